Background: an optimization exercise with open tools, aiming at small area. Do not read the settings as production practice. Where RTL was checked, it was by simulation tests only, not by an equivalence proof against the original. Runs are listed by start time; runs that overlapped did not see each other's results, and the first one shown may already differ from the original design. Some runs may be left out. An edit can pass the tests and still lose a function that they never use. For runs 14, 15, 20 and 25, only the layout was checked, not whether the RTL still works. The clock cells of runs 15 to 38 come from the design's own scripts or RTL, not from TritonCTS. The clock port is modelled as an ideal driver, which makes a skipped or thinned clock tree look cheaper than it is; a real chip needs a root buffer or a tree.

--- design/flow/config.mk ---
export PLATFORM = sky130hd
export DESIGN_NAME = ev1527_decoder
export DESIGN_NICKNAME = ev1527_decoder
export VERILOG_FILES = /design/flow/design.v
export SDC_FILE = /design/flow/constraint.sdc
export NUM_CORES = 4
export LEC_CHECK = 0
export CAP_MARGIN = 20
export CORE_MARGIN = 2
export CORE_UTILIZATION = 40
export SLEW_MARGIN = 20
--- design/flow/run.sh ---
#!/bin/bash
# synth_recipe.tcl (not shown) runs the flow's synth.tcl, then flattens the netlist and writes it again
# the make line also repeats each setting of config.mk as NAME=value (left out here)
make -C /OpenROAD-flow-scripts/flow DESIGN_CONFIG=/design/flow/config.mk WORK_HOME=/design/flow/orfs CLKGATE_MAP_FILE= SYNTH_SCRIPT=/design/flow/synth_recipe.tcl finish
--- design/flow/constraint.sdc ---
create_clock -name core_clock -period 6.0 [get_ports {clk}]
set_input_delay 1.2000 -clock core_clock [delete_from_list [all_inputs] [get_ports {clk}]]
set_output_delay 1.2000 -clock core_clock [all_outputs]
set_load 0.01 [all_outputs]
--- design/flow/design.v ---
module ev1527_classifier #(
    parameter TICK_W       = 16,
    parameter VALID_MIN    = 450,
    parameter VALID_MAX    = 8500,
    parameter RATIO_MIN    = 25,
    parameter RATIO_MAX    = 40,
    parameter PRE_HIGH_MIN = 480,
    parameter PRE_HIGH_MAX = 800
) (
    input  wire [TICK_W-1:0] low_i,
    input  wire [TICK_W-1:0] high_i,
    input  wire              preamble_found_i,
    output reg  [1:0]        verdict_o,
    output wire              bit_o
);
    localparam [1:0] V_MISS     = 2'd0;
    localparam [1:0] V_PREAMBLE = 2'd1;
    localparam [1:0] V_INVALID  = 2'd2;
    localparam [1:0] V_BIT      = 2'd3;
    localparam PW = TICK_W + 6;
    wire [PW-1:0] low_w  = {{6{1'b0}}, low_i};
    wire [PW-1:0] high_w = {{6{1'b0}}, high_i};
    wire valid_range = (low_w  >= VALID_MIN) && (low_w  <= VALID_MAX) &&
                       (high_w >= VALID_MIN) && (high_w <= VALID_MAX);
    wire [PW-1:0] high_x2 = high_w * 2;
    wire [PW-1:0] low_x3  = low_w * 3;
    assign bit_o = (high_x2 >= low_x3);
    wire [PW-1:0] high_rmin = high_w * RATIO_MIN;
    wire [PW-1:0] high_rmax = high_w * RATIO_MAX;
    wire is_preamble = (high_w >= PRE_HIGH_MIN) && (high_w <= PRE_HIGH_MAX) &&
                       (high_rmin <= low_w) && (low_w <= high_rmax);
    always @(*) begin
        if (!preamble_found_i)
            verdict_o = is_preamble ? V_PREAMBLE : V_MISS;
        else
            verdict_o = valid_range ? V_BIT : V_INVALID;
    end
endmodule
module ev1527_decoder #(
    parameter TICK_W       = 16,
    parameter VALID_MIN    = 450,
    parameter VALID_MAX    = 8500,
    parameter RATIO_MIN    = 25,
    parameter RATIO_MAX    = 40,
    parameter PRE_HIGH_MIN = 480,
    parameter PRE_HIGH_MAX = 800
) (
    input  wire        clk,
    input  wire        rst,         
    input  wire        line_i,      
    input  wire        tick_i,      
    input  wire        rearm_i,     
    input  wire        disable_i,   
    input  wire        clrdet_i,    
    output wire [19:0] address_o,
    output wire [3:0]  key_o,
    output wire        detected_o,
    output wire        enabled_o
);
    localparam [1:0] AWAIT_FIRST   = 2'd0;
    localparam [1:0] AWAIT_FALLING = 2'd1;
    localparam [1:0] AWAIT_RISING  = 2'd2;
    localparam [1:0] V_MISS     = 2'd0;
    localparam [1:0] V_PREAMBLE = 2'd1;
    localparam [1:0] V_INVALID  = 2'd2;
    localparam [1:0] V_BIT      = 2'd3;
    localparam [TICK_W-1:0] COUNT_MAX = {TICK_W{1'b1}};
    reg              line_q;
    reg              enabled;
    reg              armed_rising;
    reg [TICK_W-1:0] count;
    reg [1:0]        phase;
    reg              preamble_found;
    reg [4:0]        bit_index;
    reg [23:0]       accumulator;
    reg [TICK_W-1:0] hi_latch;
    reg [19:0]       address;
    reg [3:0]        key;
    reg              detected;
    wire rise_edge = line_i & ~line_q;
    wire fall_edge = ~line_i & line_q;
    wire edge_hit  = armed_rising ? rise_edge : fall_edge;
    wire notify    = enabled & edge_hit & ~rearm_i & ~disable_i;
    wire [1:0] verdict;
    wire       bit_value;
    ev1527_classifier #(
        .TICK_W      (TICK_W),
        .VALID_MIN   (VALID_MIN),
        .VALID_MAX   (VALID_MAX),
        .RATIO_MIN   (RATIO_MIN),
        .RATIO_MAX   (RATIO_MAX),
        .PRE_HIGH_MIN(PRE_HIGH_MIN),
        .PRE_HIGH_MAX(PRE_HIGH_MAX)
    ) u_classifier (
        .low_i           (count),
        .high_i          (hi_latch),
        .preamble_found_i(preamble_found),
        .verdict_o       (verdict),
        .bit_o           (bit_value)
    );
    wire [23:0] acc_with_bit = accumulator | ({23'd0, bit_value} << (5'd23 - bit_index));
    wire        last_bit     = (bit_index == 5'd23);
    always @(posedge clk) begin
        line_q <= line_i;
        if (rst) begin
            enabled        <= 1'b0;
            armed_rising   <= 1'b1;
            count          <= {TICK_W{1'b0}};
            phase          <= AWAIT_FIRST;
            preamble_found <= 1'b0;
            bit_index      <= 5'd0;
            accumulator    <= 24'd0;
            hi_latch       <= {TICK_W{1'b0}};
            address        <= 20'd0;
            key            <= 4'd0;
            detected       <= 1'b0;
        end else begin
            if (enabled && tick_i && count != COUNT_MAX)
                count <= count + 1'b1;
            if (clrdet_i)
                detected <= 1'b0;
            if (disable_i) begin
                enabled        <= 1'b0;
                phase          <= AWAIT_FIRST;
                preamble_found <= 1'b0;
                bit_index      <= 5'd0;
                accumulator    <= 24'd0;
                hi_latch       <= {TICK_W{1'b0}};
            end else if (rearm_i) begin
                enabled        <= 1'b1;
                armed_rising   <= 1'b1;
                phase          <= AWAIT_FIRST;
                preamble_found <= 1'b0;
                bit_index      <= 5'd0;
                accumulator    <= 24'd0;
                hi_latch       <= {TICK_W{1'b0}};
            end else if (notify) begin
                case (phase)
                    AWAIT_FIRST: begin
                        hi_latch     <= {TICK_W{1'b0}};
                        count        <= {TICK_W{1'b0}};
                        phase        <= AWAIT_FALLING;
                        armed_rising <= 1'b0;
                    end
                    AWAIT_FALLING: begin
                        hi_latch     <= count;
                        count        <= {TICK_W{1'b0}};
                        phase        <= AWAIT_RISING;
                        armed_rising <= 1'b1;
                    end
                    default: begin  
                        case (verdict)
                            V_MISS: begin
                                count        <= {TICK_W{1'b0}};
                                phase        <= AWAIT_FALLING;
                                armed_rising <= 1'b0;
                            end
                            V_PREAMBLE: begin
                                preamble_found <= 1'b1;
                                bit_index      <= 5'd0;
                                accumulator    <= 24'd0;
                                count          <= {TICK_W{1'b0}};
                                phase          <= AWAIT_FALLING;
                                armed_rising   <= 1'b0;
                            end
                            V_INVALID: begin
                                preamble_found <= 1'b0;
                                bit_index      <= 5'd0;
                                accumulator    <= 24'd0;
                                hi_latch       <= {TICK_W{1'b0}};
                                count          <= {TICK_W{1'b0}};
                                phase          <= AWAIT_RISING;
                                armed_rising   <= 1'b1;
                            end
                            default: begin  
                                if (!last_bit) begin
                                    accumulator  <= acc_with_bit;
                                    bit_index    <= bit_index + 5'd1;
                                    count        <= {TICK_W{1'b0}};
                                    phase        <= AWAIT_FALLING;
                                    armed_rising <= 1'b0;
                                end else begin
                                    address        <= acc_with_bit[23:4];
                                    key            <= acc_with_bit[3:0];
                                    detected       <= 1'b1;
                                    preamble_found <= 1'b0;
                                    phase          <= AWAIT_FIRST;
                                    bit_index      <= 5'd0;
                                    accumulator    <= 24'd0;
                                    hi_latch       <= {TICK_W{1'b0}};
                                    enabled        <= 1'b0;
                                end
                            end
                        endcase
                    end
                endcase
            end
        end
    end
    assign address_o  = address;
    assign key_o      = key;
    assign detected_o = detected;
    assign enabled_o  = enabled;
endmodule
==> flow_summary.toml, run 1 <==
[status]
outcome = "complete, no violations"

[synthesis]
async_flop_share = 0
yosysMostFrequentCell = "sky130_fd_sc_hd__ha_1"
synth_nets = 1232
synth_cells = 1028
yosys_warns = 2
synth_top_area_share = 0.2695
synth_ff_type = "sky130_fd_sc_hd__dfxtp_1"
most_numerous_cell_types_in_the_synthesized_netlist = "sky130_fd_sc_hd__ha_1 (184), sky130_fd_sc_hd__nor2_1 (124), sky130_fd_sc_hd__dfxtp_1 (92), sky130_fd_sc_hd__inv_1 (91), sky130_fd_sc_hd__a21oi_1 (70)"
synthDominantAreaCellType = "sky130_fd_sc_hd__ha_1"
synthesis.area_per_instance_um2 = 8.309
synth.lib_cells_used.distinct = 67
synth_enable_flop_cells = 0
netlist_top_cells_area = "sky130_fd_sc_hd__ha_1 (27%), sky130_fd_sc_hd__dfxtp_1 (22%), sky130_fd_sc_hd__nor2_1 (5.4%), sky130_fd_sc_hd__a21oi_1 (4.1%), sky130_fd_sc_hd__inv_1 (4.0%)"
synth.ff_latch_count = 92
syn_std_cell_area_um2 = 8542
synth.yosys.seq_area_share = 0.2156

[global_routing]
number_of_global_route_vias_before_repair = 6713
wire_length_of_the_first_global_routing_pass_um = 34810
number_of_antenna_violations_at_the_first_check_in_global_routing = 0
pin_count_of_the_biggest_net_entering_global_routing = 37
grt.total_usage = 0.1946
grt_overflow = 0

[floorplan]
fp.dieArea_um2 = 22540
design.portCount = 33
floorplan.initialDensity = 0.4063
die_x_extent_um = 150.1
num_rows = 53
height_of_the_die_um = 150.1
core_area_um2 = 21020

[placed_design]
post-place-cells = 1322
detailed_place_hpwl_um = 16870
routabilityCongestion = 0.8871
count_of_input_and_output_buffers = 32

[route]
detail_route.wl_per_cell_um = 15.71
drt_first_iter_violations = 379
drt-vias-per-instance = 5.306
detailedRoute.firstPassIterationCount = 5
via_count = 7099
final_antenna_net_count = 0
post-route-drc-count = 0
wl_um = 21020

[hold_path]
min-delay-path-class = "reg -> reg"

[sta]
hold_ws_ps = 470.9
final.min_clock_period_ps = 5521
slew_headroom = 0.3498
final.period_utilization = 0.9201
grt_setup_unrepaired = "false"
setup-violations-final = 0
achievable-frequency_ghz = 0.1811
timing.final.max_slew_violations = 0
final_skew_ps = 8.170
finalHoldViolations = 0
finalSetupTns_ps = 0
worst_pin_slew_ps = 962.7

[cts]
clk_path_buf_depth = 2
clk_pin_slew_worst_paths_ps = 70
cts_tree = "done"
worstSkewPairLatency_ps = 360
cts_hold_buffers = 0
post-cts-setup-buffers = 0
htreeDepth = 3
cts.repair.resized = 0
cts_sinks = 92
clock_tree.root_cell = "sky130_fd_sc_hd__clkbuf_16"
numCtsBuffers = 9

[finish]
post_route_cells_drive_above_1_share = 0.03951
layout.nets = 1262
fin_util = 0.4527
antennaDiodeCount = 0
flow.area_growth_from_synthesis_pct = 11.41
fin_cells = 1338
nFillCells = 2110

[setup_path]
timing.critical_path.fanout_max = 12
timing_worst_setup_path_type = "reg -> reg"
startpoint_kind_of_the_worst_setup_timing_path = "flip-flop"
worst-endpoint-arrival_ps = 5820
endpoint_kind = "flip-flop"
cp.required_ps = 6290

[flow_run]
timing.max_cap.violations = 0
flip-flops by register name (all words and copies together), names as in the netlist:
register        count
accumulator        24
address            20
count              16
hi_latch           16
bit_index           5
key                 4
phase               2
armed_rising        1
detected            1
enabled             1
line_q              1
preamble_found      1
cells by family after synthesis:
group,Yosys count,share of synthesized area
AND/OR/NAND/NOR,321,0.1835
AO/OA/AOI/OAI,237,0.1821
adder cells (fa/ha/maj),197,0.3000
buffers and inverters,122,0.05625
flip-flops,92,0.2156
XOR/XNOR,51,0.05229
multiplexers,8,0.01025
stage by stage:
step / area, um^2 / worst slack, ps
2_1_floorplan: 8542 / 996.3
3_3_place_gp: 9204 / 571.9
3_5_place_dp: 9204 / 519.0
4_1_cts: 9509 / 473.7
5_1_grt: 9517 / 83.33
6_report: 9517 / 479.2
path summary, 6_finish.rpt:
kind	startpoint	endpoint	slack, ps	cells past startpoint
setup / recovery	hi_latch[5]	accumulator[18]	480	22
hold / removal	accumulator[17]	accumulator[17]	470	2
setup reg to reg	hi_latch[5]	accumulator[18]	480	22
hold reg to reg	accumulator[17]	accumulator[17]	470	2
layer usage:
layer / GRT usage / vias to the layer above / wire length (um)
met3: 0.02697 / 24 / 516
met5: 0 / - / 0
met4: 0.04717 / 0 / 355
met2: 0.3395 / 90 / 10120
li1: - / 3699 / -
met1: 0.2534 / 3286 / 10030
cell usage in the layout, fill, tap and decap left out, types with 3 or more instances in the layout:
master	count
sky130_fd_sc_hd__xor2_1	12
sky130_fd_sc_hd__a21boi_1	3
sky130_fd_sc_hd__o31ai_1	3
sky130_fd_sc_hd__or3_1	7
sky130_fd_sc_hd__a31oi_1	33
sky130_fd_sc_hd__mux2_1	6
sky130_fd_sc_hd__nor2_1	124
sky130_fd_sc_hd__fa_1	13
sky130_fd_sc_hd__a21oi_1	69
sky130_fd_sc_hd__dfxtp_1	92
sky130_fd_sc_hd__nand2b_1	23
sky130_fd_sc_hd__o211ai_1	7
sky130_fd_sc_hd__and3_1	7
sky130_fd_sc_hd__clkdlybuf4s50_1	32
sky130_fd_sc_hd__xnor2_1	39
sky130_fd_sc_hd__a211oi_1	20
sky130_fd_sc_hd__nand3_1	33
sky130_fd_sc_hd__ha_1	184
sky130_fd_sc_hd__nor3_1	21
sky130_fd_sc_hd__a21o_1	19
sky130_fd_sc_hd__o21ai_1	13
sky130_fd_sc_hd__o21bai_1	4
sky130_fd_sc_hd__nand4_1	15
sky130_fd_sc_hd__nor3b_1	5
sky130_fd_sc_hd__nor2b_1	16
sky130_fd_sc_hd__o21ai_0	23
sky130_fd_sc_hd__buf_4	16
sky130_fd_sc_hd__o21a_1	9
sky130_fd_sc_hd__nand2_1	47
sky130_fd_sc_hd__clkbuf_16	9
sky130_fd_sc_hd__inv_1	91
sky130_fd_sc_hd__nor4_1	4
sky130_fd_sc_hd__nor4_2	3
final cells by class:
| cell class | count | area [um^2] | share of cell area |
|---|---|---|---|
| multi-input combinational | 814 | 6236 | 0.6553 |
| tap | 275 | 344.1 | 0.03616 |
| sequential | 92 | 1842 | 0.1935 |
| clock buffer | 9 | 225.2 | 0.02367 |
| timing repair buffer | 48 | 440.4 | 0.04628 |
| clock inverter | 7 | 80.08 | 0.008414 |
| inverter | 93 | 349.1 | 0.03668 |
worst max-delay path, cell delays in order (launching register included):
cell and delay, ps:
sky130_fd_sc_hd__dfxtp_1 470, sky130_fd_sc_hd__inv_1 80, sky130_fd_sc_hd__ha_1 280, sky130_fd_sc_hd__ha_1 270
sky130_fd_sc_hd__inv_1 50, sky130_fd_sc_hd__fa_1 490, sky130_fd_sc_hd__inv_1 40, sky130_fd_sc_hd__ha_1 320
sky130_fd_sc_hd__nor2b_1 140, sky130_fd_sc_hd__a31o_1 230, sky130_fd_sc_hd__o311a_1 420, sky130_fd_sc_hd__nand2_1 80
sky130_fd_sc_hd__nand2_1 60, sky130_fd_sc_hd__xor2_1 200, sky130_fd_sc_hd__ha_1 290, sky130_fd_sc_hd__a211oi_1 270
sky130_fd_sc_hd__nand3_1 120, sky130_fd_sc_hd__o31a_1 290, sky130_fd_sc_hd__a2111oi_2 400, sky130_fd_sc_hd__a32o_1 460
sky130_fd_sc_hd__buf_4 260, sky130_fd_sc_hd__a31oi_1 90, sky130_fd_sc_hd__nor2_1 130
Power of run 1 is not shown: the default activity estimate is doubtful for this run.
==> run 2, diff against run 1 <==
==> design/flow/design.v (replaced) <==
module ev1527_classifier (
    input  wire        preamble_found_i,
    input  wire [14:0] lo_i,
    input  wire [14:0] hi_i,
    output wire        valid_o,      
    output wire        bit_o,        
    output wire        preamble_o    
);
    function automatic le16(input [15:0] a, input [15:0] b);
        integer i;
        reg r;
        begin
            r = 1'b1;
            for (i = 0; i < 16; i = i + 1)
                r = (~a[i] & b[i]) | (~a[i] & r) | (b[i] & r);
            le16 = r;
        end
    endfunction
    function automatic [15:0] add16(input [15:0] a, input [15:0] b);
        integer i;
        reg c;
        begin
            c = 1'b0;
            for (i = 0; i < 16; i = i + 1) begin
                add16[i] = a[i] ^ b[i] ^ c;
                c = (a[i] & b[i]) | (a[i] & c) | (b[i] & c);
            end
        end
    endfunction
    wire [15:0] lo = {1'b0, lo_i};
    wire [15:0] hi = {1'b0, hi_i};
    wire lo_le_2hi = le16(lo, {hi_i, 1'b0});
    assign valid_o = le16(16'd450, hi) && le16(hi, 16'd8500) &&
                     le16(16'd1350, lo) && le16(lo, 16'd25500);
    assign bit_o   = lo_le_2hi;
    wire [15:0] hi_x125 = add16({2'b00, hi_i[13:0]}, {4'b0000, hi_i[13:2]});
    assign preamble_o = le16(16'd9600, hi) && le16(hi, 16'd16000) &&
                        le16(hi_x125, lo) && lo_le_2hi;
endmodule
module ev1527_decoder (
    input  wire        clk,
    input  wire        rst,         
    input  wire        line_i,      
    input  wire        tick_i,      
    input  wire        rearm_i,     
    input  wire        disable_i,   
    input  wire        clrdet_i,    
    output wire [19:0] address_o,
    output wire [3:0]  key_o,
    output wire        detected_o,
    output wire        enabled_o
);
    reg        line_q;
    reg        enabled;
    reg        exp_fall;
    reg [14:0] count;
    reg [14:0] hi;
    reg        preamble_found;
    reg [4:0]  bit_index;
    reg [22:0] acc;
    reg [19:0] address;
    reg [3:0]  key;
    reg        detected;
    wire edge_hit = exp_fall ? (~line_i & line_q) : (line_i & ~line_q);
    wire notify   = enabled & edge_hit & ~rearm_i & ~disable_i;
    wire n_fall   = notify & exp_fall;     
    wire n_rise   = notify & ~exp_fall;    
    wire [14:0] step = {10'd0, ~preamble_found & exp_fall, 1'b0,
                        ~preamble_found & exp_fall,
                        preamble_found & ~exp_fall,
                        preamble_found | ~exp_fall};
    reg  [14:0] count_sum;
    reg         count_cout;
    integer i;
    always @(*) begin
        count_cout = 1'b0;
        for (i = 0; i < 15; i = i + 1) begin
            count_sum[i] = count[i] ^ step[i] ^ count_cout;
            count_cout   = (count[i] & step[i]) | (count[i] & count_cout) |
                           (step[i] & count_cout);
        end
    end
    wire valid, bit_value, is_preamble;
    ev1527_classifier u_classifier (
        .preamble_found_i(preamble_found),
        .lo_i      (count),
        .hi_i      (hi),
        .valid_o   (valid),
        .bit_o     (bit_value),
        .preamble_o(is_preamble)
    );
    wire take_bit = n_rise & preamble_found & valid;
    wire last_bit = (bit_index == 5'd23);
    wire complete = take_bit & last_bit;
    always @(posedge clk) begin
        line_q <= line_i;
        if (notify)
            count <= 15'd0;
        else if (enabled && tick_i && !count_cout)
            count <= count_sum;
        if (n_fall)
            hi[13:0] <= count[13:0];
        if (n_fall)
            hi[14] <= count[14];
        else if (notify || rearm_i)
            hi[14] <= 1'b1;
        if (rearm_i)
            exp_fall <= 1'b0;
        else if (notify)
            exp_fall <= ~exp_fall & (~preamble_found | valid);
        if (rearm_i)
            preamble_found <= 1'b0;
        else if (n_rise)
            preamble_found <= preamble_found ? valid : is_preamble;
        if (!preamble_found)
            bit_index <= 5'd0;
        else if (take_bit)
            bit_index <= bit_index + 5'd1;
        if (take_bit)
            acc <= {acc[21:0], bit_value};
        if (complete) begin
            address <= acc[22:3];
            key     <= {acc[2:0], bit_value};
        end
        if (rst)
            enabled <= 1'b0;
        else if (disable_i)
            enabled <= 1'b0;
        else if (rearm_i)
            enabled <= 1'b1;
        else if (complete)
            enabled <= 1'b0;
        if (rst)
            detected <= 1'b0;
        else if (complete)
            detected <= 1'b1;
        else if (clrdet_i)
            detected <= 1'b0;
    end
    assign address_o  = address;
    assign key_o      = key;
    assign detected_o = detected;
    assign enabled_o  = enabled;
endmodule
==> run 2 against run 1 <==
Compared with the run above:
- via count decreased by 63%
- first-iteration DRC count down 68%
- synthesized area fell by 54%
- clock-buffer cell count is the same
- critical endpoint is now preamble_found
==> flow_summary.toml, run 2 <==
[status]
outcome = "complete, no violations"

[route]
detail_route.wl_per_cell_um = 14.72
final_antenna_net_count = 0
drt_first_iter_violations = 121
detailedRoute.firstPassIterationCount = 4
post-route-drc-count = 0
drt-vias-per-instance = 5.104
wl_um = 7524
via_count = 2608

[synthesis]
netlist_top_cells_area = "sky130_fd_sc_hd__edfxtp_1 (47%), sky130_fd_sc_hd__dfxtp_1 (13%), sky130_fd_sc_hd__fa_1 (7.1%), sky130_fd_sc_hd__ha_1 (5.0%), sky130_fd_sc_hd__nand2_1 (4.2%)"
synth.yosys.seq_area_share = 0.5948
synth_xor_xnor_area_share = 0.002205
yosysMostFrequentCell = "sky130_fd_sc_hd__edfxtp_1"
async_flop_share = 0
synth.lib_cells_used.distinct = 52
synth_simple_gate_area_share = 0.1207
yosys_warns = 2
synth_cells = 322
synth_adder_area_share = 0.1235
synth_top_area_share = 0.4688
synth_mux_area_frac = 0.002520
synth_enable_flop_cells = 62
synth_ff_type = "sky130_fd_sc_hd__edfxtp_1"
synth_nets = 359
synth.ff_latch_count = 87
largest_family_of_logic_cells_by_synthesized_area = "compound AO/OA/AOI/OAI gates"
syn_std_cell_area_um2 = 3971
synth_compound_gate_area_share = 0.1307
synthesis.area_per_instance_um2 = 12.33
most_numerous_cell_types_in_the_synthesized_netlist = "sky130_fd_sc_hd__edfxtp_1 (62), sky130_fd_sc_hd__nand2_1 (44), sky130_fd_sc_hd__a21oi_1 (25), sky130_fd_sc_hd__dfxtp_1 (25), sky130_fd_sc_hd__inv_1 (22)"
synthDominantAreaCellType = "sky130_fd_sc_hd__edfxtp_1"

[placed_design]
routabilityCongestion = 0.9253
detailed_place_hpwl_um = 5554
count_of_input_and_output_buffers = 32

[finish]
flow.area_growth_from_synthesis_pct = 20.45
max_flop_register = "acc"
largestRegisters = "acc x23, address x20"
mostFrequentLayoutCells = "sky130_fd_sc_hd__edfxtp_1 (62), sky130_fd_sc_hd__nand2_1 (44), sky130_fd_sc_hd__clkdlybuf4s50_1 (32), sky130_fd_sc_hd__a21oi_1 (25), sky130_fd_sc_hd__dfxtp_1 (25)"
layout.nets = 410
antennaDiodeCount = 0
layout_commonest_cell = "sky130_fd_sc_hd__edfxtp_1"
fin_util = 0.4939
largest_register_ffs = 23
post_route_cells_drive_above_1_share = 0.1217
nFillCells = 862

[global_routing]
wire_length_of_the_first_global_routing_pass_um = 13140
number_of_global_route_vias_before_repair = 2658
pin_count_of_the_biggest_net_entering_global_routing = 24
grt_overflow = 0
grt.total_usage = 0.1534
number_of_antenna_violations_at_the_first_check_in_global_routing = 0

[floorplan]
core_area_um2 = 9684
die_x_extent_um = 103.6
height_of_the_die_um = 103.6
num_rows = 36
fp.dieArea_um2 = 10740
design.portCount = 33
floorplan.initialDensity = 0.4101

[hold_path]
min-delay-path-class = "reg -> reg"
worst_hold_launch = "acc[22]"

[setup_path]
worst-endpoint-arrival_ps = 5990
regToRegStartpoint = "hi[0]"
timing_worst_setup_path_type = "reg -> reg"
endpoint_kind = "flip-flop"
worstSetupEndpoint = "preamble_found"
rrSetupSlack_ps = 310
r2r_end = "preamble_found"
startpoint_kind_of_the_worst_setup_timing_path = "flip-flop"
worst_r2r_path_depth = 21
timing.critical_path.fanout_max = 2
critical_path.startpoint = "hi[0]"
cp.required_ps = 6310

[sta]
achievable-frequency_ghz = 0.1758
setup-violations-final = 0
final.min_clock_period_ps = 5687
finalHoldViolations = 0
final_skew_ps = 15.61
slew_headroom = 0.5316
timing.final.max_slew_violations = 0
grt_setup_unrepaired = "false"
worst_pin_slew_ps = 684.9
final.period_utilization = 0.9479
hold_ws_ps = 434.2

[cts]
clock_tree.root_cell = "sky130_fd_sc_hd__clkbuf_8"
cts_sinks = 87
cts_tree = "done"
worstSkewPairLatency_ps = 370
clk_pin_slew_worst_paths_ps = 100
numCtsBuffers = 9
cts_hold_buffers = 0
clk_path_buf_depth = 2
htreeDepth = 3

[flow_run]
timing.max_cap.violations = 0
[run 2: what timing repair did]
item / 4_1_cts / 5_1_grt
setup endpoints to repair: 1 / 1
resized for setup: 5 / 7
cloned: 0 / 0
setup buffers: 1 / 0
pin swaps: 0 / 2
[run 2: stage by stage]
stage / setup WS (ps) / instance area (um^2) / setup TNS, ps / std cells
finish: 312.6 / 4783 / 0 / 511
global route: 43.28 / 4783 / 0 / 511
CTS: 0.6186 / 4761 / 0 / 511
detailed placement: -160.8 / 4546 / -160.8 / 494
global placement: -35.54 / 4531 / -35.54 / 493
floorplan: 80.71 / 3971 / 0 / 322
[run 2: critical path, stage by stage, from the launching register on]
cell and delay, ps:
sky130_fd_sc_hd__edfxtp_1 360, sky130_fd_sc_hd__ha_1 140, sky130_fd_sc_hd__inv_1 50, sky130_fd_sc_hd__fa_2 340, sky130_fd_sc_hd__fa_2 350, sky130_fd_sc_hd__fa_2 350
sky130_fd_sc_hd__fa_2 340, sky130_fd_sc_hd__fa_1 380, sky130_fd_sc_hd__fa_2 350, sky130_fd_sc_hd__fa_2 340, sky130_fd_sc_hd__fa_2 340, sky130_fd_sc_hd__fa_2 340
sky130_fd_sc_hd__fa_2 340, sky130_fd_sc_hd__fa_1 360, sky130_fd_sc_hd__inv_1 60, sky130_fd_sc_hd__ha_1 140, sky130_fd_sc_hd__ha_1 230, sky130_fd_sc_hd__nand2b_1 160
sky130_fd_sc_hd__nand3_1 90, sky130_fd_sc_hd__a21boi_0 80, sky130_fd_sc_hd__nor4_1 280, sky130_fd_sc_hd__a32o_1 190
[run 2: how the worst min path moves through the flow]
stage                       end  slack, ps  depth (start not counted)
CTS                 address[19]        440                          0
global route             key[1]        460                          0
detailed placement  address[19]        410                          0
finish              address[19]        430                          0
global placement    address[19]        410                          0
floorplan           address[19]        400                          0
[run 2: layout make-up]
type | count | area, um^2 | share of cell area
sequential | 87 | 2362 | 0.4939
multi-input combinational | 208 | 1550 | 0.3241
clock inverter | 7 | 72.57 | 0.01517
clock buffer | 9 | 123.9 | 0.02590
tap | 133 | 166.4 | 0.03479
inverter | 22 | 82.58 | 0.01726
timing repair buffer | 45 | 425.4 | 0.08894
[run 2: metal layers]
metal / share of wire / up-vias / global-route usage
li1: - / 1295 / -
met1: 0.48 / 1241 / 0.2165
met2: 0.45 / 56 / 0.2351
met3: 0.046 / 16 / 0.02769
met4: 0.024 / 0 / 0.06274
met5: 0 / - / 0
[run 2: cells by family (layout without fill, tap and decap cells)]
group                    count (synthesis)  in the layout
AND/OR/NAND/NOR                         97             97
flip-flops                              87             87
AO/OA/AOI/OAI                           78             78
adder cells (fa/ha/maj)                 31             31
buffers and inverters                   27             83
XOR/XNOR                                 1              1
multiplexers                             1              1
Power of run 2 is not shown: the default activity estimate is doubtful for this run.
==> run 3, diff against run 2 <==
==> design/flow/flow/run.sh (new file) <==
#!/bin/bash
set -euo pipefail
export BUFFER_PORTS_ARGS="-buffer_cell sky130_fd_sc_hd__buf_1"
export CTS_ARGS="-sink_clustering_enable -repair_clock_nets -dont_use_dummy_load"
bash standard.sh > flow_make.log 2>&1
==> design/flow/standard.sh (new file) <==
#!/bin/bash
# synth_recipe.tcl (not shown) runs the flow's synth.tcl, then flattens the netlist and writes it again
# the make line also repeats each setting of config.mk as NAME=value (left out here)
make -C /OpenROAD-flow-scripts/flow DESIGN_CONFIG=/design/flow/config.mk WORK_HOME=/design/flow/orfs CLKGATE_MAP_FILE= SYNTH_SCRIPT=/design/flow/synth_recipe.tcl "${@:-finish}"
removed: design/flow/run.sh
==> run 3 against run 2 <==
Compared with the run above:
- critical path type unchanged
- highest routed layer unchanged
- first-iteration DRC count increased by 58%
- register-to-register slack got worse by 100 ps
- via count increased by 0.19%
- global-route usage decreased by 0.36 points
- setup slack got worse by 100 ps
- utilization decreased by 2.8 points
- sequential share of layout area increased by 3.0 points
- non-clock buffer count decreased by 1
- synthesized area unchanged
- clock skew increased by 21 ps
- still clean on timing, DRC and antenna
- fmax decreased by 1.7%
- sequential cell count unchanged
==> flow_summary.toml, run 3 <==
[synthesis]
synthesis.area_per_instance_um2 = 12.33
yosysMostFrequentCell = "sky130_fd_sc_hd__edfxtp_1"
synth.yosys.seq_area_share = 0.5948
netlist_top_cells_area = "sky130_fd_sc_hd__edfxtp_1 (47%), sky130_fd_sc_hd__dfxtp_1 (13%), sky130_fd_sc_hd__fa_1 (7.1%), sky130_fd_sc_hd__ha_1 (5.0%), sky130_fd_sc_hd__nand2_1 (4.2%)"
most_numerous_cell_types_in_the_synthesized_netlist = "sky130_fd_sc_hd__edfxtp_1 (62), sky130_fd_sc_hd__nand2_1 (44), sky130_fd_sc_hd__a21oi_1 (25), sky130_fd_sc_hd__dfxtp_1 (25), sky130_fd_sc_hd__inv_1 (22)"
async_flop_share = 0
synth.ff_latch_count = 87
synth.lib_cells_used.distinct = 52
synthDominantAreaCellType = "sky130_fd_sc_hd__edfxtp_1"
synth_ff_type = "sky130_fd_sc_hd__edfxtp_1"
synth_top_area_share = 0.4688
synth_cells = 322
synth_nets = 359
syn_std_cell_area_um2 = 3971
synth_enable_flop_cells = 62
yosys_warns = 2

[finish]
antennaDiodeCount = 0
flow.area_growth_from_synthesis_pct = 13.64
mostFrequentLayoutCells = "sky130_fd_sc_hd__edfxtp_1 (62), sky130_fd_sc_hd__nand2_1 (44), sky130_fd_sc_hd__buf_1 (32), sky130_fd_sc_hd__a21oi_1 (25), sky130_fd_sc_hd__dfxtp_1 (25)"
area_of_all_placed_cells_without_fillers_um2 = 4513
layout.nets = 409
layout_commonest_cell = "sky130_fd_sc_hd__edfxtp_1"
area_taken_by_multi_input_logic_gates_um2 = 1560
nFillCells = 896
largestRegisters = "acc x23, address x20"
post_route_cells_drive_above_1_share = 0.1000
register_area_um2 = 2362
max_flop_register = "acc"
largest_register_ffs = 23

[sta]
final.min_clock_period_ps = 5788
timing.final.max_slew_violations = 0
postLayoutSetupSlackWorst_ps = 212.3
worst_pin_slew_ps = 735.0
finalHoldViolations = 0
final.period_utilization = 0.9646
final_skew_ps = 36.39
achievable-frequency_ghz = 0.1728
slew_headroom = 0.5084
setup-violations-final = 0

[cts]
htreeDepth = 3
worstSkewPairLatency_ps = 360
clk_path_buf_depth = 2
numCtsBuffers = 9
cts_sinks = 87
cts_tree = "done"
clk_pin_slew_worst_paths_ps = 80
clock_tree.root_cell = "sky130_fd_sc_hd__clkbuf_8"

[route]
post-route-drc-count = 0
detailedRoute.firstPassIterationCount = 4
via_count = 2613
detail_route.wl_per_cell_um = 14.78
final_antenna_net_count = 0
wl_um = 7434
drt-vias-per-instance = 5.195
drt_first_iter_violations = 191

[flow_run]
timing.max_cap.violations = 0

[global_routing]
number_of_antenna_violations_at_the_first_check_in_global_routing = 0
wire_length_of_the_first_global_routing_pass_um = 12820
pin_count_of_the_biggest_net_entering_global_routing = 24
grt.total_usage = 0.1497
grt_overflow = 0
number_of_global_route_vias_before_repair = 2559

[placed_design]
place_ws_ps = -241.0
detailed_place_hpwl_um = 5430
count_of_input_and_output_buffers = 32
routabilityCongestion = 0.8436
dpl_cell_area_um2 = 4338

[status]
outcome = "complete, no violations"

[floorplan]
height_of_the_die_um = 103.6
die_x_extent_um = 103.6
num_rows = 36
fp.dieArea_um2 = 10740
core_area_um2 = 9684
design.portCount = 33
floorplan.initialDensity = 0.4101

[hold_path]
min-delay-path-class = "reg -> reg"

[setup_path]
startpoint_kind_of_the_worst_setup_timing_path = "flip-flop"
timing_worst_setup_path_type = "reg -> reg"
cp.required_ps = 6290
worst-endpoint-arrival_ps = 6080
endpoint_kind = "flip-flop"
timing.critical_path.fanout_max = 2
run 3: changes by cell type in the layout (fill, tap and decap cells not counted), moves of 2 or more:
cell / change
sky130_fd_sc_hd__clkdlybuf4s50_1: -32
sky130_fd_sc_hd__inv_8: -2
sky130_fd_sc_hd__buf_1: +32
sky130_fd_sc_hd__inv_6: -2
run 3: final timing paths:
kind                 from              to  cells after the start  slack [ps]
setup / recovery    hi[2]  preamble_found                     21         210
hold / removal    acc[22]     address[19]                      0         420
setup reg to reg    hi[2]  preamble_found                     21         210
hold reg to reg   acc[22]     address[19]                      0         420
run 3: cells by family after synthesis:
kind of cell	share of synthesized area
and+or+nand+nor	0.1207
DFF	0.5948
AOI/OAI and AO/OA	0.1308
adders and majority gates	0.1235
buffers and inverters	0.02552
xor gates and xnor gates	0.002206
muxes	0.002521
run 3: layer usage:
metal  global-route usage  vias to the layer above  wire length, um
li1                     -                     1285                -
met5                    0                        -                0
met1               0.2132                     1246             3619
met3              0.04972                       10              394
met4              0.04151                        0               97
met2               0.2200                       72             3323
run 3: stage by stage:
stage	utilization	instances	setup TNS, ps	hold slack (ps)
2_1_floorplan	-	322	0	400.3
3_3_place_gp	0.4464	492	-54.72	408.1
3_5_place_dp	0.4479	493	-241.0	406.5
4_1_cts	0.4629	503	0	423.3
5_1_grt	0.4660	503	-9.964	441.0
6_report	0.4660	503	0	421.5
run 3: final cells by class:
type	instances	share of cell area
clock buffer	9	0.02745
inverter	22	0.01830
tap	133	0.03687
multi-input combinational	208	0.3457
timing repair buffer	44	0.04824
sequential	87	0.5234
run 3: timing repair:
item | CTS | global route
gates resized for setup | 6 | 6
hold buffers | 0 | 0
pin swaps | 1 | 0
setup buffers | 1 | 0
setup endpoints to repair | 1 | 1
run 3: worst max-delay path, cell delays in order, from the launching register on:
cell and delay (ps):
sky130_fd_sc_hd__edfxtp_1 350, sky130_fd_sc_hd__ha_1 140, sky130_fd_sc_hd__inv_1 40, sky130_fd_sc_hd__fa_1 380
sky130_fd_sc_hd__fa_1 400, sky130_fd_sc_hd__fa_2 350, sky130_fd_sc_hd__fa_2 350, sky130_fd_sc_hd__fa_2 340
sky130_fd_sc_hd__fa_2 350, sky130_fd_sc_hd__fa_2 340, sky130_fd_sc_hd__fa_2 350, sky130_fd_sc_hd__fa_2 350
sky130_fd_sc_hd__fa_2 350, sky130_fd_sc_hd__fa_1 360, sky130_fd_sc_hd__inv_1 60, sky130_fd_sc_hd__ha_1 140
sky130_fd_sc_hd__ha_1 230, sky130_fd_sc_hd__nand2b_1 160, sky130_fd_sc_hd__nand3_1 90, sky130_fd_sc_hd__a21boi_0 110
sky130_fd_sc_hd__nor4_1 310, sky130_fd_sc_hd__a32o_1 190
Power of run 3 is not shown: the default activity estimate is doubtful for this run.
==> run 4, diff against run 3 <==
--- a/design/flow/config.mk
+++ b/design/flow/config.mk
@@ -8,4 +8,5 @@
 export CAP_MARGIN = 20
 export CORE_MARGIN = 2
 export CORE_UTILIZATION = 40
+export GPL_TIMING_DRIVEN = 0
 export SLEW_MARGIN = 20
==> run 4 against run 3 <==
Compared with the run above:
- sequential share of layout area up 0.32 points
- non-clock buffer count decreased by 2
- cell area down 0.61%
- setup slack gained 81 ps
- synthesized cell count stayed put
- final cell count decreased by 0.40%
- first-iteration DRC count is 18% lower
- global-route usage up 0.17 points
- still clean on timing, DRC and antenna
- wire length up 2.8%
==> flow_summary.toml, run 4 <==
[placed_design]
detailed_place_hpwl_um = 5384
count_of_input_and_output_buffers = 32
post-place-cells = 489
routabilityCongestion = 0.8988

[cts]
clk_path_buf_depth = 2
clock_tree.root_cell = "sky130_fd_sc_hd__clkbuf_8"
cts_tree = "done"
cts_sinks = 87
htreeDepth = 3
numCtsBuffers = 9
worstSkewPairLatency_ps = 360
clk_pin_slew_worst_paths_ps = 80

[synthesis]
synth_cells = 322
synth.ff_latch_count = 87
synth_top_area_share = 0.4688
yosys_warns = 2
synth_enable_flop_cells = 62
syn_std_cell_area_um2 = 3971
netlist_top_cells_area = "sky130_fd_sc_hd__edfxtp_1 (47%), sky130_fd_sc_hd__dfxtp_1 (13%), sky130_fd_sc_hd__fa_1 (7.1%), sky130_fd_sc_hd__ha_1 (5.0%), sky130_fd_sc_hd__nand2_1 (4.2%)"
synthDominantAreaCellType = "sky130_fd_sc_hd__edfxtp_1"
synth_ff_type = "sky130_fd_sc_hd__edfxtp_1"
async_flop_share = 0
yosysMostFrequentCell = "sky130_fd_sc_hd__edfxtp_1"
synth.lib_cells_used.distinct = 52
synth.yosys.seq_area_share = 0.5948
synth_nets = 359
most_numerous_cell_types_in_the_synthesized_netlist = "sky130_fd_sc_hd__edfxtp_1 (62), sky130_fd_sc_hd__nand2_1 (44), sky130_fd_sc_hd__a21oi_1 (25), sky130_fd_sc_hd__dfxtp_1 (25), sky130_fd_sc_hd__inv_1 (22)"
synthesis.area_per_instance_um2 = 12.33

[floorplan]
height_of_the_die_um = 103.6
die_x_extent_um = 103.6
fp.dieArea_um2 = 10740
design.portCount = 33
core_area_um2 = 9684
floorplan.initialDensity = 0.4101
num_rows = 36

[global_routing]
number_of_antenna_violations_at_the_first_check_in_global_routing = 0
globalRouteMet2Util = 0.2398
number_of_global_route_vias_before_repair = 2570
grt_overflow = 0
globalRoute.busiestLayer = "met2"
grt.total_usage = 0.1514
globalRouteMet3Util = 0.04091
pin_count_of_the_biggest_net_entering_global_routing = 19
gr-usage-met1 = 0.2006
wire_length_of_the_first_global_routing_pass_um = 12670

[finish]
fin_cells = 501
fin_util = 0.4632
nFillCells = 891
largestRegisters = "acc x23, address x20"
max_flop_register = "acc"
layout.nets = 407
post_route_cells_drive_above_1_share = 0.08967
largest_register_ffs = 23
layout_commonest_cell = "sky130_fd_sc_hd__edfxtp_1"
mostFrequentLayoutCells = "sky130_fd_sc_hd__edfxtp_1 (62), sky130_fd_sc_hd__nand2_1 (44), sky130_fd_sc_hd__buf_1 (32), sky130_fd_sc_hd__a21oi_1 (25), sky130_fd_sc_hd__dfxtp_1 (25)"
antennaDiodeCount = 0
flow.area_growth_from_synthesis_pct = 12.95

[flow_run]
timing.max_cap.violations = 0

[sta]
grt_setup_unrepaired = "false"
finalHoldViolations = 0
slew_headroom = 0.3647
achievable-frequency_ghz = 0.1752
final_skew_ps = 31.94
hold_ws_ps = 424.7
finalSetupTns_ps = 0
setup-violations-final = 0
worst_pin_slew_ps = 951.9
final.period_utilization = 0.9511
timing.final.max_slew_violations = 0
final.min_clock_period_ps = 5707

[setup_path]
worst-endpoint-arrival_ps = 5940
worstSetupEndpoint = "preamble_found"
endpoint_kind = "flip-flop"
timing.critical_path.fanout_max = 2
rrSetupSlack_ps = 290
critical_path.startpoint = "hi[2]"
cp.required_ps = 6230
slowest_stage = "sky130_fd_sc_hd__edfxtp_1"
critical-path-top-cell-by-count = "sky130_fd_sc_hd__fa_2"
cp_num_buf_inv = 2
crit_path_max_incr_delay_ps = 370
critical_path.cell_chain = "ha_1, inv_1, fa_2, fa_2, fa_2, fa_2, fa_2, fa_2, fa_2, fa_2, fa_2, fa_2, fa_1, inv_1, ha_1, ha_1, nand2b_1, nand2_1, a2111oi_4, o21ai_1, a32o_1"
worst_r2r_path_depth = 21
regToRegStartpoint = "hi[2]"
timing.critical_path.depth = 21
timing_worst_setup_path_type = "reg -> reg"
startpoint_kind_of_the_worst_setup_timing_path = "flip-flop"
r2r_end = "preamble_found"
worst_path_dominant_cell_family = "adder cells"

[route]
detail_route.wl_per_cell_um = 15.25
detailedRoute.firstPassIterationCount = 5
post-route-drc-count = 0
drt_first_iter_violations = 157
drt-vias-per-instance = 5.242
wl_um = 7641
final_antenna_net_count = 0
via_count = 2626

[hold_path]
worstHoldPathCells = 0
min-delay-path-class = "reg -> reg"

[status]
outcome = "complete, no violations"
run 4: cell counts after synthesis:
Identical to the previous run, type by type.
run 4: through the flow:
step / setup WS [ps] / cell area (um^2)
after floorplan: 80.71 / 3971
after global routing: 6.624 / 4486
after detailed placement: -499.3 / 4295
final: 293.2 / 4486
after CTS: 32.57 / 4476
after global placement: -436.0 / 4258
run 4: repair_timing:
| item | CTS | global route |
|---|---|---|
| setup buffers | 3 | 0 |
| resized for setup | 10 | 4 |
| pin swaps | 0 | 3 |
| hold buffers | 0 | 0 |
| setup endpoints to repair | 1 | 1 |
run 4: kinds of logic (layout without fill, tap and decap cells):
logic type | after synthesis | in the layout | synth area share
simple gates | 97 | 97 | 0.1207
flops | 87 | 87 | 0.5948
compound gates | 78 | 78 | 0.1308
fa+ha+maj | 31 | 31 | 0.1235
buf+inv | 27 | 73 | 0.02552
xor+xnor | 1 | 1 | 0.002206
mux | 1 | 1 | 0.002521
run 4: layout make-up:
cell class,instances,area [um^2],share of cell area
clock buffers,9,123.9,0.02762
well taps,133,166.4,0.03710
inverters,22,82.58,0.01841
multi-input cells,208,1563,0.3484
repair buffers,37,168.9,0.03766
flip-flops and latches,87,2362,0.5266
plain buffers,5,18.77,0.004184
run 4: worst min-delay path by stage:
stage / from / end / slack (ps)
finish: acc[22] / address[19] / 420
detailed placement: acc[22] / address[19] / 410
CTS: acc[22] / address[19] / 430
global route: acc[22] / address[19] / 430
floorplan: acc[22] / address[19] / 400
global placement: acc[22] / address[19] / 410
run 4: layer usage:
layer	share of wire	vias to the layer above
met5	0	-
met4	0.018	0
met3	0.057	13
met2	0.47	71
met1	0.46	1261
li1	-	1281
Power of run 4 is not shown: the default activity estimate is doubtful for this run.
==> run 5, diff against run 4 <==
==> design/flow/flow/run.sh (replaced) <==
#!/bin/bash
set -euo pipefail
export BUFFER_PORTS_ARGS="-buffer_cell sky130_fd_sc_hd__buf_1"
export CTS_ARGS="-sink_clustering_enable -repair_clock_nets -dont_use_dummy_load -buf_list sky130_fd_sc_hd__clkbuf_16 -sink_clustering_size 100 -sink_clustering_max_diameter 500"
bash standard.sh > flow_make.log 2>&1
==> run 5 against run 4 <==
Compared with the run above:
- non-clock buffer count decreased by 1
- critical path depth is 3 lower
- sequential share of layout area fell by 1.1 points
- still clean on timing, DRC and antenna
- sequential cell count is the same
- setup slack worse by 27 ps
- final cell count fell by 0.20%
- synthesized area unchanged
==> flow_summary.toml, run 5 <==
[flow_run]
timing.max_cap.violations = 0

[sta]
setup-violations-final = 0
timing.final.max_slew_violations = 0
achievable-frequency_ghz = 0.1744
worst_pin_slew_ps = 920.6
grt_setup_unrepaired = "false"
postLayoutSetupSlackWorst_ps = 266.3
finalHoldViolations = 0
final_skew_ps = 21.57
final.period_utilization = 0.9556
slew_headroom = 0.3856
hold_ws_ps = 420.6
final.min_clock_period_ps = 5734

[synthesis]
synth_ff_type = "sky130_fd_sc_hd__edfxtp_1"
synth_nets = 359
yosysMostFrequentCell = "sky130_fd_sc_hd__edfxtp_1"
netlist_top_cells_area = "sky130_fd_sc_hd__edfxtp_1 (47%), sky130_fd_sc_hd__dfxtp_1 (13%), sky130_fd_sc_hd__fa_1 (7.1%), sky130_fd_sc_hd__ha_1 (5.0%), sky130_fd_sc_hd__nand2_1 (4.2%)"
synthDominantAreaCellType = "sky130_fd_sc_hd__edfxtp_1"
synth.yosys.seq_area_share = 0.5948
yosys_warns = 2
synth.ff_latch_count = 87
synth_enable_flop_cells = 62
synth_cells = 322
synthesis.area_per_instance_um2 = 12.33
most_numerous_cell_types_in_the_synthesized_netlist = "sky130_fd_sc_hd__edfxtp_1 (62), sky130_fd_sc_hd__nand2_1 (44), sky130_fd_sc_hd__a21oi_1 (25), sky130_fd_sc_hd__dfxtp_1 (25), sky130_fd_sc_hd__inv_1 (22)"
synth.lib_cells_used.distinct = 52
async_flop_share = 0
syn_std_cell_area_um2 = 3971
synth_top_area_share = 0.4688

[finish]
largestRegisters = "acc x23, address x20"
post_route_cells_drive_above_1_share = 0.08992
fin_cells = 500
largest_register_ffs = 23
antennaDiodeCount = 0
layout.nets = 406
flow.area_growth_from_synthesis_pct = 15.31
fin_util = 0.4729
nFillCells = 874
max_flop_register = "acc"
mostFrequentLayoutCells = "sky130_fd_sc_hd__edfxtp_1 (62), sky130_fd_sc_hd__nand2_1 (44), sky130_fd_sc_hd__buf_1 (32), sky130_fd_sc_hd__a21oi_1 (25), sky130_fd_sc_hd__dfxtp_1 (25)"
layout_commonest_cell = "sky130_fd_sc_hd__edfxtp_1"

[placed_design]
place_ws_ps = -499.3
detailed_place_hpwl_um = 5384
post-place-cells = 489
count_of_input_and_output_buffers = 32
routabilityCongestion = 0.8988

[route]
via_count = 2645
final_antenna_net_count = 0
detailedRoute.firstPassIterationCount = 6
post-route-drc-count = 0
drt_first_iter_violations = 149
drt-vias-per-instance = 5.290
wl_um = 7549
detail_route.wl_per_cell_um = 15.10

[floorplan]
fp.dieArea_um2 = 10740
core_area_um2 = 9684
floorplan.initialDensity = 0.4101
height_of_the_die_um = 103.6
die_x_extent_um = 103.6
design.portCount = 33
num_rows = 36

[setup_path]
worstSetupEndpoint = "preamble_found"
worst_r2r_path_depth = 18
endpoint_kind = "flip-flop"
worst-endpoint-arrival_ps = 6010
timing.critical_path.fanout_max = 2
critical_path.startpoint = "hi[2]"
cp.required_ps = 6270
regToRegStartpoint = "hi[2]"
r2r_end = "preamble_found"
timing_worst_setup_path_type = "reg -> reg"
startpoint_kind_of_the_worst_setup_timing_path = "flip-flop"
rrSetupSlack_ps = 270

[cts]
htreeDepth = 3
clk_path_buf_depth = 2
cts_hold_buffers = 0
worstSkewPairLatency_ps = 340
clock_tree.root_cell = "sky130_fd_sc_hd__clkbuf_16"
numCtsBuffers = 9
cts_tree = "done"
cts_sinks = 87
clk_pin_slew_worst_paths_ps = 60

[status]
outcome = "complete, no violations"

[global_routing]
wire_length_of_the_first_global_routing_pass_um = 12650
pin_count_of_the_biggest_net_entering_global_routing = 19
number_of_global_route_vias_before_repair = 2550
grt_overflow = 0
grt.total_usage = 0.1513
number_of_antenna_violations_at_the_first_check_in_global_routing = 0

[hold_path]
min-delay-path-class = "reg -> reg"
[run 5: routing by layer]
metal  up-vias  routed length, um  GRT usage
li1       1282                  -          -
met1      1275               3479     0.2014
met2        76               3496     0.2370
met3        12                429    0.03902
met4         0                143    0.06178
met5         -                  0          0
[run 5: worst min path at each step]
stage / start / cells past startpoint / endpoint / slack, ps
floorplan: acc[22] / 0 / address[19] / 400
global placement: acc[22] / 0 / address[19] / 410
detailed placement: acc[22] / 0 / address[19] / 410
CTS: acc[22] / 0 / address[19] / 420
global route: acc[22] / 0 / address[19] / 430
finish: acc[22] / 0 / address[19] / 420
[run 5: per-stage QoR]
step | cell area (um^2) | TNS, ps
after floorplan | 3971 | 0
after global placement | 4258 | -436.0
after detailed placement | 4295 | -499.3
after CTS | 4569 | 0
after global routing | 4579 | 0
final | 4579 | 0
[run 5: logic make-up (layout without fill, tap and decap cells)]
kind of cell               after synthesis  after routing  share of synthesized area
and+or+nand+nor                         97             97                     0.1207
AOI/OAI and AO/OA                       78             78                     0.1308
muxes                                    1              1                   0.002521
xor gates and xnor gates                 1              1                   0.002206
DFF                                     87             87                     0.5948
adders and majority gates               31             31                     0.1235
buffers and inverters                   27             72                    0.02552
[run 5: critical path, cell delays in order, from the launching register on]
cell                       delay (ps)
sky130_fd_sc_hd__edfxtp_1         360
sky130_fd_sc_hd__ha_1             150
sky130_fd_sc_hd__inv_1             50
sky130_fd_sc_hd__fa_2             330
sky130_fd_sc_hd__fa_2             340
sky130_fd_sc_hd__fa_2             340
sky130_fd_sc_hd__fa_2             340
sky130_fd_sc_hd__fa_2             340
sky130_fd_sc_hd__fa_2             340
sky130_fd_sc_hd__fa_2             340
sky130_fd_sc_hd__fa_2             340
sky130_fd_sc_hd__fa_2             350
sky130_fd_sc_hd__fa_2             350
sky130_fd_sc_hd__fa_1             510
sky130_fd_sc_hd__o22ai_1          100
sky130_fd_sc_hd__nor3_1           450
sky130_fd_sc_hd__o221ai_1         210
sky130_fd_sc_hd__o21ai_1          230
sky130_fd_sc_hd__a32o_1           190
[run 5: final cells by class]
cell class | instances | area [um^2] | area share
buffer | 5 | 18.77 | 0.004098
clock buffer | 9 | 225.2 | 0.04918
inverter | 22 | 82.58 | 0.01803
multi-input combinational | 208 | 1563 | 0.3413
sequential | 87 | 2362 | 0.5158
tap | 133 | 166.4 | 0.03634
timing repair buffer | 36 | 161.4 | 0.03525
[run 5: timing repair]
item / CTS / global route
setup buffers: 2 / 0
gates resized for setup: 11 / 4
pin swaps: 0 / 3
endpoints found under the setup margin: 1 / 1
Power of run 5 is not shown: the default activity estimate is doubtful for this run.
==> run 6, diff against run 5 <==
==> design/flow/flow/run.sh (replaced) <==
#!/bin/bash
set -euo pipefail
export BUFFER_PORTS_ARGS="-buffer_cell sky130_fd_sc_hd__buf_1"
export CTS_ARGS="-sink_clustering_enable -repair_clock_nets -dont_use_dummy_load -buf_list sky130_fd_sc_hd__clkbuf_8 -sink_clustering_size 50 -sink_clustering_max_diameter 200"
bash standard.sh > flow_make.log 2>&1
==> run 6 against run 5 <==
Compared with the run above:
- global-route usage is essentially flat
- clock skew grew 10 ps
- sequential share of layout area grew 1.1 points
- wire length grew 1.2%
==> flow_summary.toml, run 6 <==
[status]
outcome = "complete, no violations"

[setup_path]
slowest_stage = "sky130_fd_sc_hd__edfxtp_1"
cp_num_buf_inv = 2
r2r_end = "preamble_found"
worst_path_dominant_cell_family = "adder cells"
cp.required_ps = 6230
crit_path_max_incr_delay_ps = 370
startpoint_kind_of_the_worst_setup_timing_path = "flip-flop"
endpoint_kind = "flip-flop"
regToRegStartpoint = "hi[2]"
critical-path-top-cell-by-count = "sky130_fd_sc_hd__fa_2"
worst-endpoint-arrival_ps = 5940
rrSetupSlack_ps = 290
worst_r2r_path_depth = 21
critical_path.cell_chain = "ha_1, inv_1, fa_2, fa_2, fa_2, fa_2, fa_2, fa_2, fa_2, fa_2, fa_2, fa_2, fa_1, inv_1, ha_1, ha_1, nand2b_1, nand2_1, a2111oi_4, o21ai_1, a32o_1"
timing_worst_setup_path_type = "reg -> reg"
timing.critical_path.fanout_max = 2

[floorplan]
num_rows = 36
floorplan.initialDensity = 0.4101
height_of_the_die_um = 103.6
fp.dieArea_um2 = 10740
design.portCount = 33
die_x_extent_um = 103.6
core_area_um2 = 9684

[placed_design]
count_of_input_and_output_buffers = 32
routabilityCongestion = 0.8988
detailed_place_hpwl_um = 5384
place_ws_ps = -499.3

[route]
drt-vias-per-instance = 5.242
detailedRoute.firstPassIterationCount = 5
final_antenna_net_count = 0
detail_route.wl_per_cell_um = 15.25
via_count = 2626
post-route-drc-count = 0
drt_first_iter_violations = 157
wl_um = 7641

[finish]
layout_commonest_cell = "sky130_fd_sc_hd__edfxtp_1"
layout.nets = 407
nFillCells = 891
max_flop_register = "acc"
flow.area_growth_from_synthesis_pct = 12.95
mostFrequentLayoutCells = "sky130_fd_sc_hd__edfxtp_1 (62), sky130_fd_sc_hd__nand2_1 (44), sky130_fd_sc_hd__buf_1 (32), sky130_fd_sc_hd__a21oi_1 (25), sky130_fd_sc_hd__dfxtp_1 (25)"
largestRegisters = "acc x23, address x20"
antennaDiodeCount = 0
fin_util = 0.4632
largest_register_ffs = 23
post_route_cells_drive_above_1_share = 0.08967

[synthesis]
synth_simple_gate_area_share = 0.1207
synth_nets = 359
synth_ff_type = "sky130_fd_sc_hd__edfxtp_1"
syn_std_cell_area_um2 = 3971
synth_compound_gate_area_share = 0.1307
synth_xor_xnor_area_share = 0.002205
synthesis.area_per_instance_um2 = 12.33
synthDominantAreaCellType = "sky130_fd_sc_hd__edfxtp_1"
synth.yosys.seq_area_share = 0.5948
synth.ff_latch_count = 87
synth_cells = 322
synth_adder_area_share = 0.1235
synth_mux_area_frac = 0.002520
synth.lib_cells_used.distinct = 52
most_numerous_cell_types_in_the_synthesized_netlist = "sky130_fd_sc_hd__edfxtp_1 (62), sky130_fd_sc_hd__nand2_1 (44), sky130_fd_sc_hd__a21oi_1 (25), sky130_fd_sc_hd__dfxtp_1 (25), sky130_fd_sc_hd__inv_1 (22)"
async_flop_share = 0
yosysMostFrequentCell = "sky130_fd_sc_hd__edfxtp_1"
largest_family_of_logic_cells_by_synthesized_area = "compound AO/OA/AOI/OAI gates"
yosys_warns = 2
synth_top_area_share = 0.4688
netlist_top_cells_area = "sky130_fd_sc_hd__edfxtp_1 (47%), sky130_fd_sc_hd__dfxtp_1 (13%), sky130_fd_sc_hd__fa_1 (7.1%), sky130_fd_sc_hd__ha_1 (5.0%), sky130_fd_sc_hd__nand2_1 (4.2%)"
synth_enable_flop_cells = 62

[sta]
grt_setup_unrepaired = "false"
final.period_utilization = 0.9511
final_skew_ps = 31.94
achievable-frequency_ghz = 0.1752
postLayoutSetupSlackWorst_ps = 293.2
setup-violations-final = 0
worst_pin_slew_ps = 951.9
finalSetupTns_ps = 0
final.min_clock_period_ps = 5707
finalHoldViolations = 0
slew_headroom = 0.3647
timing.final.max_slew_violations = 0

[cts]
cts_sinks = 87
numCtsBuffers = 9
worstSkewPairLatency_ps = 360
clk_pin_slew_worst_paths_ps = 80
htreeDepth = 3
clk_path_buf_depth = 2
clock_tree.root_cell = "sky130_fd_sc_hd__clkbuf_8"
cts_tree = "done"

[global_routing]
grt_overflow = 0
number_of_antenna_violations_at_the_first_check_in_global_routing = 0
number_of_global_route_vias_before_repair = 2570
grt.total_usage = 0.1514
wire_length_of_the_first_global_routing_pass_um = 12670
pin_count_of_the_biggest_net_entering_global_routing = 19

[hold_path]
worstHoldPathCells = 0
worst_hold_launch = "acc[22]"
worstHoldEndpoint = "address[19]"
min-delay-path-class = "reg -> reg"

[flow_run]
timing.max_cap.violations = 0
[run 6: cell counts after synthesis]
Identical to the previous run, type by type.
[run 6: cells by family (layout without fill, tap and decap cells)]
kind of cell	after synthesis	after routing
flops	87	87
fa+ha+maj	31	31
xor+xnor	1	1
buf+inv	27	73
simple gates	97	97
compound gates	78	78
mux	1	1
[run 6: per-layer routing]
| layer | up-vias | share of wire | track usage |
|---|---|---|---|
| met5 | - | 0 | 0 |
| met1 | 1261 | 0.46 | 0.2006 |
| met4 | 0 | 0.018 | 0.05598 |
| met2 | 71 | 0.47 | 0.2398 |
| li1 | 1281 | - | - |
| met3 | 13 | 0.057 | 0.04091 |
[run 6: worst max path at each step]
stage,from,slack [ps],end,depth (start not counted)
4_1_cts,hi[2],30,preamble_found,21
3_5_place_dp,hi[0],-500,preamble_found,21
6_report,hi[2],290,preamble_found,21
5_1_grt,hi[2],7,preamble_found,21
3_3_place_gp,hi[0],-440,preamble_found,21
2_1_floorplan,hi[0],80,preamble_found,21
[run 6: final cells by class]
cell class / instances / area (um^2) / area share
multi-input combinational: 208 / 1563 / 0.3484
timing repair buffer: 37 / 168.9 / 0.03766
inverter: 22 / 82.58 / 0.01841
clock buffer: 9 / 123.9 / 0.02762
sequential: 87 / 2362 / 0.5266
buffer: 5 / 18.77 / 0.004184
tap: 133 / 166.4 / 0.03710
[run 6: stage by stage]
stage                     hold slack, ps  instances  area, um^2
final                              424.7        501        4486
after CTS                          429.8        501        4476
after floorplan                    400.3        322        3971
after global routing               432.0        501        4486
after detailed placement           410.1        489        4295
after global placement             407.2        487        4258
[run 6: timing repair]
action | CTS | global route
pin swaps | 0 | 3
gates resized for setup | 10 | 4
hold buffers | 0 | 0
setup buffers | 3 | 0
setup endpoints to repair | 1 | 1
Power of run 6 is not shown: the default activity estimate is doubtful for this run.
==> run 7, diff against run 6 <==
--- a/design/flow/design.v
+++ b/design/flow/design.v
@@ -1,41 +1,38 @@
 module ev1527_classifier (
-    input  wire        preamble_found_i,
     input  wire [14:0] lo_i,
     input  wire [14:0] hi_i,
     output wire        valid_o,      
     output wire        bit_o,        
     output wire        preamble_o    
 );
-    function automatic le16(input [15:0] a, input [15:0] b);
+    function automatic le15(input [14:0] a, input [14:0] b);
         integer i;
         reg r;
         begin
             r = 1'b1;
-            for (i = 0; i < 16; i = i + 1)
+            for (i = 0; i < 15; i = i + 1)
                 r = (~a[i] & b[i]) | (~a[i] & r) | (b[i] & r);
-            le16 = r;
+            le15 = r;
         end
     endfunction
-    function automatic [15:0] add16(input [15:0] a, input [15:0] b);
+    function automatic [14:0] add15(input [14:0] a, input [14:0] b);
         integer i;
         reg c;
         begin
             c = 1'b0;
-            for (i = 0; i < 16; i = i + 1) begin
-                add16[i] = a[i] ^ b[i] ^ c;
+            for (i = 0; i < 15; i = i + 1) begin
+                add15[i] = a[i] ^ b[i] ^ c;
                 c = (a[i] & b[i]) | (a[i] & c) | (b[i] & c);
             end
         end
     endfunction
-    wire [15:0] lo = {1'b0, lo_i};
-    wire [15:0] hi = {1'b0, hi_i};
-    wire lo_le_2hi = le16(lo, {hi_i, 1'b0});
-    assign valid_o = le16(16'd450, hi) && le16(hi, 16'd8500) &&
-                     le16(16'd1350, lo) && le16(lo, 16'd25500);
-    assign bit_o   = lo_le_2hi;
-    wire [15:0] hi_x125 = add16({2'b00, hi_i[13:0]}, {4'b0000, hi_i[13:2]});
-    assign preamble_o = le16(16'd9600, hi) && le16(hi, 16'd16000) &&
-                        le16(hi_x125, lo) && lo_le_2hi;
+    wire lo_le_hi = le15(lo_i, hi_i);
+    assign valid_o = le15(15'd900, hi_i) && le15(hi_i, 15'd17000) &&
+                     le15(15'd1350, lo_i) && le15(lo_i, 15'd25500);
+    assign bit_o   = lo_le_hi;
+    wire [14:0] hi_x0625 = add15({1'b0, hi_i[14:1]}, {3'b000, hi_i[14:3]});
+    assign preamble_o = le15(15'd19200, hi_i) && le15(hi_i, 15'd32000) &&
+                        le15(hi_x0625, lo_i) && lo_le_hi;
 endmodule
 module ev1527_decoder (
     input  wire        clk,
@@ -65,10 +62,8 @@
     wire notify   = enabled & edge_hit & ~rearm_i & ~disable_i;
     wire n_fall   = notify & exp_fall;     
     wire n_rise   = notify & ~exp_fall;    
-    wire [14:0] step = {10'd0, ~preamble_found & exp_fall, 1'b0,
-                        ~preamble_found & exp_fall,
-                        preamble_found & ~exp_fall,
-                        preamble_found | ~exp_fall};
+    wire        big  = ~preamble_found & exp_fall;
+    wire [14:0] step = {9'd0, big, 1'b0, big, 1'b0, preamble_found, ~exp_fall};
     reg  [14:0] count_sum;
     reg         count_cout;
     integer i;
@@ -82,7 +77,6 @@
     end
     wire valid, bit_value, is_preamble;
     ev1527_classifier u_classifier (
-        .preamble_found_i(preamble_found),
         .lo_i      (count),
         .hi_i      (hi),
         .valid_o   (valid),
@@ -90,7 +84,7 @@
         .preamble_o(is_preamble)
     );
     wire take_bit = n_rise & preamble_found & valid;
-    wire last_bit = (bit_index == 5'd23);
+    wire last_bit = (bit_index == 5'd14);
     wire complete = take_bit & last_bit;
     always @(posedge clk) begin
         line_q <= line_i;
@@ -103,7 +97,7 @@
         if (n_fall)
             hi[14] <= count[14];
         else if (notify || rearm_i)
-            hi[14] <= 1'b1;
+            hi[14] <= 1'b0;
         if (rearm_i)
             exp_fall <= 1'b0;
         else if (notify)
@@ -113,9 +107,9 @@
         else if (n_rise)
             preamble_found <= preamble_found ? valid : is_preamble;
         if (!preamble_found)
-            bit_index <= 5'd0;
+            bit_index <= 5'd1;
         else if (take_bit)
-            bit_index <= bit_index + 5'd1;
+            bit_index <= {bit_index[3:0], bit_index[4] ^ bit_index[2]};
         if (take_bit)
             acc <= {acc[21:0], bit_value};
         if (complete) begin
==> design/flow/flow/run.sh (replaced) <==
#!/bin/bash
# Own layout flow: the standard flow (standard.sh) with these changes.
#  - Synthesis is the standard flow's own script (synth_recipe.tcl), except that the ABC
#    mapping step uses an area-oriented script (flow/area.abc): the same
#    registers, cell types and names, only the logic between them is mapped
#    differently.
#  - Ports are buffered with buf_1 instead of the resizer's default pick.
#  - CTS does not insert dummy loads.
# Each tool's log is in orfs/logs/; make's output is in flow_make.log.
set -euo pipefail
W=$(pwd)
cat > "$W/flow_synth.tcl" <<EOF
proc abc {args} {
  set i [lsearch -exact \$args -script]
  if {\$i >= 0} { lset args [expr {\$i + 1}] $W/flow/area.abc }
  yosys abc {*}\$args
}
source $W/synth_recipe.tcl
EOF
export BUFFER_PORTS_ARGS="-buffer_cell sky130_fd_sc_hd__buf_1"
export CTS_ARGS="-sink_clustering_enable -repair_clock_nets -dont_use_dummy_load"
bash standard.sh SYNTH_SCRIPT="$W/flow_synth.tcl" finish > flow_make.log 2>&1
==> design/flow/flow/area.abc (new file) <==
&get -n
&st
&dch
&nf -R 1000
&put
topo
==> run 7 against run 6 <==
Compared with the run above:
- still clean
- fmax is 1.3% lower
- global-route usage is 1.6 points lower
- final cell count shrank 12%
- synthesized area shrank 4.8%
- critical path depth shrank 2
- first-iteration DRC count grew 6.4%
- cell area down 5.3%
- utilization shrank 0.11 points
- wire length down 15%
- via count decreased by 12%
- sequential share of layout area rose by 3.0 points
- clock skew increased by 6.1 ps
- critical path type unchanged
- largest cell class unchanged
==> flow_summary.toml, run 7 <==
[floorplan]
die_x_extent_um = 101.2
num_rows = 35
floorplan.initialDensity = 0.4112
fp.dieArea_um2 = 10250
design.portCount = 33
core_area_um2 = 9196
height_of_the_die_um = 101.2

[sta]
worst_pin_slew_ps = 1047
grt_setup_unrepaired = "false"
final_skew_ps = 38.02
slew_headroom = 0.3016
timing.final.max_slew_violations = 0
achievable-frequency_ghz = 0.1730
final.period_utilization = 0.9633
final.min_clock_period_ps = 5780
finalHoldViolations = 0
postLayoutSetupSlackWorst_ps = 220.1
setup-violations-final = 0
hold_ws_ps = 422.0

[finish]
area_taken_by_multi_input_logic_gates_um2 = 1383
flow.area_growth_from_synthesis_pct = 12.38
max_flop_register = "acc"
largest_register_ffs = 23
antennaDiodeCount = 0
mostFrequentLayoutCells = "sky130_fd_sc_hd__edfxtp_1 (62), sky130_fd_sc_hd__nand2_1 (40), sky130_fd_sc_hd__buf_1 (32), sky130_fd_sc_hd__dfxtp_1 (24), sky130_fd_sc_hd__a21oi_1 (23)"
post_route_cells_drive_above_1_share = 0.1118
layout_commonest_cell = "sky130_fd_sc_hd__edfxtp_1"
nFillCells = 851
register_area_um2 = 2366
largestRegisters = "acc x23, address x20"
fin_util = 0.4620
area_of_all_placed_cells_without_fillers_um2 = 4249
layout.nets = 369

[setup_path]
regToRegStartpoint = "count[0]"
rrSetupSlack_ps = 220
worst-endpoint-arrival_ps = 6050
timing_worst_setup_path_type = "reg -> reg"
worst_r2r_path_depth = 19
endpoint_kind = "flip-flop"
worstSetupEndpoint = "preamble_found"
cp.required_ps = 6270
startpoint_kind_of_the_worst_setup_timing_path = "flip-flop"
r2r_end = "preamble_found"
critical_path.startpoint = "count[0]"
timing.critical_path.fanout_max = 6

[synthesis]
synth_enable_flop_cells = 62
synth_top_area_share = 0.4924
largest_family_of_logic_cells_by_synthesized_area = "adder cells"
synthesis.area_per_instance_um2 = 13.17
synth_simple_gate_area_share = 0.08504
synth_cells = 287
synth_compound_gate_area_share = 0.1023
synth_nets = 323
yosys_warns = 2
synth_xor_xnor_area_share = 0.002316
synth_adder_area_share = 0.1582
synth.yosys.seq_area_share = 0.6248
syn_std_cell_area_um2 = 3781
synth_mux_area_frac = 0.002647
yosysMostFrequentCell = "sky130_fd_sc_hd__edfxtp_1"
synthDominantAreaCellType = "sky130_fd_sc_hd__edfxtp_1"
synth.lib_cells_used.distinct = 40
synth_ff_type = "sky130_fd_sc_hd__edfxtp_1"
netlist_top_cells_area = "sky130_fd_sc_hd__edfxtp_1 (49%), sky130_fd_sc_hd__dfxtp_1 (13%), sky130_fd_sc_hd__fa_1 (7.4%), sky130_fd_sc_hd__ha_1 (5.0%), sky130_fd_sc_hd__nand2_1 (4.0%)"
synth.ff_latch_count = 87
most_numerous_cell_types_in_the_synthesized_netlist = "sky130_fd_sc_hd__edfxtp_1 (62), sky130_fd_sc_hd__nand2_1 (40), sky130_fd_sc_hd__clkinv_1 (25), sky130_fd_sc_hd__dfxtp_1 (25), sky130_fd_sc_hd__a21oi_1 (24)"
async_flop_share = 0

[route]
detailedRoute.firstPassIterationCount = 4
via_count = 2302
wl_um = 6498
drt-vias-per-instance = 5.208
detail_route.wl_per_cell_um = 14.70
post-route-drc-count = 0
drt_first_iter_violations = 167
final_antenna_net_count = 0

[global_routing]
number_of_antenna_violations_at_the_first_check_in_global_routing = 0
wire_length_of_the_first_global_routing_pass_um = 10640
number_of_global_route_vias_before_repair = 2208
pin_count_of_the_biggest_net_entering_global_routing = 35
grt.total_usage = 0.1354
grt_overflow = 0

[cts]
clk_pin_slew_worst_paths_ps = 100
cts_hold_buffers = 0
htreeDepth = 3
cts_sinks = 87
cts_tree = "done"
clock_tree.root_cell = "sky130_fd_sc_hd__clkbuf_8"
worstSkewPairLatency_ps = 350
numCtsBuffers = 9
clk_path_buf_depth = 2

[status]
outcome = "complete, no violations"

[placed_design]
place_ws_ps = -208.6
count_of_input_and_output_buffers = 32
routabilityCongestion = 0.8335
dpl_cell_area_um2 = 4041
detailed_place_hpwl_um = 4506

[flow_run]
timing.max_cap.violations = 0

[hold_path]
min-delay-path-class = "reg -> reg"
==> run 7: how the worst min path moves through the flow <==
stage	from	end	slack [ps]	cells past startpoint
floorplan	acc[22]	address[19]	400	0
global placement	acc[22]	address[19]	400	0
detailed placement	acc[22]	address[19]	420	0
CTS	acc[18]	address[15]	420	0
global route	acc[18]	acc[19]	430	0
finish	acc[18]	address[15]	420	0
==> run 7: layout make-up <==
type                    instances  share of cell area
inverters                      25             0.02238
flip-flops and latches         87              0.5568
repair buffers                 35             0.03357
multi-input cells             175              0.3254
well taps                     111             0.03269
clock buffers                   9             0.02915
==> run 7: logic make-up (layout without fill, tap and decap cells) <==
logic type               after synthesis  in the layout
buffers and inverters                 25             69
multiplexers                           1              1
XOR/XNOR                               1              1
AND/OR/NAND/NOR                       70             70
flip-flops                            87             87
adder cells (fa/ha/maj)               42             42
AO/OA/AOI/OAI                         61             61
==> run 7: layer usage <==
metal	up-vias	wire [um]	GRT usage
met2	43	3121	0.2160
met5	-	0	0
met4	0	97	0.05925
met1	1109	3082	0.1773
met3	7	195	0.03175
li1	1143	-	-
==> run 7: critical path, stage by stage (launching register included) <==
cell                       delay (ps)
sky130_fd_sc_hd__dfxtp_4          360
sky130_fd_sc_hd__nor2b_1          130
sky130_fd_sc_hd__maj3_1           350
sky130_fd_sc_hd__maj3_1           360
sky130_fd_sc_hd__maj3_2           310
sky130_fd_sc_hd__maj3_2           320
sky130_fd_sc_hd__maj3_2           310
sky130_fd_sc_hd__maj3_1           360
sky130_fd_sc_hd__maj3_1           370
sky130_fd_sc_hd__maj3_2           330
sky130_fd_sc_hd__maj3_1           360
sky130_fd_sc_hd__maj3_1           360
sky130_fd_sc_hd__maj3_1           370
sky130_fd_sc_hd__maj3_1           370
sky130_fd_sc_hd__maj3_2           340
sky130_fd_sc_hd__a21oi_2          130
sky130_fd_sc_hd__o21bai_4         130
sky130_fd_sc_hd__o211ai_1         130
sky130_fd_sc_hd__nor3b_2          200
sky130_fd_sc_hd__o31a_1           140
==> run 7: timing repair <==
item / CTS / global route
pin swaps: 4 / 5
setup endpoints to repair: 1 / 1
setup buffers: 2 / 1
resized for setup: 11 / 15
==> run 7: through the flow <==
step           instances  TNS (ps)
4_1_cts              441         0
5_1_grt              442         0
3_5_place_dp         430    -208.6
3_3_place_gp         430    -174.8
6_report             442         0
2_1_floorplan        287         0
Power of run 7 is not shown: the default activity estimate is doubtful for this run.
==> run 8, diff against run 7 <==
--- a/design/flow/flow/run.sh
+++ b/design/flow/flow/run.sh
@@ -13,10 +13,12 @@
 proc abc {args} {
   set i [lsearch -exact \$args -script]
   if {\$i >= 0} { lset args [expr {\$i + 1}] $W/flow/area.abc }
+  puts "flow: abc with area script"
   yosys abc {*}\$args
 }
 source $W/synth_recipe.tcl
 EOF
 export BUFFER_PORTS_ARGS="-buffer_cell sky130_fd_sc_hd__buf_1"
-export CTS_ARGS="-sink_clustering_enable -repair_clock_nets -dont_use_dummy_load"
+export PRE_CTS_TCL="$W/flow/cts_hook.tcl"
+export CLK_ROOT_CELL=sky130_fd_sc_hd__clkbuf_16
 bash standard.sh SYNTH_SCRIPT="$W/flow_synth.tcl" finish > flow_make.log 2>&1
==> design/flow/flow/cts_hook.tcl (new file) <==
# Replaces CTS's tree with one clock buffer (CLK_ROOT_CELL) that drives every
# register, placed at the centre of the registers; the rest of ORFS's CTS
# step (legalisation, timing repair) runs as usual.
rename clock_tree_synthesis orfs_clock_tree_synthesis
proc clock_tree_synthesis {args} {
  set block [ord::get_db_block]
  set sx 0
  set sy 0
  set n 0
  foreach inst [$block getInsts] {
    if {[[$inst getMaster] isSequential]} {
      set bb [$inst getBBox]
      set sx [expr {$sx + ([$bb xMin] + [$bb xMax]) / 2}]
      set sy [expr {$sy + ([$bb yMin] + [$bb yMax]) / 2}]
      incr n
    }
  }
  set dbu [$block getDbUnitsPerMicron]
  set x [expr {double($sx) / $n / $dbu}]
  set y [expr {double($sy) / $n / $dbu}]
  insert_buffer -buffer_cell $::env(CLK_ROOT_CELL) -net clk -location [list $x $y] \
    -buffer_name clkbuf_root -net_name clknet_root
  [$block findNet clknet_root] setSigType CLOCK
  [$block findNet clk] setSigType CLOCK
  set_propagated_clock [all_clocks]
}
==> run 8 against run 7 <==
Compared with the run above:
- the run now fails in clock tree synthesis
- synthesized area stayed put
- synthesized cell count is the same
==> flow_summary.toml, run 8 <==
[status]
failing_step = "clock tree synthesis"
outcome = "did not finish"
run.stop_error = "Error: cts.tcl, 36 invalid command name \"NULL\""

[synthesis]
synth_nets = 323
synth.ff_latch_count = 87
synth_ff_type = "sky130_fd_sc_hd__edfxtp_1"
synth_cells = 287
yosysMostFrequentCell = "sky130_fd_sc_hd__edfxtp_1"
synthesis.area_per_instance_um2 = 13.17
synth.yosys.seq_area_share = 0.6248
synth_top_area_share = 0.4924
synthDominantAreaCellType = "sky130_fd_sc_hd__edfxtp_1"
most_numerous_cell_types_in_the_synthesized_netlist = "sky130_fd_sc_hd__edfxtp_1 (62), sky130_fd_sc_hd__nand2_1 (40), sky130_fd_sc_hd__clkinv_1 (25), sky130_fd_sc_hd__dfxtp_1 (25), sky130_fd_sc_hd__a21oi_1 (24)"
netlist_top_cells_area = "sky130_fd_sc_hd__edfxtp_1 (49%), sky130_fd_sc_hd__dfxtp_1 (13%), sky130_fd_sc_hd__fa_1 (7.4%), sky130_fd_sc_hd__ha_1 (5.0%), sky130_fd_sc_hd__nand2_1 (4.0%)"
yosys_warns = 2
synth_enable_flop_cells = 62
synth.lib_cells_used.distinct = 40
syn_std_cell_area_um2 = 3781
async_flop_share = 0

[placed_design]
post-place-cells = 430
place_ws_ps = -208.6
dpl_cell_area_um2 = 4041
count_of_input_and_output_buffers = 32
detailed_place_hpwl_um = 4506
routabilityCongestion = 0.8335

[floorplan]
height_of_the_die_um = 101.2
num_rows = 35
die_x_extent_um = 101.2
floorplan.initialDensity = 0.4112
design.portCount = 33
==> run 8: cell counts after synthesis <==
No cell type changed its count.
==> run 8: worst max path at each step <==
stage,end,slack [ps],cells after the start
detailed placement,preamble_found,-210,21
global placement,preamble_found,-170,21
floorplan,preamble_found,90,21
==> run 8: kinds of logic after synthesis <==
| logic type | synth area share |
|---|---|
| DFF | 0.6248 |
| and+or+nand+nor | 0.08504 |
| AOI/OAI and AO/OA | 0.1023 |
| adders and majority gates | 0.1582 |
| buffers and inverters | 0.02482 |
| xor gates and xnor gates | 0.002317 |
| muxes | 0.002647 |
==> run 8: stage by stage <==
step	TNS (ps)	hold slack (ps)
floorplan	0	400.3
detailed placement	-208.6	415.5
global placement	-174.8	404.8
==> run 9, diff against run 8 <==
--- a/design/flow/flow/run.sh
+++ b/design/flow/flow/run.sh
@@ -13,12 +13,10 @@
 proc abc {args} {
   set i [lsearch -exact \$args -script]
   if {\$i >= 0} { lset args [expr {\$i + 1}] $W/flow/area.abc }
-  puts "flow: abc with area script"
   yosys abc {*}\$args
 }
 source $W/synth_recipe.tcl
 EOF
 export BUFFER_PORTS_ARGS="-buffer_cell sky130_fd_sc_hd__buf_1"
-export PRE_CTS_TCL="$W/flow/cts_hook.tcl"
-export CLK_ROOT_CELL=sky130_fd_sc_hd__clkbuf_16
+export CTS_ARGS="-sink_clustering_enable -repair_clock_nets -dont_use_dummy_load"
 bash standard.sh SYNTH_SCRIPT="$W/flow_synth.tcl" finish > flow_make.log 2>&1
--- a/design/flow/config.mk
+++ b/design/flow/config.mk
@@ -7,6 +7,6 @@
 export LEC_CHECK = 0
 export CAP_MARGIN = 20
 export CORE_MARGIN = 2
-export CORE_UTILIZATION = 40
+export CORE_UTILIZATION = 70
 export GPL_TIMING_DRIVEN = 0
 export SLEW_MARGIN = 20
removed: design/flow/flow/cts_hook.tcl
==> run 9 against run 8 <==
Compared with the run above:
- the run now finishes clean
- synthesized cell count did not move
- synthesized area did not move
==> flow_summary.toml, run 9 <==
[placed_design]
post-place-cells = 389
count_of_input_and_output_buffers = 32
detailed_place_hpwl_um = 4541
dpl_cell_area_um2 = 3990
routabilityCongestion = 0.8363

[flow_run]
timing.max_cap.violations = 0

[cts]
clock_tree.root_cell = "sky130_fd_sc_hd__clkbuf_8"
cts_tree = "done"
cts_sinks = 87
worstSkewPairLatency_ps = 360
clk_path_buf_depth = 2
htreeDepth = 3
clk_pin_slew_worst_paths_ps = 80
numCtsBuffers = 9

[synthesis]
most_numerous_cell_types_in_the_synthesized_netlist = "sky130_fd_sc_hd__edfxtp_1 (62), sky130_fd_sc_hd__nand2_1 (40), sky130_fd_sc_hd__clkinv_1 (25), sky130_fd_sc_hd__dfxtp_1 (25), sky130_fd_sc_hd__a21oi_1 (24)"
synth_nets = 323
syn_std_cell_area_um2 = 3781
synth.yosys.seq_area_share = 0.6248
netlist_top_cells_area = "sky130_fd_sc_hd__edfxtp_1 (49%), sky130_fd_sc_hd__dfxtp_1 (13%), sky130_fd_sc_hd__fa_1 (7.4%), sky130_fd_sc_hd__ha_1 (5.0%), sky130_fd_sc_hd__nand2_1 (4.0%)"
yosysMostFrequentCell = "sky130_fd_sc_hd__edfxtp_1"
synth_enable_flop_cells = 62
synth_compound_gate_area_share = 0.1023
synth.lib_cells_used.distinct = 40
synthesis.area_per_instance_um2 = 13.17
synth_xor_xnor_area_share = 0.002316
largest_family_of_logic_cells_by_synthesized_area = "adder cells"
yosys_warns = 2
synth_simple_gate_area_share = 0.08504
synth_ff_type = "sky130_fd_sc_hd__edfxtp_1"
synthDominantAreaCellType = "sky130_fd_sc_hd__edfxtp_1"
synth_cells = 287
synth_adder_area_share = 0.1582
synth_mux_area_frac = 0.002647
synth.ff_latch_count = 87
async_flop_share = 0
synth_top_area_share = 0.4924

[setup_path]
startpoint_kind_of_the_worst_setup_timing_path = "flip-flop"
endpoint_kind = "flip-flop"
timing_worst_setup_path_type = "reg -> reg"
timing.critical_path.fanout_max = 3
cp.required_ps = 6230
worst-endpoint-arrival_ps = 6050
worst_r2r_path_depth = 21

[finish]
layout.nets = 369
nFillCells = 292
fin_cells = 401
largest_register_ffs = 23
mostFrequentLayoutCells = "sky130_fd_sc_hd__edfxtp_1 (62), sky130_fd_sc_hd__nand2_1 (40), sky130_fd_sc_hd__buf_1 (32), sky130_fd_sc_hd__clkinv_1 (24), sky130_fd_sc_hd__dfxtp_1 (24)"
largestRegisters = "acc x23, address x20"
max_flop_register = "acc"
area_taken_by_multi_input_logic_gates_um2 = 1374
antennaDiodeCount = 0
layout_commonest_cell = "sky130_fd_sc_hd__edfxtp_1"
post_route_cells_drive_above_1_share = 0.09970
register_area_um2 = 2366
flow.area_growth_from_synthesis_pct = 10.75
area_of_all_placed_cells_without_fillers_um2 = 4188

[global_routing]
number_of_antenna_violations_at_the_first_check_in_global_routing = 0
number_of_global_route_vias_before_repair = 2261
wire_length_of_the_first_global_routing_pass_um = 11050
grt_overflow = 0
grt.total_usage = 0.2429
pin_count_of_the_biggest_net_entering_global_routing = 35

[sta]
finalSetupTns_ps = 0
timing.final.max_slew_violations = 0
slew_headroom = 0.2783
worst_pin_slew_ps = 1082
final.min_clock_period_ps = 5823
final_skew_ps = 28.39
finalHoldViolations = 0
achievable-frequency_ghz = 0.1717
final.period_utilization = 0.9706
setup-violations-final = 0
hold_ws_ps = 429.5
grt_setup_unrepaired = "true"

[route]
drt_first_iter_violations = 185
post-route-drc-count = 0
detailedRoute.firstPassIterationCount = 4
wl_um = 6538
detail_route.wl_per_cell_um = 16.30
drt-vias-per-instance = 5.983
final_antenna_net_count = 0
via_count = 2399

[floorplan]
floorplan.initialDensity = 0.7310
height_of_the_die_um = 77.50
die_x_extent_um = 77.50
fp.dieArea_um2 = 6005
core_area_um2 = 5172
design.portCount = 33
num_rows = 26

[status]
outcome = "complete, no violations"

[hold_path]
min-delay-path-class = "reg -> reg"
worstHoldPathCells = 0
run 9: cell counts after synthesis:
No cell type changed its count.
run 9: layout make-up:
class	instances	share of cell area
Sequential cell	87	0.5650
Clock buffer	9	0.02958
Inverter	25	0.02241
Multi-Input combinational cell	175	0.3281
Tap cell	70	0.02091
Timing Repair Buffer	35	0.03406
run 9: logic make-up after synthesis:
logic type,after synthesis
multiplexers,1
XOR/XNOR,1
AO/OA/AOI/OAI,61
adder cells (fa/ha/maj),42
AND/OR/NAND/NOR,70
flip-flops,87
buffers and inverters,25
run 9: path summary, 6_finish.rpt:
path	end	slack (ps)	startpoint
max	preamble_found	180	hi[1]
min	address[19]	430	acc[22]
max reg2reg	preamble_found	180	hi[1]
min reg2reg	address[19]	430	acc[22]
run 9: per-layer routing:
| layer | wire length (um) | global-route usage | vias up |
|---|---|---|---|
| met2 | 3154 | 0.3852 | 62 |
| met3 | 249 | 0.04767 | 17 |
| met4 | 152 | 0.1143 | 0 |
| met1 | 2982 | 0.3281 | 1172 |
| met5 | 0 | 0 | - |
| li1 | - | - | 1148 |
run 9: repair_timing:
action / 4_1_cts / 5_1_grt
gates resized for setup: 12 / 10
pin swaps: 4 / 5
hold buffers: 0 / 0
endpoints found under the setup margin: 1 / 1
setup buffers: 2 / 1
run 9: critical path: stages (launching register included):
cell and delay (ps):
sky130_fd_sc_hd__edfxtp_1 390, sky130_fd_sc_hd__ha_1 160, sky130_fd_sc_hd__clkinv_1 80, sky130_fd_sc_hd__fa_2 350, sky130_fd_sc_hd__fa_2 350, sky130_fd_sc_hd__fa_2 350
sky130_fd_sc_hd__fa_2 350, sky130_fd_sc_hd__fa_2 350, sky130_fd_sc_hd__fa_2 350, sky130_fd_sc_hd__fa_2 350, sky130_fd_sc_hd__fa_2 340, sky130_fd_sc_hd__fa_2 340
sky130_fd_sc_hd__fa_2 340, sky130_fd_sc_hd__fa_1 370, sky130_fd_sc_hd__clkinv_1 70, sky130_fd_sc_hd__ha_1 140, sky130_fd_sc_hd__ha_1 120, sky130_fd_sc_hd__clkinv_1 70
sky130_fd_sc_hd__a2bb2oi_1 150, sky130_fd_sc_hd__a222oi_1 310, sky130_fd_sc_hd__nor3b_1 90, sky130_fd_sc_hd__o31a_1 270
run 9: per-stage QoR:
step	utilization	setup WS (ps)
6_report	0.8096	176.5
5_1_grt	0.8096	-21.44
4_1_cts	0.8048	8.038
3_5_place_dp	0.7714	-227.8
3_3_place_gp	0.7712	-65.60
2_1_floorplan	-	87.80
Power of run 9 is not shown: the default activity estimate is doubtful for this run.
==> run 10, diff against run 9 <==
==> design/flow/config.mk (replaced) <==
export PLATFORM = sky130hd
export DESIGN_NAME = ev1527_decoder
export DESIGN_NICKNAME = ev1527_decoder
export VERILOG_FILES = /design/flow/design.v
export SDC_FILE = /design/flow/constraint.sdc
export NUM_CORES = 4
export LEC_CHECK = 0
export CAP_MARGIN = 0
export CORE_MARGIN = 2
export CORE_UTILIZATION = 40
export GPL_TIMING_DRIVEN = 0
export SLEW_MARGIN = 0
==> run 10 against run 9 <==
Compared with the run above:
- non-clock buffer count unchanged
- first-iteration DRC count is 9.7% lower
- sequential share of layout area is 0.82 points lower
- synthesized cell count unchanged
- cell area rose by 1.5%
- clock skew rose by 9.6 ps
- critical path depth decreased by 2
- wire length shrank 0.61%
- synthesized area did not move
- utilization decreased by 35 points
- largest cell class unchanged
==> flow_summary.toml, run 10 <==
[setup_path]
endpoint_kind = "flip-flop"
critical_path.cell_chain = "nor2b_1, maj3_1, maj3_1, maj3_2, maj3_2, maj3_2, maj3_1, maj3_1, maj3_2, maj3_1, maj3_1, maj3_1, maj3_1, maj3_2, a21oi_2, o21bai_4, o211ai_1, nor3b_2, o31a_1"
timing.critical_path.depth = 19
worst-endpoint-arrival_ps = 6050
timing.critical_path.fanout_max = 6
critical-path-top-cell-by-count = "sky130_fd_sc_hd__maj3_1"
slowest_stage = "sky130_fd_sc_hd__maj3_1"
startpoint_kind_of_the_worst_setup_timing_path = "flip-flop"
worst_path_dominant_cell_family = "adder cells"
crit_path_max_incr_delay_ps = 370
cp.required_ps = 6270
timing_worst_setup_path_type = "reg -> reg"
worst_r2r_path_depth = 19
cp_num_buf_inv = 0

[placed_design]
dpl_cell_area_um2 = 4040
routabilityCongestion = 0.8335
detailed_place_hpwl_um = 4506
count_of_input_and_output_buffers = 32
place_ws_ps = -209.9

[cts]
worstSkewPairLatency_ps = 350
clk_path_buf_depth = 2
cts_hold_buffers = 0
cts_sinks = 87
numCtsBuffers = 9
cts_tree = "done"
clk_pin_slew_worst_paths_ps = 100
clock_tree.root_cell = "sky130_fd_sc_hd__clkbuf_8"
htreeDepth = 3

[finish]
post_route_cells_drive_above_1_share = 0.1118
max_flop_register = "acc"
flow.area_growth_from_synthesis_pct = 12.38
largest_register_ffs = 23
mostFrequentLayoutCells = "sky130_fd_sc_hd__edfxtp_1 (62), sky130_fd_sc_hd__nand2_1 (40), sky130_fd_sc_hd__buf_1 (32), sky130_fd_sc_hd__dfxtp_1 (24), sky130_fd_sc_hd__a21oi_1 (23)"
antennaDiodeCount = 0
layout.nets = 369
area_of_all_placed_cells_without_fillers_um2 = 4249
layout_commonest_cell = "sky130_fd_sc_hd__edfxtp_1"
largestRegisters = "acc x23, address x20"

[sta]
slew_headroom = 0.3016
setup-violations-final = 0
final.period_utilization = 0.9633
hold_ws_ps = 422.0
worst_pin_slew_ps = 1047
grt_setup_unrepaired = "false"
postLayoutSetupSlackWorst_ps = 220.1
achievable-frequency_ghz = 0.1730
finalHoldViolations = 0
final_skew_ps = 38.02
timing.final.max_slew_violations = 0
final.min_clock_period_ps = 5780

[hold_path]
min-delay-path-class = "reg -> reg"
worstHoldPathCells = 0

[floorplan]
design.portCount = 33
floorplan.initialDensity = 0.4112
core_area_um2 = 9196
die_x_extent_um = 101.2
height_of_the_die_um = 101.2
num_rows = 35
fp.dieArea_um2 = 10250

[flow_run]
timing.max_cap.violations = 0

[synthesis]
synth_cells = 287
synthesis.area_per_instance_um2 = 13.17
synth_ff_type = "sky130_fd_sc_hd__edfxtp_1"
async_flop_share = 0
synthDominantAreaCellType = "sky130_fd_sc_hd__edfxtp_1"
synth.yosys.seq_area_share = 0.6248
synth_nets = 323
most_numerous_cell_types_in_the_synthesized_netlist = "sky130_fd_sc_hd__edfxtp_1 (62), sky130_fd_sc_hd__nand2_1 (40), sky130_fd_sc_hd__clkinv_1 (25), sky130_fd_sc_hd__dfxtp_1 (25), sky130_fd_sc_hd__a21oi_1 (24)"
synth.ff_latch_count = 87
netlist_top_cells_area = "sky130_fd_sc_hd__edfxtp_1 (49%), sky130_fd_sc_hd__dfxtp_1 (13%), sky130_fd_sc_hd__fa_1 (7.4%), sky130_fd_sc_hd__ha_1 (5.0%), sky130_fd_sc_hd__nand2_1 (4.0%)"
yosys_warns = 2
syn_std_cell_area_um2 = 3781
yosysMostFrequentCell = "sky130_fd_sc_hd__edfxtp_1"
synth.lib_cells_used.distinct = 40
synth_enable_flop_cells = 62
synth_top_area_share = 0.4924

[global_routing]
pin_count_of_the_biggest_net_entering_global_routing = 35
number_of_antenna_violations_at_the_first_check_in_global_routing = 0
number_of_global_route_vias_before_repair = 2208
grt_overflow = 0
wire_length_of_the_first_global_routing_pass_um = 10640
grt.total_usage = 0.1354

[route]
via_count = 2302
post-route-drc-count = 0
drt_first_iter_violations = 167
detailedRoute.firstPassIterationCount = 4
final_antenna_net_count = 0
wl_um = 6498
detail_route.wl_per_cell_um = 14.70
drt-vias-per-instance = 5.208

[status]
outcome = "complete, no violations"
-- run 10: metal layers --
layer,up-vias,GRT usage,routed length [um]
met4,0,0.05925,97
li1,1143,-,-
met2,43,0.2160,3121
met5,-,0,0
met1,1109,0.1773,3082
met3,7,0.03175,195
-- run 10: path summary, 6_finish.rpt --
kind / from / endpoint / slack [ps]
worst max-delay path: count[0] / preamble_found / 220
worst min register to register: acc[18] / address[15] / 420
worst max register to register: count[0] / preamble_found / 220
worst min-delay path: acc[18] / address[15] / 420
-- run 10: cells by family (layout without fill, tap and decap cells) --
logic type,count (synthesis),count (layout),synth area share
xor gates and xnor gates,1,1,0.002317
AOI/OAI and AO/OA,61,61,0.1023
buffers and inverters,25,69,0.02482
and+or+nand+nor,70,70,0.08504
DFF,87,87,0.6248
muxes,1,1,0.002647
adders and majority gates,42,42,0.1582
-- run 10: repair_timing --
action,CTS,global route
gates resized for setup,11,15
setup buffers,2,1
endpoints found under the setup margin,1,1
pin swaps,4,5
-- run 10: through the flow --
step	util	TNS, ps	cells
3_5_place_dp	0.4393	-209.9	430
3_3_place_gp	0.4393	-174.8	430
4_1_cts	0.4576	0	441
2_1_floorplan	-	0	287
5_1_grt	0.4620	0	442
6_report	0.4620	0	442
-- run 10: worst reg2reg max path: cells and delay by family, from the launching register on --
kind                     cells  cell delay, ps
adder cells (fa/ha/maj)     13            4510
AND/OR/NAND/NOR              2             330
AO/OA/AOI/OAI                4             530
flip-flops                   1             360
-- run 10: layout make-up --
| class | count | area [um^2] |
|---|---|---|
| clock buffer | 9 | 123.9 |
| fill | 851 | 4947 |
| inverter | 25 | 95.09 |
| multi-input combinational | 175 | 1383 |
| sequential | 87 | 2366 |
| tap | 111 | 138.9 |
| timing repair buffer | 35 | 142.6 |
Power of run 10 is not shown: the default activity estimate is doubtful for this run.
==> run 11, diff against run 10 <==
--- a/design/flow/flow/run.sh
+++ b/design/flow/flow/run.sh
@@ -18,5 +18,5 @@
 source $W/synth_recipe.tcl
 EOF
 export BUFFER_PORTS_ARGS="-buffer_cell sky130_fd_sc_hd__buf_1"
-export CTS_ARGS="-sink_clustering_enable -repair_clock_nets -dont_use_dummy_load"
+export CTS_ARGS="-sink_clustering_enable -repair_clock_nets -dont_use_dummy_load -buf_list \"sky130_fd_sc_hd__clkbuf_4 sky130_fd_sc_hd__clkbuf_8\""
 bash standard.sh SYNTH_SCRIPT="$W/flow_synth.tcl" finish > flow_make.log 2>&1
--- a/design/flow/config.mk
+++ b/design/flow/config.mk
@@ -5,8 +5,8 @@
 export SDC_FILE = /design/flow/constraint.sdc
 export NUM_CORES = 4
 export LEC_CHECK = 0
-export CAP_MARGIN = 0
+export CAP_MARGIN = 20
 export CORE_MARGIN = 2
 export CORE_UTILIZATION = 40
 export GPL_TIMING_DRIVEN = 0
-export SLEW_MARGIN = 0
+export SLEW_MARGIN = 20
==> run 11 against run 10 <==
Compared with the run above:
- setup slack unchanged
- critical endpoint unchanged
- final cell count unchanged
- still clean
- sequential cell count unchanged
- wire length unchanged
- synthesized cell count unchanged
- synthesized area unchanged
- via count unchanged
- critical path depth unchanged
- non-clock buffer count unchanged
- utilization unchanged
- first-iteration DRC count unchanged
- cell area unchanged
==> flow_summary.toml, run 11 <==
[status]
outcome = "complete, no violations"

[finish]
layout.nets = 369
mostFrequentLayoutCells = "sky130_fd_sc_hd__edfxtp_1 (62), sky130_fd_sc_hd__nand2_1 (40), sky130_fd_sc_hd__buf_1 (32), sky130_fd_sc_hd__dfxtp_1 (24), sky130_fd_sc_hd__a21oi_1 (23)"
area_taken_by_multi_input_logic_gates_um2 = 1383
nFillCells = 851
register_area_um2 = 2366
layout_commonest_cell = "sky130_fd_sc_hd__edfxtp_1"
flow.area_growth_from_synthesis_pct = 12.38
largestRegisters = "acc x23, address x20"
antennaDiodeCount = 0
post_route_cells_drive_above_1_share = 0.1118
largest_register_ffs = 23
max_flop_register = "acc"

[floorplan]
design.portCount = 33
num_rows = 35
floorplan.initialDensity = 0.4112
fp.dieArea_um2 = 10250
core_area_um2 = 9196
height_of_the_die_um = 101.2
die_x_extent_um = 101.2

[synthesis]
synth_nets = 323
synthesis.area_per_instance_um2 = 13.17
synth.yosys.seq_area_share = 0.6248
async_flop_share = 0
synth_ff_type = "sky130_fd_sc_hd__edfxtp_1"
synth.ff_latch_count = 87
synth_cells = 287
yosysMostFrequentCell = "sky130_fd_sc_hd__edfxtp_1"
yosys_warns = 2
synthDominantAreaCellType = "sky130_fd_sc_hd__edfxtp_1"
syn_std_cell_area_um2 = 3781
netlist_top_cells_area = "sky130_fd_sc_hd__edfxtp_1 (49%), sky130_fd_sc_hd__dfxtp_1 (13%), sky130_fd_sc_hd__fa_1 (7.4%), sky130_fd_sc_hd__ha_1 (5.0%), sky130_fd_sc_hd__nand2_1 (4.0%)"
synth_top_area_share = 0.4924
most_numerous_cell_types_in_the_synthesized_netlist = "sky130_fd_sc_hd__edfxtp_1 (62), sky130_fd_sc_hd__nand2_1 (40), sky130_fd_sc_hd__clkinv_1 (25), sky130_fd_sc_hd__dfxtp_1 (25), sky130_fd_sc_hd__a21oi_1 (24)"
synth.lib_cells_used.distinct = 40
synth_enable_flop_cells = 62

[placed_design]
routabilityCongestion = 0.8335
detailed_place_hpwl_um = 4506
count_of_input_and_output_buffers = 32

[setup_path]
worst-endpoint-arrival_ps = 6050
cp.required_ps = 6270
timing.critical_path.fanout_max = 6
startpoint_kind_of_the_worst_setup_timing_path = "flip-flop"
timing_worst_setup_path_type = "reg -> reg"
endpoint_kind = "flip-flop"
worst_r2r_path_depth = 19

[sta]
finalHoldViolations = 0
final.min_clock_period_ps = 5780
achievable-frequency_ghz = 0.1730
final.period_utilization = 0.9633
timing.final.max_slew_violations = 0
setup-violations-final = 0
worst_pin_slew_ps = 1047
slew_headroom = 0.3016
finalSetupTns_ps = 0
grt_setup_unrepaired = "false"
final_skew_ps = 38.02
hold_ws_ps = 422.0

[route]
via_count = 2302
detail_route.wl_per_cell_um = 14.70
post-route-drc-count = 0
detailedRoute.firstPassIterationCount = 4
wl_um = 6498
final_antenna_net_count = 0
drt_first_iter_violations = 167
drt-vias-per-instance = 5.208

[flow_run]
timing.max_cap.violations = 0

[global_routing]
number_of_global_route_vias_before_repair = 2208
pin_count_of_the_biggest_net_entering_global_routing = 35
wire_length_of_the_first_global_routing_pass_um = 10640
grt.total_usage = 0.1354
number_of_antenna_violations_at_the_first_check_in_global_routing = 0
grt_overflow = 0

[cts]
clk_pin_slew_worst_paths_ps = 100
htreeDepth = 3
cts_tree = "done"
clock_tree.root_cell = "sky130_fd_sc_hd__clkbuf_8"
cts_hold_buffers = 0
cts_sinks = 87
clk_path_buf_depth = 2
worstSkewPairLatency_ps = 350
numCtsBuffers = 9

[hold_path]
min-delay-path-class = "reg -> reg"
worstHoldPathCells = 0
-- run 11: path summary, 6_finish.rpt --
kind                                from              to  slack, ps
worst max-delay path            count[0]  preamble_found        220
worst min-delay path             acc[18]     address[15]        420
worst max register to register  count[0]  preamble_found        220
worst min register to register   acc[18]     address[15]        420
-- run 11: timing repair --
| item | 4_1_cts | 5_1_grt |
|---|---|---|
| endpoints found under the setup margin | 1 | 1 |
| pin swaps | 4 | 5 |
| setup buffers | 2 | 1 |
| resized for setup | 11 | 15 |
-- run 11: area by class of cell --
class | count | share of cell area
clock buffer | 9 | 0.02915
inverter | 25 | 0.02238
multi-input combinational | 175 | 0.3254
sequential | 87 | 0.5568
tap | 111 | 0.03269
timing repair buffer | 35 | 0.03357
-- run 11: kinds of logic (layout without fill, tap and decap cells) --
group,after synthesis,after routing,share of synthesized area
AO/OA/AOI/OAI,61,61,0.1023
XOR/XNOR,1,1,0.002317
adder cells (fa/ha/maj),42,42,0.1582
buffers and inverters,25,69,0.02482
flip-flops,87,87,0.6248
multiplexers,1,1,0.002647
AND/OR/NAND/NOR,70,70,0.08504
-- run 11: metrics by stage --
| stage | setup WS, ps | area, um^2 | cells | utilization |
|---|---|---|---|---|
| after CTS | 33.03 | 4209 | 441 | 0.4577 |
| after global routing | 35.63 | 4249 | 442 | 0.4620 |
| after global placement | -174.8 | 4040 | 430 | 0.4393 |
| after floorplan | 87.80 | 3781 | 287 | - |
| final | 220.1 | 4249 | 442 | 0.4620 |
| after detailed placement | -208.6 | 4041 | 430 | 0.4395 |
-- run 11: critical path, stage by stage, from the launching register on --
cell and delay, ps:
sky130_fd_sc_hd__dfxtp_4 360, sky130_fd_sc_hd__nor2b_1 130, sky130_fd_sc_hd__maj3_1 350, sky130_fd_sc_hd__maj3_1 360, sky130_fd_sc_hd__maj3_2 310, sky130_fd_sc_hd__maj3_2 320
sky130_fd_sc_hd__maj3_2 310, sky130_fd_sc_hd__maj3_1 360, sky130_fd_sc_hd__maj3_1 370, sky130_fd_sc_hd__maj3_2 330, sky130_fd_sc_hd__maj3_1 360, sky130_fd_sc_hd__maj3_1 360
sky130_fd_sc_hd__maj3_1 370, sky130_fd_sc_hd__maj3_1 370, sky130_fd_sc_hd__maj3_2 340, sky130_fd_sc_hd__a21oi_2 130, sky130_fd_sc_hd__o21bai_4 130, sky130_fd_sc_hd__o211ai_1 130
sky130_fd_sc_hd__nor3b_2 200, sky130_fd_sc_hd__o31a_1 140
-- run 11: routing by layer --
metal	vias to the layer above	track usage	part of all wire
met5	-	0	0
met1	1109	0.1773	0.47
met4	0	0.05925	0.015
met3	7	0.03175	0.030
met2	43	0.2160	0.48
li1	1143	-	-
Power of run 11 is not shown: the default activity estimate is doubtful for this run.
==> run 12, diff against run 11 <==
--- a/design/flow/design.v
+++ b/design/flow/design.v
@@ -1,6 +1,6 @@
 module ev1527_classifier (
     input  wire [14:0] lo_i,
-    input  wire [14:0] hi_i,
+    input  wire [13:0] hi_i,
     output wire        valid_o,      
     output wire        bit_o,        
     output wire        preamble_o    
@@ -26,13 +26,14 @@
             end
         end
     endfunction
-    wire lo_le_hi = le15(lo_i, hi_i);
-    assign valid_o = le15(15'd900, hi_i) && le15(hi_i, 15'd17000) &&
+    wire [14:0] hi = {1'b0, hi_i};
+    wire lo_le_2hi = le15(lo_i, {hi_i, 1'b0});
+    assign valid_o = le15(15'd450, hi) && le15(hi, 15'd8500) &&
                      le15(15'd1350, lo_i) && le15(lo_i, 15'd25500);
-    assign bit_o   = lo_le_hi;
-    wire [14:0] hi_x0625 = add15({1'b0, hi_i[14:1]}, {3'b000, hi_i[14:3]});
-    assign preamble_o = le15(15'd19200, hi_i) && le15(hi_i, 15'd32000) &&
-                        le15(hi_x0625, lo_i) && lo_le_hi;
+    assign bit_o   = lo_le_2hi;
+    wire [14:0] hi_x125 = add15(hi, {3'b000, hi_i[13:2]});
+    assign preamble_o = le15(15'd9600, hi) && le15(hi, 15'd16000) &&
+                        le15(hi_x125, lo_i) && lo_le_2hi;
 endmodule
 module ev1527_decoder (
     input  wire        clk,
@@ -51,7 +52,7 @@
     reg        enabled;
     reg        exp_fall;
     reg [14:0] count;
-    reg [14:0] hi;
+    reg [13:0] hi;
     reg        preamble_found;
     reg [4:0]  bit_index;
     reg [22:0] acc;
@@ -63,18 +64,24 @@
     wire n_fall   = notify & exp_fall;     
     wire n_rise   = notify & ~exp_fall;    
     wire        big  = ~preamble_found & exp_fall;
-    wire [14:0] step = {9'd0, big, 1'b0, big, 1'b0, preamble_found, ~exp_fall};
+    wire [14:0] step = {10'd0, big, 1'b0, big, preamble_found & ~exp_fall,
+                        ~big};
     reg  [14:0] count_sum;
-    reg         count_cout;
+    reg         carry;
+    reg         count_c14;    
     integer i;
     always @(*) begin
-        count_cout = 1'b0;
+        carry = 1'b0;
+        count_c14 = 1'b0;
         for (i = 0; i < 15; i = i + 1) begin
-            count_sum[i] = count[i] ^ step[i] ^ count_cout;
-            count_cout   = (count[i] & step[i]) | (count[i] & count_cout) |
-                           (step[i] & count_cout);
+            if (i == 14)
+                count_c14 = carry;
+            count_sum[i] = count[i] ^ step[i] ^ carry;
+            carry        = (count[i] & step[i]) | (count[i] & carry) |
+                           (step[i] & carry);
         end
     end
+    wire count_sat = exp_fall ? count_c14 : carry;
     wire valid, bit_value, is_preamble;
     ev1527_classifier u_classifier (
         .lo_i      (count),
@@ -90,14 +97,14 @@
         line_q <= line_i;
         if (notify)
             count <= 15'd0;
-        else if (enabled && tick_i && !count_cout)
+        else if (enabled && tick_i && !count_sat)
             count <= count_sum;
         if (n_fall)
-            hi[13:0] <= count[13:0];
+            hi[12:0] <= count[12:0];
         if (n_fall)
-            hi[14] <= count[14];
+            hi[13] <= count[13];
         else if (notify || rearm_i)
-            hi[14] <= 1'b0;
+            hi[13] <= 1'b0;
         if (rearm_i)
             exp_fall <= 1'b0;
         else if (notify)
--- a/design/flow/flow/run.sh
+++ b/design/flow/flow/run.sh
@@ -18,5 +18,5 @@
 source $W/synth_recipe.tcl
 EOF
 export BUFFER_PORTS_ARGS="-buffer_cell sky130_fd_sc_hd__buf_1"
-export CTS_ARGS="-sink_clustering_enable -repair_clock_nets -dont_use_dummy_load -buf_list \"sky130_fd_sc_hd__clkbuf_4 sky130_fd_sc_hd__clkbuf_8\""
+export CTS_ARGS="-sink_clustering_enable -repair_clock_nets -dont_use_dummy_load"
 bash standard.sh SYNTH_SCRIPT="$W/flow_synth.tcl" finish > flow_make.log 2>&1
--- a/design/flow/config.mk
+++ b/design/flow/config.mk
@@ -7,6 +7,6 @@
 export LEC_CHECK = 0
 export CAP_MARGIN = 20
 export CORE_MARGIN = 2
-export CORE_UTILIZATION = 40
+export CORE_UTILIZATION = 70
 export GPL_TIMING_DRIVEN = 0
 export SLEW_MARGIN = 20
==> run 12 against run 11 <==
Compared with the run above:
- still clean
- final cell count is 10% lower
- die area is 42% lower
- wire length is 2.9% higher
- via count is 5.3% higher
- highest routed layer unchanged
- critical endpoint unchanged
- non-clock buffer count is 4 higher
- critical path type unchanged
==> flow_summary.toml, run 12 <==
[route]
wl_um = 6688
final_antenna_net_count = 0
post-route-drc-count = 0
drt-vias-per-instance = 6.106
drt_first_iter_violations = 209
via_count = 2424
detailedRoute.firstPassIterationCount = 5
detail_route.wl_per_cell_um = 16.85

[finish]
layout.nets = 365
max_flop_register = "acc"
largestRegisters = "acc x23, address x20, count x15"
largest_register_ffs = 23
antennaDiodeCount = 0
mostFrequentLayoutCells = "sky130_fd_sc_hd__edfxtp_1 (61), sky130_fd_sc_hd__buf_1 (32), sky130_fd_sc_hd__clkinv_1 (31), sky130_fd_sc_hd__dfxtp_1 (23), sky130_fd_sc_hd__nor2_1 (18)"
post_route_cells_drive_above_1_share = 0.09786
nFillCells = 311
register_area_um2 = 2337
flow.area_growth_from_synthesis_pct = 11.39
area_taken_by_multi_input_logic_gates_um2 = 1334
layout_commonest_cell = "sky130_fd_sc_hd__edfxtp_1"

[placed_design]
detailed_place_hpwl_um = 4755
count_of_input_and_output_buffers = 32
routabilityCongestion = 0.8395
place_ws_ps = -122.7

[floorplan]
floorplan.initialDensity = 0.7310
die_x_extent_um = 77.27
height_of_the_die_um = 77.27
core_area_um2 = 5140
num_rows = 26
design.portCount = 33
fp.dieArea_um2 = 5970

[global_routing]
number_of_global_route_vias_before_repair = 2326
pin_count_of_the_biggest_net_entering_global_routing = 33
grt.total_usage = 0.2437
wire_length_of_the_first_global_routing_pass_um = 11170
grt_overflow = 0
number_of_antenna_violations_at_the_first_check_in_global_routing = 0

[sta]
achievable-frequency_ghz = 0.1720
timing.final.max_slew_violations = 0
final.min_clock_period_ps = 5812
slew_headroom = 0.4804
final.period_utilization = 0.9687
setup-violations-final = 0
worst_pin_slew_ps = 774.6
final_skew_ps = 18.25
postLayoutSetupSlackWorst_ps = 187.7
grt_setup_unrepaired = "false"
finalHoldViolations = 0

[cts]
htreeDepth = 3
clk_pin_slew_worst_paths_ps = 80
cts_sinks = 86
clock_tree.root_cell = "sky130_fd_sc_hd__clkbuf_8"
cts_tree = "done"
numCtsBuffers = 9
worstSkewPairLatency_ps = 350
clk_path_buf_depth = 2

[synthesis]
netlist_top_cells_area = "sky130_fd_sc_hd__edfxtp_1 (49%), sky130_fd_sc_hd__dfxtp_1 (13%), sky130_fd_sc_hd__fa_1 (7.5%), sky130_fd_sc_hd__ha_1 (5.0%), sky130_fd_sc_hd__maj3_1 (3.7%)"
synth_ff_type = "sky130_fd_sc_hd__edfxtp_1"
yosys_warns = 2
most_numerous_cell_types_in_the_synthesized_netlist = "sky130_fd_sc_hd__edfxtp_1 (61), sky130_fd_sc_hd__clkinv_1 (33), sky130_fd_sc_hd__dfxtp_1 (25), sky130_fd_sc_hd__nor2_1 (18)"
yosysMostFrequentCell = "sky130_fd_sc_hd__edfxtp_1"
synth_nets = 315
async_flop_share = 0
synth.yosys.seq_area_share = 0.6207
synth.ff_latch_count = 86
synth_cells = 279
syn_std_cell_area_um2 = 3757
synth_enable_flop_cells = 61
synthesis.area_per_instance_um2 = 13.47
synth_top_area_share = 0.4875
synthDominantAreaCellType = "sky130_fd_sc_hd__edfxtp_1"
synth.lib_cells_used.distinct = 34

[hold_path]
min-delay-path-class = "reg -> reg"

[flow_run]
timing.max_cap.violations = 0

[setup_path]
cp.required_ps = 6220
startpoint_kind_of_the_worst_setup_timing_path = "flip-flop"
endpoint_kind = "flip-flop"
timing.critical_path.fanout_max = 3
worst-endpoint-arrival_ps = 6030
timing_worst_setup_path_type = "reg -> reg"

[status]
outcome = "complete, no violations"
[run 12: cell count changes after synthesis, sizes merged, moves of 2 or more]
cell | before | now
clkinv | 25 | 33
nand3 | 3 | 1
a21oi | 24 | 9
nor2 | 6 | 18
o221ai | 2 | 4
nand2b | 1 | 4
nand2 | 40 | 14
a211oi | 1 | 15
and2 | 2 | 0
nor4 | 2 | 4
[run 12: timing repair]
| action | in CTS | in global routing |
|---|---|---|
| endpoints found under the setup margin | 3 | 3 |
| hold buffers | 0 | 0 |
| pin swaps | 1 | 2 |
| resized for setup | 5 | 9 |
| setup buffers | 2 | 1 |
| gates cloned | 0 | 0 |
[run 12: logic make-up (layout without fill, tap and decap cells)]
logic type      count (synthesis)  in the layout  synth area share
fa+ha+maj                      43             43            0.1618
mux                             2              2          0.005328
compound gates                 60             60            0.1096
buf+inv                        33             81           0.03297
flops                          86             86            0.6207
xor+xnor                        1              1          0.002331
simple gates                   54             54           0.06726
[run 12: routing by layer]
metal,share of wire,up-vias,GRT usage,wire length [um]
li1,-,1140,-,-
met1,0.42,1170,0.3267,2776
met2,0.50,102,0.3983,3370
met3,0.064,12,0.05529,425
met4,0.017,0,0.08036,116
met5,0,-,0,0
[run 12: worst max-delay path, cell delays in order (launching register included)]
cell and delay, ps:
sky130_fd_sc_hd__edfxtp_1 420, sky130_fd_sc_hd__maj3_2 330, sky130_fd_sc_hd__maj3_1 370, sky130_fd_sc_hd__maj3_1 370, sky130_fd_sc_hd__maj3_1 370, sky130_fd_sc_hd__maj3_1 360
sky130_fd_sc_hd__maj3_1 370, sky130_fd_sc_hd__maj3_1 370, sky130_fd_sc_hd__maj3_1 370, sky130_fd_sc_hd__maj3_1 360, sky130_fd_sc_hd__maj3_1 360, sky130_fd_sc_hd__maj3_1 360
sky130_fd_sc_hd__maj3_1 370, sky130_fd_sc_hd__maj3_1 370, sky130_fd_sc_hd__maj3_2 350, sky130_fd_sc_hd__nand4_1 100, sky130_fd_sc_hd__a31oi_1 80
[run 12: worst paths after layout]
check | startpoint | endpoint | slack [ps] | depth (start not counted)
worst max-delay path | hi[0] | preamble_found | 190 | 16
worst min-delay path | acc[22] | address[19] | 430 | 0
worst max register to register | hi[0] | preamble_found | 190 | 16
worst min register to register | acc[22] | address[19] | 430 | 0
[run 12: per-stage QoR]
step	setup TNS [ps]	instances	cell area [um^2]	hold WS (ps)	util
global route	0	397	4185	436.1	0.8143
CTS	0	395	4149	431.3	0.8072
global placement	-111.5	381	3965	405.8	0.7714
detailed placement	-214.4	384	4001	411.0	0.7785
finish	0	397	4185	425.8	0.8143
floorplan	0	279	3757	400.3	-
[run 12: cell type report]
| type | count | area share |
|---|---|---|
| Sequential cell | 86 | 0.5584 |
| Multi-Input combinational cell | 160 | 0.3187 |
| Inverter | 33 | 0.02990 |
| Timing Repair Buffer | 39 | 0.04245 |
| Tap cell | 70 | 0.02093 |
| Clock buffer | 9 | 0.02960 |
Power of run 12 is not shown: the default activity estimate is doubtful for this run.
==> run 13, diff against run 12 <==
--- a/design/flow/config.mk
+++ b/design/flow/config.mk
@@ -7,6 +7,6 @@
 export LEC_CHECK = 0
 export CAP_MARGIN = 20
 export CORE_MARGIN = 2
-export CORE_UTILIZATION = 70
+export CORE_UTILIZATION = 40
 export GPL_TIMING_DRIVEN = 0
 export SLEW_MARGIN = 20
==> run 13 against run 12 <==
Compared with the run above:
- global-route usage fell by 10 points
- worst hold slack lost 0.74 ps
- synthesized area is the same
- final cell count grew 10%
- critical endpoint unchanged
- wire length down 1.2%
- still clean
- die area up 71%
- setup slack improved by 18 ps
- utilization fell by 35 points
- sequential share of layout area fell by 0.61 points
- cell area increased by 1.1%
- first-iteration DRC count fell by 58%
==> flow_summary.toml, run 13 <==
[floorplan]
design.portCount = 33
floorplan.initialDensity = 0.4086
fp.dieArea_um2 = 10180
die_x_extent_um = 100.9
num_rows = 35
height_of_the_die_um = 100.9
core_area_um2 = 9196

[synthesis]
most_numerous_cell_types_in_the_synthesized_netlist = "sky130_fd_sc_hd__edfxtp_1 (61), sky130_fd_sc_hd__clkinv_1 (33), sky130_fd_sc_hd__dfxtp_1 (25), sky130_fd_sc_hd__nor2_1 (18)"
synth.yosys.seq_area_share = 0.6207
synth_nets = 315
synthDominantAreaCellType = "sky130_fd_sc_hd__edfxtp_1"
yosys_warns = 2
synth_ff_type = "sky130_fd_sc_hd__edfxtp_1"
synthesis.area_per_instance_um2 = 13.47
synth_cells = 279
syn_std_cell_area_um2 = 3757
async_flop_share = 0
yosysMostFrequentCell = "sky130_fd_sc_hd__edfxtp_1"
synth.ff_latch_count = 86
synth_enable_flop_cells = 61
synth.lib_cells_used.distinct = 34
synth_top_area_share = 0.4875
netlist_top_cells_area = "sky130_fd_sc_hd__edfxtp_1 (49%), sky130_fd_sc_hd__dfxtp_1 (13%), sky130_fd_sc_hd__fa_1 (7.5%), sky130_fd_sc_hd__ha_1 (5.0%), sky130_fd_sc_hd__maj3_1 (3.7%)"

[route]
via_count = 2312
drt-vias-per-instance = 5.291
detailedRoute.firstPassIterationCount = 4
detail_route.wl_per_cell_um = 15.13
post-route-drc-count = 0
final_antenna_net_count = 0
wl_um = 6611
drt_first_iter_violations = 87

[sta]
grt_setup_unrepaired = "false"
finalHoldViolations = 0
final.min_clock_period_ps = 5795
worst_pin_slew_ps = 807.3
final.period_utilization = 0.9658
final_skew_ps = 35.04
slew_headroom = 0.4585
setup-violations-final = 0
postLayoutSetupSlackWorst_ps = 205.3
timing.final.max_slew_violations = 0
achievable-frequency_ghz = 0.1726

[placed_design]
place_ws_ps = -145.7
routabilityCongestion = 0.7740
detailed_place_hpwl_um = 4774
count_of_input_and_output_buffers = 32

[finish]
flow.area_growth_from_synthesis_pct = 12.62
layout.nets = 364
largestRegisters = "acc x23, address x20, count x15"
post_route_cells_drive_above_1_share = 0.1043
fin_util = 0.4601
layout_commonest_cell = "sky130_fd_sc_hd__edfxtp_1"
antennaDiodeCount = 0
max_flop_register = "acc"
largest_register_ffs = 23
mostFrequentLayoutCells = "sky130_fd_sc_hd__edfxtp_1 (61), sky130_fd_sc_hd__clkinv_1 (32), sky130_fd_sc_hd__buf_1 (32), sky130_fd_sc_hd__dfxtp_1 (23), sky130_fd_sc_hd__nor2_1 (18)"

[hold_path]
worstHoldPathCells = 0
min-delay-path-class = "reg -> reg"
worstHoldEndpoint = "address[5]"
worst_hold_launch = "acc[8]"

[cts]
numCtsBuffers = 9
htreeDepth = 3
clock_tree.root_cell = "sky130_fd_sc_hd__clkbuf_8"
cts_tree = "done"
clk_pin_slew_worst_paths_ps = 100
clk_path_buf_depth = 2
cts_sinks = 86
worstSkewPairLatency_ps = 360
cts_hold_buffers = 0

[global_routing]
pin_count_of_the_biggest_net_entering_global_routing = 33
grt_overflow = 0
number_of_global_route_vias_before_repair = 2230
wire_length_of_the_first_global_routing_pass_um = 11060
number_of_antenna_violations_at_the_first_check_in_global_routing = 0
grt.total_usage = 0.1421

[setup_path]
timing.critical_path.fanout_max = 3
critical_path.cell_chain = "buf_4, maj3_1, maj3_2, maj3_1, maj3_1, maj3_1, maj3_1, maj3_2, maj3_1, maj3_1, maj3_2, maj3_1, maj3_2, maj3_1, maj3_2, nand4_1, a31oi_1"
rrSetupSlack_ps = 210
regToRegStartpoint = "hi[0]"
cp_num_buf_inv = 1
r2r_end = "preamble_found"
cp.required_ps = 6210
critical-path-top-cell-by-count = "sky130_fd_sc_hd__maj3_1"
worst-endpoint-arrival_ps = 6000
worst_path_dominant_cell_family = "adder cells"
worst_r2r_path_depth = 17
slowest_stage = "sky130_fd_sc_hd__edfxtp_1"
startpoint_kind_of_the_worst_setup_timing_path = "flip-flop"
timing_worst_setup_path_type = "reg -> reg"
crit_path_max_incr_delay_ps = 420
endpoint_kind = "flip-flop"

[status]
outcome = "complete, no violations"

[flow_run]
timing.max_cap.violations = 0
==> run 13: changes by cell type in the layout (fill, tap and decap cells not counted), sizes merged <==
cell / change
buf: -1
clkinv: +1
inv: -1
==> run 13: what timing repair did <==
item                                    CTS  global route
endpoints found under the setup margin    3             3
gates cloned                              0             0
pin swaps                                 1             3
gates resized for setup                   7             9
hold endpoints to repair                  0             0
setup buffers                             2             1
==> run 13: routing by layer <==
layer	part of all wire	vias to the layer above	global-route usage	wire length (um)
li1	-	1142	-	-
met1	0.47	1123	0.1905	3127
met2	0.47	38	0.2179	3133
met3	0.034	9	0.03745	225
met4	0.019	0	0.06237	124
met5	0	-	0	0
==> run 13: final cells by class <==
| type | instances | area (um^2) |
|---|---|---|
| inverters | 33 | 125.1 |
| repair buffers | 38 | 163.9 |
| well taps | 111 | 138.9 |
| clock buffers | 9 | 123.9 |
| flip-flops and latches | 86 | 2337 |
| fillers | 852 | 4965 |
| multi-input cells | 160 | 1343 |
==> run 13: metrics by stage <==
step	cell area [um^2]	hold WS (ps)	TNS [ps]	std cells
floorplan	3757	400.3	0	279
global placement	4016	410.4	-247.5	422
detailed placement	4050	410.6	-314.6	425
CTS	4202	428.7	0	436
global route	4232	442.0	0	437
finish	4232	425.0	0	437
==> run 13: how the worst max path moves through the flow <==
stage          startpoint        endpoint  depth (start not counted)
3_3_place_gp     count[1]  preamble_found                         17
5_1_grt             hi[0]  preamble_found                         21
4_1_cts             hi[0]  preamble_found                         21
2_1_floorplan       hi[2]  preamble_found                         21
6_report            hi[0]  preamble_found                         17
3_5_place_dp     count[1]  preamble_found                         17
==> run 13: kinds of logic (layout without fill, tap and decap cells) <==
logic type,after synthesis,count (layout),share of synthesized area
fa+ha+maj,43,43,0.1618
compound gates,60,60,0.1096
buf+inv,33,80,0.03297
xor+xnor,1,1,0.002331
simple gates,54,54,0.06726
mux,2,2,0.005328
flops,86,86,0.6207
Power of run 13 is not shown: the default activity estimate is doubtful for this run.
==> run 14, diff against run 13 <==
--- a/design/flow/design.v
+++ b/design/flow/design.v
@@ -15,6 +15,26 @@
             le15 = r;
         end
     endfunction
+    function automatic ge15n(input [14:0] na, input [14:0] b);
+        integer i;
+        reg s;
+        begin
+            s = 1'b0;
+            for (i = 0; i < 15; i = i + 1)
+                s = (b[i] & na[i]) | (b[i] & s) | (na[i] & s);
+            ge15n = ~s;
+        end
+    endfunction
+    function automatic le15n(input [14:0] na, input [14:0] b);
+        integer i;
+        reg r;
+        begin
+            r = 1'b1;
+            for (i = 0; i < 15; i = i + 1)
+                r = (na[i] & b[i]) | (na[i] & r) | (b[i] & r);
+            le15n = r;
+        end
+    endfunction
     function automatic [14:0] add15(input [14:0] a, input [14:0] b);
         integer i;
         reg c;
@@ -26,14 +46,15 @@
             end
         end
     endfunction
-    wire [14:0] hi = {1'b0, hi_i};
-    wire lo_le_2hi = le15(lo_i, {hi_i, 1'b0});
+    wire [14:0] hi     = {1'b0, hi_i};
+    wire [14:0] lo_n   = ~lo_i;
+    wire lo_le_2hi = le15n(lo_n, {hi_i, 1'b0});
     assign valid_o = le15(15'd450, hi) && le15(hi, 15'd8500) &&
                      le15(15'd1350, lo_i) && le15(lo_i, 15'd25500);
     assign bit_o   = lo_le_2hi;
     wire [14:0] hi_x125 = add15(hi, {3'b000, hi_i[13:2]});
     assign preamble_o = le15(15'd9600, hi) && le15(hi, 15'd16000) &&
-                        le15(hi_x125, lo_i) && lo_le_2hi;
+                        ge15n(lo_n, hi_x125) && lo_le_2hi;
 endmodule
 module ev1527_decoder (
     input  wire        clk,
==> run 14 against run 13 <==
Compared with the run above:
- now fails the layout checks on setup timing
- non-clock buffer count fell by 1
- critical endpoint unchanged
- synthesized cell count fell by 5.4%
- clock skew rose by 16 ps
- global-route usage fell by 0.78 points
- setup slack got worse by 590 ps
==> flow_summary.toml, run 14 <==
[status]
outcome = "finished with violations"
check.faults = "setup timing"

[sta]
postLayoutSetupSlackWorst_ps = -385.2
slew_headroom = 0.3986
worst_pin_slew_ps = 901.5
timing.final.max_slew_violations = 0
final_skew_ps = 50.87
finalHoldViolations = 0
achievable-frequency_ghz = 0.1566
grt_setup_unrepaired = "true"
final.min_clock_period_ps = 6385
setup-violations-final = 1
final.period_utilization = 1.064

[global_routing]
grt.total_usage = 0.1343
grt_overflow = 0
number_of_global_route_vias_before_repair = 2191
wire_length_of_the_first_global_routing_pass_um = 10460
number_of_antenna_violations_at_the_first_check_in_global_routing = 0
pin_count_of_the_biggest_net_entering_global_routing = 34

[cts]
clk_path_buf_depth = 2
clk_pin_slew_worst_paths_ps = 110
numCtsBuffers = 9
clock_tree.root_cell = "sky130_fd_sc_hd__clkbuf_8"
htreeDepth = 3
cts_hold_buffers = 0
worstSkewPairLatency_ps = 360
cts_sinks = 86
cts_tree = "done"

[route]
detailedRoute.firstPassIterationCount = 4
via_count = 2188
final_antenna_net_count = 0
post-route-drc-count = 0
detail_route.wl_per_cell_um = 14.48
maxUsedRoutingLayer = "met4"
met2WireLength_um = 2768
drt_first_iter_violations = 109
dr_wl_met3_um = 199
drt-vias-per-instance = 5.197
wl_um = 6097
met1_length_um = 3053

[floorplan]
floorplan.initialDensity = 0.4089
num_rows = 35
core_area_um2 = 9153
height_of_the_die_um = 100.7
die_x_extent_um = 100.7
fp.dieArea_um2 = 10150
design.portCount = 33

[setup_path]
timing.critical_path.fanout_max = 2
cp.required_ps = 6280
timing_worst_setup_path_type = "reg -> reg"
endpoint_kind = "flip-flop"
worst-endpoint-arrival_ps = 6660
startpoint_kind_of_the_worst_setup_timing_path = "flip-flop"

[synthesis]
async_flop_share = 0
synthesis.area_per_instance_um2 = 14.18
synth.yosys.seq_area_share = 0.6232
synthDominantAreaCellType = "sky130_fd_sc_hd__edfxtp_1"
synth_nets = 300
yosysMostFrequentCell = "sky130_fd_sc_hd__edfxtp_1"
syn_std_cell_area_um2 = 3742
netlist_top_cells_area = "sky130_fd_sc_hd__edfxtp_1 (49%), sky130_fd_sc_hd__dfxtp_1 (13%), sky130_fd_sc_hd__fa_1 (7.5%), sky130_fd_sc_hd__maj3_1 (7.5%), sky130_fd_sc_hd__ha_1 (5.0%)"
synth_top_area_share = 0.4895
synth_cells = 264
synth_enable_flop_cells = 61
synth_ff_type = "sky130_fd_sc_hd__edfxtp_1"
yosys_warns = 2
synth.ff_latch_count = 86
most_numerous_cell_types_in_the_synthesized_netlist = "sky130_fd_sc_hd__edfxtp_1 (61), sky130_fd_sc_hd__maj3_1 (28), sky130_fd_sc_hd__dfxtp_1 (25), sky130_fd_sc_hd__clkinv_1 (20), sky130_fd_sc_hd__nor2_1 (20)"
synth.lib_cells_used.distinct = 32

[finish]
largestRegisters = "acc x23, address x20, count x15"
layout.nets = 348
post_route_cells_drive_above_1_share = 0.1452
layout_commonest_cell = "sky130_fd_sc_hd__edfxtp_1"
antennaDiodeCount = 0
largest_register_ffs = 23
fin_util = 0.4610
mostFrequentLayoutCells = "sky130_fd_sc_hd__edfxtp_1 (61), sky130_fd_sc_hd__buf_1 (32), sky130_fd_sc_hd__dfxtp_1 (23), sky130_fd_sc_hd__nor2_1 (19), sky130_fd_sc_hd__clkinv_1 (18)"
flow.area_growth_from_synthesis_pct = 12.74
nFillCells = 823
max_flop_register = "acc"

[flow_run]
timing.max_cap.violations = 0

[placed_design]
count_of_input_and_output_buffers = 32
routabilityCongestion = 0.7877
detailed_place_hpwl_um = 4413

[hold_path]
min-delay-path-class = "reg -> reg"
-- run 14: layer usage --
metal  vias to the layer above  global-route usage
met5                         -                   0
met4                         0             0.04742
met3                         7             0.03745
met2                        37              0.2000
met1                      1065              0.1889
li1                       1079                   -
-- run 14: per-stage QoR --
stage	setup TNS (ps)	setup WS, ps	std cells	area, um^2	hold WS (ps)
finish	-385.2	-385.2	421	4219	418.2
global route	-580.8	-580.7	421	4219	424.2
CTS	-394.5	-394.5	418	4180	414.2
detailed placement	-552.2	-489.1	407	4038	404.5
global placement	-617.2	-467.2	407	4036	402.8
floorplan	-205.8	-205.8	264	3777	400.3
-- run 14: worst paths after layout --
kind | from | end | slack, ps | cells past startpoint
max reg2reg | hi[2] | preamble_found | -390 | 20
min | acc[2] | acc[3] | 420 | 0
min reg2reg | acc[2] | acc[3] | 420 | 0
max | hi[2] | preamble_found | -390 | 20
-- run 14: final cells by class --
class | instances | area (um^2) | area share
repair buffers | 37 | 157.7 | 0.03737
inverters | 20 | 76.32 | 0.01809
clock buffers | 9 | 123.9 | 0.02936
multi-input cells | 158 | 1388 | 0.3289
flip-flops and latches | 86 | 2335 | 0.5534
well taps | 111 | 138.9 | 0.03292
-- run 14: repair_timing --
action | CTS | global route
setup endpoints to repair | 3 | 3
pin swaps | 0 | 2
gates resized for setup | 3 | 9
setup buffers | 2 | 3
-- run 14: critical path, cell delays in order (launching register included) --
cell	delay, ps
sky130_fd_sc_hd__edfxtp_1	420
sky130_fd_sc_hd__ha_2	210
sky130_fd_sc_hd__fa_2	340
sky130_fd_sc_hd__fa_2	340
sky130_fd_sc_hd__fa_2	360
sky130_fd_sc_hd__fa_2	360
sky130_fd_sc_hd__fa_2	350
sky130_fd_sc_hd__fa_2	350
sky130_fd_sc_hd__fa_2	350
sky130_fd_sc_hd__fa_2	350
sky130_fd_sc_hd__fa_2	350
sky130_fd_sc_hd__fa_2	340
sky130_fd_sc_hd__fa_1	430
sky130_fd_sc_hd__maj3_2	310
sky130_fd_sc_hd__maj3_2	320
sky130_fd_sc_hd__maj3_2	320
sky130_fd_sc_hd__maj3_2	320
sky130_fd_sc_hd__nor2_2	100
sky130_fd_sc_hd__nand2_1	80
sky130_fd_sc_hd__o31ai_1	180
sky130_fd_sc_hd__nor2b_1	150
-- run 14: cell families (layout without fill, tap and decap cells) --
family | Yosys count | count (layout) | synth area share
DFF | 86 | 86 | 0.6232
adders and majority gates | 57 | 57 | 0.1999
buffers and inverters | 20 | 66 | 0.02006
xor gates and xnor gates | 1 | 1 | 0.002341
and+or+nand+nor | 57 | 57 | 0.07656
muxes | 2 | 2 | 0.005350
AOI/OAI and AO/OA | 41 | 41 | 0.07255
Power of run 14 is not shown: the default activity estimate is doubtful for this run.
==> run 15, diff against run 14 <==
--- a/design/flow/flow/run.sh
+++ b/design/flow/flow/run.sh
@@ -18,5 +18,8 @@
 source $W/synth_recipe.tcl
 EOF
 export BUFFER_PORTS_ARGS="-buffer_cell sky130_fd_sc_hd__buf_1"
-export CTS_ARGS="-sink_clustering_enable -repair_clock_nets -dont_use_dummy_load"
+export PRE_CTS_TCL="$W/flow/cts_hook.tcl"
+export CLK_GROUPS=6
+export CLK_LEAF_CELL=sky130_fd_sc_hd__clkbuf_8
+export CLK_ROOT_CELL=sky130_fd_sc_hd__clkbuf_8
 bash standard.sh SYNTH_SCRIPT="$W/flow_synth.tcl" finish > flow_make.log 2>&1
==> design/flow/flow/cts_hook.tcl (new file) <==
# Clock distribution without CTS's H-tree: the registers are split into
# CLK_GROUPS groups by position, each driven by one CLK_LEAF_CELL placed at
# the group's centre, and a CLK_ROOT_CELL drives the leaf buffers.
proc flow_build_clock {} {
  set block [ord::get_db_block]
  set dbu [$block getDbUnitsPerMicron]
  set sinks {}
  foreach inst [$block getInsts] {
    if {[[$inst getMaster] isSequential]} {
      set bb [$inst getBBox]
      lappend sinks [list [$inst getName] [expr {([$bb xMin] + [$bb xMax]) / 2.0 / $dbu}] [expr {([$bb yMin] + [$bb yMax]) / 2.0 / $dbu}]]
    }
  }
  set k $::env(CLK_GROUPS)
  # k-means on register positions, seeded by sorting on x
  set sorted [lsort -real -index 1 $sinks]
  set n [llength $sorted]
  set cents {}
  for {set g 0} {$g < $k} {incr g} {
    set s [lindex $sorted [expr {int(($g + 0.5) * $n / $k)}]]
    lappend cents [list [lindex $s 1] [lindex $s 2]]
  }
  for {set it 0} {$it < 20} {incr it} {
    set groups {}
    for {set g 0} {$g < $k} {incr g} { lappend groups {} }
    foreach s $sinks {
      set best 0; set bd 1e30
      for {set g 0} {$g < $k} {incr g} {
        set c [lindex $cents $g]
        set d [expr {abs([lindex $s 1] - [lindex $c 0]) + abs([lindex $s 2] - [lindex $c 1])}]
        if {$d < $bd} { set bd $d; set best $g }
      }
      lset groups $best [concat [lindex $groups $best] [list $s]]
    }
    set cents {}
    foreach grp $groups {
      set sx 0; set sy 0
      foreach s $grp { set sx [expr {$sx + [lindex $s 1]}]; set sy [expr {$sy + [lindex $s 2]}] }
      set m [llength $grp]
      if {$m == 0} { set m 1 }
      lappend cents [list [expr {$sx / $m}] [expr {$sy / $m}]]
    }
  }
  set g 0
  foreach grp $groups c $cents {
    if {[llength $grp] == 0} { continue }
    set pins {}
    foreach s $grp { lappend pins [get_pins "[lindex $s 0]/CLK"] }
    insert_buffer -buffer_cell $::env(CLK_LEAF_CELL) -net clk -load_pins $pins \
      -location $c -buffer_name "clkbuf_leaf_$g" -net_name "clknet_leaf_$g"
    incr g
  }
  set sx 0; set sy 0
  foreach c $cents { set sx [expr {$sx + [lindex $c 0]}]; set sy [expr {$sy + [lindex $c 1]}] }
  insert_buffer -buffer_cell $::env(CLK_ROOT_CELL) -net clk \
    -location [list [expr {$sx / $k}] [expr {$sy / $k}]] -buffer_name clkbuf_root -net_name clknet_root
  foreach net [$block getNets] {
    if {[string match clk* [$net getName]]} { $net setSigType CLOCK }
  }
  set_propagated_clock [all_clocks]
}
rename clock_tree_synthesis orfs_clock_tree_synthesis
proc clock_tree_synthesis {args} { flow_build_clock }
==> run 15 against run 14 <==
Compared with the run above:
- still fails the layout checks on setup timing
- sequential share of layout area increased by 0.38 points
- sequential cell count unchanged
- die area stayed put
- first-iteration DRC count shrank 19%
- cell area decreased by 0.68%
- clock skew is 28 ps lower
- utilization decreased by 0.31 points
- critical path depth stayed put
- synthesized area stayed put
- final cell count fell by 0.48%
- critical path type unchanged
==> flow_summary.toml, run 15 <==
[synthesis]
yosys_warns = 2
synth.ff_latch_count = 86
yosysMostFrequentCell = "sky130_fd_sc_hd__edfxtp_1"
most_numerous_cell_types_in_the_synthesized_netlist = "sky130_fd_sc_hd__edfxtp_1 (61), sky130_fd_sc_hd__maj3_1 (28), sky130_fd_sc_hd__dfxtp_1 (25), sky130_fd_sc_hd__clkinv_1 (20), sky130_fd_sc_hd__nor2_1 (20)"
synth_top_area_share = 0.4895
async_flop_share = 0
synth_cells = 264
synth.lib_cells_used.distinct = 32
synth_ff_type = "sky130_fd_sc_hd__edfxtp_1"
synth_nets = 300
netlist_top_cells_area = "sky130_fd_sc_hd__edfxtp_1 (49%), sky130_fd_sc_hd__dfxtp_1 (13%), sky130_fd_sc_hd__fa_1 (7.5%), sky130_fd_sc_hd__maj3_1 (7.5%), sky130_fd_sc_hd__ha_1 (5.0%)"
synth.yosys.seq_area_share = 0.6232
synth_enable_flop_cells = 61
syn_std_cell_area_um2 = 3742
synthesis.area_per_instance_um2 = 14.18
synthDominantAreaCellType = "sky130_fd_sc_hd__edfxtp_1"

[setup_path]
timing_worst_setup_path_type = "reg -> reg"
critical_path.startpoint = "hi[2]"
slowest_stage = "sky130_fd_sc_hd__fa_1"
startpoint_kind_of_the_worst_setup_timing_path = "flip-flop"
cp.required_ps = 6290
worst-endpoint-arrival_ps = 6670
crit_path_max_incr_delay_ps = 430
critical-path-top-cell-by-count = "sky130_fd_sc_hd__fa_2"
timing.critical_path.fanout_max = 2
critical_path.cell_chain = "ha_2, fa_2, fa_2, fa_2, fa_2, fa_2, fa_2, fa_2, fa_2, fa_2, fa_2, fa_1, maj3_2, maj3_2, maj3_2, maj3_2, nor2_2, nand2_1, o31ai_1, nor2b_1"
endpoint_kind = "flip-flop"
regToRegStartpoint = "hi[2]"

[global_routing]
pin_count_of_the_biggest_net_entering_global_routing = 34
number_of_antenna_violations_at_the_first_check_in_global_routing = 0
grt.total_usage = 0.1227
grt_overflow = 0
wire_length_of_the_first_global_routing_pass_um = 10340
number_of_global_route_vias_before_repair = 2150

[sta]
achievable-frequency_ghz = 0.1569
final.min_clock_period_ps = 6372
final_skew_ps = 22.49
grt_setup_unrepaired = "true"
setup-violations-final = 1
slew_headroom = 0.4055
hold_ws_ps = 425.4
worst_pin_slew_ps = 891.3
timing.final.max_slew_violations = 0
finalHoldViolations = 0
postLayoutSetupSlackWorst_ps = -372.2
final.period_utilization = 1.062

[cts]
worstSkewPairLatency_ps = 350
clk_pin_slew_worst_paths_ps = 100
cts_hold_buffers = 0

[finish]
flow.area_growth_from_synthesis_pct = 11.97
fin_cells = 419
area_taken_by_multi_input_logic_gates_um2 = 1386
fin_util = 0.4578
largest_register_ffs = 23
layout_commonest_cell = "sky130_fd_sc_hd__edfxtp_1"
nFillCells = 821
layout.nets = 346
max_flop_register = "acc"
post_route_cells_drive_above_1_share = 0.1331
antennaDiodeCount = 0
largestRegisters = "acc x23, address x20, count x15"
mostFrequentLayoutCells = "sky130_fd_sc_hd__edfxtp_1 (61), sky130_fd_sc_hd__buf_1 (32), sky130_fd_sc_hd__dfxtp_1 (23), sky130_fd_sc_hd__clkinv_1 (19), sky130_fd_sc_hd__nor2_1 (19)"
register_area_um2 = 2335

[route]
drt_first_iter_violations = 88
final_antenna_net_count = 0
wl_um = 6022
via_count = 2195
detailedRoute.firstPassIterationCount = 4
drt-vias-per-instance = 5.239
detail_route.wl_per_cell_um = 14.37
post-route-drc-count = 0

[placed_design]
routabilityCongestion = 0.7877
post-place-cells = 407
detailed_place_hpwl_um = 4413
count_of_input_and_output_buffers = 32

[floorplan]
floorplan.initialDensity = 0.4089
fp.dieArea_um2 = 10150
core_area_um2 = 9153
design.portCount = 33
height_of_the_die_um = 100.7
die_x_extent_um = 100.7
num_rows = 35

[hold_path]
min-delay-path-class = "reg -> reg"
worst_hold_launch = "acc[22]"

[flow_run]
timing.max_cap.violations = 0

[status]
outcome = "finished with violations"
check.faults = "setup timing"
-- run 15: cell count changes in the layout (fill, tap and decap cells not counted), sizes merged --
cell,before,now
clkinv,19,20
clkbuf,9,7
inv,1,0
-- run 15: final timing paths --
kind	end	slack (ps)	cells after the start
worst max-delay path	preamble_found	-370	20
worst min register to register	address[19]	430	0
worst min-delay path	address[19]	430	0
worst max register to register	preamble_found	-370	20
-- run 15: through the flow --
step | TNS [ps] | cell area (um^2) | worst slack (ps)
detailed placement | -552.2 | 4038 | -489.1
finish | -372.2 | 4190 | -372.2
global route | -575.0 | 4190 | -543.8
global placement | -617.2 | 4036 | -467.2
floorplan | -205.8 | 3777 | -205.8
CTS | -370.7 | 4151 | -370.7
-- run 15: routing by layer --
| metal | global-route usage | vias up | routed length (um) |
|---|---|---|---|
| met5 | 0 | - | 0 |
| met4 | 0.02424 | 0 | 137 |
| met3 | 0.01179 | 12 | 220 |
| met2 | 0.2000 | 40 | 2812 |
| met1 | 0.1803 | 1066 | 2850 |
| li1 | - | 1077 | - |
-- run 15: critical path, delay by kind of cell, from the launching register on --
kind                       cells  cell delay [ps]
AOI/OAI and AO/OA              1              180
adders and majority gates     16             5380
DFF                            1              420
and+or+nand+nor                3              340
-- run 15: cell families (layout without fill, tap and decap cells) --
logic type	count (synthesis)	in the layout	share of synthesized area
AO/OA/AOI/OAI	41	41	0.07255
XOR/XNOR	1	1	0.002341
adder cells (fa/ha/maj)	57	57	0.1999
buffers and inverters	20	64	0.02006
flip-flops	86	86	0.6232
multiplexers	2	2	0.005350
AND/OR/NAND/NOR	57	57	0.07656
-- run 15: layout make-up, without the clock buffers --
| class | instances | area share |
|---|---|---|
| flip-flops and latches | 86 | 0.5572 |
| multi-input cells | 158 | 0.3308 |
| repair buffers | 37 | 0.03762 |
| well taps | 111 | 0.03314 |
| inverters | 20 | 0.01821 |
-- run 15: repair_timing --
action	in CTS	in global routing
gates resized for setup	2	8
setup endpoints to repair	3	3
pin swaps	0	2
setup buffers	2	3
Power of run 15 is not shown: the default activity estimate is doubtful for this run.
==> run 16, diff against run 15 <==
--- a/design/flow/design.v
+++ b/design/flow/design.v
@@ -15,26 +15,6 @@
             le15 = r;
         end
     endfunction
-    function automatic ge15n(input [14:0] na, input [14:0] b);
-        integer i;
-        reg s;
-        begin
-            s = 1'b0;
-            for (i = 0; i < 15; i = i + 1)
-                s = (b[i] & na[i]) | (b[i] & s) | (na[i] & s);
-            ge15n = ~s;
-        end
-    endfunction
-    function automatic le15n(input [14:0] na, input [14:0] b);
-        integer i;
-        reg r;
-        begin
-            r = 1'b1;
-            for (i = 0; i < 15; i = i + 1)
-                r = (na[i] & b[i]) | (na[i] & r) | (b[i] & r);
-            le15n = r;
-        end
-    endfunction
     function automatic [14:0] add15(input [14:0] a, input [14:0] b);
         integer i;
         reg c;
@@ -46,15 +26,14 @@
             end
         end
     endfunction
-    wire [14:0] hi     = {1'b0, hi_i};
-    wire [14:0] lo_n   = ~lo_i;
-    wire lo_le_2hi = le15n(lo_n, {hi_i, 1'b0});
+    wire [14:0] hi = {1'b0, hi_i};
+    wire lo_le_2hi = le15(lo_i, {hi_i, 1'b0});
     assign valid_o = le15(15'd450, hi) && le15(hi, 15'd8500) &&
                      le15(15'd1350, lo_i) && le15(lo_i, 15'd25500);
     assign bit_o   = lo_le_2hi;
     wire [14:0] hi_x125 = add15(hi, {3'b000, hi_i[13:2]});
     assign preamble_o = le15(15'd9600, hi) && le15(hi, 15'd16000) &&
-                        ge15n(lo_n, hi_x125) && lo_le_2hi;
+                        le15(hi_x125, lo_i) && lo_le_2hi;
 endmodule
 module ev1527_decoder (
     input  wire        clk,
--- a/design/flow/flow/run.sh
+++ b/design/flow/flow/run.sh
@@ -5,7 +5,9 @@
 #    registers, cell types and names, only the logic between them is mapped
 #    differently.
 #  - Ports are buffered with buf_1 instead of the resizer's default pick.
-#  - CTS does not insert dummy loads.
+#  - CTS is replaced by a two-level clock buffer tree (flow/cts_hook.tcl):
+#    the registers are split into CLK_GROUPS groups by position, each
+#    driven by a clkbuf_8 at its centre; one clkbuf_8 drives those.
 # Each tool's log is in orfs/logs/; make's output is in flow_make.log.
 set -euo pipefail
 W=$(pwd)
==> run 16 against run 15 <==
Compared with the run above:
- now clean on timing, DRC and antenna
- cell area is 0.33% higher
- first-iteration DRC count is 32% lower
- die area increased by 0.39%
- synthesized area rose by 0.40%
- synthesized cell count rose by 5.7%
- setup slack better by 570 ps
- register-to-register slack gained 570 ps
- critical endpoint unchanged
- largest cell class unchanged
- highest routed layer unchanged
==> flow_summary.toml, run 16 <==
[status]
outcome = "complete, no violations"

[setup_path]
worst-endpoint-arrival_ps = 6020
cp_num_buf_inv = 1
worst_path_dominant_cell_family = "adder cells"
critical-path-top-cell-by-count = "sky130_fd_sc_hd__maj3_1"
crit_path_max_incr_delay_ps = 410
timing_worst_setup_path_type = "reg -> reg"
critical_path.cell_chain = "buf_4, maj3_1, maj3_2, maj3_1, maj3_1, maj3_1, maj3_1, maj3_2, maj3_1, maj3_1, maj3_2, maj3_1, maj3_2, maj3_1, maj3_2, nand4_1, a31oi_1"
startpoint_kind_of_the_worst_setup_timing_path = "flip-flop"
slowest_stage = "sky130_fd_sc_hd__edfxtp_1"
timing.critical_path.fanout_max = 3
cp.required_ps = 6220
endpoint_kind = "flip-flop"

[placed_design]
count_of_input_and_output_buffers = 32
routabilityCongestion = 0.7740
detailed_place_hpwl_um = 4774

[synthesis]
async_flop_share = 0
synth_top_area_share = 0.4875
synth.yosys.seq_area_share = 0.6207
yosys_warns = 2
synth.lib_cells_used.distinct = 34
synth.ff_latch_count = 86
synth_nets = 315
synthesis.area_per_instance_um2 = 13.47
synthDominantAreaCellType = "sky130_fd_sc_hd__edfxtp_1"
yosysMostFrequentCell = "sky130_fd_sc_hd__edfxtp_1"
synth_enable_flop_cells = 61
netlist_top_cells_area = "sky130_fd_sc_hd__edfxtp_1 (49%), sky130_fd_sc_hd__dfxtp_1 (13%), sky130_fd_sc_hd__fa_1 (7.5%), sky130_fd_sc_hd__ha_1 (5.0%), sky130_fd_sc_hd__maj3_1 (3.7%)"
syn_std_cell_area_um2 = 3757
synth_cells = 279
synth_ff_type = "sky130_fd_sc_hd__edfxtp_1"
most_numerous_cell_types_in_the_synthesized_netlist = "sky130_fd_sc_hd__edfxtp_1 (61), sky130_fd_sc_hd__clkinv_1 (33), sky130_fd_sc_hd__dfxtp_1 (25), sky130_fd_sc_hd__nor2_1 (18)"

[sta]
final.min_clock_period_ps = 5801
achievable-frequency_ghz = 0.1724
final.period_utilization = 0.9668
hold_ws_ps = 427.4
finalHoldViolations = 0
final_skew_ps = 20.09
timing.final.max_slew_violations = 0
setup-violations-final = 0
slew_headroom = 0.4509
worst_pin_slew_ps = 818.5

[flow_run]
timing.max_cap.violations = 0

[global_routing]
grt.total_usage = 0.1300
number_of_antenna_violations_at_the_first_check_in_global_routing = 0
pin_count_of_the_biggest_net_entering_global_routing = 33
number_of_global_route_vias_before_repair = 2198
grt_overflow = 0
wire_length_of_the_first_global_routing_pass_um = 10930

[floorplan]
height_of_the_die_um = 100.9
fp.dieArea_um2 = 10180
die_x_extent_um = 100.9
core_area_um2 = 9196
floorplan.initialDensity = 0.4086
design.portCount = 33
num_rows = 35

[route]
drt-vias-per-instance = 5.264
final_antenna_net_count = 0
wl_um = 6667
detailedRoute.firstPassIterationCount = 4
via_count = 2290
post-route-drc-count = 0
detail_route.wl_per_cell_um = 15.33
drt_first_iter_violations = 60

[finish]
flow.area_growth_from_synthesis_pct = 11.89
largestRegisters = "acc x23, address x20, count x15"
largest_register_ffs = 23
layout.nets = 362
max_flop_register = "acc"
layout_commonest_cell = "sky130_fd_sc_hd__edfxtp_1"
mostFrequentLayoutCells = "sky130_fd_sc_hd__edfxtp_1 (61), sky130_fd_sc_hd__clkinv_1 (32), sky130_fd_sc_hd__buf_1 (32), sky130_fd_sc_hd__dfxtp_1 (23), sky130_fd_sc_hd__nor2_1 (18)"
post_route_cells_drive_above_1_share = 0.09877
antennaDiodeCount = 0

[cts]
worstSkewPairLatency_ps = 360
clk_pin_slew_worst_paths_ps = 100
cts_hold_buffers = 0

[hold_path]
min-delay-path-class = "reg -> reg"
[run 16: worst paths after layout]
path	startpoint	endpoint	slack [ps]	depth (start not counted)
worst max-delay path	hi[0]	preamble_found	200	17
worst min-delay path	acc[22]	address[19]	430	0
worst max register to register	hi[0]	preamble_found	200	17
worst min register to register	acc[22]	address[19]	430	0
[run 16: logic make-up after synthesis]
group	after synthesis	share of synthesized area
AOI/OAI and AO/OA	60	0.1096
and+or+nand+nor	54	0.06726
DFF	86	0.6207
adders and majority gates	43	0.1618
buffers and inverters	33	0.03297
muxes	2	0.005328
xor gates and xnor gates	1	0.002331
[run 16: cell type report, without the clock buffers]
class	instances	area (um^2)
fillers	862	4992
inverters	33	125.1
well taps	111	138.9
flip-flops and latches	86	2337
multi-input cells	160	1343
repair buffers	38	163.9
[run 16: per-layer routing]
metal  vias to the layer above  track usage  part of all wire
li1                       1140            -                 -
met3                        14      0.01734             0.038
met4                         0      0.02079             0.021
met2                        36       0.2128              0.47
met1                      1100       0.1892              0.47
met5                         -            0                 0
[run 16: metrics by stage]
step	util	setup WS [ps]	cells	instance area (um^2)	TNS, ps
after global placement	0.4367	-108.8	422	4016	-247.5
after detailed placement	0.4404	-145.7	425	4050	-314.6
after floorplan	-	245.9	279	3757	0
final	0.4571	199.0	435	4204	0
after global routing	0.4571	-17.98	435	4204	-17.98
after CTS	0.4531	12.23	433	4167	0
[run 16: what timing repair did]
item	CTS	global route
setup buffers	1	2
endpoints found under the setup margin	3	3
pin swaps	1	3
resized for setup	7	9
Power of run 16 is not shown: the default activity estimate is doubtful for this run.
==> run 17, diff against run 16 <==
--- a/design/flow/design.v
+++ b/design/flow/design.v
@@ -53,8 +53,8 @@
     reg        exp_fall;
     reg [14:0] count;
     reg [13:0] hi;
-    reg        preamble_found;
     reg [4:0]  bit_index;
+    wire       preamble_found = |bit_index;
     reg [22:0] acc;
     reg [19:0] address;
     reg [3:0]  key;
@@ -110,13 +110,15 @@
         else if (notify)
             exp_fall <= ~exp_fall & (~preamble_found | valid);
         if (rearm_i)
-            preamble_found <= 1'b0;
-        else if (n_rise)
-            preamble_found <= preamble_found ? valid : is_preamble;
-        if (!preamble_found)
-            bit_index <= 5'd1;
-        else if (take_bit)
-            bit_index <= {bit_index[3:0], bit_index[4] ^ bit_index[2]};
+            bit_index <= 5'd0;
+        else if (n_rise) begin
+            if (!preamble_found)
+                bit_index <= {4'd0, is_preamble};
+            else if (valid)
+                bit_index <= {bit_index[3:0], bit_index[4] ^ bit_index[2]};
+            else
+                bit_index <= 5'd0;
+        end
         if (take_bit)
             acc <= {acc[21:0], bit_value};
         if (complete) begin
==> run 17 against run 16 <==
Compared with the run above:
- still clean on timing, DRC and antenna
- synthesized area decreased by 0.60%
- register-to-register slack worse by 90 ps
- synthesized cell count down 1.4%
- largest cell class unchanged
==> flow_summary.toml, run 17 <==
[synthesis]
synth_ff_type = "sky130_fd_sc_hd__edfxtp_1"
synthDominantAreaCellType = "sky130_fd_sc_hd__edfxtp_1"
synth_enable_flop_cells = 61
syn_std_cell_area_um2 = 3735
synth_nets = 311
synth.lib_cells_used.distinct = 40
yosysMostFrequentCell = "sky130_fd_sc_hd__edfxtp_1"
synth.ff_latch_count = 85
synth_top_area_share = 0.4905
synthesis.area_per_instance_um2 = 13.58
synth.yosys.seq_area_share = 0.6191
yosys_warns = 2
most_numerous_cell_types_in_the_synthesized_netlist = "sky130_fd_sc_hd__edfxtp_1 (61), sky130_fd_sc_hd__clkinv_1 (32), sky130_fd_sc_hd__nor2_1 (25), sky130_fd_sc_hd__dfxtp_1 (24), sky130_fd_sc_hd__a211oi_1 (17)"
netlist_top_cells_area = "sky130_fd_sc_hd__edfxtp_1 (49%), sky130_fd_sc_hd__dfxtp_1 (13%), sky130_fd_sc_hd__fa_1 (7.5%), sky130_fd_sc_hd__ha_1 (5.0%), sky130_fd_sc_hd__maj3_1 (3.8%)"
synth_cells = 275
async_flop_share = 0

[route]
post-route-drc-count = 0
final_antenna_net_count = 0
detailedRoute.firstPassIterationCount = 4
drt_first_iter_violations = 131
detail_route.wl_per_cell_um = 15.54
wl_um = 6681
drt-vias-per-instance = 5.305
via_count = 2281

[floorplan]
fp.dieArea_um2 = 10130
design.portCount = 33
num_rows = 35
height_of_the_die_um = 100.6
floorplan.initialDensity = 0.4081
core_area_um2 = 9153
die_x_extent_um = 100.6

[setup_path]
endpoint_kind = "flip-flop"
timing_worst_setup_path_type = "reg -> reg"
cp.required_ps = 6260
startpoint_kind_of_the_worst_setup_timing_path = "flip-flop"
timing.critical_path.fanout_max = 2
worst-endpoint-arrival_ps = 6160

[sta]
worst_pin_slew_ps = 969.2
final_skew_ps = 19.51
grt_setup_unrepaired = "true"
setup-violations-final = 0
finalHoldViolations = 0
slew_headroom = 0.3535
final.period_utilization = 0.9822
final.min_clock_period_ps = 5893
achievable-frequency_ghz = 0.1697
finalSetupTns_ps = 0
timing.final.max_slew_violations = 0

[finish]
mostFrequentLayoutCells = "sky130_fd_sc_hd__edfxtp_1 (61), sky130_fd_sc_hd__buf_1 (32), sky130_fd_sc_hd__clkinv_1 (29), sky130_fd_sc_hd__nor2_1 (25), sky130_fd_sc_hd__dfxtp_1 (23)"
area_taken_by_multi_input_logic_gates_um2 = 1415
layout.nets = 357
largest_register_ffs = 23
flow.area_growth_from_synthesis_pct = 14.00
antennaDiodeCount = 0
layout_commonest_cell = "sky130_fd_sc_hd__edfxtp_1"
post_route_cells_drive_above_1_share = 0.1254
largestRegisters = "acc x23, address x20, count x15"
register_area_um2 = 2313
nFillCells = 826
max_flop_register = "acc"

[global_routing]
grt_overflow = 0
wire_length_of_the_first_global_routing_pass_um = 10690
number_of_global_route_vias_before_repair = 2155
pin_count_of_the_biggest_net_entering_global_routing = 31
number_of_antenna_violations_at_the_first_check_in_global_routing = 0
grt.total_usage = 0.1293

[hold_path]
min-delay-path-class = "reg -> reg"

[placed_design]
routabilityCongestion = 0.8024
count_of_input_and_output_buffers = 32
detailed_place_hpwl_um = 4804

[cts]
worstSkewPairLatency_ps = 350
clk_pin_slew_worst_paths_ps = 90

[status]
outcome = "complete, no violations"

[flow_run]
timing.max_cap.violations = 0
==> run 17: layout make-up, without the clock buffers <==
type | instances | share of cell area
inverter | 32 | 0.02850
sequential | 85 | 0.5433
tap | 111 | 0.03262
multi-input combinational | 158 | 0.3324
timing repair buffer | 37 | 0.04055
==> run 17: layer usage <==
layer,track usage,part of all wire,routed length [um]
met4,0.01581,0.011,76
met2,0.1985,0.45,2980
met3,0.01664,0.041,272
met1,0.2021,0.50,3351
met5,0,0,0
==> run 17: critical path: stages (launching register included) <==
cell	delay, ps
sky130_fd_sc_hd__edfxtp_1	430
sky130_fd_sc_hd__ha_2	200
sky130_fd_sc_hd__inv_2	40
sky130_fd_sc_hd__fa_2	330
sky130_fd_sc_hd__fa_2	350
sky130_fd_sc_hd__fa_2	350
sky130_fd_sc_hd__fa_2	350
sky130_fd_sc_hd__fa_2	350
sky130_fd_sc_hd__fa_2	350
sky130_fd_sc_hd__fa_2	350
sky130_fd_sc_hd__fa_2	350
sky130_fd_sc_hd__fa_2	350
sky130_fd_sc_hd__fa_2	350
sky130_fd_sc_hd__fa_2	340
sky130_fd_sc_hd__inv_2	70
sky130_fd_sc_hd__ha_4	200
sky130_fd_sc_hd__a2bb2oi_2	130
sky130_fd_sc_hd__a222oi_1	500
sky130_fd_sc_hd__o2111ai_4	190
sky130_fd_sc_hd__a311oi_2	260
==> run 17: final timing paths <==
path / startpoint / end / slack, ps / cells after the start
worst max-delay path: hi[0] / bit_index[0] / 110 / 19
worst max register to register: hi[0] / bit_index[0] / 110 / 19
worst min-delay path: acc[22] / address[19] / 440 / 0
worst min register to register: acc[22] / address[19] / 440 / 0
==> run 17: cells by family (layout without fill, tap and decap cells) <==
| logic type | Yosys count | after routing | share of synthesized area |
|---|---|---|---|
| flip-flops | 85 | 85 | 0.6191 |
| AO/OA/AOI/OAI | 59 | 59 | 0.1109 |
| AND/OR/NAND/NOR | 55 | 55 | 0.07236 |
| adder cells (fa/ha/maj) | 43 | 43 | 0.1628 |
| buffers and inverters | 32 | 76 | 0.03216 |
| multiplexers | 1 | 1 | 0.002680 |
==> run 17: stage by stage <==
step	cell area [um^2]	utilization	setup WS, ps	cells	hold slack [ps]
floorplan	3735	-	116.0	275	400.3
global placement	3994	0.4364	-498.1	418	407.2
detailed placement	4028	0.4401	-589.2	420	430.2
CTS	4187	0.4574	5.280	430	451.8
global route	4258	0.4652	-26.06	430	461.7
finish	4258	0.4652	106.8	430	445.0
==> run 17: repair_timing <==
action | CTS | global route
setup endpoints to repair | 18 | 18
setup buffers | 3 | 0
pin swaps | 4 | 4
gates resized for setup | 13 | 17
hold buffers | 0 | 0
Power of run 17 is not shown: the default activity estimate is doubtful for this run.
==> run 18, diff against run 17 <==
--- a/design/flow/flow/run.sh
+++ b/design/flow/flow/run.sh
@@ -6,8 +6,8 @@
 #    differently.
 #  - Ports are buffered with buf_1 instead of the resizer's default pick.
 #  - CTS is replaced by a two-level clock buffer tree (flow/cts_hook.tcl):
-#    the registers are split into CLK_GROUPS groups by position, each
-#    driven by a clkbuf_8 at its centre; one clkbuf_8 drives those.
+#    the registers are split into CLK_GROUPS equal groups by position, each
+#    driven by a clkbuf_8 at its centre; one clkbuf_2 drives those.
 # Each tool's log is in orfs/logs/; make's output is in flow_make.log.
 set -euo pipefail
 W=$(pwd)
@@ -21,7 +21,7 @@
 EOF
 export BUFFER_PORTS_ARGS="-buffer_cell sky130_fd_sc_hd__buf_1"
 export PRE_CTS_TCL="$W/flow/cts_hook.tcl"
-export CLK_GROUPS=6
+export CLK_GROUPS=5
 export CLK_LEAF_CELL=sky130_fd_sc_hd__clkbuf_8
-export CLK_ROOT_CELL=sky130_fd_sc_hd__clkbuf_8
+export CLK_ROOT_CELL=sky130_fd_sc_hd__clkbuf_2
 bash standard.sh SYNTH_SCRIPT="$W/flow_synth.tcl" finish > flow_make.log 2>&1
==> design/flow/flow/cts_hook.tcl (replaced) <==
# Clock distribution without CTS's H-tree: the registers are split into
# CLK_GROUPS groups of near-equal size by recursive bisection of their
# positions; each group is driven by one CLK_LEAF_CELL placed at the group's
# centre, and one CLK_ROOT_CELL, fed by the clock port, drives the leaf
# buffers. ORFS's CTS step then legalises and repairs timing as usual.

proc flow_split_sinks {sinks k} {
  if {$k <= 1} { return [list $sinks] }
  set xs {}
  set ys {}
  foreach s $sinks { lappend xs [lindex $s 1]; lappend ys [lindex $s 2] }
  set xs [lsort -real $xs]
  set ys [lsort -real $ys]
  set dx [expr {[lindex $xs end] - [lindex $xs 0]}]
  set dy [expr {[lindex $ys end] - [lindex $ys 0]}]
  set idx [expr {$dx >= $dy ? 1 : 2}]
  set sorted [lsort -real -index $idx $sinks]
  set k1 [expr {$k / 2}]
  set n1 [expr {int(round(double([llength $sorted]) * $k1 / $k))}]
  return [concat \
    [flow_split_sinks [lrange $sorted 0 [expr {$n1 - 1}]] $k1] \
    [flow_split_sinks [lrange $sorted $n1 end] [expr {$k - $k1}]]]
}

proc flow_build_clock {} {
  set block [ord::get_db_block]
  set dbu [$block getDbUnitsPerMicron]
  set sinks {}
  foreach inst [$block getInsts] {
    if {[[$inst getMaster] isSequential]} {
      set bb [$inst getBBox]
      lappend sinks [list [$inst getName] \
        [expr {([$bb xMin] + [$bb xMax]) / 2.0 / $dbu}] \
        [expr {([$bb yMin] + [$bb yMax]) / 2.0 / $dbu}]]
    }
  }
  set groups [flow_split_sinks $sinks $::env(CLK_GROUPS)]
  set g 0
  set cx 0
  set cy 0
  foreach grp $groups {
    set sx 0
    set sy 0
    set pins {}
    foreach s $grp {
      set sx [expr {$sx + [lindex $s 1]}]
      set sy [expr {$sy + [lindex $s 2]}]
      lappend pins [get_pins "[lindex $s 0]/CLK"]
    }
    set m [llength $grp]
    set x [expr {$sx / $m}]
    set y [expr {$sy / $m}]
    set cx [expr {$cx + $x}]
    set cy [expr {$cy + $y}]
    insert_buffer -buffer_cell $::env(CLK_LEAF_CELL) -net clk -load_pins $pins \
      -location [list $x $y] -buffer_name "clkbuf_leaf_$g" -net_name "clknet_leaf_$g"
    incr g
  }
  insert_buffer -buffer_cell $::env(CLK_ROOT_CELL) -net clk \
    -location [list [expr {$cx / $g}] [expr {$cy / $g}]] \
    -buffer_name clkbuf_root -net_name clknet_root
  foreach net [$block getNets] {
    if {[string match clk* [$net getName]]} { $net setSigType CLOCK }
  }
  set_propagated_clock [all_clocks]
}

rename clock_tree_synthesis orfs_clock_tree_synthesis
proc clock_tree_synthesis {args} { flow_build_clock }
==> run 18 against run 17 <==
Compared with the run above:
- utilization fell by 0.31 points
- register-to-register slack better by 50 ps
- sequential cell count is the same
- sequential share of layout area grew 0.37 points
- critical path depth decreased by 2
- final cell count rose by 0.23%
- via count shrank 0.39%
- worst hold slack improved by 5.0 ps
- synthesized cell count unchanged
- fmax up 0.89%
- die area unchanged
- largest cell class unchanged
- wire length increased by 0.70%
==> flow_summary.toml, run 18 <==
[sta]
finalHoldViolations = 0
final_skew_ps = 11.35
postLayoutSetupSlackWorst_ps = 158.5
achievable-frequency_ghz = 0.1712
worst_pin_slew_ps = 933.5
final.min_clock_period_ps = 5841
setup-violations-final = 0
slew_headroom = 0.3773
final.period_utilization = 0.9736
timing.final.max_slew_violations = 0

[synthesis]
most_numerous_cell_types_in_the_synthesized_netlist = "sky130_fd_sc_hd__edfxtp_1 (61), sky130_fd_sc_hd__clkinv_1 (32), sky130_fd_sc_hd__nor2_1 (25), sky130_fd_sc_hd__dfxtp_1 (24), sky130_fd_sc_hd__a211oi_1 (17)"
synth_enable_flop_cells = 61
synth.yosys.seq_area_share = 0.6191
synth_adder_area_share = 0.1628
synth_xor_xnor_area_share = 0
synth_mux_area_frac = 0.002680
yosys_warns = 2
synth_simple_gate_area_share = 0.07236
synth_nets = 311
largest_family_of_logic_cells_by_synthesized_area = "adder cells"
synth.lib_cells_used.distinct = 40
synthDominantAreaCellType = "sky130_fd_sc_hd__edfxtp_1"
synth_ff_type = "sky130_fd_sc_hd__edfxtp_1"
synth_compound_gate_area_share = 0.1109
synth.ff_latch_count = 85
yosysMostFrequentCell = "sky130_fd_sc_hd__edfxtp_1"
synth_top_area_share = 0.4905
synth_cells = 275
async_flop_share = 0
syn_std_cell_area_um2 = 3735
synthesis.area_per_instance_um2 = 13.58
netlist_top_cells_area = "sky130_fd_sc_hd__edfxtp_1 (49%), sky130_fd_sc_hd__dfxtp_1 (13%), sky130_fd_sc_hd__fa_1 (7.5%), sky130_fd_sc_hd__ha_1 (5.0%), sky130_fd_sc_hd__maj3_1 (3.8%)"

[finish]
mostFrequentLayoutCells = "sky130_fd_sc_hd__edfxtp_1 (61), sky130_fd_sc_hd__buf_1 (32), sky130_fd_sc_hd__clkinv_1 (27), sky130_fd_sc_hd__nor2_1 (25), sky130_fd_sc_hd__dfxtp_1 (23)"
largestRegisters = "acc x23, address x20, count x15"
layout.nets = 358
largest_register_ffs = 23
antennaDiodeCount = 0
area_of_all_placed_cells_without_fillers_um2 = 4229
flow.area_growth_from_synthesis_pct = 13.23
post_route_cells_drive_above_1_share = 0.1344
max_flop_register = "acc"
layout_commonest_cell = "sky130_fd_sc_hd__edfxtp_1"

[flow_run]
timing.max_cap.violations = 0

[cts]
clk_pin_slew_worst_paths_ps = 110
cts_hold_buffers = 0
worstSkewPairLatency_ps = 480

[setup_path]
rrSetupSlack_ps = 160
startpoint_kind_of_the_worst_setup_timing_path = "flip-flop"
timing.critical_path.fanout_max = 2
r2r_end = "acc[0]"
cp.required_ps = 6240
worstSetupEndpoint = "acc[0]"
endpoint_kind = "flip-flop"
worst-endpoint-arrival_ps = 6090
worst_r2r_path_depth = 17
timing_worst_setup_path_type = "reg -> reg"
regToRegStartpoint = "hi[0]"
critical_path.startpoint = "hi[0]"

[route]
wl_um = 6728
post-route-drc-count = 0
drt_first_iter_violations = 137
drt-vias-per-instance = 5.271
final_antenna_net_count = 0
detail_route.wl_per_cell_um = 15.61
via_count = 2272
detailedRoute.firstPassIterationCount = 5

[global_routing]
pin_count_of_the_biggest_net_entering_global_routing = 31
grt_overflow = 0
wire_length_of_the_first_global_routing_pass_um = 10740
number_of_antenna_violations_at_the_first_check_in_global_routing = 0
number_of_global_route_vias_before_repair = 2166
grt.total_usage = 0.1302

[status]
outcome = "complete, no violations"

[placed_design]
detailed_place_hpwl_um = 4804
count_of_input_and_output_buffers = 32
dpl_cell_area_um2 = 4028
place_ws_ps = -589.2
routabilityCongestion = 0.8024

[floorplan]
design.portCount = 33
die_x_extent_um = 100.6
core_area_um2 = 9153
height_of_the_die_um = 100.6
floorplan.initialDensity = 0.4081
fp.dieArea_um2 = 10130
num_rows = 35

[hold_path]
min-delay-path-class = "reg -> reg"
-- run 18: cell counts after synthesis --
No cell type changed its count.
-- run 18: worst max-delay path, cell delays in order, from the launching register on --
cell and delay (ps):
sky130_fd_sc_hd__edfxtp_1 440, sky130_fd_sc_hd__buf_4 160, sky130_fd_sc_hd__buf_6 100, sky130_fd_sc_hd__maj3_2 320, sky130_fd_sc_hd__maj3_2 310, sky130_fd_sc_hd__maj3_1 360, sky130_fd_sc_hd__maj3_1 360, sky130_fd_sc_hd__maj3_1 360
sky130_fd_sc_hd__maj3_2 320, sky130_fd_sc_hd__maj3_2 310, sky130_fd_sc_hd__maj3_1 360, sky130_fd_sc_hd__maj3_1 360, sky130_fd_sc_hd__maj3_1 360, sky130_fd_sc_hd__maj3_1 360, sky130_fd_sc_hd__maj3_2 320, sky130_fd_sc_hd__maj3_1 350
sky130_fd_sc_hd__maj3_2 320, sky130_fd_sc_hd__buf_4 140
-- run 18: logic make-up after synthesis --
| group | count (synthesis) |
|---|---|
| AOI/OAI and AO/OA | 59 |
| adders and majority gates | 43 |
| buffers and inverters | 32 |
| DFF | 85 |
| muxes | 1 |
| and+or+nand+nor | 55 |
-- run 18: timing repair --
action | 4_1_cts | 5_1_grt
pin swaps | 4 | 5
endpoints found under the setup margin | 18 | 18
resized for setup | 15 | 16
setup buffers | 3 | 2
-- run 18: metrics by stage --
step | hold slack, ps | util | setup TNS (ps) | instances
after floorplan | 400.3 | - | 0 | 275
final | 449.9 | 0.4621 | 0 | 431
after global placement | 407.2 | 0.4364 | -7541 | 418
after global routing | 466.1 | 0.4621 | -6.628 | 431
after detailed placement | 430.2 | 0.4401 | -8432 | 420
after CTS | 456.1 | 0.4554 | 0 | 429
-- run 18: layer usage --
metal / wire, um / track usage
met1: 3326 / 0.2034
met2: 3012 / 0.2010
met3: 311 / 0.01318
met4: 77 / 0.01897
met5: 0 / 0
-- run 18: final cells by class, without the clock buffers --
cell class                 instances  area (um^2)
inverter                          32        121.4
sequential                        85         2313
tap                              111        138.9
multi-input combinational        158         1394
fill                             825         4923
timing repair buffer              39        187.7
-- run 18: how the worst min path moves through the flow --
stage          depth (start not counted)           to  slack [ps]  startpoint
4_1_cts                                0  address[19]         460     acc[22]
3_5_place_dp                           0   address[7]         430     acc[10]
3_3_place_gp                           0  address[19]         410     acc[22]
2_1_floorplan                          0  address[19]         400     acc[22]
5_1_grt                                0  address[19]         470     acc[22]
6_report                               0  address[19]         450     acc[22]
Power of run 18 is not shown: the default activity estimate is doubtful for this run.
==> run 19, diff against run 18 <==
==> design/flow/flow/area.abc (replaced) <==
&get -n
&st
&dch
&nf -R 1000 -E 100 -F 8 -A 8
&put
topo
==> run 19 against run 18 <==
Compared with the run above:
- utilization down 0.42 points
- critical path type unchanged
- die area decreased by 0.39%
- global-route usage is 0.65 points higher
==> flow_summary.toml, run 19 <==
[setup_path]
timing_worst_setup_path_type = "reg -> reg"
critical_path.cell_chain = "clkinv_1, fa_2, fa_2, fa_2, fa_2, fa_2, fa_1, fa_2, fa_2, fa_1, fa_2, fa_2, clkinv_1, ha_1, ha_1, a22oi_1, a21o_1, nand3_1, a221oi_2"
critical_path.startpoint = "hi[3]"
worst-endpoint-arrival_ps = 6110
regToRegStartpoint = "hi[3]"
critical-path-top-cell-by-count = "sky130_fd_sc_hd__fa_2"
cp.required_ps = 6390
endpoint_kind = "flip-flop"
slowest_stage = "sky130_fd_sc_hd__fa_2"
startpoint_kind_of_the_worst_setup_timing_path = "flip-flop"
timing.critical_path.fanout_max = 3
crit_path_max_incr_delay_ps = 410

[finish]
register_area_um2 = 2312
antennaDiodeCount = 0
layout_commonest_cell = "sky130_fd_sc_hd__edfxtp_1"
largestRegisters = "acc x23, address x20, count x15"
post_route_cells_drive_above_1_share = 0.08563
nFillCells = 850
mostFrequentLayoutCells = "sky130_fd_sc_hd__edfxtp_1 (61), sky130_fd_sc_hd__clkinv_1 (33), sky130_fd_sc_hd__buf_1 (32), sky130_fd_sc_hd__nor2_1 (28), sky130_fd_sc_hd__dfxtp_1 (24)"
area_of_all_placed_cells_without_fillers_um2 = 4170
area_taken_by_multi_input_logic_gates_um2 = 1338
layout.nets = 365
flow.area_growth_from_synthesis_pct = 12.11
fin_cells = 438
largest_register_ffs = 23
max_flop_register = "acc"

[route]
post-route-drc-count = 0
drt_first_iter_violations = 183
drt-vias-per-instance = 5.397
detailedRoute.firstPassIterationCount = 4
via_count = 2364
detail_route.wl_per_cell_um = 15.74
wl_um = 6892
final_antenna_net_count = 0

[synthesis]
yosys_warns = 2
yosysMostFrequentCell = "sky130_fd_sc_hd__edfxtp_1"
most_numerous_cell_types_in_the_synthesized_netlist = "sky130_fd_sc_hd__edfxtp_1 (61), sky130_fd_sc_hd__clkinv_1 (33), sky130_fd_sc_hd__nor2_1 (29), sky130_fd_sc_hd__dfxtp_1 (24), sky130_fd_sc_hd__ha_1 (15)"
synthesis.area_per_instance_um2 = 13.24
synth.ff_latch_count = 85
async_flop_share = 0
synth.yosys.seq_area_share = 0.6216
synth_top_area_share = 0.4924
syn_std_cell_area_um2 = 3720
synth_cells = 281
synth.lib_cells_used.distinct = 33
synth_ff_type = "sky130_fd_sc_hd__edfxtp_1"
synthDominantAreaCellType = "sky130_fd_sc_hd__edfxtp_1"
netlist_top_cells_area = "sky130_fd_sc_hd__edfxtp_1 (49%), sky130_fd_sc_hd__dfxtp_1 (13%), sky130_fd_sc_hd__fa_1 (7.5%), sky130_fd_sc_hd__ha_1 (5.0%), sky130_fd_sc_hd__clkinv_1 (3.3%)"
synth_enable_flop_cells = 61
synth_nets = 317

[floorplan]
core_area_um2 = 9109
fp.dieArea_um2 = 10090
floorplan.initialDensity = 0.4084
num_rows = 35
die_x_extent_um = 100.4
height_of_the_die_um = 100.4
design.portCount = 33

[global_routing]
number_of_global_route_vias_before_repair = 2274
grt.total_usage = 0.1367
number_of_antenna_violations_at_the_first_check_in_global_routing = 0
grt_overflow = 0
wire_length_of_the_first_global_routing_pass_um = 11410
pin_count_of_the_biggest_net_entering_global_routing = 30

[sta]
finalHoldViolations = 0
slew_headroom = 0.3289
final.min_clock_period_ps = 5721
grt_setup_unrepaired = "false"
setup-violations-final = 0
final.period_utilization = 0.9535
timing.final.max_slew_violations = 0
final_skew_ps = 16.90
achievable-frequency_ghz = 0.1748
worst_pin_slew_ps = 1006

[placed_design]
detailed_place_hpwl_um = 4875
dpl_cell_area_um2 = 4015
count_of_input_and_output_buffers = 32
routabilityCongestion = 0.8245
post-place-cells = 427

[status]
outcome = "complete, no violations"

[cts]
cts_hold_buffers = 0
worstSkewPairLatency_ps = 480
clk_pin_slew_worst_paths_ps = 110

[flow_run]
timing.max_cap.violations = 0

[hold_path]
worst_hold_launch = "acc[22]"
min-delay-path-class = "reg -> reg"
run 19: cell count changes in the layout (fill, tap and decap cells not counted), sizes merged, moves of 4 or more:
cell	change
nor2	+4
a221oi	+11
maj3	-14
clkinv	+5
inv	-4
run 19: cells by family (layout without fill, tap and decap cells):
kind of cell | Yosys count | count (layout) | synth area share
AO/OA/AOI/OAI | 71 | 71 | 0.1359
adder cells (fa/ha/maj) | 29 | 29 | 0.1258
buffers and inverters | 33 | 79 | 0.03330
flip-flops | 85 | 85 | 0.6216
multiplexers | 3 | 3 | 0.008073
AND/OR/NAND/NOR | 60 | 60 | 0.07535
run 19: per-stage QoR:
stage / setup TNS, ps / utilization / hold WS (ps) / worst slack (ps)
floorplan: 0 / - / 400.3 / 215.3
global placement: -20010 / 0.4368 / 404.0 / -726.6
detailed placement: -3766 / 0.4408 / 425.3 / -260.3
CTS: 0 / 0.4540 / 448.9 / 9.062
global route: 0 / 0.4578 / 456.1 / 11.12
finish: 0 / 0.4578 / 443.5 / 278.7
run 19: critical path: cells and delay by family (launching register included):
| family | cells | cell delay [ps] |
|---|---|---|
| simple gates | 1 | 100 |
| fa+ha+maj | 13 | 4400 |
| flops | 1 | 390 |
| compound gates | 3 | 530 |
| buf+inv | 2 | 220 |
run 19: final timing paths:
kind | end | slack (ps) | depth (start not counted)
worst max register to register | bit_index[0] | 280 | 19
worst min register to register | address[19] | 440 | 0
worst max-delay path | bit_index[0] | 280 | 19
worst min-delay path | address[19] | 440 | 0
run 19: final cells by class, without the clock buffers:
type | instances | area share
inverters | 33 | 0.02970
multi-input cells | 163 | 0.3207
repair buffers | 40 | 0.04410
well taps | 111 | 0.03330
flip-flops and latches | 85 | 0.5545
run 19: metal layers:
layer	vias up	share of wire	global-route usage
met1	1133	0.50	0.2111
li1	1174	-	-
met4	0	0.011	0.01264
met2	50	0.44	0.2122
met5	-	0	0
met3	7	0.048	0.02159
run 19: repair_timing:
action	CTS	global route
pin swaps	0	1
setup buffers	4	1
endpoints found under the hold margin	0	0
gates resized for setup	4	9
endpoints found under the setup margin	16	16
Power of run 19 is not shown: the default activity estimate is doubtful for this run.
==> run 20, diff against run 19 <==
--- a/design/flow/design.v
+++ b/design/flow/design.v
@@ -68,20 +68,16 @@
                         ~big};
     reg  [14:0] count_sum;
     reg         carry;
-    reg         count_c14;    
     integer i;
     always @(*) begin
         carry = 1'b0;
-        count_c14 = 1'b0;
         for (i = 0; i < 15; i = i + 1) begin
-            if (i == 14)
-                count_c14 = carry;
             count_sum[i] = count[i] ^ step[i] ^ carry;
             carry        = (count[i] & step[i]) | (count[i] & carry) |
                            (step[i] & carry);
         end
     end
-    wire count_sat = exp_fall ? count_c14 : carry;
+    wire count_sat = exp_fall ? &count[13:6] : &count[14:6];
     wire valid, bit_value, is_preamble;
     ev1527_classifier u_classifier (
         .lo_i      (count),
@@ -119,7 +115,7 @@
             else
                 bit_index <= 5'd0;
         end
-        if (take_bit)
+        if (n_rise)
             acc <= {acc[21:0], bit_value};
         if (complete) begin
             address <= acc[22:3];
==> run 20 against run 19 <==
Compared with the run above:
- register-to-register slack got worse by 120 ps
- cell area grew 0.90%
- sequential share of layout area fell by 0.49 points
- still clean
- fmax fell by 2.0%
- via count is 6.2% higher
- worst hold slack got worse by 4.8 ps
- synthesized cell count grew 5.3%
- critical path depth grew 2
- clock skew decreased by 3.7 ps
==> flow_summary.toml, run 20 <==
[sta]
hold_ws_ps = 438.7
timing.final.max_slew_violations = 0
slew_headroom = 0.3784
final.min_clock_period_ps = 5838
finalHoldViolations = 0
final.period_utilization = 0.9730
grt_setup_unrepaired = "true"
worst_pin_slew_ps = 926.6
final_skew_ps = 13.22
achievable-frequency_ghz = 0.1713
setup-violations-final = 0

[setup_path]
worst-endpoint-arrival_ps = 6250
timing_worst_setup_path_type = "reg -> reg"
timing.critical_path.fanout_max = 2
r2r_end = "bit_index[0]"
cp.required_ps = 6410
rrSetupSlack_ps = 160
startpoint_kind_of_the_worst_setup_timing_path = "flip-flop"
worst_r2r_path_depth = 21
regToRegStartpoint = "hi[0]"
endpoint_kind = "flip-flop"
critical_path.startpoint = "hi[0]"

[hold_path]
worstHoldPathCells = 0
worstHoldEndpoint = "address[19]"
min-delay-path-class = "reg -> reg"
worst_hold_launch = "acc[22]"

[route]
via_count = 2510
detail_route.wl_per_cell_um = 15.77
drt-vias-per-instance = 5.541
post-route-drc-count = 0
drt_first_iter_violations = 103
detailedRoute.firstPassIterationCount = 4
wl_um = 7143
final_antenna_net_count = 0

[finish]
mostFrequentLayoutCells = "sky130_fd_sc_hd__edfxtp_1 (61), sky130_fd_sc_hd__clkinv_1 (36), sky130_fd_sc_hd__nor2_1 (34), sky130_fd_sc_hd__buf_1 (32), sky130_fd_sc_hd__a21oi_1 (27)"
antennaDiodeCount = 0
flow.area_growth_from_synthesis_pct = 12.63
max_flop_register = "acc"
layout_commonest_cell = "sky130_fd_sc_hd__edfxtp_1"
post_route_cells_drive_above_1_share = 0.1082
area_of_all_placed_cells_without_fillers_um2 = 4208
largest_register_ffs = 23
fin_util = 0.4597
nFillCells = 867
largestRegisters = "acc x23, address x20, count x15"
layout.nets = 379

[synthesis]
synthesis.area_per_instance_um2 = 12.62
synth_top_area_share = 0.4903
synthDominantAreaCellType = "sky130_fd_sc_hd__edfxtp_1"
netlist_top_cells_area = "sky130_fd_sc_hd__edfxtp_1 (49%), sky130_fd_sc_hd__dfxtp_1 (13%), sky130_fd_sc_hd__fa_1 (7.5%), sky130_fd_sc_hd__ha_1 (4.7%), sky130_fd_sc_hd__clkinv_1 (3.8%)"
synth_ff_type = "sky130_fd_sc_hd__edfxtp_1"
synth.ff_latch_count = 85
synth.yosys.seq_area_share = 0.6189
async_flop_share = 0
syn_std_cell_area_um2 = 3736
synth_enable_flop_cells = 61
yosys_warns = 2
synth.lib_cells_used.distinct = 32
yosysMostFrequentCell = "sky130_fd_sc_hd__edfxtp_1"
synth_cells = 296
synth_nets = 331
most_numerous_cell_types_in_the_synthesized_netlist = "sky130_fd_sc_hd__edfxtp_1 (61), sky130_fd_sc_hd__clkinv_1 (38), sky130_fd_sc_hd__nor2_1 (34), sky130_fd_sc_hd__a21oi_1 (28), sky130_fd_sc_hd__dfxtp_1 (24)"

[floorplan]
die_x_extent_um = 100.6
design.portCount = 33
height_of_the_die_um = 100.6
num_rows = 35
fp.dieArea_um2 = 10130
floorplan.initialDensity = 0.4082
core_area_um2 = 9153

[cts]
cts_hold_buffers = 0
clk_pin_slew_worst_paths_ps = 110
worstSkewPairLatency_ps = 490

[global_routing]
grt.total_usage = 0.1464
number_of_global_route_vias_before_repair = 2443
grt_overflow = 0
wire_length_of_the_first_global_routing_pass_um = 12190
pin_count_of_the_biggest_net_entering_global_routing = 31
number_of_antenna_violations_at_the_first_check_in_global_routing = 1

[placed_design]
routabilityCongestion = 0.8501
detailed_place_hpwl_um = 4996
dpl_cell_area_um2 = 4028
count_of_input_and_output_buffers = 32

[status]
outcome = "complete, no violations"

[flow_run]
timing.max_cap.violations = 0
run 20: changes by cell type after synthesis, sizes merged, moves of 2 or more:
cell    delta
a22oi      -3
a31oi      -2
a311oi     +2
clkinv     +5
a21oi     +17
o21ai      +5
mux2i      -3
nor2       +5
nand4      +2
a211oi    -10
run 20: logic make-up after synthesis:
| kind of cell | after synthesis | share of synthesized area |
|---|---|---|
| AND/OR/NAND/NOR | 66 | 0.08239 |
| AO/OA/AOI/OAI | 79 | 0.1387 |
| adder cells (fa/ha/maj) | 28 | 0.1219 |
| flip-flops | 85 | 0.6189 |
| buffers and inverters | 38 | 0.03818 |
run 20: worst max-delay path by stage:
stage / to / slack (ps) / cells after the start
5_1_grt: bit_index[0] / -80 / 21
3_3_place_gp: bit_index[0] / -290 / 21
4_1_cts: bit_index[0] / 30 / 21
2_1_floorplan: bit_index[0] / 60 / 21
3_5_place_dp: bit_index[0] / -380 / 21
6_report: bit_index[0] / 160 / 21
run 20: layout make-up, without the clock buffers:
| class | count | area, um^2 | share of cell area |
|---|---|---|---|
| flip-flops and latches | 85 | 2312 | 0.5495 |
| repair buffers | 40 | 178.9 | 0.04252 |
| inverters | 38 | 143.9 | 0.03420 |
| well taps | 111 | 138.9 | 0.03301 |
| multi-input cells | 173 | 1360 | 0.3232 |
run 20: through the flow:
stage                     std cells  setup TNS [ps]  setup WS (ps)
after CTS                       451               0          30.92
after global routing            453          -81.70         -81.70
final                           453               0          161.9
after detailed placement        442          -378.0         -378.0
after global placement          439          -294.8         -294.8
after floorplan                 296               0          63.54
run 20: routing by layer:
layer | track usage | share of wire
met5 | 0 | 0.0015
met4 | 0.03477 | 0.023
met3 | 0.02080 | 0.049
met2 | 0.2318 | 0.46
met1 | 0.2139 | 0.46
run 20: worst max-delay path: stages (launching register included):
cell and delay [ps]:
sky130_fd_sc_hd__edfxtp_1 390, sky130_fd_sc_hd__ha_2 190, sky130_fd_sc_hd__inv_2 40, sky130_fd_sc_hd__fa_2 390, sky130_fd_sc_hd__fa_2 350, sky130_fd_sc_hd__fa_2 350
sky130_fd_sc_hd__fa_2 350, sky130_fd_sc_hd__fa_2 350, sky130_fd_sc_hd__fa_2 350, sky130_fd_sc_hd__fa_2 350, sky130_fd_sc_hd__fa_2 350, sky130_fd_sc_hd__fa_2 380
sky130_fd_sc_hd__fa_2 380, sky130_fd_sc_hd__fa_2 340, sky130_fd_sc_hd__clkinv_1 60, sky130_fd_sc_hd__ha_2 180, sky130_fd_sc_hd__ha_4 210, sky130_fd_sc_hd__a22oi_2 160
sky130_fd_sc_hd__a21oi_2 80, sky130_fd_sc_hd__a2111oi_2 280, sky130_fd_sc_hd__a211oi_1 110, sky130_fd_sc_hd__nor3_1 130
run 20: timing repair:
action,in CTS,in global routing
setup buffers,3,2
resized for setup,9,12
endpoints found under the setup margin,1,1
pin swaps,0,8
Power of run 20 is not shown: the default activity estimate is doubtful for this run.
==> run 21, diff against run 20 <==
--- a/design/flow/design.v
+++ b/design/flow/design.v
@@ -68,16 +68,20 @@
                         ~big};
     reg  [14:0] count_sum;
     reg         carry;
+    reg         count_c14;    
     integer i;
     always @(*) begin
         carry = 1'b0;
+        count_c14 = 1'b0;
         for (i = 0; i < 15; i = i + 1) begin
+            if (i == 14)
+                count_c14 = carry;
             count_sum[i] = count[i] ^ step[i] ^ carry;
             carry        = (count[i] & step[i]) | (count[i] & carry) |
                            (step[i] & carry);
         end
     end
-    wire count_sat = exp_fall ? &count[13:6] : &count[14:6];
+    wire count_sat = exp_fall ? count_c14 : carry;
     wire valid, bit_value, is_preamble;
     ev1527_classifier u_classifier (
         .lo_i      (count),
@@ -115,7 +119,7 @@
             else
                 bit_index <= 5'd0;
         end
-        if (n_rise)
+        if (take_bit)
             acc <= {acc[21:0], bit_value};
         if (complete) begin
             address <= acc[22:3];
==> design/flow/flow/area.abc (replaced) <==
&get -n
&st
&dch
&nf -R 100 -E 100 -F 8 -A 8
&put
topo
==> run 21 against run 20 <==
Compared with the run above:
- synthesized cell count decreased by 5.1%
- critical path depth is 2 lower
- via count shrank 5.8%
- wire length is 3.5% lower
- global-route usage is 0.97 points lower
- sequential cell count stayed put
- first-iteration DRC count rose by 78%
- critical endpoint unchanged
- largest cell class unchanged
- highest routed layer is now met4
==> flow_summary.toml, run 21 <==
[placed_design]
count_of_input_and_output_buffers = 32
dpl_cell_area_um2 = 4015
routabilityCongestion = 0.8245
post-place-cells = 427
detailed_place_hpwl_um = 4875

[global_routing]
number_of_global_route_vias_before_repair = 2274
grt.total_usage = 0.1367
pin_count_of_the_biggest_net_entering_global_routing = 30
wire_length_of_the_first_global_routing_pass_um = 11410
grt_overflow = 0
number_of_antenna_violations_at_the_first_check_in_global_routing = 0

[route]
detailedRoute.firstPassIterationCount = 4
detail_route.wl_per_cell_um = 15.74
wl_um = 6892
final_antenna_net_count = 0
via_count = 2364
post-route-drc-count = 0
drt_first_iter_violations = 183
drt-vias-per-instance = 5.397

[finish]
largest_register_ffs = 23
largestRegisters = "acc x23, address x20, count x15"
post_route_cells_drive_above_1_share = 0.08563
max_flop_register = "acc"
area_of_all_placed_cells_without_fillers_um2 = 4170
mostFrequentLayoutCells = "sky130_fd_sc_hd__edfxtp_1 (61), sky130_fd_sc_hd__clkinv_1 (33), sky130_fd_sc_hd__buf_1 (32), sky130_fd_sc_hd__nor2_1 (28), sky130_fd_sc_hd__dfxtp_1 (24)"
layout_commonest_cell = "sky130_fd_sc_hd__edfxtp_1"
antennaDiodeCount = 0
layout.nets = 365
flow.area_growth_from_synthesis_pct = 12.11
fin_cells = 438
fin_util = 0.4578

[setup_path]
cp.required_ps = 6390
startpoint_kind_of_the_worst_setup_timing_path = "flip-flop"
slowest_stage = "sky130_fd_sc_hd__fa_2"
cp_num_buf_inv = 2
timing.critical_path.fanout_max = 3
regToRegStartpoint = "hi[3]"
critical_path.cell_chain = "clkinv_1, fa_2, fa_2, fa_2, fa_2, fa_2, fa_1, fa_2, fa_2, fa_1, fa_2, fa_2, clkinv_1, ha_1, ha_1, a22oi_1, a21o_1, nand3_1, a221oi_2"
crit_path_max_incr_delay_ps = 410
critical-path-top-cell-by-count = "sky130_fd_sc_hd__fa_2"
worst_path_dominant_cell_family = "adder cells"
endpoint_kind = "flip-flop"
timing_worst_setup_path_type = "reg -> reg"
critical_path.startpoint = "hi[3]"
worst-endpoint-arrival_ps = 6110

[sta]
worst_pin_slew_ps = 1006
final.min_clock_period_ps = 5721
achievable-frequency_ghz = 0.1748
hold_ws_ps = 443.5
timing.final.max_slew_violations = 0
final.period_utilization = 0.9535
grt_setup_unrepaired = "false"
finalHoldViolations = 0
final_skew_ps = 16.90
slew_headroom = 0.3289
setup-violations-final = 0

[synthesis]
async_flop_share = 0
synth.lib_cells_used.distinct = 33
yosysMostFrequentCell = "sky130_fd_sc_hd__edfxtp_1"
synth.yosys.seq_area_share = 0.6216
netlist_top_cells_area = "sky130_fd_sc_hd__edfxtp_1 (49%), sky130_fd_sc_hd__dfxtp_1 (13%), sky130_fd_sc_hd__fa_1 (7.5%), sky130_fd_sc_hd__ha_1 (5.0%), sky130_fd_sc_hd__clkinv_1 (3.3%)"
synthDominantAreaCellType = "sky130_fd_sc_hd__edfxtp_1"
syn_std_cell_area_um2 = 3720
synth.ff_latch_count = 85
yosys_warns = 2
synth_enable_flop_cells = 61
synth_top_area_share = 0.4924
most_numerous_cell_types_in_the_synthesized_netlist = "sky130_fd_sc_hd__edfxtp_1 (61), sky130_fd_sc_hd__clkinv_1 (33), sky130_fd_sc_hd__nor2_1 (29), sky130_fd_sc_hd__dfxtp_1 (24), sky130_fd_sc_hd__ha_1 (15)"
synth_nets = 317
synth_ff_type = "sky130_fd_sc_hd__edfxtp_1"
synthesis.area_per_instance_um2 = 13.24
synth_cells = 281

[floorplan]
design.portCount = 33
floorplan.initialDensity = 0.4084
num_rows = 35
height_of_the_die_um = 100.4
die_x_extent_um = 100.4
fp.dieArea_um2 = 10090
core_area_um2 = 9109

[cts]
worstSkewPairLatency_ps = 480
clk_pin_slew_worst_paths_ps = 110

[hold_path]
min-delay-path-class = "reg -> reg"
worst_hold_launch = "acc[22]"

[status]
outcome = "complete, no violations"

[flow_run]
timing.max_cap.violations = 0
## run 21: cell types whose count changed in the layout (fill, tap and decap cells not counted), sizes merged, moves of 2 or more
cell	change
a311oi	-2
nor2	-5
a31oi	+2
a22oi	+3
clkinv	-4
mux2i	+3
nand4	-2
o21ai	-5
a21oi	-17
a211oi	+10
## run 21: what timing repair did
item / CTS / global route
hold buffers: 0 / 0
gates resized for setup: 4 / 9
setup buffers: 4 / 1
pin swaps: 0 / 1
setup endpoints to repair: 16 / 16
## run 21: final timing paths
path | to | slack (ps) | cells past startpoint
max | bit_index[0] | 280 | 19
min | address[19] | 440 | 0
max reg2reg | bit_index[0] | 280 | 19
min reg2reg | address[19] | 440 | 0
## run 21: routing by layer
layer	GRT usage	share of wire	routed length (um)
met5	0	0	0
met4	0.01264	0.011	78
met3	0.02159	0.048	330
met2	0.2122	0.44	3011
met1	0.2111	0.50	3472
## run 21: layout make-up, without the clock buffers
class,instances,area [um^2]
fillers,850,4938
well taps,111,138.9
flip-flops and latches,85,2312
multi-input cells,163,1338
inverters,33,123.9
repair buffers,40,183.9
## run 21: stage by stage
stage                     setup slack, ps  TNS [ps]
after floorplan                     215.3         0
after global placement             -726.6    -20010
after detailed placement           -260.3     -3766
after CTS                           9.062         0
after global routing                11.12         0
final                               278.7         0
## run 21: cell families (layout without fill, tap and decap cells)
logic type | after synthesis | in the layout | synth area share
AND/OR/NAND/NOR | 60 | 60 | 0.07535
flip-flops | 85 | 85 | 0.6216
adder cells (fa/ha/maj) | 29 | 29 | 0.1258
AO/OA/AOI/OAI | 71 | 71 | 0.1359
buffers and inverters | 33 | 79 | 0.03330
multiplexers | 3 | 3 | 0.008073
Power of run 21 is not shown: the default activity estimate is doubtful for this run.
==> run 22, diff against run 21 <==
==> design/flow/flow/area.abc (replaced) <==
&get -n
&st
&dch
&nf -R 10 -E 100 -F 8 -A 8
&put
topo
==> run 22 against run 21 <==
Compared with the run above:
- first-iteration DRC count shrank 3.8%
- utilization shrank 0.083 points
- wire length shrank 3.4%
- final cell count grew 0.68%
- worst hold slack lost 9.6 ps
- sequential share of layout area grew 0.10 points
- cell area shrank 0.18%
- highest routed layer unchanged
- fmax shrank 1.2%
- register-to-register slack lost 70 ps
- die area shrank 0.13%
- sequential cell count is the same
==> flow_summary.toml, run 22 <==
[placed_design]
post-place-cells = 429
routabilityCongestion = 0.8671
count_of_input_and_output_buffers = 32
detailed_place_hpwl_um = 4714
dpl_cell_area_um2 = 4020

[global_routing]
number_of_antenna_violations_at_the_first_check_in_global_routing = 1
grt_overflow = 0
number_of_global_route_vias_before_repair = 2268
wire_length_of_the_first_global_routing_pass_um = 10810
pin_count_of_the_biggest_net_entering_global_routing = 25
grt.total_usage = 0.1296

[synthesis]
yosysMostFrequentCell = "sky130_fd_sc_hd__edfxtp_1"
synth.lib_cells_used.distinct = 35
netlist_top_cells_area = "sky130_fd_sc_hd__edfxtp_1 (49%), sky130_fd_sc_hd__dfxtp_1 (13%), sky130_fd_sc_hd__fa_1 (7.5%), sky130_fd_sc_hd__ha_1 (5.1%), sky130_fd_sc_hd__clkinv_1 (3.0%)"
async_flop_share = 0
synthDominantAreaCellType = "sky130_fd_sc_hd__edfxtp_1"
synth.yosys.seq_area_share = 0.6224
syn_std_cell_area_um2 = 3715
synth_ff_type = "sky130_fd_sc_hd__edfxtp_1"
synth_cells = 283
synthesis.area_per_instance_um2 = 13.13
synth.ff_latch_count = 85
most_numerous_cell_types_in_the_synthesized_netlist = "sky130_fd_sc_hd__edfxtp_1 (61), sky130_fd_sc_hd__clkinv_1 (30), sky130_fd_sc_hd__nor2_1 (29), sky130_fd_sc_hd__dfxtp_1 (24), sky130_fd_sc_hd__ha_1 (15)"
synth_nets = 319
synth_enable_flop_cells = 61
synth_top_area_share = 0.4931
yosys_warns = 2

[sta]
setup-violations-final = 0
final.period_utilization = 0.9654
worst_pin_slew_ps = 903.5
timing.final.max_slew_violations = 0
hold_ws_ps = 433.9
grt_setup_unrepaired = "false"
slew_headroom = 0.3973
final_skew_ps = 14.59
finalHoldViolations = 0
final.min_clock_period_ps = 5792
finalSetupTns_ps = 0
achievable-frequency_ghz = 0.1726

[finish]
flow.area_growth_from_synthesis_pct = 12.06
area_taken_by_multi_input_logic_gates_um2 = 1341
nFillCells = 850
largestRegisters = "acc x23, address x20, count x15"
largest_register_ffs = 23
layout_commonest_cell = "sky130_fd_sc_hd__edfxtp_1"
post_route_cells_drive_above_1_share = 0.07599
register_area_um2 = 2312
layout.nets = 367
fin_cells = 441
area_of_all_placed_cells_without_fillers_um2 = 4163
mostFrequentLayoutCells = "sky130_fd_sc_hd__edfxtp_1 (61), sky130_fd_sc_hd__buf_1 (32), sky130_fd_sc_hd__clkinv_1 (29), sky130_fd_sc_hd__nor2_1 (29), sky130_fd_sc_hd__dfxtp_1 (24)"
max_flop_register = "acc"

[setup_path]
regToRegStartpoint = "hi[0]"
timing.critical_path.fanout_max = 2
cp.required_ps = 6380
endpoint_kind = "flip-flop"
worst-endpoint-arrival_ps = 6170
timing_worst_setup_path_type = "reg -> reg"
critical_path.startpoint = "hi[0]"
startpoint_kind_of_the_worst_setup_timing_path = "flip-flop"

[cts]
worstSkewPairLatency_ps = 460
clk_pin_slew_worst_paths_ps = 110

[hold_path]
worst_hold_launch = "acc[22]"
min-delay-path-class = "reg -> reg"

[route]
detail_route.wl_per_cell_um = 15.10
final_antenna_net_count = 0
post-route-drc-count = 0
wl_um = 6660
drt_first_iter_violations = 176
via_count = 2447
drt-vias-per-instance = 5.549
detailedRoute.firstPassIterationCount = 5

[floorplan]
design.portCount = 33
core_area_um2 = 9109
floorplan.initialDensity = 0.4078
height_of_the_die_um = 100.4
num_rows = 35
fp.dieArea_um2 = 10070
die_x_extent_um = 100.4

[flow_run]
timing.max_cap.violations = 0

[status]
outcome = "complete, no violations"
## run 22: final cells by class, without the clock buffers
type                            instances  area share
Timing Repair Buffer                   39     0.04328
Tap cell                              111     0.03336
Sequential cell                        85      0.5555
Antenna cell                            1   0.0006011
Multi-Input combinational cell        169      0.3222
Inverter                               30     0.02735
## run 22: path summary, 6_finish.rpt
check / cells after the start / endpoint / slack, ps
worst max-delay path: 19 / bit_index[0] / 210
worst min-delay path: 0 / address[19] / 430
worst max register to register: 19 / bit_index[0] / 210
worst min register to register: 0 / address[19] / 430
## run 22: metrics by stage
stage | util | worst slack, ps
5_1_grt | 0.4570 | 13.03
6_report | 0.4570 | 207.6
4_1_cts | 0.4538 | 31.48
3_5_place_dp | 0.4413 | -221.2
2_1_floorplan | - | 140.9
3_3_place_gp | 0.4363 | -538.5
## run 22: cell families (layout without fill, tap and decap cells)
group	count (synthesis)	count (layout)	share of synthesized area
buffers and inverters	30	75	0.03031
and+or+nand+nor	69	70	0.08825
DFF	85	85	0.6224
adders and majority gates	29	29	0.1260
AOI/OAI and AO/OA	70	70	0.1330
other	0	1	0
## run 22: worst max-delay path: stages, from the launching register on
cell	delay, ps
sky130_fd_sc_hd__edfxtp_1	390
sky130_fd_sc_hd__ha_1	160
sky130_fd_sc_hd__clkinv_1	70
sky130_fd_sc_hd__fa_2	350
sky130_fd_sc_hd__fa_2	340
sky130_fd_sc_hd__fa_1	410
sky130_fd_sc_hd__fa_2	360
sky130_fd_sc_hd__fa_2	350
sky130_fd_sc_hd__fa_2	350
sky130_fd_sc_hd__fa_2	350
sky130_fd_sc_hd__fa_1	390
sky130_fd_sc_hd__fa_2	360
sky130_fd_sc_hd__fa_2	350
sky130_fd_sc_hd__fa_1	370
sky130_fd_sc_hd__clkinv_1	60
sky130_fd_sc_hd__ha_1	230
sky130_fd_sc_hd__a2bb2oi_1	130
sky130_fd_sc_hd__a222oi_1	310
sky130_fd_sc_hd__o211ai_1	130
sky130_fd_sc_hd__a221oi_1	250
## run 22: routing by layer
metal,routed length (um),up-vias,global-route usage
met5,0,-,0
met2,3131,75,0.2220
met4,109,0,0.01897
li1,-,1181,-
met1,3092,1182,0.1849
met3,326,9,0.01184
## run 22: repair_timing
action | 4_1_cts | 5_1_grt
cloned | 1 | 0
setup buffers | 3 | 1
hold buffers | 0 | 0
pin swaps | 4 | 2
endpoints found under the setup margin | 16 | 16
resized for setup | 5 | 5
Power of run 22 is not shown: the default activity estimate is doubtful for this run.
==> run 23, diff against run 22 <==
==> design/flow/flow/area.abc (replaced) <==
&get -n
&st
&dch
&nf -R 30 -E 100 -F 8 -A 8
&put
topo
==> run 23 against run 22 <==
Compared with the run above:
- global-route usage up 1.2 points
- synthesized area rose by 0.20%
- highest routed layer unchanged
- clock skew shrank 3.1 ps
- fmax decreased by 0.65%
- setup slack got worse by 38 ps
- still clean
- cell area grew 0.84%
- register-to-register slack worse by 40 ps
- sequential share of layout area decreased by 0.46 points
- utilization increased by 0.16 points
- via count shrank 2.4%
==> flow_summary.toml, run 23 <==
[global_routing]
pin_count_of_the_biggest_net_entering_global_routing = 25
wire_length_of_the_first_global_routing_pass_um = 11850
grt_overflow = 0
number_of_global_route_vias_before_repair = 2429
number_of_antenna_violations_at_the_first_check_in_global_routing = 1
grt.total_usage = 0.1419

[synthesis]
yosysMostFrequentCell = "sky130_fd_sc_hd__edfxtp_1"
netlist_top_cells_area = "sky130_fd_sc_hd__edfxtp_1 (49%), sky130_fd_sc_hd__dfxtp_1 (13%), sky130_fd_sc_hd__fa_1 (7.5%), sky130_fd_sc_hd__ha_1 (5.0%), sky130_fd_sc_hd__clkinv_1 (3.2%)"
synth_cells = 284
most_numerous_cell_types_in_the_synthesized_netlist = "sky130_fd_sc_hd__edfxtp_1 (61), sky130_fd_sc_hd__clkinv_1 (32), sky130_fd_sc_hd__nor2_1 (29), sky130_fd_sc_hd__dfxtp_1 (24), sky130_fd_sc_hd__ha_1 (15)"
synth_ff_type = "sky130_fd_sc_hd__edfxtp_1"
synth_top_area_share = 0.4921
synth.yosys.seq_area_share = 0.6212
synth_nets = 320
syn_std_cell_area_um2 = 3722
synth.ff_latch_count = 85
yosys_warns = 2
synthDominantAreaCellType = "sky130_fd_sc_hd__edfxtp_1"
synthesis.area_per_instance_um2 = 13.11
synth_enable_flop_cells = 61
async_flop_share = 0
synth.lib_cells_used.distinct = 35

[sta]
final.min_clock_period_ps = 5830
timing.final.max_slew_violations = 0
worst_pin_slew_ps = 946.6
final.period_utilization = 0.9717
finalHoldViolations = 0
achievable-frequency_ghz = 0.1715
hold_ws_ps = 431.1
setup-violations-final = 0
grt_setup_unrepaired = "true"
slew_headroom = 0.3686
final_skew_ps = 11.54

[finish]
post_route_cells_drive_above_1_share = 0.08761
flow.area_growth_from_synthesis_pct = 12.77
max_flop_register = "acc"
area_of_all_placed_cells_without_fillers_um2 = 4198
layout.nets = 369
fin_util = 0.4586
largestRegisters = "acc x23, address x20, count x15"
layout_commonest_cell = "sky130_fd_sc_hd__edfxtp_1"
mostFrequentLayoutCells = "sky130_fd_sc_hd__edfxtp_1 (61), sky130_fd_sc_hd__buf_1 (32), sky130_fd_sc_hd__clkinv_1 (31), sky130_fd_sc_hd__nor2_1 (29), sky130_fd_sc_hd__dfxtp_1 (24)"
largest_register_ffs = 23

[route]
detailedRoute.firstPassIterationCount = 4
drt-vias-per-instance = 5.393
detail_route.wl_per_cell_um = 15.44
post-route-drc-count = 0
drt_first_iter_violations = 133
wl_um = 6842
final_antenna_net_count = 0
via_count = 2389

[cts]
cts_hold_buffers = 0
clk_pin_slew_worst_paths_ps = 100
worstSkewPairLatency_ps = 490

[flow_run]
timing.max_cap.violations = 0

[floorplan]
floorplan.initialDensity = 0.4067
fp.dieArea_um2 = 10090
die_x_extent_um = 100.5
height_of_the_die_um = 100.5
num_rows = 35
design.portCount = 33
core_area_um2 = 9153

[setup_path]
endpoint_kind = "flip-flop"
crit_path_max_incr_delay_ps = 390
critical_path.cell_chain = "ha_1, clkinv_1, fa_1, fa_2, fa_2, fa_2, fa_2, fa_2, fa_1, fa_2, fa_2, fa_1, fa_1, clkinv_1, ha_1, ha_1, a22oi_2, a21oi_1, a211oi_2, nand2_1, a221oi_2"
rrSetupSlack_ps = 170
worst-endpoint-arrival_ps = 6230
timing.critical_path.depth = 21
timing.critical_path.fanout_max = 2
timing_worst_setup_path_type = "reg -> reg"
cp.required_ps = 6400
worst_path_dominant_cell_family = "adder cells"
worst_r2r_path_depth = 21
cp_num_buf_inv = 2
slowest_stage = "sky130_fd_sc_hd__fa_1"
critical-path-top-cell-by-count = "sky130_fd_sc_hd__fa_2"
startpoint_kind_of_the_worst_setup_timing_path = "flip-flop"

[hold_path]
min-delay-path-class = "reg -> reg"
worstHoldPathCells = 0

[status]
outcome = "complete, no violations"

[placed_design]
routabilityCongestion = 0.8079
count_of_input_and_output_buffers = 32
detailed_place_hpwl_um = 4797
dpl_cell_area_um2 = 4028
[run 23: path summary, 6_finish.rpt]
path           start           end
max            hi[0]  bit_index[0]
min          acc[22]   address[19]
max reg2reg    hi[0]  bit_index[0]
min reg2reg  acc[22]   address[19]
[run 23: through the flow]
stage,setup slack (ps),TNS (ps),instances
finish,169.9,0,443
global route,-113.7,-113.7,443
CTS,13.22,0,440
detailed placement,-322.1,-2557,430
global placement,-607.0,-22810,427
floorplan,81.03,0,284
[run 23: logic make-up after synthesis]
family,synth area share
adders and majority gates,0.1257
buffers and inverters,0.03227
DFF,0.6212
and+or+nand+nor,0.08270
AOI/OAI and AO/OA,0.1382
[run 23: layout make-up, without the clock buffers]
class	instances	area, um^2
fillers	818	4955
flip-flops and latches	85	2312
multi-input cells	168	1361
repair buffers	40	187.7
well taps	111	138.9
inverters	32	121.4
diodes	1	2.502
[run 23: routing by layer]
layer | part of all wire | wire length, um | GRT usage
met5 | 0 | 0 | 0
met4 | 0.021 | 141 | 0.02318
met3 | 0.036 | 246 | 0.01664
met2 | 0.48 | 3270 | 0.2380
met1 | 0.47 | 3183 | 0.2034
[run 23: repair_timing]
action                     CTS  global route
pin swaps                    2             1
setup endpoints to repair   16            16
resized for setup            6             7
gates cloned                 1             0
setup buffers                3             2
Power of run 23 is not shown: the default activity estimate is doubtful for this run.
==> run 24, diff against run 23 <==
--- a/design/flow/design.v
+++ b/design/flow/design.v
@@ -119,7 +119,7 @@
             else
                 bit_index <= 5'd0;
         end
-        if (take_bit)
+        if (n_rise)
             acc <= {acc[21:0], bit_value};
         if (complete) begin
             address <= acc[22:3];
==> design/flow/flow/area.abc (replaced) <==
&get -n
&st
&dch
&nf -R 1000 -E 100 -F 8 -A 8
&put
topo
==> run 24 against run 23 <==
Compared with the run above:
- clock skew rose by 1.5 ps
- worst hold slack got worse by 2.0 ps
- cell area down 0.95%
- global-route usage down 0.82 points
- synthesized area decreased by 0.30%
- setup slack improved by 24 ps
- wire length decreased by 3.1%
- final cell count is 0.68% lower
- sequential share of layout area up 0.53 points
- critical path depth unchanged
==> flow_summary.toml, run 24 <==
[status]
outcome = "complete, no violations"

[route]
drt_first_iter_violations = 87
post-route-drc-count = 0
wl_um = 6628
drt-vias-per-instance = 5.520
final_antenna_net_count = 0
detail_route.wl_per_cell_um = 15.06
detailedRoute.firstPassIterationCount = 4
via_count = 2429

[global_routing]
number_of_antenna_violations_at_the_first_check_in_global_routing = 1
wire_length_of_the_first_global_routing_pass_um = 11070
grt.total_usage = 0.1337
grt_overflow = 0
pin_count_of_the_biggest_net_entering_global_routing = 30
number_of_global_route_vias_before_repair = 2228

[finish]
largestRegisters = "acc x23, address x20, count x15"
layout.nets = 366
flow.area_growth_from_synthesis_pct = 12.04
layout_commonest_cell = "sky130_fd_sc_hd__edfxtp_1"
max_flop_register = "acc"
nFillCells = 835
largest_register_ffs = 23
area_of_all_placed_cells_without_fillers_um2 = 4158
fin_util = 0.4565
post_route_cells_drive_above_1_share = 0.07622
mostFrequentLayoutCells = "sky130_fd_sc_hd__edfxtp_1 (61), sky130_fd_sc_hd__clkinv_1 (32), sky130_fd_sc_hd__buf_1 (32), sky130_fd_sc_hd__nor2_1 (24), sky130_fd_sc_hd__dfxtp_1 (24)"

[placed_design]
dpl_cell_area_um2 = 4005
count_of_input_and_output_buffers = 32
detailed_place_hpwl_um = 4761
routabilityCongestion = 0.8569

[synthesis]
yosys_warns = 2
synth.yosys.seq_area_share = 0.6231
most_numerous_cell_types_in_the_synthesized_netlist = "sky130_fd_sc_hd__edfxtp_1 (61), sky130_fd_sc_hd__clkinv_1 (33), sky130_fd_sc_hd__dfxtp_1 (24), sky130_fd_sc_hd__nor2_1 (24), sky130_fd_sc_hd__a211oi_1 (16)"
synth_top_area_share = 0.4936
synth_enable_flop_cells = 61
async_flop_share = 0
synth_cells = 281
netlist_top_cells_area = "sky130_fd_sc_hd__edfxtp_1 (49%), sky130_fd_sc_hd__dfxtp_1 (13%), sky130_fd_sc_hd__fa_1 (7.6%), sky130_fd_sc_hd__ha_1 (5.1%), sky130_fd_sc_hd__clkinv_1 (3.3%)"
yosysMostFrequentCell = "sky130_fd_sc_hd__edfxtp_1"
synth_nets = 317
synthesis.area_per_instance_um2 = 13.21
syn_std_cell_area_um2 = 3711
synth_ff_type = "sky130_fd_sc_hd__edfxtp_1"
synthDominantAreaCellType = "sky130_fd_sc_hd__edfxtp_1"
synth.ff_latch_count = 85
synth.lib_cells_used.distinct = 31

[cts]
clk_pin_slew_worst_paths_ps = 100
worstSkewPairLatency_ps = 480

[sta]
achievable-frequency_ghz = 0.1722
finalHoldViolations = 0
final.min_clock_period_ps = 5806
final_skew_ps = 13.00
finalSetupTns_ps = 0
worst_pin_slew_ps = 901.4
final.period_utilization = 0.9677
setup-violations-final = 0
slew_headroom = 0.3953
timing.final.max_slew_violations = 0

[floorplan]
fp.dieArea_um2 = 10060
num_rows = 35
design.portCount = 33
floorplan.initialDensity = 0.4074
core_area_um2 = 9109
height_of_the_die_um = 100.3
die_x_extent_um = 100.3

[setup_path]
worst-endpoint-arrival_ps = 6210
timing_worst_setup_path_type = "reg -> reg"
cp.required_ps = 6400
startpoint_kind_of_the_worst_setup_timing_path = "flip-flop"
timing.critical_path.fanout_max = 2
endpoint_kind = "flip-flop"

[flow_run]
timing.max_cap.violations = 0

[hold_path]
min-delay-path-class = "reg -> reg"
==> run 24: changes by cell type after synthesis, sizes merged, moves of 4 or more <==
cell,change
a221oi,+8
a22oi,-7
nand3,+5
nor2,-5
a21oi,+4
==> run 24: what timing repair did <==
item                                   4_1_cts  5_1_grt
cloned                                       0        0
pin swaps                                    0        1
endpoints found under the hold margin        0        0
setup buffers                                4        2
hold buffers                                 0        0
resized for setup                            3        6
setup endpoints to repair                   16       16
==> run 24: kinds of logic (layout without fill, tap and decap cells) <==
logic type               count (synthesis)  count (layout)  share of synthesized area
flip-flops                              85              85                     0.6231
buffers and inverters                   33              80                    0.03338
multiplexers                             2               2                   0.005395
AND/OR/NAND/NOR                         60              60                    0.07620
AO/OA/AOI/OAI                           72              72                     0.1359
other                                    0               1                          0
adder cells (fa/ha/maj)                 29              29                     0.1261
==> run 24: stage by stage <==
stage	worst slack, ps	std cells	hold slack (ps)
3_3_place_gp	-294.3	424	403.5
4_1_cts	17.85	437	430.4
5_1_grt	-32.08	439	464.5
3_5_place_dp	-241.2	427	407.4
2_1_floorplan	234.4	281	400.3
6_report	193.7	440	429.0
==> run 24: per-layer routing <==
metal	vias up	share of wire	GRT usage
met1	1172	0.49	0.2030
li1	1182	-	-
met3	9	0.045	0.01253
met2	66	0.45	0.2142
met5	-	0	0
met4	0	0.018	0.02002
==> run 24: path summary, 6_finish.rpt <==
path	start	end	slack (ps)	cells past startpoint
worst max register to register	hi[0]	bit_index[0]	190	21
worst min register to register	acc[22]	address[19]	430	0
worst min-delay path	acc[22]	address[19]	430	0
worst max-delay path	hi[0]	bit_index[0]	190	21
==> run 24: area by class of cell, without the clock buffers <==
cell class,count,area [um^2],share of cell area
timing repair buffer,41,188.9,0.04544
antenna,1,2.502,0.0006019
inverter,33,125.1,0.03009
multi-input combinational,163,1316,0.3166
sequential,85,2312,0.5561
tap,111,138.9,0.03340
==> run 24: critical path, stage by stage (launching register included) <==
cell and delay [ps]:
sky130_fd_sc_hd__edfxtp_1 380, sky130_fd_sc_hd__ha_1 150, sky130_fd_sc_hd__clkinv_1 70, sky130_fd_sc_hd__fa_1 380
sky130_fd_sc_hd__fa_1 400, sky130_fd_sc_hd__fa_2 350, sky130_fd_sc_hd__fa_2 350, sky130_fd_sc_hd__fa_1 380
sky130_fd_sc_hd__fa_1 400, sky130_fd_sc_hd__fa_1 400, sky130_fd_sc_hd__fa_2 350, sky130_fd_sc_hd__fa_2 360
sky130_fd_sc_hd__fa_2 350, sky130_fd_sc_hd__fa_1 380, sky130_fd_sc_hd__clkinv_1 60, sky130_fd_sc_hd__ha_1 130
sky130_fd_sc_hd__ha_1 230, sky130_fd_sc_hd__a22oi_1 140, sky130_fd_sc_hd__nand2_1 80, sky130_fd_sc_hd__o221ai_1 70
sky130_fd_sc_hd__nand3_1 120, sky130_fd_sc_hd__a211oi_2 200
Power of run 24 is not shown: the default activity estimate is doubtful for this run.
==> run 25, diff against run 24 <==
--- a/design/flow/design.v
+++ b/design/flow/design.v
@@ -63,25 +63,22 @@
     wire notify   = enabled & edge_hit & ~rearm_i & ~disable_i;
     wire n_fall   = notify & exp_fall;     
     wire n_rise   = notify & ~exp_fall;    
+    wire        count_sat = exp_fall ? &count[13:6] : &count[14:6];
+    wire        inc  = enabled & tick_i & ~count_sat;
     wire        big  = ~preamble_found & exp_fall;
     wire [14:0] step = {10'd0, big, 1'b0, big, preamble_found & ~exp_fall,
-                        ~big};
+                        ~big} & {15{inc}};
     reg  [14:0] count_sum;
     reg         carry;
-    reg         count_c14;    
     integer i;
     always @(*) begin
         carry = 1'b0;
-        count_c14 = 1'b0;
         for (i = 0; i < 15; i = i + 1) begin
-            if (i == 14)
-                count_c14 = carry;
             count_sum[i] = count[i] ^ step[i] ^ carry;
             carry        = (count[i] & step[i]) | (count[i] & carry) |
                            (step[i] & carry);
         end
     end
-    wire count_sat = exp_fall ? count_c14 : carry;
     wire valid, bit_value, is_preamble;
     ev1527_classifier u_classifier (
         .lo_i      (count),
@@ -95,10 +92,7 @@
     wire complete = take_bit & last_bit;
     always @(posedge clk) begin
         line_q <= line_i;
-        if (notify)
-            count <= 15'd0;
-        else if (enabled && tick_i && !count_sat)
-            count <= count_sum;
+        count <= notify ? 15'd0 : count_sum;
         if (n_fall)
             hi[12:0] <= count[12:0];
         if (n_fall)
==> run 25 against run 24 <==
Compared with the run above:
- still clean on timing, DRC and antenna
- critical path depth shrank 2
- sequential share of layout area grew 1.3 points
- final cell count shrank 5.7%
- worst hold slack gained 2.0 ps
- synthesized cell count shrank 6.4%
- utilization grew 0.50 points
- setup slack gained 5.2 ps
- die area shrank 1.6%
- cell area shrank 2.3%
- sequential cell count is the same
- critical path type unchanged
- highest routed layer unchanged
==> flow_summary.toml, run 25 <==
[finish]
mostFrequentLayoutCells = "sky130_fd_sc_hd__edfxtp_1 (61), sky130_fd_sc_hd__buf_1 (32), sky130_fd_sc_hd__clkinv_1 (29), sky130_fd_sc_hd__dfxtp_1 (24)"
post_route_cells_drive_above_1_share = 0.07843
fin_util = 0.4615
largest_register_ffs = 23
flow.area_growth_from_synthesis_pct = 11.31
max_flop_register = "acc"
layout_commonest_cell = "sky130_fd_sc_hd__edfxtp_1"
largestRegisters = "acc x23, address x20, count x15"
layout.nets = 343

[setup_path]
critical-path-top-cell-by-count = "sky130_fd_sc_hd__maj3_1"
cp_num_buf_inv = 1
crit_path_max_incr_delay_ps = 390
worst-endpoint-arrival_ps = 6190
timing.critical_path.fanout_max = 4
timing_worst_setup_path_type = "reg -> reg"
worst_path_dominant_cell_family = "adder cells"
startpoint_kind_of_the_worst_setup_timing_path = "flip-flop"
critical_path.cell_chain = "buf_4, o21ai_0, a21boi_0, maj3_1, maj3_1, maj3_1, maj3_1, maj3_1, maj3_1, maj3_1, maj3_1, maj3_1, maj3_1, maj3_1, maj3_1, a21o_1, o21ai_2, nand3_2, a221oi_2"
slowest_stage = "sky130_fd_sc_hd__maj3_1"
cp.required_ps = 6390
endpoint_kind = "flip-flop"

[global_routing]
grt.total_usage = 0.1253
pin_count_of_the_biggest_net_entering_global_routing = 25
number_of_antenna_violations_at_the_first_check_in_global_routing = 1
wire_length_of_the_first_global_routing_pass_um = 10350
grt_overflow = 0
number_of_global_route_vias_before_repair = 2120

[sta]
worst_pin_slew_ps = 858.4
timing.final.max_slew_violations = 0
finalHoldViolations = 0
final_skew_ps = 8.993
setup-violations-final = 0
slew_headroom = 0.4242
final.period_utilization = 0.9669
grt_setup_unrepaired = "false"
final.min_clock_period_ps = 5801
postLayoutSetupSlackWorst_ps = 198.8
achievable-frequency_ghz = 0.1724

[hold_path]
min-delay-path-class = "reg -> reg"

[synthesis]
syn_std_cell_area_um2 = 3651
most_numerous_cell_types_in_the_synthesized_netlist = "sky130_fd_sc_hd__edfxtp_1 (61), sky130_fd_sc_hd__clkinv_1 (30), sky130_fd_sc_hd__dfxtp_1 (24)"
netlist_top_cells_area = "sky130_fd_sc_hd__edfxtp_1 (50%), sky130_fd_sc_hd__dfxtp_1 (13%), sky130_fd_sc_hd__fa_1 (7.7%), sky130_fd_sc_hd__ha_1 (4.8%), sky130_fd_sc_hd__maj3_1 (3.3%)"
yosys_warns = 2
synth_enable_flop_cells = 61
synth_nets = 298
async_flop_share = 0
synth.ff_latch_count = 85
yosysMostFrequentCell = "sky130_fd_sc_hd__edfxtp_1"
synth_cells = 263
synth.lib_cells_used.distinct = 36
synthesis.area_per_instance_um2 = 13.88
synth.yosys.seq_area_share = 0.6333
synth_top_area_share = 0.5017
synthDominantAreaCellType = "sky130_fd_sc_hd__edfxtp_1"
synth_ff_type = "sky130_fd_sc_hd__edfxtp_1"

[route]
drt-vias-per-instance = 5.248
detail_route.wl_per_cell_um = 15.10
post-route-drc-count = 0
wl_um = 6268
final_antenna_net_count = 0
detailedRoute.firstPassIterationCount = 4
drt_first_iter_violations = 82
via_count = 2178

[floorplan]
height_of_the_die_um = 99.54
design.portCount = 33
die_x_extent_um = 99.54
core_area_um2 = 8806
floorplan.initialDensity = 0.4146
num_rows = 34
fp.dieArea_um2 = 9907

[cts]
clk_pin_slew_worst_paths_ps = 110
worstSkewPairLatency_ps = 470

[placed_design]
detailed_place_hpwl_um = 4464
count_of_input_and_output_buffers = 32
routabilityCongestion = 0.8426
place_ws_ps = -163.6

[status]
outcome = "complete, no violations"

[flow_run]
timing.max_cap.violations = 0
[run 25: changes by cell type in the layout (fill, tap and decap cells not counted), sizes merged, moves of 4 or more]
cell    change
a211oi     -15
buf         -4
a221oi      -8
maj3       +12
nor2b      +12
nor2       -12
[run 25: repair_timing]
action                                  in CTS  in global routing
resized for setup                            4                  8
endpoints found under the setup margin       1                  1
pin swaps                                    1                  1
hold buffers                                 0                  0
cloned                                       0                  0
setup buffers                                2                  0
[run 25: metal layers]
metal	part of all wire	routed length [um]	track usage	vias to the layer above
met2	0.49	3045	0.2147	36
met1	0.46	2895	0.1787	1067
met4	0.015	97	0.01581	0
met3	0.037	230	0.01335	5
met5	0	0	0	-
li1	-	-	-	1070
[run 25: cells by family (layout without fill, tap and decap cells)]
| kind of cell | Yosys count | after routing | share of synthesized area |
|---|---|---|---|
| adder cells (fa/ha/maj) | 40 | 40 | 0.1576 |
| AO/OA/AOI/OAI | 52 | 52 | 0.09459 |
| other | 0 | 1 | 0 |
| AND/OR/NAND/NOR | 55 | 55 | 0.08122 |
| buffers and inverters | 30 | 73 | 0.03084 |
| flip-flops | 85 | 85 | 0.6333 |
| XOR/XNOR | 1 | 1 | 0.002399 |
[run 25: final cells by class, without the clock buffers]
| cell class | instances | area, um^2 |
|---|---|---|
| tap | 108 | 135.1 |
| antenna | 1 | 2.502 |
| fill | 765 | 4742 |
| sequential | 85 | 2312 |
| inverter | 30 | 113.9 |
| multi-input combinational | 148 | 1270 |
| timing repair buffer | 37 | 156.4 |
[run 25: metrics by stage]
stage                     instance area (um^2)  hold WS, ps  setup TNS (ps)  instances
after floorplan                           3651        400.3               0        263
after global placement                    3906        403.8          -111.7        403
after detailed placement                  3939        407.9          -163.6        406
after CTS                                 4040        436.0               0        414
after global routing                      4064        460.1               0        415
final                                     4064        431.1               0        415
[run 25: final timing paths]
path,cells after the start,slack [ps],to,startpoint
worst max-delay path,19,200,bit_index[0],hi[0]
worst min-delay path,0,430,address[19],acc[22]
worst max register to register,19,200,bit_index[0],hi[0]
worst min register to register,0,430,address[19],acc[22]
Power of run 25 is not shown: the default activity estimate is doubtful for this run.
==> run 26, diff against run 25 <==
--- a/design/flow/design.v
+++ b/design/flow/design.v
@@ -93,11 +93,13 @@
     always @(posedge clk) begin
         line_q <= line_i;
         count <= notify ? 15'd0 : count_sum;
-        if (n_fall)
+        if (exp_fall)
             hi[12:0] <= count[12:0];
-        if (n_fall)
+        if (rearm_i)
+            hi[13] <= 1'b0;
+        else if (exp_fall)
             hi[13] <= count[13];
-        else if (notify || rearm_i)
+        else if (notify)
             hi[13] <= 1'b0;
         if (rearm_i)
             exp_fall <= 1'b0;
==> run 26 against run 25 <==
Compared with the run above:
- still clean
- via count down 2.8%
- sequential cell count unchanged
- final cell count unchanged
- register-to-register slack better by 60 ps
- wire length down 5.3%
- critical path depth up 2
- synthesized area down 0.31%
- sequential share of layout area up 0.10 points
- worst hold slack worse by 4.1 ps
- utilization down 0.062 points
==> flow_summary.toml, run 26 <==
[status]
outcome = "complete, no violations"

[finish]
post_route_cells_drive_above_1_share = 0.07843
mostFrequentLayoutCells = "sky130_fd_sc_hd__edfxtp_1 (60), sky130_fd_sc_hd__buf_1 (32), sky130_fd_sc_hd__clkinv_1 (28), sky130_fd_sc_hd__dfxtp_1 (25), sky130_fd_sc_hd__nor2_1 (17)"
fin_util = 0.4609
largest_register_ffs = 23
max_flop_register = "acc"
flow.area_growth_from_synthesis_pct = 10.97
area_of_all_placed_cells_without_fillers_um2 = 4039
largestRegisters = "acc x23, address x20, count x15"
layout_commonest_cell = "sky130_fd_sc_hd__edfxtp_1"
layout.nets = 343

[synthesis]
synthDominantAreaCellType = "sky130_fd_sc_hd__edfxtp_1"
yosys_warns = 2
synth_enable_flop_cells = 60
yosysMostFrequentCell = "sky130_fd_sc_hd__edfxtp_1"
synth_top_area_share = 0.4950
most_numerous_cell_types_in_the_synthesized_netlist = "sky130_fd_sc_hd__edfxtp_1 (60), sky130_fd_sc_hd__clkinv_1 (30), sky130_fd_sc_hd__dfxtp_1 (25), sky130_fd_sc_hd__nor2_1 (17)"
synth.lib_cells_used.distinct = 36
synthesis.area_per_instance_um2 = 13.84
synth_ff_type = "sky130_fd_sc_hd__edfxtp_1"
synth.yosys.seq_area_share = 0.6325
netlist_top_cells_area = "sky130_fd_sc_hd__edfxtp_1 (50%), sky130_fd_sc_hd__dfxtp_1 (14%), sky130_fd_sc_hd__fa_1 (7.7%), sky130_fd_sc_hd__ha_1 (4.8%), sky130_fd_sc_hd__maj3_1 (3.3%)"
synth_nets = 298
async_flop_share = 0
synth.ff_latch_count = 85
syn_std_cell_area_um2 = 3640
synth_cells = 263

[global_routing]
number_of_antenna_violations_at_the_first_check_in_global_routing = 1
grt.total_usage = 0.1196
number_of_global_route_vias_before_repair = 2070
grt_overflow = 0
wire_length_of_the_first_global_routing_pass_um = 9853
pin_count_of_the_biggest_net_entering_global_routing = 26

[sta]
setup-violations-final = 0
slew_headroom = 0.3922
achievable-frequency_ghz = 0.1742
finalHoldViolations = 0
worst_pin_slew_ps = 910.4
final_skew_ps = 19.02
final.min_clock_period_ps = 5740
final.period_utilization = 0.9566
timing.final.max_slew_violations = 0

[floorplan]
height_of_the_die_um = 99.39
design.portCount = 33
floorplan.initialDensity = 0.4153
num_rows = 34
die_x_extent_um = 99.39
core_area_um2 = 8763
fp.dieArea_um2 = 9878

[route]
via_count = 2118
drt_first_iter_violations = 79
wl_um = 5937
detailedRoute.firstPassIterationCount = 4
final_antenna_net_count = 0
post-route-drc-count = 0
drt-vias-per-instance = 5.104
detail_route.wl_per_cell_um = 14.31

[hold_path]
min-delay-path-class = "reg -> reg"
worstHoldPathCells = 0

[setup_path]
cp.required_ps = 6390
worstSetupEndpoint = "bit_index[0]"
endpoint_kind = "flip-flop"
timing_worst_setup_path_type = "reg -> reg"
regToRegStartpoint = "hi[2]"
rrSetupSlack_ps = 260
startpoint_kind_of_the_worst_setup_timing_path = "flip-flop"
critical_path.startpoint = "hi[2]"
r2r_end = "bit_index[0]"
timing.critical_path.fanout_max = 2
worst_r2r_path_depth = 21
worst-endpoint-arrival_ps = 6130

[cts]
worstSkewPairLatency_ps = 480
clk_pin_slew_worst_paths_ps = 100
cts_hold_buffers = 0

[placed_design]
routabilityCongestion = 0.8048
count_of_input_and_output_buffers = 32
detailed_place_hpwl_um = 4156
dpl_cell_area_um2 = 3908

[flow_run]
timing.max_cap.violations = 0
## run 26: cell count changes in the layout (fill, tap and decap cells not counted), moves of 3 or more
cell / change
sky130_fd_sc_hd__a22oi_1: +3
sky130_fd_sc_hd__buf_4: +3
sky130_fd_sc_hd__nand2_1: -3
sky130_fd_sc_hd__nor2_1: +5
## run 26: worst max-delay path, stage by stage, from the launching register on
cell	delay [ps]
sky130_fd_sc_hd__edfxtp_1	380
sky130_fd_sc_hd__ha_1	150
sky130_fd_sc_hd__clkinv_1	70
sky130_fd_sc_hd__fa_1	380
sky130_fd_sc_hd__fa_2	360
sky130_fd_sc_hd__fa_2	350
sky130_fd_sc_hd__fa_2	350
sky130_fd_sc_hd__fa_1	390
sky130_fd_sc_hd__fa_2	360
sky130_fd_sc_hd__fa_2	350
sky130_fd_sc_hd__fa_2	340
sky130_fd_sc_hd__fa_1	380
sky130_fd_sc_hd__fa_2	350
sky130_fd_sc_hd__fa_1	370
sky130_fd_sc_hd__clkinv_1	50
sky130_fd_sc_hd__ha_1	140
sky130_fd_sc_hd__ha_1	230
sky130_fd_sc_hd__a22oi_1	160
sky130_fd_sc_hd__nand2_1	80
sky130_fd_sc_hd__o221ai_1	70
sky130_fd_sc_hd__nand3_1	110
sky130_fd_sc_hd__a221oi_1	240
## run 26: area by class of cell, without the clock buffers
class | instances | area (um^2)
multi-input cells | 148 | 1254
repair buffers | 37 | 157.7
flip-flops and latches | 85 | 2302
inverters | 30 | 113.9
diodes | 1 | 2.502
fillers | 796 | 4725
well taps | 108 | 135.1
## run 26: how the worst min path moves through the flow
stage               slack, ps  startpoint     endpoint
floorplan                 400     acc[22]  address[19]
global placement          400     acc[22]  address[19]
detailed placement        410     acc[22]  address[19]
CTS                       430     acc[22]  address[19]
global route              440     acc[22]  address[19]
finish                    430     acc[22]  address[19]
## run 26: routing by layer
| layer | GRT usage | up-vias | wire [um] |
|---|---|---|---|
| met4 | 0.01791 | 0 | 109 |
| li1 | - | 1064 | - |
| met5 | 0 | - | 0 |
| met3 | 0.01405 | 5 | 264 |
| met1 | 0.1786 | 1007 | 2939 |
| met2 | 0.1939 | 42 | 2623 |
## run 26: what timing repair did
action | CTS | global route
pin swaps | 0 | 1
gates resized for setup | 3 | 10
endpoints found under the setup margin | 1 | 1
setup buffers | 3 | 1
endpoints found under the hold margin | 0 | 0
## run 26: per-stage QoR
step           instances  setup slack [ps]  hold slack [ps]  TNS, ps
2_1_floorplan        263             186.1            400.3        0
3_3_place_gp         403            -86.57            404.1   -86.57
3_5_place_dp         404            -112.8            405.4   -112.8
4_1_cts              413             43.04            429.3        0
5_1_grt              415            -6.169            438.5   -6.169
6_report             415             260.5            427.0        0
## run 26: logic make-up after synthesis
group	Yosys count	share of synthesized area
and+or+nand+nor	56	0.08044
DFF	85	0.6325
adders and majority gates	40	0.1581
xor gates and xnor gates	1	0.002407
buffers and inverters	30	0.03094
AOI/OAI and AO/OA	51	0.09557
Power of run 26 is not shown: the default activity estimate is doubtful for this run.
==> run 27, diff against run 26 <==
--- a/design/flow/design.v
+++ b/design/flow/design.v
@@ -31,9 +31,10 @@
     assign valid_o = le15(15'd450, hi) && le15(hi, 15'd8500) &&
                      le15(15'd1350, lo_i) && le15(lo_i, 15'd25500);
     assign bit_o   = lo_le_2hi;
-    wire [14:0] hi_x125 = add15(hi, {3'b000, hi_i[13:2]});
-    assign preamble_o = le15(15'd9600, hi) && le15(hi, 15'd16000) &&
-                        le15(hi_x125, lo_i) && lo_le_2hi;
+    wire [14:0] q       = {3'b000, hi_i[13:2]};
+    wire [14:0] q_x5    = add15({q[12:0], 2'b00}, q);
+    assign preamble_o = le15(15'd2400, q) && le15(q, 15'd4000) &&
+                        le15(q_x5, lo_i) && lo_le_2hi;
 endmodule
 module ev1527_decoder (
     input  wire        clk,
==> run 27 against run 26 <==
Compared with the run above:
- still clean
- cell area fell by 2.0%
- global-route usage rose by 0.44 points
- first-iteration DRC count rose by 71%
- register-to-register slack improved by 510 ps
- utilization fell by 0.69 points
- critical path depth fell by 3
- sequential share of layout area rose by 1.2 points
- final cell count fell by 0.24%
- synthesized area fell by 1.3%
- clock skew fell by 1.1 ps
- fmax rose by 9.7%
- synthesized cell count did not move
- critical endpoint unchanged
==> flow_summary.toml, run 27 <==
[sta]
finalSetupTns_ps = 0
worst_pin_slew_ps = 990.5
timing.final.max_slew_violations = 0
setup-violations-final = 0
finalHoldViolations = 0
hold_ws_ps = 427.2
final.period_utilization = 0.8717
final_skew_ps = 17.92
final.min_clock_period_ps = 5230
slew_headroom = 0.3387
achievable-frequency_ghz = 0.1912
grt_setup_unrepaired = "false"

[route]
detailedRoute.firstPassIterationCount = 4
drt_first_iter_violations = 135
final_antenna_net_count = 0
via_count = 2216
detail_route.wl_per_cell_um = 14.57
wl_um = 6032
post-route-drc-count = 0
drt-vias-per-instance = 5.353

[synthesis]
synth_cells = 263
synth_top_area_share = 0.5017
synth_ff_type = "sky130_fd_sc_hd__edfxtp_1"
synth.ff_latch_count = 85
synth_nets = 296
syn_std_cell_area_um2 = 3591
synth_enable_flop_cells = 60
synth.yosys.seq_area_share = 0.6411
most_numerous_cell_types_in_the_synthesized_netlist = "sky130_fd_sc_hd__edfxtp_1 (60), sky130_fd_sc_hd__clkinv_1 (28), sky130_fd_sc_hd__dfxtp_1 (25), sky130_fd_sc_hd__ha_1 (14)"
async_flop_share = 0
yosysMostFrequentCell = "sky130_fd_sc_hd__edfxtp_1"
synthDominantAreaCellType = "sky130_fd_sc_hd__edfxtp_1"
netlist_top_cells_area = "sky130_fd_sc_hd__edfxtp_1 (50%), sky130_fd_sc_hd__dfxtp_1 (14%), sky130_fd_sc_hd__fa_1 (6.7%), sky130_fd_sc_hd__ha_1 (4.9%), sky130_fd_sc_hd__clkinv_1 (2.9%)"
yosys_warns = 2
synth.lib_cells_used.distinct = 39
synthesis.area_per_instance_um2 = 13.65

[hold_path]
min-delay-path-class = "reg -> reg"

[placed_design]
detailed_place_hpwl_um = 4441
dpl_cell_area_um2 = 3885
routabilityCongestion = 0.8484
count_of_input_and_output_buffers = 32

[finish]
area_of_all_placed_cells_without_fillers_um2 = 3959
largest_register_ffs = 23
flow.area_growth_from_synthesis_pct = 10.24
mostFrequentLayoutCells = "sky130_fd_sc_hd__edfxtp_1 (60), sky130_fd_sc_hd__buf_1 (32), sky130_fd_sc_hd__clkinv_1 (28), sky130_fd_sc_hd__dfxtp_1 (25), sky130_fd_sc_hd__ha_1 (14)"
largestRegisters = "acc x23, address x20, count x15"
post_route_cells_drive_above_1_share = 0.04248
antennaDiodeCount = 0
nFillCells = 786
layout_commonest_cell = "sky130_fd_sc_hd__edfxtp_1"
max_flop_register = "acc"
layout.nets = 341

[floorplan]
design.portCount = 33
fp.dieArea_um2 = 9752
core_area_um2 = 8721
num_rows = 34
die_x_extent_um = 98.75
floorplan.initialDensity = 0.4118
height_of_the_die_um = 98.75

[status]
outcome = "complete, no violations"

[setup_path]
timing.critical_path.fanout_max = 5
endpoint_kind = "flip-flop"
timing_worst_setup_path_type = "reg -> reg"
startpoint_kind_of_the_worst_setup_timing_path = "flip-flop"
cp.required_ps = 6380
worst-endpoint-arrival_ps = 5610

[flow_run]
timing.max_cap.violations = 0

[cts]
worstSkewPairLatency_ps = 480
cts.repair.resized = 0
post-cts-setup-buffers = 0
cts_hold_buffers = 0
clk_pin_slew_worst_paths_ps = 110

[global_routing]
grt_overflow = 0
number_of_antenna_violations_at_the_first_check_in_global_routing = 1
number_of_global_route_vias_before_repair = 2191
grt.total_usage = 0.1239
wire_length_of_the_first_global_routing_pass_um = 10290
pin_count_of_the_biggest_net_entering_global_routing = 25
-- run 27: changes by cell type after synthesis, sizes merged, moves of 3 or more --
cell,previous run,this run
maj3,12,0
nand2,4,9
nor2,17,11
a2111oi,1,4
o22ai,4,10
-- run 27: layout make-up, without the clock buffers --
| cell class | count | area [um^2] | area share |
|---|---|---|---|
| timing repair buffer | 37 | 147.6 | 0.03729 |
| multi-input combinational | 150 | 1195 | 0.3018 |
| tap | 108 | 135.1 | 0.03413 |
| inverter | 28 | 105.1 | 0.02655 |
| sequential | 85 | 2302 | 0.5815 |
-- run 27: critical path: stages, from the launching register on --
cell and delay [ps]:
sky130_fd_sc_hd__edfxtp_1 450, sky130_fd_sc_hd__ha_1 200, sky130_fd_sc_hd__fa_1 180, sky130_fd_sc_hd__clkinv_1 70
sky130_fd_sc_hd__fa_1 390, sky130_fd_sc_hd__fa_1 390, sky130_fd_sc_hd__fa_1 400, sky130_fd_sc_hd__fa_1 400
sky130_fd_sc_hd__fa_1 400, sky130_fd_sc_hd__fa_1 400, sky130_fd_sc_hd__fa_1 410, sky130_fd_sc_hd__fa_1 390
sky130_fd_sc_hd__clkinv_1 60, sky130_fd_sc_hd__ha_1 140, sky130_fd_sc_hd__ha_1 240, sky130_fd_sc_hd__a22oi_1 150
sky130_fd_sc_hd__a21o_1 130, sky130_fd_sc_hd__nand3_1 70, sky130_fd_sc_hd__a311oi_1 250
-- run 27: metrics by stage --
| stage | cells | setup slack (ps) | util |
|---|---|---|---|
| 6_report | 414 | 769.7 | 0.4539 |
| 3_3_place_gp | 403 | -1466 | 0.4410 |
| 2_1_floorplan | 263 | 39.55 | - |
| 5_1_grt | 414 | 400.2 | 0.4539 |
| 4_1_cts | 414 | 707.4 | 0.4539 |
| 3_5_place_dp | 408 | 758.2 | 0.4455 |
-- run 27: layer usage --
layer	vias to the layer above	wire length, um	global-route usage	share of wire
met5	-	16	0	0.0027
met4	2	109	0.02107	0.018
met3	9	235	0.01418	0.039
met2	46	2875	0.2209	0.48
met1	1072	2794	0.1660	0.46
li1	1087	-	-	-
-- run 27: path summary, 6_finish.rpt --
check,start,end,slack [ps],depth (start not counted)
max,hi[2],bit_index[0],770,18
min,acc[22],address[19],430,0
max reg2reg,hi[2],bit_index[0],770,18
min reg2reg,acc[22],address[19],430,0
-- run 27: kinds of logic after synthesis --
kind of cell	synth area share
adder cells (fa/ha/maj)	0.1157
AO/OA/AOI/OAI	0.1282
flip-flops	0.6411
buffers and inverters	0.02927
AND/OR/NAND/NOR	0.08328
XOR/XNOR	0.002439
Power of run 27 is not shown: the default activity estimate is doubtful for this run.
==> run 28, diff against run 27 <==
--- a/design/flow/flow/run.sh
+++ b/design/flow/flow/run.sh
@@ -21,7 +21,7 @@
 EOF
 export BUFFER_PORTS_ARGS="-buffer_cell sky130_fd_sc_hd__buf_1"
 export PRE_CTS_TCL="$W/flow/cts_hook.tcl"
-export CLK_GROUPS=5
+export CLK_GROUPS=4
 export CLK_LEAF_CELL=sky130_fd_sc_hd__clkbuf_8
 export CLK_ROOT_CELL=sky130_fd_sc_hd__clkbuf_2
 bash standard.sh SYNTH_SCRIPT="$W/flow_synth.tcl" finish > flow_make.log 2>&1
--- a/design/flow/config.mk
+++ b/design/flow/config.mk
@@ -7,6 +7,6 @@
 export LEC_CHECK = 0
 export CAP_MARGIN = 20
 export CORE_MARGIN = 2
-export CORE_UTILIZATION = 40
+export CORE_UTILIZATION = 60
 export GPL_TIMING_DRIVEN = 0
 export SLEW_MARGIN = 20
==> run 28 against run 27 <==
Compared with the run above:
- still clean
- global-route usage rose by 7.6 points
- via count rose by 0.45%
- worst hold slack improved by 15 ps
- sequential cell count did not move
- clock skew fell by 9.0 ps
==> flow_summary.toml, run 28 <==
[global_routing]
number_of_global_route_vias_before_repair = 2200
number_of_antenna_violations_at_the_first_check_in_global_routing = 0
pin_count_of_the_biggest_net_entering_global_routing = 25
grt_overflow = 0
wire_length_of_the_first_global_routing_pass_um = 10430
grt.total_usage = 0.1999

[route]
drt_first_iter_violations = 185
final_antenna_net_count = 0
maxUsedRoutingLayer = "met4"
detail_route.wl_per_cell_um = 16.61
wl_um = 6327
via_count = 2226
met2WireLength_um = 3183
detailedRoute.firstPassIterationCount = 4
met1_length_um = 2798
dr_wl_met3_um = 244
drt-vias-per-instance = 5.843
post-route-drc-count = 0

[hold_path]
worstHoldEndpoint = "address[19]"
min-delay-path-class = "reg -> reg"
worst_hold_launch = "acc[22]"
worstHoldPathCells = 0

[finish]
layout_commonest_cell = "sky130_fd_sc_hd__edfxtp_1"
layout.nets = 341
antennaDiodeCount = 0
largest_register_ffs = 23
largestRegisters = "acc x23, address x20, count x15"
area_taken_by_multi_input_logic_gates_um2 = 1195
mostFrequentLayoutCells = "sky130_fd_sc_hd__edfxtp_1 (60), sky130_fd_sc_hd__buf_1 (32), sky130_fd_sc_hd__clkinv_1 (28), sky130_fd_sc_hd__dfxtp_1 (25), sky130_fd_sc_hd__ha_1 (14)"
flow.area_growth_from_synthesis_pct = 9.164
max_flop_register = "acc"
nFillCells = 445
register_area_um2 = 2302
post_route_cells_drive_above_1_share = 0.04248

[sta]
postLayoutSetupSlackWorst_ps = 778.2
final.min_clock_period_ps = 5222
grt_setup_unrepaired = "false"
finalHoldViolations = 0
setup-violations-final = 0
worst_pin_slew_ps = 938.4
slew_headroom = 0.3687
timing.final.max_slew_violations = 0
achievable-frequency_ghz = 0.1915
final_skew_ps = 8.914
final.period_utilization = 0.8703

[synthesis]
async_flop_share = 0
synth.lib_cells_used.distinct = 39
synth_cells = 263
yosys_warns = 2
synth_nets = 296
netlist_top_cells_area = "sky130_fd_sc_hd__edfxtp_1 (50%), sky130_fd_sc_hd__dfxtp_1 (14%), sky130_fd_sc_hd__fa_1 (6.7%), sky130_fd_sc_hd__ha_1 (4.9%), sky130_fd_sc_hd__clkinv_1 (2.9%)"
synth.yosys.seq_area_share = 0.6411
synth_ff_type = "sky130_fd_sc_hd__edfxtp_1"
synth_top_area_share = 0.5017
most_numerous_cell_types_in_the_synthesized_netlist = "sky130_fd_sc_hd__edfxtp_1 (60), sky130_fd_sc_hd__clkinv_1 (28), sky130_fd_sc_hd__dfxtp_1 (25), sky130_fd_sc_hd__ha_1 (14)"
synth_enable_flop_cells = 60
synthDominantAreaCellType = "sky130_fd_sc_hd__edfxtp_1"
syn_std_cell_area_um2 = 3591
synthesis.area_per_instance_um2 = 13.65
synth.ff_latch_count = 85
yosysMostFrequentCell = "sky130_fd_sc_hd__edfxtp_1"

[placed_design]
count_of_input_and_output_buffers = 32
detailed_place_hpwl_um = 4652
routabilityCongestion = 0.7949
place_ws_ps = 707.8

[setup_path]
worst_r2r_path_depth = 18
timing.critical_path.fanout_max = 5
crit_path_max_incr_delay_ps = 440
startpoint_kind_of_the_worst_setup_timing_path = "flip-flop"
cp.required_ps = 6370
cp_num_buf_inv = 2
critical_path.cell_chain = "ha_1, fa_1, clkinv_1, fa_1, fa_1, fa_1, fa_1, fa_1, fa_1, fa_1, fa_1, clkinv_1, ha_1, ha_1, a22oi_1, a21o_1, nand3_1, a311oi_1"
timing_worst_setup_path_type = "reg -> reg"
slowest_stage = "sky130_fd_sc_hd__edfxtp_1"
critical-path-top-cell-by-count = "sky130_fd_sc_hd__fa_1"
rrSetupSlack_ps = 780
r2r_end = "bit_index[0]"
worst-endpoint-arrival_ps = 5590
regToRegStartpoint = "hi[2]"
endpoint_kind = "flip-flop"
worst_path_dominant_cell_family = "adder cells"

[floorplan]
height_of_the_die_um = 81.36
core_area_um2 = 5851
num_rows = 28
design.portCount = 33
floorplan.initialDensity = 0.6138
fp.dieArea_um2 = 6619
die_x_extent_um = 81.36

[flow_run]
timing.max_cap.violations = 0

[cts]
cts_hold_buffers = 0
post-cts-setup-buffers = 0
cts.repair.resized = 0
worstSkewPairLatency_ps = 460
clk_pin_slew_worst_paths_ps = 120

[status]
outcome = "complete, no violations"
-- run 28: cell counts after synthesis --
Identical to the previous run, type by type.
-- run 28: through the flow --
step	instance area [um^2]	setup TNS, ps	utilization	hold slack (ps)	instances
floorplan	3591	0	-	400.3	263
CTS	3920	0	0.6700	439.7	381
global placement	3805	-46150	0.6503	410.3	370
finish	3920	0	0.6700	442.7	381
global route	3920	0	0.6700	454.4	381
detailed placement	3860	0	0.6598	411.5	376
-- run 28: cells by family after synthesis --
logic type               count (synthesis)  synth area share
flip-flops                              85            0.6411
AO/OA/AOI/OAI                           66            0.1282
AND/OR/NAND/NOR                         57           0.08328
buffers and inverters                   28           0.02927
adder cells (fa/ha/maj)                 26            0.1157
XOR/XNOR                                 1          0.002439
-- run 28: area by class of cell, without the clock buffers --
type | count | area share
flip-flops and latches | 85 | 0.5873
multi-input cells | 150 | 0.3048
inverters | 28 | 0.02681
repair buffers | 38 | 0.04181
well taps | 75 | 0.02394
-- run 28: worst register-to-register path, stage by stage (launching register included) --
cell                       delay, ps
sky130_fd_sc_hd__edfxtp_1        440
sky130_fd_sc_hd__ha_1            200
sky130_fd_sc_hd__fa_1            180
sky130_fd_sc_hd__clkinv_1         80
sky130_fd_sc_hd__fa_1            380
sky130_fd_sc_hd__fa_1            400
sky130_fd_sc_hd__fa_1            390
sky130_fd_sc_hd__fa_1            400
sky130_fd_sc_hd__fa_1            410
sky130_fd_sc_hd__fa_1            400
sky130_fd_sc_hd__fa_1            400
sky130_fd_sc_hd__fa_1            390
sky130_fd_sc_hd__clkinv_1         60
sky130_fd_sc_hd__ha_1            140
sky130_fd_sc_hd__ha_1            240
sky130_fd_sc_hd__a22oi_1         150
sky130_fd_sc_hd__a21o_1          140
sky130_fd_sc_hd__nand3_1          80
sky130_fd_sc_hd__a311oi_1        270
-- run 28: worst max-delay path by stage --
stage | from | slack (ps) | depth (start not counted) | endpoint
after floorplan | line_i | 40 | 6 | address[0]
after global placement | line_i | -1520 | 7 | address[15]
after detailed placement | exp_fall | 710 | 22 | count[13]
after CTS | exp_fall | 680 | 22 | count[13]
after global routing | exp_fall | 310 | 23 | count[14]
final | hi[2] | 780 | 18 | bit_index[0]
-- run 28: layer usage --
layer,track usage,vias up
met1,0.2738,1090
met2,0.3549,36
met5,0,-
li1,-,1092
met3,0.02000,8
met4,0.02881,0
Power of run 28 is not shown: the default activity estimate is doubtful for this run.
==> run 29, diff against run 28 <==
--- a/design/flow/flow/run.sh
+++ b/design/flow/flow/run.sh
@@ -21,7 +21,7 @@
 EOF
 export BUFFER_PORTS_ARGS="-buffer_cell sky130_fd_sc_hd__buf_1"
 export PRE_CTS_TCL="$W/flow/cts_hook.tcl"
-export CLK_GROUPS=4
+export CLK_GROUPS=5
 export CLK_LEAF_CELL=sky130_fd_sc_hd__clkbuf_8
 export CLK_ROOT_CELL=sky130_fd_sc_hd__clkbuf_2
 bash standard.sh SYNTH_SCRIPT="$W/flow_synth.tcl" finish > flow_make.log 2>&1
==> run 29 against run 28 <==
Compared with the run above:
- critical endpoint unchanged
- synthesized area is the same
- clock skew shrank 1.0 ps
- sequential share of layout area shrank 0.21 points
==> flow_summary.toml, run 29 <==
[route]
drt-vias-per-instance = 5.861
detail_route.wl_per_cell_um = 16.69
drt_first_iter_violations = 200
post-route-drc-count = 0
wl_um = 6374
detailedRoute.firstPassIterationCount = 5
via_count = 2239
final_antenna_net_count = 0

[flow_run]
timing.max_cap.violations = 0

[setup_path]
rrSetupSlack_ps = 790
timing_worst_setup_path_type = "reg -> reg"
critical_path.startpoint = "hi[2]"
worst-endpoint-arrival_ps = 5620
startpoint_kind_of_the_worst_setup_timing_path = "flip-flop"
regToRegStartpoint = "hi[2]"
cp.required_ps = 6410
r2r_end = "bit_index[0]"
worst_r2r_path_depth = 18
endpoint_kind = "flip-flop"
timing.critical_path.fanout_max = 5

[synthesis]
netlist_top_cells_area = "sky130_fd_sc_hd__edfxtp_1 (50%), sky130_fd_sc_hd__dfxtp_1 (14%), sky130_fd_sc_hd__fa_1 (6.7%), sky130_fd_sc_hd__ha_1 (4.9%), sky130_fd_sc_hd__clkinv_1 (2.9%)"
syn_std_cell_area_um2 = 3591
synth.yosys.seq_area_share = 0.6411
synth_enable_flop_cells = 60
synth_cells = 263
synth.lib_cells_used.distinct = 39
synthDominantAreaCellType = "sky130_fd_sc_hd__edfxtp_1"
synth_top_area_share = 0.5017
synth_mux_area_frac = 0
synth_xor_xnor_area_share = 0.002439
synth.ff_latch_count = 85
yosys_warns = 2
synth_nets = 296
largest_family_of_logic_cells_by_synthesized_area = "compound AO/OA/AOI/OAI gates"
synth_ff_type = "sky130_fd_sc_hd__edfxtp_1"
synth_simple_gate_area_share = 0.08328
synth_adder_area_share = 0.1157
yosysMostFrequentCell = "sky130_fd_sc_hd__edfxtp_1"
async_flop_share = 0
synthesis.area_per_instance_um2 = 13.65
most_numerous_cell_types_in_the_synthesized_netlist = "sky130_fd_sc_hd__edfxtp_1 (60), sky130_fd_sc_hd__clkinv_1 (28), sky130_fd_sc_hd__dfxtp_1 (25), sky130_fd_sc_hd__ha_1 (14)"
synth_compound_gate_area_share = 0.1282

[finish]
antennaDiodeCount = 0
largest_register_ffs = 23
flow.area_growth_from_synthesis_pct = 9.547
layout.nets = 342
max_flop_register = "acc"
mostFrequentLayoutCells = "sky130_fd_sc_hd__edfxtp_1 (60), sky130_fd_sc_hd__buf_1 (32), sky130_fd_sc_hd__clkinv_1 (28), sky130_fd_sc_hd__dfxtp_1 (25), sky130_fd_sc_hd__ha_1 (14)"
post_route_cells_drive_above_1_share = 0.04560
nFillCells = 444
layout_commonest_cell = "sky130_fd_sc_hd__edfxtp_1"
largestRegisters = "acc x23, address x20, count x15"

[floorplan]
fp.dieArea_um2 = 6619
core_area_um2 = 5851
die_x_extent_um = 81.36
floorplan.initialDensity = 0.6138
num_rows = 28
design.portCount = 33
height_of_the_die_um = 81.36

[global_routing]
wire_length_of_the_first_global_routing_pass_um = 10630
grt.total_usage = 0.2033
number_of_antenna_violations_at_the_first_check_in_global_routing = 0
grt_overflow = 0
pin_count_of_the_biggest_net_entering_global_routing = 25
number_of_global_route_vias_before_repair = 2240

[placed_design]
detailed_place_hpwl_um = 4652
count_of_input_and_output_buffers = 32
routabilityCongestion = 0.7949

[cts]
cts_hold_buffers = 0
worstSkewPairLatency_ps = 490
cts.repair.resized = 0
post-cts-setup-buffers = 0
clk_pin_slew_worst_paths_ps = 100

[status]
outcome = "complete, no violations"

[sta]
grt_setup_unrepaired = "false"
achievable-frequency_ghz = 0.1920
finalSetupTns_ps = 0
worst_pin_slew_ps = 939.8
final.min_clock_period_ps = 5209
timing.final.max_slew_violations = 0
setup-violations-final = 0
slew_headroom = 0.3726
final_skew_ps = 7.898
finalHoldViolations = 0
final.period_utilization = 0.8681

[hold_path]
worstHoldPathCells = 0
worstHoldEndpoint = "address[19]"
min-delay-path-class = "reg -> reg"
worst_hold_launch = "acc[22]"
## run 29: changes by cell type in the layout (fill, tap and decap cells not counted), sizes merged
cell | previous run | this run
clkbuf | 5 | 6
## run 29: how the worst max path moves through the flow
stage                     cells past startpoint            to
after floorplan                               6    address[0]
after global placement                        7   address[15]
after detailed placement                     22     count[13]
after CTS                                    22     count[13]
after global routing                         23     count[14]
final                                        18  bit_index[0]
## run 29: layer usage
metal,wire length [um],GRT usage
met1,2655,0.2740
met2,3230,0.3582
met4,156,0.04915
met5,0,0
met3,331,0.01778
## run 29: metrics by stage
step | util | cells | instance area (um^2) | setup WS, ps | hold WS (ps)
2_1_floorplan | - | 263 | 3591 | 39.55 | 400.3
3_3_place_gp | 0.6503 | 370 | 3805 | -1522 | 410.3
3_5_place_dp | 0.6598 | 376 | 3860 | 707.8 | 411.5
4_1_cts | 0.6724 | 382 | 3934 | 669.3 | 434.5
5_1_grt | 0.6724 | 382 | 3934 | 315.3 | 448.7
6_report | 0.6724 | 382 | 3934 | 791.3 | 436.9
## run 29: worst max-delay path, cell delays in order, from the launching register on
cell	delay (ps)
sky130_fd_sc_hd__edfxtp_1	430
sky130_fd_sc_hd__ha_1	200
sky130_fd_sc_hd__fa_1	180
sky130_fd_sc_hd__clkinv_1	80
sky130_fd_sc_hd__fa_1	380
sky130_fd_sc_hd__fa_1	410
sky130_fd_sc_hd__fa_1	390
sky130_fd_sc_hd__fa_1	400
sky130_fd_sc_hd__fa_1	410
sky130_fd_sc_hd__fa_1	400
sky130_fd_sc_hd__fa_1	400
sky130_fd_sc_hd__fa_1	390
sky130_fd_sc_hd__clkinv_1	60
sky130_fd_sc_hd__ha_1	140
sky130_fd_sc_hd__ha_1	240
sky130_fd_sc_hd__a22oi_1	150
sky130_fd_sc_hd__a21o_1	140
sky130_fd_sc_hd__nand3_1	80
sky130_fd_sc_hd__a311oi_1	270
## run 29: layout make-up, without the clock buffers
| cell class | count | area, um^2 | share of cell area |
|---|---|---|---|
| well taps | 75 | 93.84 | 0.02385 |
| multi-input cells | 150 | 1195 | 0.3038 |
| repair buffers | 38 | 163.9 | 0.04167 |
| flip-flops and latches | 85 | 2302 | 0.5852 |
| inverters | 28 | 105.1 | 0.02672 |
## run 29: cell families (layout without fill, tap and decap cells)
logic type,Yosys count,in the layout
flip-flops,85,85
buffers and inverters,28,72
AND/OR/NAND/NOR,57,57
adder cells (fa/ha/maj),26,26
XOR/XNOR,1,1
AO/OA/AOI/OAI,66,66
Power of run 29 is not shown: the default activity estimate is doubtful for this run.
==> run 30, diff against run 29 <==
==> design/flow/flow/area.abc (replaced) <==
&get -n
&st
&dch -f
&nf -R 1000 -p
&put
topo
--- a/design/flow/config.mk
+++ b/design/flow/config.mk
@@ -7,6 +7,6 @@
 export LEC_CHECK = 0
 export CAP_MARGIN = 20
 export CORE_MARGIN = 2
-export CORE_UTILIZATION = 60
+export CORE_UTILIZATION = 40
 export GPL_TIMING_DRIVEN = 0
 export SLEW_MARGIN = 20
==> run 30 against run 29 <==
Compared with the run above:
- setup slack worse by 520 ps
- clock skew grew 6.0 ps
- via count is 8.0% lower
- largest cell class unchanged
- still clean
- final cell count increased by 8.9%
- sequential cell count stayed put
- critical endpoint unchanged
==> flow_summary.toml, run 30 <==
[status]
outcome = "complete, no violations"

[global_routing]
pin_count_of_the_biggest_net_entering_global_routing = 25
wire_length_of_the_first_global_routing_pass_um = 9839
grt.total_usage = 0.1196
number_of_antenna_violations_at_the_first_check_in_global_routing = 1
grt_overflow = 0
number_of_global_route_vias_before_repair = 2022

[sta]
slew_headroom = 0.3428
finalHoldViolations = 0
final.min_clock_period_ps = 5726
worst_pin_slew_ps = 984.4
achievable-frequency_ghz = 0.1746
final.period_utilization = 0.9544
grt_setup_unrepaired = "false"
setup-violations-final = 0
final_skew_ps = 13.93
timing.final.max_slew_violations = 0

[placed_design]
detailed_place_hpwl_um = 4155
count_of_input_and_output_buffers = 32
routabilityCongestion = 0.7822
dpl_cell_area_um2 = 3928

[setup_path]
endpoint_kind = "flip-flop"
startpoint_kind_of_the_worst_setup_timing_path = "flip-flop"
worst-endpoint-arrival_ps = 6070
timing_worst_setup_path_type = "reg -> reg"
cp.required_ps = 6350
timing.critical_path.fanout_max = 3

[floorplan]
core_area_um2 = 8763
die_x_extent_um = 99.20
height_of_the_die_um = 99.20
fp.dieArea_um2 = 9840
floorplan.initialDensity = 0.4136
design.portCount = 33
num_rows = 34

[finish]
post_route_cells_drive_above_1_share = 0.05863
layout.nets = 342
largest_register_ffs = 23
mostFrequentLayoutCells = "sky130_fd_sc_hd__edfxtp_1 (60), sky130_fd_sc_hd__buf_1 (32), sky130_fd_sc_hd__clkinv_1 (27), sky130_fd_sc_hd__maj3_1 (25), sky130_fd_sc_hd__dfxtp_1 (25)"
flow.area_growth_from_synthesis_pct = 11.49
max_flop_register = "acc"
layout_commonest_cell = "sky130_fd_sc_hd__edfxtp_1"
area_of_all_placed_cells_without_fillers_um2 = 4041
largestRegisters = "acc x23, address x20, count x15"
nFillCells = 777

[synthesis]
synthDominantAreaCellType = "sky130_fd_sc_hd__edfxtp_1"
synth_enable_flop_cells = 60
async_flop_share = 0
yosys_warns = 2
synth_cells = 259
netlist_top_cells_area = "sky130_fd_sc_hd__edfxtp_1 (50%), sky130_fd_sc_hd__dfxtp_1 (14%), sky130_fd_sc_hd__maj3_1 (6.9%), sky130_fd_sc_hd__fa_1 (6.6%), sky130_fd_sc_hd__ha_1 (4.8%)"
synth_ff_type = "sky130_fd_sc_hd__edfxtp_1"
synth_top_area_share = 0.4971
yosysMostFrequentCell = "sky130_fd_sc_hd__edfxtp_1"
syn_std_cell_area_um2 = 3625
synth.ff_latch_count = 85
synth.yosys.seq_area_share = 0.6351
most_numerous_cell_types_in_the_synthesized_netlist = "sky130_fd_sc_hd__edfxtp_1 (60), sky130_fd_sc_hd__clkinv_1 (27), sky130_fd_sc_hd__dfxtp_1 (25), sky130_fd_sc_hd__maj3_1 (25), sky130_fd_sc_hd__ha_1 (14)"
synth_nets = 292
synth.lib_cells_used.distinct = 32
synthesis.area_per_instance_um2 = 14.00

[route]
via_count = 2060
final_antenna_net_count = 0
wl_um = 5864
drt_first_iter_violations = 108
drt-vias-per-instance = 4.952
post-route-drc-count = 0
detailedRoute.firstPassIterationCount = 4
detail_route.wl_per_cell_um = 14.10

[cts]
cts_hold_buffers = 0
clk_pin_slew_worst_paths_ps = 100
post-cts-setup-buffers = 0
cts.repair.resized = 0
worstSkewPairLatency_ps = 470

[flow_run]
timing.max_cap.violations = 0

[hold_path]
min-delay-path-class = "reg -> reg"
## run 30: changes by cell type in the layout (fill, tap and decap cells not counted), moves of 3 or more
cell,change
sky130_fd_sc_hd__maj3_1,+25
sky130_fd_sc_hd__o221ai_1,-3
sky130_fd_sc_hd__buf_4,+4
sky130_fd_sc_hd__a22oi_1,-8
sky130_fd_sc_hd__a2111oi_0,-4
sky130_fd_sc_hd__a221oi_1,-3
sky130_fd_sc_hd__o21bai_1,+3
sky130_fd_sc_hd__o22ai_1,-10
## run 30: critical path, stage by stage, from the launching register on
cell and delay [ps]:
sky130_fd_sc_hd__edfxtp_1 400, sky130_fd_sc_hd__ha_1 170, sky130_fd_sc_hd__fa_1 160, sky130_fd_sc_hd__clkinv_1 70, sky130_fd_sc_hd__fa_1 380, sky130_fd_sc_hd__fa_1 390
sky130_fd_sc_hd__fa_1 390, sky130_fd_sc_hd__fa_1 400, sky130_fd_sc_hd__fa_1 400, sky130_fd_sc_hd__fa_1 410, sky130_fd_sc_hd__fa_1 400, sky130_fd_sc_hd__fa_1 430
sky130_fd_sc_hd__maj3_1 340, sky130_fd_sc_hd__maj3_1 360, sky130_fd_sc_hd__maj3_1 360, sky130_fd_sc_hd__maj3_1 350, sky130_fd_sc_hd__nand4_1 90, sky130_fd_sc_hd__a311oi_1 90
## run 30: layout make-up, without the clock buffers
type	instances	area (um^2)	area share
sequential	85	2302	0.5697
multi-input combinational	147	1232	0.3050
timing repair buffer	42	193.9	0.04799
tap	108	135.1	0.03344
inverter	27	101.3	0.02508
antenna	1	2.502	0.0006192
## run 30: metrics by stage
stage	setup WS (ps)	hold slack, ps	cells	util	TNS, ps
after floorplan	93.94	400.3	259	-	0
after global placement	-1651	402.1	399	0.4427	-52430
after CTS	172.2	428.5	410	0.4566	0
after global routing	6.994	442.6	416	0.4612	0
final	273.8	427.5	416	0.4612	0
after detailed placement	223.6	404.5	404	0.4482	0
## run 30: logic make-up (layout without fill, tap and decap cells)
family | after synthesis | count (layout) | synth area share
compound gates | 36 | 36 | 0.06386
xor+xnor | 1 | 1 | 0.002417
fa+ha+maj | 51 | 51 | 0.1836
buf+inv | 27 | 75 | 0.02796
flops | 85 | 85 | 0.6351
other cells | 0 | 1 | 0
simple gates | 59 | 59 | 0.08699
## run 30: worst paths after layout
| path | endpoint | slack (ps) | cells after the start | from |
|---|---|---|---|---|
| min reg2reg | address[19] | 430 | 0 | acc[22] |
| max reg2reg | bit_index[0] | 270 | 17 | hi[4] |
| max | bit_index[0] | 270 | 17 | hi[4] |
| min | address[19] | 430 | 0 | acc[22] |
## run 30: metal layers
layer	up-vias	global-route usage	wire (um)
li1	1042	-	-
met2	33	0.1965	2755
met1	980	0.1758	2768
met4	0	0.01791	104
met5	-	0	0
met3	5	0.01476	235
Power of run 30 is not shown: the default activity estimate is doubtful for this run.
==> run 31, diff against run 30 <==
==> design/flow/flow/area.abc (replaced) <==
&get -n
&st
&dch
&nf -R 1000
&put
topo
==> run 31 against run 30 <==
Compared with the run above:
- register-to-register slack about the same
- global-route usage increased by 0.48 points
- critical path depth increased by 1
- first-iteration DRC count increased by 47%
- still clean on timing, DRC and antenna
- utilization decreased by 0.16 points
- sequential cell count unchanged
- clock skew decreased by 1.9 ps
- synthesized cell count decreased by 0.77%
==> flow_summary.toml, run 31 <==
[status]
outcome = "complete, no violations"

[route]
drt-vias-per-instance = 5.000
drt_first_iter_violations = 159
detail_route.wl_per_cell_um = 14.87
final_antenna_net_count = 0
post-route-drc-count = 0
detailedRoute.firstPassIterationCount = 4
wl_um = 6127
via_count = 2060

[sta]
timing.final.max_slew_violations = 0
final.min_clock_period_ps = 5720
final.period_utilization = 0.9533
hold_ws_ps = 431.2
setup-violations-final = 0
finalHoldViolations = 0
grt_setup_unrepaired = "false"
final_skew_ps = 12.01
postLayoutSetupSlackWorst_ps = 280.2
worst_pin_slew_ps = 961.9
finalSetupTns_ps = 0
achievable-frequency_ghz = 0.1748
slew_headroom = 0.3578

[floorplan]
height_of_the_die_um = 99.16
die_x_extent_um = 99.16
num_rows = 34
fp.dieArea_um2 = 9833
floorplan.initialDensity = 0.4133
core_area_um2 = 8763
design.portCount = 33

[setup_path]
endpoint_kind = "flip-flop"
timing_worst_setup_path_type = "reg -> reg"
worst-endpoint-arrival_ps = 6060
startpoint_kind_of_the_worst_setup_timing_path = "flip-flop"
timing.critical_path.fanout_max = 4
worst_r2r_path_depth = 18
cp.required_ps = 6340

[finish]
layout_commonest_cell = "sky130_fd_sc_hd__edfxtp_1"
layout.nets = 338
largestRegisters = "acc x23, address x20, count x15"
post_route_cells_drive_above_1_share = 0.06271
largest_register_ffs = 23
flow.area_growth_from_synthesis_pct = 11.19
max_flop_register = "acc"
mostFrequentLayoutCells = "sky130_fd_sc_hd__edfxtp_1 (60), sky130_fd_sc_hd__buf_1 (32), sky130_fd_sc_hd__clkinv_1 (29), sky130_fd_sc_hd__dfxtp_1 (25), sky130_fd_sc_hd__maj3_1 (24)"

[global_routing]
grt.total_usage = 0.1245
grt_overflow = 0
pin_count_of_the_biggest_net_entering_global_routing = 25
number_of_global_route_vias_before_repair = 2058
number_of_antenna_violations_at_the_first_check_in_global_routing = 1
wire_length_of_the_first_global_routing_pass_um = 10210

[synthesis]
synthDominantAreaCellType = "sky130_fd_sc_hd__edfxtp_1"
synth.lib_cells_used.distinct = 33
yosys_warns = 2
most_numerous_cell_types_in_the_synthesized_netlist = "sky130_fd_sc_hd__edfxtp_1 (60), sky130_fd_sc_hd__clkinv_1 (29), sky130_fd_sc_hd__dfxtp_1 (25), sky130_fd_sc_hd__maj3_1 (25), sky130_fd_sc_hd__ha_1 (14)"
synth_enable_flop_cells = 60
synth.ff_latch_count = 85
synth_nets = 290
synth.yosys.seq_area_share = 0.6356
synth_ff_type = "sky130_fd_sc_hd__edfxtp_1"
synth_top_area_share = 0.4974
synthesis.area_per_instance_um2 = 14.09
async_flop_share = 0
synth_cells = 257
yosysMostFrequentCell = "sky130_fd_sc_hd__edfxtp_1"
syn_std_cell_area_um2 = 3622
netlist_top_cells_area = "sky130_fd_sc_hd__edfxtp_1 (50%), sky130_fd_sc_hd__dfxtp_1 (14%), sky130_fd_sc_hd__maj3_1 (6.9%), sky130_fd_sc_hd__fa_1 (6.6%), sky130_fd_sc_hd__ha_1 (4.8%)"

[placed_design]
detailed_place_hpwl_um = 4424
routabilityCongestion = 0.7222
place_ws_ps = 178.7
count_of_input_and_output_buffers = 32

[hold_path]
min-delay-path-class = "reg -> reg"
worstHoldPathCells = 0

[cts]
clk_pin_slew_worst_paths_ps = 110
worstSkewPairLatency_ps = 470
cts_hold_buffers = 0

[flow_run]
timing.max_cap.violations = 0
-- run 31: metal layers --
layer	GRT usage	wire, um
met1	0.1840	2930
met2	0.2032	2835
met3	0.01265	235
met4	0.02318	125
met5	0	0
-- run 31: layout make-up, without the clock buffers --
type	count	area, um^2
well taps	108	135.1
flip-flops and latches	85	2302
diodes	1	2.502
repair buffers	40	176.4
multi-input cells	143	1229
inverters	29	108.9
fillers	780	4736
-- run 31: kinds of logic (layout without fill, tap and decap cells) --
logic type / after synthesis / count (layout) / synth area share
flip-flops: 85 / 85 / 0.6356
AND/OR/NAND/NOR: 54 / 54 / 0.08221
adder cells (fa/ha/maj): 51 / 51 / 0.1838
AO/OA/AOI/OAI: 37 / 37 / 0.06598
buffers and inverters: 29 / 75 / 0.03005
XOR/XNOR: 1 / 1 / 0.002418
other: 0 / 1 / 0
-- run 31: final timing paths --
path                start      endpoint  slack, ps
setup / recovery    hi[2]  bit_index[0]        280
hold / removal    acc[22]   address[19]        430
setup reg to reg    hi[2]  bit_index[0]        280
hold reg to reg   acc[22]   address[19]        430
-- run 31: stage by stage --
step | utilization | std cells | instance area [um^2]
final | 0.4596 | 412 | 4028
after global routing | 0.4596 | 412 | 4028
after global placement | 0.4425 | 397 | 3877
after detailed placement | 0.4485 | 403 | 3930
after floorplan | - | 257 | 3622
after CTS | 0.4569 | 409 | 4004
-- run 31: critical path: stages (launching register included) --
cell                       delay, ps
sky130_fd_sc_hd__edfxtp_1        460
sky130_fd_sc_hd__ha_2            220
sky130_fd_sc_hd__fa_1            360
sky130_fd_sc_hd__clkinv_1         60
sky130_fd_sc_hd__fa_1            390
sky130_fd_sc_hd__a21boi_0        120
sky130_fd_sc_hd__o21bai_1        170
sky130_fd_sc_hd__maj3_1          370
sky130_fd_sc_hd__maj3_1          370
sky130_fd_sc_hd__maj3_1          360
sky130_fd_sc_hd__maj3_1          380
sky130_fd_sc_hd__maj3_2          320
sky130_fd_sc_hd__maj3_1          360
sky130_fd_sc_hd__maj3_1          360
sky130_fd_sc_hd__maj3_1          360
sky130_fd_sc_hd__maj3_1          360
sky130_fd_sc_hd__maj3_1          350
sky130_fd_sc_hd__nand4_1         110
sky130_fd_sc_hd__a311oi_1         90
-- run 31: repair_timing --
action                                  in CTS  in global routing
setup buffers                                0                  2
resized for setup                            0                  3
endpoints found under the setup margin       0                  1
Power of run 31 is not shown: the default activity estimate is doubtful for this run.
==> run 32, diff against run 31 <==
==> design/flow/flow/area.abc (replaced) <==
&get -n
&st
&dch -f
&nf -R 1000 -E 100
&put
topo
==> run 32 against run 31 <==
Compared with the run above:
- still clean on timing, DRC and antenna
- setup slack got worse by 60 ps
- wire length shrank 4.5%
- register-to-register slack worse by 60 ps
- worst hold slack got worse by 3.1 ps
- first-iteration DRC count is 21% lower
- critical endpoint unchanged
- largest cell class unchanged
==> flow_summary.toml, run 32 <==
[synthesis]
synth_nets = 295
most_numerous_cell_types_in_the_synthesized_netlist = "sky130_fd_sc_hd__edfxtp_1 (60), sky130_fd_sc_hd__clkinv_1 (27), sky130_fd_sc_hd__dfxtp_1 (25), sky130_fd_sc_hd__ha_1 (14), sky130_fd_sc_hd__nor2_1 (14)"
synth.lib_cells_used.distinct = 37
synth_top_area_share = 0.5007
synth_cells = 262
yosysMostFrequentCell = "sky130_fd_sc_hd__edfxtp_1"
netlist_top_cells_area = "sky130_fd_sc_hd__edfxtp_1 (50%), sky130_fd_sc_hd__dfxtp_1 (14%), sky130_fd_sc_hd__fa_1 (6.7%), sky130_fd_sc_hd__ha_1 (4.9%), sky130_fd_sc_hd__maj3_1 (3.6%)"
synth.ff_latch_count = 85
synth_enable_flop_cells = 60
synthesis.area_per_instance_um2 = 13.73
async_flop_share = 0
synth.yosys.seq_area_share = 0.6398
synth_ff_type = "sky130_fd_sc_hd__edfxtp_1"
yosys_warns = 2
synthDominantAreaCellType = "sky130_fd_sc_hd__edfxtp_1"
syn_std_cell_area_um2 = 3598

[setup_path]
timing_worst_setup_path_type = "reg -> reg"
regToRegStartpoint = "hi[2]"
r2r_end = "bit_index[0]"
timing.critical_path.fanout_max = 5
worst-endpoint-arrival_ps = 6120
worst_r2r_path_depth = 17
rrSetupSlack_ps = 220
critical_path.startpoint = "hi[2]"
worstSetupEndpoint = "bit_index[0]"
startpoint_kind_of_the_worst_setup_timing_path = "flip-flop"
endpoint_kind = "flip-flop"
cp.required_ps = 6340

[sta]
worst_pin_slew_ps = 932.4
grt_setup_unrepaired = "false"
final_skew_ps = 13.88
setup-violations-final = 0
achievable-frequency_ghz = 0.1730
finalHoldViolations = 0
slew_headroom = 0.3775
final.period_utilization = 0.9633
final.min_clock_period_ps = 5780
timing.final.max_slew_violations = 0

[finish]
mostFrequentLayoutCells = "sky130_fd_sc_hd__edfxtp_1 (60), sky130_fd_sc_hd__buf_1 (32), sky130_fd_sc_hd__clkinv_1 (27), sky130_fd_sc_hd__dfxtp_1 (25), sky130_fd_sc_hd__nor2_1 (14)"
layout.nets = 341
antennaDiodeCount = 0
layout_commonest_cell = "sky130_fd_sc_hd__edfxtp_1"
max_flop_register = "acc"
fin_util = 0.4562
area_of_all_placed_cells_without_fillers_um2 = 3979
largestRegisters = "acc x23, address x20, count x15"
largest_register_ffs = 23
post_route_cells_drive_above_1_share = 0.05229
nFillCells = 798
register_area_um2 = 2302
flow.area_growth_from_synthesis_pct = 10.57
area_taken_by_multi_input_logic_gates_um2 = 1211

[route]
wl_um = 5853
final_antenna_net_count = 0
detail_route.wl_per_cell_um = 14.14
drt-vias-per-instance = 5.181
post-route-drc-count = 0
detailedRoute.firstPassIterationCount = 4
drt_first_iter_violations = 125
via_count = 2145

[flow_run]
timing.max_cap.violations = 0

[placed_design]
dpl_cell_area_um2 = 3892
count_of_input_and_output_buffers = 32
detailed_place_hpwl_um = 4308
routabilityCongestion = 0.8618

[floorplan]
num_rows = 34
design.portCount = 33
die_x_extent_um = 98.85
floorplan.initialDensity = 0.4126
fp.dieArea_um2 = 9770
core_area_um2 = 8721
height_of_the_die_um = 98.85

[global_routing]
grt.total_usage = 0.1184
wire_length_of_the_first_global_routing_pass_um = 9749
number_of_global_route_vias_before_repair = 2050
grt_overflow = 0
pin_count_of_the_biggest_net_entering_global_routing = 25
number_of_antenna_violations_at_the_first_check_in_global_routing = 1

[status]
outcome = "complete, no violations"

[hold_path]
min-delay-path-class = "reg -> reg"

[cts]
worstSkewPairLatency_ps = 470
clk_pin_slew_worst_paths_ps = 110
==> run 32: cell types whose count changed in the layout (fill, tap and decap cells not counted), sizes merged, moves of 2 or more <==
cell    before  now
nor2        10   14
o21ai        7    9
clkinv      29   27
or4          3    1
buf         40   38
o22ai        0    4
a22oi        0    4
nand2        5    9
nor4         3    5
o21bai       3    1
maj3        25   13
a221oi       0    4
a21boi       2    0
==> run 32: how the worst min path moves through the flow <==
stage | start | to | slack, ps | depth (start not counted)
2_1_floorplan | acc[22] | address[19] | 400 | 0
3_3_place_gp | acc[22] | address[19] | 410 | 0
3_5_place_dp | acc[22] | address[19] | 410 | 0
4_1_cts | acc[22] | address[19] | 430 | 0
5_1_grt | acc[22] | address[19] | 450 | 0
6_report | acc[22] | address[19] | 430 | 0
==> run 32: kinds of logic after synthesis <==
family / Yosys count / share of synthesized area
AOI/OAI and AO/OA: 46 / 0.08484
xor gates and xnor gates: 1 / 0.002434
adders and majority gates: 39 / 0.1516
buffers and inverters: 27 / 0.02816
DFF: 85 / 0.6398
and+or+nand+nor: 64 / 0.09319
==> run 32: final cells by class, without the clock buffers <==
type / count / share of cell area
tap: 108 / 0.03396
multi-input combinational: 150 / 0.3044
inverter: 27 / 0.02547
sequential: 85 / 0.5786
timing repair buffer: 38 / 0.03899
==> run 32: metal layers <==
| layer | vias up | wire [um] | global-route usage |
|---|---|---|---|
| met5 | - | 16 | 0 |
| met4 | 2 | 120 | 0.02107 |
| met3 | 13 | 200 | 0.01206 |
| met2 | 38 | 2742 | 0.2032 |
| met1 | 1037 | 2773 | 0.1658 |
| li1 | 1055 | - | - |
==> run 32: critical path, cell delays in order, from the launching register on <==
cell,delay [ps]
sky130_fd_sc_hd__edfxtp_1,480
sky130_fd_sc_hd__ha_2,230
sky130_fd_sc_hd__fa_1,350
sky130_fd_sc_hd__clkinv_1,60
sky130_fd_sc_hd__fa_1,400
sky130_fd_sc_hd__maj3_1,330
sky130_fd_sc_hd__maj3_1,360
sky130_fd_sc_hd__maj3_1,360
sky130_fd_sc_hd__maj3_1,360
sky130_fd_sc_hd__maj3_1,360
sky130_fd_sc_hd__maj3_1,360
sky130_fd_sc_hd__maj3_1,360
sky130_fd_sc_hd__maj3_1,370
sky130_fd_sc_hd__maj3_1,360
sky130_fd_sc_hd__maj3_1,360
sky130_fd_sc_hd__maj3_1,350
sky130_fd_sc_hd__nand4_1,90
sky130_fd_sc_hd__a311oi_1,90
==> run 32: stage by stage <==
| stage | hold slack, ps | setup slack, ps | std cells | setup TNS, ps |
|---|---|---|---|---|
| finish | 428.1 | 220.4 | 414 | 0 |
| global route | 450.5 | 16.32 | 414 | 0 |
| CTS | 431.6 | 167.8 | 413 | 0 |
| detailed placement | 407.9 | 188.3 | 407 | 0 |
| global placement | 405.8 | -1462 | 402 | -42890 |
| floorplan | 400.3 | 94.29 | 262 | 0 |
==> run 32: timing repair <==
item / in CTS / in global routing
endpoints found under the hold margin: 0 / 0
setup buffers: 0 / 1
resized for setup: 0 / 2
hold buffers: 0 / 0
setup endpoints to repair: 0 / 1
Power of run 32 is not shown: the default activity estimate is doubtful for this run.
==> run 33, diff against run 32 <==
==> design/flow/flow/area.abc (replaced) <==
&get -n
&st
&dch
&nf -R 10 -E 100 -F 8 -A 8
&put
topo
==> run 33 against run 32 <==
Compared with the run above:
- final cell count increased by 0.97%
- cell area rose by 0.13%
- utilization rose by 0.057 points
- global-route usage grew 0.97 points
- sequential share of layout area is 0.073 points lower
- fmax grew 12%
- wire length up 7.5%
- die area is 0.17% higher
- critical endpoint unchanged
- highest routed layer is now met4
==> flow_summary.toml, run 33 <==
[sta]
timing.final.max_slew_violations = 0
final.min_clock_period_ps = 5181
final_skew_ps = 10.75
setup-violations-final = 0
slew_headroom = 0.3512
finalHoldViolations = 0
grt_setup_unrepaired = "false"
worst_pin_slew_ps = 971.8
achievable-frequency_ghz = 0.1930
final.period_utilization = 0.8635

[finish]
largest_register_ffs = 23
layout.nets = 344
fin_util = 0.4568
post_route_cells_drive_above_1_share = 0.04207
nFillCells = 768
register_area_um2 = 2302
largestRegisters = "acc x23, address x20, count x15"
mostFrequentLayoutCells = "sky130_fd_sc_hd__edfxtp_1 (60), sky130_fd_sc_hd__buf_1 (32), sky130_fd_sc_hd__clkinv_1 (27), sky130_fd_sc_hd__dfxtp_1 (25)"
layout_commonest_cell = "sky130_fd_sc_hd__edfxtp_1"
flow.area_growth_from_synthesis_pct = 10.52
max_flop_register = "acc"
area_taken_by_multi_input_logic_gates_um2 = 1212

[setup_path]
endpoint_kind = "flip-flop"
cp.required_ps = 6380
timing_worst_setup_path_type = "reg -> reg"
timing.critical_path.fanout_max = 5
worst-endpoint-arrival_ps = 5560
startpoint_kind_of_the_worst_setup_timing_path = "flip-flop"

[global_routing]
grt.total_usage = 0.1280
number_of_antenna_violations_at_the_first_check_in_global_routing = 1
gr-usage-met1 = 0.1867
pin_count_of_the_biggest_net_entering_global_routing = 25
globalRouteMet3Util = 0.02057
globalRoute.busiestLayer = "met2"
number_of_global_route_vias_before_repair = 2165
wire_length_of_the_first_global_routing_pass_um = 10540
globalRouteMet2Util = 0.2100
grt_overflow = 0

[synthesis]
synth_cells = 266
most_numerous_cell_types_in_the_synthesized_netlist = "sky130_fd_sc_hd__edfxtp_1 (60), sky130_fd_sc_hd__clkinv_1 (27), sky130_fd_sc_hd__dfxtp_1 (25), sky130_fd_sc_hd__ha_1 (14), sky130_fd_sc_hd__nor2b_1 (14)"
synth_ff_type = "sky130_fd_sc_hd__edfxtp_1"
async_flop_share = 0
yosysMostFrequentCell = "sky130_fd_sc_hd__edfxtp_1"
yosys_warns = 2
netlist_top_cells_area = "sky130_fd_sc_hd__edfxtp_1 (50%), sky130_fd_sc_hd__dfxtp_1 (14%), sky130_fd_sc_hd__fa_1 (6.7%), sky130_fd_sc_hd__ha_1 (4.9%), sky130_fd_sc_hd__clkinv_1 (2.8%)"
synth.lib_cells_used.distinct = 38
synth.ff_latch_count = 85
synth_top_area_share = 0.4998
synthesis.area_per_instance_um2 = 13.55
syn_std_cell_area_um2 = 3605
synth_enable_flop_cells = 60
synthDominantAreaCellType = "sky130_fd_sc_hd__edfxtp_1"
synth_nets = 299
synth.yosys.seq_area_share = 0.6387

[route]
via_count = 2220
detailedRoute.firstPassIterationCount = 4
post-route-drc-count = 0
wl_um = 6294
drt-vias-per-instance = 5.311
drt_first_iter_violations = 148
detail_route.wl_per_cell_um = 15.06
final_antenna_net_count = 0

[flow_run]
timing.max_cap.violations = 0

[cts]
worstSkewPairLatency_ps = 470
cts.repair.resized = 0
post-cts-setup-buffers = 0
cts_hold_buffers = 0
clk_pin_slew_worst_paths_ps = 100

[floorplan]
design.portCount = 33
core_area_um2 = 8721
floorplan.initialDensity = 0.4133
fp.dieArea_um2 = 9787
height_of_the_die_um = 98.93
die_x_extent_um = 98.93
num_rows = 34

[placed_design]
routabilityCongestion = 0.8416
count_of_input_and_output_buffers = 32
detailed_place_hpwl_um = 4565

[hold_path]
min-delay-path-class = "reg -> reg"

[status]
outcome = "complete, no violations"
[run 33: changes by cell type in the layout (fill, tap and decap cells not counted), sizes merged, moves of 3 or more]
cell    change
o22ai       +4
a221oi      -3
maj3       -13
o21ai       +3
nor2        -3
a22oi       +3
[run 33: logic make-up after synthesis]
kind of cell / count (synthesis) / share of synthesized area
xor gates and xnor gates: 1 / 0.002430
adders and majority gates: 26 / 0.1152
and+or+nand+nor: 60 / 0.08782
AOI/OAI and AO/OA: 67 / 0.1277
DFF: 85 / 0.6387
buffers and inverters: 27 / 0.02812
[run 33: area by class of cell, without the clock buffers]
class | instances | area share
timing repair buffer | 37 | 0.03926
antenna | 1 | 0.0006281
tap | 108 | 0.03392
inverter | 27 | 0.02544
multi-input combinational | 154 | 0.3043
sequential | 85 | 0.5779
[run 33: worst paths after layout]
kind	cells after the start	startpoint	slack, ps	to
setup / recovery	19	hi[2]	820	bit_index[0]
hold / removal	0	acc[22]	430	address[19]
setup reg to reg	19	hi[2]	820	bit_index[0]
hold reg to reg	0	acc[22]	430	address[19]
[run 33: metrics by stage]
step	hold WS (ps)	setup WS (ps)	setup TNS (ps)	std cells	area (um^2)
after floorplan	400.3	94.29	0	266	3605
after global placement	404.9	-1577	-48630	406	3860
after detailed placement	405.4	849.6	0	411	3908
after CTS	430.4	805.6	0	417	3981
after global routing	453.4	408.8	0	417	3981
final	430.1	818.9	0	418	3984
[run 33: worst max-delay path: stages (launching register included)]
cell                       delay [ps]
sky130_fd_sc_hd__edfxtp_1         440
sky130_fd_sc_hd__ha_1             200
sky130_fd_sc_hd__fa_1             180
sky130_fd_sc_hd__clkinv_1          80
sky130_fd_sc_hd__fa_1             380
sky130_fd_sc_hd__fa_1             390
sky130_fd_sc_hd__fa_1             380
sky130_fd_sc_hd__fa_1             390
sky130_fd_sc_hd__fa_1             390
sky130_fd_sc_hd__fa_1             400
sky130_fd_sc_hd__fa_1             400
sky130_fd_sc_hd__fa_1             380
sky130_fd_sc_hd__clkinv_1          60
sky130_fd_sc_hd__ha_1             130
sky130_fd_sc_hd__ha_1             230
sky130_fd_sc_hd__clkinv_1          60
sky130_fd_sc_hd__o22ai_1           70
sky130_fd_sc_hd__o221ai_1         160
sky130_fd_sc_hd__nand3_1           90
sky130_fd_sc_hd__a311oi_1         270
[run 33: layer usage]
| metal | wire length, um | part of all wire | vias up |
|---|---|---|---|
| li1 | - | - | 1095 |
| met1 | 3043 | 0.48 | 1073 |
| met2 | 2817 | 0.45 | 45 |
| met3 | 347 | 0.055 | 7 |
| met4 | 86 | 0.014 | 0 |
| met5 | 0 | 0 | - |
Power of run 33 is not shown: the default activity estimate is doubtful for this run.
==> run 34, diff against run 33 <==
--- a/design/flow/design.v
+++ b/design/flow/design.v
@@ -32,7 +32,8 @@
                      le15(15'd1350, lo_i) && le15(lo_i, 15'd25500);
     assign bit_o   = lo_le_2hi;
     wire [14:0] q       = {3'b000, hi_i[13:2]};
-    wire [14:0] q_x5    = add15({q[12:0], 2'b00}, q);
+    wire [14:0] q1      = {4'b0001, hi_i[12:2]};
+    wire [14:0] q_x5    = add15({q1[12:0], 2'b00}, q1);
     assign preamble_o = le15(15'd2400, q) && le15(q, 15'd4000) &&
                         le15(q_x5, lo_i) && lo_le_2hi;
 endmodule
==> design/flow/flow/area.abc (replaced) <==
&get -n
&st
&dch
&nf -R 1000 -E 100 -F 8 -A 8
&put
topo
==> run 34 against run 33 <==
Compared with the run above:
- critical path depth is 3 higher
- still clean
- critical endpoint unchanged
- sequential share of layout area is 0.48 points higher
- final cell count is 0.96% lower
- via count is 1.4% lower
- worst hold slack hardly changed
==> flow_summary.toml, run 34 <==
[setup_path]
rrSetupSlack_ps = 460
regToRegStartpoint = "hi[2]"
worst_path_dominant_cell_family = "adder cells"
crit_path_max_incr_delay_ps = 440
r2r_end = "bit_index[0]"
endpoint_kind = "flip-flop"
critical-path-top-cell-by-count = "sky130_fd_sc_hd__fa_1"
cp.required_ps = 6380
timing.critical_path.fanout_max = 5
startpoint_kind_of_the_worst_setup_timing_path = "flip-flop"
timing_worst_setup_path_type = "reg -> reg"
worst-endpoint-arrival_ps = 5920
slowest_stage = "sky130_fd_sc_hd__edfxtp_1"
critical_path.cell_chain = "ha_1, fa_1, clkinv_1, fa_1, fa_1, fa_1, fa_1, fa_1, fa_1, fa_1, ha_1, clkinv_1, ha_1, clkinv_1, a22oi_1, o2bb2ai_1, maj3_1, clkinv_1, maj3_1, a41o_1, mux2i_1, nor2_1"
worst_r2r_path_depth = 22
cp_num_buf_inv = 4

[cts]
cts.repair.resized = 0
cts_hold_buffers = 0
worstSkewPairLatency_ps = 510
clk_pin_slew_worst_paths_ps = 110
post-cts-setup-buffers = 0

[route]
via_count = 2189
drt-vias-per-instance = 5.287
drt_first_iter_violations = 102
wl_um = 6024
post-route-drc-count = 0
final_antenna_net_count = 0
detailedRoute.firstPassIterationCount = 4
detail_route.wl_per_cell_um = 14.55

[synthesis]
synth_top_area_share = 0.5035
synthesis.area_per_instance_um2 = 13.66
synth_nets = 294
yosysMostFrequentCell = "sky130_fd_sc_hd__edfxtp_1"
async_flop_share = 0
synthDominantAreaCellType = "sky130_fd_sc_hd__edfxtp_1"
yosys_warns = 2
netlist_top_cells_area = "sky130_fd_sc_hd__edfxtp_1 (50%), sky130_fd_sc_hd__dfxtp_1 (14%), sky130_fd_sc_hd__fa_1 (6.2%), sky130_fd_sc_hd__ha_1 (4.9%), sky130_fd_sc_hd__clkinv_1 (3.0%)"
most_numerous_cell_types_in_the_synthesized_netlist = "sky130_fd_sc_hd__edfxtp_1 (60), sky130_fd_sc_hd__clkinv_1 (29), sky130_fd_sc_hd__dfxtp_1 (25), sky130_fd_sc_hd__ha_1 (14)"
synth.lib_cells_used.distinct = 41
synth_ff_type = "sky130_fd_sc_hd__edfxtp_1"
syn_std_cell_area_um2 = 3578
synth.yosys.seq_area_share = 0.6434
synth_enable_flop_cells = 60
synth_cells = 262
synth.ff_latch_count = 85

[sta]
worst_pin_slew_ps = 938.4
finalSetupTns_ps = 0
timing.final.max_slew_violations = 0
grt_setup_unrepaired = "false"
finalHoldViolations = 0
final.period_utilization = 0.9229
achievable-frequency_ghz = 0.1806
final.min_clock_period_ps = 5537
final_skew_ps = 10.75
setup-violations-final = 0
slew_headroom = 0.3735

[finish]
mostFrequentLayoutCells = "sky130_fd_sc_hd__edfxtp_1 (60), sky130_fd_sc_hd__buf_1 (32), sky130_fd_sc_hd__clkinv_1 (29), sky130_fd_sc_hd__dfxtp_1 (25), sky130_fd_sc_hd__ha_1 (14)"
layout.nets = 339
largest_register_ffs = 23
max_flop_register = "acc"
flow.area_growth_from_synthesis_pct = 10.42
largestRegisters = "acc x23, address x20, count x15"
post_route_cells_drive_above_1_share = 0.04262
layout_commonest_cell = "sky130_fd_sc_hd__edfxtp_1"
area_of_all_placed_cells_without_fillers_um2 = 3951

[floorplan]
die_x_extent_um = 98.59
fp.dieArea_um2 = 9719
height_of_the_die_um = 98.59
design.portCount = 33
num_rows = 34
core_area_um2 = 8678
floorplan.initialDensity = 0.4123

[placed_design]
detailed_place_hpwl_um = 4415
dpl_cell_area_um2 = 3875
count_of_input_and_output_buffers = 32
routabilityCongestion = 0.8398

[global_routing]
number_of_global_route_vias_before_repair = 2147
pin_count_of_the_biggest_net_entering_global_routing = 25
number_of_antenna_violations_at_the_first_check_in_global_routing = 1
wire_length_of_the_first_global_routing_pass_um = 10270
grt.total_usage = 0.1239
grt_overflow = 0

[hold_path]
worst_hold_launch = "acc[22]"
worstHoldPathCells = 0
worstHoldEndpoint = "address[19]"
min-delay-path-class = "reg -> reg"

[flow_run]
timing.max_cap.violations = 0

[status]
outcome = "complete, no violations"
[run 34: how the worst max path moves through the flow]
stage | start | endpoint | slack (ps) | depth (start not counted)
finish | hi[2] | bit_index[0] | 460 | 22
global route | hi[2] | bit_index[0] | 130 | 22
CTS | hi[2] | bit_index[0] | 460 | 22
detailed placement | hi[2] | bit_index[0] | 510 | 22
global placement | line_i | key[0] | -1490 | 7
floorplan | line_i | address[0] | 40 | 6
[run 34: metrics by stage]
step	setup WS (ps)	std cells	util	hold WS, ps
finish	462.9	414	0.4553	430.2
global route	134.2	413	0.4550	447.5
CTS	455.9	413	0.4550	432.6
detailed placement	509.1	407	0.4465	409.3
global placement	-1492	402	0.4418	406.4
floorplan	42.93	262	-	400.3
[run 34: worst reg2reg max path, stage by stage (launching register included)]
cell                        delay, ps
sky130_fd_sc_hd__edfxtp_1         440
sky130_fd_sc_hd__ha_1             210
sky130_fd_sc_hd__fa_1             170
sky130_fd_sc_hd__clkinv_1          70
sky130_fd_sc_hd__fa_1             390
sky130_fd_sc_hd__fa_1             390
sky130_fd_sc_hd__fa_1             390
sky130_fd_sc_hd__fa_1             390
sky130_fd_sc_hd__fa_1             400
sky130_fd_sc_hd__fa_1             400
sky130_fd_sc_hd__fa_1             390
sky130_fd_sc_hd__ha_1             200
sky130_fd_sc_hd__clkinv_1          50
sky130_fd_sc_hd__ha_1             110
sky130_fd_sc_hd__clkinv_1          70
sky130_fd_sc_hd__a22oi_1          180
sky130_fd_sc_hd__o2bb2ai_1        140
sky130_fd_sc_hd__maj3_1           190
sky130_fd_sc_hd__clkinv_1          60
sky130_fd_sc_hd__maj3_1           350
sky130_fd_sc_hd__a41o_1           240
sky130_fd_sc_hd__mux2i_1          120
sky130_fd_sc_hd__nor2_1            50
[run 34: logic make-up (layout without fill, tap and decap cells)]
kind of cell	Yosys count	after routing	share of synthesized area
adders and majority gates	27	27	0.1161
xor gates and xnor gates	1	1	0.002448
other	0	1	0
DFF	85	85	0.6434
and+or+nand+nor	53	53	0.08007
buffers and inverters	29	72	0.03042
muxes	1	1	0.002797
AOI/OAI and AO/OA	66	66	0.1248
[run 34: layout make-up, without the clock buffers]
| type | instances | area (um^2) |
|---|---|---|
| multi-input combinational | 148 | 1179 |
| timing repair buffer | 37 | 150.1 |
| fill | 809 | 4727 |
| inverter | 29 | 108.9 |
| tap | 108 | 135.1 |
| antenna | 1 | 2.502 |
| sequential | 85 | 2302 |
[run 34: routing by layer]
| metal | part of all wire | track usage |
|---|---|---|
| met1 | 0.45 | 0.1707 |
| met4 | 0.025 | 0.02529 |
| met5 | 0 | 0 |
| met3 | 0.046 | 0.01348 |
| met2 | 0.48 | 0.2145 |
Power of run 34 is not shown: the default activity estimate is doubtful for this run.
==> run 35, diff against run 34 <==
==> design/flow/flow/area.abc (replaced) <==
&get -n
&st
&dch
&nf -R 1000 -E 50
&put
topo
==> run 35 against run 34 <==
Compared with the run above:
- synthesized area stayed put
- final cell count fell by 0.24%
- synthesized cell count shrank 1.9%
- global-route usage fell by 0.11 points
- critical endpoint unchanged
- largest cell class unchanged
==> flow_summary.toml, run 35 <==
[status]
outcome = "complete, no violations"

[setup_path]
timing_worst_setup_path_type = "reg -> reg"
cp.required_ps = 6360
startpoint_kind_of_the_worst_setup_timing_path = "flip-flop"
cp_num_buf_inv = 1
timing.critical_path.fanout_max = 2
endpoint_kind = "flip-flop"
worst-endpoint-arrival_ps = 6130
slowest_stage = "sky130_fd_sc_hd__fa_1"
critical_path.startpoint = "hi[2]"
worst_path_dominant_cell_family = "adder cells"
crit_path_max_incr_delay_ps = 440
critical_path.cell_chain = "ha_2, fa_1, clkinv_1, fa_1, fa_2, fa_1, fa_2, fa_1, fa_2, fa_1, maj3_1, maj3_1, maj3_2, maj3_1, maj3_1, a41o_1, mux2i_1, nor2_1"
rrSetupSlack_ps = 230
regToRegStartpoint = "hi[2]"
critical-path-top-cell-by-count = "sky130_fd_sc_hd__fa_1"

[synthesis]
synth_nets = 289
synth.ff_latch_count = 85
synth_top_area_share = 0.5035
netlist_top_cells_area = "sky130_fd_sc_hd__edfxtp_1 (50%), sky130_fd_sc_hd__dfxtp_1 (14%), sky130_fd_sc_hd__fa_1 (6.2%), sky130_fd_sc_hd__ha_1 (4.9%), sky130_fd_sc_hd__maj3_1 (3.6%)"
most_numerous_cell_types_in_the_synthesized_netlist = "sky130_fd_sc_hd__edfxtp_1 (60), sky130_fd_sc_hd__clkinv_1 (27), sky130_fd_sc_hd__dfxtp_1 (25), sky130_fd_sc_hd__ha_1 (14), sky130_fd_sc_hd__nor2_1 (14)"
synth_ff_type = "sky130_fd_sc_hd__edfxtp_1"
synth_cells = 257
async_flop_share = 0
yosysMostFrequentCell = "sky130_fd_sc_hd__edfxtp_1"
synth.yosys.seq_area_share = 0.6434
yosys_warns = 2
synth.lib_cells_used.distinct = 37
synthDominantAreaCellType = "sky130_fd_sc_hd__edfxtp_1"
syn_std_cell_area_um2 = 3578
synth_enable_flop_cells = 60
synthesis.area_per_instance_um2 = 13.92

[sta]
timing.final.max_slew_violations = 0
finalHoldViolations = 0
achievable-frequency_ghz = 0.1733
worst_pin_slew_ps = 946.8
hold_ws_ps = 430.5
final.min_clock_period_ps = 5769
grt_setup_unrepaired = "false"
slew_headroom = 0.3679
setup-violations-final = 0
final_skew_ps = 11.50
final.period_utilization = 0.9616

[finish]
flow.area_growth_from_synthesis_pct = 11.85
layout.nets = 338
layout_commonest_cell = "sky130_fd_sc_hd__edfxtp_1"
max_flop_register = "acc"
largest_register_ffs = 23
fin_util = 0.4612
mostFrequentLayoutCells = "sky130_fd_sc_hd__edfxtp_1 (60), sky130_fd_sc_hd__buf_1 (32), sky130_fd_sc_hd__clkinv_1 (27), sky130_fd_sc_hd__dfxtp_1 (25), sky130_fd_sc_hd__nor2_1 (14)"
fin_cells = 413
largestRegisters = "acc x23, address x20, count x15"
post_route_cells_drive_above_1_share = 0.08882

[global_routing]
number_of_antenna_violations_at_the_first_check_in_global_routing = 1
number_of_global_route_vias_before_repair = 2045
grt.total_usage = 0.1228
wire_length_of_the_first_global_routing_pass_um = 10040
grt_overflow = 0
pin_count_of_the_biggest_net_entering_global_routing = 25

[cts]
worstSkewPairLatency_ps = 490
cts_hold_buffers = 0
clk_pin_slew_worst_paths_ps = 110

[floorplan]
fp.dieArea_um2 = 9719
design.portCount = 33
die_x_extent_um = 98.59
num_rows = 34
height_of_the_die_um = 98.59
core_area_um2 = 8678
floorplan.initialDensity = 0.4123

[hold_path]
min-delay-path-class = "reg -> reg"
worst_hold_launch = "acc[22]"

[placed_design]
routabilityCongestion = 0.8227
detailed_place_hpwl_um = 4395
count_of_input_and_output_buffers = 32
post-place-cells = 402

[route]
drt-vias-per-instance = 5.252
detail_route.wl_per_cell_um = 15.01
wl_um = 6199
via_count = 2169
final_antenna_net_count = 0
drt_first_iter_violations = 128
post-route-drc-count = 0
detailedRoute.firstPassIterationCount = 4

[flow_run]
timing.max_cap.violations = 0
## run 35: changes by cell type in the layout (fill, tap and decap cells not counted), sizes merged, moves of 2 or more
cell	delta
o22ai	-4
buf	+4
maj3	+11
a22oi	-6
o21ai	-2
clkinv	-2
## run 35: through the flow
stage	TNS [ps]	area [um^2]	setup WS, ps
4_1_cts	0	3976	8.337
2_1_floorplan	0	3578	42.93
5_1_grt	0	4000	27.11
3_3_place_gp	-47740	3834	-1549
6_report	0	4003	230.5
3_5_place_dp	-44.90	3877	-44.90
## run 35: final timing paths
check | cells after the start | end
max | 18 | bit_index[0]
min | 0 | address[19]
max reg2reg | 18 | bit_index[0]
min reg2reg | 0 | address[19]
## run 35: what timing repair did
item,4_1_cts,5_1_grt
endpoints found under the setup margin,1,1
gates resized for setup,1,9
pin swaps,1,1
setup buffers,3,1
## run 35: cell type report, without the clock buffers
cell class                      instances  area (um^2)
Antenna cell                            1        2.502
Fill cell                             798         4676
Inverter                               27        101.3
Multi-Input combinational cell        145         1205
Sequential cell                        85         2302
Tap cell                              108        135.1
Timing Repair Buffer                   41        182.7
## run 35: cell families (layout without fill, tap and decap cells)
kind of cell,after synthesis,in the layout,share of synthesized area
AND/OR/NAND/NOR,55,55,0.08287
XOR/XNOR,1,1,0.002448
multiplexers,1,1,0.002797
adder cells (fa/ha/maj),38,38,0.1469
AO/OA/AOI/OAI,50,50,0.09336
flip-flops,85,85,0.6434
buffers and inverters,27,74,0.02832
other,0,1,0
## run 35: per-layer routing
metal / track usage / part of all wire
met2: 0.2098 / 0.48
met4: 0.02213 / 0.021
met3: 0.01206 / 0.035
met5: 0 / 0
met1: 0.1738 / 0.47
Power of run 35 is not shown: the default activity estimate is doubtful for this run.
==> run 36, diff against run 35 <==
==> design/flow/flow/area.abc (replaced) <==
&get -n
&st
&dch
&nf -R 1000 -E 100 -C 32
&put
topo
==> run 36 against run 35 <==
Compared with the run above:
- still clean
- setup slack better by 26 ps
- utilization is 0.38 points lower
- synthesized cell count is 0.39% higher
- final cell count is 0.24% lower
- register-to-register slack better by 30 ps
- critical path type unchanged
==> flow_summary.toml, run 36 <==
[finish]
largestRegisters = "acc x23, address x20, count x15"
nFillCells = 804
layout_commonest_cell = "sky130_fd_sc_hd__edfxtp_1"
max_flop_register = "acc"
antennaDiodeCount = 0
post_route_cells_drive_above_1_share = 0.07566
largest_register_ffs = 23
layout.nets = 338
flow.area_growth_from_synthesis_pct = 11.35
mostFrequentLayoutCells = "sky130_fd_sc_hd__edfxtp_1 (60), sky130_fd_sc_hd__buf_1 (32), sky130_fd_sc_hd__clkinv_1 (27), sky130_fd_sc_hd__dfxtp_1 (25), sky130_fd_sc_hd__nor2_1 (14)"

[flow_run]
timing.max_cap.violations = 0

[cts]
worstSkewPairLatency_ps = 470
clk_pin_slew_worst_paths_ps = 100

[synthesis]
synthesis.area_per_instance_um2 = 13.88
synth_enable_flop_cells = 60
async_flop_share = 0
synth_top_area_share = 0.5030
yosysMostFrequentCell = "sky130_fd_sc_hd__edfxtp_1"
most_numerous_cell_types_in_the_synthesized_netlist = "sky130_fd_sc_hd__edfxtp_1 (60), sky130_fd_sc_hd__clkinv_1 (27), sky130_fd_sc_hd__dfxtp_1 (25), sky130_fd_sc_hd__ha_1 (14), sky130_fd_sc_hd__nor2_1 (14)"
synth_nets = 290
synth_cells = 258
synth.ff_latch_count = 85
synth.lib_cells_used.distinct = 38
synthDominantAreaCellType = "sky130_fd_sc_hd__edfxtp_1"
syn_std_cell_area_um2 = 3582
synth_ff_type = "sky130_fd_sc_hd__edfxtp_1"
synth.yosys.seq_area_share = 0.6427
yosys_warns = 2
netlist_top_cells_area = "sky130_fd_sc_hd__edfxtp_1 (50%), sky130_fd_sc_hd__dfxtp_1 (14%), sky130_fd_sc_hd__fa_1 (6.1%), sky130_fd_sc_hd__ha_1 (4.9%), sky130_fd_sc_hd__maj3_1 (3.6%)"

[floorplan]
floorplan.initialDensity = 0.4108
num_rows = 34
core_area_um2 = 8721
design.portCount = 33
height_of_the_die_um = 98.64
die_x_extent_um = 98.64
fp.dieArea_um2 = 9729

[sta]
timing.final.max_slew_violations = 0
final.period_utilization = 0.9573
finalHoldViolations = 0
worst_pin_slew_ps = 890.5
final_skew_ps = 7.550
hold_ws_ps = 432.6
grt_setup_unrepaired = "false"
slew_headroom = 0.4056
achievable-frequency_ghz = 0.1741
final.min_clock_period_ps = 5744
setup-violations-final = 0

[route]
post-route-drc-count = 0
final_antenna_net_count = 0
drt_first_iter_violations = 51
detail_route.wl_per_cell_um = 14.43
maxUsedRoutingLayer = "met5"
drt-vias-per-instance = 5.192
met2WireLength_um = 2790
detailedRoute.firstPassIterationCount = 4
wl_um = 5945
met1_length_um = 2830
dr_wl_met3_um = 181
via_count = 2139

[setup_path]
critical_path.startpoint = "hi[4]"
cp.required_ps = 6340
worst-endpoint-arrival_ps = 6090
startpoint_kind_of_the_worst_setup_timing_path = "flip-flop"
endpoint_kind = "flip-flop"
timing_worst_setup_path_type = "reg -> reg"
regToRegStartpoint = "hi[4]"
timing.critical_path.fanout_max = 3

[global_routing]
grt.total_usage = 0.1238
number_of_global_route_vias_before_repair = 2106
wire_length_of_the_first_global_routing_pass_um = 10140
grt_overflow = 0
number_of_antenna_violations_at_the_first_check_in_global_routing = 1
pin_count_of_the_biggest_net_entering_global_routing = 25

[placed_design]
count_of_input_and_output_buffers = 32
detailed_place_hpwl_um = 4255
routabilityCongestion = 0.8617

[hold_path]
min-delay-path-class = "reg -> reg"
worst_hold_launch = "acc[22]"

[status]
outcome = "complete, no violations"
==> run 36: kinds of logic (layout without fill, tap and decap cells) <==
group / Yosys count / in the layout / synth area share
flip-flops: 85 / 85 / 0.6427
AND/OR/NAND/NOR: 60 / 60 / 0.08802
AO/OA/AOI/OAI: 45 / 45 / 0.08663
adder cells (fa/ha/maj): 38 / 38 / 0.1467
buffers and inverters: 27 / 73 / 0.02829
XOR/XNOR: 2 / 2 / 0.004891
multiplexers: 1 / 1 / 0.002794
==> run 36: timing repair <==
item                                    4_1_cts  5_1_grt
hold buffers                                  0        0
endpoints found under the setup margin        1        1
pin swaps                                     0        1
resized for setup                             0        7
setup buffers                                 1        2
cloned                                        0        0
==> run 36: final timing paths <==
path	slack, ps	endpoint	cells past startpoint
max	260	bit_index[0]	19
max reg2reg	260	bit_index[0]	19
min reg2reg	430	address[19]	0
min	430	address[19]	0
==> run 36: metrics by stage <==
stage               setup TNS (ps)    util  cell area [um^2]  worst slack (ps)  std cells
finish                           0  0.4574              3989             256.2        412
global placement            -47930  0.4400              3837             -1558        398
CTS                              0  0.4541              3960             52.94        410
detailed placement               0  0.4448              3879             28.65        403
floorplan                        0       -              3582             42.93        258
global route                     0  0.4574              3989             50.96        412
==> run 36: critical path, cell delays in order (launching register included) <==
cell and delay [ps]:
sky130_fd_sc_hd__edfxtp_1 430, sky130_fd_sc_hd__ha_2 210, sky130_fd_sc_hd__fa_1 360, sky130_fd_sc_hd__clkinv_1 60
sky130_fd_sc_hd__fa_1 400, sky130_fd_sc_hd__maj3_1 350, sky130_fd_sc_hd__maj3_1 370, sky130_fd_sc_hd__maj3_2 310
sky130_fd_sc_hd__maj3_1 360, sky130_fd_sc_hd__maj3_1 370, sky130_fd_sc_hd__maj3_2 320, sky130_fd_sc_hd__maj3_1 360
sky130_fd_sc_hd__maj3_1 360, sky130_fd_sc_hd__maj3_2 310, sky130_fd_sc_hd__maj3_1 350, sky130_fd_sc_hd__maj3_1 370
sky130_fd_sc_hd__nand4_1 110, sky130_fd_sc_hd__nand2_1 60, sky130_fd_sc_hd__mux2i_1 120, sky130_fd_sc_hd__nor2_1 50
==> run 36: area by class of cell, without the clock buffers <==
type | instances | area [um^2] | share of cell area
Multi-Input combinational cell | 146 | 1204 | 0.3018
Sequential cell | 85 | 2302 | 0.5772
Inverter | 27 | 101.3 | 0.02541
Timing Repair Buffer | 40 | 172.7 | 0.04329
Tap cell | 108 | 135.1 | 0.03388
==> run 36: routing by layer <==
layer,vias up,GRT usage
met5,-,0
met4,2,0.02107
met3,11,0.01135
met2,36,0.2072
met1,1039,0.1802
li1,1051,-
Power of run 36 is not shown: the default activity estimate is doubtful for this run.
==> run 37, diff against run 36 <==
==> design/flow/flow/area.abc (replaced) <==
&get -n
&st
&dch
&nf -R 1000 -E 100
&put
topo
==> run 37 against run 36 <==
Compared with the run above:
- still clean
- synthesized area is 0.10% lower
- critical path depth down 1
- wire length is 4.3% higher
- final cell count is 0.24% higher
- synthesized cell count is 0.39% lower
- utilization is 0.38 points higher
- setup slack worse by 26 ps
- sequential cell count is the same
- fmax decreased by 0.45%
- critical endpoint unchanged
- highest routed layer is now met4
==> flow_summary.toml, run 37 <==
[status]
outcome = "complete, no violations"

[sta]
grt_setup_unrepaired = "false"
final.period_utilization = 0.9616
worst_pin_slew_ps = 946.8
achievable-frequency_ghz = 0.1733
setup-violations-final = 0
slew_headroom = 0.3679
final.min_clock_period_ps = 5769
timing.final.max_slew_violations = 0
final_skew_ps = 11.50
finalHoldViolations = 0

[floorplan]
floorplan.initialDensity = 0.4123
die_x_extent_um = 98.59
design.portCount = 33
core_area_um2 = 8678
fp.dieArea_um2 = 9719
num_rows = 34
height_of_the_die_um = 98.59

[synthesis]
synth.yosys.seq_area_share = 0.6434
async_flop_share = 0
synth_ff_type = "sky130_fd_sc_hd__edfxtp_1"
synth_nets = 289
synth.lib_cells_used.distinct = 37
synth.ff_latch_count = 85
synth_cells = 257
synth_top_area_share = 0.5035
yosysMostFrequentCell = "sky130_fd_sc_hd__edfxtp_1"
netlist_top_cells_area = "sky130_fd_sc_hd__edfxtp_1 (50%), sky130_fd_sc_hd__dfxtp_1 (14%), sky130_fd_sc_hd__fa_1 (6.2%), sky130_fd_sc_hd__ha_1 (4.9%), sky130_fd_sc_hd__maj3_1 (3.6%)"
synth_enable_flop_cells = 60
yosys_warns = 2
most_numerous_cell_types_in_the_synthesized_netlist = "sky130_fd_sc_hd__edfxtp_1 (60), sky130_fd_sc_hd__clkinv_1 (27), sky130_fd_sc_hd__dfxtp_1 (25), sky130_fd_sc_hd__ha_1 (14), sky130_fd_sc_hd__nor2_1 (14)"
syn_std_cell_area_um2 = 3578
synthDominantAreaCellType = "sky130_fd_sc_hd__edfxtp_1"
synthesis.area_per_instance_um2 = 13.92

[route]
post-route-drc-count = 0
drt-vias-per-instance = 5.252
via_count = 2169
final_antenna_net_count = 0
detailedRoute.firstPassIterationCount = 4
drt_first_iter_violations = 128
detail_route.wl_per_cell_um = 15.01
wl_um = 6199

[placed_design]
count_of_input_and_output_buffers = 32
routabilityCongestion = 0.8227
post-place-cells = 402
detailed_place_hpwl_um = 4395

[hold_path]
worstHoldPathCells = 0
min-delay-path-class = "reg -> reg"

[setup_path]
endpoint_kind = "flip-flop"
worst-endpoint-arrival_ps = 6130
worst_r2r_path_depth = 18
timing_worst_setup_path_type = "reg -> reg"
startpoint_kind_of_the_worst_setup_timing_path = "flip-flop"
cp.required_ps = 6360
timing.critical_path.fanout_max = 2

[cts]
clk_pin_slew_worst_paths_ps = 110
worstSkewPairLatency_ps = 490
cts_hold_buffers = 0

[global_routing]
number_of_antenna_violations_at_the_first_check_in_global_routing = 1
grt.total_usage = 0.1228
number_of_global_route_vias_before_repair = 2045
grt_overflow = 0
wire_length_of_the_first_global_routing_pass_um = 10040
pin_count_of_the_biggest_net_entering_global_routing = 25

[flow_run]
timing.max_cap.violations = 0

[finish]
flow.area_growth_from_synthesis_pct = 11.85
mostFrequentLayoutCells = "sky130_fd_sc_hd__edfxtp_1 (60), sky130_fd_sc_hd__buf_1 (32), sky130_fd_sc_hd__clkinv_1 (27), sky130_fd_sc_hd__dfxtp_1 (25), sky130_fd_sc_hd__nor2_1 (14)"
layout.nets = 338
largest_register_ffs = 23
nFillCells = 798
post_route_cells_drive_above_1_share = 0.08882
largestRegisters = "acc x23, address x20, count x15"
max_flop_register = "acc"
fin_cells = 413
layout_commonest_cell = "sky130_fd_sc_hd__edfxtp_1"
[run 37: metrics by stage]
step / instance area (um^2) / setup WS (ps) / setup TNS (ps) / utilization / hold slack (ps)
after floorplan: 3578 / 42.93 / 0 / - / 400.3
after global placement: 3834 / -1549 / -47740 / 0.4418 / 406.8
after detailed placement: 3877 / -44.90 / -44.90 / 0.4468 / 409.3
after CTS: 3976 / 8.337 / 0 / 0.4582 / 432.9
after global routing: 4000 / 27.11 / 0 / 0.4609 / 447.7
final: 4003 / 230.5 / 0 / 0.4612 / 430.5
[run 37: what timing repair did]
action,CTS,global route
setup buffers,3,1
pin swaps,1,1
endpoints found under the setup margin,1,1
resized for setup,1,9
[run 37: path summary, 6_finish.rpt]
kind | end | slack, ps | from
min | address[19] | 430 | acc[22]
max reg2reg | bit_index[0] | 230 | hi[2]
min reg2reg | address[19] | 430 | acc[22]
max | bit_index[0] | 230 | hi[2]
[run 37: routing by layer]
layer / vias to the layer above / GRT usage / part of all wire
met5: - / 0 / 0
met1: 1066 / 0.1738 / 0.47
met2: 37 / 0.2098 / 0.48
met3: 9 / 0.01206 / 0.035
li1: 1057 / - / -
met4: 0 / 0.02213 / 0.021
[run 37: final cells by class, without the clock buffers]
class	instances	area (um^2)	share of cell area
antenna	1	2.502	0.0006252
tap	108	135.1	0.03376
sequential	85	2302	0.5752
timing repair buffer	41	182.7	0.04564
inverter	27	101.3	0.02532
multi-input combinational	145	1205	0.3010
[run 37: cells by family (layout without fill, tap and decap cells)]
group	Yosys count	after routing	synth area share
fa+ha+maj	38	38	0.1469
simple gates	55	55	0.08287
xor+xnor	1	1	0.002448
mux	1	1	0.002797
other cells	0	1	0
compound gates	50	50	0.09336
flops	85	85	0.6434
buf+inv	27	74	0.02832
[run 37: critical path: stages (launching register included)]
cell	delay (ps)
sky130_fd_sc_hd__edfxtp_1	380
sky130_fd_sc_hd__ha_2	180
sky130_fd_sc_hd__fa_1	170
sky130_fd_sc_hd__clkinv_1	70
sky130_fd_sc_hd__fa_1	380
sky130_fd_sc_hd__fa_2	350
sky130_fd_sc_hd__fa_1	390
sky130_fd_sc_hd__fa_2	360
sky130_fd_sc_hd__fa_1	390
sky130_fd_sc_hd__fa_2	370
sky130_fd_sc_hd__fa_1	440
sky130_fd_sc_hd__maj3_1	340
sky130_fd_sc_hd__maj3_1	360
sky130_fd_sc_hd__maj3_2	320
sky130_fd_sc_hd__maj3_1	360
sky130_fd_sc_hd__maj3_1	360
sky130_fd_sc_hd__a41o_1	240
sky130_fd_sc_hd__mux2i_1	130
sky130_fd_sc_hd__nor2_1	50
Power of run 37 is not shown: the default activity estimate is doubtful for this run.
==> run 38, diff against run 37 <==
--- a/design/flow/design.v
+++ b/design/flow/design.v
@@ -15,6 +15,26 @@
             le15 = r;
         end
     endfunction
+    function automatic le15_na(input [14:0] na, input [14:0] b);
+        integer i;
+        reg r;
+        begin
+            r = 1'b1;
+            for (i = 0; i < 15; i = i + 1)
+                r = (na[i] & b[i]) | (na[i] & r) | (b[i] & r);
+            le15_na = r;
+        end
+    endfunction
+    function automatic ge15_na(input [14:0] na, input [14:0] b);
+        integer i;
+        reg s;
+        begin
+            s = 1'b0;
+            for (i = 0; i < 15; i = i + 1)
+                s = (b[i] & na[i]) | (b[i] & s) | (na[i] & s);
+            ge15_na = ~s;
+        end
+    endfunction
     function automatic [14:0] add15(input [14:0] a, input [14:0] b);
         integer i;
         reg c;
@@ -26,8 +46,9 @@
             end
         end
     endfunction
-    wire [14:0] hi = {1'b0, hi_i};
-    wire lo_le_2hi = le15(lo_i, {hi_i, 1'b0});
+    wire [14:0] hi   = {1'b0, hi_i};
+    wire [14:0] lo_n = ~lo_i;     
+    wire lo_le_2hi = le15_na(lo_n, {hi_i, 1'b0});
     assign valid_o = le15(15'd450, hi) && le15(hi, 15'd8500) &&
                      le15(15'd1350, lo_i) && le15(lo_i, 15'd25500);
     assign bit_o   = lo_le_2hi;
@@ -35,7 +56,7 @@
     wire [14:0] q1      = {4'b0001, hi_i[12:2]};
     wire [14:0] q_x5    = add15({q1[12:0], 2'b00}, q1);
     assign preamble_o = le15(15'd2400, q) && le15(q, 15'd4000) &&
-                        le15(q_x5, lo_i) && lo_le_2hi;
+                        ge15_na(lo_n, q_x5) && lo_le_2hi;
 endmodule
 module ev1527_decoder (
     input  wire        clk,
==> design/flow/flow/area.abc (replaced) <==
&get -n
&st
&dch
&nf -R 1000 -E 100 -F 8 -A 8
&put
topo
==> run 38 against run 37 <==
Compared with the run above:
- final cell count is 0.24% lower
- critical path type unchanged
- largest cell class unchanged
- die area shrank 0.44%
- fmax is 8.4% higher
- worst hold slack worse by 1.0 ps
- synthesized cell count rose by 1.6%
- utilization down 0.79 points
- synthesized area shrank 0.45%
- register-to-register slack better by 450 ps
- global-route usage is 0.61 points higher
- via count rose by 3.2%
- setup slack better by 450 ps
==> flow_summary.toml, run 38 <==
[global_routing]
wire_length_of_the_first_global_routing_pass_um = 10590
pin_count_of_the_biggest_net_entering_global_routing = 25
grt.total_usage = 0.1289
grt_overflow = 0
number_of_global_route_vias_before_repair = 2135
number_of_antenna_violations_at_the_first_check_in_global_routing = 1

[synthesis]
most_numerous_cell_types_in_the_synthesized_netlist = "sky130_fd_sc_hd__edfxtp_1 (60), sky130_fd_sc_hd__clkinv_1 (28), sky130_fd_sc_hd__dfxtp_1 (25), sky130_fd_sc_hd__ha_1 (14), sky130_fd_sc_hd__o21ai_0 (14)"
yosys_warns = 2
synth.ff_latch_count = 85
synth_ff_type = "sky130_fd_sc_hd__edfxtp_1"
synth_top_area_share = 0.5058
synthesis.area_per_instance_um2 = 13.65
synth_cells = 261
syn_std_cell_area_um2 = 3562
synth_enable_flop_cells = 60
synth.yosys.seq_area_share = 0.6463
synthDominantAreaCellType = "sky130_fd_sc_hd__edfxtp_1"
netlist_top_cells_area = "sky130_fd_sc_hd__edfxtp_1 (51%), sky130_fd_sc_hd__dfxtp_1 (14%), sky130_fd_sc_hd__fa_1 (6.2%), sky130_fd_sc_hd__ha_1 (4.9%), sky130_fd_sc_hd__clkinv_1 (3.0%)"
async_flop_share = 0
yosysMostFrequentCell = "sky130_fd_sc_hd__edfxtp_1"
synth_nets = 293
synth.lib_cells_used.distinct = 36

[sta]
final_skew_ps = 18.98
finalHoldViolations = 0
worst_pin_slew_ps = 967.4
timing.final.max_slew_violations = 0
grt_setup_unrepaired = "false"
final.period_utilization = 0.8869
achievable-frequency_ghz = 0.1879
finalSetupTns_ps = 0
slew_headroom = 0.3542
postLayoutSetupSlackWorst_ps = 678.9
final.min_clock_period_ps = 5321
setup-violations-final = 0

[setup_path]
r2r_end = "bit_index[0]"
worst_path_dominant_cell_family = "adder cells"
cp_num_buf_inv = 3
worst-endpoint-arrival_ps = 5700
timing.critical_path.fanout_max = 4
cp.required_ps = 6380
crit_path_max_incr_delay_ps = 460
critical_path.cell_chain = "ha_1, fa_1, clkinv_1, fa_1, fa_1, fa_1, fa_1, fa_1, fa_1, fa_1, ha_1, clkinv_1, ha_1, clkinv_1, a22oi_1, a2bb2oi_1, a31oi_1, nor4_1, o311ai_0, a311oi_1"
timing_worst_setup_path_type = "reg -> reg"
startpoint_kind_of_the_worst_setup_timing_path = "flip-flop"
regToRegStartpoint = "hi[2]"
rrSetupSlack_ps = 680
worst_r2r_path_depth = 20
slowest_stage = "sky130_fd_sc_hd__edfxtp_1"
critical_path.startpoint = "hi[2]"
critical-path-top-cell-by-count = "sky130_fd_sc_hd__fa_1"
endpoint_kind = "flip-flop"

[hold_path]
min-delay-path-class = "reg -> reg"
worst_hold_launch = "acc[22]"
worstHoldPathCells = 0
worstHoldEndpoint = "address[19]"

[route]
final_antenna_net_count = 0
wl_um = 6207
drt_first_iter_violations = 167
detailedRoute.firstPassIterationCount = 4
post-route-drc-count = 0
detail_route.wl_per_cell_um = 15.07
drt-vias-per-instance = 5.432
via_count = 2238

[cts]
cts.repair.resized = 0
cts_hold_buffers = 0
worstSkewPairLatency_ps = 480
post-cts-setup-buffers = 0
clk_pin_slew_worst_paths_ps = 100

[finish]
max_flop_register = "acc"
register_area_um2 = 2302
layout.nets = 338
nFillCells = 802
antennaDiodeCount = 0
flow.area_growth_from_synthesis_pct = 10.43
fin_cells = 412
area_taken_by_multi_input_logic_gates_um2 = 1166
largestRegisters = "acc x23, address x20, count x15"
mostFrequentLayoutCells = "sky130_fd_sc_hd__edfxtp_1 (60), sky130_fd_sc_hd__buf_1 (32), sky130_fd_sc_hd__clkinv_1 (28), sky130_fd_sc_hd__dfxtp_1 (25)"
layout_commonest_cell = "sky130_fd_sc_hd__edfxtp_1"
largest_register_ffs = 23
post_route_cells_drive_above_1_share = 0.04276

[flow_run]
timing.max_cap.violations = 0

[status]
outcome = "complete, no violations"

[floorplan]
floorplan.initialDensity = 0.4105
core_area_um2 = 8678
num_rows = 34
fp.dieArea_um2 = 9677
die_x_extent_um = 98.37
height_of_the_die_um = 98.37
design.portCount = 33

[placed_design]
place_ws_ps = 772.7
detailed_place_hpwl_um = 4455
post-place-cells = 406
count_of_input_and_output_buffers = 32
routabilityCongestion = 0.8409
-- run 38: cell count changes after synthesis, sizes merged, moves of 3 or more --
cell    before  now
a21oi       13    9
o22a         0    3
nor2        14   11
o21ai       10   14
a221oi       4    0
a31oi        0    3
maj3        13    0
or4          4    0
a22oi        3    8
a222oi       0    4
nor3         3    6
-- run 38: layer usage --
metal | wire length (um) | GRT usage | vias to the layer above | part of all wire
li1 | - | - | 1079 | -
met1 | 2925 | 0.1889 | 1080 | 0.47
met2 | 2830 | 0.2098 | 62 | 0.46
met3 | 286 | 0.01360 | 15 | 0.046
met4 | 147 | 0.02740 | 2 | 0.024
met5 | 16 | 0 | - | 0.0026
-- run 38: final cells by class, without the clock buffers --
type	count	share of cell area
tap	108	0.03435
timing repair buffer	37	0.03849
sequential	85	0.5852
inverter	28	0.02672
multi-input combinational	148	0.2964
-- run 38: worst max path at each step --
stage,end,cells past startpoint
3_5_place_dp,bit_index[0],20
6_report,bit_index[0],20
3_3_place_gp,address[2],7
5_1_grt,bit_index[0],20
2_1_floorplan,address[0],6
4_1_cts,bit_index[0],20
-- run 38: cell families after synthesis --
group / after synthesis / synth area share
flip-flops: 85 / 0.6463
AO/OA/AOI/OAI: 64 / 0.1247
AND/OR/NAND/NOR: 58 / 0.08606
buffers and inverters: 28 / 0.02950
adder cells (fa/ha/maj): 25 / 0.1110
XOR/XNOR: 1 / 0.002459
-- run 38: metrics by stage --
| step | util | area [um^2] | hold WS [ps] |
|---|---|---|---|
| final | 0.4533 | 3934 | 429.5 |
| after floorplan | - | 3562 | 400.3 |
| after detailed placement | 0.4448 | 3860 | 404.5 |
| after global routing | 0.4533 | 3934 | 438.1 |
| after global placement | 0.4399 | 3817 | 405.1 |
| after CTS | 0.4533 | 3934 | 429.2 |
-- run 38: worst register-to-register path, cell delays in order (launching register included) --
cell                        delay (ps)
sky130_fd_sc_hd__edfxtp_1          460
sky130_fd_sc_hd__ha_1              200
sky130_fd_sc_hd__fa_1              170
sky130_fd_sc_hd__clkinv_1           70
sky130_fd_sc_hd__fa_1              380
sky130_fd_sc_hd__fa_1              380
sky130_fd_sc_hd__fa_1              400
sky130_fd_sc_hd__fa_1              400
sky130_fd_sc_hd__fa_1              400
sky130_fd_sc_hd__fa_1              390
sky130_fd_sc_hd__fa_1              390
sky130_fd_sc_hd__ha_1              200
sky130_fd_sc_hd__clkinv_1           40
sky130_fd_sc_hd__ha_1              210
sky130_fd_sc_hd__clkinv_1           60
sky130_fd_sc_hd__a22oi_1            80
sky130_fd_sc_hd__a2bb2oi_1         210
sky130_fd_sc_hd__a31oi_1           110
sky130_fd_sc_hd__nor4_1            250
sky130_fd_sc_hd__o311ai_0          170
sky130_fd_sc_hd__a311oi_1          270
Power of run 38 is not shown: the default activity estimate is doubtful for this run.

## port drivers added, routing unchanged
How much do the figures lean on ideal ports? The routed layouts below were timed once more, with nothing changed but the port constraints.
Step 1 (the two cells are an assumption about what drives the block):
set clk [get_ports {clk}]
set_driving_cell -lib_cell sky130_fd_sc_hd__clkbuf_16 $clk
set_driving_cell -lib_cell sky130_fd_sc_hd__buf_2 [delete_from_list [all_inputs] $clk]
Step 2 times the ports against the registers' clock, not the clock port: input delays grow and output delays shrink by t, the midpoint of the rising clock arrivals with the driver on.
a / b / c = ideal / step 1 / step 2; a / b = the first two.
| run | shift t [ns] | setup WS [ns] | hold slack, ns | slew at the worst register clock pin (ns) | worst data-port slew with drivers (ns) |
|---|---|---|---|---|---|
| run 1 | 0.397 | 0.479 / 0.479 / 0.479 | 0.471 / 0.471 / 0.471 | 0.08 / 0.08 | 0.03 |
| run 2 | 0.390 | 0.313 / 0.313 / 0.313 | 0.434 / 0.434 / 0.434 | 0.10 / 0.10 | 0.04 |
| run 3 | 0.375 | 0.212 / 0.212 / 0.212 | 0.422 / 0.422 / 0.422 | 0.10 / 0.10 | 0.05 |
| run 4 | 0.377 | 0.293 / 0.293 / 0.293 | 0.425 / 0.425 / 0.425 | 0.09 / 0.09 | 0.04 |
| run 5 | 0.365 | 0.266 / 0.266 / 0.266 | 0.421 / 0.421 / 0.421 | 0.07 / 0.07 | 0.04 |
| run 6 | 0.377 | 0.293 / 0.293 / 0.293 | 0.425 / 0.425 / 0.425 | 0.09 / 0.09 | 0.04 |
| run 7 | 0.363 | 0.220 / 0.220 / 0.220 | 0.422 / 0.422 / 0.422 | 0.10 / 0.10 | 0.03 |
| run 9 | 0.375 | 0.177 / 0.177 / 0.177 | 0.429 / 0.429 / 0.429 | 0.09 / 0.09 | 0.03 |
| run 10 | 0.363 | 0.220 / 0.220 / 0.220 | 0.422 / 0.422 / 0.422 | 0.10 / 0.10 | 0.03 |
| run 11 | 0.363 | 0.220 / 0.220 / 0.220 | 0.422 / 0.422 / 0.422 | 0.10 / 0.10 | 0.03 |
| run 12 | 0.370 | 0.188 / 0.188 / 0.188 | 0.426 / 0.426 / 0.426 | 0.08 / 0.08 | 0.03 |
| run 13 | 0.378 | 0.205 / 0.205 / 0.205 | 0.425 / 0.425 / 0.425 | 0.10 / 0.10 | 0.04 |
| run 14 | 0.371 | -0.385 / -0.385 / -0.385 | 0.418 / 0.418 / 0.418 | 0.11 / 0.11 | 0.03 |
| run 15 | 0.368 | -0.372 / -0.372 / -0.372 | 0.425 / 0.425 / 0.425 | 0.10 / 0.10 | 0.03 |
| run 16 | 0.380 | 0.199 / 0.199 / 0.199 | 0.427 / 0.427 / 0.427 | 0.10 / 0.10 | 0.04 |
| run 17 | 0.364 | 0.107 / 0.107 / 0.107 | 0.445 / 0.445 / 0.445 | 0.09 / 0.09 | 0.03 |
| run 18 | 0.499 | 0.159 / 0.159 / 0.159 | 0.450 / 0.450 / 0.450 | 0.11 / 0.11 | 0.03 |
| run 19 | 0.499 | 0.279 / 0.279 / 0.279 | 0.443 / 0.443 / 0.443 | 0.11 / 0.11 | 0.03 |
| run 20 | 0.516 | 0.162 / 0.162 / 0.162 | 0.439 / 0.439 / 0.439 | 0.11 / 0.11 | 0.03 |
| run 21 | 0.499 | 0.279 / 0.279 / 0.279 | 0.443 / 0.443 / 0.443 | 0.11 / 0.11 | 0.03 |
| run 22 | 0.489 | 0.208 / 0.208 / 0.208 | 0.434 / 0.434 / 0.434 | 0.11 / 0.11 | 0.03 |
| run 23 | 0.513 | 0.170 / 0.170 / 0.170 | 0.431 / 0.431 / 0.431 | 0.10 / 0.10 | 0.03 |
| run 24 | 0.502 | 0.194 / 0.194 / 0.194 | 0.429 / 0.429 / 0.429 | 0.11 / 0.11 | 0.04 |
| run 25 | 0.499 | 0.199 / 0.199 / 0.199 | 0.431 / 0.431 / 0.431 | 0.11 / 0.11 | 0.03 |
| run 26 | 0.504 | 0.260 / 0.260 / 0.260 | 0.427 / 0.427 / 0.427 | 0.11 / 0.11 | 0.04 |
| run 27 | 0.494 | 0.770 / 0.770 / 0.770 | 0.427 / 0.427 / 0.427 | 0.11 / 0.11 | 0.04 |
| run 28 | 0.476 | 0.778 / 0.778 / 0.778 | 0.443 / 0.443 / 0.443 | 0.12 / 0.12 | 0.03 |
| run 29 | 0.519 | 0.791 / 0.791 / 0.791 | 0.437 / 0.437 / 0.437 | 0.10 / 0.10 | 0.03 |
| run 30 | 0.497 | 0.274 / 0.274 / 0.274 | 0.428 / 0.428 / 0.428 | 0.10 / 0.10 | 0.03 |
| run 31 | 0.499 | 0.280 / 0.280 / 0.280 | 0.431 / 0.431 / 0.431 | 0.11 / 0.11 | 0.04 |
| run 32 | 0.490 | 0.220 / 0.220 / 0.220 | 0.428 / 0.428 / 0.428 | 0.11 / 0.11 | 0.03 |
| run 33 | 0.495 | 0.819 / 0.819 / 0.819 | 0.430 / 0.430 / 0.430 | 0.10 / 0.10 | 0.03 |
| run 34 | 0.530 | 0.463 / 0.463 / 0.463 | 0.430 / 0.430 / 0.430 | 0.11 / 0.11 | 0.04 |
| run 35 | 0.518 | 0.231 / 0.230 / 0.230 | 0.431 / 0.431 / 0.431 | 0.11 / 0.11 | 0.03 |
| run 36 | 0.490 | 0.256 / 0.256 / 0.256 | 0.433 / 0.433 / 0.433 | 0.10 / 0.10 | 0.03 |
| run 37 | 0.518 | 0.231 / 0.230 / 0.230 | 0.431 / 0.431 / 0.431 | 0.11 / 0.11 | 0.03 |
| run 38 | 0.494 | 0.679 / 0.679 / 0.679 | 0.430 / 0.430 / 0.430 | 0.11 / 0.11 | 0.04 |
